What follows belongs to an exercise in optimizing a design on an open flow for small area, a short achievable clock period and few clock cycles; a production flow would make more cautious choices. Where RTL was checked, it was by simulation tests only, not by an equivalence proof against the original. The runs stand in the order in which they began. Some may have run side by side, so a run need not build on the results above it, and the first need not be the original design. Some runs may be left out. An edit can pass the tests and still lose a function that they never use. Only the layout flow was run in run 2; the RTL was not checked for function there. No activity file was given, so power comes from the tool's default toggle rates.

<file path="flow/run.sh">
#!/bin/bash
# synth_recipe.tcl (not shown) runs the flow's synth.tcl, then flattens the netlist and writes it again
# the make line also repeats each setting of config.mk as NAME=value (left out here)
make -C /OpenROAD-flow-scripts/flow DESIGN_CONFIG=/design/flow/config.mk WORK_HOME=/design/flow/orfs CLKGATE_MAP_FILE= SYNTH_SCRIPT=/design/flow/synth_recipe.tcl finish
</file>
<file path="flow/config.mk">
export PLATFORM = sky130hd
export DESIGN_NAME = link_rx
export DESIGN_NICKNAME = link_rx
export VERILOG_FILES = /design/flow/design.v
export SDC_FILE = /design/flow/constraint.sdc
export NUM_CORES = 4
export LEC_CHECK = 0
export CAP_MARGIN = 20
export CORE_MARGIN = 2
export CORE_UTILIZATION = 40
export PLACE_DENSITY = 0.6
export SLEW_MARGIN = 20
</file>
<file path="flow/constraint.sdc">
create_clock -name core_clock -period 7.5 [get_ports {clk}]
set_input_delay 1.5000 -clock core_clock [delete_from_list [all_inputs] [get_ports {clk}]]
set_output_delay 1.5000 -clock core_clock [all_outputs]
set_load 0.01 [all_outputs]
</file>
<file path="flow/design.v">
module link_rx (
    input  wire        clk,
    input  wire        rst,
    input  wire        in_valid,
    output wire        in_ready,
    input  wire [7:0]  in_data,
    input  wire        cmd_valid,
    output wire        cmd_ready,
    input  wire [7:0]  cmd_op,
    input  wire [7:0]  cmd_id,
    input  wire [31:0] cmd_region,
    input  wire [7:0]  cmd_size,
    output reg         rsp_valid,
    output reg         rsp_bool,
    output reg  [7:0]  rsp_val,
    output wire        mem_valid,
    input  wire        mem_ready,
    output wire [31:0] mem_addr,
    output wire [7:0]  mem_data
);
    localparam [7:0] MAGIC0      = 8'h55;
    localparam [7:0] MAGIC1      = 8'hAA;
    localparam [7:0] MAX_PAYLOAD = 8'd57;
    localparam [7:0] MAX_ITEM    = 8'd56;
    localparam [7:0] OP_BIND  = 8'h01;
    localparam [7:0] OP_RSER  = 8'h04;
    localparam [7:0] OP_ISRX  = 8'h05;
    localparam [7:0] OP_CLRX  = 8'h06;
    localparam [7:0] OP_TAKE  = 8'h07;
    localparam [7:0] OP_TAKEP = 8'h08;
    localparam [1:0] S_RECV     = 2'd0;
    localparam [1:0] S_DEC_TYPE = 2'd1;
    localparam [1:0] S_DEC_DATA = 2'd2;
    reg [7:0]  slot_used;
    reg [7:0]  slot_recv;
    reg [7:0]  slot_id     [0:7];
    reg [31:0] slot_region [0:7];
    reg [5:0]  slot_size   [0:7];
    reg [7:0]  frame_buf [0:63];
    reg [6:0]  count;
    reg [7:0]  len;
    reg [15:0] crc;
    reg [7:0]  rx_crc_lo;
    reg [7:0]  last_serial;
    reg [1:0]  state;
    reg [5:0]  dec_pos;        
    reg [5:0]  dec_end;        
    reg [2:0]  dec_slot;
    reg [5:0]  dec_left;       
    reg [31:0] dec_addr;
    assign in_ready  = (state == S_RECV);
    assign cmd_ready = (state == S_RECV);
    assign mem_valid = (state == S_DEC_DATA);
    assign mem_addr  = dec_addr;
    assign mem_data  = frame_buf[dec_pos];
    wire take = in_valid && in_ready;
    wire cmd  = cmd_valid && cmd_ready;
    reg [15:0] crc_next;
    integer    i;
    always @* begin
        crc_next = ((count == 7'd4) ? 16'h0000 : crc) ^ {8'h00, in_data};
        for (i = 0; i < 8; i = i + 1)
            crc_next = crc_next[0] ? ((crc_next >> 1) ^ 16'h8408) : (crc_next >> 1);
    end
    wire [7:0] dec_type = frame_buf[dec_pos];
    reg        cmd_hit, reg_hit, dec_hit, free_found;
    reg [2:0]  cmd_slot, reg_slot, dec_hit_slot, free_slot;
    integer    j;
    always @* begin
        cmd_hit = 1'b0; cmd_slot = 3'd0;
        reg_hit = 1'b0; reg_slot = 3'd0;
        dec_hit = 1'b0; dec_hit_slot = 3'd0;
        free_found = 1'b0; free_slot = 3'd0;
        for (j = 7; j >= 0; j = j - 1) begin
            if (slot_used[j] && slot_id[j] == cmd_id) begin
                cmd_hit = 1'b1; cmd_slot = j[2:0];
            end
            if (slot_used[j] && slot_region[j] == cmd_region) begin
                reg_hit = 1'b1; reg_slot = j[2:0];
            end
            if (slot_used[j] && slot_id[j] == dec_type) begin
                dec_hit = 1'b1; dec_hit_slot = j[2:0];
            end
            if (!slot_used[j]) begin
                free_found = 1'b1; free_slot = j[2:0];
            end
        end
    end
    wire [32:0] bind_end  = {1'b0, cmd_region} + {25'd0, cmd_size};
    wire        bind_ok   = (cmd_size <= MAX_ITEM) && (bind_end <= 33'h1_0000_0000);
    wire [5:0]  dec_rem   = dec_end - dec_pos;             
    wire [5:0]  dec_size  = slot_size[dec_hit_slot];
    wire [8:0]  end_payload = 9'd4 + {1'b0, len};
    wire [8:0]  pos_crc_lo  = 9'd5 + {1'b0, len};
    wire [8:0]  pos_crc_hi  = 9'd6 + {1'b0, len};
    wire [8:0]  pos         = {2'b00, count};
    always @(posedge clk) begin
        if (rst) begin
            count       <= 7'd0;
            state       <= S_RECV;
            slot_used   <= 8'd0;
            slot_recv   <= 8'd0;
            last_serial <= 8'd0;
            rsp_valid   <= 1'b0;
        end else begin
            rsp_valid <= cmd;
            if (cmd) begin
                case (cmd_op)
                    OP_BIND: begin
                        if (cmd_region == 32'd0) begin
                            if (cmd_hit) begin
                                slot_used[cmd_slot]   <= 1'b0;
                                slot_recv[cmd_slot]   <= 1'b0;
                                slot_id[cmd_slot]     <= 8'd0;
                                slot_region[cmd_slot] <= 32'd0;
                                slot_size[cmd_slot]   <= 6'd0;
                            end
                        end else if (bind_ok) begin
                            if (cmd_hit) begin
                                slot_region[cmd_slot] <= cmd_region;
                                slot_size[cmd_slot]   <= cmd_size[5:0];
                                slot_recv[cmd_slot]   <= 1'b0;
                            end else if (free_found) begin
                                slot_used[free_slot]   <= 1'b1;
                                slot_id[free_slot]     <= cmd_id;
                                slot_region[free_slot] <= cmd_region;
                                slot_size[free_slot]   <= cmd_size[5:0];
                                slot_recv[free_slot]   <= 1'b0;
                            end
                        end
                    end
                    OP_RSER: rsp_val <= last_serial;
                    OP_ISRX: rsp_bool <= cmd_hit && slot_recv[cmd_slot];
                    OP_CLRX: if (cmd_hit) slot_recv[cmd_slot] <= 1'b0;
                    OP_TAKE: begin
                        rsp_bool <= cmd_hit && slot_recv[cmd_slot];
                        if (cmd_hit) slot_recv[cmd_slot] <= 1'b0;
                    end
                    OP_TAKEP: begin
                        rsp_bool <= reg_hit && slot_recv[reg_slot];
                        if (reg_hit) slot_recv[reg_slot] <= 1'b0;
                    end
                    default: ;
                endcase
            end
            case (state)
                S_RECV: if (take) begin
                    if (count == 7'd0) begin
                        if (in_data == MAGIC0) begin
                            frame_buf[0] <= in_data;
                            count        <= 7'd1;
                        end
                    end else if (count == 7'd1) begin
                        if (in_data == MAGIC1) begin
                            frame_buf[1] <= in_data;
                            count        <= 7'd2;
                        end else if (in_data != MAGIC0) begin
                            count <= 7'd0;
                        end
                    end else begin
                        frame_buf[count[5:0]] <= in_data;
                        if (count == 7'd4) begin
                            len <= in_data;
                            crc <= crc_next;
                            if (in_data > MAX_PAYLOAD)
                                count <= 7'd0;             
                            else
                                count <= 7'd5;
                        end else if (count >= 7'd5 && pos <= end_payload) begin
                            crc   <= crc_next;
                            count <= count + 7'd1;
                        end else if (pos == pos_crc_lo) begin
                            rx_crc_lo <= in_data;
                            count     <= count + 7'd1;
                        end else if (pos == pos_crc_hi) begin
                            count <= 7'd0;
                            if ({in_data, rx_crc_lo} == crc) begin
                                last_serial <= frame_buf[2];
                                dec_pos     <= 6'd5;
                                dec_end     <= end_payload[5:0];
                                if (len != 8'd0)
                                    state <= S_DEC_TYPE;
                            end
                        end else begin
                            count <= count + 7'd1;
                        end
                    end
                end
                S_DEC_TYPE: begin
                    if (!dec_hit || {2'b00, dec_size} > {2'b00, dec_rem}) begin
                        state <= S_RECV;                   
                    end else if (dec_size == 6'd0) begin
                        slot_recv[dec_hit_slot] <= 1'b1;
                        if (dec_pos == dec_end)
                            state <= S_RECV;
                        else
                            dec_pos <= dec_pos + 6'd1;
                    end else begin
                        dec_slot <= dec_hit_slot;
                        dec_addr <= slot_region[dec_hit_slot];
                        dec_left <= dec_size;
                        dec_pos  <= dec_pos + 6'd1;
                        state    <= S_DEC_DATA;
                    end
                end
                S_DEC_DATA: if (mem_ready) begin
                    dec_addr <= dec_addr + 32'd1;
                    dec_left <= dec_left - 6'd1;
                    if (dec_left == 6'd1) begin
                        slot_recv[dec_slot] <= 1'b1;
                        if (dec_pos == dec_end)
                            state <= S_RECV;
                        else begin
                            dec_pos <= dec_pos + 6'd1;
                            state   <= S_DEC_TYPE;
                        end
                    end else begin
                        dec_pos <= dec_pos + 6'd1;
                    end
                end
                default: state <= S_RECV;
            endcase
        end
    end
endmodule
</file>
==> results of run 1 <==
## worst max path at each step
| stage | cells after the start | end | from |
|---|---|---|---|
| after floorplan | 19 | slot_region[1][0] | cmd_region[1] |
| after global placement | 29 | flip-flop | flip-flop |
| after detailed placement | 30 | flip-flop | flip-flop |
| after CTS | 31 | flip-flop | flip-flop |
| after global routing | 30 | flip-flop | flip-flop |
| final | 33 | flip-flop | flip-flop |
## area by class of cell
class / count / area [µm²]
Inverter: 87 / 329
Timing Repair Buffer: 314 / 2990
Sequential cell: 1014 / 30100
Antenna cell: 1 / 2.50
Fill cell: 10900 / 65900
Multi-Input combinational cell: 2483 / 18300
Tap cell: 1637 / 2050
Clock buffer: 127 / 2770
Clock inverter: 71 / 742
## power by group through the flow
stage | registers (mW) | logic (mW) | clock network (mW)
2_1_floorplan | 6.31 | 0.561 | 0
3_3_place_gp | 6.32 | 0.950 | 0
3_5_place_dp | 6.32 | 0.956 | 0
4_1_cts | 6.20 | 0.960 | 5.39
5_1_grt | 6.19 | 1.04 | 5.62
6_report | 6.20 | 0.983 | 5.35
## logic make-up after synthesis
group	count (synthesis)	synth area share, %
simple gates	1192	11.7
flops	1014	60.8
xor+xnor	505	8.94
compound gates	477	6.79
buf+inv	303	2.61
mux	248	7.65
fa+ha+maj	61	1.57
## per-layer routing
layer  vias up  share of wire, %  GRT usage (%)
met5         -             0.017              0
met4         4               3.5           8.17
met3       249               6.7           3.38
met2      1389                48           38.9
met1     16600                42           31.7
li1      14700                 -              -
## critical path, delay by kind of cell, from the launching register on
family / cells / cell delay, ps
compound gates: 12 / 2160
xor+xnor: 1 / 70
fa+ha+maj: 1 / 320
buf+inv: 7 / 1320
flops: 1 / 390
mux: 2 / 730
simple gates: 10 / 2010
## state kept, by name, summed over array words and instances (netlist names), 16 cells and up, named ones only
signal       count
slot_size       48
slot_id         64
dec_addr        32
slot_region    256
crc             16
frame_buf      512
## stage by stage
step / utilization, % / TNS (ps)
after floorplan: - / -53870
after global placement: 43.5 / 0
after detailed placement: 43.5 / 0
after CTS: 46.3 / 0
after global routing: 46.5 / 0
final: 46.5 / 0
## timing repair
action	CTS	global route
setup buffers	0	5
setup endpoints to repair	0	61
hold buffers	0	0
gates resized for setup	0	28
## placed cells by master (no fill, tap or decap), types with 19 or more instances in the layout
cell type                         netlist  routed
sky130_fd_sc_hd__a31oi_1               59      59
sky130_fd_sc_hd__nor2b_1               21      19
sky130_fd_sc_hd__nor3_1                47      47
sky130_fd_sc_hd__nor2_1               277     268
sky130_fd_sc_hd__and2_1                55      55
sky130_fd_sc_hd__a21oi_1               81      80
sky130_fd_sc_hd__o221ai_1              30      30
sky130_fd_sc_hd__and3_1                66      65
sky130_fd_sc_hd__nand2_1              375     374
sky130_fd_sc_hd__nand3_1              114     114
sky130_fd_sc_hd__mux4_2               103     103
sky130_fd_sc_hd__o21ai_0               77      77
sky130_fd_sc_hd__nand4_1               83      83
sky130_fd_sc_hd__edfxtp_1             974     974
sky130_fd_sc_hd__clkbuf_16              0     107
sky130_fd_sc_hd__xnor2_1              345     345
sky130_fd_sc_hd__clkinv_2               0      21
sky130_fd_sc_hd__mux2i_1              139     137
sky130_fd_sc_hd__a22oi_1               36      33
sky130_fd_sc_hd__buf_4                 13     161
sky130_fd_sc_hd__nor4_1                53      50
sky130_fd_sc_hd__clkdlybuf4s50_1        0     112
sky130_fd_sc_hd__inv_1                 83      83
sky130_fd_sc_hd__ha_1                  59      58
sky130_fd_sc_hd__dfxtp_1               40      37
sky130_fd_sc_hd__clkinv_1               1      26
sky130_fd_sc_hd__xor2_1               160     160
sky130_fd_sc_hd__a211oi_1              25      25
sky130_fd_sc_hd__buf_12                 0      29
==> run summary, run 1 <==
* Placeable core region at 0.123 mm²
* Number of global-route vias before repair at 32500
* Worst path setup slack after routing at 381 ps
* CTS max path bufs at 3
* Net switching power at 2.91 mW
* Total clock sinks at 1014
* Initial standard-cell utilization of the core at 40.2%
* Worst R2R Path Depth at 33
* Critical-path cell with the highest stage delay: sky130_fd_sc_hd__mux4_2
* TritonCTS clock tree: done
* Worst Hold Class: flip-flop to flip-flop
* Cell count after placement at 5529
* Clk pwr share at 42.7%
* Synth unique cells at 93
* H-tree depth at 3
* Reg-to-reg slack, setup at 380 ps
* Largest fanout on the critical path at 20
* Number of enable flip-flop cells after synthesis at 974
* Peak ir drop on the vdd network at 0.205 mV
* Ratio of total power to cell area at 219 mW/mm²
* Hold worst-path end: rsp_val[2]
* Number of buffers added on ports at 121
* Hold Path Stages at 0
* Most used standard cell by instance count after synthesis: sky130_fd_sc_hd__edfxtp_1
* Number of warnings printed during yosys synthesis at 1
* Top flip-flop cell by instance count after synthesis: sky130_fd_sc_hd__edfxtp_1
* Worst Max-Slew Pin Slew at 1170 ps
* RSZ-0062 raised after global routing: no
* Clock buffer count from CTS at 106
* WL/cell at 26.4 µm
* Nets at 4136
* Antenna viol nets, final at 0
* Initial antenna violation count at 2
* Worst clock skew at 61.3 ps
* Top cell by count, worst path: sky130_fd_sc_hd__buf_4
* Type of the setup path with the least slack: flip-flop to flip-flop
* Syn-to-layout area delta at 15.8%
* Maximum single-stage delay on the critical path at 540 ps
* Yosys top cell by area: sky130_fd_sc_hd__edfxtp_1
* Worst EP arrival at 7740 ps
* Period minus WS final at 7120 ps
* Iteration-0 DRC Markers at 3719
* Total of endpoints with negative setup slack in the final report at 0
* Wire length of the first global-routing pass at 221000 µm
* Summed area of non-filler cells in the final layout at 0.0573 mm²
* Detailed-route DRC error count at 0
* Boundary Pins at 122
* Max-cap viol count at 0
* Number of slew-limit violations in the final report at 0
* #FFs+latches synth at 1014
* Area share of the largest cell type after synthesis at 59.1%
* Gate power share at 7.8%
* Final critical-path share of the clock period at 94.9%
* Cell area after synthesis at 0.0494 mm²
* Startpoint class of the critical path: flip-flop
* Top cell types by occurrence after synthesis: sky130_fd_sc_hd__edfxtp_1 (974), sky130_fd_sc_hd__nand2_1 (375), sky130_fd_sc_hd__xnor2_1 (345)
* Total placed instance area at 0.0536 mm²
* Status: timing/DRC/antenna clean
* Worst Hold Launch: last_serial[2]
* Total power after layout at 12.5 mW
* Total via count in the routed design at 33000
* Vertical extent of the die at 356 µm
* Top cells by area, synth: sky130_fd_sc_hd__edfxtp_1 (59%), sky130_fd_sc_hd__xnor2_1 (6.1%), sky130_fd_sc_hd__mux4_2 (4.7%)
* Master cell of the clock root buffer: sky130_fd_sc_hd__clkbuf_16
* Hold violation count in the final report at 0
* Proportion of synthesized flip-flops having asynchronous set or reset at 0%
* Lkg Pwr at 19.9 nW
* Average vias per placed instance at 5.75
* Count of non-filler cells in the finished layout at 5734
* Mapped Avg Cell Area at 13.0 µm²
* Site row count at 129
* Critical Path End Type: flip-flop
* DP HPWL at 104000 µm
* Sequential fraction of design power at 49.5%
* Required time of the critical path at 8120 ps
* Sequential share of the synthesized area at 60.8%
* Die width at 356 µm
* RD Place Congestion at 0.919
* Final worst hold slack at 434 ps
* Die area at 0.126 mm²
* Switching Fraction at 23.2%
* Setup slack at placement at 65.9 ps
* Final WL at 152000 µm
* Maximum operating frequency at 0.140 GHz
* Clock network latency to the later pin of the worst-skew pair at 740 ps
* Maximum number of pins on one net before global-route repair at 83
* Gate Count Post-Synth at 3800
* Design internal power at 9.62 mW
* CTS clock-pin slew for the worst setup and hold paths at 60 ps
* DRT Pass-1 Iters at 6
* Remaining global-route overflow at 0
* Max transition margin at 21.8%
* GRT Util Overall at 23.5%
* Ratio of cells with drive above 1 in the final layout at 13.1%
* Number of nets produced by synthesis at 3930
Testbench counts, summed over its fixed seeds: cycles 52,747.
==> run 2: changes to the inputs <==
==> flow/design.v (replaced) <==
module link_rx (
    input  wire        clk,
    input  wire        rst,
    input  wire        in_valid,
    output wire        in_ready,
    input  wire [7:0]  in_data,
    input  wire        cmd_valid,
    output wire        cmd_ready,
    input  wire [7:0]  cmd_op,
    input  wire [7:0]  cmd_id,
    input  wire [31:0] cmd_region,
    input  wire [7:0]  cmd_size,
    output reg         rsp_valid,
    output reg         rsp_bool,
    output reg  [7:0]  rsp_val,
    output wire        mem_valid,
    input  wire        mem_ready,
    output wire [31:0] mem_addr,
    output wire [7:0]  mem_data
);
    localparam [7:0] MAGIC0      = 8'h55;
    localparam [7:0] MAGIC1      = 8'hAA;
    localparam [7:0] MAX_PAYLOAD = 8'd57;
    localparam [7:0] MAX_ITEM    = 8'd56;
    localparam [7:0] OP_BIND  = 8'h01;
    localparam [7:0] OP_ISRX  = 8'h05;
    localparam [7:0] OP_CLRX  = 8'h06;
    localparam [7:0] OP_TAKE  = 8'h07;
    localparam [7:0] OP_TAKEP = 8'h08;
    localparam [2:0] R_IDLE = 3'd0;    
    localparam [2:0] R_AA   = 3'd1;    
    localparam [2:0] R_ID   = 3'd2;    
    localparam [2:0] R_LS   = 3'd3;    
    localparam [2:0] R_LEN  = 3'd4;    
    localparam [2:0] R_PAY  = 3'd5;    
    localparam [2:0] R_CLO  = 3'd6;    
    localparam [2:0] R_CHI  = 3'd7;    
    localparam [2:0] D_IDLE = 3'd0;    
    localparam [2:0] D_TYPE = 3'd1;    
    localparam [2:0] D_CHK  = 3'd2;    
    localparam [2:0] D_DATA = 3'd3;    
    localparam [2:0] C_LOOK = 3'd4;    
    localparam [2:0] C_ACT  = 3'd5;    
    localparam [2:0] C_SCAN = 3'd6;    
    reg [7:0]  slot_used;
    reg [7:0]  slot_recv;
    reg [7:0]  slot_id     [0:7];
    reg [31:0] slot_region [0:7];
    reg [5:0]  slot_size   [0:7];
    reg [7:0]  buffer [0:63];
    reg [5:0]  wr_ptr;          
    reg [5:0]  cm_ptr;          
    reg [5:0]  rd_ptr;          
    reg        in_ready_q;
    reg        bv;              
    reg [7:0]  bd;
    reg [2:0]  rs;
    reg [5:0]  rcnt;            
    reg [15:0] crc;
    reg [7:0]  crc_lo;
    reg [7:0]  pend_serial;
    reg [7:0]  last_serial;
    assign in_ready = in_ready_q;
    wire take = in_valid && in_ready_q;
    reg [15:0] crc_next;
    integer    i;
    always @* begin
        crc_next = ((rs == R_LEN) ? 16'h0000 : crc) ^ {8'h00, bd};
        for (i = 0; i < 8; i = i + 1)
            crc_next = crc_next[0] ? ((crc_next >> 1) ^ 16'h8408) : (crc_next >> 1);
    end
    wire len_ok   = (bd <= MAX_PAYLOAD);
    wire wr_adv   = bv && ((rs == R_LEN && len_ok) || rs == R_PAY);
    wire crc_ok   = ({bd, crc_lo} == crc);
    wire commit   = bv && (rs == R_CHI) && crc_ok;
    wire [5:0] cm_ptr_next = commit ? wr_ptr : cm_ptr;
    wire [5:0] occupancy   = wr_ptr - rd_ptr;
    always @(posedge clk) begin
        bd <= in_data;
        if (bv)
            buffer[wr_ptr] <= bd;      
    end
    always @(posedge clk) begin
        if (rst) begin
            bv          <= 1'b0;
            in_ready_q  <= 1'b1;
            rs          <= R_IDLE;
            wr_ptr      <= 6'd0;
            cm_ptr      <= 6'd0;
            last_serial <= 8'd0;
        end else begin
            bv         <= take;
            in_ready_q <= (occupancy <= 6'd60);
            if (wr_adv)
                wr_ptr <= wr_ptr + 6'd1;
            if (bv) begin
                case (rs)
                    R_IDLE: if (bd == MAGIC0) rs <= R_AA;
                    R_AA: begin
                        if (bd == MAGIC1)      rs <= R_ID;
                        else if (bd != MAGIC0) rs <= R_IDLE;
                    end
                    R_ID: begin
                        pend_serial <= bd;
                        rs          <= R_LS;
                    end
                    R_LS: rs <= R_LEN;
                    R_LEN: begin
                        crc  <= crc_next;
                        rcnt <= bd[5:0];
                        if (!len_ok)
                            rs <= R_IDLE;             
                        else if (bd == 8'd0)
                            rs <= R_CLO;
                        else
                            rs <= R_PAY;
                    end
                    R_PAY: begin
                        crc  <= crc_next;
                        rcnt <= rcnt - 6'd1;
                        if (rcnt == 6'd1)
                            rs <= R_CLO;
                    end
                    R_CLO: begin
                        crc_lo <= bd;
                        rs     <= R_CHI;
                    end
                    default: begin                   
                        rs <= R_IDLE;
                        if (crc_ok) begin
                            cm_ptr      <= wr_ptr;
                            last_serial <= pend_serial;
                        end else begin
                            wr_ptr      <= cm_ptr;
                        end
                    end
                endcase
            end
        end
    end
    reg        cmd_ready_q;
    reg        cmd_pend;        
    reg        nr_pend;         
    reg        c_bind, c_rd, c_clr, c_takep, c_size_ok;
    reg [7:0]  c_id;
    reg [31:0] c_region;
    reg [5:0]  c_size;
    reg [5:0]  c_ptr;           
    assign cmd_ready = cmd_ready_q;
    wire cmd_take = cmd_valid && cmd_ready_q;
    wire op_reg   = (cmd_op == OP_BIND) || (cmd_op == OP_ISRX) || (cmd_op == OP_CLRX) ||
                    (cmd_op == OP_TAKE) || (cmd_op == OP_TAKEP);
    reg [2:0]  ds;
    reg [5:0]  prem;            
    reg [5:0]  dleft;           
    reg [7:0]  sel;             
    reg        hit;
    reg        mem_valid_q;
    reg [31:0] mem_addr_q;
    reg [7:0]  mem_data_q;
    assign mem_valid = mem_valid_q;
    assign mem_addr  = mem_addr_q;
    assign mem_data  = mem_data_q;
    wire [7:0] hd    = buffer[rd_ptr];
    wire       ofree = !mem_valid_q || mem_ready;
    wire [7:0] key = (ds == D_TYPE) ? hd : c_id;
    reg  [7:0] match;
    reg  [31:0] sel_region;
    reg  [5:0]  sel_size;
    integer    j;
    always @* begin
        sel_region = 32'd0;
        sel_size   = 6'd0;
        for (j = 0; j < 8; j = j + 1) begin
            match[j] = slot_used[j] && (slot_id[j] == key);
            if (sel[j]) begin
                sel_region = sel_region | slot_region[j];
                sel_size   = sel_size   | slot_size[j];
            end
        end
    end
    wire sel_recv = |(sel & slot_recv);
    wire sel_used = |(sel & slot_used);
    reg [7:0] free_oh;
    integer   k;
    always @* begin
        free_oh = 8'd0;
        for (k = 7; k >= 0; k = k - 1)
            if (!slot_used[k]) free_oh = 8'd1 << k;
    end
    wire cmd_go     = cmd_pend && (rd_ptr == c_ptr);
    wire frame_go   = (rd_ptr != cm_ptr);
    wire size_bad   = !hit || (sel_size > prem);
    wire region_zero = (c_region == 32'd0);
    wire bind_ok    = c_size_ok &&
                      !((&c_region[31:6]) && ({1'b0, c_region[5:0]} + {1'b0, c_size} > 7'd64));
    wire scan_hit   = sel_used && (sel_region == c_region);
    always @(posedge clk) begin
        if (rst) begin
            ds          <= D_IDLE;
            rd_ptr      <= 6'd0;
            mem_valid_q <= 1'b0;
            slot_used   <= 8'd0;
            slot_recv   <= 8'd0;
            cmd_ready_q <= 1'b1;
            cmd_pend    <= 1'b0;
            nr_pend     <= 1'b0;
            rsp_valid   <= 1'b0;
        end else begin
            rsp_valid <= 1'b0;
            if (mem_ready)
                mem_valid_q <= 1'b0;
            nr_pend <= cmd_take && !op_reg;
            if (nr_pend) begin
                rsp_valid <= 1'b1;
                rsp_val   <= last_serial;
            end
            if (cmd_take) begin
                c_bind    <= (cmd_op == OP_BIND);
                c_rd      <= (cmd_op == OP_ISRX) || (cmd_op == OP_TAKE);
                c_clr     <= (cmd_op == OP_CLRX) || (cmd_op == OP_TAKE);
                c_takep   <= (cmd_op == OP_TAKEP);
                c_id      <= cmd_id;
                c_region  <= cmd_region;
                c_size    <= cmd_size[5:0];
                c_size_ok <= (cmd_size <= MAX_ITEM);
                c_ptr     <= cm_ptr_next;
                if (op_reg) begin
                    cmd_pend    <= 1'b1;
                    cmd_ready_q <= 1'b0;
                end
            end
            case (ds)
                D_IDLE: begin
                    if (cmd_go) begin
                        if (c_takep) begin
                            sel <= 8'd1;
                            ds  <= C_SCAN;
                        end else begin
                            ds  <= C_LOOK;
                        end
                    end else if (frame_go) begin
                        prem   <= hd[5:0];
                        rd_ptr <= rd_ptr + 6'd1;
                        if (hd[5:0] != 6'd0)
                            ds <= D_TYPE;
                    end
                end
                D_TYPE: begin
                    sel    <= match;
                    hit    <= |match;
                    rd_ptr <= rd_ptr + 6'd1;
                    prem   <= prem - 6'd1;
                    ds     <= D_CHK;
                end
                D_CHK: begin
                    if (size_bad) begin
                        rd_ptr <= rd_ptr + prem;            
                        ds     <= D_IDLE;
                    end else if (sel_size == 6'd0) begin
                        slot_recv <= slot_recv | sel;
                        ds        <= (prem == 6'd0) ? D_IDLE : D_TYPE;
                    end else if (ofree) begin
                        mem_valid_q <= 1'b1;
                        mem_addr_q  <= sel_region;
                        mem_data_q  <= hd;
                        rd_ptr      <= rd_ptr + 6'd1;
                        prem        <= prem - 6'd1;
                        dleft       <= sel_size - 6'd1;
                        if (sel_size == 6'd1) begin
                            slot_recv <= slot_recv | sel;
                            ds        <= (prem == 6'd1) ? D_IDLE : D_TYPE;
                        end else begin
                            ds        <= D_DATA;
                        end
                    end
                end
                D_DATA: begin
                    if (ofree) begin
                        mem_valid_q <= 1'b1;
                        mem_addr_q  <= mem_addr_q + 32'd1;
                        mem_data_q  <= hd;
                        rd_ptr      <= rd_ptr + 6'd1;
                        prem        <= prem - 6'd1;
                        dleft       <= dleft - 6'd1;
                        if (dleft == 6'd1) begin
                            slot_recv <= slot_recv | sel;
                            ds        <= (prem == 6'd1) ? D_IDLE : D_TYPE;
                        end
                    end
                end
                C_LOOK: begin
                    sel         <= match;
                    hit         <= |match;
                    cmd_ready_q <= 1'b1;        
                    ds          <= C_ACT;
                end
                C_ACT: begin
                    cmd_pend  <= cmd_take && op_reg;
                    rsp_valid <= 1'b1;
                    rsp_bool  <= hit && sel_recv;
                    ds        <= D_IDLE;
                    if (c_bind) begin
                        if (region_zero) begin
                            if (hit) begin
                                slot_used <= slot_used & ~sel;
                                slot_recv <= slot_recv & ~sel;
                            end
                        end else if (bind_ok) begin
                            for (j = 0; j < 8; j = j + 1)
                                if (hit ? sel[j] : free_oh[j]) begin
                                    slot_id[j]     <= c_id;
                                    slot_region[j] <= c_region;
                                    slot_size[j]   <= c_size;
                                end
                            slot_used <= slot_used | (hit ? sel : free_oh);
                            slot_recv <= slot_recv & ~(hit ? sel : free_oh);
                        end
                    end
                    if (c_clr && hit)
                        slot_recv <= slot_recv & ~sel;
                end
                C_SCAN: begin
                    if (scan_hit || sel[7]) begin
                        cmd_pend    <= 1'b0;
                        cmd_ready_q <= 1'b1;
                        rsp_valid   <= 1'b1;
                        rsp_bool    <= scan_hit && sel_recv;
                        ds          <= D_IDLE;
                        if (scan_hit)
                            slot_recv <= slot_recv & ~sel;
                    end else begin
                        sel <= sel << 1;
                    end
                end
                default: ds <= D_IDLE;
            endcase
        end
    end
endmodule
==> run 2 against run 1 <==
  * Count of clock-buffer cells in the layout is 25 higher
  * Sequential cell count is 99 higher
  * Die area is 4.0% lower
  * Clock power is 0.7% higher
  * Largest cell class unchanged
  * Largest power group unchanged
==> run summary, run 2 <==
* Top flip-flop cell by instance count after synthesis: sky130_fd_sc_hd__edfxtp_1
* GRT Util Overall at 20.6%
* Gate Count Post-Synth at 3235
* WL/cell at 25.4 µm
* End-of-flow core utilization at 45.6%
* Worst Hold Launch: last_serial[6]
* Wire length of the first global-routing pass at 187000 µm
* Nets at 3475
* Boundary Pins at 122
* Startpoint class of the critical path: flip-flop
* Most used cells in the layout excluding fill and tap cells: sky130_fd_sc_hd__edfxtp_1 (1044), sky130_fd_sc_hd__mux2i_1 (250), sky130_fd_sc_hd__a22oi_1 (222)
* Proportion of synthesized flip-flops having asynchronous set or reset at 0%
* Placeable core region at 0.118 mm²
* #FFs+latches synth at 1113
* H-tree depth at 3
* Most used standard cell by instance count after synthesis: sky130_fd_sc_hd__edfxtp_1
* Reg-to-reg slack, setup at 2480 ps
* Die width at 348 µm
* Largest fanout on the critical path at 39
* Ratio of cells with drive above 1 in the final layout at 9.13%
* Design internal power at 11.1 mW
* Antenna viol nets, final at 0
* Detailed-route DRC error count at 0
* Iteration-0 DRC Markers at 3047
* CTS clock-pin slew for the worst setup and hold paths at 70 ps
* Hold worst-path end: rsp_val[6]
* Status: timing/DRC/antenna clean
* RD Place Congestion at 0.844
* TritonCTS clock tree: done
* Number of enable flip-flop cells after synthesis at 1044
* Final critical-path share of the clock period at 67.0%
* Required time of the critical path at 7960 ps
* Clock buffer count from CTS at 113
* Critical Path End Type: flip-flop
* Top cells by area, synth: sky130_fd_sc_hd__edfxtp_1 (66%), sky130_fd_sc_hd__mux2i_1 (5.3%), sky130_fd_sc_hd__a22oi_1 (3.5%)
* Lkg Pwr at 17.3 nW
* Worst EP arrival at 5480 ps
* Synth unique cells at 93
* Sequential share of the synthesized area at 69.0%
* Yosys top cell by area: sky130_fd_sc_hd__edfxtp_1
* Worst Hold Class: flip-flop to flip-flop
* Total power after layout at 15.6 mW
* Number of slew-limit violations in the final report at 0
* Peak ir drop on the vdd network at 0.243 mV
* Clk pwr share at 34.5%
* Cell area after synthesis at 0.0475 mm²
* Total placed instance area at 0.0502 mm²
* Number of global-route vias before repair at 27500
* Summed area of non-filler cells in the final layout at 0.0538 mm²
* Antenna cells at 0
* Number of nets produced by synthesis at 3340
* DRT Pass-1 Iters at 6
* Master cell of the clock root buffer: sky130_fd_sc_hd__clkbuf_16
* DP HPWL at 80600 µm
* Post-CTS setup buffer count at 0
* Clock network latency to the later pin of the worst-skew pair at 730 ps
* Period minus WS final at 5020 ps
* Gate power share at 19.4%
* Number of buffers added on ports at 121
* Worst R2R Path Depth at 12
* Vertical extent of the die at 348 µm
* Sequential fraction of design power at 46.0%
* Max-cap viol count at 0
* Top register by number of flip-flops: buffer
* Die area at 0.121 mm²
* Max FFs per register at 512
* Hold violation count in the final report at 0
* Final WL at 127000 µm
* Initial standard-cell utilization of the core at 40.3%
* Switching Fraction at 29.1%
* Remaining global-route overflow at 0
* Commonest non-fill, non-tap cell in the layout: sky130_fd_sc_hd__edfxtp_1
* Average vias per placed instance at 5.65
* RSZ-0062 raised after global routing: no
* Top cell types by occurrence after synthesis: sky130_fd_sc_hd__edfxtp_1 (1044), sky130_fd_sc_hd__mux2i_1 (250), sky130_fd_sc_hd__a22oi_1 (222)
* Total of endpoints with negative setup slack in the final report at 0
* CTS max path bufs at 3
* Type of the setup path with the least slack: flip-flop to flip-flop
* Site row count at 126
* Initial antenna violation count at 2
* Setup TNS Final at 0 ps
* Total clock sinks at 1113
* Number of warnings printed during yosys synthesis at 4
* Count of instances resized after the clock tree is built at 0
* Mapped Avg Cell Area at 14.7 µm²
* Syn-to-layout area delta at 13.3%
* Hold Path Stages at 0
* Worst clock skew at 87.3 ps
* Total via count in the routed design at 28200
* Maximum number of pins on one net before global-route repair at 67
* Maximum operating frequency at 0.199 GHz
* Capture instance of the worst register-to-register path: hit
* Net switching power at 4.54 mW
* Post-cts hold buffer count at 0
* Max transition margin at 26.5%
* Worst Max-Slew Pin Slew at 1100 ps
* Area share of the largest cell type after synthesis at 66.0%
* Ratio of total power to cell area at 290 mW/mm²
-- run 2: cell types whose count changed after synthesis, sizes merged, moves of 59 or more --
| cell | previous run | this run |
|---|---|---|
| a22oi | 38 | 223 |
| xnor2 | 345 | 172 |
| edfxtp | 974 | 1044 |
| mux2i | 140 | 251 |
| nor2 | 278 | 219 |
| mux4 | 103 | 12 |
| nand2 | 376 | 171 |
-- run 2: cell families after synthesis --
group / after synthesis / synth area share (%)
flip-flops: 1113 / 69.0
buffers and inverters: 219 / 2.49
AND/OR/NAND/NOR: 736 / 7.66
adder cells (fa/ha/maj): 36 / 0.981
XOR/XNOR: 285 / 5.26
multiplexers: 271 / 6.06
AO/OA/AOI/OAI: 575 / 8.61
-- run 2: power groups by stage --
stage	clock [mW]	sequential [mW]	combinational (mW)
after floorplan	0	7.18	2.24
after global placement	0	7.32	3.01
after detailed placement	0	7.32	3.01
after CTS	5.48	7.19	3.03
after global routing	5.71	7.20	3.24
final	5.39	7.19	3.03
-- run 2: critical path, cell delays in order, from the launching register on --
cell and delay (ps):
sky130_fd_sc_hd__dfxtp_1 830, sky130_fd_sc_hd__nor2b_4 690, sky130_fd_sc_hd__buf_4 580, sky130_fd_sc_hd__a22oi_1 180
sky130_fd_sc_hd__nand2_1 140, sky130_fd_sc_hd__o22ai_1 80, sky130_fd_sc_hd__nor2_1 680, sky130_fd_sc_hd__a21oi_4 210
sky130_fd_sc_hd__mux2i_2 420, sky130_fd_sc_hd__xor2_1 120, sky130_fd_sc_hd__and2_1 190, sky130_fd_sc_hd__o21a_1 90
sky130_fd_sc_hd__or4_1 500
-- run 2: metal layers --
| layer | part of all wire (%) | up-vias | global-route usage [%] | wire (µm) |
|---|---|---|---|---|
| met5 | 0.020 | - | 0 | 26 |
| met3 | 6.0 | 188 | 2.96 | 7600 |
| met4 | 2.2 | 4 | 5.19 | 2770 |
| met2 | 47 | 967 | 33.2 | 60200 |
| li1 | - | 12700 | - | - |
| met1 | 44 | 14400 | 29.3 | 56500 |
-- run 2: cell type report --
type | instances | area, µm²
timing repair buffer | 188 | 1760
fill | 10400 | 64200
clock buffer | 152 | 3000
inverter | 51 | 191
sequential | 1113 | 32700
multi-input combinational | 1903 | 13600
clock inverter | 53 | 507
tap | 1536 | 1920
-- run 2: worst max path at each step --
stage                to  startpoint  depth (start not counted)  slack (ps)
5_1_grt             hit   flip-flop                         12        2260
4_1_cts             hit   flip-flop                         12        2550
6_report            hit   flip-flop                         12        2480
3_5_place_dp        hit   flip-flop                         12        2570
3_3_place_gp        hit   flip-flop                         12        2660
2_1_floorplan  dleft[0]      sel[7]                         17        1650
-- run 2: metrics by stage --
step / std cells / setup slack (ps) / hold WS [ps]
final: 4996 / 2480 / 433
after global routing: 4996 / 2260 / 444
after CTS: 4996 / 2550 / 434
after detailed placement: 4791 / 2570 / 418
after global placement: 4791 / 2660 / 415
after floorplan: 3235 / 1650 / 408
==> run 3: changes to the inputs <==
--- a/flow/design.v
+++ b/flow/design.v
@@ -47,7 +47,8 @@
     reg [7:0]  slot_id     [0:7];
     reg [31:0] slot_region [0:7];
     reg [5:0]  slot_size   [0:7];
-    reg [7:0]  buffer [0:63];
+    reg [7:0]  buf_e [0:31];
+    reg [7:0]  buf_o [0:31];
     reg [5:0]  wr_ptr;          
     reg [5:0]  cm_ptr;          
     reg [5:0]  rd_ptr;          
@@ -77,8 +78,10 @@
     wire [5:0] occupancy   = wr_ptr - rd_ptr;
     always @(posedge clk) begin
         bd <= in_data;
-        if (bv)
-            buffer[wr_ptr] <= bd;      
+        if (bv) begin                  
+            if (wr_ptr[0]) buf_o[wr_ptr[5:1]] <= bd;
+            else           buf_e[wr_ptr[5:1]] <= bd;
+        end
     end
     always @(posedge clk) begin
         if (rst) begin
@@ -151,20 +154,23 @@
     wire op_reg   = (cmd_op == OP_BIND) || (cmd_op == OP_ISRX) || (cmd_op == OP_CLRX) ||
                     (cmd_op == OP_TAKE) || (cmd_op == OP_TAKEP);
     reg [2:0]  ds;
+    reg [7:0]  hd;              
+    reg [5:0]  fend;            
     reg [5:0]  prem;            
     reg [5:0]  dleft;           
     reg [7:0]  sel;             
-    reg        hit;
+    reg        hit;             
+    reg        size_ok;         
+    reg        size_zero;       
+    reg        size_one;        
     reg        mem_valid_q;
     reg [31:0] mem_addr_q;
     reg [7:0]  mem_data_q;
     assign mem_valid = mem_valid_q;
     assign mem_addr  = mem_addr_q;
     assign mem_data  = mem_data_q;
-    wire [7:0] hd    = buffer[rd_ptr];
-    wire       ofree = !mem_valid_q || mem_ready;
-    wire [7:0] key = (ds == D_TYPE) ? hd : c_id;
-    reg  [7:0] match;
+    wire ofree = !mem_valid_q || mem_ready;
+    reg  [7:0]  match, lt_rem, is_zero, is_one;
     reg  [31:0] sel_region;
     reg  [5:0]  sel_size;
     integer    j;
@@ -172,7 +178,10 @@
         sel_region = 32'd0;
         sel_size   = 6'd0;
         for (j = 0; j < 8; j = j + 1) begin
-            match[j] = slot_used[j] && (slot_id[j] == key);
+            match[j]   = slot_used[j] && (slot_id[j] == hd);
+            lt_rem[j]  = (slot_size[j] < prem);
+            is_zero[j] = (slot_size[j] == 6'd0);
+            is_one[j]  = (slot_size[j] == 6'd1);
             if (sel[j]) begin
                 sel_region = sel_region | slot_region[j];
                 sel_size   = sel_size   | slot_size[j];
@@ -188,13 +197,31 @@
         for (k = 7; k >= 0; k = k - 1)
             if (!slot_used[k]) free_oh = 8'd1 << k;
     end
-    wire cmd_go     = cmd_pend && (rd_ptr == c_ptr);
-    wire frame_go   = (rd_ptr != cm_ptr);
-    wire size_bad   = !hit || (sel_size > prem);
+    wire cmd_go      = cmd_pend && (rd_ptr == c_ptr);
+    wire frame_go    = (rd_ptr != cm_ptr);
+    wire stop        = !(hit && size_ok);
     wire region_zero = (c_region == 32'd0);
-    wire bind_ok    = c_size_ok &&
-                      !((&c_region[31:6]) && ({1'b0, c_region[5:0]} + {1'b0, c_size} > 7'd64));
-    wire scan_hit   = sel_used && (sel_region == c_region);
+    wire bind_ok     = c_size_ok &&
+                       !((&c_region[31:6]) && ({1'b0, c_region[5:0]} + {1'b0, c_size} > 7'd64));
+    wire scan_hit    = sel_used && (sel_region == c_region);
+    wire jump = (ds == D_CHK) && stop;
+    wire adv  = ((ds == D_IDLE) && !cmd_go && frame_go) ||
+                (ds == D_TYPE) ||
+                ((ds == D_CHK) && !stop && !size_zero && ofree) ||
+                ((ds == D_DATA) && ofree);
+    wire [5:0] rp1    = rd_ptr + 6'd1;
+    wire [4:0] e_addr = jump ? fend[5:1] : rp1[5:1];
+    wire [4:0] o_addr = jump ? fend[5:1] : rd_ptr[5:1];
+    wire       odd    = jump ? fend[0] : (rd_ptr[0] ^ adv);
+    wire [7:0] e_data = buf_e[e_addr];
+    wire [7:0] o_data = buf_o[o_addr];
+    wire       load_cid = (ds == D_IDLE) && cmd_go && !c_takep;
+    always @(posedge clk) begin
+        if (load_cid)
+            hd <= c_id;
+        else
+            hd <= odd ? o_data : e_data;
+    end
     always @(posedge clk) begin
         if (rst) begin
             ds          <= D_IDLE;
@@ -210,6 +237,10 @@
             rsp_valid <= 1'b0;
             if (mem_ready)
                 mem_valid_q <= 1'b0;
+            if (jump)
+                rd_ptr <= fend;
+            else if (adv)
+                rd_ptr <= rp1;
             nr_pend <= cmd_take && !op_reg;
             if (nr_pend) begin
                 rsp_valid <= 1'b1;
@@ -240,34 +271,34 @@
                             ds  <= C_LOOK;
                         end
                     end else if (frame_go) begin
-                        prem   <= hd[5:0];
-                        rd_ptr <= rd_ptr + 6'd1;
+                        prem <= hd[5:0];
+                        fend <= rp1 + hd[5:0];
                         if (hd[5:0] != 6'd0)
                             ds <= D_TYPE;
                     end
                 end
                 D_TYPE: begin
-                    sel    <= match;
-                    hit    <= |match;
-                    rd_ptr <= rd_ptr + 6'd1;
-                    prem   <= prem - 6'd1;
-                    ds     <= D_CHK;
+                    sel       <= match;
+                    hit       <= |match;
+                    size_ok   <= |(match & lt_rem);
+                    size_zero <= |(match & is_zero);
+                    size_one  <= |(match & is_one);
+                    prem      <= prem - 6'd1;
+                    ds        <= D_CHK;
                 end
                 D_CHK: begin
-                    if (size_bad) begin
-                        rd_ptr <= rd_ptr + prem;            
-                        ds     <= D_IDLE;
-                    end else if (sel_size == 6'd0) begin
+                    if (stop) begin
+                        ds <= D_IDLE;                       
+                    end else if (size_zero) begin
                         slot_recv <= slot_recv | sel;
                         ds        <= (prem == 6'd0) ? D_IDLE : D_TYPE;
                     end else if (ofree) begin
                         mem_valid_q <= 1'b1;
                         mem_addr_q  <= sel_region;
                         mem_data_q  <= hd;
-                        rd_ptr      <= rd_ptr + 6'd1;
                         prem        <= prem - 6'd1;
                         dleft       <= sel_size - 6'd1;
-                        if (sel_size == 6'd1) begin
+                        if (size_one) begin
                             slot_recv <= slot_recv | sel;
                             ds        <= (prem == 6'd1) ? D_IDLE : D_TYPE;
                         end else begin
@@ -280,7 +311,6 @@
                         mem_valid_q <= 1'b1;
                         mem_addr_q  <= mem_addr_q + 32'd1;
                         mem_data_q  <= hd;
-                        rd_ptr      <= rd_ptr + 6'd1;
                         prem        <= prem - 6'd1;
                         dleft       <= dleft - 6'd1;
                         if (dleft == 6'd1) begin
--- a/flow/config.mk
+++ b/flow/config.mk
@@ -5,8 +5,11 @@
 export SDC_FILE = /design/flow/constraint.sdc
 export NUM_CORES = 4
 export LEC_CHECK = 0
+export ABC_CLOCK_PERIOD_IN_PS = 2500
 export CAP_MARGIN = 20
 export CORE_MARGIN = 2
 export CORE_UTILIZATION = 40
 export PLACE_DENSITY = 0.6
+export SETUP_SLACK_MARGIN = 4.7
 export SLEW_MARGIN = 20
+export TNS_END_PERCENT = 100
==> run 3 against run 2 <==
  * Synthesized cell count increased by 9.8%
  * First-iteration DRC count increased by 27%
  * Die area increased by 0.30%
  * Routed wire length increased by 20%
  * Global-route usage increased by 3.3 points
  * Largest cell class unchanged
  * Clock skew decreased by 21 ps
  * Via count increased by 17%
  * Sequential power increased by 2%
  * Sequential share of layout area decreased by 5.9 points
  * Final cell count increased by 13%
==> run summary, run 3 <==
* Status: timing/DRC/antenna clean
* DP HPWL at 83900 µm
* Initial standard-cell utilization of the core at 40.3%
* Placeable core region at 0.118 mm²
* Cell area after synthesis at 0.0476 mm²
* Buffer and inverter count on the worst path at 6
* Worst clock skew at 65.9 ps
* End-of-flow core utilization at 51.0%
* Cell count after placement at 5075
* Total power after layout at 19.7 mW
* H-tree depth at 3
* Ratio of cells with drive above 1 in the final layout at 21.5%
* Total of endpoints with negative setup slack in the final report at 0
* Commonest non-fill, non-tap cell in the layout: sky130_fd_sc_hd__edfxtp_1
* Final WL at 152000 µm
* Site row count at 126
* Crit-path cells: ha_2 -> inv_2 -> fa_2 -> nand4b_1 -> a21oi_1 -> o21ai_1 -> nor3_1 -> a32o_2 -> nand4_1 -> buf_6 -> buf_12 -> nor2_4 -> buf_12 -> buf_12 -> buf_16
* Boundary Pins at 122
* Ratio of total power to cell area at 327 mW/mm²
* Period minus WS final at 3280 ps
* Total via count in the routed design at 33100
* Hold violation count in the final report at 0
* Worst Hold Launch: last_serial[5]
* Mapped Avg Cell Area at 13.4 µm²
* Number of slew-limit violations in the final report at 0
* Worst Hold Class: flip-flop to flip-flop
* WL/cell at 27.0 µm
* GRT Util Overall at 23.8%
* Gate Count Post-Synth at 3551
* Top flip-flop cell by instance count after synthesis: sky130_fd_sc_hd__edfxtp_1
* CTS clock-pin slew for the worst setup and hold paths at 60 ps
* TritonCTS clock tree: done
* Number of fill cells in the layout at 9765
* Setup TNS Final at 0 ps
* Top cells by area, synth: sky130_fd_sc_hd__edfxtp_1 (66%), sky130_fd_sc_hd__nand2_1 (4.0%), sky130_fd_sc_hd__dfxtp_1 (3.0%)
* Wire length of the first global-routing pass at 216000 µm
* Worst R2R Path Depth at 15
* Critical Path End Type: flip-flop
* Syn-to-layout area delta at 26.5%
* Startpoint class of the critical path: flip-flop
* Master cell of the clock root buffer: sky130_fd_sc_hd__clkbuf_16
* RSZ-0062 raised after global routing: yes
* Peak ir drop on the vdd network at 0.241 mV
* Lkg Pwr at 20.7 nW
* Most used cells in the layout excluding fill and tap cells: sky130_fd_sc_hd__edfxtp_1 (1053), sky130_fd_sc_hd__nand2_1 (497), sky130_fd_sc_hd__nor2_1 (210)
* Clock buffer count from CTS at 114
* Antenna cells at 0
* Initial antenna violation count at 1
* Total clock sinks at 1124
* Hold Path Stages at 0
* Vertical extent of the die at 349 µm
* Largest delay contributor family on the critical path: buffers and inverters
* Max transition margin at 27.8%
* RD Place Congestion at 0.902
* Type of the setup path with the least slack: flip-flop to flip-flop
* Count of non-filler cells in the finished layout at 5651
* Remaining global-route overflow at 0
* Clock network latency to the later pin of the worst-skew pair at 740 ps
* Maximum operating frequency at 0.305 GHz
* Maximum single-stage delay on the critical path at 520 ps
* Max-cap viol count at 0
* Reg-to-reg slack, setup at 4220 ps
* Crit. path cell count at 15
* #FFs+latches synth at 1124
* Iteration-0 DRC Markers at 3857
* DRT Pass-1 Iters at 6
* Critical-path cell with the highest stage delay: sky130_fd_sc_hd__fa_2
* CP Launch Point: c_region[0]
* Number of warnings printed during yosys synthesis at 4
* Number of global-route vias before repair at 31600
* Area share of the largest cell type after synthesis at 66.4%
* Startpoint of the lowest-slack register-to-register path: c_region[0]
* Maximum number of pins on one net before global-route repair at 66
* Sequential share of the synthesized area at 69.4%
* Proportion of synthesized flip-flops having asynchronous set or reset at 0%
* CTS max path bufs at 3
* Number of buffers added on ports at 121
* Worst EP arrival at 3700 ps
* Detailed-route DRC error count at 0
* Die area at 0.122 mm²
* Required time of the critical path at 7920 ps
* Nets at 4154
* Largest fanout on the critical path at 5
* Die width at 349 µm
* Top cell types by occurrence after synthesis: sky130_fd_sc_hd__edfxtp_1 (1053), sky130_fd_sc_hd__nand2_1 (506), sky130_fd_sc_hd__nor2_1 (233)
* Most used standard cell by instance count after synthesis: sky130_fd_sc_hd__edfxtp_1
* Number of nets produced by synthesis at 3688
* Antenna viol nets, final at 0
* Synth unique cells at 85
* Worst Max-Slew Pin Slew at 1080 ps
* Yosys top cell by area: sky130_fd_sc_hd__edfxtp_1
* Average vias per placed instance at 5.86
* Final critical-path share of the clock period at 43.7%
* Post-cts hold buffer count at 0
* Number of enable flip-flop cells after synthesis at 1053
* Top cell by count, worst path: sky130_fd_sc_hd__buf_12
run 3: cell count changes after synthesis, moves of 36 or more:
cell,delta
sky130_fd_sc_hd__nand2_1,+335
sky130_fd_sc_hd__nand3_1,+109
sky130_fd_sc_hd__a22oi_1,-70
sky130_fd_sc_hd__mux2i_1,-179
sky130_fd_sc_hd__a311oi_1,+36
sky130_fd_sc_hd__xnor2_1,-80
run 3: layer usage:
metal | GRT usage (%) | vias to the layer above | part of all wire, % | wire length [µm]
met2 | 38.9 | 1791 | 47 | 71900
met5 | 0 | - | 0 | 0
met4 | 9.17 | 0 | 4.2 | 6420
met1 | 32.2 | 16500 | 40 | 61500
met3 | 3.64 | 359 | 8.2 | 12500
li1 | - | 14500 | - | -
run 3: worst paths after layout:
path / to
hold reg to reg: rsp_val[5]
setup reg to reg: slot_region[4][16]
hold / removal: rsp_val[5]
setup / recovery: slot_region[4][16]
run 3: what timing repair did:
action	4_1_cts	5_1_grt
endpoints found under the setup margin	533	478
cloned	48	24
gates resized for setup	491	170
setup buffers	219	71
pin swaps	53	58
run 3: cells by family after synthesis:
family,count (synthesis),share of synthesized area (%)
flip-flops,1124,69.4
AND/OR/NAND/NOR,1246,12.1
multiplexers,81,1.74
adder cells (fa/ha/maj),68,1.82
buffers and inverters,235,2.28
XOR/XNOR,220,4.05
AO/OA/AOI/OAI,577,8.57
run 3: area by class of cell:
cell class | instances | area (µm²) | area share [%]
Sequential cell | 1124 | 33100 | 55.0
Tap cell | 1536 | 1920 | 3.19
Clock inverter | 75 | 831 | 1.38
Inverter | 45 | 171 | 0.285
Clock buffer | 139 | 3050 | 5.06
Timing Repair Buffer | 528 | 6320 | 10.5
Multi-Input combinational cell | 2204 | 14800 | 24.6
run 3: through the flow:
| stage | hold WS [ps] | cell area (µm²) | setup slack, ps |
|---|---|---|---|
| floorplan | 406 | 47800 | 3720 |
| global placement | 419 | 50500 | 2550 |
| detailed placement | 423 | 50500 | 2660 |
| CTS | 440 | 58300 | 4410 |
| global route | 445 | 60200 | 4200 |
| finish | 436 | 60200 | 4220 |
run 3: where the power goes:
part           internal [mW]  switching [mW]
logic                   2.49            3.96
registers               7.04           0.281
clock network           3.41            2.51
Testbench counts for the RTL of run 3, summed over its fixed seeds: cycles 33,208.
==> run 4: changes to the inputs <==
--- a/flow/design.v
+++ b/flow/design.v
@@ -144,7 +144,7 @@
     reg        cmd_ready_q;
     reg        cmd_pend;        
     reg        nr_pend;         
-    reg        c_bind, c_rd, c_clr, c_takep, c_size_ok;
+    reg        c_bind, c_clr, c_takep, c_size_ok;
     reg [7:0]  c_id;
     reg [31:0] c_region;
     reg [5:0]  c_size;
@@ -163,6 +163,7 @@
     reg        size_ok;         
     reg        size_zero;       
     reg        size_one;        
+    reg        do_bind, do_unbind, do_clr;
     reg        mem_valid_q;
     reg [31:0] mem_addr_q;
     reg [7:0]  mem_data_q;
@@ -248,7 +249,6 @@
             end
             if (cmd_take) begin
                 c_bind    <= (cmd_op == OP_BIND);
-                c_rd      <= (cmd_op == OP_ISRX) || (cmd_op == OP_TAKE);
                 c_clr     <= (cmd_op == OP_CLRX) || (cmd_op == OP_TAKE);
                 c_takep   <= (cmd_op == OP_TAKEP);
                 c_id      <= cmd_id;
@@ -320,8 +320,11 @@
                     end
                 end
                 C_LOOK: begin
-                    sel         <= match;
+                    sel         <= (|match) ? match : free_oh;
                     hit         <= |match;
+                    do_bind     <= c_bind && !region_zero && bind_ok && ((|match) || (|free_oh));
+                    do_unbind   <= c_bind && region_zero && (|match);
+                    do_clr      <= c_clr && (|match);
                     cmd_ready_q <= 1'b1;        
                     ds          <= C_ACT;
                 end
@@ -330,24 +333,18 @@
                     rsp_valid <= 1'b1;
                     rsp_bool  <= hit && sel_recv;
                     ds        <= D_IDLE;
-                    if (c_bind) begin
-                        if (region_zero) begin
-                            if (hit) begin
-                                slot_used <= slot_used & ~sel;
-                                slot_recv <= slot_recv & ~sel;
+                    if (do_bind) begin
+                        for (j = 0; j < 8; j = j + 1)
+                            if (sel[j]) begin
+                                slot_id[j]     <= c_id;
+                                slot_region[j] <= c_region;
+                                slot_size[j]   <= c_size;
                             end
-                        end else if (bind_ok) begin
-                            for (j = 0; j < 8; j = j + 1)
-                                if (hit ? sel[j] : free_oh[j]) begin
-                                    slot_id[j]     <= c_id;
-                                    slot_region[j] <= c_region;
-                                    slot_size[j]   <= c_size;
-                                end
-                            slot_used <= slot_used | (hit ? sel : free_oh);
-                            slot_recv <= slot_recv & ~(hit ? sel : free_oh);
-                        end
+                        slot_used <= slot_used | sel;
                     end
-                    if (c_clr && hit)
+                    if (do_unbind)
+                        slot_used <= slot_used & ~sel;
+                    if (do_bind || do_unbind || do_clr)
                         slot_recv <= slot_recv & ~sel;
                 end
                 C_SCAN: begin
==> run 4 against run 3 <==
  * Sequential cell count increased by 3
  * Global-route usage shrank 1.6 points
  * Largest cell class unchanged
  * Via count down 3.2%
  * Core utilization decreased by 0.78 points
==> run summary, run 4 <==
* Master cell of the clock root buffer: sky130_fd_sc_hd__clkbuf_16
* Register area at 0.0332 mm²
* Mapped Avg Cell Area at 14.1 µm²
* Maximum single-stage delay on the critical path at 410 ps
* RD Place Congestion at 0.860
* Final WL at 145000 µm
* Lkg Pwr at 19.9 nW
* Switching Fraction at 32.4%
* Commonest non-fill, non-tap cell in the layout: sky130_fd_sc_hd__edfxtp_1
* Die width at 347 µm
* #FFs+latches synth at 1127
* Total via count in the routed design at 32000
* Largest fanout on the critical path at 8
* Total power after layout at 18.5 mW
* Top cells by area, synth: sky130_fd_sc_hd__edfxtp_1 (67%), sky130_fd_sc_hd__dfxtp_1 (3.0%), sky130_fd_sc_hd__a22oi_1 (2.8%)
* Clock buffer count from CTS at 115
* Total of endpoints with negative setup slack in the final report at 0
* CTS clock-pin slew for the worst setup and hold paths at 60 ps
* H-tree depth at 3
* Syn-to-layout area delta at 24.1%
* Design internal power at 12.5 mW
* Sequential fraction of design power at 39.9%
* Critical Path End Type: flip-flop
* Maximum number of pins on one net before global-route repair at 72
* Die area at 0.121 mm²
* Hold violation count in the final report at 0
* Nets at 3932
* Final critical-path share of the clock period at 43.7%
* Number of warnings printed during yosys synthesis at 4
* Yosys top cell by area: sky130_fd_sc_hd__edfxtp_1
* Type of the setup path with the least slack: flip-flop to flip-flop
* Max-cap viol count at 0
* Number of global-route vias before repair at 30100
* Number of nets produced by synthesis at 3492
* Proportion of synthesized flip-flops having asynchronous set or reset at 0%
* Number of slew-limit violations in the final report at 0
* Setup TNS Final at 0 ps
* Required time of the critical path at 7950 ps
* Buffer and inverter count on the worst path at 4
* Number of buffers added on ports at 121
* Placeable core region at 0.117 mm²
* Maximum operating frequency at 0.305 GHz
* Worst Max-Slew Pin Slew at 1010 ps
* Peak ir drop on the vdd network at 0.191 mV
* Critical-path cell with the highest stage delay: sky130_fd_sc_hd__edfxtp_1
* Gate Count Post-Synth at 3355
* DRT Pass-1 Iters at 6
* Max transition margin at 32.1%
* Wire length of the first global-routing pass at 201000 µm
* Synth unique cells at 82
* Detailed-route DRC error count at 0
* Clock network latency to the later pin of the worst-skew pair at 730 ps
* Remaining global-route overflow at 0
* Average vias per placed instance at 5.91
* Period minus WS final at 3280 ps
* Post-cts hold buffer count at 0
* Most used standard cell by instance count after synthesis: sky130_fd_sc_hd__edfxtp_1
* Antenna cells at 0
* Final worst hold slack at 434 ps
* Number of fill cells in the layout at 9615
* Number of enable flip-flop cells after synthesis at 1056
* Sequential share of the synthesized area at 70.3%
* Worst clock skew at 26.4 ps
* Worst EP arrival at 3720 ps
* Worst Hold Launch: last_serial[3]
* Ratio of total power to cell area at 316 mW/mm²
* Clk pwr share at 30.7%
* Ratio of cells with drive above 1 in the final layout at 22.0%
* Site row count at 125
* DP HPWL at 79400 µm
* Largest delay contributor family on the critical path: simple AND/OR/NAND/NOR gates
* Top cell by count, worst path: sky130_fd_sc_hd__buf_6
* Startpoint of the lowest-slack register-to-register path: sel[5]
* Top flip-flop cell by instance count after synthesis: sky130_fd_sc_hd__edfxtp_1
* Net switching power at 5.98 mW
* Worst Hold Class: flip-flop to flip-flop
* Area share of the largest cell type after synthesis at 67.3%
* WL/cell at 26.7 µm
* Startpoint class of the critical path: flip-flop
* TritonCTS clock tree: done
* Iteration-0 DRC Markers at 3963
* Status: timing/DRC/antenna clean
* Most used cells in the layout excluding fill and tap cells: sky130_fd_sc_hd__edfxtp_1 (1056), sky130_fd_sc_hd__nand2_1 (341), sky130_fd_sc_hd__buf_4 (220)
* GRT Util Overall at 22.2%
* Initial antenna violation count at 11
* Initial standard-cell utilization of the core at 40.5%
* Top cell types by occurrence after synthesis: sky130_fd_sc_hd__edfxtp_1 (1056), sky130_fd_sc_hd__nand2_1 (346), sky130_fd_sc_hd__nor2_1 (186)
* Antenna viol nets, final at 0
* Gate power share at 29.4%
* Vertical extent of the die at 347 µm
* CP Launch Point: sel[5]
* CTS max path bufs at 3
* Crit-path cells: buf_6 -> buf_6 -> clkbuf_16 -> a22oi_1 -> nand4_1 -> xor2_1 -> nor4_1 -> nand2_1 -> nor4_2 -> buf_4 -> o21ai_4 -> and3b_2
* Total clock sinks at 1127
* Area of the multi-input gates at 0.0145 mm²
* Cell area after synthesis at 0.0472 mm²
* RSZ-0062 raised after global routing: yes
* Boundary Pins at 122
-- run 4: changes by cell type in the layout (fill, tap and decap cells not counted), sizes merged, moves of 10 or more --
cell	before	now
nor2b	14	32
nor2	237	188
a21o	13	27
a211oi	33	49
mux4	0	13
or4	10	20
buf	434	408
a21oi	115	141
nand3	186	98
nand2	512	352
a22oi	163	176
a311oi	36	23
-- run 4: through the flow --
| step | cell area (µm²) | util, % | worst slack, ps | cells |
|---|---|---|---|---|
| 3_3_place_gp | 50000 | 42.9 | 2740 | 4872 |
| 4_1_cts | 56200 | 48.2 | 4420 | 5291 |
| 2_1_floorplan | 47300 | - | 4330 | 3355 |
| 3_5_place_dp | 50000 | 42.9 | 2560 | 4872 |
| 5_1_grt | 58500 | 50.2 | 4160 | 5418 |
| 6_report | 58500 | 50.2 | 4220 | 5418 |
-- run 4: layout make-up --
type / count / share of cell area (%)
tap: 1524 / 3.26
multi-input combinational: 2019 / 24.7
clock buffer: 150 / 5.28
inverter: 37 / 0.237
timing repair buffer: 495 / 8.66
sequential: 1127 / 56.7
clock inverter: 66 / 1.07
-- run 4: cell families after synthesis --
family	count (synthesis)	synth area share (%)
DFF	1127	70.3
and+or+nand+nor	998	10.3
AOI/OAI and AO/OA	634	9.29
xor gates and xnor gates	219	4.07
buffers and inverters	218	1.95
muxes	91	2.31
adders and majority gates	68	1.84
-- run 4: final timing paths --
path	to	cells past startpoint	slack (ps)
max	sel[2]	12	4220
min	rsp_val[3]	0	430
max reg2reg	sel[2]	12	4220
min reg2reg	rsp_val[3]	0	430
-- run 4: power groups by stage --
stage	Sequential [mW]	Combinational, mW	Clock [mW]
after floorplan	7.28	2.67	0
after global placement	7.49	3.74	0
after detailed placement	7.49	3.79	0
after CTS	7.36	4.47	5.71
after global routing	7.39	5.72	5.97
final	7.38	5.44	5.67
-- run 4: per-layer routing --
| layer | share of wire, % | GRT usage [%] | vias up | wire, µm |
|---|---|---|---|---|
| li1 | - | - | 13900 | - |
| met1 | 42 | 32.2 | 16100 | 60500 |
| met2 | 44 | 34.0 | 1792 | 64500 |
| met3 | 9.7 | 3.77 | 327 | 14100 |
| met4 | 4.0 | 7.24 | 2 | 5740 |
| met5 | 0.0090 | 0 | - | 13 |
-- run 4: worst reg2reg max path, cell delays in order, from the launching register on --
cell                        delay (ps)
sky130_fd_sc_hd__edfxtp_1          410
sky130_fd_sc_hd__buf_6             170
sky130_fd_sc_hd__buf_6             150
sky130_fd_sc_hd__clkbuf_16         170
sky130_fd_sc_hd__a22oi_1           200
sky130_fd_sc_hd__nand4_1           270
sky130_fd_sc_hd__xor2_1            230
sky130_fd_sc_hd__nor4_1            290
sky130_fd_sc_hd__nand2_1           120
sky130_fd_sc_hd__nor4_2            340
sky130_fd_sc_hd__buf_4             250
sky130_fd_sc_hd__o21ai_4           100
sky130_fd_sc_hd__and3b_2           320
-- run 4: timing repair --
item                                    4_1_cts  5_1_grt
resized for setup                           422      235
pin swaps                                    55       73
endpoints found under the setup margin      546      327
setup buffers                               187      102
gates cloned                                 16       25
Testbench counts for the RTL of run 4, summed over its fixed seeds: cycles 33,208.
==> run 5: changes to the inputs <==
--- a/flow/design.v
+++ b/flow/design.v
@@ -12,7 +12,7 @@
     input  wire [7:0]  cmd_size,
     output reg         rsp_valid,
     output reg         rsp_bool,
-    output reg  [7:0]  rsp_val,
+    output wire [7:0]  rsp_val,
     output wire        mem_valid,
     input  wire        mem_ready,
     output wire [31:0] mem_addr,
@@ -42,6 +42,7 @@
     localparam [2:0] C_LOOK = 3'd4;    
     localparam [2:0] C_ACT  = 3'd5;    
     localparam [2:0] C_SCAN = 3'd6;    
+    localparam [2:0] C_SCN2 = 3'd7;    
     reg [7:0]  slot_used;
     reg [7:0]  slot_recv;
     reg [7:0]  slot_id     [0:7];
@@ -62,6 +63,7 @@
     reg [7:0]  pend_serial;
     reg [7:0]  last_serial;
     assign in_ready = in_ready_q;
+    assign rsp_val  = last_serial;
     wire take = in_valid && in_ready_q;
     reg [15:0] crc_next;
     integer    i;
@@ -164,6 +166,7 @@
     reg        size_zero;       
     reg        size_one;        
     reg        do_bind, do_unbind, do_clr;
+    reg        scan_eq;
     reg        mem_valid_q;
     reg [31:0] mem_addr_q;
     reg [7:0]  mem_data_q;
@@ -242,11 +245,10 @@
                 rd_ptr <= fend;
             else if (adv)
                 rd_ptr <= rp1;
-            nr_pend <= cmd_take && !op_reg;
-            if (nr_pend) begin
+            nr_pend <= cmd_take && !op_reg && (ds == C_ACT);
+            if (nr_pend || (cmd_take && !op_reg && (ds != C_ACT)))
                 rsp_valid <= 1'b1;
-                rsp_val   <= last_serial;
-            end
+            rsp_bool <= ((ds == C_SCN2) ? scan_eq : hit) && sel_recv;
             if (cmd_take) begin
                 c_bind    <= (cmd_op == OP_BIND);
                 c_clr     <= (cmd_op == OP_CLRX) || (cmd_op == OP_TAKE);
@@ -331,7 +333,6 @@
                 C_ACT: begin
                     cmd_pend  <= cmd_take && op_reg;
                     rsp_valid <= 1'b1;
-                    rsp_bool  <= hit && sel_recv;
                     ds        <= D_IDLE;
                     if (do_bind) begin
                         for (j = 0; j < 8; j = j + 1)
@@ -348,16 +349,20 @@
                         slot_recv <= slot_recv & ~sel;
                 end
                 C_SCAN: begin
-                    if (scan_hit || sel[7]) begin
+                    scan_eq <= scan_hit;
+                    ds      <= C_SCN2;
+                end
+                C_SCN2: begin
+                    if (scan_eq || sel[7]) begin
                         cmd_pend    <= 1'b0;
                         cmd_ready_q <= 1'b1;
                         rsp_valid   <= 1'b1;
-                        rsp_bool    <= scan_hit && sel_recv;
                         ds          <= D_IDLE;
-                        if (scan_hit)
+                        if (scan_eq)
                             slot_recv <= slot_recv & ~sel;
                     end else begin
                         sel <= sel << 1;
+                        ds  <= C_SCAN;
                     end
                 end
                 default: ds <= D_IDLE;
==> flow/config.mk (replaced) <==
export PLATFORM = sky130hd
export DESIGN_NAME = link_rx
export DESIGN_NICKNAME = link_rx
export VERILOG_FILES = /design/flow/design.v
export SDC_FILE = /design/flow/constraint.sdc
export NUM_CORES = 4
export LEC_CHECK = 0
export ABC_CLOCK_PERIOD_IN_PS = 3000
export CAP_MARGIN = 20
export CORE_MARGIN = 2
export CORE_UTILIZATION = 40
export PLACE_DENSITY = 0.6
export SETUP_SLACK_MARGIN = 4.5
export SLEW_MARGIN = 20
export TNS_END_PERCENT = 100
==> run 5 against run 4 <==
  * Worst hold slack improved by 28 ps
  * Count of clock-buffer cells in the layout decreased by 8
  * Clock skew increased by 3.4 ps
  * Sequential power decreased by 1%
  * Total power increased by 0.22%
  * Setup slack improved by 280 ps
  * Die area about the same
  * Clock power increased by 4.6%
  * First-iteration DRC count decreased by 20%
  * Fmax increased by 9.2%
  * Core utilization decreased by 2.5 points
  * Final cell count decreased by 5.5%
  * Critical endpoint is now slot_region[5][2]
  * Largest power group unchanged
==> run summary, run 5 <==
* Status: timing/DRC/antenna clean
* Hold violation count in the final report at 0
* Layer with the highest usage: met2
* Buffer and inverter count on the worst path at 3
* Mapped Avg Cell Area at 14.5 µm²
* Number of warnings printed during yosys synthesis at 4
* Ratio of total power to cell area at 333 mW/mm²
* Reg-to-reg slack, setup at 4500 ps
* Area share of the largest cell type after synthesis at 66.8%
* Proportion of synthesized flip-flops having asynchronous set or reset at 0%
* Site row count at 125
* Critical Path End Type: flip-flop
* Lkg Pwr at 18.6 nW
* Largest delay contributor family on the critical path: simple AND/OR/NAND/NOR gates
* Initial antenna violation count at 2
* Most used standard cell by instance count after synthesis: sky130_fd_sc_hd__edfxtp_1
* Total of endpoints with negative setup slack in the final report at 0
* Setup TNS Final at 0 ps
* CP Launch Point: rst
* Crit. path cell count at 5
* Worst Hold Launch: bd[5]
* Final worst hold slack at 461 ps
* Number of buffers added on ports at 121
* Iteration-0 DRC Markers at 3183
* Total clock sinks at 1120
* Capture instance of the worst register-to-register path: hd[7]
* Top flip-flop cell by instance count after synthesis: sky130_fd_sc_hd__edfxtp_1
* Average vias per placed instance at 5.83
* Required time of the critical path at 7820 ps
* Clock buffer count from CTS at 116
* Largest fanout on the critical path at 46
* CTS max path bufs at 3
* CTS clock-pin slew for the worst setup and hold paths at 60 ps
* Commonest non-fill, non-tap cell in the layout: sky130_fd_sc_hd__edfxtp_1
* RSZ-0062 raised after global routing: yes
* Die width at 347 µm
* Post-cts hold buffer count at 0
* Die area at 0.121 mm²
* Clock network latency to the later pin of the worst-skew pair at 720 ps
* Final critical-path share of the clock period at 40.0%
* DRT Pass-1 Iters at 5
* DP HPWL at 82300 µm
* Design internal power at 12.7 mW
* Startpoint class of the critical path: primary input
* Clk pwr share at 32.0%
* Remaining global-route overflow at 0
* Number of enable flip-flop cells after synthesis at 1049
* Sequential share of the synthesized area at 69.8%
* Cell area after synthesis at 0.0472 mm²
* Antenna viol nets, final at 0
* Number of nets produced by synthesis at 3393
* Total via count in the routed design at 29900
* Nets at 3632
* Peak ir drop on the vdd network at 0.227 mV
* Type of the setup path with the least slack: primary input to flip-flop
* #FFs+latches synth at 1120
* Worst Max-Slew Pin Slew at 1180 ps
* Gate power share at 28.7%
* Top cells by area, synth: sky130_fd_sc_hd__edfxtp_1 (67%), sky130_fd_sc_hd__dfxtp_1 (3.0%), sky130_fd_sc_hd__a22oi_1 (2.7%)
* Most used cells in the layout excluding fill and tap cells: sky130_fd_sc_hd__edfxtp_1 (1049), sky130_fd_sc_hd__nand2_1 (253), sky130_fd_sc_hd__nor2_1 (199)
* Sequential fraction of design power at 39.3%
* Syn-to-layout area delta at 17.9%
* Max transition margin at 21.2%
* Max-cap viol count at 0
* Detailed-route DRC error count at 0
* GRT Util Overall at 22.0%
* Synth unique cells at 84
* Gate Count Post-Synth at 3256
* Yosys top cell by area: sky130_fd_sc_hd__edfxtp_1
* Vertical extent of the die at 347 µm
* Worst Hold Class: flip-flop to flip-flop
* Ratio of cells with drive above 1 in the final layout at 14.7%
* End-of-flow core utilization at 47.7%
* H-tree depth at 3
* Worst EP arrival at 3320 ps
* Number of global-route vias before repair at 29000
* TritonCTS clock tree: done
* Maximum operating frequency at 0.333 GHz
* Met2 track demand over resource in global routing at 35.9%
* Master cell of the clock root buffer: sky130_fd_sc_hd__clkbuf_16
* RD Place Congestion at 0.869
* Top cell types by occurrence after synthesis: sky130_fd_sc_hd__edfxtp_1 (1049), sky130_fd_sc_hd__nand2_1 (257), sky130_fd_sc_hd__nor2_1 (202)
* Number of slew-limit violations in the final report at 0
* Wire length of the first global-routing pass at 197000 µm
* Net switching power at 5.86 mW
* Final WL at 136000 µm
* WL/cell at 26.5 µm
* Met3 usage in global routing at 3.59%
* Critical path endpoint: slot_region[5][2]
* Initial standard-cell utilization of the core at 40.5%
* Maximum single-stage delay on the critical path at 790 ps
* Startpoint of the lowest-slack register-to-register path: ds[0]
* Worst R2R Path Depth at 9
* Switching Fraction at 31.6%
* Crit-path cells: buf_2 -> inv_1 -> buf_4 -> and3_1 -> and2_4
* Maximum number of pins on one net before global-route repair at 68
* Routing usage on met1 at 29.8%
* Placeable core region at 0.117 mm²
* Critical-path cell with the highest stage delay: sky130_fd_sc_hd__and2_4
* Period minus WS final at 3000 ps
* Worst clock skew at 29.8 ps
* Boundary Pins at 122
run 5: routing by layer:
layer	wire length, µm	part of all wire [%]	vias to the layer above
li1	-	-	13100
met1	55900	41	15100
met2	64100	47	1400
met3	10500	7.7	283
met4	5190	3.8	4
met5	29	0.021	-
run 5: cell families after synthesis:
family / synth area share (%)
AOI/OAI and AO/OA: 9.06
and+or+nand+nor: 8.92
DFF: 69.8
buffers and inverters: 2.05
muxes: 4.19
xor gates and xnor gates: 4.14
adders and majority gates: 1.84
run 5: area by class of cell:
class                           instances  area [µm²]
Tap cell                             1524        1910
Clock buffer                          142        3130
Antenna cell                            1        2.50
Multi-Input combinational cell       1925       13900
Inverter                               44         165
Fill cell                            9964       60900
Clock inverter                         74         791
Timing Repair Buffer                  288        2750
Sequential cell                      1120       33000
run 5: power by group through the flow:
stage                     Sequential (mW)  Clock [mW]  Combinational, mW
after floorplan                      7.25           0               3.08
after global placement               7.42           0               4.32
after detailed placement             7.42           0               4.35
after CTS                            7.29        6.00               4.93
after global routing                 7.30        6.24               5.62
final                                7.28        5.93               5.32
run 5: worst register-to-register path, cell delays in order (launching register included):
cell and delay, ps:
sky130_fd_sc_hd__dfxtp_4 370, sky130_fd_sc_hd__or3b_4 450, sky130_fd_sc_hd__buf_4 180, sky130_fd_sc_hd__nor2_4 200
sky130_fd_sc_hd__buf_4 180, sky130_fd_sc_hd__mux2i_2 60, sky130_fd_sc_hd__buf_4 240, sky130_fd_sc_hd__or4_1 560
sky130_fd_sc_hd__o211ai_1 430, sky130_fd_sc_hd__o211ai_1 170
run 5: worst min-delay path by stage:
stage | endpoint | depth (start not counted)
2_1_floorplan | mem_data_q[6] | 0
3_3_place_gp | buf_e[16][5] | 0
3_5_place_dp | buf_e[16][5] | 0
4_1_cts | buf_e[24][5] | 0
5_1_grt | buf_e[24][5] | 0
6_report | buf_e[24][5] | 0
run 5: repair_timing:
| action | CTS | global route |
|---|---|---|
| cloned | 12 | 3 |
| pin swaps | 18 | 28 |
| endpoints found under the hold margin | 0 | 0 |
| setup buffers | 60 | 46 |
| setup endpoints to repair | 514 | 418 |
| resized for setup | 174 | 47 |
run 5: stage by stage:
step	total power [mW]	instances	worst slack, ps	cell area (µm²)
after floorplan	10.3	3256	4260	47300
after global placement	11.7	4779	2800	50000
final	18.5	5118	4500	55600
after global routing	19.2	5117	4370	55600
after CTS	18.2	5067	4480	55000
after detailed placement	11.8	4779	2750	50000
Testbench counts for the RTL of run 5, summed over its fixed seeds: cycles 33,235.
==> run 6: changes to the inputs <==
--- a/flow/design.v
+++ b/flow/design.v
@@ -59,7 +59,7 @@
     reg [2:0]  rs;
     reg [5:0]  rcnt;            
     reg [15:0] crc;
-    reg [7:0]  crc_lo;
+    reg        crc_lo_ok;       
     reg [7:0]  pend_serial;
     reg [7:0]  last_serial;
     assign in_ready = in_ready_q;
@@ -74,7 +74,7 @@
     end
     wire len_ok   = (bd <= MAX_PAYLOAD);
     wire wr_adv   = bv && ((rs == R_LEN && len_ok) || rs == R_PAY);
-    wire crc_ok   = ({bd, crc_lo} == crc);
+    wire crc_ok   = crc_lo_ok && (bd == crc[15:8]);
     wire commit   = bv && (rs == R_CHI) && crc_ok;
     wire [5:0] cm_ptr_next = commit ? wr_ptr : cm_ptr;
     wire [5:0] occupancy   = wr_ptr - rd_ptr;
@@ -127,7 +127,7 @@
                             rs <= R_CLO;
                     end
                     R_CLO: begin
-                        crc_lo <= bd;
+                        crc_lo_ok <= (bd == crc[7:0]);
                         rs     <= R_CHI;
                     end
                     default: begin                   
--- a/flow/config.mk
+++ b/flow/config.mk
@@ -8,8 +8,10 @@
 export ABC_CLOCK_PERIOD_IN_PS = 3000
 export CAP_MARGIN = 20
 export CORE_MARGIN = 2
-export CORE_UTILIZATION = 40
-export PLACE_DENSITY = 0.6
+export CORE_UTILIZATION = 55
+export CTS_CLUSTER_DIAMETER = 100
+export CTS_CLUSTER_SIZE = 30
+export PLACE_DENSITY = 0.7
 export SETUP_SLACK_MARGIN = 4.5
 export SLEW_MARGIN = 20
 export TNS_END_PERCENT = 100
==> run 6 against run 5 <==
  * Cell area is 6.7% lower
  * Clock skew is 8.5 ps higher
  * Still clean
  * Global-route usage is 7.2 points higher
  * Sequential share of layout area is 3.9 points higher
  * Sequential power down 0.5%
  * Core utilization rose by 14 points
  * Total power shrank 25%
  * Largest cell class unchanged
==> run summary, run 6 <==
* Total of endpoints with negative setup slack in the final report at 0
* Maximum number of pins on one net before global-route repair at 72
* CTS clock-pin slew for the worst setup and hold paths at 120 ps
* Master cell of the clock root buffer: sky130_fd_sc_hd__clkbuf_16
* Setup TNS Final at 0 ps
* Initial standard-cell utilization of the core at 55.6%
* Wire length of the first global-routing pass at 189000 µm
* Boundary Pins at 122
* Switching Fraction at 31.1%
* Top flip-flop cell by instance count after synthesis: sky130_fd_sc_hd__edfxtp_1
* Critical path endpoint: hd[7]
* Startpoint of the lowest-slack register-to-register path: ds[0]
* Top cell types by occurrence after synthesis: sky130_fd_sc_hd__edfxtp_1 (1042), sky130_fd_sc_hd__nand2_1 (386), sky130_fd_sc_hd__nor2_1 (212)
* Total via count in the routed design at 30000
* Final critical-path share of the clock period at 40.0%
* Number of global-route vias before repair at 29300
* Site row count at 106
* Worst EP arrival at 3550 ps
* Total clock sinks at 1113
* End-of-flow core utilization at 61.9%
* Gate power share at 26.0%
* Antenna viol nets, final at 0
* Worst clock skew at 38.3 ps
* Hold violation count in the final report at 0
* Syn-to-layout area delta at 11.3%
* Maximum single-stage delay on the critical path at 460 ps
* DRT Pass-1 Iters at 6
* Post-cts hold buffer count at 0
* Gate Count Post-Synth at 3336
* Ratio of total power to cell area at 267 mW/mm²
* Sequential fraction of design power at 52.2%
* Lkg Pwr at 17.0 nW
* TritonCTS clock tree: done
* Initial antenna violation count at 0
* Crit-path cells: or3b_4 -> buf_4 -> nor3_4 -> a21o_4 -> buf_6 -> mux2i_1 -> a221oi_1 -> nor4_2 -> nor4_2 -> a22oi_1 -> o21ai_0
* Detailed-route DRC error count at 0
* Nets at 3609
* Proportion of synthesized flip-flops having asynchronous set or reset at 0%
* Capture instance of the worst register-to-register path: hd[7]
* Commonest non-fill, non-tap cell in the layout: sky130_fd_sc_hd__edfxtp_1
* Total placed instance area at 0.0490 mm²
* Reg-to-reg slack, setup at 4500 ps
* Clock network latency to the later pin of the worst-skew pair at 650 ps
* Most used cells in the layout excluding fill and tap cells: sky130_fd_sc_hd__edfxtp_1 (1042), sky130_fd_sc_hd__nand2_1 (382), sky130_fd_sc_hd__nor2_1 (208)
* CTS max path bufs at 3
* GRT Util Overall at 29.2%
* Vertical extent of the die at 295 µm
* Number of buffers added on ports at 121
* Critical-path cell with the highest stage delay: sky130_fd_sc_hd__or3b_4
* Iteration-0 DRC Markers at 3923
* Number of warnings printed during yosys synthesis at 4
* Sequential share of the synthesized area at 70.2%
* Required time of the critical path at 8050 ps
* Worst R2R Path Depth at 11
* Maximum operating frequency at 0.333 GHz
* #FFs+latches synth at 1113
* Critical Path End Type: flip-flop
* RD Place Congestion at 0.917
* Net switching power at 4.32 mW
* Total power after layout at 13.9 mW
* Worst Max-Slew Pin Slew at 1100 ps
* Startpoint class of the critical path: flip-flop
* Final WL at 129000 µm
* Placeable core region at 0.0838 mm²
* Peak ir drop on the vdd network at 0.236 mV
* Area share of the largest cell type after synthesis at 67.2%
* Worst Hold Class: flip-flop to flip-flop
* H-tree depth at 2
* Synth unique cells at 79
* Die width at 295 µm
* Clock buffer count from CTS at 44
* Summed area of non-filler cells in the final layout at 0.0519 mm²
* Top cells by area, synth: sky130_fd_sc_hd__edfxtp_1 (67%), sky130_fd_sc_hd__nand2_1 (3.1%), sky130_fd_sc_hd__dfxtp_1 (3.1%)
* Number of nets produced by synthesis at 3473
* Number of enable flip-flop cells after synthesis at 1042
* Antenna cells at 0
* Clk pwr share at 21.8%
* Cell area after synthesis at 0.0466 mm²
* Die area at 0.0871 mm²
* Status: timing/DRC/antenna clean
* Most used standard cell by instance count after synthesis: sky130_fd_sc_hd__edfxtp_1
* Ratio of cells with drive above 1 in the final layout at 10.6%
* Max-cap viol count at 0
* Number of slew-limit violations in the final report at 0
* RSZ-0062 raised after global routing: yes
* Remaining global-route overflow at 0
* WL/cell at 27.8 µm
* DP HPWL at 79000 µm
* Max transition margin at 26.4%
* Largest fanout on the critical path at 15
* Type of the setup path with the least slack: flip-flop to flip-flop
* Mapped Avg Cell Area at 14.0 µm²
* CP Launch Point: ds[0]
* Average vias per placed instance at 6.48
* Period minus WS final at 3000 ps
* Yosys top cell by area: sky130_fd_sc_hd__edfxtp_1
* Design internal power at 9.55 mW
* Top cell by count, worst path: sky130_fd_sc_hd__nor4_2
run 6: cell count changes in the layout (fill, tap and decap cells not counted), sizes merged, moves of 12 or more:
cell / change
nand2: +126
clkbuf: -79
mux2i: -76
clkinv: -44
nand3: +42
a21oi: +30
buf: -26
xnor2: -25
xor2: +23
and3: -22
a211oi: -20
bufinv: -13
dlygate4sd2: +12
run 6: logic make-up after synthesis:
logic type	Yosys count	synth area share, %
xor gates and xnor gates	221	4.15
and+or+nand+nor	1017	10.2
DFF	1113	70.2
buffers and inverters	229	2.02
muxes	82	2.73
adders and majority gates	68	1.86
AOI/OAI and AO/OA	606	8.84
run 6: worst min-delay path by stage:
stage / startpoint / cells past startpoint / end
floorplan: hd[6] / 0 / mem_data_q[6]
global placement: pend_serial[3] / 2 / last_serial[3]
detailed placement: pend_serial[7] / 2 / last_serial[7]
CTS: pend_serial[7] / 2 / last_serial[7]
global route: last_serial[4] / 2 / last_serial[4]
finish: pend_serial[7] / 2 / last_serial[7]
run 6: power groups by stage:
stage | sequential (mW) | clock (mW) | combinational, mW
finish | 7.24 | 3.02 | 3.61
CTS | 7.23 | 3.04 | 3.39
global route | 7.25 | 3.22 | 3.83
global placement | 7.36 | 0 | 2.94
detailed placement | 7.36 | 0 | 3.01
floorplan | 7.16 | 0 | 2.20
run 6: per-layer routing:
| metal | share of wire, % | GRT usage, % | routed length (µm) |
|---|---|---|---|
| met4 | 4.2 | 10.7 | 5440 |
| met3 | 9.6 | 3.50 | 12400 |
| met1 | 37 | 39.3 | 48100 |
| met2 | 49 | 49.3 | 63000 |
| met5 | 0 | 0 | 0 |
run 6: final cells by class:
type,instances,area (µm²)
clock buffer,64,1200
clock inverter,7,106
fill,6297,32000
inverter,48,180
multi-input combinational,1998,13500
sequential,1113,32800
tap,1134,1420
timing repair buffer,267,2680
run 6: metrics by stage:
step | cells | setup slack (ps) | hold WS [ps]
final | 4631 | 4500 | 502
after global routing | 4631 | 4400 | 528
after CTS | 4604 | 4440 | 509
after detailed placement | 4465 | 2960 | 482
after global placement | 4465 | 3070 | 465
after floorplan | 3336 | 4330 | 403
run 6: critical path, delay by kind of cell, from the launching register on:
family                 cells  cell delay (ps)
buffers and inverters      2              400
flip-flops                 1              380
AND/OR/NAND/NOR            4             1150
AO/OA/AOI/OAI              4              850
multiplexers               1              110
run 6: timing repair:
action	4_1_cts	5_1_grt
pin swaps	13	25
resized for setup	152	59
setup buffers	58	24
setup endpoints to repair	510	116
hold endpoints to repair	0	0
cloned	10	3
Testbench counts for the RTL of run 6, summed over its fixed seeds: cycles 33,235.
==> run 7: changes to the inputs <==
--- a/flow/design.v
+++ b/flow/design.v
@@ -84,6 +84,16 @@
             if (wr_ptr[0]) buf_o[wr_ptr[5:1]] <= bd;
             else           buf_e[wr_ptr[5:1]] <= bd;
         end
+        if (bv && rs == R_ID)
+            pend_serial <= bd;
+        if (bv && (rs == R_LEN || rs == R_PAY))
+            crc <= crc_next;
+        if (bv && rs == R_LEN)
+            rcnt <= bd[5:0];
+        else if (bv && rs == R_PAY)
+            rcnt <= rcnt - 6'd1;
+        if (bv && rs == R_CLO)
+            crc_lo_ok <= (bd == crc[7:0]);
     end
     always @(posedge clk) begin
         if (rst) begin
@@ -105,14 +115,9 @@
                         if (bd == MAGIC1)      rs <= R_ID;
                         else if (bd != MAGIC0) rs <= R_IDLE;
                     end
-                    R_ID: begin
-                        pend_serial <= bd;
-                        rs          <= R_LS;
-                    end
-                    R_LS: rs <= R_LEN;
+                    R_ID:  rs <= R_LS;
+                    R_LS:  rs <= R_LEN;
                     R_LEN: begin
-                        crc  <= crc_next;
-                        rcnt <= bd[5:0];
                         if (!len_ok)
                             rs <= R_IDLE;             
                         else if (bd == 8'd0)
@@ -120,16 +125,8 @@
                         else
                             rs <= R_PAY;
                     end
-                    R_PAY: begin
-                        crc  <= crc_next;
-                        rcnt <= rcnt - 6'd1;
-                        if (rcnt == 6'd1)
-                            rs <= R_CLO;
-                    end
-                    R_CLO: begin
-                        crc_lo_ok <= (bd == crc[7:0]);
-                        rs     <= R_CHI;
-                    end
+                    R_PAY: if (rcnt == 6'd1) rs <= R_CLO;
+                    R_CLO: rs <= R_CHI;
                     default: begin                   
                         rs <= R_IDLE;
                         if (crc_ok) begin
@@ -155,6 +152,18 @@
     wire cmd_take = cmd_valid && cmd_ready_q;
     wire op_reg   = (cmd_op == OP_BIND) || (cmd_op == OP_ISRX) || (cmd_op == OP_CLRX) ||
                     (cmd_op == OP_TAKE) || (cmd_op == OP_TAKEP);
+    always @(posedge clk) begin
+        if (cmd_take) begin
+            c_bind    <= (cmd_op == OP_BIND);
+            c_clr     <= (cmd_op == OP_CLRX) || (cmd_op == OP_TAKE);
+            c_takep   <= (cmd_op == OP_TAKEP);
+            c_id      <= cmd_id;
+            c_region  <= cmd_region;
+            c_size    <= cmd_size[5:0];
+            c_size_ok <= (cmd_size <= MAX_ITEM);
+            c_ptr     <= cm_ptr_next;
+        end
+    end
     reg [2:0]  ds;
     reg [7:0]  hd;              
     reg [5:0]  fend;            
@@ -208,11 +217,11 @@
     wire bind_ok     = c_size_ok &&
                        !((&c_region[31:6]) && ({1'b0, c_region[5:0]} + {1'b0, c_size} > 7'd64));
     wire scan_hit    = sel_used && (sel_region == c_region);
+    wire issue_first = (ds == D_CHK) && !stop && !size_zero && ofree;
+    wire issue_more  = (ds == D_DATA) && ofree;
+    wire issue       = issue_first || issue_more;
     wire jump = (ds == D_CHK) && stop;
-    wire adv  = ((ds == D_IDLE) && !cmd_go && frame_go) ||
-                (ds == D_TYPE) ||
-                ((ds == D_CHK) && !stop && !size_zero && ofree) ||
-                ((ds == D_DATA) && ofree);
+    wire adv  = ((ds == D_IDLE) && !cmd_go && frame_go) || (ds == D_TYPE) || issue;
     wire [5:0] rp1    = rd_ptr + 6'd1;
     wire [4:0] e_addr = jump ? fend[5:1] : rp1[5:1];
     wire [4:0] o_addr = jump ? fend[5:1] : rd_ptr[5:1];
@@ -220,11 +229,54 @@
     wire [7:0] e_data = buf_e[e_addr];
     wire [7:0] o_data = buf_o[o_addr];
     wire       load_cid = (ds == D_IDLE) && cmd_go && !c_takep;
+    wire last_first = (sel_size == 6'd1);
+    wire last_more  = (dleft == 6'd1);
     always @(posedge clk) begin
         if (load_cid)
             hd <= c_id;
         else
             hd <= odd ? o_data : e_data;
+        if (ds == D_IDLE) begin
+            prem <= hd[5:0];
+            fend <= rp1 + hd[5:0];
+        end else if (ds == D_TYPE || issue) begin
+            prem <= prem - 6'd1;
+        end
+        if (ds == D_TYPE || ds == C_LOOK) begin
+            sel <= (ds == C_LOOK && !(|match)) ? free_oh : match;
+            hit <= |match;
+        end else if (ds == D_IDLE) begin
+            sel <= 8'd1;
+        end else if (ds == C_SCN2) begin
+            sel <= sel << 1;
+        end
+        if (ds == D_TYPE) begin
+            size_ok   <= |(match & lt_rem);
+            size_zero <= |(match & is_zero);
+            size_one  <= |(match & is_one);
+        end
+        if (ds == C_LOOK) begin
+            do_bind   <= c_bind && !region_zero && bind_ok && ((|match) || (|free_oh));
+            do_unbind <= c_bind && region_zero && (|match);
+            do_clr    <= c_clr && (|match);
+        end
+        scan_eq <= scan_hit;
+        if (issue_first)
+            dleft <= sel_size - 6'd1;
+        else if (issue_more)
+            dleft <= dleft - 6'd1;
+        if (issue) begin
+            mem_addr_q <= issue_first ? sel_region : mem_addr_q + 32'd1;
+            mem_data_q <= hd;
+        end
+        if (ds == C_ACT && do_bind)
+            for (j = 0; j < 8; j = j + 1)
+                if (sel[j]) begin
+                    slot_id[j]     <= c_id;
+                    slot_region[j] <= c_region;
+                    slot_size[j]   <= c_size;
+                end
+        rsp_bool <= ((ds == C_SCN2) ? scan_eq : hit) && sel_recv;
     end
     always @(posedge clk) begin
         if (rst) begin
@@ -239,7 +291,9 @@
             rsp_valid   <= 1'b0;
         end else begin
             rsp_valid <= 1'b0;
-            if (mem_ready)
+            if (issue)
+                mem_valid_q <= 1'b1;
+            else if (mem_ready)
                 mem_valid_q <= 1'b0;
             if (jump)
                 rd_ptr <= fend;
@@ -248,46 +302,18 @@
             nr_pend <= cmd_take && !op_reg && (ds == C_ACT);
             if (nr_pend || (cmd_take && !op_reg && (ds != C_ACT)))
                 rsp_valid <= 1'b1;
-            rsp_bool <= ((ds == C_SCN2) ? scan_eq : hit) && sel_recv;
-            if (cmd_take) begin
-                c_bind    <= (cmd_op == OP_BIND);
-                c_clr     <= (cmd_op == OP_CLRX) || (cmd_op == OP_TAKE);
-                c_takep   <= (cmd_op == OP_TAKEP);
-                c_id      <= cmd_id;
-                c_region  <= cmd_region;
-                c_size    <= cmd_size[5:0];
-                c_size_ok <= (cmd_size <= MAX_ITEM);
-                c_ptr     <= cm_ptr_next;
-                if (op_reg) begin
-                    cmd_pend    <= 1'b1;
-                    cmd_ready_q <= 1'b0;
-                end
+            if (cmd_take && op_reg) begin
+                cmd_pend    <= 1'b1;
+                cmd_ready_q <= 1'b0;
             end
             case (ds)
                 D_IDLE: begin
-                    if (cmd_go) begin
-                        if (c_takep) begin
-                            sel <= 8'd1;
-                            ds  <= C_SCAN;
-                        end else begin
-                            ds  <= C_LOOK;
-                        end
-                    end else if (frame_go) begin
-                        prem <= hd[5:0];
-                        fend <= rp1 + hd[5:0];
-                        if (hd[5:0] != 6'd0)
-                            ds <= D_TYPE;
-                    end
-                end
-                D_TYPE: begin
-                    sel       <= match;
-                    hit       <= |match;
-                    size_ok   <= |(match & lt_rem);
-                    size_zero <= |(match & is_zero);
-                    size_one  <= |(match & is_one);
-                    prem      <= prem - 6'd1;
-                    ds        <= D_CHK;
+                    if (cmd_go)
+                        ds <= c_takep ? C_SCAN : C_LOOK;
+                    else if (frame_go && hd[5:0] != 6'd0)
+                        ds <= D_TYPE;
                 end
+                D_TYPE: ds <= D_CHK;
                 D_CHK: begin
                     if (stop) begin
                         ds <= D_IDLE;                       
@@ -295,11 +321,6 @@
                         slot_recv <= slot_recv | sel;
                         ds        <= (prem == 6'd0) ? D_IDLE : D_TYPE;
                     end else if (ofree) begin
-                        mem_valid_q <= 1'b1;
-                        mem_addr_q  <= sel_region;
-                        mem_data_q  <= hd;
-                        prem        <= prem - 6'd1;
-                        dleft       <= sel_size - 6'd1;
                         if (size_one) begin
                             slot_recv <= slot_recv | sel;
                             ds        <= (prem == 6'd1) ? D_IDLE : D_TYPE;
@@ -309,24 +330,12 @@
                     end
                 end
                 D_DATA: begin
-                    if (ofree) begin
-                        mem_valid_q <= 1'b1;
-                        mem_addr_q  <= mem_addr_q + 32'd1;
-                        mem_data_q  <= hd;
-                        prem        <= prem - 6'd1;
-                        dleft       <= dleft - 6'd1;
-                        if (dleft == 6'd1) begin
-                            slot_recv <= slot_recv | sel;
-                            ds        <= (prem == 6'd1) ? D_IDLE : D_TYPE;
-                        end
+                    if (ofree && last_more) begin
+                        slot_recv <= slot_recv | sel;
+                        ds        <= (prem == 6'd1) ? D_IDLE : D_TYPE;
                     end
                 end
                 C_LOOK: begin
-                    sel         <= (|match) ? match : free_oh;
-                    hit         <= |match;
-                    do_bind     <= c_bind && !region_zero && bind_ok && ((|match) || (|free_oh));
-                    do_unbind   <= c_bind && region_zero && (|match);
-                    do_clr      <= c_clr && (|match);
                     cmd_ready_q <= 1'b1;        
                     ds          <= C_ACT;
                 end
@@ -334,25 +343,15 @@
                     cmd_pend  <= cmd_take && op_reg;
                     rsp_valid <= 1'b1;
                     ds        <= D_IDLE;
-                    if (do_bind) begin
-                        for (j = 0; j < 8; j = j + 1)
-                            if (sel[j]) begin
-                                slot_id[j]     <= c_id;
-                                slot_region[j] <= c_region;
-                                slot_size[j]   <= c_size;
-                            end
+                    if (do_bind)
                         slot_used <= slot_used | sel;
-                    end
                     if (do_unbind)
                         slot_used <= slot_used & ~sel;
                     if (do_bind || do_unbind || do_clr)
                         slot_recv <= slot_recv & ~sel;
                 end
-                C_SCAN: begin
-                    scan_eq <= scan_hit;
-                    ds      <= C_SCN2;
-                end
-                C_SCN2: begin
+                C_SCAN: ds <= C_SCN2;
+                default: begin                 
                     if (scan_eq || sel[7]) begin
                         cmd_pend    <= 1'b0;
                         cmd_ready_q <= 1'b1;
@@ -361,11 +360,9 @@
                         if (scan_eq)
                             slot_recv <= slot_recv & ~sel;
                     end else begin
-                        sel <= sel << 1;
-                        ds  <= C_SCAN;
+                        ds <= C_SCAN;
                     end
                 end
-                default: ds <= D_IDLE;
             endcase
         end
     end
==> run 7 against run 6 <==
  * Highest routed layer is now met5
  * Total power up 13%
  * Still clean
  * Routed wire length up 5.5%
  * Setup slack got worse by 150 ps
  * Critical endpoint is now hd[1]
==> run summary, run 7 <==
* Status: timing/DRC/antenna clean
* Number of slew-limit violations in the final report at 0
* Hold violation count in the final report at 0
* Initial standard-cell utilization of the core at 55.4%
* Clock buffer count from CTS at 43
* Final WL at 136000 µm
* Peak ir drop on the vdd network at 0.177 mV
* Max transition margin at 22.0%
* Post-cts hold buffer count at 0
* Placeable core region at 0.0849 mm²
* Startpoint class of the critical path: flip-flop
* Lkg Pwr at 17.0 nW
* Total clock sinks at 1113
* Setup TNS Final at 0 ps
* Total via count in the routed design at 30900
* CTS clock-pin slew for the worst setup and hold paths at 120 ps
* Antenna viol nets, final at 0
* Worst EP arrival at 3670 ps
* Area share of the largest cell type after synthesis at 66.4%
* DRT Pass-1 Iters at 8
* Type of the setup path with the least slack: flip-flop to flip-flop
* RSZ-0062 raised after global routing: yes
* Commonest non-fill, non-tap cell in the layout: sky130_fd_sc_hd__edfxtp_1
* Synth unique cells at 79
* Top cells by area, synth: sky130_fd_sc_hd__edfxtp_1 (66%), sky130_fd_sc_hd__dfxtp_1 (3.1%), sky130_fd_sc_hd__xnor2_1 (3.0%)
* Iteration-0 DRC Markers at 4356
* Number of buffers added on ports at 121
* Site row count at 107
* CTS max path bufs at 3
* Average vias per placed instance at 6.70
* Number of enable flip-flop cells after synthesis at 1040
* Maximum operating frequency at 0.317 GHz
* Number of nets produced by synthesis at 3420
* Number of global-route vias before repair at 29700
* WL/cell at 29.5 µm
* Nets at 3570
* Mapped Avg Cell Area at 14.3 µm²
* GRT Util Overall at 30.4%
* Wire length of the first global-routing pass at 195000 µm
* Top flip-flop cell by instance count after synthesis: sky130_fd_sc_hd__edfxtp_1
* Detailed-route DRC error count at 0
* DP HPWL at 82100 µm
* #FFs+latches synth at 1113
* Clock network latency to the later pin of the worst-skew pair at 660 ps
* Sequential share of the synthesized area at 69.5%
* End-of-flow core utilization at 62.5%
* Period minus WS final at 3150 ps
* Proportion of synthesized flip-flops having asynchronous set or reset at 0%
* Worst clock skew at 34.7 ps
* Top cell types by occurrence after synthesis: sky130_fd_sc_hd__edfxtp_1 (1040), sky130_fd_sc_hd__nor2_1 (213), sky130_fd_sc_hd__nand2_1 (208)
* Die width at 296 µm
* Syn-to-layout area delta at 12.9%
* Max-cap viol count at 0
* TritonCTS clock tree: done
* Number of warnings printed during yosys synthesis at 4
* Final critical-path share of the clock period at 42.0%
* Required time of the critical path at 8020 ps
* Most used standard cell by instance count after synthesis: sky130_fd_sc_hd__edfxtp_1
* Ratio of cells with drive above 1 in the final layout at 13.3%
* RD Place Congestion at 0.948
* Die area at 0.0878 mm²
* Largest fanout on the critical path at 12
* Worst Hold Class: flip-flop to flip-flop
* Gate Count Post-Synth at 3283
* CP Launch Point: hit
* H-tree depth at 2
* Total of endpoints with negative setup slack in the final report at 0
* Final worst hold slack at 479 ps
* Boundary Pins at 122
* Number of fill cells in the layout at 6208
* Remaining global-route overflow at 0
* Vertical extent of the die at 296 µm
* Most used cells in the layout excluding fill and tap cells: sky130_fd_sc_hd__edfxtp_1 (1040), sky130_fd_sc_hd__nand2_1 (201), sky130_fd_sc_hd__nor2_1 (196)
* Worst Max-Slew Pin Slew at 1170 ps
* Ratio of total power to cell area at 295 mW/mm²
* Maximum number of pins on one net before global-route repair at 75
* Initial antenna violation count at 3
* Cell area after synthesis at 0.0470 mm²
* Master cell of the clock root buffer: sky130_fd_sc_hd__clkbuf_16
* Critical Path End Type: flip-flop
* Yosys top cell by area: sky130_fd_sc_hd__edfxtp_1
* Startpoint of the lowest-slack register-to-register path: hit
run 7: cell types whose count changed in the layout (fill, tap and decap cells not counted), moves of 25 or more:
cell                      before  now
sky130_fd_sc_hd__a21oi_1     144   90
sky130_fd_sc_hd__and3_1       22   56
sky130_fd_sc_hd__nand2_1     382  201
sky130_fd_sc_hd__nand3_1     104  148
sky130_fd_sc_hd__nor3_1       52   27
sky130_fd_sc_hd__xnor2_1     108  158
sky130_fd_sc_hd__xor2_1      110   64
run 7: metrics by stage:
stage	std cells	power [mW]	setup WS (ps)	area [µm²]
after floorplan	3283	10.2	4200	47100
after global placement	4405	11.5	2680	49400
after detailed placement	4406	11.6	2380	49400
after CTS	4582	15.2	4370	52300
after global routing	4610	16.1	4350	53100
final	4611	15.7	4350	53100
run 7: final cells by class:
cell class | count | area, µm² | share of cell area (%)
Clock buffer | 73 | 1230 | 2.32
Antenna cell | 1 | 2.50 | 0.00472
Multi-Input combinational cell | 1934 | 14500 | 27.2
Timing Repair Buffer | 292 | 2980 | 5.62
Sequential cell | 1113 | 32700 | 61.7
Clock inverter | 5 | 35.0 | 0.0660
Inverter | 49 | 184 | 0.347
Tap cell | 1144 | 1430 | 2.70
run 7: logic make-up after synthesis:
| kind of cell | after synthesis | synth area share (%) |
|---|---|---|
| AO/OA/AOI/OAI | 621 | 9.24 |
| multiplexers | 109 | 3.57 |
| AND/OR/NAND/NOR | 903 | 9.48 |
| flip-flops | 1113 | 69.5 |
| buffers and inverters | 245 | 2.15 |
| adder cells (fa/ha/maj) | 68 | 1.84 |
| XOR/XNOR | 224 | 4.17 |
run 7: critical path, stage by stage (launching register included):
cell and delay [ps]:
sky130_fd_sc_hd__edfxtp_1 530, sky130_fd_sc_hd__and2_4 270, sky130_fd_sc_hd__buf_12 140, sky130_fd_sc_hd__o21ai_4 160, sky130_fd_sc_hd__buf_12 130, sky130_fd_sc_hd__nand2_4 90
sky130_fd_sc_hd__bufbuf_16 330, sky130_fd_sc_hd__a2111oi_2 390, sky130_fd_sc_hd__nor4_2 140, sky130_fd_sc_hd__a311o_1 390, sky130_fd_sc_hd__a31oi_4 290, sky130_fd_sc_hd__o221ai_2 160
run 7: report_power, final:
group / internal (mW) / switching (mW)
registers: 6.98 / 0.304
clock network: 1.15 / 1.83
logic: 2.18 / 3.24
run 7: what timing repair did:
item	4_1_cts	5_1_grt
setup endpoints to repair	104	89
hold endpoints to repair	0	0
cloned	14	5
gates resized for setup	219	89
setup buffers	84	22
pin swaps	27	42
run 7: final timing paths:
| check | to | slack, ps | depth (start not counted) |
|---|---|---|---|
| worst max-delay path | hd[1] | 4350 | 11 |
| worst min-delay path | flip-flop | 480 | 2 |
| worst max register to register | hd[1] | 4350 | 11 |
| worst min register to register | flip-flop | 480 | 2 |
run 7: metal layers:
metal / vias to the layer above / GRT usage [%] / part of all wire [%]
met5: - / 0 / 0.015
met2: 2144 / 49.6 / 48
met3: 379 / 5.11 / 11
met4: 2 / 14.1 / 5.1
met1: 15300 / 40.2 / 36
li1: 13000 / - / -
Testbench counts for the RTL of run 7, summed over its fixed seeds: cycles 33,235.
==> run 8: changes to the inputs <==
==> flow/config.mk (replaced) <==
export PLATFORM = sky130hd
export DESIGN_NAME = link_rx
export DESIGN_NICKNAME = link_rx
export VERILOG_FILES = /design/flow/design.v
export SDC_FILE = /design/flow/constraint.sdc
export NUM_CORES = 4
export LEC_CHECK = 0
export ABC_CLOCK_PERIOD_IN_PS = 2900
export CAP_MARGIN = 20
export CORE_MARGIN = 2
export CORE_UTILIZATION = 65
export CTS_CLUSTER_DIAMETER = 100
export CTS_CLUSTER_SIZE = 30
export PLACE_DENSITY = 0.75
export SETUP_SLACK_MARGIN = 4.6
export SLEW_MARGIN = 20
export TNS_END_PERCENT = 100
==> run 8 against run 7 <==
  * Still clean
  * Setup slack got worse by 89 ps
  * Combinational power increased by 4.3%
  * Total power increased by 2.2%
  * Sequential cell count unchanged
  * Sequential share of layout area decreased by 0.40 points
  * Via count increased by 1.4%
  * Largest cell class unchanged
==> run summary, run 8 <==
* Status: timing/DRC/antenna clean
* Detailed-route DRC error count at 0
* Critical-path cell with the highest stage delay: sky130_fd_sc_hd__nor2_1
* Most used cells in the layout excluding fill and tap cells: sky130_fd_sc_hd__edfxtp_1 (1040), sky130_fd_sc_hd__nand2_1 (197), sky130_fd_sc_hd__a22oi_1 (180)
* Final critical-path share of the clock period at 43.2%
* Lkg Pwr at 17.3 nW
* Largest fanout on the critical path at 8
* Setup slack at placement at 2770 ps
* Register area at 0.0328 mm²
* Type of the setup path with the least slack: flip-flop to flip-flop
* RSZ-0062 raised after global routing: yes
* Buffer and inverter count on the worst path at 1
* Worst clock skew at 44.7 ps
* Initial standard-cell utilization of the core at 65.8%
* H-tree depth at 2
* Number of slew-limit violations in the final report at 0
* Number of buffers added on ports at 121
* Die width at 273 µm
* Largest family of logic cells by synthesized area: simple AND/OR/NAND/NOR gates
* Total of endpoints with negative setup slack in the final report at 0
* Master cell of the clock root buffer: sky130_fd_sc_hd__clkbuf_16
* Area of the multi-input gates at 0.0146 mm²
* Final WL at 139000 µm
* Syn-to-layout area delta at 13.7%
* Area share of the largest cell type after synthesis at 66.4%
* Clock buffer count from CTS at 43
* CP Launch Point: bv
* Summed area of non-filler cells in the final layout at 0.0534 mm²
* Startpoint class of the critical path: flip-flop
* Count of non-filler cells in the finished layout at 4469
* Required time of the critical path at 7780 ps
* Fraction of the mapped netlist area in adder cells at 1.84%
* Crit-path cells: inv_1 -> nor2_1 -> nand2_1 -> nor2_1
* Synth unique cells at 79
* Most used standard cell by instance count after synthesis: sky130_fd_sc_hd__edfxtp_1
* Period minus WS final at 3240 ps
* Sequential share of the synthesized area at 69.5%
* Maximum operating frequency at 0.309 GHz
* Maximum number of pins on one net before global-route repair at 75
* Antenna viol nets, final at 0
* Remaining global-route overflow at 0
* Share of cell area taken by muxes after synthesis at 3.57%
* Gate Count Post-Synth at 3283
* Placeable core region at 0.0715 mm²
* Boundary Pins at 122
* Xor and xnor area share after synthesis at 4.17%
* Setup TNS Final at 0 ps
* Crit. path cell count at 4
* Critical path endpoint: buf_e[20][0]
* Max-cap viol count at 0
* Reg-to-reg slack, setup at 4260 ps
* Nets at 3621
* Cell count after placement at 4215
* Number of nets produced by synthesis at 3420
* Total power after layout at 16.0 mW
* Maximum single-stage delay on the critical path at 930 ps
* Mapped Avg Cell Area at 14.3 µm²
* Yosys top cell by area: sky130_fd_sc_hd__edfxtp_1
* Worst Hold Class: flip-flop to flip-flop
* Worst R2R Path Depth at 4
* End-of-flow core utilization at 74.7%
* TritonCTS clock tree: done
* Number of enable flip-flop cells after synthesis at 1040
* Number of fill cells in the layout at 4301
* Worst EP arrival at 3520 ps
* Post-cts hold buffer count at 0
* Critical Path End Type: flip-flop
* Total clock sinks at 1113
* Antenna cells at 0
* DP HPWL at 81400 µm
* Max transition margin at 26.4%
* Clock network latency to the later pin of the worst-skew pair at 660 ps
* Commonest non-fill, non-tap cell in the layout: sky130_fd_sc_hd__edfxtp_1
* Proportion of synthesized flip-flops having asynchronous set or reset at 0%
* Site row count at 98
* Die area at 0.0745 mm²
* Simple-gate portion of the synthesized area at 9.48%
* GRT Util Overall at 36.5%
* Top cells by area, synth: sky130_fd_sc_hd__edfxtp_1 (66%), sky130_fd_sc_hd__dfxtp_1 (3.1%), sky130_fd_sc_hd__xnor2_1 (3.0%)
* Cell area after synthesis at 0.0470 mm²
* Hold violation count in the final report at 0
* Peak ir drop on the vdd network at 0.242 mV
* Total via count in the routed design at 31300
* Worst path setup slack after routing at 4260 ps
* WL/cell at 31.1 µm
* Initial antenna violation count at 1
* Compound-cell area share of the yosys netlist at 9.24%
* Number of warnings printed during yosys synthesis at 4
* Ratio of total power to cell area at 300 mW/mm²
* Top cell by count, worst path: sky130_fd_sc_hd__nor2_1
* Iteration-0 DRC Markers at 4685
* Top flip-flop cell by instance count after synthesis: sky130_fd_sc_hd__edfxtp_1
* Ratio of cells with drive above 1 in the final layout at 16.1%
* Largest delay contributor family on the critical path: simple AND/OR/NAND/NOR gates
* Total placed instance area at 0.0492 mm²
* Number of global-route vias before repair at 29600
* Average vias per placed instance at 7.01
* Startpoint of the lowest-slack register-to-register path: bv
* DRT Pass-1 Iters at 6
* Final worst hold slack at 456 ps
* CTS max path bufs at 3
* Wire length of the first global-routing pass at 198000 µm
* Top cell types by occurrence after synthesis: sky130_fd_sc_hd__edfxtp_1 (1040), sky130_fd_sc_hd__nor2_1 (213), sky130_fd_sc_hd__nand2_1 (208)
* CTS clock-pin slew for the worst setup and hold paths at 110 ps
* Capture instance of the worst register-to-register path: buf_e[20][0]
* Worst Max-Slew Pin Slew at 1100 ps
* #FFs+latches synth at 1113
* RD Place Congestion at 0.936
* Vertical extent of the die at 273 µm
[run 8: cell counts after synthesis]
No cell type changed its count.
[run 8: kinds of logic (layout without fill, tap and decap cells)]
family,after synthesis,in the layout
DFF,1113,1113
AOI/OAI and AO/OA,621,629
buffers and inverters,245,463
muxes,109,109
and+or+nand+nor,903,913
adders and majority gates,68,68
xor gates and xnor gates,224,224
[run 8: worst min path at each step]
stage,startpoint,cells past startpoint,to,slack (ps)
3_3_place_gp,in_ready_q,2,bv,430
2_1_floorplan,hd[6],0,mem_data_q[6],410
5_1_grt,in_ready_q,2,bv,480
4_1_cts,in_ready_q,2,bv,460
3_5_place_dp,in_ready_q,2,bv,430
6_report,in_ready_q,2,bv,460
[run 8: tightest hold or removal path, delay by kind of cell, from the launching register on]
| family | cells | cell delay (ps) |
|---|---|---|
| flip-flops | 1 | 330 |
| AND/OR/NAND/NOR | 2 | 80 |
[run 8: per-layer routing]
metal / track usage, % / wire (µm)
met1: 50.4 / 50500
met2: 57.3 / 65700
met3: 5.96 / 14800
met4: 18.4 / 8090
met5: 0 / 38
[run 8: timing repair]
| item | in CTS | in global routing |
|---|---|---|
| setup buffers | 93 | 48 |
| setup endpoints to repair | 286 | 214 |
| pin swaps | 34 | 34 |
| cloned | 26 | 7 |
| resized for setup | 291 | 131 |
| hold endpoints to repair | 0 | 0 |
[run 8: power breakdown]
group | switching (mW) | internal, mW | leakage [nW] | total [mW]
clock network | 1.84 | 1.18 | 0.624 | 3.03
registers | 0.377 | 6.98 | 10.0 | 7.36
logic | 3.30 | 2.34 | 6.61 | 5.64
[run 8: final cells by class]
cell class	count	share of cell area, %
Clock inverter	6	0.155
Clock buffer	74	2.29
Multi-Input combinational cell	1943	27.4
Tap cell	950	2.22
Sequential cell	1113	61.3
Inverter	49	0.344
Timing Repair Buffer	334	6.28
==> run 9: changes to the inputs <==
--- a/flow/design.v
+++ b/flow/design.v
@@ -56,6 +56,7 @@
     reg        in_ready_q;
     reg        bv;              
     reg [7:0]  bd;
+    reg        bd_55, bd_aa, bd_len_ok, bd_zero;    
     reg [2:0]  rs;
     reg [5:0]  rcnt;            
     reg [15:0] crc;
@@ -72,18 +73,20 @@
         for (i = 0; i < 8; i = i + 1)
             crc_next = crc_next[0] ? ((crc_next >> 1) ^ 16'h8408) : (crc_next >> 1);
     end
-    wire len_ok   = (bd <= MAX_PAYLOAD);
+    wire len_ok   = bd_len_ok;
     wire wr_adv   = bv && ((rs == R_LEN && len_ok) || rs == R_PAY);
     wire crc_ok   = crc_lo_ok && (bd == crc[15:8]);
     wire commit   = bv && (rs == R_CHI) && crc_ok;
     wire [5:0] cm_ptr_next = commit ? wr_ptr : cm_ptr;
     wire [5:0] occupancy   = wr_ptr - rd_ptr;
     always @(posedge clk) begin
-        bd <= in_data;
-        if (bv) begin                  
-            if (wr_ptr[0]) buf_o[wr_ptr[5:1]] <= bd;
-            else           buf_e[wr_ptr[5:1]] <= bd;
-        end
+        bd        <= in_data;
+        bd_55     <= (in_data == MAGIC0);
+        bd_aa     <= (in_data == MAGIC1);
+        bd_len_ok <= (in_data <= MAX_PAYLOAD);
+        bd_zero   <= (in_data == 8'd0);
+        if (wr_ptr[0]) buf_o[wr_ptr[5:1]] <= bd;
+        else           buf_e[wr_ptr[5:1]] <= bd;
         if (bv && rs == R_ID)
             pend_serial <= bd;
         if (bv && (rs == R_LEN || rs == R_PAY))
@@ -110,17 +113,17 @@
                 wr_ptr <= wr_ptr + 6'd1;
             if (bv) begin
                 case (rs)
-                    R_IDLE: if (bd == MAGIC0) rs <= R_AA;
+                    R_IDLE: if (bd_55) rs <= R_AA;
                     R_AA: begin
-                        if (bd == MAGIC1)      rs <= R_ID;
-                        else if (bd != MAGIC0) rs <= R_IDLE;
+                        if (bd_aa)       rs <= R_ID;
+                        else if (!bd_55) rs <= R_IDLE;
                     end
                     R_ID:  rs <= R_LS;
                     R_LS:  rs <= R_LEN;
                     R_LEN: begin
                         if (!len_ok)
                             rs <= R_IDLE;             
-                        else if (bd == 8'd0)
+                        else if (bd_zero)
                             rs <= R_CLO;
                         else
                             rs <= R_PAY;
@@ -171,7 +174,7 @@
     reg [5:0]  dleft;           
     reg [7:0]  sel;             
     reg        hit;             
-    reg        size_ok;         
+    reg        chk_stop;        
     reg        size_zero;       
     reg        size_one;        
     reg        do_bind, do_unbind, do_clr;
@@ -212,7 +215,7 @@
     end
     wire cmd_go      = cmd_pend && (rd_ptr == c_ptr);
     wire frame_go    = (rd_ptr != cm_ptr);
-    wire stop        = !(hit && size_ok);
+    wire stop        = chk_stop;
     wire region_zero = (c_region == 32'd0);
     wire bind_ok     = c_size_ok &&
                        !((&c_region[31:6]) && ({1'b0, c_region[5:0]} + {1'b0, c_size} > 7'd64));
@@ -220,7 +223,7 @@
     wire issue_first = (ds == D_CHK) && !stop && !size_zero && ofree;
     wire issue_more  = (ds == D_DATA) && ofree;
     wire issue       = issue_first || issue_more;
-    wire jump = (ds == D_CHK) && stop;
+    wire jump = chk_stop;
     wire adv  = ((ds == D_IDLE) && !cmd_go && frame_go) || (ds == D_TYPE) || issue;
     wire [5:0] rp1    = rd_ptr + 6'd1;
     wire [4:0] e_addr = jump ? fend[5:1] : rp1[5:1];
@@ -251,7 +254,6 @@
             sel <= sel << 1;
         end
         if (ds == D_TYPE) begin
-            size_ok   <= |(match & lt_rem);
             size_zero <= |(match & is_zero);
             size_one  <= |(match & is_one);
         end
@@ -289,8 +291,10 @@
             cmd_pend    <= 1'b0;
             nr_pend     <= 1'b0;
             rsp_valid   <= 1'b0;
+            chk_stop    <= 1'b0;
         end else begin
             rsp_valid <= 1'b0;
+            chk_stop  <= (ds == D_TYPE) && !((|match) && (|(match & lt_rem)));
             if (issue)
                 mem_valid_q <= 1'b1;
             else if (mem_ready)
==> flow/config.mk (replaced) <==
export PLATFORM = sky130hd
export DESIGN_NAME = link_rx
export DESIGN_NICKNAME = link_rx
export VERILOG_FILES = /design/flow/design.v
export SDC_FILE = /design/flow/constraint.sdc
export NUM_CORES = 4
export LEC_CHECK = 0
export ABC_CLOCK_PERIOD_IN_PS = 2800
export CAP_MARGIN = 20
export CORE_MARGIN = 2
export CORE_UTILIZATION = 55
export CTS_CLUSTER_DIAMETER = 100
export CTS_CLUSTER_SIZE = 30
export PLACE_DENSITY = 0.7
export SETUP_SLACK_MARGIN = 4.65
export SLEW_MARGIN = 20
export TNS_END_PERCENT = 100
==> run 9 against run 8 <==
  * Still clean on timing, DRC and antenna
  * Synthesized cell count increased by 6.7%
  * Total power increased by 3.8%
  * Routed wire length decreased by 5.7%
  * Non-clock buffer count decreased by 74
  * Final cell count increased by 7.5%
  * Cell area decreased by 0.28%
  * Count of clock-buffer cells in the layout increased by 2
  * Clock skew decreased by 20 ps
  * Clock power about the same
==> run summary, run 9 <==
* Status: timing/DRC/antenna clean
* Crit-path cells: buf_4 -> buf_6 -> o21ai_4 -> buf_12 -> a311oi_1 -> a31oi_1 -> a21oi_1 -> a2111oi_2 -> o211ai_1
* Initial antenna violation count at 0
* Gate Count Post-Synth at 3504
* Commonest non-fill, non-tap cell in the layout: sky130_fd_sc_hd__edfxtp_1
* Peak ir drop on the vdd network at 0.256 mV
* Capture instance of the worst register-to-register path: hd[7]
* Worst Max-Slew Pin Slew at 1090 ps
* Clock buffer count from CTS at 43
* Nets at 3752
* Initial standard-cell utilization of the core at 55.5%
* Boundary Pins at 122
* Mapped Avg Cell Area at 13.7 µm²
* Post-cts hold buffer count at 0
* Largest fanout on the critical path at 61
* Final WL at 131000 µm
* Total clock sinks at 1117
* Top cell types by occurrence after synthesis: sky130_fd_sc_hd__edfxtp_1 (1039), sky130_fd_sc_hd__nand2_1 (382), sky130_fd_sc_hd__nor2_1 (187)
* Area share of the largest cell type after synthesis at 64.8%
* Number of buffers added on ports at 121
* Ratio of total power to cell area at 312 mW/mm²
* Startpoint class of the critical path: flip-flop
* Top flip-flop cell by instance count after synthesis: sky130_fd_sc_hd__edfxtp_1
* Synth unique cells at 76
* Antenna viol nets, final at 0
* Worst Hold Launch: pend_serial[3]
* DP HPWL at 78700 µm
* Register area at 0.0328 mm²
* Number of slew-limit violations in the final report at 0
* Critical Path End Type: flip-flop
* Hold violation count in the final report at 0
* Max-cap viol count at 0
* Ratio of cells with drive above 1 in the final layout at 11.9%
* Proportion of synthesized flip-flops having asynchronous set or reset at 0%
* End-of-flow core utilization at 61.4%
* Die area at 0.0900 mm²
* Setup slack at placement at 3480 ps
* Sequential share of the synthesized area at 68.0%
* GRT Util Overall at 28.1%
* Max transition margin at 27.3%
* RSZ-0062 raised after global routing: yes
* Master cell of the clock root buffer: sky130_fd_sc_hd__clkbuf_16
* Startpoint of the lowest-slack register-to-register path: chk_stop
* Largest delay contributor family on the critical path: compound AO/OA/AOI/OAI gates
* Worst Hold Class: flip-flop to flip-flop
* DRT Pass-1 Iters at 6
* Number of global-route vias before repair at 30100
* Yosys top cell by area: sky130_fd_sc_hd__edfxtp_1
* Required time of the critical path at 8020 ps
* Iteration-0 DRC Markers at 3722
* CTS max path bufs at 3
* Total power after layout at 16.6 mW
* Site row count at 108
* Antenna cells at 0
* Maximum number of pins on one net before global-route repair at 84
* Worst R2R Path Depth at 9
* Wire length of the first global-routing pass at 191000 µm
* Number of warnings printed during yosys synthesis at 4
* Number of fill cells in the layout at 6492
* Buffer and inverter count on the worst path at 3
* Most used cells in the layout excluding fill and tap cells: sky130_fd_sc_hd__edfxtp_1 (1039), sky130_fd_sc_hd__nand2_1 (381), sky130_fd_sc_hd__nand3_1 (182)
* Total of endpoints with negative setup slack in the final report at 0
* Remaining global-route overflow at 0
* Setup TNS Final at 0 ps
* #FFs+latches synth at 1117
* Hold Path Stages at 2
* Worst path setup slack after routing at 4640 ps
* CTS clock-pin slew for the worst setup and hold paths at 120 ps
* Type of the setup path with the least slack: flip-flop to flip-flop
* Maximum operating frequency at 0.349 GHz
* Reg-to-reg slack, setup at 4640 ps
* Detailed-route DRC error count at 0
* Maximum single-stage delay on the critical path at 670 ps
* Period minus WS final at 2860 ps
* Most used standard cell by instance count after synthesis: sky130_fd_sc_hd__edfxtp_1
* Final critical-path share of the clock period at 38.2%
* Number of enable flip-flop cells after synthesis at 1039
* H-tree depth at 2
* Cell area after synthesis at 0.0482 mm²
* Lkg Pwr at 17.2 nW
* Average vias per placed instance at 6.53
* Worst clock skew at 24.7 ps
* Area of the multi-input gates at 0.0150 mm²
* TritonCTS clock tree: done
* RD Place Congestion at 0.930
* Placeable core region at 0.0868 mm²
* Die width at 300 µm
* Hold worst-path end: last_serial[3]
* Number of nets produced by synthesis at 3641
* Critical-path cell with the highest stage delay: sky130_fd_sc_hd__a2111oi_2
* Worst EP arrival at 3380 ps
* Final worst hold slack at 504 ps
* Clock network latency to the later pin of the worst-skew pair at 640 ps
* Syn-to-layout area delta at 10.6%
* WL/cell at 27.3 µm
* Top cells by area, synth: sky130_fd_sc_hd__edfxtp_1 (65%), sky130_fd_sc_hd__dfxtp_1 (3.2%), sky130_fd_sc_hd__nand2_1 (3.0%)
* Total via count in the routed design at 31400
* Vertical extent of the die at 300 µm
run 9: cell count changes in the layout (fill, tap and decap cells not counted), moves of 37 or more:
cell,before,now
sky130_fd_sc_hd__buf_4,156,98
sky130_fd_sc_hd__mux2_2,15,70
sky130_fd_sc_hd__nand3_1,145,182
sky130_fd_sc_hd__mux2i_1,40,90
sky130_fd_sc_hd__nand2_1,197,381
sky130_fd_sc_hd__nor2_2,39,2
run 9: worst register-to-register path: stages (launching register included):
cell                        delay [ps]
sky130_fd_sc_hd__dfxtp_4           420
sky130_fd_sc_hd__buf_4             150
sky130_fd_sc_hd__buf_6             160
sky130_fd_sc_hd__o21ai_4           160
sky130_fd_sc_hd__buf_12            320
sky130_fd_sc_hd__a311oi_1          220
sky130_fd_sc_hd__a31oi_1           280
sky130_fd_sc_hd__a21oi_1           210
sky130_fd_sc_hd__a2111oi_2         670
sky130_fd_sc_hd__o211ai_1          150
run 9: area by class of cell:
| type | instances | area share (%) |
|---|---|---|
| repair buffers | 260 | 4.74 |
| multi-input cells | 2143 | 28.2 |
| clock buffers | 76 | 2.33 |
| well taps | 1155 | 2.71 |
| clock inverters | 4 | 0.0939 |
| inverters | 50 | 0.371 |
| flip-flops and latches | 1117 | 61.6 |
run 9: per-layer routing:
metal  vias up  part of all wire [%]  routed length (µm)  global-route usage [%]
li1      13600                     -                   -                       -
met4         0                   3.2                4220                    8.63
met2      1714                    49               63800                    46.7
met3       249                   8.4               11000                    3.75
met5         -                     0                   0                       0
met1     15800                    40               52200                    38.9
run 9: logic make-up after synthesis:
group,share of synthesized area [%]
flip-flops,68.0
AO/OA/AOI/OAI,8.48
multiplexers,5.04
XOR/XNOR,4.13
adder cells (fa/ha/maj),1.80
AND/OR/NAND/NOR,10.4
buffers and inverters,2.16
run 9: metrics by stage:
step | instances | instance area [µm²]
after floorplan | 3504 | 48200
after global placement | 4623 | 50500
after detailed placement | 4624 | 50500
after CTS | 4769 | 52700
after global routing | 4805 | 53300
final | 4805 | 53300
run 9: repair_timing:
action / 4_1_cts / 5_1_grt
gates cloned: 7 / 8
resized for setup: 226 / 74
endpoints found under the hold margin: 0 / 0
setup buffers: 58 / 28
pin swaps: 5 / 9
setup endpoints to repair: 234 / 214
run 9: report_power, final:
part | internal, mW | switching, mW | leakage, nW | total, mW
clock network | 1.16 | 1.84 | 0.615 | 3.00
logic | 2.44 | 3.79 | 6.52 | 6.23
registers | 7.06 | 0.339 | 10.1 | 7.40
run 9: worst max-delay path by stage:
stage / from / endpoint / slack [ps] / cells after the start
6_report: chk_stop / hd[7] / 4640 / 9
5_1_grt: fend[2] / hd[6] / 4590 / 9
4_1_cts: rd_ptr[4] / hd[2] / 4550 / 7
3_5_place_dp: rd_ptr[2] / hd[7] / 3480 / 6
3_3_place_gp: rd_ptr[2] / hd[3] / 3190 / 6
2_1_floorplan: cmd_valid / cmd_ready_q / 4590 / 3
Testbench counts for the RTL of run 9, summed over its fixed seeds: cycles 33,235.
==> run 10: changes to the inputs <==
==> flow/config.mk (replaced) <==
export PLATFORM = sky130hd
export DESIGN_NAME = link_rx
export DESIGN_NICKNAME = link_rx
export VERILOG_FILES = /design/flow/design.v
export SDC_FILE = /design/flow/constraint.sdc
export NUM_CORES = 4
export LEC_CHECK = 0
export ABC_CLOCK_PERIOD_IN_PS = 2850
export CAP_MARGIN = 20
export CORE_MARGIN = 2
export CORE_UTILIZATION = 55
export CTS_CLUSTER_DIAMETER = 70
export CTS_CLUSTER_SIZE = 22
export PLACE_DENSITY = 0.7
export SETUP_SLACK_MARGIN = 4.6
export SLEW_MARGIN = 20
export TNS_END_PERCENT = 100
==> run 10 against run 9 <==
  * Area after synthesis did not move
  * Register-to-register slack got worse by 120 ps
  * Via count fell by 0.58%
  * Routed wire length fell by 1.3%
  * Sequential power barely moved
  * Cell area rose by 2.0%
  * Setup slack got worse by 120 ps
  * Fmax fell by 4.1%
  * Sequential share of layout area fell by 1.2 points
  * Critical path type unchanged
  * Largest power group unchanged
==> run summary, run 10 <==
* Status: timing/DRC/antenna clean
* Period minus WS final at 2990 ps
* GRT Util Overall at 28.3%
* Most used standard cell by instance count after synthesis: sky130_fd_sc_hd__edfxtp_1
* DR top layer: met4
* Setup slack at placement at 3290 ps
* Capture instance of the worst register-to-register path: hd[4]
* Number of nets produced by synthesis at 3641
* Top cell types by occurrence after synthesis: sky130_fd_sc_hd__edfxtp_1 (1039), sky130_fd_sc_hd__nand2_1 (382), sky130_fd_sc_hd__nor2_1 (187)
* Worst clock skew at 28.9 ps
* CTS max path bufs at 3
* Number of slew-limit violations in the final report at 0
* Total via count in the routed design at 31200
* Post-cts hold buffer count at 0
* Critical Path End Type: flip-flop
* H-tree depth at 3
* Proportion of synthesized flip-flops having asynchronous set or reset at 0%
* Boundary Pins at 122
* Cell area after synthesis at 0.0482 mm²
* Gate Count Post-Synth at 3504
* Site row count at 108
* Final WL at 129000 µm
* Master cell of the clock root buffer: sky130_fd_sc_hd__clkbuf_16
* Most used cells in the layout excluding fill and tap cells: sky130_fd_sc_hd__edfxtp_1 (1039), sky130_fd_sc_hd__nand2_1 (381), sky130_fd_sc_hd__nand3_1 (182)
* Worst R2R Path Depth at 12
* Startpoint class of the critical path: flip-flop
* Number of warnings printed during yosys synthesis at 4
* Wire length of the first global-routing pass at 192000 µm
* Ratio of cells with drive above 1 in the final layout at 12.7%
* Detailed-route DRC error count at 0
* Ratio of total power to cell area at 326 mW/mm²
* Remaining global-route overflow at 0
* Required time of the critical path at 8020 ps
* Length of routed met2 wiring at 63000 µm
* Vertical extent of the die at 300 µm
* Top flip-flop cell by instance count after synthesis: sky130_fd_sc_hd__edfxtp_1
* Worst EP arrival at 3510 ps
* Iteration-0 DRC Markers at 3524
* Routed length on met3 at 11500 µm
* Max transition margin at 27.0%
* Die width at 300 µm
* Die area at 0.0900 mm²
* DRT Pass-1 Iters at 6
* Type of the setup path with the least slack: flip-flop to flip-flop
* Total clock sinks at 1117
* Maximum operating frequency at 0.335 GHz
* CTS clock-pin slew for the worst setup and hold paths at 90 ps
* Hold worst-path end: last_serial[7]
* WL/cell at 26.7 µm
* Antenna cells at 0
* Antenna viol nets, final at 0
* Worst Max-Slew Pin Slew at 1090 ps
* Summed area of non-filler cells in the final layout at 0.0543 mm²
* Hold Path Stages at 2
* Worst Hold Class: flip-flop to flip-flop
* Total of endpoints with negative setup slack in the final report at 0
* TritonCTS clock tree: done
* Worst path setup slack after routing at 4510 ps
* Reg-to-reg slack, setup at 4510 ps
* Yosys top cell by area: sky130_fd_sc_hd__edfxtp_1
* Number of buffers added on ports at 121
* DRT met1 WL at 50700 µm
* Worst Hold Launch: pend_serial[7]
* Number of enable flip-flop cells after synthesis at 1039
* Initial standard-cell utilization of the core at 55.5%
* Peak ir drop on the vdd network at 0.204 mV
* Setup TNS Final at 0 ps
* Synth unique cells at 76
* RD Place Congestion at 0.892
* Mapped Avg Cell Area at 13.7 µm²
* Top cells by area, synth: sky130_fd_sc_hd__edfxtp_1 (65%), sky130_fd_sc_hd__dfxtp_1 (3.2%), sky130_fd_sc_hd__nand2_1 (3.0%)
* DP HPWL at 77300 µm
* Area share of the largest cell type after synthesis at 64.8%
* Total placed instance area at 0.0505 mm²
* Syn-to-layout area delta at 12.8%
* Number of global-route vias before repair at 30700
* Placeable core region at 0.0868 mm²
* Maximum number of pins on one net before global-route repair at 77
* Clock network latency to the later pin of the worst-skew pair at 650 ps
* Final critical-path share of the clock period at 39.8%
* Sequential share of the synthesized area at 68.0%
* Commonest non-fill, non-tap cell in the layout: sky130_fd_sc_hd__edfxtp_1
* #FFs+latches synth at 1117
* End-of-flow core utilization at 62.6%
* Largest fanout on the critical path at 31
* Nets at 3786
* RSZ-0062 raised after global routing: yes
* Clock buffer count from CTS at 67
* Max-cap viol count at 0
* Lkg Pwr at 17.7 nW
* Hold violation count in the final report at 0
* Average vias per placed instance at 6.42
* Initial antenna violation count at 1
* Startpoint of the lowest-slack register-to-register path: fend[2]
run 10: cell counts after synthesis:
No cell type changed its count.
run 10: what timing repair did:
| item | in CTS | in global routing |
|---|---|---|
| endpoints found under the setup margin | 173 | 184 |
| pin swaps | 7 | 10 |
| setup buffers | 56 | 34 |
| cloned | 10 | 3 |
| resized for setup | 177 | 53 |
run 10: metrics by stage:
stage	hold WS (ps)	power [mW]	instances
floorplan	403	11.0	3504
global placement	463	12.7	4631
detailed placement	481	12.9	4632
CTS	491	17.4	4822
global route	541	18.4	4859
finish	496	17.7	4859
run 10: worst max path at each step:
stage,startpoint,to,slack (ps),depth (start not counted)
global placement,mem_ready,hd[6],3350,9
detailed placement,rd_ptr[2],hd[4],3290,7
CTS,rd_ptr[2],hd[4],4500,10
global route,fend[2],hd[4],4500,12
floorplan,cmd_valid,cmd_ready_q,4590,3
finish,fend[2],hd[4],4510,12
run 10: cell type report:
| class | count | area [µm²] |
|---|---|---|
| clock inverter | 24 | 322 |
| timing repair buffer | 269 | 2680 |
| fill | 6363 | 32400 |
| tap | 1155 | 1450 |
| clock buffer | 100 | 1880 |
| inverter | 50 | 198 |
| sequential | 1117 | 32800 |
| multi-input combinational | 2144 | 15000 |
run 10: cells by family (layout without fill, tap and decap cells):
group | after synthesis | in the layout | share of synthesized area [%]
multiplexers | 195 | 198 | 5.04
AO/OA/AOI/OAI | 586 | 589 | 8.48
flip-flops | 1117 | 1117 | 68.0
buffers and inverters | 251 | 443 | 2.16
adder cells (fa/ha/maj) | 68 | 68 | 1.80
AND/OR/NAND/NOR | 1062 | 1064 | 10.4
XOR/XNOR | 225 | 225 | 4.13
run 10: worst max-delay path, stage by stage, from the launching register on:
cell                        delay, ps
sky130_fd_sc_hd__edfxtp_1         510
sky130_fd_sc_hd__buf_4            180
sky130_fd_sc_hd__mux2i_4           70
sky130_fd_sc_hd__buf_12           140
sky130_fd_sc_hd__buf_4            150
sky130_fd_sc_hd__bufbuf_16        310
sky130_fd_sc_hd__nand2_1           80
sky130_fd_sc_hd__nand3_1           80
sky130_fd_sc_hd__a311oi_1         400
sky130_fd_sc_hd__a21oi_1          160
sky130_fd_sc_hd__a2111oi_4        530
sky130_fd_sc_hd__buf_4            180
sky130_fd_sc_hd__o211ai_1          70
run 10: report_power, final:
group	internal [mW]	switching [mW]
combinational	2.51	3.77
clock	1.92	2.10
sequential	7.06	0.360
run 10: per-layer routing:
| metal | track usage [%] | up-vias |
|---|---|---|
| li1 | - | 13700 |
| met1 | 38.6 | 15500 |
| met2 | 46.7 | 1678 |
| met3 | 4.55 | 263 |
| met4 | 9.79 | 0 |
| met5 | 0 | - |
==> run 11: changes to the inputs <==
==> flow/config.mk (replaced) <==
export PLATFORM = sky130hd
export DESIGN_NAME = link_rx
export DESIGN_NICKNAME = link_rx
export VERILOG_FILES = /design/flow/design.v
export SDC_FILE = /design/flow/constraint.sdc
export NUM_CORES = 4
export LEC_CHECK = 0
export ABC_AREA = 1
export ABC_CLOCK_PERIOD_IN_PS = 2800
export CAP_MARGIN = 20
export CORE_MARGIN = 2
export CORE_UTILIZATION = 55
export CTS_CLUSTER_DIAMETER = 90
export CTS_CLUSTER_SIZE = 28
export PLACE_DENSITY = 0.7
export SETUP_SLACK_MARGIN = 4.65
export SLEW_MARGIN = 20
export TNS_END_PERCENT = 100
==> run 11 against run 10 <==
  * Still clean on timing, DRC and antenna
  * Synthesized cell count rose by 33%
  * Via count rose by 14%
  * Core utilization fell by 1.7 points
  * Sequential power fell by 0.5%
  * Worst hold slack got worse by 30 ps
  * Count of clock-buffer cells in the layout fell by 25
  * Critical path depth fell by 7
  * Sequential share of layout area fell by 0.37 points
  * Area after synthesis rose by 3.1%
  * Total power fell by 2.2%
  * Global-route usage rose by 0.40 points
  * Cell area rose by 0.63%
==> run summary, run 11 <==
* Net switching power at 6.88 mW
* Reg-to-reg slack, setup at 4630 ps
* Wire length of the first global-routing pass at 204000 µm
* Sequential share of the synthesized area at 65.9%
* H-tree depth at 2
* Switching Fraction at 39.7%
* Xor and xnor area share after synthesis at 1.89%
* Number of enable flip-flop cells after synthesis at 1039
* Startpoint class of the critical path: flip-flop
* Critical path endpoint: buf_e[17][5]
* Gate power share at 38.7%
* WL/cell at 22.8 µm
* Post-cts hold buffer count at 0
* Total placed instance area at 0.0522 mm²
* Critical Path End Type: flip-flop
* Fraction of the mapped netlist area in adder cells at 1.74%
* Final worst hold slack at 466 ps
* Setup TNS Final at 0 ps
* Antenna viol nets, final at 0
* Nets at 4901
* Capture instance of the worst register-to-register path: buf_e[17][5]
* Average vias per placed instance at 5.93
* Ratio of cells with drive above 1 in the final layout at 7.85%
* Initial standard-cell utilization of the core at 55.4%
* Number of warnings printed during yosys synthesis at 4
* Total clock sinks at 1117
* Placeable core region at 0.0897 mm²
* Number of slew-limit violations in the final report at 0
* Number of buffers added on ports at 121
* TritonCTS clock tree: done
* Final critical-path share of the clock period at 38.3%
* Number of global-route vias before repair at 33200
* Detailed-route DRC error count at 0
* Total via count in the routed design at 35500
* Worst path setup slack after routing at 4630 ps
* #FFs+latches synth at 1117
* Worst EP arrival at 3200 ps
* Maximum operating frequency at 0.348 GHz
* Design internal power at 10.4 mW
* Worst Max-Slew Pin Slew at 1040 ps
* Top cells by area, synth: sky130_fd_sc_hd__edfxtp_1 (63%), sky130_fd_sc_hd__nand2_1 (10%), sky130_fd_sc_hd__nand3_1 (5.3%)
* Type of the setup path with the least slack: flip-flop to flip-flop
* Largest fanout on the critical path at 12
* Worst clock skew at 45.5 ps
* Lkg Pwr at 20.9 nW
* DRT met1 WL at 57700 µm
* DP HPWL at 82400 µm
* CTS clock-pin slew for the worst setup and hold paths at 110 ps
* Boundary Pins at 122
* Clk pwr share at 18.7%
* Worst Hold Class: flip-flop to flip-flop
* Status: timing/DRC/antenna clean
* Proportion of synthesized flip-flops having asynchronous set or reset at 0%
* Hold violation count in the final report at 0
* Iteration-0 DRC Markers at 4282
* Antenna cells at 0
* Peak ir drop on the vdd network at 0.292 mV
* Worst R2R Path Depth at 5
* Gate Count Post-Synth at 4646
* Area share of the largest cell type after synthesis at 62.8%
* Maximum number of pins on one net before global-route repair at 83
* End-of-flow core utilization at 60.9%
* Top cell types by occurrence after synthesis: sky130_fd_sc_hd__nand2_1 (1347), sky130_fd_sc_hd__edfxtp_1 (1039), sky130_fd_sc_hd__nand3_1 (525)
* Syn-to-layout area delta at 10.1%
* RSZ-0062 raised after global routing: yes
* Synth unique cells at 63
* Mapped Avg Cell Area at 10.7 µm²
* CP Launch Point: wr_ptr[1]
* Length of routed met2 wiring at 60800 µm
* Commonest non-fill, non-tap cell in the layout: sky130_fd_sc_hd__nand2_1
* Site row count at 110
* Number of nets produced by synthesis at 4783
* Die area at 0.0928 mm²
* Summed area of non-filler cells in the final layout at 0.0547 mm²
* Initial antenna violation count at 3
* Compound-cell area share of the yosys netlist at 5.24%
* Clock network latency to the later pin of the worst-skew pair at 670 ps
* Remaining global-route overflow at 0
* Vertical extent of the die at 305 µm
* Sequential fraction of design power at 42.6%
* DRT Pass-1 Iters at 6
* Largest family of logic cells by synthesized area: simple AND/OR/NAND/NOR gates
* Master cell of the clock root buffer: sky130_fd_sc_hd__clkbuf_16
* Cell area after synthesis at 0.0497 mm²
* Routed length on met3 at 14000 µm
* Yosys top cell by area: sky130_fd_sc_hd__edfxtp_1
* Max transition margin at 30.3%
* Max-cap viol count at 0
* Startpoint of the lowest-slack register-to-register path: wr_ptr[1]
* Period minus WS final at 2870 ps
* DR top layer: met5
* Die width at 305 µm
* Simple-gate portion of the synthesized area at 20.5%
* RD Place Congestion at 0.915
* GRT Util Overall at 28.7%
* Clock buffer count from CTS at 48
* Most used cells in the layout excluding fill and tap cells: sky130_fd_sc_hd__nand2_1 (1335), sky130_fd_sc_hd__edfxtp_1 (1039), sky130_fd_sc_hd__nand3_1 (522)
* Top flip-flop cell by instance count after synthesis: sky130_fd_sc_hd__edfxtp_1
* Share of cell area taken by muxes after synthesis at 0.0403%
* Total of endpoints with negative setup slack in the final report at 0
* Final WL at 137000 µm
* CTS max path bufs at 3
* Ratio of total power to cell area at 317 mW/mm²
* Required time of the critical path at 7820 ps
* Setup slack at placement at 3170 ps
* Most used standard cell by instance count after synthesis: sky130_fd_sc_hd__nand2_1
==> run 11: changes by cell type in the layout (fill, tap and decap cells not counted), moves of 88 or more <==
cell / previous run / this run
sky130_fd_sc_hd__a22oi_1: 171 / 2
sky130_fd_sc_hd__inv_1: 46 / 368
sky130_fd_sc_hd__mux2i_1: 90 / 2
sky130_fd_sc_hd__nand2_1: 381 / 1335
sky130_fd_sc_hd__nand3_1: 182 / 522
sky130_fd_sc_hd__xnor2_1: 161 / 34
==> run 11: logic make-up after synthesis <==
| kind of cell | Yosys count |
|---|---|
| buffers and inverters | 582 |
| DFF | 1117 |
| xor gates and xnor gates | 107 |
| adders and majority gates | 68 |
| muxes | 2 |
| AOI/OAI and AO/OA | 397 |
| and+or+nand+nor | 2373 |
==> run 11: worst min-delay path by stage <==
stage	slack [ps]	endpoint	cells past startpoint	start
after CTS	460	rsp_valid	2	nr_pend
final	470	rsp_valid	2	nr_pend
after floorplan	400	mem_data_q[7]	0	hd[7]
after global placement	440	rsp_valid	2	nr_pend
after global routing	490	last_serial[0]	2	last_serial[0]
after detailed placement	460	flip-flop	2	flip-flop
==> run 11: area by class of cell <==
class / instances / area, µm²
fillers: 7237 / 35100
flip-flops and latches: 1117 / 32800
multi-input cells: 2957 / 15100
repair buffers: 253 / 2340
inverters: 387 / 1490
well taps: 1176 / 1470
clock buffers: 75 / 1320
clock inverters: 13 / 156
==> run 11: what timing repair did <==
item	4_1_cts	5_1_grt
gates cloned	6	5
resized for setup	188	87
setup endpoints to repair	539	506
setup buffers	40	21
pin swaps	5	6
==> run 11: worst max-delay path, cell delays in order, from the launching register on <==
cell and delay (ps):
sky130_fd_sc_hd__dfxtp_1 520, sky130_fd_sc_hd__inv_1 100, sky130_fd_sc_hd__nor2_1 390, sky130_fd_sc_hd__inv_1 550, sky130_fd_sc_hd__nor3_1 680, sky130_fd_sc_hd__buf_2 310
==> run 11: per-layer routing <==
metal	global-route usage [%]	up-vias
met1	43.0	17000
met4	8.42	6
li1	-	16300
met3	4.48	273
met2	43.7	1851
met5	0	-
==> run 11: per-stage QoR <==
stage	total power [mW]	std cells
final	17.3	5978
after global routing	18.2	5978
after CTS	17.0	5952
after detailed placement	13.6	5818
after global placement	13.5	5817
after floorplan	11.6	4646
==> run 11: power groups by stage <==
stage          registers, mW  clock network, mW  logic, mW
2_1_floorplan           7.41                  0       4.16
3_3_place_gp            7.52                  0       6.02
3_5_place_dp            7.52                  0       6.10
4_1_cts                 7.37               3.27       6.36
5_1_grt                 7.40               3.46       7.32
6_report                7.38               3.25       6.70
==> run 12: changes to the inputs <==
--- a/flow/design.v
+++ b/flow/design.v
@@ -53,6 +53,7 @@
     reg [5:0]  wr_ptr;          
     reg [5:0]  cm_ptr;          
     reg [5:0]  rd_ptr;          
+    reg [5:0]  rp1;             
     reg        in_ready_q;
     reg        bv;              
     reg [7:0]  bd;
@@ -175,6 +176,7 @@
     reg [7:0]  sel;             
     reg        hit;             
     reg        chk_stop;        
+    reg        hd_stale;        
     reg        size_zero;       
     reg        size_one;        
     reg        do_bind, do_unbind, do_clr;
@@ -224,11 +226,10 @@
     wire issue_more  = (ds == D_DATA) && ofree;
     wire issue       = issue_first || issue_more;
     wire jump = chk_stop;
-    wire adv  = ((ds == D_IDLE) && !cmd_go && frame_go) || (ds == D_TYPE) || issue;
-    wire [5:0] rp1    = rd_ptr + 6'd1;
-    wire [4:0] e_addr = jump ? fend[5:1] : rp1[5:1];
-    wire [4:0] o_addr = jump ? fend[5:1] : rd_ptr[5:1];
-    wire       odd    = jump ? fend[0] : (rd_ptr[0] ^ adv);
+    wire adv  = ((ds == D_IDLE) && !cmd_go && frame_go && !hd_stale) || (ds == D_TYPE) || issue;
+    wire [4:0] e_addr = rp1[5:1];
+    wire [4:0] o_addr = rd_ptr[5:1];
+    wire       odd    = rd_ptr[0] ^ adv;
     wire [7:0] e_data = buf_e[e_addr];
     wire [7:0] o_data = buf_o[o_addr];
     wire       load_cid = (ds == D_IDLE) && cmd_go && !c_takep;
@@ -284,6 +285,8 @@
         if (rst) begin
             ds          <= D_IDLE;
             rd_ptr      <= 6'd0;
+            rp1         <= 6'd1;
+            hd_stale    <= 1'b0;
             mem_valid_q <= 1'b0;
             slot_used   <= 8'd0;
             slot_recv   <= 8'd0;
@@ -299,10 +302,14 @@
                 mem_valid_q <= 1'b1;
             else if (mem_ready)
                 mem_valid_q <= 1'b0;
-            if (jump)
+            hd_stale <= jump;
+            if (jump) begin
                 rd_ptr <= fend;
-            else if (adv)
+                rp1    <= fend + 6'd1;
+            end else if (adv) begin
                 rd_ptr <= rp1;
+                rp1    <= rp1 + 6'd1;
+            end
             nr_pend <= cmd_take && !op_reg && (ds == C_ACT);
             if (nr_pend || (cmd_take && !op_reg && (ds != C_ACT)))
                 rsp_valid <= 1'b1;
@@ -314,7 +321,7 @@
                 D_IDLE: begin
                     if (cmd_go)
                         ds <= c_takep ? C_SCAN : C_LOOK;
-                    else if (frame_go && hd[5:0] != 6'd0)
+                    else if (frame_go && !hd_stale && hd[5:0] != 6'd0)
                         ds <= D_TYPE;
                 end
                 D_TYPE: ds <= D_CHK;
==> flow/flow/run.sh (new file) <==
#!/bin/bash
# The standard layout (standard.sh, the standard flow's own ORFS flow) with one change:
# the ports are buffered with sky130_fd_sc_hd__buf_4 instead of the cell
# buffer_ports picks by itself (a clkdlybuf4s50_1 delay cell). Every port
# still gets its buffer; timing repair may resize it afterwards.
set -euo pipefail
export BUFFER_PORTS_ARGS="-buffer_cell sky130_fd_sc_hd__buf_4"
bash standard.sh finish > standard.log 2>&1
==> flow/standard.sh (new file) <==
#!/bin/bash
# synth_recipe.tcl (not shown) runs the flow's synth.tcl, then flattens the netlist and writes it again
# the make line also repeats each setting of config.mk as NAME=value (left out here)
make -C /OpenROAD-flow-scripts/flow DESIGN_CONFIG=/design/flow/config.mk WORK_HOME=/design/flow/orfs CLKGATE_MAP_FILE= SYNTH_SCRIPT=/design/flow/synth_recipe.tcl "${@:-finish}"
==> flow/config.mk (replaced) <==
export PLATFORM = sky130hd
export DESIGN_NAME = link_rx
export DESIGN_NICKNAME = link_rx
export VERILOG_FILES = /design/flow/design.v
export SDC_FILE = /design/flow/constraint.sdc
export NUM_CORES = 4
export LEC_CHECK = 0
export ABC_CLOCK_PERIOD_IN_PS = 2800
export CAP_MARGIN = 20
export CORE_MARGIN = 2
export CORE_UTILIZATION = 55
export CTS_CLUSTER_DIAMETER = 85
export CTS_CLUSTER_SIZE = 26
export PLACE_DENSITY = 0.7
export SETUP_SLACK_MARGIN = 4.7
export SLEW_MARGIN = 20
export TNS_END_PERCENT = 100
removed: flow/run.sh
==> run 12 against run 11 <==
  * Sequential cell count grew 17
  * Count of clock-buffer cells in the layout grew 9
  * Fmax shrank 0.23%
  * Critical path type is now flip-flop to output pin
==> run summary, run 12 <==
* Die area at 0.0871 mm²
* Required time of the critical path at 6000 ps
* Final WL at 116000 µm
* Worst EP arrival at 1380 ps
* Ratio of cells with drive above 1 in the final layout at 13.5%
* Setup slack at placement at 3730 ps
* Most used standard cell by instance count after synthesis: sky130_fd_sc_hd__edfxtp_1
* Maximum operating frequency at 0.347 GHz
* Number of global-route vias before repair at 26800
* Remaining global-route overflow at 0
* RSZ-0062 raised after global routing: yes
* Crit-path cells: buf_6
* Critical-path cell with the highest stage delay: sky130_fd_sc_hd__edfxtp_1
* Max-cap viol count at 0
* Iteration-0 DRC Markers at 2932
* Largest delay contributor family on the critical path: flip-flops
* Sequential share of the synthesized area at 71.0%
* Gate Count Post-Synth at 3031
* Commonest non-fill, non-tap cell in the layout: sky130_fd_sc_hd__edfxtp_1
* GRT Util Overall at 26.4%
* Antenna viol nets, final at 0
* Mapped Avg Cell Area at 15.4 µm²
* Boundary Pins at 122
* Number of warnings printed during yosys synthesis at 4
* RD Place Congestion at 0.907
* Maximum number of pins on one net before global-route repair at 72
* Worst clock skew at 33.1 ps
* Die width at 295 µm
* Ratio of total power to cell area at 289 mW/mm²
* Final critical-path share of the clock period at 38.4%
* Worst path setup slack after routing at 4620 ps
* Area share of the largest cell type after synthesis at 66.9%
* Number of slew-limit violations in the final report at 0
* #FFs+latches synth at 1134
* Total clock sinks at 1134
* Critical Path End Type: output pin
* Top cells by area, synth: sky130_fd_sc_hd__edfxtp_1 (67%), sky130_fd_sc_hd__dfxtp_1 (4.1%), sky130_fd_sc_hd__mux2i_1 (3.1%)
* Largest fanout on the critical path at 2
* Buffer and inverter count on the worst path at 1
* Peak ir drop on the vdd network at 0.288 mV
* Vertical extent of the die at 295 µm
* Initial standard-cell utilization of the core at 55.6%
* H-tree depth at 2
* Most used cells in the layout excluding fill and tap cells: sky130_fd_sc_hd__edfxtp_1 (1039), sky130_fd_sc_hd__a22oi_1 (185), sky130_fd_sc_hd__buf_4 (177)
* Master cell of the clock root buffer: sky130_fd_sc_hd__clkbuf_16
* Worst Hold Launch: pend_serial[3]
* Status: timing/DRC/antenna clean
* TritonCTS clock tree: done
* CP Launch Point: mem_addr_q[2]
* DRT Pass-1 Iters at 6
* Detailed-route DRC error count at 0
* Wire length of the first global-routing pass at 172000 µm
* Period minus WS final at 2880 ps
* Top cell types by occurrence after synthesis: sky130_fd_sc_hd__edfxtp_1 (1039), sky130_fd_sc_hd__a22oi_1 (185), sky130_fd_sc_hd__nor2_1 (172)
* Yosys top cell by area: sky130_fd_sc_hd__edfxtp_1
* Number of buffers added on ports at 121
* Nets at 3271
* DP HPWL at 70900 µm
* Initial antenna violation count at 1
* Number of fill cells in the layout at 6251
* CTS max path bufs at 3
* Cell count after placement at 4160
* Max transition margin at 35.0%
* Routing usage on met1 at 36.1%
* Worst Hold Class: flip-flop to flip-flop
* Startpoint class of the critical path: flip-flop
* Clock network latency to the later pin of the worst-skew pair at 670 ps
* Clock buffer count from CTS at 52
* Number of nets produced by synthesis at 3168
* Lkg Pwr at 16.3 nW
* Layer with the highest usage: met2
* Total of endpoints with negative setup slack in the final report at 0
* Average vias per placed instance at 6.26
* Hold violation count in the final report at 0
* Met3 usage in global routing at 3.26%
* Maximum single-stage delay on the critical path at 530 ps
* Count of non-filler cells in the finished layout at 4312
* Worst Max-Slew Pin Slew at 975 ps
* Syn-to-layout area delta at 9.32%
* CTS clock-pin slew for the worst setup and hold paths at 110 ps
* Proportion of synthesized flip-flops having asynchronous set or reset at 0%
* Number of enable flip-flop cells after synthesis at 1039
* Synth unique cells at 62
* Placeable core region at 0.0838 mm²
* Site row count at 106
* Type of the setup path with the least slack: flip-flop to output pin
* Setup TNS Final at 0 ps
* WL/cell at 26.9 µm
* Met2 track demand over resource in global routing at 44.5%
* Cell area after synthesis at 0.0466 mm²
* Top flip-flop cell by instance count after synthesis: sky130_fd_sc_hd__edfxtp_1
* Total via count in the routed design at 27000
[run 12: metrics by stage]
stage	util (%)	power (mW)	instance area, µm²	hold slack, ps
3_3_place_gp	58.1	11.1	48700	470
4_1_cts	60.5	14.6	50700	514
3_5_place_dp	58.1	11.2	48700	487
5_1_grt	60.8	15.3	51000	559
2_1_floorplan	-	10.1	46700	403
6_report	60.8	14.7	51000	505
[run 12: power by group]
| part | internal (mW) | switching (mW) | leakage [nW] |
|---|---|---|---|
| clock network | 1.40 | 1.98 | 0.778 |
| registers | 7.16 | 0.448 | 10.2 |
| logic | 1.57 | 2.16 | 5.28 |
[run 12: worst paths after layout]
kind,end,slack (ps),depth (start not counted)
worst min register to register,last_serial[3],500,2
worst min-delay path,last_serial[3],500,2
worst max-delay path,mem_addr[2],4620,1
worst max register to register,hd[0],4680,8
[run 12: worst register-to-register path, stage by stage, from the launching register on]
cell and delay (ps):
sky130_fd_sc_hd__dfxtp_1 340, sky130_fd_sc_hd__clkbuf_8 270, sky130_fd_sc_hd__and2_2 460, sky130_fd_sc_hd__a221oi_1 560
sky130_fd_sc_hd__a21oi_1 130, sky130_fd_sc_hd__o21ai_0 550, sky130_fd_sc_hd__o211ai_1 200, sky130_fd_sc_hd__o21ai_1 110
sky130_fd_sc_hd__mux2_2 150
[run 12: kinds of logic (layout without fill, tap and decap cells)]
kind of cell             Yosys count  in the layout  share of synthesized area (%)
buffers and inverters            208            351                           1.78
adder cells (fa/ha/maj)           68             68                           1.86
flip-flops                      1134           1134                           71.0
AND/OR/NAND/NOR                  640            642                           6.77
other                              0              1                              0
AO/OA/AOI/OAI                    519            519                           7.49
XOR/XNOR                         230            231                           4.36
multiplexers                     232            232                           6.76
[run 12: layer usage]
metal / vias to the layer above / share of wire, % / wire, µm
li1: 11900 / - / -
met1: 13700 / 40 / 46700
met2: 1151 / 49 / 57400
met3: 185 / 6.9 / 8040
met4: 0 / 3.4 / 4000
met5: - / 0 / 0
[run 12: cell type report]
class	count	area, µm²	share of cell area (%)
tap	1134	1420	2.78
antenna	1	2.50	0.00491
multi-input combinational	1692	12900	25.3
timing repair buffer	202	1700	3.33
clock inverter	13	129	0.253
inverter	52	199	0.390
sequential	1134	33200	65.0
clock buffer	84	1470	2.89
[run 12: repair_timing]
| item | 4_1_cts | 5_1_grt |
|---|---|---|
| hold endpoints to repair | 0 | 0 |
| setup buffers | 35 | 16 |
| endpoints found under the setup margin | 213 | 150 |
| gates resized for setup | 49 | 22 |
| hold buffers | 0 | 0 |
| cloned | 1 | 2 |
| pin swaps | 2 | 1 |
Testbench counts for the RTL of run 12, summed over its fixed seeds: cycles 33,236.
==> run 13: changes to the inputs <==
==> flow/flow/run.sh (replaced) <==
#!/bin/bash
# The standard layout (standard.sh, the standard flow's own ORFS flow) with two changes:
# - the ports are buffered with sky130_fd_sc_hd__buf_4 instead of the cell
#   buffer_ports picks by itself (a clkdlybuf4s50_1 delay cell); every port
#   still gets its buffer and timing repair may resize it afterwards;
# - clock tree synthesis adds no dummy loads (same clustering settings as
#   config.mk's CTS_CLUSTER_SIZE / CTS_CLUSTER_DIAMETER).
set -euo pipefail
export BUFFER_PORTS_ARGS="-buffer_cell sky130_fd_sc_hd__buf_4"
export CTS_ARGS="-sink_clustering_enable -repair_clock_nets -sink_clustering_size 26 -sink_clustering_max_diameter 85 -dont_use_dummy_load"
bash standard.sh finish > standard.log 2>&1
==> run 13 against run 12 <==
  * First-iteration DRC count shrank 8.6%
  * Combinational power barely moved
  * Area after synthesis unchanged
  * Via count shrank 0.57%
  * Critical path depth unchanged
  * Critical path type unchanged
  * Critical endpoint unchanged
==> run summary, run 13 <==
* H-tree depth at 2
* Die width at 295 µm
* Setup TNS Final at 0 ps
* CTS max path bufs at 3
* Worst clock skew at 74.7 ps
* Final critical-path share of the clock period at 38.3%
* Commonest non-fill, non-tap cell in the layout: sky130_fd_sc_hd__edfxtp_1
* Area share of the largest cell type after synthesis at 66.9%
* Max transition margin at 34.6%
* GRT Util Overall at 26.3%
* Average vias per placed instance at 6.30
* Worst EP arrival at 1370 ps
* Routing usage on met1 at 35.9%
* Register area at 0.0332 mm²
* Layer with the highest usage: met2
* Type of the setup path with the least slack: flip-flop to output pin
* Cell area after synthesis at 0.0466 mm²
* Number of nets produced by synthesis at 3168
* Boundary Pins at 122
* Hold violation count in the final report at 0
* Cell count after placement at 4160
* CTS clock-pin slew for the worst setup and hold paths at 100 ps
* Syn-to-layout area delta at 8.50%
* Master cell of the clock root buffer: sky130_fd_sc_hd__clkbuf_16
* Most used cells in the layout excluding fill and tap cells: sky130_fd_sc_hd__edfxtp_1 (1039), sky130_fd_sc_hd__a22oi_1 (185), sky130_fd_sc_hd__buf_4 (172)
* Number of global-route vias before repair at 26700
* Largest fanout on the critical path at 2
* Crit-path cells: buf_6
* TritonCTS clock tree: done
* Number of fill cells in the layout at 6303
* Wire length of the first global-routing pass at 171000 µm
* Design internal power at 9.96 mW
* DP HPWL at 70900 µm
* Antenna viol nets, final at 0
* Number of enable flip-flop cells after synthesis at 1039
* Post-cts hold buffer count at 0
* Critical Path End Type: output pin
* Clock buffer count from CTS at 52
* Die area at 0.0871 mm²
* Most used standard cell by instance count after synthesis: sky130_fd_sc_hd__edfxtp_1
* Placeable core region at 0.0838 mm²
* Number of slew-limit violations in the final report at 0
* Total of endpoints with negative setup slack in the final report at 0
* Gate power share at 25.8%
* Startpoint class of the critical path: flip-flop
* Remaining global-route overflow at 0
* RSZ-0062 raised after global routing: yes
* Met3 usage in global routing at 3.41%
* Net switching power at 4.43 mW
* Iteration-0 DRC Markers at 2680
* Largest delay contributor family on the critical path: flip-flops
* Peak ir drop on the vdd network at 0.242 mV
* Worst Hold Class: flip-flop to flip-flop
* Mapped Avg Cell Area at 15.4 µm²
* Sequential fraction of design power at 52.9%
* Ratio of total power to cell area at 284 mW/mm²
* Number of buffers added on ports at 121
* Nets at 3264
* Critical-path cell with the highest stage delay: sky130_fd_sc_hd__edfxtp_1
* Yosys top cell by area: sky130_fd_sc_hd__edfxtp_1
* Proportion of synthesized flip-flops having asynchronous set or reset at 0%
* Max-cap viol count at 0
* Status: timing/DRC/antenna clean
* Met2 track demand over resource in global routing at 44.3%
* Clock network latency to the later pin of the worst-skew pair at 660 ps
* Vertical extent of the die at 295 µm
* Site row count at 106
* Detailed-route DRC error count at 0
* Worst Max-Slew Pin Slew at 981 ps
* Ratio of cells with drive above 1 in the final layout at 13.0%
* #FFs+latches synth at 1134
* Sequential share of the synthesized area at 71.0%
* Top cell types by occurrence after synthesis: sky130_fd_sc_hd__edfxtp_1 (1039), sky130_fd_sc_hd__a22oi_1 (185), sky130_fd_sc_hd__nor2_1 (172)
* RD Place Congestion at 0.907
* Buffer and inverter count on the worst path at 1
* Gate Count Post-Synth at 3031
* Top flip-flop cell by instance count after synthesis: sky130_fd_sc_hd__edfxtp_1
* WL/cell at 27.2 µm
* Clk pwr share at 21.4%
* Initial antenna violation count at 1
* Count of non-filler cells in the finished layout at 4260
* Final WL at 116000 µm
* Initial standard-cell utilization of the core at 55.6%
* Switching Fraction at 30.8%
* Number of warnings printed during yosys synthesis at 4
* DRT Pass-1 Iters at 6
* Synth unique cells at 62
* Maximum single-stage delay on the critical path at 530 ps
* Required time of the critical path at 6000 ps
* Maximum number of pins on one net before global-route repair at 72
* Area of the multi-input gates at 0.0129 mm²
* Lkg Pwr at 16.1 nW
* Period minus WS final at 2870 ps
* Total via count in the routed design at 26800
* Total clock sinks at 1134
* Maximum operating frequency at 0.348 GHz
* Top cells by area, synth: sky130_fd_sc_hd__edfxtp_1 (67%), sky130_fd_sc_hd__dfxtp_1 (4.1%), sky130_fd_sc_hd__mux2i_1 (3.1%)
==> run 13: changes by cell type in the layout (fill, tap and decap cells not counted), moves of 2 or more <==
cell	before	now
sky130_fd_sc_hd__clkbuf_1	29	0
sky130_fd_sc_hd__buf_4	177	172
sky130_fd_sc_hd__inv_6	3	0
sky130_fd_sc_hd__clkbuf_16	54	52
sky130_fd_sc_hd__clkinv_2	2	0
sky130_fd_sc_hd__clkinv_4	2	0
sky130_fd_sc_hd__dfxtp_1	67	69
sky130_fd_sc_hd__dfxtp_2	20	18
sky130_fd_sc_hd__inv_16	2	0
sky130_fd_sc_hd__inv_2	2	0
sky130_fd_sc_hd__o21ai_0	126	124
sky130_fd_sc_hd__o21ai_1	14	16
==> run 13: per-stage QoR <==
step | setup slack, ps | hold WS, ps | util (%) | cell area, µm² | power [mW]
finish | 4630 | 506 | 60.4 | 50600 | 14.4
global route | 4590 | 531 | 60.4 | 50600 | 14.9
CTS | 4610 | 514 | 60.1 | 50400 | 14.3
detailed placement | 3730 | 487 | 58.1 | 48700 | 11.2
global placement | 3820 | 470 | 58.1 | 48700 | 11.1
floorplan | 4180 | 403 | - | 46700 | 10.1
==> run 13: path summary, 6_finish.rpt <==
path / startpoint / end / slack, ps / cells after the start
worst max-delay path: mem_addr_q[2] / mem_addr[2] / 4630 / 1
worst min-delay path: pend_serial[5] / last_serial[5] / 510 / 2
worst max register to register: sel[4] / scan_eq / 4690 / 8
worst min register to register: pend_serial[5] / last_serial[5] / 510 / 2
==> run 13: power by group through the flow <==
stage	Sequential [mW]	Combinational [mW]	Clock [mW]
2_1_floorplan	7.44	2.67	0
3_3_place_gp	7.84	3.30	0
3_5_place_dp	7.84	3.37	0
4_1_cts	7.62	3.63	3.10
5_1_grt	7.64	3.99	3.30
6_report	7.61	3.71	3.08
==> run 13: worst register-to-register path: cells and delay by family (launching register included) <==
kind,cells,cell delay (ps)
AOI/OAI and AO/OA,1,300
xor gates and xnor gates,1,390
buffers and inverters,1,400
DFF,1,540
and+or+nand+nor,5,1120
==> run 13: per-layer routing <==
metal / up-vias / share of wire (%)
li1: 11900 / -
met1: 13600 / 40
met2: 1172 / 49
met3: 180 / 7.1
met4: 0 / 3.4
met5: - / 0
==> run 13: cells by family (layout without fill, tap and decap cells) <==
family	Yosys count	in the layout	share of synthesized area, %
AOI/OAI and AO/OA	519	519	7.49
xor gates and xnor gates	230	230	4.36
adders and majority gates	68	68	1.86
buffers and inverters	208	300	1.78
DFF	1134	1134	71.0
muxes	232	232	6.76
other	0	1	0
and+or+nand+nor	640	642	6.77
==> run 13: layout make-up <==
class / count / share of cell area (%)
flip-flops and latches: 1134 / 65.5
clock buffers: 52 / 2.57
multi-input cells: 1691 / 25.5
well taps: 1134 / 2.80
repair buffers: 196 / 3.24
diodes: 1 / 0.00495
inverters: 52 / 0.393
==> run 13: what timing repair did <==
item,CTS,global route
gates resized for setup,46,24
setup endpoints to repair,176,118
endpoints found under the hold margin,0,0
setup buffers,32,13
cloned,0,2
pin swaps,1,2
==> run 14: changes to the inputs <==
--- a/flow/design.v
+++ b/flow/design.v
@@ -48,8 +48,9 @@
     reg [7:0]  slot_id     [0:7];
     reg [31:0] slot_region [0:7];
     reg [5:0]  slot_size   [0:7];
-    reg [7:0]  buf_e [0:31];
-    reg [7:0]  buf_o [0:31];
+    localparam [5:0] LAST = 6'd61;     
+    reg [7:0]  buf_e [0:30];
+    reg [7:0]  buf_o [0:30];
     reg [5:0]  wr_ptr;          
     reg [5:0]  cm_ptr;          
     reg [5:0]  rd_ptr;          
@@ -79,7 +80,7 @@
     wire crc_ok   = crc_lo_ok && (bd == crc[15:8]);
     wire commit   = bv && (rs == R_CHI) && crc_ok;
     wire [5:0] cm_ptr_next = commit ? wr_ptr : cm_ptr;
-    wire [5:0] occupancy   = wr_ptr - rd_ptr;
+    wire [5:0] occupancy   = (wr_ptr >= rd_ptr) ? wr_ptr - rd_ptr : wr_ptr + 6'd62 - rd_ptr;
     always @(posedge clk) begin
         bd        <= in_data;
         bd_55     <= (in_data == MAGIC0);
@@ -109,9 +110,9 @@
             last_serial <= 8'd0;
         end else begin
             bv         <= take;
-            in_ready_q <= (occupancy <= 6'd60);
+            in_ready_q <= (occupancy <= 6'd58);
             if (wr_adv)
-                wr_ptr <= wr_ptr + 6'd1;
+                wr_ptr <= (wr_ptr == LAST) ? 6'd0 : wr_ptr + 6'd1;
             if (bv) begin
                 case (rs)
                     R_IDLE: if (bd_55) rs <= R_AA;
@@ -230,6 +231,7 @@
     wire [4:0] e_addr = rp1[5:1];
     wire [4:0] o_addr = rd_ptr[5:1];
     wire       odd    = rd_ptr[0] ^ adv;
+    wire [6:0] fend_sum = {1'b0, rp1} + {1'b0, hd[5:0]};
     wire [7:0] e_data = buf_e[e_addr];
     wire [7:0] o_data = buf_o[o_addr];
     wire       load_cid = (ds == D_IDLE) && cmd_go && !c_takep;
@@ -242,7 +244,7 @@
             hd <= odd ? o_data : e_data;
         if (ds == D_IDLE) begin
             prem <= hd[5:0];
-            fend <= rp1 + hd[5:0];
+            fend <= fend_sum[6:0] > {1'b0, LAST} ? fend_sum[5:0] - 6'd62 : fend_sum[5:0];
         end else if (ds == D_TYPE || issue) begin
             prem <= prem - 6'd1;
         end
@@ -305,10 +307,10 @@
             hd_stale <= jump;
             if (jump) begin
                 rd_ptr <= fend;
-                rp1    <= fend + 6'd1;
+                rp1    <= (fend == LAST) ? 6'd0 : fend + 6'd1;
             end else if (adv) begin
                 rd_ptr <= rp1;
-                rp1    <= rp1 + 6'd1;
+                rp1    <= (rp1 == LAST) ? 6'd0 : rp1 + 6'd1;
             end
             nr_pend <= cmd_take && !op_reg && (ds == C_ACT);
             if (nr_pend || (cmd_take && !op_reg && (ds != C_ACT)))
==> flow/flow/run.sh (replaced) <==
#!/bin/bash
# The standard layout (standard.sh, the standard flow's own ORFS flow) with one change:
# the ports are buffered with sky130_fd_sc_hd__buf_4 instead of the cell
# buffer_ports picks by itself (a clkdlybuf4s50_1 delay cell). Every port
# still gets its buffer; timing repair may resize it afterwards.
set -euo pipefail
export BUFFER_PORTS_ARGS="-buffer_cell sky130_fd_sc_hd__buf_4"
bash standard.sh finish > standard.log 2>&1
==> run 14 against run 13 <==
  * Synthesized cell count grew 1.2%
  * Critical path depth increased by 7
  * First-iteration DRC count grew 25%
  * Sequential power down 1%
  * Still clean
  * Largest cell class unchanged
  * Routed wire length is 1.7% higher
  * Via count up 3.8%
==> run summary, run 14 <==
* Period minus WS final at 2870 ps
* Worst clock skew at 31.4 ps
* Top register by number of flip-flops: slot_region
* Max transition margin at 29.1%
* RSZ-0062 raised after global routing: yes
* Syn-to-layout area delta at 9.96%
* Total of endpoints with negative setup slack in the final report at 0
* Worst EP arrival at 3450 ps
* #FFs+latches synth at 1118
* Ratio of cells with drive above 1 in the final layout at 15.5%
* Critical Path End Type: flip-flop
* Xor and xnor area share after synthesis at 4.19%
* Compound-cell area share of the yosys netlist at 7.51%
* Status: timing/DRC/antenna clean
* Worst Max-Slew Pin Slew at 1060 ps
* Number of slew-limit violations in the final report at 0
* Startpoint class of the critical path: flip-flop
* Summed area of non-filler cells in the final layout at 0.0513 mm²
* Final worst hold slack at 489 ps
* Ratio of total power to cell area at 300 mW/mm²
* Wire length of the first global-routing pass at 173000 µm
* Synth unique cells at 74
* Number of nets produced by synthesis at 3222
* Top flip-flop cell by instance count after synthesis: sky130_fd_sc_hd__edfxtp_1
* CTS clock-pin slew for the worst setup and hold paths at 100 ps
* Initial antenna violation count at 2
* Setup TNS Final at 0 ps
* Final WL at 118000 µm
* Simple-gate portion of the synthesized area at 7.11%
* Largest fanout on the critical path at 65
* GRT Util Overall at 26.6%
* Required time of the critical path at 8080 ps
* Worst R2R Path Depth at 8
* Placeable core region at 0.0838 mm²
* WL/cell at 26.8 µm
* TritonCTS clock tree: done
* Site row count at 106
* Proportion of synthesized flip-flops having asynchronous set or reset at 0%
* Most used standard cell by instance count after synthesis: sky130_fd_sc_hd__edfxtp_1
* Number of global-route vias before repair at 27400
* Number of buffers added on ports at 121
* Top cells by area, synth: sky130_fd_sc_hd__edfxtp_1 (66%), sky130_fd_sc_hd__mux4_2 (4.1%), sky130_fd_sc_hd__dfxtp_1 (4.1%)
* Average vias per placed instance at 6.34
* Die area at 0.0872 mm²
* Top cell types by occurrence after synthesis: sky130_fd_sc_hd__edfxtp_1 (1023), sky130_fd_sc_hd__nor2_1 (199), sky130_fd_sc_hd__a22oi_1 (171)
* Worst Hold Class: flip-flop to flip-flop
* Largest family of logic cells by synthesized area: compound AO/OA/AOI/OAI gates
* H-tree depth at 2
* Number of fill cells in the layout at 6185
* Detailed-route DRC error count at 0
* Yosys top cell by area: sky130_fd_sc_hd__edfxtp_1
* Lkg Pwr at 16.5 nW
* Number of warnings printed during yosys synthesis at 4
* Nets at 3374
* Sequential share of the synthesized area at 69.9%
* Initial standard-cell utilization of the core at 55.7%
* Number of enable flip-flop cells after synthesis at 1023
* Vertical extent of the die at 295 µm
* Total via count in the routed design at 27900
* Mapped Avg Cell Area at 15.2 µm²
* Remaining global-route overflow at 0
* Hold violation count in the final report at 0
* DP HPWL at 72300 µm
* Hold Path Stages at 2
* Cell area after synthesis at 0.0467 mm²
* Gate Count Post-Synth at 3067
* Total placed instance area at 0.0487 mm²
* Peak ir drop on the vdd network at 0.257 mV
* Max FFs per register at 256
* Final critical-path share of the clock period at 38.2%
* Boundary Pins at 122
* Clock network latency to the later pin of the worst-skew pair at 660 ps
* Most used cells in the layout excluding fill and tap cells: sky130_fd_sc_hd__edfxtp_1 (1023), sky130_fd_sc_hd__buf_4 (219), sky130_fd_sc_hd__nor2_1 (188)
* Maximum operating frequency at 0.349 GHz
* Antenna viol nets, final at 0
* DRT Pass-1 Iters at 8
* RD Place Congestion at 0.961
* Share of cell area taken by muxes after synthesis at 6.78%
* Area share of the largest cell type after synthesis at 65.8%
* Type of the setup path with the least slack: flip-flop to flip-flop
* Total clock sinks at 1118
* Clock buffer count from CTS at 51
* Max-cap viol count at 0
* CTS max path bufs at 3
* Post-cts hold buffer count at 0
* Maximum number of pins on one net before global-route repair at 70
* Master cell of the clock root buffer: sky130_fd_sc_hd__clkbuf_16
* Iteration-0 DRC Markers at 3341
* Fraction of the mapped netlist area in adder cells at 2.37%
* Commonest non-fill, non-tap cell in the layout: sky130_fd_sc_hd__edfxtp_1
* Die width at 295 µm
run 14: power by group:
part	switching [mW]	leakage [nW]	internal, mW
Sequential	0.435	10.1	7.08
Clock	1.91	0.746	1.36
Combinational	2.64	5.70	1.96
run 14: cell families after synthesis:
kind of cell               after synthesis
adders and majority gates               86
xor gates and xnor gates               219
muxes                                  206
AOI/OAI and AO/OA                      529
DFF                                   1118
and+or+nand+nor                        680
buffers and inverters                  229
run 14: what timing repair did:
| action | in CTS | in global routing |
|---|---|---|
| pin swaps | 7 | 5 |
| endpoints found under the hold margin | 0 | 0 |
| setup endpoints to repair | 398 | 91 |
| gates resized for setup | 51 | 39 |
| setup buffers | 50 | 36 |
run 14: area by class of cell:
| cell class | instances | area, µm² | area share (%) |
|---|---|---|---|
| well taps | 1134 | 1420 | 2.76 |
| diodes | 1 | 2.50 | 0.00487 |
| clock inverters | 10 | 113 | 0.219 |
| multi-input cells | 1720 | 13300 | 26.0 |
| repair buffers | 246 | 2000 | 3.90 |
| inverters | 82 | 319 | 0.622 |
| flip-flops and latches | 1118 | 32700 | 63.7 |
| clock buffers | 84 | 1440 | 2.81 |
run 14: path summary, 6_finish.rpt:
check,from,endpoint,slack [ps]
max,flip-flop,hd[3],4630
min,flip-flop,flip-flop,490
max reg2reg,flip-flop,hd[3],4630
min reg2reg,flip-flop,flip-flop,490
run 14: per-stage QoR:
stage	cells	setup WS (ps)	total power, mW	utilization (%)
4_1_cts	4358	4660	15.2	60.7
6_report	4395	4630	15.4	61.2
3_5_place_dp	4214	3980	11.8	58.2
3_3_place_gp	4214	4010	11.7	58.2
5_1_grt	4394	4550	16.0	61.2
2_1_floorplan	3067	4100	10.6	-
run 14: worst max-delay path, stage by stage (launching register included):
cell and delay, ps:
sky130_fd_sc_hd__dfxtp_2 340, sky130_fd_sc_hd__buf_6 450, sky130_fd_sc_hd__nor2_1 200, sky130_fd_sc_hd__a221oi_1 540, sky130_fd_sc_hd__a21oi_1 130, sky130_fd_sc_hd__o21ai_0 380, sky130_fd_sc_hd__o211ai_1 250, sky130_fd_sc_hd__mux2_4 310
sky130_fd_sc_hd__a21oi_1 140
run 14: per-layer routing:
| metal | vias up | wire length [µm] | part of all wire [%] | global-route usage, % |
|---|---|---|---|---|
| met5 | - | 13 | 0.011 | 0 |
| met4 | 2 | 4440 | 3.8 | 9.47 |
| met3 | 238 | 8670 | 7.4 | 3.19 |
| met2 | 1300 | 57400 | 49 | 44.0 |
| met1 | 14200 | 47200 | 40 | 36.6 |
| li1 | 12200 | - | - | - |
Testbench counts for the RTL of run 14, summed over its fixed seeds: cycles 33,236.
==> run 15: changes to the inputs <==
--- a/flow/design.v
+++ b/flow/design.v
@@ -181,7 +181,7 @@
     reg        size_zero;       
     reg        size_one;        
     reg        do_bind, do_unbind, do_clr;
-    reg        scan_eq;
+    reg        scan_eq_lo, scan_eq_hi;
     reg        mem_valid_q;
     reg [31:0] mem_addr_q;
     reg [7:0]  mem_data_q;
@@ -222,7 +222,8 @@
     wire region_zero = (c_region == 32'd0);
     wire bind_ok     = c_size_ok &&
                        !((&c_region[31:6]) && ({1'b0, c_region[5:0]} + {1'b0, c_size} > 7'd64));
-    wire scan_hit    = sel_used && (sel_region == c_region);
+    wire scan_eq     = scan_eq_lo && scan_eq_hi;
+    wire [7:0] tgt   = hit ? sel : free_oh;
     wire issue_first = (ds == D_CHK) && !stop && !size_zero && ofree;
     wire issue_more  = (ds == D_DATA) && ofree;
     wire issue       = issue_first || issue_more;
@@ -249,7 +250,7 @@
             prem <= prem - 6'd1;
         end
         if (ds == D_TYPE || ds == C_LOOK) begin
-            sel <= (ds == C_LOOK && !(|match)) ? free_oh : match;
+            sel <= match;
             hit <= |match;
         end else if (ds == D_IDLE) begin
             sel <= 8'd1;
@@ -265,7 +266,8 @@
             do_unbind <= c_bind && region_zero && (|match);
             do_clr    <= c_clr && (|match);
         end
-        scan_eq <= scan_hit;
+        scan_eq_lo <= sel_used && (sel_region[15:0] == c_region[15:0]);
+        scan_eq_hi <= (sel_region[31:16] == c_region[31:16]);
         if (issue_first)
             dleft <= sel_size - 6'd1;
         else if (issue_more)
@@ -276,7 +278,7 @@
         end
         if (ds == C_ACT && do_bind)
             for (j = 0; j < 8; j = j + 1)
-                if (sel[j]) begin
+                if (tgt[j]) begin
                     slot_id[j]     <= c_id;
                     slot_region[j] <= c_region;
                     slot_size[j]   <= c_size;
@@ -357,10 +359,12 @@
                     rsp_valid <= 1'b1;
                     ds        <= D_IDLE;
                     if (do_bind)
-                        slot_used <= slot_used | sel;
+                        slot_used <= slot_used | tgt;
                     if (do_unbind)
                         slot_used <= slot_used & ~sel;
-                    if (do_bind || do_unbind || do_clr)
+                    if (do_bind)
+                        slot_recv <= slot_recv & ~tgt;
+                    if (do_unbind || do_clr)
                         slot_recv <= slot_recv & ~sel;
                 end
                 C_SCAN: ds <= C_SCN2;
==> flow/flow/run.sh (replaced) <==
#!/bin/bash
# The standard layout (standard.sh, the standard flow's own ORFS flow) with two changes:
# - the ports are buffered with sky130_fd_sc_hd__buf_4 instead of the cell
#   buffer_ports picks by itself (a clkdlybuf4s50_1 delay cell); every port
#   still gets its buffer and timing repair may resize it afterwards;
# - clock tree synthesis adds no dummy loads (same clustering settings as
#   config.mk's CTS_CLUSTER_SIZE / CTS_CLUSTER_DIAMETER).
set -euo pipefail
export BUFFER_PORTS_ARGS="-buffer_cell sky130_fd_sc_hd__buf_4"
export CTS_ARGS="-sink_clustering_enable -repair_clock_nets -sink_clustering_size 26 -sink_clustering_max_diameter 85 -dont_use_dummy_load"
bash standard.sh finish > standard.log 2>&1
==> run 15 against run 14 <==
  * Register-to-register slack better by 97 ps
  * Critical endpoint is now hd[6]
  * Still clean on timing, DRC and antenna
  * Synthesized cell count increased by 0.82%
  * Fmax increased by 3.5%
  * Worst hold slack worse by 20 ps
==> run summary, run 15 <==
* WL/cell at 25.8 µm
* Worst EP arrival at 3280 ps
* CTS clock-pin slew for the worst setup and hold paths at 100 ps
* Maximum operating frequency at 0.361 GHz
* Lkg Pwr at 16.0 nW
* Top flip-flop cell by instance count after synthesis: sky130_fd_sc_hd__edfxtp_1
* Detailed-route DRC error count at 0
* Top cell types by occurrence after synthesis: sky130_fd_sc_hd__edfxtp_1 (1023), sky130_fd_sc_hd__nor2_1 (187), sky130_fd_sc_hd__a22oi_1 (177)
* Nets at 3362
* Antenna viol nets, final at 0
* Worst Max-Slew Pin Slew at 1050 ps
* Summed area of non-filler cells in the final layout at 0.0509 mm²
* End-of-flow core utilization at 60.0%
* Number of buffers added on ports at 121
* Remaining global-route overflow at 0
* #FFs+latches synth at 1119
* Type of the setup path with the least slack: flip-flop to flip-flop
* H-tree depth at 2
* Number of slew-limit violations in the final report at 0
* Number of fill cells in the layout at 6335
* Initial standard-cell utilization of the core at 55.2%
* Critical-path cell with the highest stage delay: sky130_fd_sc_hd__buf_4
* Die width at 296 µm
* Crit-path cells: buf_4 -> mux4_2 -> mux4_2 -> mux2_2 -> mux2i_1 -> o21ai_1
* Most used standard cell by instance count after synthesis: sky130_fd_sc_hd__edfxtp_1
* Proportion of synthesized flip-flops having asynchronous set or reset at 0%
* Number of enable flip-flop cells after synthesis at 1023
* Critical Path End Type: flip-flop
* Site row count at 107
* Clock network latency to the later pin of the worst-skew pair at 660 ps
* Number of global-route vias before repair at 27200
* Yosys top cell by area: sky130_fd_sc_hd__edfxtp_1
* Cell area after synthesis at 0.0468 mm²
* RSZ-0062 raised after global routing: yes
* Worst clock skew at 72.5 ps
* Max-cap viol count at 0
* Final worst hold slack at 469 ps
* Setup TNS Final at 0 ps
* Synth unique cells at 78
* Total placed instance area at 0.0490 mm²
* Commonest non-fill, non-tap cell in the layout: sky130_fd_sc_hd__edfxtp_1
* Die area at 0.0875 mm²
* Ratio of cells with drive above 1 in the final layout at 14.0%
* Clock buffer count from CTS at 52
* Ratio of total power to cell area at 294 mW/mm²
* Master cell of the clock root buffer: sky130_fd_sc_hd__clkbuf_16
* Boundary Pins at 122
* Final WL at 112000 µm
* Placeable core region at 0.0847 mm²
* Area share of the largest cell type after synthesis at 65.6%
* Gate Count Post-Synth at 3092
* Number of warnings printed during yosys synthesis at 4
* Hold violation count in the final report at 0
* Total via count in the routed design at 27200
* Iteration-0 DRC Markers at 2769
* Syn-to-layout area delta at 8.62%
* Number of nets produced by synthesis at 3247
* Final critical-path share of the clock period at 36.9%
* Status: timing/DRC/antenna clean
* Maximum single-stage delay on the critical path at 740 ps
* Required time of the critical path at 8020 ps
* Peak ir drop on the vdd network at 0.262 mV
* Average vias per placed instance at 6.26
* CTS max path bufs at 3
* Top cells by area, synth: sky130_fd_sc_hd__edfxtp_1 (66%), sky130_fd_sc_hd__mux4_2 (4.3%), sky130_fd_sc_hd__dfxtp_1 (4.1%)
* Startpoint class of the critical path: flip-flop
* Buffer and inverter count on the worst path at 1
* Initial antenna violation count at 1
* Max FFs per register at 256
* TritonCTS clock tree: done
* Top register by number of flip-flops: slot_region
* Total of endpoints with negative setup slack in the final report at 0
* Total power after layout at 14.9 mW
* Mapped Avg Cell Area at 15.1 µm²
* Total clock sinks at 1119
* Sequential share of the synthesized area at 69.7%
* Period minus WS final at 2770 ps
* DRT Pass-1 Iters at 6
* Largest delay contributor family on the critical path: multiplexers
* Worst Hold Class: flip-flop to flip-flop
* Top cell by count, worst path: sky130_fd_sc_hd__mux4_2
* Vertical extent of the die at 296 µm
* Max transition margin at 29.8%
* Wire length of the first global-routing pass at 167000 µm
* DP HPWL at 69900 µm
* Largest fanout on the critical path at 75
* GRT Util Overall at 25.5%
* RD Place Congestion at 0.946
* Most used cells in the layout excluding fill and tap cells: sky130_fd_sc_hd__edfxtp_1 (1023), sky130_fd_sc_hd__buf_4 (189), sky130_fd_sc_hd__nor2_1 (178)
* Maximum number of pins on one net before global-route repair at 76
run 15: worst reg2reg max path, delay by kind of cell (launching register included):
| family | cells | cell delay, ps |
|---|---|---|
| muxes | 4 | 1530 |
| DFF | 1 | 320 |
| buffers and inverters | 1 | 740 |
| AOI/OAI and AO/OA | 1 | 80 |
run 15: logic make-up (layout without fill, tap and decap cells):
| family | after synthesis | in the layout | synth area share (%) |
|---|---|---|---|
| AND/OR/NAND/NOR | 695 | 695 | 7.30 |
| flip-flops | 1119 | 1119 | 69.7 |
| AO/OA/AOI/OAI | 550 | 550 | 7.77 |
| adder cells (fa/ha/maj) | 86 | 86 | 2.36 |
| buffers and inverters | 219 | 332 | 1.89 |
| XOR/XNOR | 222 | 222 | 4.19 |
| other | 0 | 1 | 0 |
| multiplexers | 201 | 201 | 6.77 |
run 15: layer usage:
metal	global-route usage (%)	vias up	share of wire [%]
met1	34.6	13700	40
met3	3.38	180	7.0
li1	-	12200	-
met2	43.1	1128	50
met5	0	-	0
met4	7.58	0	3.0
run 15: path summary, 6_finish.rpt:
check                  from              to  slack, ps  cells after the start
max               flip-flop           hd[6]       4730                      6
min          pend_serial[5]  last_serial[5]        470                      2
max reg2reg       flip-flop           hd[6]       4730                      6
min reg2reg  pend_serial[5]  last_serial[5]        470                      2
run 15: timing repair:
action	in CTS	in global routing
gates cloned	1	2
pin swaps	4	3
hold buffers	0	0
setup buffers	33	17
setup endpoints to repair	496	227
resized for setup	35	25
run 15: layout make-up:
class / instances / area [µm²] / share of cell area (%)
inverter: 68 / 270 / 0.531
sequential: 1119 / 32700 / 64.3
timing repair buffer: 209 / 1670 / 3.29
tap: 1144 / 1430 / 2.81
timing repair inverter: 3 / 20.0 / 0.0394
multi-input combinational: 1754 / 13500 / 26.5
clock buffer: 52 / 1300 / 2.56
antenna: 1 / 2.50 / 0.00492
run 15: metrics by stage:
stage | setup WS, ps | cells
floorplan | 4500 | 3092
global placement | 3920 | 4244
detailed placement | 3810 | 4244
CTS | 4630 | 4330
global route | 4610 | 4349
finish | 4730 | 4350
run 15: power breakdown:
group	internal [mW]	switching [mW]	total, mW
Sequential	7.08	0.479	7.56
Combinational	1.85	2.50	4.35
Clock	1.24	1.80	3.04
Total	10.2	4.78	14.9
Testbench counts for the RTL of run 15, summed over its fixed seeds: cycles 33,236.
==> run 16: changes to the inputs <==
==> flow/config.mk (replaced) <==
export PLATFORM = sky130hd
export DESIGN_NAME = link_rx
export DESIGN_NICKNAME = link_rx
export VERILOG_FILES = /design/flow/design.v
export SDC_FILE = /design/flow/constraint.sdc
export NUM_CORES = 4
export LEC_CHECK = 0
export ABC_CLOCK_PERIOD_IN_PS = 2500
export CAP_MARGIN = 20
export CORE_MARGIN = 2
export CORE_UTILIZATION = 55
export CTS_CLUSTER_DIAMETER = 85
export CTS_CLUSTER_SIZE = 26
export PLACE_DENSITY = 0.7
export SETUP_SLACK_MARGIN = 4.8
export SLEW_MARGIN = 20
export TNS_END_PERCENT = 100
==> run 16 against run 15 <==
  * Still clean
  * Clock skew fell by 13 ps
  * Cell area rose by 0.70%
  * Setup slack got worse by 5.6 ps
  * Area after synthesis did not move
  * Highest routed layer is now met5
==> run summary, run 16 <==
* Status: timing/DRC/antenna clean
* Critical-path cell with the highest stage delay: sky130_fd_sc_hd__edfxtp_1
* Largest delay contributor family on the critical path: flip-flops
* Critical Path End Type: output pin
* Initial antenna violation count at 1
* Cell area after synthesis at 0.0468 mm²
* Synth unique cells at 78
* Most used cells in the layout excluding fill and tap cells: sky130_fd_sc_hd__edfxtp_1 (1023), sky130_fd_sc_hd__nor2_1 (177), sky130_fd_sc_hd__a22oi_1 (177)
* Top cells by area, synth: sky130_fd_sc_hd__edfxtp_1 (66%), sky130_fd_sc_hd__mux4_2 (4.3%), sky130_fd_sc_hd__dfxtp_1 (4.1%)
* CTS clock-pin slew for the worst setup and hold paths at 90 ps
* Max FFs per register at 256
* Worst Hold Class: flip-flop to flip-flop
* Hold violation count in the final report at 0
* Ratio of cells with drive above 1 in the final layout at 14.9%
* H-tree depth at 2
* Clock network latency to the later pin of the worst-skew pair at 650 ps
* Gate power share at 29.8%
* Max transition margin at 30.2%
* Switching Fraction at 32.0%
* Area share of the largest cell type after synthesis at 65.6%
* Peak ir drop on the vdd network at 0.254 mV
* Number of fill cells in the layout at 6280
* Number of nets produced by synthesis at 3247
* Number of warnings printed during yosys synthesis at 4
* Site row count at 107
* Number of buffers added on ports at 121
* Worst Max-Slew Pin Slew at 1040 ps
* Register area at 0.0327 mm²
* Required time of the critical path at 6000 ps
* Average vias per placed instance at 6.30
* Vertical extent of the die at 296 µm
* DRT Pass-1 Iters at 6
* Met2 track demand over resource in global routing at 42.8%
* Iteration-0 DRC Markers at 3121
* Area of the multi-input gates at 0.0135 mm²
* Met3 usage in global routing at 2.68%
* Cell count after placement at 4243
* Die area at 0.0875 mm²
* Largest fanout on the critical path at 3
* Syn-to-layout area delta at 9.38%
* Buffer and inverter count on the worst path at 1
* Sequential share of the synthesized area at 69.7%
* Boundary Pins at 122
* Clock buffer count from CTS at 52
* Yosys top cell by area: sky130_fd_sc_hd__edfxtp_1
* Worst clock skew at 59.1 ps
* Top flip-flop cell by instance count after synthesis: sky130_fd_sc_hd__edfxtp_1
* Count of non-filler cells in the finished layout at 4370
* Total via count in the routed design at 27500
* Final WL at 113000 µm
* Net switching power at 4.79 mW
* Lkg Pwr at 16.2 nW
* Total placed instance area at 0.0490 mm²
* Layer with the highest usage: met2
* Startpoint class of the critical path: flip-flop
* Post-cts hold buffer count at 0
* Antenna viol nets, final at 0
* End-of-flow core utilization at 60.4%
* Final critical-path share of the clock period at 37.0%
* Maximum operating frequency at 0.360 GHz
* Maximum number of pins on one net before global-route repair at 76
* Routing usage on met1 at 35.3%
* Master cell of the clock root buffer: sky130_fd_sc_hd__clkbuf_16
* CTS max path bufs at 3
* Gate Count Post-Synth at 3092
* Number of slew-limit violations in the final report at 0
* Nets at 3382
* Most used standard cell by instance count after synthesis: sky130_fd_sc_hd__edfxtp_1
* Maximum single-stage delay on the critical path at 480 ps
* Die width at 296 µm
* Placeable core region at 0.0847 mm²
* Mapped Avg Cell Area at 15.1 µm²
* Worst EP arrival at 1280 ps
* Ratio of total power to cell area at 293 mW/mm²
* Summed area of non-filler cells in the final layout at 0.0512 mm²
* Number of enable flip-flop cells after synthesis at 1023
* Wire length of the first global-routing pass at 168000 µm
* Number of global-route vias before repair at 27400
* Initial standard-cell utilization of the core at 55.2%
* Remaining global-route overflow at 0
* Type of the setup path with the least slack: flip-flop to output pin
* GRT Util Overall at 25.6%
* Setup TNS Final at 0 ps
* RD Place Congestion at 0.927
* Total clock sinks at 1119
* TritonCTS clock tree: done
* Period minus WS final at 2780 ps
* Clk pwr share at 20.1%
* Max-cap viol count at 0
* Proportion of synthesized flip-flops having asynchronous set or reset at 0%
* RSZ-0062 raised after global routing: yes
* Design internal power at 10.2 mW
* DP HPWL at 71000 µm
* Crit-path cells: buf_6
* Sequential fraction of design power at 50.1%
* Commonest non-fill, non-tap cell in the layout: sky130_fd_sc_hd__edfxtp_1
* Top cell types by occurrence after synthesis: sky130_fd_sc_hd__edfxtp_1 (1023), sky130_fd_sc_hd__nor2_1 (187), sky130_fd_sc_hd__a22oi_1 (177)
* Detailed-route DRC error count at 0
* #FFs+latches synth at 1119
* WL/cell at 25.9 µm
* Top register by number of flip-flops: slot_region
* Total of endpoints with negative setup slack in the final report at 0
[run 16: cell types whose count changed in the layout (fill, tap and decap cells not counted), moves of 2 or more]
cell                      previous run  this run
sky130_fd_sc_hd__dfxtp_1            67        63
sky130_fd_sc_hd__buf_4             189       168
sky130_fd_sc_hd__nand2_1           167       165
sky130_fd_sc_hd__buf_6              14        53
sky130_fd_sc_hd__dfxtp_4             5         9
[run 16: power by group through the flow]
stage / clock network, mW / registers (mW) / logic, mW
after floorplan: 0 / 7.39 / 3.18
after global placement: 0 / 7.73 / 3.99
after detailed placement: 0 / 7.74 / 4.09
after CTS: 3.07 / 7.53 / 4.37
after global routing: 3.25 / 7.54 / 4.83
final: 3.02 / 7.51 / 4.47
[run 16: final timing paths]
kind / from / cells past startpoint / to / slack (ps)
min: pend_serial[7] / 2 / last_serial[7] / 500
max: mem_addr_q[28] / 1 / mem_addr[28] / 4720
min reg2reg: pend_serial[7] / 2 / last_serial[7] / 500
max reg2reg: hd[2] / 8 / fend[2] / 4780
[run 16: routing by layer]
metal  up-vias  wire length [µm]
li1      12200                 -
met3       234              7320
met4         2              4360
met2      1213             55000
met5         -                10
met1     13900             46300
[run 16: kinds of logic (layout without fill, tap and decap cells)]
group	after synthesis	in the layout	synth area share [%]
buffers and inverters	219	352	1.89
muxes	201	201	6.77
xor gates and xnor gates	222	222	4.19
AOI/OAI and AO/OA	550	550	7.77
other	0	1	0
and+or+nand+nor	695	695	7.30
DFF	1119	1119	69.7
adders and majority gates	86	86	2.36
[run 16: tightest hold or removal path, stage by stage, from the launching register on]
cell and delay [ps]:
sky130_fd_sc_hd__edfxtp_1 340, sky130_fd_sc_hd__mux2i_1 60, sky130_fd_sc_hd__nor2_1 70
[run 16: timing repair]
action / 4_1_cts / 5_1_grt
cloned: 3 / 0
resized for setup: 86 / 31
setup buffers: 56 / 14
endpoints found under the setup margin: 544 / 295
pin swaps: 7 / 2
[run 16: area by class of cell]
class	count	share of cell area (%)
Antenna cell	1	0.00489
Clock buffer	52	2.54
Inverter	68	0.535
Multi-Input combinational cell	1754	26.4
Sequential cell	1119	63.9
Tap cell	1144	2.79
Timing Repair Buffer	229	3.87
Timing Repair inverter	3	0.0342
[run 16: through the flow]
step / total power [mW] / hold WS [ps] / worst slack, ps
after floorplan: 10.6 / 403 / 4500
after global placement: 11.7 / 464 / 3910
after detailed placement: 11.8 / 471 / 3790
after CTS: 15.0 / 497 / 4650
after global routing: 15.6 / 528 / 4690
final: 15.0 / 496 / 4720
==> run 17: changes to the inputs <==
==> flow/config.mk (replaced) <==
export PLATFORM = sky130hd
export DESIGN_NAME = link_rx
export DESIGN_NICKNAME = link_rx
export VERILOG_FILES = /design/flow/design.v
export SDC_FILE = /design/flow/constraint.sdc
export NUM_CORES = 4
export LEC_CHECK = 0
export ABC_CLOCK_PERIOD_IN_PS = 2800
export CAP_MARGIN = 20
export CORE_MARGIN = 2
export CORE_UTILIZATION = 62
export CTS_CLUSTER_DIAMETER = 85
export CTS_CLUSTER_SIZE = 26
export PLACE_DENSITY = 0.75
export SETUP_SLACK_MARGIN = 4.7
export SLEW_MARGIN = 20
export TNS_END_PERCENT = 100
==> run 17 against run 16 <==
  * Still clean
  * Core utilization rose by 7.4 points
  * Total power fell by 0.75%
  * Area after synthesis did not move
  * Sequential cell count did not move
  * Fmax rose by 0.54%
  * Via count rose by 0.16%
  * First-iteration DRC count fell by 3.7%
  * Worst hold slack got worse by 8.6 ps
  * Critical path depth did not move
  * Global-route usage rose by 2.7 points
  * Combinational power fell by 2%
==> run summary, run 17 <==
* Length of routed met2 wiring at 53500 µm
* Routed length on met3 at 9020 µm
* Clk pwr share at 19.8%
* Worst R2R Path Depth at 10
* Maximum number of pins on one net before global-route repair at 75
* Final critical-path share of the clock period at 36.8%
* Status: timing/DRC/antenna clean
* CTS clock-pin slew for the worst setup and hold paths at 100 ps
* Commonest non-fill, non-tap cell in the layout: sky130_fd_sc_hd__edfxtp_1
* End-of-flow core utilization at 67.9%
* DRT Pass-1 Iters at 6
* Cell area after synthesis at 0.0468 mm²
* RSZ-0062 raised after global routing: yes
* Initial antenna violation count at 1
* Number of slew-limit violations in the final report at 0
* Worst Max-Slew Pin Slew at 1040 ps
* H-tree depth at 2
* Detailed-route DRC error count at 0
* Ratio of total power to cell area at 294 mW/mm²
* Top flip-flop cell by instance count after synthesis: sky130_fd_sc_hd__edfxtp_1
* Worst clock skew at 48.5 ps
* Sequential share of the synthesized area at 69.7%
* Number of nets produced by synthesis at 3247
* DRT met1 WL at 44200 µm
* Initial standard-cell utilization of the core at 62.8%
* Number of fill cells in the layout at 4924
* Total clock sinks at 1119
* Startpoint class of the critical path: flip-flop
* Peak ir drop on the vdd network at 0.217 mV
* Proportion of synthesized flip-flops having asynchronous set or reset at 0%
* Number of buffers added on ports at 121
* Vertical extent of the die at 279 µm
* WL/cell at 26.6 µm
* Number of enable flip-flop cells after synthesis at 1023
* Largest fanout on the critical path at 3
* Die area at 0.0777 mm²
* Yosys top cell by area: sky130_fd_sc_hd__edfxtp_1
* Antenna viol nets, final at 0
* Most used cells in the layout excluding fill and tap cells: sky130_fd_sc_hd__edfxtp_1 (1023), sky130_fd_sc_hd__buf_4 (192), sky130_fd_sc_hd__nor2_1 (178)
* Crit-path cells: buf_4
* Sequential fraction of design power at 50.9%
* Total power after layout at 14.9 mW
* Hold violation count in the final report at 0
* Final WL at 111000 µm
* Remaining global-route overflow at 0
* Switching Fraction at 31.9%
* Most used standard cell by instance count after synthesis: sky130_fd_sc_hd__edfxtp_1
* Top register by number of flip-flops: slot_region
* Antenna cells at 0
* CTS max path bufs at 3
* Hold Path Stages at 2
* Total via count in the routed design at 27600
* Critical Path End Type: output pin
* Top cell types by occurrence after synthesis: sky130_fd_sc_hd__edfxtp_1 (1023), sky130_fd_sc_hd__nor2_1 (187), sky130_fd_sc_hd__a22oi_1 (177)
* #FFs+latches synth at 1119
* Clock buffer count from CTS at 50
* Nets at 3358
* DR top layer: met5
* Largest delay contributor family on the critical path: flip-flops
* Area share of the largest cell type after synthesis at 65.6%
* Critical-path cell with the highest stage delay: sky130_fd_sc_hd__edfxtp_1
* Syn-to-layout area delta at 8.11%
* Max FFs per register at 256
* Average vias per placed instance at 6.61
* Max transition margin at 30.5%
* TritonCTS clock tree: done
* Die width at 279 µm
* Max-cap viol count at 0
* Crit. path cell count at 1
* RD Place Congestion at 0.953
* Number of global-route vias before repair at 27000
* Master cell of the clock root buffer: sky130_fd_sc_hd__clkbuf_16
* Period minus WS final at 2760 ps
* Required time of the critical path at 6000 ps
* Synth unique cells at 78
* DP HPWL at 68900 µm
* Lkg Pwr at 16.0 nW
* Iteration-0 DRC Markers at 3005
* Ratio of cells with drive above 1 in the final layout at 14.0%
* Worst EP arrival at 1260 ps
* Wire length of the first global-routing pass at 165000 µm
* Net switching power at 4.75 mW
* Top cells by area, synth: sky130_fd_sc_hd__edfxtp_1 (66%), sky130_fd_sc_hd__mux4_2 (4.3%), sky130_fd_sc_hd__dfxtp_1 (4.1%)
* Boundary Pins at 122
* Buffer and inverter count on the worst path at 1
* Design internal power at 10.1 mW
* Worst Hold Class: flip-flop to flip-flop
* Type of the setup path with the least slack: flip-flop to output pin
* Mapped Avg Cell Area at 15.1 µm²
* Gate power share at 29.3%
* Site row count at 100
* Number of warnings printed during yosys synthesis at 4
* Placeable core region at 0.0746 mm²
* Gate Count Post-Synth at 3092
* Clock network latency to the later pin of the worst-skew pair at 630 ps
* GRT Util Overall at 28.3%
* Maximum operating frequency at 0.362 GHz
* Setup TNS Final at 0 ps
* Maximum single-stage delay on the critical path at 450 ps
* Total of endpoints with negative setup slack in the final report at 0
## run 17: routing by layer
layer	vias to the layer above	GRT usage, %
met5	-	0
met4	2	10.4
met3	200	3.77
met2	1407	46.3
met1	13800	39.5
li1	12100	-
## run 17: final timing paths
path / to / start / slack (ps)
worst min-delay path: rsp_valid / nr_pend / 490
worst max-delay path: mem_addr[20] / mem_addr_q[20] / 4740
worst max register to register: in_ready_q / wr_ptr[3] / 4810
worst min register to register: rsp_valid / nr_pend / 490
## run 17: power by group through the flow
stage	clock [mW]	sequential, mW	combinational [mW]
floorplan	0	7.39	3.18
global placement	0	7.74	3.93
detailed placement	0	7.75	4.03
CTS	2.98	7.58	4.17
global route	3.18	7.61	4.72
finish	2.95	7.57	4.36
## run 17: what timing repair did
item                       in CTS  in global routing
setup endpoints to repair     496                283
gates resized for setup        32                 25
cloned                          3                  1
hold buffers                    0                  0
pin swaps                       7                  1
setup buffers                  31                 17
## run 17: worst register-to-register path: stages (launching register included)
cell	delay, ps
sky130_fd_sc_hd__dfxtp_2	470
sky130_fd_sc_hd__inv_1	160
sky130_fd_sc_hd__ha_1	370
sky130_fd_sc_hd__inv_1	90
sky130_fd_sc_hd__ha_1	350
sky130_fd_sc_hd__a21o_1	190
sky130_fd_sc_hd__a21oi_1	180
sky130_fd_sc_hd__xnor2_1	110
sky130_fd_sc_hd__a2111oi_2	340
sky130_fd_sc_hd__nand3_1	120
sky130_fd_sc_hd__a21o_1	190
## run 17: logic make-up (layout without fill, tap and decap cells)
| group | after synthesis | count (layout) | share of synthesized area (%) |
|---|---|---|---|
| flops | 1119 | 1119 | 69.7 |
| simple gates | 695 | 696 | 7.30 |
| compound gates | 550 | 550 | 7.77 |
| xor+xnor | 222 | 222 | 4.19 |
| buf+inv | 219 | 327 | 1.89 |
| mux | 201 | 201 | 6.77 |
| fa+ha+maj | 86 | 86 | 2.36 |
## run 17: cell type report
type	count	area [µm²]	share of cell area (%)
Inverter	68	267	0.527
Sequential cell	1119	32700	64.6
Tap cell	969	1210	2.40
Timing Repair inverter	2	15.0	0.0297
Multi-Input combinational cell	1755	13500	26.7
Clock buffer	50	1250	2.47
Timing Repair Buffer	207	1670	3.30
## run 17: metrics by stage
stage	cell area, µm²	instances	setup slack, ps	hold WS, ps
2_1_floorplan	46900	3092	4500	403
3_3_place_gp	48700	4067	3980	463
3_5_place_dp	48700	4067	3880	463
4_1_cts	50300	4151	4680	486
5_1_grt	50600	4170	4680	526
6_report	50600	4170	4740	487
==> run 18: changes to the inputs <==
==> flow/config.mk (replaced) <==
export PLATFORM = sky130hd
export DESIGN_NAME = link_rx
export DESIGN_NICKNAME = link_rx
export VERILOG_FILES = /design/flow/design.v
export SDC_FILE = /design/flow/constraint.sdc
export NUM_CORES = 4
export LEC_CHECK = 0
export ABC_CLOCK_PERIOD_IN_PS = 2300
export CAP_MARGIN = 20
export CORE_MARGIN = 2
export CORE_UTILIZATION = 55
export CTS_CLUSTER_DIAMETER = 85
export CTS_CLUSTER_SIZE = 26
export PLACE_DENSITY = 0.7
export SETUP_SLACK_MARGIN = 5.0
export SLEW_MARGIN = 20
export TNS_END_PERCENT = 100
==> run 18 against run 17 <==
  * Still clean
  * Setup slack worse by 24 ps
  * Clock power up 1%
  * Worst hold slack worse by 11 ps
  * Core utilization down 6.4 points
  * First-iteration DRC count up 3.0%
  * Area after synthesis unchanged
  * Sequential power about the same
  * Sequential cell count unchanged
  * Clock skew up 6.6 ps
  * Via count up 0.64%
  * Fmax down 0.88%
  * Combinational power up 11%
  * Highest routed layer is now met4
==> run summary, run 18 <==
* Cell count after placement at 4238
* Period minus WS final at 2780 ps
* DP HPWL at 69700 µm
* Initial antenna violation count at 0
* Critical-path cell with the highest stage delay: sky130_fd_sc_hd__edfxtp_1
* Worst Max-Slew Pin Slew at 1060 ps
* Remaining global-route overflow at 0
* Nets at 3430
* Peak ir drop on the vdd network at 0.316 mV
* Maximum number of pins on one net before global-route repair at 74
* Top cells by area, synth: sky130_fd_sc_hd__edfxtp_1 (66%), sky130_fd_sc_hd__mux4_2 (4.3%), sky130_fd_sc_hd__dfxtp_1 (4.1%)
* Worst Hold Class: flip-flop to flip-flop
* Hold Path Stages at 2
* Clock buffer count from CTS at 51
* Number of nets produced by synthesis at 3247
* Worst R2R Path Depth at 10
* Maximum operating frequency at 0.359 GHz
* Wire length of the first global-routing pass at 169000 µm
* Number of global-route vias before repair at 27200
* Gate Count Post-Synth at 3092
* Worst EP arrival at 1280 ps
* Most used cells in the layout excluding fill and tap cells: sky130_fd_sc_hd__edfxtp_1 (1023), sky130_fd_sc_hd__buf_4 (185), sky130_fd_sc_hd__a22oi_1 (177)
* Cell area after synthesis at 0.0468 mm²
* Total clock sinks at 1119
* Final critical-path share of the clock period at 37.1%
* H-tree depth at 2
* Lkg Pwr at 16.5 nW
* Number of slew-limit violations in the final report at 0
* Syn-to-layout area delta at 11.2%
* Area of the multi-input gates at 0.0137 mm²
* Top register by number of flip-flops: slot_region
* Master cell of the clock root buffer: sky130_fd_sc_hd__clkbuf_16
* Max FFs per register at 256
* Total via count in the routed design at 27700
* Ratio of total power to cell area at 296 mW/mm²
* CTS clock-pin slew for the worst setup and hold paths at 100 ps
* Antenna viol nets, final at 0
* Area share of the largest cell type after synthesis at 65.6%
* Clock network latency to the later pin of the worst-skew pair at 650 ps
* GRT Util Overall at 26.0%
* Status: timing/DRC/antenna clean
* Die area at 0.0875 mm²
* Number of fill cells in the layout at 6170
* Top cell types by occurrence after synthesis: sky130_fd_sc_hd__edfxtp_1 (1023), sky130_fd_sc_hd__nor2_1 (187), sky130_fd_sc_hd__a22oi_1 (177)
* Iteration-0 DRC Markers at 3095
* Register area at 0.0328 mm²
* Required time of the critical path at 6000 ps
* Site row count at 107
* Largest fanout on the critical path at 2
* Largest delay contributor family on the critical path: flip-flops
* Crit. path cell count at 1
* Boundary Pins at 122
* WL/cell at 26.2 µm
* Placeable core region at 0.0847 mm²
* Post-cts hold buffer count at 0
* TritonCTS clock tree: done
* Detailed-route DRC error count at 0
* Sequential share of the synthesized area at 69.7%
* Buffer and inverter count on the worst path at 1
* DRT Pass-1 Iters at 7
* Die width at 296 µm
* Critical Path End Type: output pin
* Final WL at 116000 µm
* Synth unique cells at 78
* Max transition margin at 28.5%
* Proportion of synthesized flip-flops having asynchronous set or reset at 0%
* Yosys top cell by area: sky130_fd_sc_hd__edfxtp_1
* Startpoint class of the critical path: flip-flop
* Setup TNS Final at 0 ps
* RD Place Congestion at 0.954
* Count of non-filler cells in the finished layout at 4418
* Max-cap viol count at 0
* CTS max path bufs at 3
* Type of the setup path with the least slack: flip-flop to output pin
* RSZ-0062 raised after global routing: yes
* Number of buffers added on ports at 121
* Hold violation count in the final report at 0
* Vertical extent of the die at 296 µm
* Number of warnings printed during yosys synthesis at 4
* Top flip-flop cell by instance count after synthesis: sky130_fd_sc_hd__edfxtp_1
* Number of enable flip-flop cells after synthesis at 1023
* Initial standard-cell utilization of the core at 55.2%
* Most used standard cell by instance count after synthesis: sky130_fd_sc_hd__edfxtp_1
* Total of endpoints with negative setup slack in the final report at 0
* Worst clock skew at 55.1 ps
* Ratio of cells with drive above 1 in the final layout at 17.6%
* Reg-to-reg slack, setup at 4970 ps
* Maximum single-stage delay on the critical path at 480 ps
* Commonest non-fill, non-tap cell in the layout: sky130_fd_sc_hd__edfxtp_1
* Average vias per placed instance at 6.28
* Crit-path cells: buf_6
* #FFs+latches synth at 1119
* Mapped Avg Cell Area at 15.1 µm²
-- run 18: changes by cell type in the layout (fill, tap and decap cells not counted), moves of 4 or more --
cell                         change
sky130_fd_sc_hd__ha_1            -5
sky130_fd_sc_hd__dfxtp_1        -19
sky130_fd_sc_hd__dfxtp_4        +18
sky130_fd_sc_hd__clkinvlp_4      +5
sky130_fd_sc_hd__nor2_2          +5
sky130_fd_sc_hd__buf_12          +5
sky130_fd_sc_hd__inv_1           -4
sky130_fd_sc_hd__buf_16          +4
sky130_fd_sc_hd__buf_4           -7
sky130_fd_sc_hd__nor2_1          -8
sky130_fd_sc_hd__nor2_4          +5
sky130_fd_sc_hd__buf_6          +59
-- run 18: per-layer routing --
metal | global-route usage (%) | part of all wire (%) | vias to the layer above
li1 | - | - | 12300
met1 | 35.2 | 40 | 14000
met2 | 43.8 | 49 | 1229
met3 | 3.11 | 7.3 | 226
met4 | 9.30 | 3.7 | 0
met5 | 0 | 0 | -
-- run 18: cell families after synthesis --
| logic type | after synthesis | share of synthesized area (%) |
|---|---|---|
| compound gates | 550 | 7.77 |
| xor+xnor | 222 | 4.19 |
| fa+ha+maj | 86 | 2.36 |
| buf+inv | 219 | 1.89 |
| flops | 1119 | 69.7 |
| mux | 201 | 6.77 |
| simple gates | 695 | 7.30 |
-- run 18: per-stage QoR --
stage	hold WS [ps]	area [µm²]	setup WS [ps]	utilization (%)	total power, mW
final	476	52100	4720	61.5	15.4
after global routing	522	52100	4690	61.4	16.0
after CTS	479	51500	4700	60.8	15.1
after detailed placement	468	49000	3790	57.8	11.8
after global placement	452	49000	3920	57.8	11.7
after floorplan	403	47000	4550	-	10.6
-- run 18: path summary, 6_finish.rpt --
kind,startpoint,end
worst max-delay path,mem_addr_q[1],mem_addr[1]
worst min register to register,nr_pend,rsp_valid
worst min-delay path,nr_pend,rsp_valid
worst max register to register,rd_ptr[0],in_ready_q
-- run 18: worst reg2reg max path, stage by stage (launching register included) --
cell                       delay (ps)
sky130_fd_sc_hd__dfxtp_2          480
sky130_fd_sc_hd__ha_2             280
sky130_fd_sc_hd__fa_2             240
sky130_fd_sc_hd__nor2b_2           50
sky130_fd_sc_hd__o21ai_0          210
sky130_fd_sc_hd__nand2b_1         120
sky130_fd_sc_hd__buf_4            150
sky130_fd_sc_hd__xnor2_1          120
sky130_fd_sc_hd__nand4b_1         110
sky130_fd_sc_hd__or4_4            490
sky130_fd_sc_hd__a21o_1           190
-- run 18: layout make-up --
type	instances	share of cell area, %
repair inverters	6	0.0721
well taps	1144	2.75
diodes	1	0.00481
flip-flops and latches	1119	62.9
inverters	68	0.541
repair buffers	271	4.91
multi-input cells	1758	26.4
clock buffers	51	2.45
-- run 18: power by group --
group | internal, mW | leakage (nW) | total (mW) | switching (mW)
registers | 7.09 | 10.1 | 7.54 | 0.455
clock network | 1.22 | 0.628 | 2.99 | 1.77
logic | 2.15 | 5.78 | 4.86 | 2.71
-- run 18: repair_timing --
action	in CTS	in global routing
setup buffers	78	38
resized for setup	142	60
pin swaps	14	12
gates cloned	7	5
endpoints found under the setup margin	600	347
==> run 19: changes to the inputs <==
--- a/flow/design.v
+++ b/flow/design.v
@@ -232,7 +232,7 @@
     wire [4:0] e_addr = rp1[5:1];
     wire [4:0] o_addr = rd_ptr[5:1];
     wire       odd    = rd_ptr[0] ^ adv;
-    wire [6:0] fend_sum = {1'b0, rp1} + {1'b0, hd[5:0]};
+    wire [6:0] fend_sum = {1'b0, rd_ptr} + {1'b0, prem};
     wire [7:0] e_data = buf_e[e_addr];
     wire [7:0] o_data = buf_o[o_addr];
     wire       load_cid = (ds == D_IDLE) && cmd_go && !c_takep;
@@ -245,7 +245,6 @@
             hd <= odd ? o_data : e_data;
         if (ds == D_IDLE) begin
             prem <= hd[5:0];
-            fend <= fend_sum[6:0] > {1'b0, LAST} ? fend_sum[5:0] - 6'd62 : fend_sum[5:0];
         end else if (ds == D_TYPE || issue) begin
             prem <= prem - 6'd1;
         end
@@ -258,6 +257,7 @@
             sel <= sel << 1;
         end
         if (ds == D_TYPE) begin
+            fend      <= fend_sum[6:0] > {1'b0, LAST} ? fend_sum[5:0] - 6'd62 : fend_sum[5:0];
             size_zero <= |(match & is_zero);
             size_one  <= |(match & is_one);
         end
==> flow/config.mk (replaced) <==
export PLATFORM = sky130hd
export DESIGN_NAME = link_rx
export DESIGN_NICKNAME = link_rx
export VERILOG_FILES = /design/flow/design.v
export SDC_FILE = /design/flow/constraint.sdc
export NUM_CORES = 4
export LEC_CHECK = 0
export ABC_CLOCK_PERIOD_IN_PS = 2500
export CAP_MARGIN = 20
export CORE_MARGIN = 2
export CORE_UTILIZATION = 62
export CTS_CLUSTER_DIAMETER = 85
export CTS_CLUSTER_SIZE = 26
export PLACE_DENSITY = 0.75
export SETUP_SLACK_MARGIN = 4.9
export SLEW_MARGIN = 20
export TNS_END_PERCENT = 100
==> run 19 against run 18 <==
  * Still clean on timing, DRC and antenna
  * Critical endpoint is now mem_addr[24]
  * Die area shrank 11%
  * Register-to-register slack lost 120 ps
  * Core utilization grew 7.6 points
==> run summary, run 19 <==
* Status: timing/DRC/antenna clean
* Mapped Avg Cell Area at 15.5 µm²
* Top cells by area, synth: sky130_fd_sc_hd__edfxtp_1 (66%), sky130_fd_sc_hd__mux4_2 (5.5%), sky130_fd_sc_hd__dfxtp_1 (4.1%)
* Number of slew-limit violations in the final report at 0
* Required time of the critical path at 6000 ps
* Die width at 279 µm
* Master cell of the clock root buffer: sky130_fd_sc_hd__clkbuf_16
* Setup slack at placement at 3950 ps
* Worst clock skew at 76.0 ps
* TritonCTS clock tree: done
* Number of enable flip-flop cells after synthesis at 1023
* Synth unique cells at 74
* Gate Count Post-Synth at 3015
* Clock buffer count from CTS at 51
* Detailed-route DRC error count at 0
* Placeable core region at 0.0746 mm²
* Post-cts hold buffer count at 0
* Hold violation count in the final report at 0
* Most used standard cell by instance count after synthesis: sky130_fd_sc_hd__edfxtp_1
* Period minus WS final at 2780 ps
* Hold worst-path end: bv
* GRT Util Overall at 29.3%
* Antenna cells at 0
* Max transition margin at 33.0%
* Number of nets produced by synthesis at 3170
* Reg-to-reg slack, setup at 4850 ps
* Nets at 3338
* Peak ir drop on the vdd network at 0.252 mV
* Iteration-0 DRC Markers at 3341
* Worst Hold Class: flip-flop to flip-flop
* DRT Pass-1 Iters at 8
* CTS clock-pin slew for the worst setup and hold paths at 100 ps
* Startpoint of the lowest-slack register-to-register path: prem[1]
* Setup TNS Final at 0 ps
* RD Place Congestion at 0.950
* H-tree depth at 2
* Top flip-flop cell by instance count after synthesis: sky130_fd_sc_hd__edfxtp_1
* Number of warnings printed during yosys synthesis at 4
* Buffer and inverter count on the worst path at 1
* Critical Path End Type: output pin
* Worst Hold Launch: in_ready_q
* Critical-path cell with the highest stage delay: sky130_fd_sc_hd__edfxtp_1
* Lkg Pwr at 16.5 nW
* Syn-to-layout area delta at 10.2%
* Hold Path Stages at 2
* Antenna viol nets, final at 0
* Ratio of cells with drive above 1 in the final layout at 17.9%
* Area share of the largest cell type after synthesis at 65.7%
* Boundary Pins at 122
* Die area at 0.0777 mm²
* Final WL at 115000 µm
* Total of endpoints with negative setup slack in the final report at 0
* Final worst hold slack at 479 ps
* Maximum number of pins on one net before global-route repair at 73
* Worst Max-Slew Pin Slew at 1000 ps
* Largest delay contributor family on the critical path: flip-flops
* Type of the setup path with the least slack: flip-flop to output pin
* Ratio of total power to cell area at 285 mW/mm²
* Final critical-path share of the clock period at 37.1%
* Worst R2R Path Depth at 9
* Total via count in the routed design at 27800
* Capture instance of the worst register-to-register path: fend[2]
* Maximum single-stage delay on the critical path at 470 ps
* Top cell types by occurrence after synthesis: sky130_fd_sc_hd__edfxtp_1 (1023), sky130_fd_sc_hd__nor2_1 (202), sky130_fd_sc_hd__a22oi_1 (164)
* Wire length of the first global-routing pass at 171000 µm
* Site row count at 100
* #FFs+latches synth at 1119
* CTS max path bufs at 3
* Yosys top cell by area: sky130_fd_sc_hd__edfxtp_1
* Commonest non-fill, non-tap cell in the layout: sky130_fd_sc_hd__edfxtp_1
* Sequential share of the synthesized area at 69.8%
* Number of buffers added on ports at 121
* Max FFs per register at 256
* Clock network latency to the later pin of the worst-skew pair at 650 ps
* Number of global-route vias before repair at 27400
* Maximum operating frequency at 0.359 GHz
* Cell area after synthesis at 0.0468 mm²
* WL/cell at 27.7 µm
* Proportion of synthesized flip-flops having asynchronous set or reset at 0%
* Cell count after placement at 3996
* Initial antenna violation count at 2
* Initial standard-cell utilization of the core at 62.7%
* Vertical extent of the die at 279 µm
* RSZ-0062 raised after global routing: yes
* Average vias per placed instance at 6.70
* Largest fanout on the critical path at 2
* Remaining global-route overflow at 0
* Startpoint class of the critical path: flip-flop
* DP HPWL at 70000 µm
* Worst EP arrival at 1280 ps
* Max-cap viol count at 0
* Worst path setup slack after routing at 4720 ps
* Top register by number of flip-flops: slot_region
* Crit-path cells: buf_6
* Total clock sinks at 1119
* Count of non-filler cells in the finished layout at 4150
* Most used cells in the layout excluding fill and tap cells: sky130_fd_sc_hd__edfxtp_1 (1023), sky130_fd_sc_hd__nor2_1 (193), sky130_fd_sc_hd__buf_4 (186)
run 19: cell count changes after synthesis, moves of 10 or more:
cell	delta
sky130_fd_sc_hd__nand2_1	-39
sky130_fd_sc_hd__o21ai_0	-37
sky130_fd_sc_hd__xor2_1	+32
sky130_fd_sc_hd__xnor2_1	-30
sky130_fd_sc_hd__mux4_2	+24
sky130_fd_sc_hd__a21oi_1	+19
sky130_fd_sc_hd__a211oi_1	+17
sky130_fd_sc_hd__nor2_1	+15
sky130_fd_sc_hd__a31oi_1	-14
sky130_fd_sc_hd__clkbuf_1	-14
sky130_fd_sc_hd__a22oi_1	-13
sky130_fd_sc_hd__nand3b_1	-11
sky130_fd_sc_hd__o211ai_1	-11
sky130_fd_sc_hd__mux2i_1	-10
run 19: how the worst max path moves through the flow:
stage	endpoint	depth (start not counted)	slack [ps]	start
2_1_floorplan	slot_id[1][0]	5	4560	ds[2]
3_3_place_gp	mem_addr_q[27]	5	4040	mem_ready
3_5_place_dp	mem_addr_q[27]	5	3950	mem_ready
4_1_cts	mem_addr[28]	1	4690	mem_addr_q[28]
5_1_grt	mem_addr[24]	1	4710	mem_addr_q[24]
6_report	mem_addr[24]	1	4720	mem_addr_q[24]
run 19: cells by family after synthesis:
group                    synth area share (%)
AO/OA/AOI/OAI                            7.28
XOR/XNOR                                 4.18
adder cells (fa/ha/maj)                  2.36
buffers and inverters                    1.93
flip-flops                               69.8
multiplexers                             7.59
AND/OR/NAND/NOR                          6.89
run 19: where the power goes:
part / internal (mW) / total (mW) / switching (mW) / leakage (nW)
combinational: 1.86 / 4.23 / 2.37 / 5.83
sequential: 7.06 / 7.47 / 0.407 / 10.1
clock: 1.22 / 3.00 / 1.78 / 0.628
total: 10.1 / 14.7 / 4.56 / 16.5
run 19: area by class of cell:
class	count	area (µm²)
Clock buffer	51	1280
Fill cell	4858	23000
Inverter	71	282
Multi-Input combinational cell	1679	13600
Sequential cell	1119	32700
Tap cell	969	1210
Timing Repair Buffer	258	2350
Timing Repair inverter	3	22.5
run 19: per-layer routing:
metal  track usage [%]  up-vias  part of all wire [%]
met5                 0        -                 0.020
met4              9.66        4                   3.5
met3              4.95      224                   8.9
met2              48.2     1482                    49
met1              40.3    14100                    39
li1                  -    12000                     -
run 19: what timing repair did:
item / CTS / global route
pin swaps: 7 / 19
resized for setup: 132 / 69
endpoints found under the setup margin: 528 / 544
setup buffers: 49 / 47
cloned: 5 / 2
run 19: worst reg2reg max path, delay by kind of cell, from the launching register on:
| family | cells | cell delay, ps |
|---|---|---|
| AO/OA/AOI/OAI | 3 | 590 |
| flip-flops | 1 | 530 |
| multiplexers | 1 | 310 |
| buffers and inverters | 1 | 180 |
| XOR/XNOR | 1 | 150 |
| AND/OR/NAND/NOR | 2 | 250 |
| adder cells (fa/ha/maj) | 1 | 430 |
run 19: through the flow:
step	total power, mW	util, %	cell area (µm²)
CTS	14.4	68.2	50900
finish	14.7	69.1	51500
global placement	11.2	65.3	48700
global route	15.3	69.1	51500
floorplan	10.2	-	46900
detailed placement	11.3	65.3	48700
Testbench counts for the RTL of run 19, summed over its fixed seeds: cycles 33,236.
==> run 20: changes to the inputs <==
--- a/flow/flow/run.sh
+++ b/flow/flow/run.sh
@@ -7,5 +7,5 @@
 #   config.mk's CTS_CLUSTER_SIZE / CTS_CLUSTER_DIAMETER).
 set -euo pipefail
 export BUFFER_PORTS_ARGS="-buffer_cell sky130_fd_sc_hd__buf_4"
-export CTS_ARGS="-sink_clustering_enable -repair_clock_nets -sink_clustering_size 26 -sink_clustering_max_diameter 85 -dont_use_dummy_load"
+export CTS_ARGS="-sink_clustering_enable -repair_clock_nets -sink_clustering_size 24 -sink_clustering_max_diameter 75 -dont_use_dummy_load"
 bash standard.sh finish > standard.log 2>&1
==> flow/config.mk (replaced) <==
export PLATFORM = sky130hd
export DESIGN_NAME = link_rx
export DESIGN_NICKNAME = link_rx
export VERILOG_FILES = /design/flow/design.v
export SDC_FILE = /design/flow/constraint.sdc
export NUM_CORES = 4
export LEC_CHECK = 0
export ABC_CLOCK_PERIOD_IN_PS = 2500
export CAP_MARGIN = 20
export CORE_MARGIN = 2
export CORE_UTILIZATION = 68
export CTS_CLUSTER_DIAMETER = 75
export CTS_CLUSTER_SIZE = 24
export PLACE_DENSITY = 0.8
export SETUP_SLACK_MARGIN = 4.8
export SLEW_MARGIN = 20
export TNS_END_PERCENT = 100
==> run 20 against run 19 <==
  * Core utilization increased by 5.4 points
  * Clock skew increased by 4.4 ps
  * Cell area decreased by 1.2%
  * Clock power increased by 3%
  * Global-route usage increased by 2.8 points
  * Combinational power decreased by 4.7%
  * Synthesized cell count unchanged
  * Via count decreased by 0.28%
  * Largest cell class unchanged
==> run summary, run 20 <==
* Maximum number of pins on one net before global-route repair at 73
* Placeable core region at 0.0683 mm²
* Top register by number of flip-flops: slot_region
* Number of warnings printed during yosys synthesis at 4
* Initial antenna violation count at 2
* Startpoint class of the critical path: flip-flop
* Hold Path Stages at 2
* Yosys top cell by area: sky130_fd_sc_hd__edfxtp_1
* Area share of the largest cell type after synthesis at 65.7%
* Master cell of the clock root buffer: sky130_fd_sc_hd__clkbuf_16
* DRT Pass-1 Iters at 8
* Type of the setup path with the least slack: flip-flop to output pin
* Sequential share of the synthesized area at 69.8%
* Proportion of synthesized flip-flops having asynchronous set or reset at 0%
* Hold violation count in the final report at 0
* Most used standard cell by instance count after synthesis: sky130_fd_sc_hd__edfxtp_1
* RD Place Congestion at 0.957
* Top flip-flop cell by instance count after synthesis: sky130_fd_sc_hd__edfxtp_1
* GRT Util Overall at 32.1%
* Synth unique cells at 74
* Worst clock skew at 80.4 ps
* Worst path setup slack after routing at 4700 ps
* CTS max path bufs at 3
* Maximum operating frequency at 0.358 GHz
* Maximum single-stage delay on the critical path at 480 ps
* Number of nets produced by synthesis at 3170
* Detailed-route DRC error count at 0
* Final worst hold slack at 457 ps
* Design internal power at 10.1 mW
* Gate power share at 27.5%
* H-tree depth at 2
* Switching Fraction at 31.2%
* Total via count in the routed design at 27700
* Lkg Pwr at 16.3 nW
* Number of global-route vias before repair at 27500
* Die width at 266 µm
* Buffer and inverter count on the worst path at 1
* Antenna cells at 0
* Largest delay contributor family on the critical path: flip-flops
* Cell area after synthesis at 0.0468 mm²
* End-of-flow core utilization at 74.5%
* Mapped Avg Cell Area at 15.5 µm²
* Wire length of the first global-routing pass at 169000 µm
* Setup TNS Final at 0 ps
* Total placed instance area at 0.0486 mm²
* Net switching power at 4.57 mW
* Crit. path cell count at 1
* Average vias per placed instance at 6.87
* Required time of the critical path at 6000 ps
* Most used cells in the layout excluding fill and tap cells: sky130_fd_sc_hd__edfxtp_1 (1023), sky130_fd_sc_hd__nor2_1 (194), sky130_fd_sc_hd__buf_4 (175)
* Reg-to-reg slack, setup at 4760 ps
* #FFs+latches synth at 1119
* Number of slew-limit violations in the final report at 0
* Antenna viol nets, final at 0
* Clk pwr share at 21.2%
* Peak ir drop on the vdd network at 0.230 mV
* Number of enable flip-flop cells after synthesis at 1023
* Total clock sinks at 1119
* Gate Count Post-Synth at 3015
* RSZ-0062 raised after global routing: yes
* Worst Hold Class: flip-flop to flip-flop
* Worst EP arrival at 1300 ps
* DP HPWL at 70500 µm
* Ratio of cells with drive above 1 in the final layout at 16.0%
* Syn-to-layout area delta at 8.82%
* Total of endpoints with negative setup slack in the final report at 0
* Boundary Pins at 122
* Max FFs per register at 256
* Number of buffers added on ports at 121
* Sequential fraction of design power at 51.3%
* Top cell types by occurrence after synthesis: sky130_fd_sc_hd__edfxtp_1 (1023), sky130_fd_sc_hd__nor2_1 (202), sky130_fd_sc_hd__a22oi_1 (164)
* Clock buffer count from CTS at 55
* Site row count at 96
* Clock network latency to the later pin of the worst-skew pair at 670 ps
* Critical-path cell with the highest stage delay: sky130_fd_sc_hd__edfxtp_1
* Summed area of non-filler cells in the final layout at 0.0509 mm²
* Largest fanout on the critical path at 5
* Worst Max-Slew Pin Slew at 1030 ps
* Ratio of total power to cell area at 288 mW/mm²
* WL/cell at 28.4 µm
* Commonest non-fill, non-tap cell in the layout: sky130_fd_sc_hd__edfxtp_1
* Critical Path End Type: output pin
* Setup slack at placement at 3950 ps
* Iteration-0 DRC Markers at 3466
* Vertical extent of the die at 266 µm
* Max transition margin at 30.9%
* Nets at 3309
* Area of the multi-input gates at 0.0135 mm²
* Die area at 0.0709 mm²
* Top cells by area, synth: sky130_fd_sc_hd__edfxtp_1 (66%), sky130_fd_sc_hd__mux4_2 (5.5%), sky130_fd_sc_hd__dfxtp_1 (4.1%)
* Worst R2R Path Depth at 5
* Final WL at 114000 µm
* Period minus WS final at 2800 ps
* Remaining global-route overflow at 0
* Max-cap viol count at 0
* Number of fill cells in the layout at 4013
* Register area at 0.0327 mm²
* Status: timing/DRC/antenna clean
* Initial standard-cell utilization of the core at 68.4%
* Crit-path cells: buf_6
* TritonCTS clock tree: done
* Final critical-path share of the clock period at 37.3%
* CTS clock-pin slew for the worst setup and hold paths at 90 ps
==> run 20: final timing paths <==
path                                      from           end
worst min register to register      in_ready_q            bv
worst min-delay path                in_ready_q            bv
worst max register to register    c_region[26]       do_bind
worst max-delay path            mem_addr_q[15]  mem_addr[15]
==> run 20: cells by family after synthesis <==
kind of cell	after synthesis	synth area share, %
AO/OA/AOI/OAI	508	7.28
multiplexers	210	7.59
AND/OR/NAND/NOR	650	6.89
buffers and inverters	219	1.93
adder cells (fa/ha/maj)	86	2.36
flip-flops	1119	69.8
XOR/XNOR	223	4.18
==> run 20: per-layer routing <==
| layer | global-route usage [%] | vias up | share of wire [%] |
|---|---|---|---|
| met2 | 52.9 | 1582 | 49 |
| met3 | 5.45 | 273 | 9.7 |
| met1 | 43.1 | 13900 | 37 |
| met4 | 13.0 | 0 | 4.3 |
| met5 | 0 | - | 0 |
| li1 | - | 12000 | - |
==> run 20: area by class of cell <==
cell class | instances | area share [%]
sequential | 1119 | 64.2
multi-input combinational | 1677 | 26.4
timing repair buffer | 229 | 3.90
clock buffer | 55 | 2.70
tap | 882 | 2.17
inverter | 71 | 0.546
timing repair inverter | 1 | 0.0147
==> run 20: through the flow <==
| step | cells | power (mW) |
|---|---|---|
| global placement | 3905 | 11.2 |
| global route | 4034 | 15.2 |
| floorplan | 3015 | 10.2 |
| detailed placement | 3905 | 11.3 |
| CTS | 4004 | 14.4 |
| finish | 4034 | 14.6 |
==> run 20: worst min-delay path: cells and delay by family, from the launching register on <==
family / cells / cell delay, ps
AND/OR/NAND/NOR: 2 / 100
flip-flops: 1 / 330
==> run 20: power groups by stage <==
stage | sequential, mW | combinational [mW] | clock (mW)
2_1_floorplan | 7.34 | 2.82 | 0
3_3_place_gp | 7.65 | 3.56 | 0
3_5_place_dp | 7.67 | 3.66 | 0
4_1_cts | 7.51 | 3.81 | 3.11
5_1_grt | 7.54 | 4.32 | 3.30
6_report | 7.52 | 4.03 | 3.10
==> run 20: repair_timing <==
item                                    CTS  global route
gates cloned                              1             1
setup buffers                            43            29
endpoints found under the setup margin  462           302
pin swaps                                 4             3
hold buffers                              0             0
gates resized for setup                  75            36
==> run 21: changes to the inputs <==
--- a/flow/flow/run.sh
+++ b/flow/flow/run.sh
@@ -7,5 +7,5 @@
 #   config.mk's CTS_CLUSTER_SIZE / CTS_CLUSTER_DIAMETER).
 set -euo pipefail
 export BUFFER_PORTS_ARGS="-buffer_cell sky130_fd_sc_hd__buf_4"
-export CTS_ARGS="-sink_clustering_enable -repair_clock_nets -sink_clustering_size 24 -sink_clustering_max_diameter 75 -dont_use_dummy_load"
+export CTS_ARGS="-sink_clustering_enable -repair_clock_nets -sink_clustering_size 26 -sink_clustering_max_diameter 85 -dont_use_dummy_load"
 bash standard.sh finish > standard.log 2>&1
==> flow/config.mk (replaced) <==
export PLATFORM = sky130hd
export DESIGN_NAME = link_rx
export DESIGN_NICKNAME = link_rx
export VERILOG_FILES = /design/flow/design.v
export SDC_FILE = /design/flow/constraint.sdc
export NUM_CORES = 4
export LEC_CHECK = 0
export ABC_CLOCK_PERIOD_IN_PS = 2800
export CAP_MARGIN = 20
export CORE_MARGIN = 2
export CORE_UTILIZATION = 62
export CTS_CLUSTER_DIAMETER = 85
export CTS_CLUSTER_SIZE = 26
export PLACE_DENSITY = 0.75
export SETUP_SLACK_MARGIN = 4.7
export SLEW_MARGIN = 20
export TNS_END_PERCENT = 100
==> run 21 against run 20 <==
  * Sequential power barely moved
  * First-iteration DRC count shrank 11%
  * Count of clock-buffer cells in the layout decreased by 4
  * Critical path depth unchanged
  * Total power down 1.6%
  * Area after synthesis did not move
  * Clock skew down 14 ps
  * Global-route usage fell by 3.0 points
  * Register-to-register slack worse by 70 ps
  * Critical endpoint is now mem_data[7]
  * Combinational power down 4%
  * Core utilization shrank 6.7 points
==> run summary, run 21 <==
* Crit. path cell count at 1
* Average vias per placed instance at 6.66
* Largest fanout on the critical path at 1
* Met2 track demand over resource in global routing at 48.4%
* Initial antenna violation count at 2
* Syn-to-layout area delta at 8.10%
* Number of buffers added on ports at 121
* Number of slew-limit violations in the final report at 0
* Ratio of cells with drive above 1 in the final layout at 14.8%
* Nets at 3280
* Gate Count Post-Synth at 3015
* Synth unique cells at 74
* Area share of the largest cell type after synthesis at 65.7%
* #FFs+latches synth at 1119
* Final worst hold slack at 446 ps
* DP HPWL at 69200 µm
* Buffer and inverter count on the worst path at 1
* Antenna viol nets, final at 0
* Routing usage on met1 at 40.3%
* CTS clock-pin slew for the worst setup and hold paths at 100 ps
* Ratio of total power to cell area at 285 mW/mm²
* Initial standard-cell utilization of the core at 62.7%
* Period minus WS final at 2870 ps
* Commonest non-fill, non-tap cell in the layout: sky130_fd_sc_hd__edfxtp_1
* Most used standard cell by instance count after synthesis: sky130_fd_sc_hd__edfxtp_1
* CTS max path bufs at 3
* H-tree depth at 2
* Most used cells in the layout excluding fill and tap cells: sky130_fd_sc_hd__edfxtp_1 (1023), sky130_fd_sc_hd__nor2_1 (194), sky130_fd_sc_hd__buf_4 (175)
* Top register by number of flip-flops: slot_region
* Mapped Avg Cell Area at 15.5 µm²
* Number of warnings printed during yosys synthesis at 4
* Critical Path End Type: output pin
* Hold Path Stages at 2
* Required time of the critical path at 6000 ps
* Startpoint class of the critical path: flip-flop
* Proportion of synthesized flip-flops having asynchronous set or reset at 0%
* Clock buffer count from CTS at 51
* Cell count after placement at 3989
* Vertical extent of the die at 279 µm
* Max transition margin at 29.5%
* Max-cap viol count at 0
* TritonCTS clock tree: done
* Layer with the highest usage: met2
* Worst R2R Path Depth at 5
* Boundary Pins at 122
* GRT Util Overall at 29.1%
* Sequential share of the synthesized area at 69.8%
* Remaining global-route overflow at 0
* Top flip-flop cell by instance count after synthesis: sky130_fd_sc_hd__edfxtp_1
* Crit-path cells: buf_6
* Die width at 279 µm
* Placeable core region at 0.0746 mm²
* Type of the setup path with the least slack: flip-flop to output pin
* Peak ir drop on the vdd network at 0.228 mV
* Cell area after synthesis at 0.0468 mm²
* Max FFs per register at 256
* Hold violation count in the final report at 0
* Final critical-path share of the clock period at 38.3%
* Iteration-0 DRC Markers at 3076
* Worst Max-Slew Pin Slew at 1060 ps
* Die area at 0.0777 mm²
* Top cell types by occurrence after synthesis: sky130_fd_sc_hd__edfxtp_1 (1023), sky130_fd_sc_hd__nor2_1 (202), sky130_fd_sc_hd__a22oi_1 (164)
* Setup TNS Final at 0 ps
* Maximum single-stage delay on the critical path at 540 ps
* Total via count in the routed design at 27300
* Status: timing/DRC/antenna clean
* Worst clock skew at 66.7 ps
* DRT Pass-1 Iters at 7
* Worst EP arrival at 1370 ps
* Total of endpoints with negative setup slack in the final report at 0
* Final WL at 112000 µm
* Count of non-filler cells in the finished layout at 4092
* Number of nets produced by synthesis at 3170
* RD Place Congestion at 0.951
* Number of enable flip-flop cells after synthesis at 1023
* RSZ-0062 raised after global routing: yes
* Antenna cells at 0
* Number of global-route vias before repair at 26900
* Top cells by area, synth: sky130_fd_sc_hd__edfxtp_1 (66%), sky130_fd_sc_hd__mux4_2 (5.5%), sky130_fd_sc_hd__dfxtp_1 (4.1%)
* Yosys top cell by area: sky130_fd_sc_hd__edfxtp_1
* Worst Hold Class: flip-flop to flip-flop
* Site row count at 100
* Wire length of the first global-routing pass at 169000 µm
* Met3 usage in global routing at 4.33%
* Maximum number of pins on one net before global-route repair at 73
* Detailed-route DRC error count at 0
* Clock network latency to the later pin of the worst-skew pair at 660 ps
* Total clock sinks at 1119
* Critical-path cell with the highest stage delay: sky130_fd_sc_hd__edfxtp_1
* Lkg Pwr at 16.1 nW
* Largest delay contributor family on the critical path: flip-flops
* Master cell of the clock root buffer: sky130_fd_sc_hd__clkbuf_16
* WL/cell at 27.4 µm
* Maximum operating frequency at 0.348 GHz
==> run 21: cell types whose count changed in the layout (fill, tap and decap cells not counted), moves of 3 or more <==
cell and change:
sky130_fd_sc_hd__buf_6 -25, sky130_fd_sc_hd__clkbuf_16 -5, sky130_fd_sc_hd__dfxtp_4 -5, sky130_fd_sc_hd__dfxtp_2 +4, sky130_fd_sc_hd__o311ai_1 -4, sky130_fd_sc_hd__o311ai_0 +3
==> run 21: where the power goes <==
part           internal, mW  switching [mW]  total, mW
sequential             7.05           0.473       7.52
combinational          1.66            2.21       3.88
clock                  1.22            1.79       3.01
==> run 21: kinds of logic (layout without fill, tap and decap cells) <==
family,after synthesis,after routing,share of synthesized area (%)
AOI/OAI and AO/OA,508,508,7.28
xor gates and xnor gates,223,223,4.18
adders and majority gates,86,86,2.36
buffers and inverters,219,327,1.93
DFF,1119,1119,69.8
muxes,210,210,7.59
and+or+nand+nor,650,650,6.89
==> run 21: cell type report <==
cell class | instances | area, µm²
clock buffer | 51 | 1280
fill | 4972 | 24000
inverter | 71 | 278
multi-input combinational | 1677 | 13400
sequential | 1119 | 32700
tap | 969 | 1210
timing repair buffer | 203 | 1690
timing repair inverter | 2 | 12.5
==> run 21: metrics by stage <==
step                      instance area, µm²  util [%]  setup WS (ps)  power (mW)
after floorplan                        46900         -           4560        10.2
after global placement                 48600      65.2           3990        11.2
after detailed placement               48600      65.2           3880        11.3
after CTS                              50300      67.5           4640        14.3
after global routing                   50600      67.8           4560        15.0
final                                  50600      67.8           4630        14.4
==> run 21: path summary, 6_finish.rpt <==
check                     start          end  slack, ps
setup / recovery  mem_data_q[7]  mem_data[7]       4630
hold / removal       in_ready_q           bv        450
setup reg to reg   c_region[22]      do_bind       4690
hold reg to reg      in_ready_q           bv        450
==> run 21: repair_timing <==
item / CTS / global route
endpoints found under the setup margin: 495 / 315
gates cloned: 2 / 0
hold buffers: 0 / 0
pin swaps: 1 / 1
gates resized for setup: 37 / 29
setup buffers: 34 / 16
==> run 21: layer usage <==
metal,up-vias,wire length [µm]
met5,-,23
met4,4,3660
met3,194,9640
met2,1322,55100
met1,13900,43700
li1,11900,-
==> run 22: changes to the inputs <==
--- a/flow/design.v
+++ b/flow/design.v
@@ -232,7 +232,7 @@
     wire [4:0] e_addr = rp1[5:1];
     wire [4:0] o_addr = rd_ptr[5:1];
     wire       odd    = rd_ptr[0] ^ adv;
-    wire [6:0] fend_sum = {1'b0, rd_ptr} + {1'b0, prem};
+    wire [6:0] fend_sum = {1'b0, rp1} + {1'b0, hd[5:0]};
     wire [7:0] e_data = buf_e[e_addr];
     wire [7:0] o_data = buf_o[o_addr];
     wire       load_cid = (ds == D_IDLE) && cmd_go && !c_takep;
@@ -245,6 +245,7 @@
             hd <= odd ? o_data : e_data;
         if (ds == D_IDLE) begin
             prem <= hd[5:0];
+            fend <= fend_sum[6:0] > {1'b0, LAST} ? fend_sum[5:0] - 6'd62 : fend_sum[5:0];
         end else if (ds == D_TYPE || issue) begin
             prem <= prem - 6'd1;
         end
@@ -257,7 +258,6 @@
             sel <= sel << 1;
         end
         if (ds == D_TYPE) begin
-            fend      <= fend_sum[6:0] > {1'b0, LAST} ? fend_sum[5:0] - 6'd62 : fend_sum[5:0];
             size_zero <= |(match & is_zero);
             size_one  <= |(match & is_one);
         end
==> flow/config.mk (replaced) <==
export PLATFORM = sky130hd
export DESIGN_NAME = link_rx
export DESIGN_NICKNAME = link_rx
export VERILOG_FILES = /design/flow/design.v
export SDC_FILE = /design/flow/constraint.sdc
export NUM_CORES = 4
export LEC_CHECK = 0
export ABC_CLOCK_PERIOD_IN_PS = 2600
export CAP_MARGIN = 20
export CORE_MARGIN = 2
export CORE_UTILIZATION = 62
export CTS_CLUSTER_DIAMETER = 85
export CTS_CLUSTER_SIZE = 26
export PLACE_DENSITY = 0.75
export SETUP_SLACK_MARGIN = 4.75
export SLEW_MARGIN = 20
export TNS_END_PERCENT = 100
==> run 22 against run 21 <==
  * Synthesized cell count rose by 2.6%
  * Worst hold slack improved by 49 ps
  * First-iteration DRC count rose by 5.0%
  * Clock skew rose by 3.4 ps
  * Clock power fell by 2%
  * Area after synthesis barely moved
  * Non-clock buffer count rose by 9
  * Via count rose by 0.89%
  * Critical path depth did not move
  * Cell area rose by 0.33%
  * Setup slack improved by 120 ps
  * Sequential power rose by 1%
  * Highest routed layer is now met4
==> run summary, run 22 <==
* Number of fill cells in the layout at 5017
* #FFs+latches synth at 1119
* Routed length on met3 at 8610 µm
* Gate Count Post-Synth at 3092
* Number of warnings printed during yosys synthesis at 4
* Total of endpoints with negative setup slack in the final report at 0
* Final WL at 111000 µm
* Yosys top cell by area: sky130_fd_sc_hd__edfxtp_1
* DRT Pass-1 Iters at 6
* Most used standard cell by instance count after synthesis: sky130_fd_sc_hd__edfxtp_1
* H-tree depth at 2
* Setup TNS Final at 0 ps
* Final worst hold slack at 495 ps
* Site row count at 100
* Reg-to-reg slack, setup at 4780 ps
* Proportion of synthesized flip-flops having asynchronous set or reset at 0%
* CP Launch Point: mem_addr_q[28]
* Type of the setup path with the least slack: flip-flop to output pin
* Worst Hold Class: flip-flop to flip-flop
* Total clock sinks at 1119
* Hold violation count in the final report at 0
* Top register by number of flip-flops: slot_region
* Hold worst-path end: last_serial[3]
* Worst EP arrival at 1250 ps
* Number of enable flip-flop cells after synthesis at 1023
* Antenna cells at 0
* Vertical extent of the die at 279 µm
* Ratio of total power to cell area at 293 mW/mm²
* Length of routed met2 wiring at 55000 µm
* Master cell of the clock root buffer: sky130_fd_sc_hd__clkbuf_16
* Number of buffers added on ports at 121
* Worst Max-Slew Pin Slew at 1040 ps
* Register area at 0.0327 mm²
* Cell area after synthesis at 0.0468 mm²
* Placeable core region at 0.0746 mm²
* Maximum number of pins on one net before global-route repair at 76
* Top flip-flop cell by instance count after synthesis: sky130_fd_sc_hd__edfxtp_1
* Clock network latency to the later pin of the worst-skew pair at 640 ps
* Capture instance of the worst register-to-register path: do_bind
* Area share of the largest cell type after synthesis at 65.6%
* Most used cells in the layout excluding fill and tap cells: sky130_fd_sc_hd__edfxtp_1 (1023), sky130_fd_sc_hd__buf_4 (180), sky130_fd_sc_hd__nor2_1 (178)
* Total placed instance area at 0.0487 mm²
* TritonCTS clock tree: done
* Peak ir drop on the vdd network at 0.213 mV
* Number of global-route vias before repair at 27200
* Hold Path Stages at 2
* WL/cell at 26.6 µm
* Summed area of non-filler cells in the final layout at 0.0507 mm²
* Boundary Pins at 122
* Largest fanout on the critical path at 2
* Synth unique cells at 78
* Period minus WS final at 2750 ps
* Number of slew-limit violations in the final report at 0
* Ratio of cells with drive above 1 in the final layout at 14.3%
* Syn-to-layout area delta at 8.36%
* Status: timing/DRC/antenna clean
* Max transition margin at 30.4%
* Setup slack at placement at 3870 ps
* Remaining global-route overflow at 0
* Sequential share of the synthesized area at 69.7%
* Wire length of the first global-routing pass at 167000 µm
* End-of-flow core utilization at 68.0%
* Buffer and inverter count on the worst path at 1
* Top cell types by occurrence after synthesis: sky130_fd_sc_hd__edfxtp_1 (1023), sky130_fd_sc_hd__nor2_1 (187), sky130_fd_sc_hd__a22oi_1 (177)
* Critical-path cell with the highest stage delay: sky130_fd_sc_hd__edfxtp_1
* Initial antenna violation count at 0
* DR top layer: met4
* GRT Util Overall at 28.5%
* Post-cts hold buffer count at 0
* Maximum single-stage delay on the critical path at 460 ps
* CTS max path bufs at 3
* Worst Hold Launch: pend_serial[3]
* Die width at 279 µm
* RD Place Congestion at 0.968
* Initial standard-cell utilization of the core at 62.8%
* Worst path setup slack after routing at 4750 ps
* Crit-path cells: buf_6
* Nets at 3364
* Largest delay contributor family on the critical path: flip-flops
* Top cells by area, synth: sky130_fd_sc_hd__edfxtp_1 (66%), sky130_fd_sc_hd__mux4_2 (4.3%), sky130_fd_sc_hd__dfxtp_1 (4.1%)
* Startpoint class of the critical path: flip-flop
* Number of nets produced by synthesis at 3247
* Worst clock skew at 70.1 ps
* Detailed-route DRC error count at 0
* Area of the multi-input gates at 0.0135 mm²
* Max-cap viol count at 0
* Required time of the critical path at 6000 ps
* RSZ-0062 raised after global routing: yes
* Die area at 0.0777 mm²
* Worst R2R Path Depth at 5
* Mapped Avg Cell Area at 15.1 µm²
* DP HPWL at 69900 µm
* Commonest non-fill, non-tap cell in the layout: sky130_fd_sc_hd__edfxtp_1
* Max FFs per register at 256
* Lkg Pwr at 16.0 nW
* Maximum operating frequency at 0.363 GHz
* Final critical-path share of the clock period at 36.7%
* Total via count in the routed design at 27500
* DRT met1 WL at 43400 µm
* Clock buffer count from CTS at 50
* Startpoint of the lowest-slack register-to-register path: c_region[21]
* Iteration-0 DRC Markers at 3230
* Critical Path End Type: output pin
* CTS clock-pin slew for the worst setup and hold paths at 100 ps
* Average vias per placed instance at 6.59
* Antenna viol nets, final at 0
[run 22: cell count changes in the layout (fill, tap and decap cells not counted), moves of 19 or more]
cell / delta
sky130_fd_sc_hd__o21ai_0: +39
sky130_fd_sc_hd__mux4_2: -24
sky130_fd_sc_hd__xor2_1: -32
sky130_fd_sc_hd__a21oi_1: -19
sky130_fd_sc_hd__xnor2_1: +30
sky130_fd_sc_hd__nand2_1: +38
[run 22: layout make-up]
class,count,area share (%)
Clock buffer,50,2.47
Inverter,68,0.525
Multi-Input combinational cell,1755,26.6
Sequential cell,1119,64.5
Tap cell,969,2.39
Timing Repair Buffer,212,3.47
Timing Repair inverter,3,0.0395
[run 22: power breakdown]
| part | total, mW | internal, mW | switching (mW) |
|---|---|---|---|
| Clock | 2.94 | 1.19 | 1.75 |
| Sequential | 7.60 | 7.08 | 0.525 |
| Combinational | 4.34 | 1.87 | 2.47 |
| Total | 14.9 | 10.1 | 4.75 |
[run 22: how the worst max path moves through the flow]
stage                    end  slack, ps  cells past startpoint
6_report        mem_addr[28]       4750                      1
5_1_grt         mem_addr[28]       4710                      1
4_1_cts         mem_addr[28]       4710                      1
3_5_place_dp   mem_data_q[6]       3870                      4
3_3_place_gp   mem_data_q[3]       4000                      4
2_1_floorplan  slot_id[2][0]       4500                      4
[run 22: layer usage]
layer	global-route usage (%)	vias up
met5	0	-
met4	10.6	0
met3	3.37	231
met2	48.2	1414
met1	38.7	13700
li1	-	12200
[run 22: kinds of logic after synthesis]
logic type,share of synthesized area [%]
compound gates,7.77
flops,69.7
xor+xnor,4.19
simple gates,7.30
buf+inv,1.89
mux,6.77
fa+ha+maj,2.36
[run 22: repair_timing]
item	CTS	global route
cloned	4	1
gates resized for setup	56	23
setup buffers	42	11
pin swaps	7	2
setup endpoints to repair	520	174
[run 22: through the flow]
stage / power, mW / std cells
global route: 15.5 / 4176
finish: 14.9 / 4176
floorplan: 10.6 / 3092
detailed placement: 11.8 / 4067
global placement: 11.7 / 4066
CTS: 14.8 / 4163
Testbench counts for the RTL of run 22, summed over its fixed seeds: cycles 33,236.
==> run 23: changes to the inputs <==
==> flow/config.mk (replaced) <==
export PLATFORM = sky130hd
export DESIGN_NAME = link_rx
export DESIGN_NICKNAME = link_rx
export VERILOG_FILES = /design/flow/design.v
export SDC_FILE = /design/flow/constraint.sdc
export NUM_CORES = 4
export LEC_CHECK = 0
export ABC_CLOCK_PERIOD_IN_PS = 2800
export CAP_MARGIN = 20
export CORE_MARGIN = 2
export CORE_UTILIZATION = 64
export CTS_CLUSTER_DIAMETER = 85
export CTS_CLUSTER_SIZE = 26
export PLACE_DENSITY = 0.72
export SETUP_SLACK_MARGIN = 4.7
export SLEW_MARGIN = 20
export TNS_END_PERCENT = 100
==> run 23 against run 22 <==
  * Still clean on timing, DRC and antenna
  * Count of clock-buffer cells in the layout is 1 higher
  * Critical path depth is 7 higher
  * Worst hold slack worse by 1.7 ps
  * Sequential cell count stayed put
  * Largest cell class unchanged
==> run summary, run 23 <==
* Remaining global-route overflow at 0
* Worst Max-Slew Pin Slew at 1100 ps
* Worst Hold Class: flip-flop to flip-flop
* Share of cell area taken by muxes after synthesis at 6.77%
* Commonest non-fill, non-tap cell in the layout: sky130_fd_sc_hd__edfxtp_1
* Vertical extent of the die at 274 µm
* Synth unique cells at 78
* Setup TNS Final at 0 ps
* TritonCTS clock tree: done
* Sequential share of the synthesized area at 69.7%
* GRT Util Overall at 30.2%
* Ratio of cells with drive above 1 in the final layout at 14.4%
* Largest family of logic cells by synthesized area: compound AO/OA/AOI/OAI gates
* Worst clock skew at 82.3 ps
* #FFs+latches synth at 1119
* WL/cell at 27.2 µm
* Area share of the largest cell type after synthesis at 65.6%
* Average vias per placed instance at 6.61
* Number of slew-limit violations in the final report at 0
* Die area at 0.0753 mm²
* Number of global-route vias before repair at 27000
* Mapped Avg Cell Area at 15.1 µm²
* Site row count at 99
* Type of the setup path with the least slack: flip-flop to flip-flop
* Top register by number of flip-flops: slot_region
* Most used cells in the layout excluding fill and tap cells: sky130_fd_sc_hd__edfxtp_1 (1023), sky130_fd_sc_hd__buf_4 (203), sky130_fd_sc_hd__nor2_1 (178)
* Total of endpoints with negative setup slack in the final report at 0
* Maximum number of pins on one net before global-route repair at 76
* Iteration-0 DRC Markers at 3187
* Largest fanout on the critical path at 7
* CTS clock-pin slew for the worst setup and hold paths at 100 ps
* Period minus WS final at 2790 ps
* Total via count in the routed design at 27600
* Compound-cell area share of the yosys netlist at 7.77%
* Antenna viol nets, final at 0
* Top flip-flop cell by instance count after synthesis: sky130_fd_sc_hd__edfxtp_1
* Die width at 274 µm
* Final critical-path share of the clock period at 37.2%
* Most used standard cell by instance count after synthesis: sky130_fd_sc_hd__edfxtp_1
* Placeable core region at 0.0727 mm²
* Simple-gate portion of the synthesized area at 7.30%
* Area of the multi-input gates at 0.0135 mm²
* Reg-to-reg slack, setup at 4710 ps
* RSZ-0062 raised after global routing: yes
* Top cells by area, synth: sky130_fd_sc_hd__edfxtp_1 (66%), sky130_fd_sc_hd__mux4_2 (4.3%), sky130_fd_sc_hd__dfxtp_1 (4.1%)
* Worst path setup slack after routing at 4710 ps
* Lkg Pwr at 16.1 nW
* Total clock sinks at 1119
* Yosys top cell by area: sky130_fd_sc_hd__edfxtp_1
* Hold violation count in the final report at 0
* Number of warnings printed during yosys synthesis at 4
* Boundary Pins at 122
* Startpoint class of the critical path: flip-flop
* Critical Path End Type: flip-flop
* Setup slack at placement at 3790 ps
* Number of fill cells in the layout at 4770
* Max-cap viol count at 0
* H-tree depth at 2
* Initial standard-cell utilization of the core at 64.4%
* Worst EP arrival at 3300 ps
* Gate Count Post-Synth at 3092
* DP HPWL at 71000 µm
* Status: timing/DRC/antenna clean
* Maximum operating frequency at 0.358 GHz
* Max transition margin at 25.9%
* Master cell of the clock root buffer: sky130_fd_sc_hd__clkbuf_16
* Clock network latency to the later pin of the worst-skew pair at 650 ps
* Ratio of total power to cell area at 295 mW/mm²
* Wire length of the first global-routing pass at 168000 µm
* Top cell types by occurrence after synthesis: sky130_fd_sc_hd__edfxtp_1 (1023), sky130_fd_sc_hd__nor2_1 (187), sky130_fd_sc_hd__a22oi_1 (177)
* Syn-to-layout area delta at 8.32%
* Max FFs per register at 256
* Clock buffer count from CTS at 51
* DRT Pass-1 Iters at 8
* Nets at 3375
* Number of enable flip-flop cells after synthesis at 1023
* Number of nets produced by synthesis at 3247
* RD Place Congestion at 0.944
* Final WL at 114000 µm
* Number of buffers added on ports at 121
* Antenna cells at 0
* Cell area after synthesis at 0.0468 mm²
* Fraction of the mapped netlist area in adder cells at 2.36%
* CTS max path bufs at 3
* Initial antenna violation count at 0
* Detailed-route DRC error count at 0
* Xor and xnor area share after synthesis at 4.19%
* Proportion of synthesized flip-flops having asynchronous set or reset at 0%
* Required time of the critical path at 8010 ps
* Peak ir drop on the vdd network at 0.661 mV
* Register area at 0.0327 mm²
run 23: changes by cell type in the layout (fill, tap and decap cells not counted), sizes merged:
cell	previous run	this run
buf	209	223
clkbuf	53	51
inv	64	63
run 23: logic make-up after synthesis:
kind of cell / Yosys count
xor+xnor: 222
fa+ha+maj: 86
mux: 201
flops: 1119
buf+inv: 219
compound gates: 550
simple gates: 695
run 23: routing by layer:
metal | vias to the layer above | wire, µm | global-route usage [%]
met5 | - | 0 | 0
met4 | 0 | 4500 | 11.2
met3 | 222 | 8960 | 3.84
met2 | 1313 | 55000 | 49.0
met1 | 13900 | 45300 | 42.5
li1 | 12200 | - | -
run 23: timing repair:
action / CTS / global route
hold endpoints to repair: 0 / 0
gates cloned: 2 / 1
endpoints found under the setup margin: 497 / 290
pin swaps: 7 / 3
hold buffers: 0 / 0
gates resized for setup: 39 / 20
setup buffers: 40 / 24
run 23: path summary, 6_finish.rpt:
check / from / to / depth (start not counted)
hold / removal: nr_pend / rsp_valid / 2
setup / recovery: c_size[0] / do_bind / 8
hold reg to reg: nr_pend / rsp_valid / 2
setup reg to reg: c_size[0] / do_bind / 8
run 23: layout make-up:
type	count	area share (%)
clock buffers	51	2.52
inverters	68	0.533
repair buffers	223	3.52
well taps	959	2.37
flip-flops and latches	1119	64.5
repair inverters	2	0.0247
multi-input cells	1755	26.6
run 23: worst max-delay path, cell delays in order (launching register included):
cell and delay, ps:
sky130_fd_sc_hd__edfxtp_1 550, sky130_fd_sc_hd__ha_1 230, sky130_fd_sc_hd__inv_1 50, sky130_fd_sc_hd__fa_1 470, sky130_fd_sc_hd__inv_1 40, sky130_fd_sc_hd__a2111oi_1 490
sky130_fd_sc_hd__o2111ai_1 190, sky130_fd_sc_hd__o311ai_0 430, sky130_fd_sc_hd__o211a_1 230
run 23: where the power goes:
| part | switching (mW) | internal [mW] | leakage [nW] |
|---|---|---|---|
| clock network | 1.77 | 1.22 | 0.628 |
| registers | 0.459 | 7.08 | 10.1 |
| logic | 2.56 | 1.88 | 5.37 |
run 23: through the flow:
step	instance area [µm²]	util, %	hold slack, ps	power [mW]	cells
3_5_place_dp	48700	67.0	462	11.8	4059
3_3_place_gp	48700	67.0	447	11.7	4059
2_1_floorplan	46900	-	403	10.6	3092
4_1_cts	50400	69.4	488	14.8	4152
6_report	50700	69.8	493	15.0	4177
5_1_grt	50700	69.8	520	15.6	4177
==> run 24: changes to the inputs <==
--- a/flow/design.v
+++ b/flow/design.v
@@ -48,9 +48,8 @@
     reg [7:0]  slot_id     [0:7];
     reg [31:0] slot_region [0:7];
     reg [5:0]  slot_size   [0:7];
-    localparam [5:0] LAST = 6'd61;     
-    reg [7:0]  buf_e [0:30];
-    reg [7:0]  buf_o [0:30];
+    reg [7:0]  buf_e [0:31];
+    reg [7:0]  buf_o [0:31];
     reg [5:0]  wr_ptr;          
     reg [5:0]  cm_ptr;          
     reg [5:0]  rd_ptr;          
@@ -80,7 +79,7 @@
     wire crc_ok   = crc_lo_ok && (bd == crc[15:8]);
     wire commit   = bv && (rs == R_CHI) && crc_ok;
     wire [5:0] cm_ptr_next = commit ? wr_ptr : cm_ptr;
-    wire [5:0] occupancy   = (wr_ptr >= rd_ptr) ? wr_ptr - rd_ptr : wr_ptr + 6'd62 - rd_ptr;
+    wire [5:0] occupancy   = wr_ptr - rd_ptr;
     always @(posedge clk) begin
         bd        <= in_data;
         bd_55     <= (in_data == MAGIC0);
@@ -110,9 +109,9 @@
             last_serial <= 8'd0;
         end else begin
             bv         <= take;
-            in_ready_q <= (occupancy <= 6'd58);
+            in_ready_q <= (occupancy <= 6'd60);
             if (wr_adv)
-                wr_ptr <= (wr_ptr == LAST) ? 6'd0 : wr_ptr + 6'd1;
+                wr_ptr <= wr_ptr + 6'd1;
             if (bv) begin
                 case (rs)
                     R_IDLE: if (bd_55) rs <= R_AA;
@@ -232,7 +231,6 @@
     wire [4:0] e_addr = rp1[5:1];
     wire [4:0] o_addr = rd_ptr[5:1];
     wire       odd    = rd_ptr[0] ^ adv;
-    wire [6:0] fend_sum = {1'b0, rp1} + {1'b0, hd[5:0]};
     wire [7:0] e_data = buf_e[e_addr];
     wire [7:0] o_data = buf_o[o_addr];
     wire       load_cid = (ds == D_IDLE) && cmd_go && !c_takep;
@@ -245,7 +243,6 @@
             hd <= odd ? o_data : e_data;
         if (ds == D_IDLE) begin
             prem <= hd[5:0];
-            fend <= fend_sum[6:0] > {1'b0, LAST} ? fend_sum[5:0] - 6'd62 : fend_sum[5:0];
         end else if (ds == D_TYPE || issue) begin
             prem <= prem - 6'd1;
         end
@@ -258,6 +255,7 @@
             sel <= sel << 1;
         end
         if (ds == D_TYPE) begin
+            fend      <= rd_ptr + prem;
             size_zero <= |(match & is_zero);
             size_one  <= |(match & is_one);
         end
@@ -309,10 +307,10 @@
             hd_stale <= jump;
             if (jump) begin
                 rd_ptr <= fend;
-                rp1    <= (fend == LAST) ? 6'd0 : fend + 6'd1;
+                rp1    <= fend + 6'd1;
             end else if (adv) begin
                 rd_ptr <= rp1;
-                rp1    <= (rp1 == LAST) ? 6'd0 : rp1 + 6'd1;
+                rp1    <= rp1 + 6'd1;
             end
             nr_pend <= cmd_take && !op_reg && (ds == C_ACT);
             if (nr_pend || (cmd_take && !op_reg && (ds != C_ACT)))
--- a/flow/config.mk
+++ b/flow/config.mk
@@ -8,10 +8,10 @@
 export ABC_CLOCK_PERIOD_IN_PS = 2800
 export CAP_MARGIN = 20
 export CORE_MARGIN = 2
-export CORE_UTILIZATION = 64
+export CORE_UTILIZATION = 62
 export CTS_CLUSTER_DIAMETER = 85
 export CTS_CLUSTER_SIZE = 26
-export PLACE_DENSITY = 0.72
+export PLACE_DENSITY = 0.75
 export SETUP_SLACK_MARGIN = 4.7
 export SLEW_MARGIN = 20
 export TNS_END_PERCENT = 100
==> run 24 against run 23 <==
  * Sequential power rose by 2%
  * Synthesized cell count down 0.78%
  * Critical path depth shrank 7
  * Area after synthesis is 0.27% higher
  * Combinational power decreased by 17%
  * Final cell count fell by 1.3%
  * Global-route usage fell by 1.5 points
  * Routed wire length is 1.0% lower
  * Clock skew shrank 43 ps
  * Worst hold slack worse by 6.5 ps
  * Sequential share of layout area up 1.1 points
  * Critical endpoint is now mem_addr[6]
  * Largest cell class unchanged
  * Largest power group unchanged
  * Highest routed layer unchanged
==> run summary, run 24 <==
* Gate Count Post-Synth at 3068
* Top cell types by occurrence after synthesis: sky130_fd_sc_hd__edfxtp_1 (1039), sky130_fd_sc_hd__a22oi_1 (222), sky130_fd_sc_hd__nor2_1 (207)
* Detailed-route DRC error count at 0
* Synth unique cells at 73
* Number of nets produced by synthesis at 3205
* Routing usage on met1 at 43.7%
* Number of fill cells in the layout at 4884
* Setup slack at placement at 3760 ps
* Worst Hold Launch: cmd_pend
* Lkg Pwr at 16.0 nW
* Top flip-flop cell by instance count after synthesis: sky130_fd_sc_hd__edfxtp_1
* WL/cell at 27.3 µm
* Met3 usage in global routing at 4.38%
* Ratio of total power to cell area at 283 mW/mm²
* Met2 track demand over resource in global routing at 44.5%
* Number of global-route vias before repair at 26800
* Boundary Pins at 122
* DRT Pass-1 Iters at 8
* Startpoint of the lowest-slack register-to-register path: hd[2]
* RD Place Congestion at 0.936
* Antenna cells at 0
* Hold worst-path end: cmd_pend
* Worst clock skew at 39.5 ps
* Maximum operating frequency at 0.362 GHz
* Final critical-path share of the clock period at 36.8%
* Maximum number of pins on one net before global-route repair at 75
* Worst EP arrival at 1260 ps
* H-tree depth at 2
* Syn-to-layout area delta at 7.70%
* Iteration-0 DRC Markers at 3700
* Maximum single-stage delay on the critical path at 470 ps
* Top cells by area, synth: sky130_fd_sc_hd__edfxtp_1 (66%), sky130_fd_sc_hd__dfxtp_1 (4.1%), sky130_fd_sc_hd__a22oi_1 (3.5%)
* Clock network latency to the later pin of the worst-skew pair at 640 ps
* Clock buffer count from CTS at 50
* End-of-flow core utilization at 67.7%
* Sequential share of the synthesized area at 70.6%
* Buffer and inverter count on the worst path at 1
* Mapped Avg Cell Area at 15.3 µm²
* Required time of the critical path at 6000 ps
* Reg-to-reg slack, setup at 4810 ps
* Max-cap viol count at 0
* Most used standard cell by instance count after synthesis: sky130_fd_sc_hd__edfxtp_1
* DP HPWL at 70100 µm
* Post-cts hold buffer count at 0
* Hold violation count in the final report at 0
* Worst R2R Path Depth at 6
* Total via count in the routed design at 27900
* Cell area after synthesis at 0.0469 mm²
* Placeable core region at 0.0747 mm²
* CTS clock-pin slew for the worst setup and hold paths at 100 ps
* Total power after layout at 14.3 mW
* Die width at 279 µm
* Antenna viol nets, final at 0
* Critical-path cell with the highest stage delay: sky130_fd_sc_hd__edfxtp_1
* Max transition margin at 27.5%
* Critical Path End Type: output pin
* #FFs+latches synth at 1135
* Vertical extent of the die at 279 µm
* Average vias per placed instance at 6.76
* Layer with the highest usage: met2
* Final worst hold slack at 487 ps
* Number of enable flip-flop cells after synthesis at 1039
* Ratio of cells with drive above 1 in the final layout at 12.6%
* Startpoint class of the critical path: flip-flop
* Number of warnings printed during yosys synthesis at 4
* Largest fanout on the critical path at 4
* Yosys top cell by area: sky130_fd_sc_hd__edfxtp_1
* Peak ir drop on the vdd network at 0.227 mV
* Nets at 3294
* GRT Util Overall at 28.7%
* Remaining global-route overflow at 0
* RSZ-0062 raised after global routing: yes
* Area share of the largest cell type after synthesis at 66.5%
* Type of the setup path with the least slack: flip-flop to output pin
* Period minus WS final at 2760 ps
* Proportion of synthesized flip-flops having asynchronous set or reset at 0%
* Total of endpoints with negative setup slack in the final report at 0
* Initial antenna violation count at 0
* Commonest non-fill, non-tap cell in the layout: sky130_fd_sc_hd__edfxtp_1
* Total clock sinks at 1135
* Master cell of the clock root buffer: sky130_fd_sc_hd__clkbuf_16
* Capture instance of the worst register-to-register path: size_zero
* Number of buffers added on ports at 121
* Final WL at 113000 µm
* Wire length of the first global-routing pass at 168000 µm
* CTS max path bufs at 3
* Hold Path Stages at 2
* Worst path setup slack after routing at 4740 ps
* TritonCTS clock tree: done
* Number of slew-limit violations in the final report at 0
* Largest delay contributor family on the critical path: flip-flops
* Die area at 0.0779 mm²
* Worst Max-Slew Pin Slew at 1080 ps
* Worst Hold Class: flip-flop to flip-flop
* Site row count at 100
* Initial standard-cell utilization of the core at 62.9%
* Status: timing/DRC/antenna clean
* Crit-path cells: buf_6
* Setup TNS Final at 0 ps
* Most used cells in the layout excluding fill and tap cells: sky130_fd_sc_hd__edfxtp_1 (1039), sky130_fd_sc_hd__a22oi_1 (222), sky130_fd_sc_hd__nor2_1 (200)
==> run 24: repair_timing <==
item | CTS | global route
setup buffers | 18 | 28
endpoints found under the setup margin | 450 | 163
cloned | 2 | 0
pin swaps | 2 | 3
endpoints found under the hold margin | 0 | 0
resized for setup | 29 | 17
==> run 24: logic make-up after synthesis <==
kind of cell,count (synthesis),share of synthesized area [%]
compound gates,503,7.36
xor+xnor,229,4.27
fa+ha+maj,68,1.84
buf+inv,212,1.89
flops,1135,70.6
mux,209,6.48
simple gates,712,7.60
==> run 24: cell type report <==
class | count | area, µm² | area share [%]
multi-input combinational | 1721 | 13100 | 26.0
sequential | 1135 | 33200 | 65.6
timing repair inverter | 2 | 12.5 | 0.0247
timing repair buffer | 200 | 1620 | 3.20
inverter | 47 | 180 | 0.356
clock buffer | 50 | 1250 | 2.47
tap | 969 | 1210 | 2.40
==> run 24: report_power, final <==
group | internal (mW) | total [mW] | switching [mW]
combinational | 1.49 | 3.67 | 2.18
clock | 1.20 | 3.00 | 1.81
sequential | 7.16 | 7.66 | 0.498
total | 9.85 | 14.3 | 4.49
==> run 24: worst max-delay path by stage <==
stage                   startpoint             end  slack, ps  cells past startpoint
CTS                  mem_addr_q[6]     mem_addr[6]       4690                      1
floorplan                    ds[2]   slot_id[1][0]       4440                      6
global placement         mem_ready       flip-flop       3820                      8
global route        mem_addr_q[25]    mem_addr[25]       4690                      1
detailed placement       mem_ready  mem_addr_q[23]       3760                      4
finish               mem_addr_q[6]     mem_addr[6]       4740                      1
==> run 24: metrics by stage <==
| stage | cell area, µm² | cells |
|---|---|---|
| after floorplan | 47100 | 3068 |
| after global placement | 48800 | 4026 |
| after detailed placement | 48800 | 4026 |
| after CTS | 50300 | 4096 |
| after global routing | 50600 | 4124 |
| final | 50600 | 4124 |
==> run 24: per-layer routing <==
metal	up-vias	wire length (µm)
met5	-	0
met4	0	2230
met3	165	11600
met2	1603	52300
met1	14100	46500
li1	12000	-
Testbench counts for the RTL of run 24, summed over its fixed seeds: cycles 33,236.
==> run 25: changes to the inputs <==
==> flow/config.mk (replaced) <==
export PLATFORM = sky130hd
export DESIGN_NAME = link_rx
export DESIGN_NICKNAME = link_rx
export VERILOG_FILES = /design/flow/design.v
export SDC_FILE = /design/flow/constraint.sdc
export NUM_CORES = 4
export LEC_CHECK = 0
export ABC_CLOCK_PERIOD_IN_PS = 2500
export CAP_MARGIN = 20
export CORE_MARGIN = 2
export CORE_UTILIZATION = 62
export CTS_CLUSTER_DIAMETER = 85
export CTS_CLUSTER_SIZE = 26
export PLACE_DENSITY = 0.75
export SETUP_SLACK_MARGIN = 4.8
export SLEW_MARGIN = 20
export TNS_END_PERCENT = 100
==> run 25 against run 24 <==
  * Routed wire length is 0.19% higher
  * Largest cell class unchanged
  * Die area stayed put
  * Count of clock-buffer cells in the layout is 1 higher
  * Still clean
  * Register-to-register slack worse by 40 ps
  * Synthesized cell count stayed put
  * Largest power group unchanged
  * Critical path depth stayed put
==> run summary, run 25 <==
* Status: timing/DRC/antenna clean
* DP HPWL at 69400 µm
* Met2 track demand over resource in global routing at 48.1%
* Maximum operating frequency at 0.364 GHz
* Syn-to-layout area delta at 8.78%
* CTS max path bufs at 3
* Remaining global-route overflow at 0
* Number of global-route vias before repair at 27300
* Worst clock skew at 61.9 ps
* TritonCTS clock tree: done
* Largest family of logic cells by synthesized area: simple AND/OR/NAND/NOR gates
* Detailed-route DRC error count at 0
* Peak ir drop on the vdd network at 0.208 mV
* Required time of the critical path at 6000 ps
* Number of nets produced by synthesis at 3205
* Startpoint class of the critical path: flip-flop
* Total clock sinks at 1135
* Gate Count Post-Synth at 3068
* Antenna viol nets, final at 0
* Nets at 3322
* Number of enable flip-flop cells after synthesis at 1039
* Critical Path End Type: output pin
* Top flip-flop cell by instance count after synthesis: sky130_fd_sc_hd__edfxtp_1
* Period minus WS final at 2750 ps
* Share of cell area taken by muxes after synthesis at 6.48%
* Top cell types by occurrence after synthesis: sky130_fd_sc_hd__edfxtp_1 (1039), sky130_fd_sc_hd__a22oi_1 (222), sky130_fd_sc_hd__nor2_1 (207)
* Lkg Pwr at 16.2 nW
* Layer with the highest usage: met2
* Ratio of cells with drive above 1 in the final layout at 14.0%
* Simple-gate portion of the synthesized area at 7.60%
* Number of fill cells in the layout at 4873
* Routing usage on met1 at 39.9%
* Most used cells in the layout excluding fill and tap cells: sky130_fd_sc_hd__edfxtp_1 (1039), sky130_fd_sc_hd__a22oi_1 (222), sky130_fd_sc_hd__nor2_1 (199)
* Cell area after synthesis at 0.0469 mm²
* WL/cell at 27.2 µm
* Wire length of the first global-routing pass at 168000 µm
* Yosys top cell by area: sky130_fd_sc_hd__edfxtp_1
* Synth unique cells at 73
* Xor and xnor area share after synthesis at 4.27%
* Clock buffer count from CTS at 51
* Final worst hold slack at 481 ps
* Sequential share of the synthesized area at 70.6%
* Largest delay contributor family on the critical path: flip-flops
* DRT Pass-1 Iters at 6
* Setup TNS Final at 0 ps
* Fraction of the mapped netlist area in adder cells at 1.84%
* Most used standard cell by instance count after synthesis: sky130_fd_sc_hd__edfxtp_1
* Master cell of the clock root buffer: sky130_fd_sc_hd__clkbuf_16
* Largest fanout on the critical path at 2
* CTS clock-pin slew for the worst setup and hold paths at 100 ps
* #FFs+latches synth at 1135
* Initial standard-cell utilization of the core at 62.9%
* Worst EP arrival at 1250 ps
* Total of endpoints with negative setup slack in the final report at 0
* Reg-to-reg slack, setup at 4770 ps
* Clock network latency to the later pin of the worst-skew pair at 640 ps
* Proportion of synthesized flip-flops having asynchronous set or reset at 0%
* Die width at 279 µm
* Compound-cell area share of the yosys netlist at 7.36%
* Initial antenna violation count at 2
* Post-cts hold buffer count at 0
* Buffer and inverter count on the worst path at 1
* Cell count after placement at 4028
* Placeable core region at 0.0747 mm²
* Type of the setup path with the least slack: flip-flop to output pin
* Worst Hold Class: flip-flop to flip-flop
* Total placed instance area at 0.0488 mm²
* Worst path setup slack after routing at 4750 ps
* Average vias per placed instance at 6.60
* Setup slack at placement at 3710 ps
* Final critical-path share of the clock period at 36.6%
* Crit-path cells: buf_6
* Number of slew-limit violations in the final report at 0
* Number of buffers added on ports at 121
* Top cells by area, synth: sky130_fd_sc_hd__edfxtp_1 (66%), sky130_fd_sc_hd__dfxtp_1 (4.1%), sky130_fd_sc_hd__a22oi_1 (3.5%)
* Die area at 0.0779 mm²
* Met3 usage in global routing at 3.41%
* Max-cap viol count at 0
* Vertical extent of the die at 279 µm
* Critical-path cell with the highest stage delay: sky130_fd_sc_hd__edfxtp_1
* Number of warnings printed during yosys synthesis at 4
* Maximum single-stage delay on the critical path at 450 ps
* H-tree depth at 2
* Mapped Avg Cell Area at 15.3 µm²
* Worst Max-Slew Pin Slew at 1130 ps
* Ratio of total power to cell area at 282 mW/mm²
* Iteration-0 DRC Markers at 3545
* End-of-flow core utilization at 68.4%
* Area share of the largest cell type after synthesis at 66.5%
* Site row count at 100
* RSZ-0062 raised after global routing: yes
* Commonest non-fill, non-tap cell in the layout: sky130_fd_sc_hd__edfxtp_1
* Maximum number of pins on one net before global-route repair at 75
* Total via count in the routed design at 27400
* GRT Util Overall at 28.8%
* RD Place Congestion at 0.910
* Summed area of non-filler cells in the final layout at 0.0511 mm²
* Total power after layout at 14.4 mW
* Final WL at 113000 µm
* Hold violation count in the final report at 0
* Count of non-filler cells in the finished layout at 4152
* Antenna cells at 0
* Boundary Pins at 122
* Max transition margin at 23.8%
[run 25: cell count changes in the layout (fill, tap and decap cells not counted), moves of 5 or more]
cell,before,now
sky130_fd_sc_hd__dfxtp_4,3,8
sky130_fd_sc_hd__dfxtp_1,76,63
sky130_fd_sc_hd__dfxtp_2,17,25
sky130_fd_sc_hd__buf_4,184,168
sky130_fd_sc_hd__buf_6,7,50
[run 25: worst paths after layout]
kind | depth (start not counted) | startpoint | to
worst max register to register | 2 | wr_ptr[3] | buf_o[23][0]
worst min-delay path | 2 | rp1[1] | flip-flop
worst max-delay path | 1 | mem_addr_q[17] | mem_addr[17]
worst min register to register | 2 | rp1[1] | flip-flop
[run 25: cell families after synthesis]
logic type / Yosys count
and+or+nand+nor: 712
muxes: 209
xor gates and xnor gates: 229
AOI/OAI and AO/OA: 503
DFF: 1135
buffers and inverters: 212
adders and majority gates: 68
[run 25: repair_timing]
| item | 4_1_cts | 5_1_grt |
|---|---|---|
| gates cloned | 1 | 0 |
| setup buffers | 50 | 22 |
| pin swaps | 6 | 0 |
| gates resized for setup | 74 | 43 |
| setup endpoints to repair | 489 | 259 |
[run 25: final cells by class]
cell class                 count  area [µm²]  share of cell area, %
sequential                  1135       33200                   65.0
timing repair buffer         228        2020                   3.95
timing repair inverter         1        7.51                 0.0147
inverter                      47         195                  0.382
tap                          969        1210                   2.37
multi-input combinational   1721       13200                   25.8
clock buffer                  51        1280                   2.50
[run 25: per-layer routing]
| metal | part of all wire, % | wire length [µm] |
|---|---|---|
| met4 | 3.2 | 3660 |
| met1 | 39 | 44500 |
| met3 | 8.1 | 9120 |
| met5 | 0.0080 | 9 |
| met2 | 49 | 55500 |
[run 25: power by group]
group / switching [mW] / internal [mW]
sequential: 0.462 / 7.17
clock: 1.78 / 1.22
combinational: 2.23 / 1.56
==> run 26: changes to the inputs <==
==> flow/config.mk (replaced) <==
export PLATFORM = sky130hd
export DESIGN_NAME = link_rx
export DESIGN_NICKNAME = link_rx
export VERILOG_FILES = /design/flow/design.v
export SDC_FILE = /design/flow/constraint.sdc
export NUM_CORES = 4
export LEC_CHECK = 0
export ABC_CLOCK_PERIOD_IN_PS = 2650
export CAP_MARGIN = 20
export CORE_MARGIN = 2
export CORE_UTILIZATION = 58
export CTS_CLUSTER_DIAMETER = 85
export CTS_CLUSTER_SIZE = 26
export PLACE_DENSITY = 0.72
export SETUP_SLACK_MARGIN = 4.75
export SLEW_MARGIN = 20
export TNS_END_PERCENT = 100
==> run 26 against run 25 <==
  * Via count rose by 0.92%
  * Count of clock-buffer cells in the layout fell by 1
  * First-iteration DRC count fell by 6.6%
  * Sequential share of layout area barely moved
  * Fmax fell by 3.1%
  * Combinational power fell by 2%
==> run summary, run 26 <==
* Most used cells in the layout excluding fill and tap cells: sky130_fd_sc_hd__edfxtp_1 (1039), sky130_fd_sc_hd__a22oi_1 (222), sky130_fd_sc_hd__nor2_1 (200)
* H-tree depth at 2
* Worst Hold Class: flip-flop to flip-flop
* Master cell of the clock root buffer: sky130_fd_sc_hd__clkbuf_16
* Number of buffers added on ports at 121
* Final WL at 115000 µm
* #FFs+latches synth at 1135
* Clock buffer count from CTS at 50
* Worst path setup slack after routing at 4670 ps
* Hold Path Stages at 2
* Synth unique cells at 73
* Number of global-route vias before repair at 27300
* Mapped Avg Cell Area at 15.3 µm²
* Iteration-0 DRC Markers at 3311
* Proportion of synthesized flip-flops having asynchronous set or reset at 0%
* Sequential fraction of design power at 53.1%
* Total placed instance area at 0.0489 mm²
* Hold worst-path end: last_serial[2]
* End-of-flow core utilization at 63.6%
* Total of endpoints with negative setup slack in the final report at 0
* Startpoint class of the critical path: flip-flop
* Remaining global-route overflow at 0
* Number of enable flip-flop cells after synthesis at 1039
* Area share of the largest cell type after synthesis at 66.5%
* Top cell types by occurrence after synthesis: sky130_fd_sc_hd__edfxtp_1 (1039), sky130_fd_sc_hd__a22oi_1 (222), sky130_fd_sc_hd__nor2_1 (207)
* Cell count after placement at 4120
* Commonest non-fill, non-tap cell in the layout: sky130_fd_sc_hd__edfxtp_1
* Final critical-path share of the clock period at 37.8%
* Site row count at 104
* Required time of the critical path at 6000 ps
* Worst Max-Slew Pin Slew at 1120 ps
* Crit-path cells: buf_6
* Largest fanout on the critical path at 2
* Die area at 0.0832 mm²
* Vertical extent of the die at 289 µm
* Yosys top cell by area: sky130_fd_sc_hd__edfxtp_1
* Max transition margin at 25.0%
* Setup slack at placement at 3710 ps
* Number of warnings printed during yosys synthesis at 4
* Maximum number of pins on one net before global-route repair at 75
* CTS max path bufs at 3
* Count of non-filler cells in the finished layout at 4239
* GRT Util Overall at 27.5%
* Nets at 3318
* Syn-to-layout area delta at 8.71%
* Maximum operating frequency at 0.353 GHz
* Sequential share of the synthesized area at 70.6%
* Period minus WS final at 2830 ps
* Max-cap viol count at 0
* Reg-to-reg slack, setup at 4780 ps
* Total power after layout at 14.4 mW
* Ratio of cells with drive above 1 in the final layout at 13.6%
* WL/cell at 27.1 µm
* Worst R2R Path Depth at 6
* Top cells by area, synth: sky130_fd_sc_hd__edfxtp_1 (66%), sky130_fd_sc_hd__dfxtp_1 (4.1%), sky130_fd_sc_hd__a22oi_1 (3.5%)
* Worst EP arrival at 1330 ps
* Lkg Pwr at 16.1 nW
* Post-cts hold buffer count at 0
* Boundary Pins at 122
* CTS clock-pin slew for the worst setup and hold paths at 100 ps
* Most used standard cell by instance count after synthesis: sky130_fd_sc_hd__edfxtp_1
* Die width at 289 µm
* Number of nets produced by synthesis at 3205
* Number of fill cells in the layout at 5679
* Average vias per placed instance at 6.52
* Clk pwr share at 20.9%
* Ratio of total power to cell area at 282 mW/mm²
* Critical Path End Type: output pin
* TritonCTS clock tree: done
* RD Place Congestion at 0.911
* Hold violation count in the final report at 0
* Maximum single-stage delay on the critical path at 510 ps
* Status: timing/DRC/antenna clean
* Buffer and inverter count on the worst path at 1
* Summed area of non-filler cells in the final layout at 0.0510 mm²
* DRT Pass-1 Iters at 7
* Setup TNS Final at 0 ps
* Capture instance of the worst register-to-register path: hd[2]
* Detailed-route DRC error count at 0
* Final worst hold slack at 495 ps
* DP HPWL at 71100 µm
* Cell area after synthesis at 0.0469 mm²
* Worst Hold Launch: pend_serial[2]
* Net switching power at 4.50 mW
* Antenna viol nets, final at 0
* Top flip-flop cell by instance count after synthesis: sky130_fd_sc_hd__edfxtp_1
* Largest delay contributor family on the critical path: flip-flops
* Total clock sinks at 1135
* Number of slew-limit violations in the final report at 0
* Type of the setup path with the least slack: flip-flop to output pin
* Placeable core region at 0.0803 mm²
* Initial antenna violation count at 0
* Gate power share at 26.0%
* Critical-path cell with the highest stage delay: sky130_fd_sc_hd__edfxtp_1
* Switching Fraction at 31.3%
* Worst clock skew at 74.8 ps
* Total via count in the routed design at 27700
* Peak ir drop on the vdd network at 0.288 mV
* Initial standard-cell utilization of the core at 58.5%
* Crit. path cell count at 1
* Antenna cells at 0
* Gate Count Post-Synth at 3068
* Wire length of the first global-routing pass at 171000 µm
* Clock network latency to the later pin of the worst-skew pair at 650 ps
* Design internal power at 9.89 mW
* RSZ-0062 raised after global routing: yes
[run 26: tightest hold or removal path, cell delays in order, from the launching register on]
cell	delay, ps
sky130_fd_sc_hd__edfxtp_1	330
sky130_fd_sc_hd__mux2i_1	60
sky130_fd_sc_hd__nor2_1	70
[run 26: worst max-delay path by stage]
stage	startpoint	end	slack, ps
floorplan	ds[2]	slot_id[1][0]	4440
global placement	mem_ready	flip-flop	3770
detailed placement	mem_ready	flip-flop	3710
CTS	mem_addr_q[1]	mem_addr[1]	4650
global route	mem_addr_q[1]	mem_addr[1]	4650
finish	mem_addr_q[1]	mem_addr[1]	4670
[run 26: area by class of cell]
cell class | count | area (µm²) | area share (%)
Clock buffer | 50 | 1250 | 2.45
Sequential cell | 1135 | 33200 | 65.0
Timing Repair Buffer | 225 | 1930 | 3.78
Multi-Input combinational cell | 1722 | 13200 | 25.8
Inverter | 47 | 184 | 0.360
Tap cell | 1060 | 1330 | 2.60
[run 26: metal layers]
| metal | global-route usage, % | wire length (µm) | vias to the layer above |
|---|---|---|---|
| met5 | 0 | 0 | - |
| met4 | 8.19 | 3490 | 0 |
| met3 | 3.25 | 8520 | 175 |
| met2 | 45.8 | 56600 | 1324 |
| met1 | 38.6 | 46100 | 14100 |
| li1 | - | - | 12100 |
[run 26: timing repair]
item / in CTS / in global routing
setup endpoints to repair: 460 / 235
gates resized for setup: 52 / 27
cloned: 1 / 0
pin swaps: 5 / 4
endpoints found under the hold margin: 0 / 0
setup buffers: 44 / 24
[run 26: cell families (layout without fill, tap and decap cells)]
group / count (synthesis) / count (layout) / share of synthesized area (%)
adders and majority gates: 68 / 68 / 1.84
xor gates and xnor gates: 229 / 229 / 4.27
and+or+nand+nor: 712 / 712 / 7.60
AOI/OAI and AO/OA: 503 / 504 / 7.36
DFF: 1135 / 1135 / 70.6
muxes: 209 / 209 / 6.48
buffers and inverters: 212 / 322 / 1.89
[run 26: power by group through the flow]
stage | Combinational, mW | Sequential [mW] | Clock, mW
floorplan | 2.71 | 7.46 | 0
global placement | 3.35 | 7.84 | 0
detailed placement | 3.43 | 7.83 | 0
CTS | 3.64 | 7.64 | 3.04
global route | 4.02 | 7.67 | 3.24
finish | 3.73 | 7.64 | 3.01
==> run 27: changes to the inputs <==
==> flow/design.v: back to that of run 15 <==
==> flow/config.mk (replaced) <==
export PLATFORM = sky130hd
export DESIGN_NAME = link_rx
export DESIGN_NICKNAME = link_rx
export VERILOG_FILES = /design/flow/design.v
export SDC_FILE = /design/flow/constraint.sdc
export NUM_CORES = 4
export LEC_CHECK = 0
export ABC_CLOCK_PERIOD_IN_PS = 2800
export CAP_MARGIN = 20
export CORE_MARGIN = 2
export CORE_UTILIZATION = 62
export CTS_CLUSTER_DIAMETER = 85
export CTS_CLUSTER_SIZE = 26
export PLACE_DENSITY = 0.78
export SETUP_SLACK_MARGIN = 4.7
export SLEW_MARGIN = 20
export TNS_END_PERCENT = 100
==> run 27 against run 26 <==
  * Fmax rose by 1.9%
  * Sequential share of layout area is 0.40 points lower
  * Worst hold slack got worse by 6.5 ps
  * Final cell count fell by 1.6%
==> run summary, run 27 <==
* Total of endpoints with negative setup slack in the final report at 0
* Die area at 0.0777 mm²
* Master cell of the clock root buffer: sky130_fd_sc_hd__clkbuf_16
* Hold Path Stages at 2
* GRT Util Overall at 28.2%
* Register area at 0.0327 mm²
* Clock buffer count from CTS at 50
* Yosys top cell by area: sky130_fd_sc_hd__edfxtp_1
* Max transition margin at 27.2%
* Placeable core region at 0.0746 mm²
* Largest fanout on the critical path at 4
* Clock network latency to the later pin of the worst-skew pair at 650 ps
* Lkg Pwr at 16.0 nW
* DRT Pass-1 Iters at 7
* Number of global-route vias before repair at 27300
* Worst Hold Class: flip-flop to flip-flop
* Syn-to-layout area delta at 8.14%
* #FFs+latches synth at 1119
* Wire length of the first global-routing pass at 165000 µm
* Most used cells in the layout excluding fill and tap cells: sky130_fd_sc_hd__edfxtp_1 (1023), sky130_fd_sc_hd__buf_4 (187), sky130_fd_sc_hd__nor2_1 (178)
* Remaining global-route overflow at 0
* Total via count in the routed design at 27600
* Worst clock skew at 57.1 ps
* Vertical extent of the die at 279 µm
* Average vias per placed instance at 6.62
* Mapped Avg Cell Area at 15.1 µm²
* Top cell types by occurrence after synthesis: sky130_fd_sc_hd__edfxtp_1 (1023), sky130_fd_sc_hd__nor2_1 (187), sky130_fd_sc_hd__a22oi_1 (177)
* Worst Hold Launch: pend_serial[2]
* Count of non-filler cells in the finished layout at 4172
* DP HPWL at 68500 µm
* Top cells by area, synth: sky130_fd_sc_hd__edfxtp_1 (66%), sky130_fd_sc_hd__mux4_2 (4.3%), sky130_fd_sc_hd__dfxtp_1 (4.1%)
* Maximum operating frequency at 0.359 GHz
* RSZ-0062 raised after global routing: yes
* Antenna cells at 0
* Hold worst-path end: last_serial[2]
* Required time of the critical path at 6000 ps
* Detailed-route DRC error count at 0
* Critical-path cell with the highest stage delay: sky130_fd_sc_hd__edfxtp_1
* CTS clock-pin slew for the worst setup and hold paths at 90 ps
* Capture instance of the worst register-to-register path: hd[6]
* Ratio of cells with drive above 1 in the final layout at 14.0%
* Initial antenna violation count at 0
* Type of the setup path with the least slack: flip-flop to output pin
* Number of buffers added on ports at 121
* Crit-path cells: buf_6
* TritonCTS clock tree: done
* Peak ir drop on the vdd network at 0.230 mV
* Number of enable flip-flop cells after synthesis at 1023
* Boundary Pins at 122
* RD Place Congestion at 0.961
* Cell area after synthesis at 0.0468 mm²
* Total clock sinks at 1119
* WL/cell at 26.5 µm
* Antenna viol nets, final at 0
* Gate Count Post-Synth at 3092
* Initial standard-cell utilization of the core at 62.8%
* Die width at 279 µm
* Maximum number of pins on one net before global-route repair at 76
* Number of nets produced by synthesis at 3247
* Proportion of synthesized flip-flops having asynchronous set or reset at 0%
* Area of the multi-input gates at 0.0135 mm²
* Worst EP arrival at 1280 ps
* Area share of the largest cell type after synthesis at 65.6%
* Site row count at 100
* Period minus WS final at 2780 ps
* Total placed instance area at 0.0487 mm²
* H-tree depth at 2
* Synth unique cells at 78
* Max FFs per register at 256
* Hold violation count in the final report at 0
* Commonest non-fill, non-tap cell in the layout: sky130_fd_sc_hd__edfxtp_1
* Number of warnings printed during yosys synthesis at 4
* Most used standard cell by instance count after synthesis: sky130_fd_sc_hd__edfxtp_1
* Worst R2R Path Depth at 6
* CTS max path bufs at 3
* Top register by number of flip-flops: slot_region
* Summed area of non-filler cells in the final layout at 0.0506 mm²
* Startpoint class of the critical path: flip-flop
* Worst Max-Slew Pin Slew at 1090 ps
* Setup TNS Final at 0 ps
* Max-cap viol count at 0
* Critical Path End Type: output pin
* Number of fill cells in the layout at 4925
* Reg-to-reg slack, setup at 4730 ps
* Status: timing/DRC/antenna clean
* Iteration-0 DRC Markers at 3130
* Final critical-path share of the clock period at 37.1%
* Nets at 3360
* Ratio of total power to cell area at 294 mW/mm²
* Sequential share of the synthesized area at 69.7%
* Number of slew-limit violations in the final report at 0
* Cell count after placement at 4066
* Maximum single-stage delay on the critical path at 470 ps
* End-of-flow core utilization at 67.9%
* Final WL at 110000 µm
* Top flip-flop cell by instance count after synthesis: sky130_fd_sc_hd__edfxtp_1
* Largest delay contributor family on the critical path: flip-flops
* Buffer and inverter count on the worst path at 1
-- run 27: cell types whose count changed in the layout (fill, tap and decap cells not counted), sizes merged, moves of 18 or more --
| cell | before | now |
|---|---|---|
| nor2 | 208 | 188 |
| inv | 44 | 63 |
| buf | 225 | 207 |
| o22ai | 1 | 27 |
| mux2i | 126 | 90 |
| a22oi | 222 | 177 |
| o21ai | 59 | 121 |
| nand2 | 145 | 169 |
-- run 27: worst max path at each step --
stage,startpoint,to,cells after the start
2_1_floorplan,ds[1],slot_id[2][0],4
3_3_place_gp,mem_ready,mem_addr_q[25],4
3_5_place_dp,mem_ready,mem_addr_q[23],4
4_1_cts,mem_addr_q[10],mem_addr[10],1
5_1_grt,flip-flop,hd[6],6
6_report,mem_addr_q[11],mem_addr[11],1
-- run 27: cell type report --
cell class / count / share of cell area (%)
Sequential cell: 1119 / 64.6
Multi-Input combinational cell: 1754 / 26.6
Timing Repair Buffer: 208 / 3.37
Clock buffer: 50 / 2.47
Tap cell: 969 / 2.39
Inverter: 68 / 0.534
Timing Repair inverter: 4 / 0.0494
-- run 27: stage by stage --
step           power, mW  worst slack, ps  hold slack, ps
5_1_grt             15.5             4630             523
4_1_cts             14.8             4700             491
6_report            14.9             4720             488
2_1_floorplan       10.6             4500             403
3_5_place_dp        11.8             3820             472
3_3_place_gp        11.7             3920             465
-- run 27: cell families (layout without fill, tap and decap cells) --
kind of cell / count (synthesis) / in the layout / share of synthesized area [%]
compound gates: 550 / 550 / 7.77
xor+xnor: 222 / 222 / 4.19
fa+ha+maj: 86 / 86 / 2.36
buf+inv: 219 / 330 / 1.89
flops: 1119 / 1119 / 69.7
mux: 201 / 201 / 6.77
simple gates: 695 / 695 / 7.30
-- run 27: report_power, final --
part	switching [mW]	leakage, nW	internal, mW
Clock	1.76	0.616	1.19
Combinational	2.49	5.30	1.88
Sequential	0.501	10.1	7.08
-- run 27: per-layer routing --
metal  vias to the layer above  wire length, µm  global-route usage [%]
li1                      12100                -                       -
met1                     13800            42500                    37.7
met2                      1470            54500                    47.7
met3                       223             9490                    4.20
met4                         0             3960                    9.99
met5                         -                0                       0
-- run 27: what timing repair did --
item | 4_1_cts | 5_1_grt
setup endpoints to repair | 501 | 154
hold buffers | 0 | 0
setup buffers | 33 | 19
gates cloned | 3 | 1
pin swaps | 5 | 2
resized for setup | 39 | 26
endpoints found under the hold margin | 0 | 0
Testbench counts for the RTL of run 27, summed over its fixed seeds: cycles 33,236.
==> run 28: changes to the inputs <==
==> flow/design.v: back to that of run 24 <==
--- a/flow/config.mk
+++ b/flow/config.mk
@@ -11,7 +11,7 @@
 export CORE_UTILIZATION = 62
 export CTS_CLUSTER_DIAMETER = 85
 export CTS_CLUSTER_SIZE = 26
-export PLACE_DENSITY = 0.78
-export SETUP_SLACK_MARGIN = 4.7
+export PLACE_DENSITY = 0.75
+export SETUP_SLACK_MARGIN = 4.65
 export SLEW_MARGIN = 20
 export TNS_END_PERCENT = 100
==> run 28 against run 27 <==
  * Still clean
  * Setup slack worse by 66 ps
  * First-iteration DRC count is 0.32% lower
  * Clock power hardly changed
  * Sequential cell count is 16 higher
  * Via count is 1.3% lower
  * Clock skew is 1.7 ps higher
  * Final cell count is 1.5% lower
  * Critical path depth is 6 higher
  * Sequential share of layout area is 1.1 points higher
  * Cell area is 0.33% lower
  * Core utilization is 0.34 points lower
  * Synthesized cell count is 0.78% lower
  * Largest cell class unchanged
  * Largest power group unchanged
  * Highest routed layer unchanged
==> run summary, run 28 <==
* Status: timing/DRC/antenna clean
* Top cell types by occurrence after synthesis: sky130_fd_sc_hd__edfxtp_1 (1039), sky130_fd_sc_hd__a22oi_1 (222), sky130_fd_sc_hd__nor2_1 (207)
* Startpoint of the lowest-slack register-to-register path: sel[2]
* Yosys top cell by area: sky130_fd_sc_hd__edfxtp_1
* Sequential share of the synthesized area at 70.6%
* Number of warnings printed during yosys synthesis at 4
* Iteration-0 DRC Markers at 3120
* Sequential fraction of design power at 53.3%
* Clk pwr share at 20.9%
* Most used cells in the layout excluding fill and tap cells: sky130_fd_sc_hd__edfxtp_1 (1039), sky130_fd_sc_hd__a22oi_1 (222), sky130_fd_sc_hd__nor2_1 (200)
* Total of endpoints with negative setup slack in the final report at 0
* Area share of the largest cell type after synthesis at 66.5%
* Total clock sinks at 1135
* Final WL at 113000 µm
* Vertical extent of the die at 279 µm
* Commonest non-fill, non-tap cell in the layout: sky130_fd_sc_hd__edfxtp_1
* Initial standard-cell utilization of the core at 62.9%
* Lkg Pwr at 15.9 nW
* Nets at 3281
* Number of slew-limit violations in the final report at 0
* #FFs+latches synth at 1135
* DP HPWL at 70500 µm
* CTS max path bufs at 3
* WL/cell at 27.5 µm
* Gate Count Post-Synth at 3068
* Type of the setup path with the least slack: flip-flop to flip-flop
* Number of global-route vias before repair at 27100
* Syn-to-layout area delta at 7.49%
* Ratio of total power to cell area at 284 mW/mm²
* Top flip-flop cell by instance count after synthesis: sky130_fd_sc_hd__edfxtp_1
* Critical Path End Type: flip-flop
* Worst Hold Class: flip-flop to flip-flop
* Startpoint class of the critical path: flip-flop
* Ratio of cells with drive above 1 in the final layout at 12.4%
* Worst EP arrival at 3280 ps
* Reg-to-reg slack, setup at 4650 ps
* Remaining global-route overflow at 0
* Final critical-path share of the clock period at 38.0%
* Capture instance of the worst register-to-register path: scan_eq_hi
* Antenna viol nets, final at 0
* Proportion of synthesized flip-flops having asynchronous set or reset at 0%
* Maximum number of pins on one net before global-route repair at 75
* Die area at 0.0779 mm²
* Number of buffers added on ports at 121
* Clock buffer count from CTS at 50
* Mapped Avg Cell Area at 15.3 µm²
* Clock network latency to the later pin of the worst-skew pair at 640 ps
* Average vias per placed instance at 6.62
* Worst Max-Slew Pin Slew at 1240 ps
* Cell area after synthesis at 0.0469 mm²
* Total power after layout at 14.3 mW
* Top cells by area, synth: sky130_fd_sc_hd__edfxtp_1 (66%), sky130_fd_sc_hd__dfxtp_1 (4.1%), sky130_fd_sc_hd__a22oi_1 (3.5%)
* Hold violation count in the final report at 0
* Critical path endpoint: scan_eq_hi
* Switching Fraction at 31.1%
* Detailed-route DRC error count at 0
* TritonCTS clock tree: done
* Antenna cells at 0
* Design internal power at 9.86 mW
* Worst clock skew at 58.8 ps
* Max-cap viol count at 0
* H-tree depth at 2
* Initial antenna violation count at 0
* Master cell of the clock root buffer: sky130_fd_sc_hd__clkbuf_16
* Synth unique cells at 73
* Wire length of the first global-routing pass at 168000 µm
* GRT Util Overall at 28.9%
* Boundary Pins at 122
* Required time of the critical path at 7930 ps
* Largest fanout on the critical path at 40
* RSZ-0062 raised after global routing: no
* RD Place Congestion at 0.920
* Total via count in the routed design at 27200
* Max transition margin at 16.6%
* Peak ir drop on the vdd network at 0.225 mV
* Worst R2R Path Depth at 7
* Maximum operating frequency at 0.351 GHz
* Number of nets produced by synthesis at 3205
* Placeable core region at 0.0747 mm²
* DRT Pass-1 Iters at 6
* Die width at 279 µm
* Most used standard cell by instance count after synthesis: sky130_fd_sc_hd__edfxtp_1
* CTS clock-pin slew for the worst setup and hold paths at 110 ps
* Number of enable flip-flop cells after synthesis at 1039
* CP Launch Point: sel[2]
* Gate power share at 25.8%
* Period minus WS final at 2850 ps
* Setup TNS Final at 0 ps
* Net switching power at 4.46 mW
* Site row count at 100
[run 28: cell types whose count changed after synthesis, sizes merged, moves of 20 or more]
cell,previous run,this run
mux2i,90,126
o21ai,121,59
nor2,188,208
a22oi,177,222
nand2,169,145
o22ai,27,1
inv,67,46
[run 28: logic make-up (layout without fill, tap and decap cells)]
kind of cell | Yosys count | in the layout | synth area share [%]
DFF | 1135 | 1135 | 70.6
buffers and inverters | 212 | 285 | 1.89
and+or+nand+nor | 712 | 713 | 7.60
adders and majority gates | 68 | 68 | 1.84
AOI/OAI and AO/OA | 503 | 503 | 7.36
xor gates and xnor gates | 229 | 229 | 4.27
muxes | 209 | 209 | 6.48
[run 28: how the worst min path moves through the flow]
stage	from	to	slack [ps]	cells after the start
CTS	rp1[1]	flip-flop	480	2
global placement	rp1[1]	flip-flop	450	2
floorplan	hd[0]	mem_data_q[0]	400	0
global route	rp1[1]	flip-flop	500	2
finish	rp1[1]	flip-flop	470	2
detailed placement	rp1[1]	flip-flop	470	2
[run 28: metal layers]
layer | vias to the layer above | global-route usage, % | share of wire [%]
met5 | - | 0 | 0
met3 | 219 | 4.67 | 8.4
li1 | 12000 | - | -
met2 | 1346 | 47.5 | 48
met1 | 13700 | 39.9 | 40
met4 | 0 | 9.79 | 3.7
[run 28: repair_timing]
| item | CTS | global route |
|---|---|---|
| pin swaps | 8 | 1 |
| resized for setup | 20 | 20 |
| gates cloned | 2 | 0 |
| setup buffers | 12 | 17 |
| setup endpoints to repair | 378 | 113 |
| hold buffers | 0 | 0 |
[run 28: layout make-up]
class,instances,area [µm²]
flip-flops and latches,1135,33200
fillers,4973,24200
multi-input cells,1722,13100
repair buffers,187,1510
clock buffers,50,1250
well taps,969,1210
inverters,47,184
repair inverters,1,7.51
[run 28: stage by stage]
stage | setup slack (ps) | utilization (%) | cell area [µm²] | hold WS, ps | cells
after global placement | 3770 | 65.4 | 48800 | 451 | 4030
after detailed placement | 3680 | 65.4 | 48800 | 465 | 4030
after global routing | 4650 | 67.6 | 50500 | 499 | 4111
after floorplan | 4440 | - | 47100 | 403 | 3068
after CTS | 4650 | 67.3 | 50300 | 475 | 4094
final | 4650 | 67.6 | 50500 | 471 | 4111
[run 28: power groups by stage]
stage	Combinational, mW	Sequential (mW)	Clock [mW]
2_1_floorplan	2.74	7.46	0
3_3_place_gp	3.38	7.80	0
3_5_place_dp	3.47	7.80	0
4_1_cts	3.58	7.64	3.01
5_1_grt	3.99	7.66	3.21
6_report	3.70	7.63	2.99
[run 28: worst max-delay path: stages, from the launching register on]
cell and delay, ps:
sky130_fd_sc_hd__edfxtp_1 540, sky130_fd_sc_hd__buf_4 390, sky130_fd_sc_hd__a22o_1 290, sky130_fd_sc_hd__a221oi_1 200
sky130_fd_sc_hd__and3_1 260, sky130_fd_sc_hd__xor2_1 190, sky130_fd_sc_hd__nand4_1 160, sky130_fd_sc_hd__nor4_2 610
Testbench counts for the RTL of run 28, summed over its fixed seeds: cycles 33,236.

[afterwards: timing with drivers on the ports]
How much do the figures lean on ideal ports? The routed layouts below were timed once more, with nothing changed but the port constraints.
Step 1 sets driving cells, clkbuf_16 on the clock port and buf_2 on the other inputs (assumed; they add their load-dependent delay and slew).
Step 2 adds t to the input delays and takes it off the output delays; t is the mean of the earliest and latest rising clock arrival at the registers after step 1. Input paths then give back, and output paths get back, about the clock's delay inside the block.
Three values: ideal, step 1, step 2; two values: the first two.
run	t (ns)	setup WS [ns]	worst setup path after step 2	pins driven straight from the clock port
run 1	0.776	0.381 / 0.381 / 0.381	register to register	1
run 2	0.764	2.478 / 2.478 / 2.478	register to register	1
run 3	0.786	4.222 / 4.222 / 3.865	input to register	1
run 4	0.782	4.221 / 4.221 / 3.819	input to register	1
run 5	0.780	4.497 / 4.442 / 3.719	input to register	1
run 6	0.705	4.501 / 4.478 / 3.897	input to register	1
run 7	0.710	4.350 / 4.350 / 4.019	input to register	1
run 8	0.707	4.261 / 4.261 / 3.885	input to register	1
run 9	0.701	4.636 / 4.617 / 4.012	input to register	1
run 10	0.704	4.514 / 4.514 / 3.946	input to register	1
run 11	0.712	4.628 / 4.599 / 4.084	input to register	1
run 12	0.714	4.622 / 4.560 / 4.163	input to register	1
run 13	0.686	4.629 / 4.568 / 4.148	input to register	1
run 14	0.714	4.633 / 4.623 / 4.209	input to register	1
run 15	0.688	4.730 / 4.668 / 4.095	input to register	1
run 16	0.685	4.725 / 4.659 / 4.213	input to register	1
run 17	0.684	4.740 / 4.674 / 4.243	input to register	1
run 18	0.682	4.715 / 4.651 / 4.337	input to register	1
run 19	0.679	4.717 / 4.651 / 4.310	input to register	1
run 20	0.691	4.704 / 4.639 / 4.257	input to register	1
run 21	0.696	4.627 / 4.555 / 4.076	input to register	1
run 22	0.677	4.748 / 4.678 / 4.248	input to register	1
run 23	0.684	4.706 / 4.652 / 4.264	input to register	1
run 24	0.688	4.739 / 4.672 / 4.220	input to register	1
run 25	0.671	4.752 / 4.690 / 4.210	input to register	1
run 26	0.683	4.665 / 4.596 / 4.211	input to register	1
run 27	0.685	4.718 / 4.656 / 4.263	input to register	1
run 28	0.682	4.652 / 4.627 / 4.177	input to register	1
After both steps every run listed still meets setup and hold. The setup slack of run 5, which loses most, moves by -0.055 ns with the drivers and by -0.778 ns with both steps.
